Context: an optimization exercise on an open-source flow, tuned for small area, a short achievable clock period and few clock cycles. The choices shown serve that exercise and are no tape-out recipe.
Where RTL was checked, it was by simulation tests only, not by an equivalence proof against the original.
Runs are listed by start time; runs that overlapped did not see each other's results, and the first one shown may already differ from the original design.
Some runs may be left out. An edit can pass the tests and still lose a function that they never use.
No functional check of the RTL was part of runs 30 to 32.
In runs 28 to 31 the design's own scripts or RTL, not TritonCTS, make the clock network.
The flow treats the clock pin as an ideal source. Dropping or thinning the clock tree relies on that and would not hold on a real chip.
No activity file was given, so power comes from the tool's default toggle rates.

File: flow/design.v
module trb_render (
    input  wire        clk,
    input  wire        rst,           
    input  wire        start,         
    input  wire [31:0] xscroll,       
    input  wire [31:0] yscroll,       
    input  wire        transp,        
    input  wire        sheet_valid,
    input  wire [31:0] sheet_dim,     
    output wire        busy,
    output reg         done,
    output wire        err,
    output wire [3:0]  errcode,
    output reg         tile_rd,
    output reg  [11:0] tile_addr,
    input  wire [33:0] tile_rdata,    
    output reg         idx_rd,
    output reg  [11:0] idx_addr,
    input  wire [1:0]  idx_rdata,
    output reg         fb_we,
    output reg  [9:0]  fb_addr,
    output reg  [7:0]  fb_wdata
);
    reg busy_r, chk, first;
    assign busy = busy_r;
    wire accept = start & ~busy_r;
    reg [9:0] sw;
    reg       tr;
    reg [8:0] xs;
    reg [2:0] ysl;
    reg nsv_s, small_s;
    reg err_r, ec1_r, ec0_r;
    assign err     = err_r;
    assign errcode = {1'b0, err_r, ec1_r, ec0_r};
    reg       vG, rsG;
    reg [5:0] px;
    reg [2:0] x, y;
    reg [5:0] tx, ty;
    reg [1:0] band;
    reg       vG1, ntG1, rsG1, ywG1, lastG1;
    reg [2:0] xG1;
    reg       vG2, ntG2, rsG2, ywG2, lastG2;
    reg [2:0] xG2;
    reg       vI, ntI, lastI;
    reg [2:0] xI;
    reg       ntR, lastR;
    reg       vD, lastD;
    reg       lastW;
    reg [1:0]  dbits;
    reg [11:0] yA, yB;        
    reg [31:0] color;
    reg [3:0]  is255;
    wire       ntG   = rsG | (x == 3'd0);
    wire       eol   = (px == 6'd39);
    wire [2:0] y1    = y + 3'd1;
    wire       ywrap = (y == 3'd7);
    wire       lastG = eol & ywrap & (band == 2'd2);
    wire       pywrap = eol & (band == 2'd2) & (y1 == ysl);
    wire       stall = ntG & ((vG1 & ntG1) | (vG2 & ntG2));
    wire       advG  = vG & ~stall;
    wire [5:0] ty_d  = chk ? {5'd0, ysl != 3'd0} :
                       pywrap ? 6'd61 : {5'd0, ywrap};
    wire [5:0] ty_n  = ty + ty_d;
    reg [9:0] fb_init;
    always @(*) begin
        case (yscroll[2:0])
            3'd0: fb_init = 10'd1023;
            3'd1: fb_init = 10'd279;
            3'd2: fb_init = 10'd239;
            3'd3: fb_init = 10'd199;
            3'd4: fb_init = 10'd159;
            3'd5: fb_init = 10'd119;
            3'd6: fb_init = 10'd79;
            default: fb_init = 10'd39;
        endcase
    end
    reg [7:0] subc;
    reg       sub255;
    always @(*) begin
        case (idx_rdata)
            2'd0: begin subc = color[7:0];   sub255 = is255[0]; end
            2'd1: begin subc = color[15:8];  sub255 = is255[1]; end
            2'd2: begin subc = color[23:16]; sub255 = is255[2]; end
            default: begin subc = color[31:24]; sub255 = is255[3]; end
        endcase
    end
    wire [2:0]  sx   = dbits[0] ? ~xI : xI;
    wire [11:0] base = dbits[1] ? yB : yA;
    wire [11:0] sub_in  = chk ? {sw, 2'b00} << 1 : yB;
    wire [11:0] sub_out = sub_in - {2'b00, sw};
    always @(posedge clk) begin
        nsv_s   <= ~sheet_valid;
        small_s <= (sheet_dim[15:3] == 13'd0) | (sheet_dim[31:19] == 13'd0);
        if (~busy_r) begin
            sw  <= sheet_dim[9:0];
            tr  <= transp;
            xs  <= xscroll[8:0];
            ysl <= yscroll[2:0];
            x   <= xscroll[2:0];
            tx  <= xscroll[8:3];
            ty  <= yscroll[8:3];
            y   <= 3'd0;
            band <= 2'd0;
            px  <= 6'd0;
            rsG <= 1'b1;
            fb_addr <= fb_init;
        end else begin
            if (chk) ty <= ty_n;
            if (advG) begin
                rsG <= eol;
                if (eol) begin
                    px <= 6'd0;
                    x  <= xs[2:0];
                    tx <= xs[8:3];
                    y  <= y1;
                    ty <= ty_n;
                    if (ywrap) band <= band + 2'd1;
                end else begin
                    px <= px + 6'd1;
                    x  <= x + 3'd1;
                    if (x == 3'd7) tx <= tx + 6'd1;
                end
            end
            if (vD) fb_addr <= (fb_addr == 10'd959) ? 10'd0 : fb_addr + 10'd1;
        end
        if (chk) begin
            err_r <= nsv_s | small_s;
            ec1_r <= ~nsv_s & small_s;
            ec0_r <= nsv_s;
        end
        xG1 <= x;
        ntG1 <= ntG;  rsG1 <= rsG;  ywG1 <= (y == 3'd0);
        xG2 <= xG1; ntG2 <= ntG1; rsG2 <= rsG1; ywG2 <= ywG1;
        xI  <= xG2; ntI  <= ntG2;
        ntR <= ntI;
        if (advG) tile_addr <= {ty, tx};
        if (vG2 & ntG2) dbits <= tile_rdata[33:32];
        if (chk) yB <= sub_out;
        else if (vG2 & rsG2) begin
            if (ywG2) begin
                yA <= 12'd0;
                if (~first) yB <= yA;
            end else begin
                yA <= yA + {2'b00, sw};
                yB <= sub_out;
            end
        end
        idx_addr <= base + {9'd0, sx};
        if (idx_rd & ntR) begin
            color <= tile_rdata[31:0];
            is255 <= {&tile_rdata[31:24], &tile_rdata[23:16],
                      &tile_rdata[15:8],  &tile_rdata[7:0]};
        end
        fb_wdata <= subc;
    end
    always @(posedge clk) begin
        if (rst) begin
            busy_r <= 1'b0; chk <= 1'b0; first <= 1'b0; done <= 1'b0;
            vG <= 1'b0; vG1 <= 1'b0; vG2 <= 1'b0; vI <= 1'b0; vD <= 1'b0;
            lastG1 <= 1'b0; lastG2 <= 1'b0; lastI <= 1'b0; lastR <= 1'b0;
            lastD <= 1'b0; lastW <= 1'b0;
            tile_rd <= 1'b0; idx_rd <= 1'b0; fb_we <= 1'b0;
        end else begin
            chk  <= accept;
            done <= (chk & (nsv_s | small_s)) | lastW;
            if (accept) busy_r <= 1'b1;
            else if ((chk & (nsv_s | small_s)) | lastW) busy_r <= 1'b0;
            if (accept) first <= 1'b1;
            else if (vG2 & rsG2) first <= 1'b0;
            if (chk) vG <= ~(nsv_s | small_s);
            else if (advG & lastG) vG <= 1'b0;
            vG1    <= advG;
            lastG1 <= advG & lastG;
            vG2 <= vG1; lastG2 <= lastG1;
            vI  <= vG2; lastI  <= lastG2;
            idx_rd <= vI; lastR <= lastI;
            vD  <= idx_rd; lastD <= lastR;
            lastW <= lastD;
            fb_we <= vD & ~(tr & sub255);
            tile_rd <= (advG & ntG) | (vG2 & ntG2);
        end
    end
endmodule
File: flow/config.mk
export PLATFORM = sky130hd
export DESIGN_NAME = trb_render
export DESIGN_NICKNAME = trb_render
export VERILOG_FILES = /design/flow/design.v
export SDC_FILE = /design/flow/constraint.sdc
export NUM_CORES = 4
export LEC_CHECK = 0
export CAP_MARGIN = 20
export CORE_MARGIN = 2
export CORE_UTILIZATION = 40
export SLEW_MARGIN = 20
File: flow/constraint.sdc
create_clock -name core_clock -period 10.0 [get_ports {clk}]
set_input_delay 2.0000 -clock core_clock [delete_from_list [all_inputs] [get_ports {clk}]]
set_output_delay 2.0000 -clock core_clock [all_outputs]
set_load 0.01 [all_outputs]
File: flow/run.sh
#!/bin/bash
# synth_recipe.tcl (not shown) runs the flow's synth.tcl, then flattens the netlist and writes it again
# the make line also repeats each setting of config.mk as NAME=value (left out here)
make -C /OpenROAD-flow-scripts/flow DESIGN_CONFIG=/design/flow/config.mk WORK_HOME=/design/flow/orfs CLKGATE_MAP_FILE= SYNTH_SCRIPT=/design/flow/synth_recipe.tcl finish
==> metrics.md, run 1 <==
| Metric | Value |
|---|---|
| Top cell type by total area after synthesis | `edfxtp_1` |
| Worst Skew | `0.008307 ns` |
| Worst path bufs/invs | `1` |
| Setup bufs post-CTS | `0` |
| CP Max Fanout | `6` |
| Vias after detailed routing | `5,857` |
| Final worst slack | `6.503 ns` |
| Finish-stage setup viols | `0` |
| Antenna violations before repair | `0` |
| Layout Utilization | `0.5166` |
| 1st-iter DRT viols | `about 240` |
| Crit path max-delay family | `buffers and inverters` |
| Die width | `150.9 um` |
| Mapped Area | `~0.0086 mm2` |
| CP required | `around 8 ns` |
| Setup crit end kind | `output port` |
| Reg2reg end | `yB[10]` |
| Reg2reg path depth | `10` |
| Worst path cell trace | `clkdlybuf4s50_1` |
| Ant. Diodes | `0` |
| Clk sink count | `194` |
| Initial Utilization | `0.4093` |
| Status | `timing/DRC/antenna clean` |
| Total Die Area | `0.02277 mm2` |
| Cell count after placement | `1,114` |
| Startpoint Class | `register` |
| Slew @ Worst Pin | `0.9366 ns` |
| Pwr Total | `1.881 mW` |
| RR Startpoint | `chk` |
| WP data arrival | `1.50 ns` |
| Flop and latch count out of synthesis | `194` |
| Post-synthesis sequential area ratio | `0.5879` |
| Synth unique cells | `60` |
| Top post-synthesis cells by area | `edfxtp_1, dfxtp_1, ha_1` |
| Hold depth | `0` |
| Max-slew violation count | `0` |
| Critical Path Slowest Stage Cell | `clkdlybuf4s50_1` |
| Placeable Area | `0.02109 mm2` |
| Async S/R FF share, synth | `0` |
| First-pass GRT wire length | `29.09 mm` |
| Routed WL | `~18 mm` |
| Syn-to-layout area delta | `26.21%` |
| Hold endpoint | `xI[2]` |
| IO Count | `189` |
| Crit path kind | `reg -> out` |
| Startpoint of the worst hold path | `xG2[2]` |
| HPWL after DPL | `13.26 mm` |
| Routability Congestion | `around 0.86` |
| Worst hold path class | `reg -> reg` |
| Clock insertion delay at the later pin of the skew report | `0.44 ns` |
| CTS tree | `done` |
| Row cnt | `53` |
| Final hold violations | `0` |
| Nets | `1,036` |
| Main synth FF type | `edfxtp_1` |
| Avg Vias per Cell | `5.106` |
| Total negative setup slack | `0 ns` |
| Pre-CTS setup slack | `6.245 ns` |
| Clk pin slew, worst setup/hold paths | `0.08 ns` |
| Non-filler cells, final | `approximately 1,100` |
| Syn_area_per_cell | `11.97 um2` |
| Unrepaired setup endpoints after global routing | `false` |
| Syn Inst Count | `721` |
| Clock Tree Buf Depth | `2` |
| Total GRT Usage | `0.1656` |
| EDFF count, synth | `approximately 120` |
| Max-Cap Viols | `0` |
| Yosys warnings | `1` |
| Syn Nets | `between 800 and 900` |
| Pleak | `~4 nW` |
| CTS root buffer | `clkbuf_16` |
| Share of the synthesized area in the top cell type | `0.4140` |
| Hold_ws | `0.3264 ns` |
| Highest cell delay on the worst timing path | `0.59 ns` |
| Flop2flop setup slack | `6.82 ns` |
| Grt ovf | `0` |
| Ratio of cells with drive above 1 in the final layout | `0.08372` |
| Vias in the first global route | `5,841` |
| Rel. slew slack | `0.3690` |
| Port Buf Inserts | `138` |
| Post-route ant nets | `0` |
| Die Ht | `around 150 um` |
| Fmax | `286.0 MHz` |
| Max VDD drop | `~0.1 mV` |
| Largest net degree at the start of global routing | `42` |
| Post-layout minimum cycle time | `3.497 ns` |
| Placement Cell Area | `0.01027 mm2` |
| CTS buffer count | `17` |
| WL/cell | `~16 um` |
| Final period util | `0.3497` |
| 1st-pass router iterations | `5` |
| CTS hold repair buffers | `0` |
| PD cells | `172.6 mW/mm2` |
| Post-cts resize count | `0` |
| Final instance area | `0.01089 mm2` |
| H-tree levels | `4` |
| Residual DRC | `0` |
-- how the worst max path moves through the flow --
stage	start	to	slack (ns)	cells past startpoint
floorplan	idx_rdata[0]	fb_we	6.78	3
global placement	idx_rdata[0]	fb_we	6.30	3
detailed placement	idx_rdata[0]	fb_we	6.25	3
CTS	fb_addr[6]	fb_addr[6]	6.48	1
global route	fb_addr[6]	fb_addr[6]	6.44	1
finish	fb_addr[6]	fb_addr[6]	6.50	1
-- cells by family after synthesis --
family | share of synthesized area
AOI/OAI and AO/OA | 0.08813
muxes | 0.05580
and+or+nand+nor | 0.1349
xor gates and xnor gates | 0.04769
buffers and inverters | 0.02450
adders and majority gates | 0.06059
DFF | 0.5879
other | 0.0004344
-- where the power goes --
part	total, mW	internal, mW	switching [mW]
Sequential	0.931	0.899	0.0325
Combinational	0.244	0.128	0.116
Clock	0.706	0.348	0.358
Total	1.88	1.37	0.507
-- layer usage --
| layer | vias to the layer above | GRT usage | part of all wire |
|---|---|---|---|
| met5 | - | 0 | 0 |
| li1 | 2897 | - | - |
| met2 | 141 | 0.2809 | 0.50 |
| met1 | 2797 | 0.2101 | 0.44 |
| met3 | 22 | 0.03494 | 0.039 |
| met4 | 0 | 0.05841 | 0.014 |
-- synth_stat cells, types with 4 or more instances --
library cell,n
dfxtp_1,75
xor2_1,23
nand3_1,17
nand2b_1,11
buf_4,4
nor2_1,69
nand4_1,15
edfxtp_1,119
nand2_1,57
mux2i_1,11
nor4_1,5
a31oi_1,6
o21a_1,5
clkbuf_1,16
nor3_1,14
nor2b_1,26
a211oi_1,4
inv_1,23
mux4_2,9
o21ai_0,29
ha_1,37
or3_1,4
mux2_2,14
a32oi_1,4
xnor2_1,24
a21oi_1,44
-- layout by cell type, fill, tap and decap left out, types with 24 or more instances in the layout --
cell type,instances
edfxtp_1,119
clkdlybuf4s50_1,138
nand2_1,57
a21oi_1,44
xnor2_1,24
ha_1,37
nor2b_1,26
nor2_1,69
dfxtp_1,75
o21ai_0,29
-- flip-flops by register name (all words and copies together) (netlist names), 9 cells and up --
signal,count
yB,12
tile_addr,12
fb_addr,10
xs,9
sw,10
yA,12
color,32
idx_addr,12
-- cell type report --
class	instances	area (um2)
Fill cell	1856	10190
Sequential cell	194	5075
Multi-Input combinational cell	479	3346
Timing Repair Buffer	143	1419
Clock buffer	17	425.4
Tap cell	275	344.1
Clock inverter	15	193.9
Inverter	24	91.34
Testbench counts, summed over its fixed seeds: cycles 63,056.
==> run 2: changes to the inputs <==
==> flow/flow/run.sh (new file) <==
#!/bin/bash
set -euo pipefail
export BUFFER_PORTS_ARGS="-buffer_cell sky130_fd_sc_hd__buf_1"
bash standard.sh > standard.log 2>&1
==> flow/standard.sh (new file) <==
#!/bin/bash
# synth_recipe.tcl (not shown) runs the flow's synth.tcl, then flattens the netlist and writes it again
# the make line also repeats each setting of config.mk as NAME=value (left out here)
make -C /OpenROAD-flow-scripts/flow DESIGN_CONFIG=/design/flow/config.mk WORK_HOME=/design/flow/orfs CLKGATE_MAP_FILE= SYNTH_SCRIPT=/design/flow/synth_recipe.tcl "${@:-finish}"
removed: flow/run.sh
==> run 2 against run 1 <==
- still clean
- first-iteration DRC count is 5.3% lower
- register-to-register slack better by 0.14 ns
- wire length is 5.9% lower
- clock skew is 0.012 ns higher
- largest power group unchanged
==> metrics.md, run 2 <==
| Metric | Value |
|---|---|
| Status | `timing/DRC/antenna clean` |
| CP Max Fanout | `6 (unchanged)` |
| Syn_area_per_cell | `11.97 um2 (unchanged)` |
| Crit path kind | `reg -> out` |
| Syn Inst Count | `721 (unchanged)` |
| Total GRT Usage | `0.1554 (-0.01020)` |
| Crit path launch | `fb_addr[6]` |
| Clock insertion delay at the later pin of the skew report | `0.44 ns (about the same)` |
| Nets | `1,036 (unchanged)` |
| Setup crit end kind | `output port` |
| Avg Vias per Cell | `4.969 (-2.7%)` |
| CTS hold repair buffers | `0 (unchanged)` |
| Worst hold path class | `reg -> reg` |
| Top post-synthesis cells by area | `edfxtp_1, dfxtp_1, ha_1` |
| Max-Cap Viols | `0 (unchanged)` |
| Startpoint of the worst hold path | `ywG1` |
| Flop and latch count out of synthesis | `194 (unchanged)` |
| Total Die Area | `0.02277 mm2 (unchanged)` |
| Unrepaired setup endpoints after global routing | `false` |
| WP data arrival | `1.10 ns (-0.40 ns)` |
| Hold depth | `0 (unchanged)` |
| Ratio of cells with drive above 1 in the final layout | `0.08372 (unchanged)` |
| Max VDD drop | `0.09897 mV (-1.5%)` |
| Placement Cell Area | `0.009412 mm2 (-8.3%)` |
| Row cnt | `53 (unchanged)` |
| Slew @ Worst Pin | `0.9379 ns (+0.001311 ns)` |
| Clock Tree Buf Depth | `2 (unchanged)` |
| Post-route ant nets | `0 (unchanged)` |
| Antenna violations before repair | `0 (unchanged)` |
| Share of the synthesized area in the top cell type | `0.4140 (unchanged)` |
| CTS buffer count | `17 (unchanged)` |
| # fillers | `1,943 (+4.7%)` |
| Pre-CTS setup slack | `6.593 ns (+0.3472 ns)` |
| Worst Skew | `0.02011 ns (+0.01181 ns)` |
| Syn-to-layout area delta | `16.51%` |
| Routed WL | `17.02 mm (-5.9%)` |
| PD cells | `184.0 mW/mm2 (+6.6%)` |
| HPWL after DPL | `12.25 mm (-7.6%)` |
| Count leader, synth | `edfxtp_1` |
| First-pass GRT wire length | `27.28 mm (-6.2%)` |
| Routability Congestion | `0.8313 (-2.8%)` |
| Fmax | `322.3 MHz (+13%)` |
| Post-synth top cells | `edfxtp_1, dfxtp_1, nor2_1, nand2_1, a21oi_1` |
| Commonest non-fill, non-tap cells in the layout | `buf_1, edfxtp_1, dfxtp_1` |
| Synth unique cells | `60 (unchanged)` |
| CP required | `8.00 ns (about the same)` |
| 1st-iter DRT viols | `230 (-5.3%)` |
| Mapped Area | `0.008632 mm2 (unchanged)` |
| Max reg flops | `32 (unchanged)` |
| Critical Path Slowest Stage Cell | `edfxtp_1` |
| Vias in the first global route | `5,338 (-8.6%)` |
| Hold endpoint | `ywG2` |
| Post-synthesis sequential area ratio | `0.5879 (unchanged)` |
| Flop2flop setup slack | `6.96 ns (+0.14 ns)` |
| Layout Utilization | `0.4769 (-0.03969)` |
| Main synth FF type | `edfxtp_1` |
| Worst path bufs/invs | `1 (unchanged)` |
| EDFF count, synth | `119 (unchanged)` |
| Ant. Diodes | `0 (unchanged)` |
| Hold_ws | `0.3230 ns (-0.003461 ns)` |
| Total negative setup slack | `0 ns (unchanged)` |
| Reg2reg path depth | `11 (+1)` |
| Final worst slack | `6.897 ns (+0.3941 ns)` |
| Post-cts resize count | `0 (unchanged)` |
| Clk pin slew, worst setup/hold paths | `0.08 ns (about the same)` |
| H-tree levels | `4 (unchanged)` |
| Post-layout minimum cycle time | `3.103 ns (-0.3941 ns)` |
| Top reg by flops | `color` |
| Final hold violations | `0 (unchanged)` |
| WL/cell | `14.84 um (-5.9%)` |
| Commonest non-fill, non-tap cell in the layout | `buf_1` |
| Largest net degree at the start of global routing | `42 (unchanged)` |
| Top cell type by total area after synthesis | `edfxtp_1` |
| Placeable Area | `0.02109 mm2 (unchanged)` |
| Yosys warnings | `1 (unchanged)` |
| Final instance area | `0.01006 mm2 (-7.7%)` |
| Rel. slew slack | `0.3681 (-0.0008830)` |
| Highest cell delay on the worst timing path | `0.50 ns (-0.09 ns)` |
| Max-slew violation count | `0 (unchanged)` |
| Reg2reg end | `ty[2]` |
| Clk sink count | `194 (unchanged)` |
| CTS root buffer | `clkbuf_16` |
| Die width | `150.9 um (unchanged)` |
| RR Startpoint | `y[0]` |
| Syn Nets | `898 (unchanged)` |
| 1st-pass router iterations | `4 (-1)` |
| Residual DRC | `0 (unchanged)` |
| Die Ht | `150.9 um (unchanged)` |
| Port Buf Inserts | `138 (unchanged)` |
| CTS tree | `done` |
| Worst path cell trace | `buf_1` |
| Initial Utilization | `0.4093 (unchanged)` |
| IO Count | `189 (unchanged)` |
| Setup bufs post-CTS | `0 (unchanged)` |
| Startpoint Class | `register` |
| Pleak | `3.587 nW (-9.3%)` |
| Async S/R FF share, synth | `0 (unchanged)` |
| Vias after detailed routing | `5,699 (-2.7%)` |
| Grt ovf | `0 (unchanged)` |
| Finish-stage setup viols | `0 (unchanged)` |
| Final period util | `0.3103 (-0.03941)` |
| Crit path max-delay family | `flip-flops` |
run 2: cell types whose count changed in the layout (fill, tap and decap cells not counted), sizes merged:
cell | previous run | this run
inv | 34 | 33
clkinv | 5 | 6
buf | 5 | 143
clkdlybuf4s50 | 138 | 0
run 2: cells by family (layout without fill, tap and decap cells):
group	count (synthesis)	count (layout)	synth area share
mux	35	35	0.05580
compound gates	120	120	0.08813
flops	194	194	0.5879
buf+inv	48	199	0.02450
fa+ha+maj	40	40	0.06059
simple gates	236	236	0.1349
xor+xnor	47	47	0.04769
other cells	1	1	0.0004344
run 2: metal layers:
metal | track usage | up-vias | wire length [um]
li1 | - | 2907 | -
met1 | 0.2072 | 2661 | 7934
met2 | 0.2527 | 120 | 8225
met3 | 0.03675 | 11 | 691
met4 | 0.04673 | 0 | 166
met5 | 0 | - | 0
run 2: worst max path at each step:
stage	slack, ns	cells past startpoint	to
after detailed placement	6.59	3	fb_we
final	6.90	1	fb_addr[6]
after global placement	6.60	3	fb_we
after global routing	6.79	11	ty[2]
after floorplan	6.78	3	fb_we
after CTS	6.87	1	fb_addr[6]
run 2: stage by stage:
step | total power, mW | std cells
finish | 1.851 | 1147
CTS | 1.875 | 1147
floorplan | 1.085 | 721
detailed placement | 1.150 | 1115
global placement | 1.147 | 1114
global route | 1.940 | 1147
run 2: layout make-up:
class | count | area (um2) | share of cell area
sequential | 194 | 5075 | 0.5046
multi-input combinational | 479 | 3346 | 0.3327
timing repair buffer | 143 | 555.5 | 0.05524
clock buffer | 17 | 425.4 | 0.04230
tap | 275 | 344.1 | 0.03421
clock inverter | 15 | 220.2 | 0.02190
inverter | 24 | 91.34 | 0.009082
run 2: worst reg2reg max path, stage by stage (launching register included):
cell,delay (ns)
dfxtp_1,0.37
ha_1,0.22
ha_1,0.30
xor2_1,0.19
nor4_4,0.47
nand2_2,0.14
nand2_1,0.08
ha_1,0.20
ha_1,0.22
xor2_1,0.18
mux2_1,0.33
a221o_1,0.25
run 2: power breakdown:
group	internal (mW)	total, mW	switching [mW]
Sequential	0.899	0.931	0.0318
Combinational	0.0861	0.200	0.114
Clock	0.355	0.720	0.365
==> run 3: changes to the inputs <==
==> flow/design.v (replaced) <==
module trb_render (
    input  wire        clk,
    input  wire        rst,           
    input  wire        start,         
    input  wire [31:0] xscroll,       
    input  wire [31:0] yscroll,       
    input  wire        transp,        
    input  wire        sheet_valid,
    input  wire [31:0] sheet_dim,     
    output wire        busy,
    output reg         done,
    output wire        err,
    output wire [3:0]  errcode,
    output reg         tile_rd,
    output wire [11:0] tile_addr,
    input  wire [33:0] tile_rdata,    
    output reg         idx_rd,
    output reg  [11:0] idx_addr,
    input  wire [1:0]  idx_rdata,
    output reg         fb_we,
    output reg  [9:0]  fb_addr,
    output reg  [7:0]  fb_wdata
);
    reg busy_r, chk, first;
    assign busy = busy_r;
    wire accept = start & ~busy_r;
    reg [9:0] sw;
    reg       tr;
    reg [2:0] ysl;
    reg       err_r, ec1_r, ec0_r;
    assign err     = err_r;
    assign errcode = {1'b0, err_r, ec1_r, ec0_r};
    reg       vG, rsG;
    reg [5:0] px;
    reg [2:0] x, y;
    reg [5:0] tx, ty;
    reg [1:0] band;
    reg       nt0, nt1, nt2, nt3;    
    assign tile_addr = {ty, tx};
    reg       v1, rs1, yw1;
    reg [2:0] x1;
    reg       vI;
    reg [2:0] xI;
    reg       vD, lastW;
    reg [1:0]  dbits;
    reg [11:0] yA, yB;        
    reg [31:0] color;
    wire       eol     = (px == 6'd39);
    wire       xw      = (x == 3'd7);
    wire       yw      = (y == 3'd7);
    wire [2:0] y1      = y + 3'd1;
    wire       next_nt = eol | xw;
    wire       advG    = vG & ~(next_nt & (nt0 | nt1));
    wire       pywrap  = (band == 2'd2) & (y1 == ysl);
    wire [5:0] tx_d = eol ? (xw ? 6'd60 : 6'd59) : {5'd0, xw};
    wire [5:0] ty_d = chk ? {5'd0, ysl != 3'd0} :
                      pywrap ? 6'd61 : {5'd0, yw};
    wire [5:0] ty_n = ty + ty_d;
    reg [9:0] fb_init, fb_lastm1;
    always @(*) begin
        case (yscroll[2:0])
            3'd0: fb_init = 10'd1023;
            3'd1: fb_init = 10'd279;
            3'd2: fb_init = 10'd239;
            3'd3: fb_init = 10'd199;
            3'd4: fb_init = 10'd159;
            3'd5: fb_init = 10'd119;
            3'd6: fb_init = 10'd79;
            default: fb_init = 10'd39;
        endcase
        case (ysl)
            3'd0: fb_lastm1 = 10'd958;
            3'd1: fb_lastm1 = 10'd278;
            3'd2: fb_lastm1 = 10'd238;
            3'd3: fb_lastm1 = 10'd198;
            3'd4: fb_lastm1 = 10'd158;
            3'd5: fb_lastm1 = 10'd118;
            3'd6: fb_lastm1 = 10'd78;
            default: fb_lastm1 = 10'd38;
        endcase
    end
    wire lastD = vD & (fb_addr == fb_lastm1);
    reg [7:0] subc;
    always @(*) begin
        case (idx_rdata)
            2'd0: subc = color[7:0];
            2'd1: subc = color[15:8];
            2'd2: subc = color[23:16];
            default: subc = color[31:24];
        endcase
    end
    wire [2:0]  sx   = dbits[0] ? ~xI : xI;
    wire [11:0] base = dbits[1] ? yB : yA;
    wire [11:0] sub_in  = chk ? {sw, 2'b00} << 1 : yB;
    wire [11:0] sub_out = sub_in - {2'b00, sw};
    always @(posedge clk) begin
        if (~busy_r) begin
            sw    <= sheet_dim[9:0];
            tr    <= transp;
            ysl   <= yscroll[2:0];
            err_r <= ~sheet_valid | (sheet_dim[15:3] == 13'd0) | (sheet_dim[31:19] == 13'd0);
            ec1_r <= sheet_valid & ((sheet_dim[15:3] == 13'd0) | (sheet_dim[31:19] == 13'd0));
            ec0_r <= ~sheet_valid;
            x     <= xscroll[2:0];
            tx    <= xscroll[8:3];
            ty    <= yscroll[8:3];
            y     <= 3'd0;
            band  <= 2'd0;
            px    <= 6'd0;
            rsG   <= 1'b1;
            fb_addr <= fb_init;
        end else begin
            if (chk) ty <= ty_n;
            if (advG) begin
                rsG <= eol;
                x   <= x + 3'd1;
                tx  <= tx + tx_d;
                if (eol) begin
                    px <= 6'd0;
                    y  <= y1;
                    ty <= ty_n;
                    if (yw) band <= band + 2'd1;
                end else begin
                    px <= px + 6'd1;
                end
            end
            if (vD) fb_addr <= (fb_addr == 10'd959) ? 10'd0 : fb_addr + 10'd1;
        end
        x1  <= x;  rs1 <= rsG;  yw1 <= (y == 3'd0);
        xI  <= x1;
        nt2 <= nt1; nt3 <= nt2;
        if (nt1) dbits <= tile_rdata[33:32];
        if (nt3) color <= tile_rdata[31:0];
        if (chk) yB <= sub_out;
        else if (v1 & rs1) begin
            if (yw1) begin
                yA <= 12'd0;
                if (~first) yB <= yA;
            end else begin
                yA <= yA + {2'b00, sw};
                yB <= sub_out;
            end
        end
        idx_addr <= base + {9'd0, sx};
        fb_wdata <= subc;
    end
    always @(posedge clk) begin
        if (rst) begin
            busy_r <= 1'b0; chk <= 1'b0; first <= 1'b0; done <= 1'b0;
            vG <= 1'b0; v1 <= 1'b0; vI <= 1'b0; vD <= 1'b0; lastW <= 1'b0;
            nt0 <= 1'b0; nt1 <= 1'b0;
            tile_rd <= 1'b0; idx_rd <= 1'b0; fb_we <= 1'b0;
        end else begin
            chk   <= accept;
            lastW <= lastD;
            done  <= (chk & err_r) | lastW;
            if (accept) busy_r <= 1'b1;
            else if ((chk & err_r) | lastW) busy_r <= 1'b0;
            if (accept) first <= 1'b1;
            else if (v1 & rs1) first <= 1'b0;
            fb_we <= vD & ~(tr & (subc == 8'hFF));
            if (lastD) begin
                vG <= 1'b0; v1 <= 1'b0; vI <= 1'b0; idx_rd <= 1'b0; vD <= 1'b0;
                nt0 <= 1'b0; nt1 <= 1'b0; tile_rd <= 1'b0;
            end else begin
                if (chk) vG <= ~err_r;
                nt0 <= (chk & ~err_r) | (advG & next_nt);
                nt1 <= nt0;
                tile_rd <= (chk & ~err_r) | (advG & next_nt) | nt1;
                v1 <= advG;
                vI <= v1;
                idx_rd <= vI;
                vD <= idx_rd;
            end
        end
    end
endmodule
==> flow/run.sh (new file) <==
#!/bin/bash
# synth_recipe.tcl (not shown) runs the flow's synth.tcl, then flattens the netlist and writes it again
# the make line also repeats each setting of config.mk as NAME=value (left out here)
make -C /OpenROAD-flow-scripts/flow DESIGN_CONFIG=/design/flow/config.mk WORK_HOME=/design/flow/orfs CLKGATE_MAP_FILE= SYNTH_SCRIPT=/design/flow/synth_recipe.tcl finish
removed: flow/flow/run.sh
removed: flow/standard.sh
==> run 3 against run 2 <==
- synthesized area is 11% lower
- highest routed layer unchanged
- fmax decreased by 18%
- clock skew decreased by 0.011 ns
- largest cell class unchanged
- cell count fell by 4.8%
- non-clock buffer count did not move
- critical path depth increased by 1
- via count fell by 1.9%
- critical path type unchanged
- hold slack better by 0.011 ns
- final area decreased by 1.1%
- flip-flop and latch count is 38 lower
- power is 7.7% lower
- first-iteration DRC count rose by 7.0%
==> metrics.md, run 3 <==
| Metric | Value |
|---|---|
| Avg Vias per Cell | `5.117 (+3.0%)` |
| Clock insertion delay at the later pin of the skew report | `0.42 ns (-0.02 ns)` |
| Async S/R FF share, synth | `0 (unchanged)` |
| Top post-synthesis cells by area | `edfxtp_1, dfxtp_1, ha_1` |
| Final instance area | `0.009947 mm2 (-1.1%)` |
| Final period util | `0.3763 (+0.06606)` |
| Fmax | `265.7 MHz (-18%)` |
| Reg2reg path depth | `11 (unchanged)` |
| CTS root buffer | `clkbuf_16` |
| Max reg flops | `32 (unchanged)` |
| CTS hold repair buffers | `0 (unchanged)` |
| Yosys warnings | `1 (unchanged)` |
| Slew @ Worst Pin | `0.8718 ns (-0.06612 ns)` |
| Top reg by flops | `color` |
| Count leader, synth | `edfxtp_1` |
| HPWL after DPL | `12.98 mm (+6.0%)` |
| Pwr Total | `1.708 mW (-7.7%)` |
| Pre-CTS setup slack | `6.050 ns (-0.5431 ns)` |
| Syn Nets | `868 (-3.3%)` |
| Largest net degree at the start of global routing | `41 (-2.4%)` |
| Total negative setup slack | `0 ns (unchanged)` |
| PD cells | `171.7 mW/mm2 (-6.7%)` |
| Setup bufs post-CTS | `0 (unchanged)` |
| Crit path kind | `reg -> out` |
| Max VDD drop | `0.1087 mV (+9.8%)` |
| Crit path launch | `busy_r` |
| First-pass GRT wire length | `28.15 mm (+3.2%)` |
| Final hold violations | `0 (unchanged)` |
| Residual DRC | `0 (unchanged)` |
| Top cell type by total area after synthesis | `edfxtp_1` |
| Post-synthesis sequential area ratio | `0.5269 (-0.06098)` |
| Post-route ant nets | `0 (unchanged)` |
| WL/cell | `15.88 um (+7.1%)` |
| Vias in the first global route | `5,541 (+3.8%)` |
| CTS buffer count | `17 (unchanged)` |
| Worst setup path endpoint | `busy` |
| Critical path depth | `2 (+1)` |
| Mapped Area | `0.007712 mm2 (-11%)` |
| Routability Congestion | `0.8413 (+1.2%)` |
| Row cnt | `50 (-5.7%)` |
| Share of the synthesized area in the top cell type | `0.3660 (-0.04798)` |
| Routed WL | `17.35 mm (+1.9%)` |
| Ratio of cells with drive above 1 in the final layout | `0.08413 (+0.0004190)` |
| Die Ht | `142.9 um (-5.3%)` |
| Placement Cell Area | `0.009344 mm2 (-0.72%)` |
| Unrepaired setup endpoints after global routing | `false` |
| Placeable Area | `0.01883 mm2 (-11%)` |
| Clk sink count | `156 (-20%)` |
| Setup crit end kind | `output port` |
| Finish-stage setup viols | `0 (unchanged)` |
| Worst path bufs/invs | `2 (+1)` |
| Status | `timing/DRC/antenna clean` |
| Total GRT Usage | `0.1783 (+0.02288)` |
| Post-synth top cells | `edfxtp_1, dfxtp_1, nor2_1, ha_1` |
| IO Count | `189 (unchanged)` |
| Initial Utilization | `0.4096 (about the same)` |
| Antenna violations before repair | `0 (unchanged)` |
| Worst hold path class | `reg -> reg` |
| Clock Tree Buf Depth | `2 (unchanged)` |
| Flop2flop setup slack | `6.93 ns (-0.03 ns)` |
| CP required | `8.00 ns (about the same)` |
| 1st-iter DRT viols | `246 (+7.0%)` |
| Port Buf Inserts | `138 (unchanged)` |
| Nets | `1,006 (-2.9%)` |
| # fillers | `1,648 (-15%)` |
| Pleak | `3.759 nW (+4.8%)` |
| Commonest non-fill, non-tap cells in the layout | `clkdlybuf4s50_1, edfxtp_1, dfxtp_1` |
| Max-slew violation count | `0 (unchanged)` |
| Reg2reg end | `yB[10]` |
| Ant. Diodes | `0 (unchanged)` |
| Vias after detailed routing | `5,588 (-1.9%)` |
| Synth unique cells | `62 (+3.3%)` |
| CTS tree | `done` |
| Rel. slew slack | `0.4188 (+0.05069)` |
| Critical Path Slowest Stage Cell | `clkdlybuf4s50_1` |
| Worst path cell trace | `buf_4, clkdlybuf4s50_1` |
| Main synth FF type | `edfxtp_1` |
| 1st-pass router iterations | `4 (unchanged)` |
| Crit path max-delay family | `buffers and inverters` |
| Clk pin slew, worst setup/hold paths | `0.06 ns (-0.02 ns)` |
| Grt ovf | `0 (unchanged)` |
| H-tree levels | `4 (unchanged)` |
| Commonest non-fill, non-tap cell in the layout | `clkdlybuf4s50_1` |
| Worst Skew | `0.009439 ns (-0.01067 ns)` |
| Syn_area_per_cell | `11.33 um2 (-5.4%)` |
| Syn-to-layout area delta | `28.97%` |
| Syn Inst Count | `681 (-5.5%)` |
| Max-Cap Viols | `0 (unchanged)` |
| EDFF count, synth | `94 (-21%)` |
| Flop and latch count out of synthesis | `156 (-20%)` |
| CP Max Fanout | `40 (+34)` |
| Die width | `142.9 um (-5.3%)` |
| Highest cell delay on the worst timing path | `0.63 ns (+0.13 ns)` |
| Final worst slack | `6.237 ns (-0.6606 ns)` |
| RR Startpoint | `chk` |
| Startpoint Class | `register` |
| Post-layout minimum cycle time | `3.763 ns (+0.6606 ns)` |
| WP data arrival | `1.76 ns (+0.66 ns)` |
| Post-cts resize count | `0 (unchanged)` |
| Total Die Area | `0.02041 mm2 (-10%)` |
-- run 3: where the power goes --
group	internal, mW	leakage, nW	switching [mW]
Combinational	0.152	2.05	0.135
Sequential	0.732	1.41	0.0371
Clock	0.381	0.300	0.271
-- run 3: per-stage QoR --
stage | std cells | hold slack [ns] | utilization
detailed placement | 1060 | 0.3211 | 0.4962
global route | 1092 | 0.3510 | 0.5282
floorplan | 681 | 0.3096 | -
global placement | 1060 | 0.3128 | 0.4962
finish | 1092 | 0.3339 | 0.5282
CTS | 1092 | 0.3396 | 0.5280
-- run 3: metal layers --
| layer | global-route usage | wire length, um |
|---|---|---|
| met2 | 0.3117 | 9017 |
| met3 | 0.04393 | 620 |
| met5 | 0 | 0 |
| met4 | 0.04846 | 214 |
| met1 | 0.2199 | 7492 |
-- run 3: kinds of logic (layout without fill, tap and decap cells) --
family / count (synthesis) / count (layout) / synth area share
and+or+nand+nor: 196 / 196 / 0.1239
other: 1 / 1 / 0.0004862
AOI/OAI and AO/OA: 140 / 140 / 0.1170
buffers and inverters: 53 / 204 / 0.02871
adders and majority gates: 50 / 50 / 0.08501
xor gates and xnor gates: 50 / 50 / 0.05678
DFF: 156 / 156 / 0.5269
muxes: 35 / 35 / 0.06116
-- run 3: layout make-up --
type / count / area, um2 / share of cell area
Inverter: 29 / 108.9 / 0.01094
Clock buffer: 18 / 439.2 / 0.04415
Clock inverter: 14 / 158.9 / 0.01597
Timing Repair Buffer: 143 / 1419 / 0.1426
Tap cell: 260 / 325.3 / 0.03270
Multi-Input combinational cell: 472 / 3432 / 0.3450
Sequential cell: 156 / 4064 / 0.4086
-- run 3: worst min path at each step --
stage          startpoint    end  slack (ns)  cells past startpoint
4_1_cts             x1[2]  xI[2]        0.34                      0
2_1_floorplan         nt2    nt3        0.31                      0
6_report            x1[2]  xI[2]        0.33                      0
3_3_place_gp          nt2    nt3        0.31                      0
3_5_place_dp        x1[2]  xI[2]        0.32                      0
5_1_grt             x1[1]  xI[1]        0.35                      0
Testbench counts for the RTL of run 3, summed over its fixed seeds: cycles 63,016.
==> run 4: changes to the inputs <==
--- a/flow/design.v
+++ b/flow/design.v
@@ -23,5 +23,5 @@
 );
-    reg busy_r, chk, first;
+    reg busy_r, idle_r, chk, first;
     assign busy = busy_r;
-    wire accept = start & ~busy_r;
+    wire accept = start & idle_r;
     reg [9:0] sw;
@@ -96,3 +96,3 @@
     always @(posedge clk) begin
-        if (~busy_r) begin
+        if (idle_r) begin
             sw    <= sheet_dim[9:0];
@@ -148,3 +148,3 @@
         if (rst) begin
-            busy_r <= 1'b0; chk <= 1'b0; first <= 1'b0; done <= 1'b0;
+            busy_r <= 1'b0; idle_r <= 1'b1; chk <= 1'b0; first <= 1'b0; done <= 1'b0;
             vG <= 1'b0; v1 <= 1'b0; vI <= 1'b0; vD <= 1'b0; lastW <= 1'b0;
@@ -156,4 +156,7 @@
             done  <= (chk & err_r) | lastW;
-            if (accept) busy_r <= 1'b1;
-            else if ((chk & err_r) | lastW) busy_r <= 1'b0;
+            if (accept) begin
+                busy_r <= 1'b1; idle_r <= 1'b0;
+            end else if ((chk & err_r) | lastW) begin
+                busy_r <= 1'b0; idle_r <= 1'b1;
+            end
             if (accept) first <= 1'b1;
==> flow/flow/run.sh (new file) <==
#!/bin/bash
set -euo pipefail
export BUFFER_PORTS_ARGS="-buffer_cell sky130_fd_sc_hd__buf_1"
bash standard.sh > standard.log 2>&1
==> flow/standard.sh (new file) <==
#!/bin/bash
# synth_recipe.tcl (not shown) runs the flow's synth.tcl, then flattens the netlist and writes it again
# the make line also repeats each setting of config.mk as NAME=value (left out here)
make -C /OpenROAD-flow-scripts/flow DESIGN_CONFIG=/design/flow/config.mk WORK_HOME=/design/flow/orfs CLKGATE_MAP_FILE= SYNTH_SCRIPT=/design/flow/synth_recipe.tcl "${@:-finish}"
removed: flow/run.sh
==> run 4 against run 3 <==
- critical path depth increased by 3
- synthesized cell count decreased by 0.15%
- die area increased by 1.5%
==> metrics.md, run 4 <==
| Metric | Value |
|---|---|
| Slew @ Worst Pin | `0.8864 ns (+0.01467 ns)` |
| Largest net degree at the start of global routing | `51 (+24%)` |
| Switching pwr | `430.9 uW (-2.8%)` |
| CTS buffer count | `17 (unchanged)` |
| Async S/R FF share, synth | `0 (unchanged)` |
| Count leader, synth | `edfxtp_1` |
| Placeable Area | `0.01933 mm2 (+2.7%)` |
| Routed WL | `16.30 mm (-6.0%)` |
| Yosys warnings | `1 (unchanged)` |
| Status | `timing/DRC/antenna clean` |
| Sw Share | `0.2656 (+0.005997)` |
| Total Die Area | `0.02071 mm2 (+1.5%)` |
| H-tree levels | `4 (unchanged)` |
| Syn Inst Count | `680 (-0.15%)` |
| CTS tree | `done` |
| Post-synthesis sequential area ratio | `0.5215 (-0.005442)` |
| Syn_area_per_cell | `11.52 um2 (+1.7%)` |
| WL/cell | `14.87 um (-6.4%)` |
| First-pass GRT wire length | `26.03 mm (-7.6%)` |
| Pleak | `3.444 nW (-8.4%)` |
| CP required | `10.34 ns (+2.34 ns)` |
| CTS hold repair buffers | `0 (unchanged)` |
| Combinational Power Share | `0.146 (-0.022)` |
| Die Ht | `143.9 um (+0.75%)` |
| Hold_ws | `0.3261 ns (-0.007758 ns)` |
| Max reg flops | `32 (unchanged)` |
| Row cnt | `51 (+2.0%)` |
| Post-synth top cells | `edfxtp_1, dfxtp_1, nor2_1, nand2_1, ha_1` |
| Flop and latch count out of synthesis | `157 (+0.64%)` |
| Residual DRC | `0 (unchanged)` |
| Top post-synthesis cells by area | `edfxtp_1, dfxtp_1, ha_1` |
| Die width | `143.9 um (+0.75%)` |
| Syn Nets | `867 (-0.12%)` |
| Clock Tree Buf Depth | `2 (unchanged)` |
| Routability Congestion | `0.8490 (+0.92%)` |
| Unrepaired setup endpoints after global routing | `false` |
| Max VDD drop | `0.1160 mV (+6.8%)` |
| Top reg by flops | `color` |
| Top cell type by total area after synthesis | `edfxtp_1` |
| # fillers | `1,834 (+11%)` |
| Ant. Diodes | `0 (unchanged)` |
| Pwr Total | `1.622 mW (-5.0%)` |
| Fmax | `313.4 MHz (+18%)` |
| Mapped Area | `0.007831 mm2 (+1.5%)` |
| Post-layout minimum cycle time | `3.191 ns (-0.5719 ns)` |
| Total negative setup slack | `0 ns (unchanged)` |
| IO Count | `189 (unchanged)` |
| Startpoint Class | `input pin` |
| Final period util | `0.3191 (-0.05719)` |
| WP data arrival | `3.53 ns (+1.77 ns)` |
| Commonest non-fill, non-tap cell in the layout | `buf_1` |
| Initial Utilization | `0.4050 (-0.004533)` |
| Post-cts resize count | `0 (unchanged)` |
| Main synth FF type | `edfxtp_1` |
| Post-route ant nets | `0 (unchanged)` |
| Setup bufs post-CTS | `0 (unchanged)` |
| Max-slew violation count | `0 (unchanged)` |
| Final worst slack | `6.809 ns (+0.5719 ns)` |
| CP Max Fanout | `8 (-80%)` |
| Synth unique cells | `68 (+9.7%)` |
| Crit path kind | `in -> reg` |
| Startpoint of the worst hold path | `x1[1]` |
| PD cells | `177.3 mW/mm2 (+3.3%)` |
| Pre-CTS setup slack | `6.288 ns (+0.2380 ns)` |
| Clock insertion delay at the later pin of the skew report | `0.42 ns (about the same)` |
| Final hold violations | `0 (unchanged)` |
| Total GRT Usage | `0.1640 (-0.01422)` |
| 1st-pass router iterations | `5 (+1)` |
| 1st-iter DRT viols | `255 (+3.7%)` |
| Worst Skew | `0.009458 ns (+0.00001924 ns)` |
| Layout Utilization | `0.4732 (-0.05500)` |
| Commonest non-fill, non-tap cells in the layout | `buf_1, edfxtp_1, dfxtp_1` |
| HPWL after DPL | `11.83 mm (-8.8%)` |
| Vias after detailed routing | `5,460 (-2.3%)` |
| Port Buf Inserts | `138 (unchanged)` |
| RR Startpoint | `y[0]` |
| Clk sink count | `157 (+0.64%)` |
| Max-Cap Viols | `0 (unchanged)` |
| Avg Vias per Cell | `4.982 (-2.6%)` |
| Worst hold path class | `reg -> reg` |
| Share of power burned in registers | `0.476 (+0.026)` |
| CTS root buffer | `clkbuf_16` |
| Setup crit end kind | `register` |
| Rel. slew slack | `0.4069 (-0.01196)` |
| Internal | `1.191 mW (-5.8%)` |
| Syn-to-layout area delta | `16.84%` |
| Antenna violations before repair | `0 (unchanged)` |
| EDFF count, synth | `94 (unchanged)` |
| Grt ovf | `0 (unchanged)` |
| Nets | `1,005 (-0.099%)` |
| Share of the synthesized area in the top cell type | `0.3604 (-0.005555)` |
| Crit path launch | `idx_rdata[0]` |
| Finish-stage setup viols | `0 (unchanged)` |
| Clk pin slew, worst setup/hold paths | `0.06 ns (about the same)` |
| Clock power frac | `0.378 (-0.004)` |
| Ratio of cells with drive above 1 in the final layout | `0.07581 (-0.008322)` |
| Vias in the first global route | `5,141 (-7.2%)` |
run 4: logic make-up after synthesis:
| logic type | count (synthesis) | synth area share |
|---|---|---|
| flops | 157 | 0.5215 |
| xor+xnor | 52 | 0.06007 |
| fa+ha+maj | 50 | 0.08372 |
| compound gates | 132 | 0.1061 |
| mux | 41 | 0.06806 |
| buf+inv | 57 | 0.03323 |
| other cells | 1 | 0.0004789 |
| simple gates | 190 | 0.1269 |
run 4: final cells by class:
type | count | area [um2] | area share
flip-flops and latches | 157 | 4085 | 0.4465
well taps | 265 | 331.6 | 0.03624
clock inverters | 12 | 78.83 | 0.008615
repair buffers | 142 | 548.0 | 0.05989
multi-input cells | 466 | 3490 | 0.3814
inverters | 34 | 127.6 | 0.01395
clock buffers | 20 | 489.2 | 0.05347
run 4: through the flow:
stage | std cells | area [um2]
floorplan | 680 | 7831
global placement | 1064 | 8579
detailed placement | 1064 | 8579
CTS | 1096 | 9148
global route | 1096 | 9150
finish | 1096 | 9150
run 4: power by group through the flow:
stage,clock [mW],combinational [mW],sequential [mW]
floorplan,0,0.164,0.787
finish,0.613,0.237,0.772
CTS,0.629,0.240,0.772
detailed placement,0,0.237,0.786
global route,0.653,0.268,0.778
global placement,0,0.235,0.786
run 4: path summary, 6_finish.rpt:
path | cells past startpoint | slack (ns) | to
worst max-delay path | 5 | 6.81 | fb_we
worst min-delay path | 0 | 0.33 | xI[1]
worst max register to register | 11 | 6.97 | ty[5]
worst min register to register | 0 | 0.33 | xI[1]
run 4: worst max-delay path, cell delays in order:
cell and delay (ns):
buf_1 0.53, mux4_2 0.61, nand4_1 0.14, nor3_1 0.09, nor3b_1 0.16
run 4: metal layers:
metal  routed length [um]  share of wire  up-vias  GRT usage
li1                     -              -     2758          -
met1                 7483           0.46     2585     0.2112
met2                 7936           0.49      100     0.2714
met3                  620          0.038       17    0.03799
met4                  257          0.016        0    0.05779
met5                    0              0        -          0
Testbench counts for the RTL of run 4, summed over its fixed seeds: cycles 63,016.
==> run 5: changes to the inputs <==
--- a/flow/config.mk
+++ b/flow/config.mk
@@ -10,2 +10,3 @@
 export CORE_UTILIZATION = 40
+export CTS_BUF_LIST = sky130_fd_sc_hd__clkbuf_4 sky130_fd_sc_hd__clkbuf_8
 export SLEW_MARGIN = 20
==> run 5 against run 4 <==
- sequential share of layout area increased by 0.90 points
- cell count did not move
- clock-buffer cell count decreased by 2
- flip-flop and latch count unchanged
- still clean
- utilization shrank 0.94 points
- highest routed layer unchanged
- first-iteration DRC count increased by 8.2%
- fmax grew 0.14%
- clock skew rose by 0.0017 ns
==> metrics.md, run 5 <==
| Metric | Value |
|---|---|
| First-pass GRT wire length | `25.96 mm (-0.24%)` |
| Initial Utilization | `0.4050 (unchanged)` |
| Worst hold path class | `reg -> reg` |
| Ratio of cells with drive above 1 in the final layout | `0.07581 (unchanged)` |
| Syn-to-layout area delta | `14.52%` |
| Cell count after placement | `1,064 (unchanged)` |
| Post-layout minimum cycle time | `3.187 ns (-0.004320 ns)` |
| Die Ht | `143.9 um (unchanged)` |
| Max VDD drop | `0.09218 mV (-21%)` |
| Mux contribution to synthesized area | `0.06806 (unchanged)` |
| Yosys warnings | `1 (unchanged)` |
| Final period util | `0.3187 (-0.0004320)` |
| Pleak | `3.360 nW (-2.4%)` |
| 1st-iter DRT viols | `276 (+8.2%)` |
| Vias after detailed routing | `5,461 (+0.018%)` |
| XOR/XNOR share of the synthesized area | `0.06007 (unchanged)` |
| Worst path bufs/invs | `1 (unchanged)` |
| Non-filler cells, final | `1,096 (unchanged)` |
| Rel. slew slack | `0.3970 (-0.009866)` |
| Max-slew violation count | `0 (unchanged)` |
| Syn Inst Count | `680 (unchanged)` |
| Clk pin slew, worst setup/hold paths | `0.09 ns (+0.03 ns)` |
| Max reg flops | `32 (unchanged)` |
| Commonest non-fill, non-tap cell in the layout | `buf_1` |
| Ant. Diodes | `0 (unchanged)` |
| PD cells | `164.7 mW/mm2 (-7.1%)` |
| H-tree levels | `4 (unchanged)` |
| Unrepaired setup endpoints after global routing | `false` |
| Finish-stage setup viols | `0 (unchanged)` |
| HPWL after DPL | `11.83 mm (unchanged)` |
| Async S/R FF share, synth | `0 (unchanged)` |
| Clk sink count | `157 (unchanged)` |
| Clock Tree Buf Depth | `2 (unchanged)` |
| CTS buffer count | `17 (unchanged)` |
| Port Buf Inserts | `138 (unchanged)` |
| Compound-gate portion of the synthesized area | `0.1061 (unchanged)` |
| Largest net degree at the start of global routing | `51 (unchanged)` |
| Setup bufs post-CTS | `0 (unchanged)` |
| Highest cell delay on the worst timing path | `0.54 ns (-0.07 ns)` |
| Final hold violations | `0 (unchanged)` |
| Crit path max-delay family | `flip-flops` |
| Startpoint Class | `register` |
| Antenna violations before repair | `0 (unchanged)` |
| Syn_area_per_cell | `11.52 um2 (unchanged)` |
| Largest family of logic cells by synthesized area | `simple AND/OR/NAND/NOR gates` |
| Worst Skew | `0.01119 ns (+0.001734 ns)` |
| Routed WL | `16.19 mm (-0.68%)` |
| Post-synthesis sequential area ratio | `0.5215 (unchanged)` |
| CP Max Fanout | `9 (+1)` |
| Syn Nets | `867 (unchanged)` |
| Slew @ Worst Pin | `0.9012 ns (+0.01475 ns)` |
| Max-Cap Viols | `0 (unchanged)` |
| Critical Path Slowest Stage Cell | `edfxtp_1` |
| Total GRT Usage | `0.1633 (-0.0007729)` |
| Top cell type by total area after synthesis | `edfxtp_1` |
| WP data arrival | `1.19 ns (-2.34 ns)` |
| 1st-pass router iterations | `6 (+1)` |
| Share of the synthesized area in the top cell type | `0.3604 (unchanged)` |
| Total negative setup slack | `0 ns (unchanged)` |
| Main synth FF type | `edfxtp_1` |
| Post-route ant nets | `0 (unchanged)` |
| Routability Congestion | `0.8490 (unchanged)` |
| Setup crit end kind | `output port` |
| CTS hold repair buffers | `0 (unchanged)` |
| Avg Vias per Cell | `4.983 (about the same)` |
| Clock insertion delay at the later pin of the skew report | `0.45 ns (+0.03 ns)` |
| Crit path kind | `reg -> out` |
| Top reg by flops | `color` |
| Count leader, synth | `edfxtp_1` |
| CTS root buffer | `clkbuf_8` |
| Top post-synthesis cells by area | `edfxtp_1, dfxtp_1, ha_1` |
| Grt ovf | `0 (unchanged)` |
| Status | `timing/DRC/antenna clean` |
| WL/cell | `14.77 um (-0.68%)` |
| Synth unique cells | `68 (unchanged)` |
| CP required | `8.00 ns (-2.34 ns)` |
| Placeable Area | `0.01933 mm2 (unchanged)` |
| Nets | `1,005 (unchanged)` |
| Post-cts resize count | `0 (unchanged)` |
| Synthesized-area fraction occupied by adder cells | `0.08372 (unchanged)` |
| IO Count | `189 (unchanged)` |
| Total Die Area | `0.02071 mm2 (unchanged)` |
| Row cnt | `51 (unchanged)` |
| Residual DRC | `0 (unchanged)` |
| Post-synth top cells | `edfxtp_1, dfxtp_1, nor2_1, nand2_1, ha_1` |
| Die width | `143.9 um (unchanged)` |
| Flop and latch count out of synthesis | `157 (unchanged)` |
| Commonest non-fill, non-tap cells in the layout | `buf_1, edfxtp_1, dfxtp_1` |
| Vias in the first global route | `5,133 (-0.16%)` |
| CTS tree | `done` |
| Fmax | `313.8 MHz (+0.14%)` |
| Worst path cell trace | `buf_1` |
| Simple-gate portion of the synthesized area | `0.1269 (unchanged)` |
| Mapped Area | `0.007831 mm2 (unchanged)` |
| EDFF count, synth | `94 (unchanged)` |
run 5: cell count changes in the layout (fill, tap and decap cells not counted):
cell | before | now
clkbuf_16 | 19 | 0
bufinv_16 | 0 | 2
clkbuf_8 | 1 | 18
run 5: cells by family after synthesis:
logic type / Yosys count
compound gates: 132
fa+ha+maj: 50
flops: 157
buf+inv: 57
simple gates: 190
xor+xnor: 52
other cells: 1
mux: 41
run 5: metal layers:
metal  share of wire  GRT usage
met5               0          0
met4           0.018    0.05882
met3           0.039    0.03899
met1            0.46     0.2106
met2            0.48     0.2682
run 5: layout make-up:
class,instances,area (um2)
clock inverters,14,138.9
clock buffers,18,247.7
inverters,34,127.6
fillers,1872,10370
repair buffers,142,548.0
flip-flops and latches,157,4085
multi-input cells,466,3490
well taps,265,331.6
run 5: where the power goes:
group / switching [mW] / internal [mW] / total (mW)
Clock: 0.241 / 0.228 / 0.469
Sequential: 0.0350 / 0.735 / 0.771
Combinational: 0.136 / 0.101 / 0.237
Total: 0.412 / 1.06 / 1.48
run 5: worst paths after layout:
path               from         end  slack (ns)  depth (start not counted)
min               x1[1]       xI[1]        0.33                          0
min reg2reg       x1[1]       xI[1]        0.33                          0
max          fb_addr[6]  fb_addr[6]        6.81                          1
max reg2reg        y[0]       ty[5]        6.97                         11
run 5: metrics by stage:
| step | hold WS, ns | power, mW | setup slack, ns | area (um2) | util |
|---|---|---|---|---|---|
| 6_report | 0.3313 | 1.477 | 6.813 | 8969 | 0.4639 |
| 4_1_cts | 0.3317 | 1.493 | 6.783 | 8966 | 0.4637 |
| 3_5_place_dp | 0.3121 | 1.023 | 6.288 | 8579 | 0.4437 |
| 5_1_grt | 0.3421 | 1.553 | 6.684 | 8969 | 0.4639 |
| 2_1_floorplan | 0.3096 | 0.9508 | 6.876 | 7831 | - |
| 3_3_place_gp | 0.3117 | 1.021 | 6.260 | 8579 | 0.4437 |
==> run 6: changes to the inputs <==
==> flow/design.v (replaced) <==
module trb_render (
    input  wire        clk,
    input  wire        rst,           
    input  wire        start,         
    input  wire [31:0] xscroll,       
    input  wire [31:0] yscroll,       
    input  wire        transp,        
    input  wire        sheet_valid,
    input  wire [31:0] sheet_dim,     
    output wire        busy,
    output reg         done,
    output wire        err,
    output wire [3:0]  errcode,
    output reg         tile_rd,
    output wire [11:0] tile_addr,
    input  wire [33:0] tile_rdata,    
    output reg         idx_rd,
    output reg  [11:0] idx_addr,
    input  wire [1:0]  idx_rdata,
    output reg         fb_we,
    output reg  [9:0]  fb_addr,
    output reg  [7:0]  fb_wdata
);
    reg busy_r, idle_r, chk;
    assign busy = busy_r;
    wire accept = start & idle_r;
    reg [9:0] sw;
    reg       tr;
    reg       err_r, ec1_r, ec0_r;
    assign err     = err_r;
    assign errcode = {1'b0, err_r, ec1_r, ec0_r};
    reg       vG;
    reg [5:0] px;
    reg [2:0] x, y;
    reg [5:0] tx, ty;
    reg       nt0, nt1, nt2, nt3;    
    assign tile_addr = {ty, tx};
    reg       v1, vI, vD, lastW;
    reg [2:0] x1, y1, xI, yI;
    reg [1:0] dbits;
    reg [31:0] color;
    wire       eol     = (px == 6'd39);
    wire       xw      = (x == 3'd7);
    wire       next_nt = eol | xw;
    wire       advG    = vG & ~(next_nt & (nt0 | nt1));
    wire [5:0] tx_d    = eol ? (xw ? 6'd60 : 6'd59) : {5'd0, xw};
    wire lastD = vD & (fb_addr == 10'd958);
    wire kill  = lastD | (chk & err_r);
    reg [7:0] subc;
    always @(*) begin
        case (idx_rdata)
            2'd0: subc = color[7:0];
            2'd1: subc = color[15:8];
            2'd2: subc = color[23:16];
            default: subc = color[31:24];
        endcase
    end
    wire [2:0] sx = dbits[0] ? ~xI : xI;
    wire [2:0] sy = dbits[1] ? ~yI : yI;
    always @(posedge clk) begin
        if (idle_r) begin
            sw    <= sheet_dim[9:0];
            tr    <= transp;
            err_r <= ~sheet_valid | (sheet_dim[15:3] == 13'd0) | (sheet_dim[31:19] == 13'd0);
            ec1_r <= sheet_valid & ((sheet_dim[15:3] == 13'd0) | (sheet_dim[31:19] == 13'd0));
            ec0_r <= ~sheet_valid;
            x     <= xscroll[2:0];
            tx    <= xscroll[8:3];
            y     <= yscroll[2:0];
            ty    <= yscroll[8:3];
            px    <= 6'd0;
            fb_addr <= 10'h3FF;
        end else begin
            if (advG) begin
                x  <= x + 3'd1;
                tx <= tx + tx_d;
                if (eol) begin
                    px <= 6'd0;
                    y  <= y + 3'd1;
                    if (y == 3'd7) ty <= ty + 6'd1;
                end else begin
                    px <= px + 6'd1;
                end
            end
            if (vD) fb_addr <= fb_addr + 10'd1;
        end
        x1 <= x;  y1 <= y;
        xI <= x1; yI <= y1;
        nt2 <= nt1; nt3 <= nt2;
        if (nt1) dbits <= tile_rdata[33:32];
        if (nt3) color <= tile_rdata[31:0];
        idx_addr <= sy * sw + {9'd0, sx};
        fb_wdata <= subc;
    end
    always @(posedge clk) begin
        if (rst) begin
            busy_r <= 1'b0; idle_r <= 1'b1; chk <= 1'b0; done <= 1'b0;
            vG <= 1'b0; v1 <= 1'b0; vI <= 1'b0; vD <= 1'b0; lastW <= 1'b0;
            nt0 <= 1'b0; nt1 <= 1'b0;
            tile_rd <= 1'b0; idx_rd <= 1'b0; fb_we <= 1'b0;
        end else begin
            chk   <= accept;
            lastW <= lastD;
            done  <= (chk & err_r) | lastW;
            if (accept) begin
                busy_r <= 1'b1; idle_r <= 1'b0;
            end else if ((chk & err_r) | lastW) begin
                busy_r <= 1'b0; idle_r <= 1'b1;
            end
            fb_we <= vD & ~(tr & (subc == 8'hFF));
            if (kill) begin
                vG <= 1'b0; v1 <= 1'b0; vI <= 1'b0; idx_rd <= 1'b0; vD <= 1'b0;
                nt0 <= 1'b0; nt1 <= 1'b0; tile_rd <= 1'b0;
            end else begin
                if (accept) vG <= 1'b1;
                nt0 <= accept | (advG & next_nt);
                nt1 <= nt0;
                tile_rd <= accept | (advG & next_nt) | nt1;
                v1 <= advG;
                vI <= v1;
                idx_rd <= vI;
                vD <= idx_rd;
            end
        end
    end
endmodule
==> run 6 against run 5 <==
- synthesized area is 27% lower
- synthesized cell count down 35%
- worst setup slack got worse by 0.48 ns
- sequential share of layout area increased by 2.8 points
- combinational power is 21% higher
- final area fell by 25%
- clock skew barely moved
- global-route usage fell by 1.1 points
- critical path depth is 11 higher
- highest routed layer unchanged
==> metrics.md, run 6 <==
| Metric | Value |
|---|---|
| Status | `timing/DRC/antenna clean` |
| XOR/XNOR share of the synthesized area | `0.05824 (-0.001832)` |
| CP most frequent cell | `fa_1` |
| Clock Tree Buf Depth | `2 (unchanged)` |
| Post-cts resize count | `0 (unchanged)` |
| 1st-iter DRT viols | `115 (-58%)` |
| Syn_area_per_cell | `12.82 um2 (+11%)` |
| Worst hold path class | `reg -> reg` |
| Mapped Area | `0.005693 mm2 (-27%)` |
| Compound-gate portion of the synthesized area | `0.05495 (-0.05114)` |
| Avg Vias per Cell | `4.810 (-3.5%)` |
| Yosys warnings | `1 (unchanged)` |
| Async S/R FF share, synth | `0 (unchanged)` |
| Finish-stage setup viols | `0 (unchanged)` |
| Fmax | `272.7 MHz (-13%)` |
| Multi-input gate area | `0.002301 mm2 (-34%)` |
| Top flop regs | `color x32, idx_addr x12` |
| Ratio of cells with drive above 1 in the final layout | `0.08113 (+0.005314)` |
| CP required | `10.36 ns (+2.36 ns)` |
| Sw Share | `0.2891 (+0.01022)` |
| Port Buf Inserts | `138 (unchanged)` |
| CTS hold repair buffers | `0 (unchanged)` |
| CTS root buffer | `clkbuf_8` |
| Max VDD drop | `0.1426 mV (+55%)` |
| Clk sink count | `130 (-17%)` |
| Syn Inst Count | `444 (-35%)` |
| Antenna violations before repair | `0 (unchanged)` |
| Reg2reg path depth | `12 (+1)` |
| CTS tree | `done` |
| Crit path max-delay family | `adder cells` |
| Synthesized-area fraction occupied by adder cells | `0.1222 (+0.03848)` |
| Setup bufs post-CTS | `0 (unchanged)` |
| Clock insertion delay at the later pin of the skew report | `0.44 ns (about the same)` |
| Grt ovf | `0 (unchanged)` |
| CP Max Fanout | `10 (+1)` |
| Routability Congestion | `0.8137 (-4.2%)` |
| Rel. slew slack | `0.5073 (+0.1103)` |
| Placeable Area | `0.01388 mm2 (-28%)` |
| Highest cell delay on the worst timing path | `0.56 ns (+0.02 ns)` |
| Largest family of logic cells by synthesized area | `simple AND/OR/NAND/NOR gates` |
| Worst path cell trace | `xor2_1, nand2_1, fa_1, inv_1, fa_1, inv_1, fa_1, nand2b_1, a21oi_1, nor3_1, a21oi_1, xor2_1` |
| Synth unique cells | `45 (-34%)` |
| Commonest non-fill, non-tap cells in the layout | `buf_1, edfxtp_1, dfxtp_1` |
| Clock power frac | `0.306 (-0.012)` |
| Top reg by flops | `color` |
| Die width | `123.3 um (-14%)` |
| Sequential cell area | `0.003264 mm2 (-20%)` |
| Syn Nets | `630 (-27%)` |
| Max-Cap Viols | `0 (unchanged)` |
| Top post-synthesis cells by area | `edfxtp_1, dfxtp_1, ha_1` |
| Count leader, synth | `edfxtp_1` |
| Total negative setup slack | `0 ns (unchanged)` |
| WP data arrival | `4.03 ns (+2.84 ns)` |
| Worst Skew | `0.01109 ns (-0.00009960 ns)` |
| Vias in the first global route | `3,787 (-26%)` |
| Share of the synthesized area in the top cell type | `0.3481 (-0.01231)` |
| # fillers | `1,319 (-30%)` |
| Pleak | `2.610 nW (-22%)` |
| Vias after detailed routing | `3,771 (-31%)` |
| PD cells | `199.7 mW/mm2 (+21%)` |
| Top cell type by total area after synthesis | `edfxtp_1` |
| First-pass GRT wire length | `17.44 mm (-33%)` |
| Residual DRC | `0 (unchanged)` |
| Placement Cell Area | `0.006380 mm2 (-26%)` |
| EDFF count, synth | `66 (-30%)` |
| Max-slew violation count | `0 (unchanged)` |
| Startpoint Class | `register` |
| Commonest non-fill, non-tap cell in the layout | `buf_1` |
| Crit path kind | `reg -> reg` |
| Post-layout minimum cycle time | `3.667 ns (+0.4806 ns)` |
| Post-synthesis sequential area ratio | `0.5732 (+0.05170)` |
| Total Die Area | `0.01520 mm2 (-27%)` |
| Nets | `777 (-23%)` |
| HPWL after DPL | `8.301 mm (-30%)` |
| Internal | `958.1 uW (-10%)` |
| Slew @ Worst Pin | `0.7390 ns (-0.1622 ns)` |
| Simple-gate portion of the synthesized area | `0.1226 (-0.004220)` |
| Final instance area | `0.006750 mm2 (-25%)` |
| Unrepaired setup endpoints after global routing | `false` |
| Final hold violations | `0 (unchanged)` |
| Die Ht | `123.3 um (-14%)` |
| WL/cell | `14.16 um (-4.1%)` |
| Max reg flops | `32 (unchanged)` |
| CTS buffer count | `17 (unchanged)` |
| Critical path depth | `12 (+11)` |
| Main synth FF type | `edfxtp_1` |
| Worst path bufs/invs | `2 (+1)` |
| Total GRT Usage | `0.1520 (-0.01129)` |
| Share of power burned in registers | `0.482 (-0.040)` |
| Ant. Diodes | `0 (unchanged)` |
| Syn-to-layout area delta | `18.57%` |
| IO Count | `189 (unchanged)` |
| Mux contribution to synthesized area | `0.04549 (-0.02257)` |
| Post-synth top cells | `edfxtp_1, dfxtp_1, ha_1, nand2_1, and2_1` |
| Post-route ant nets | `0 (unchanged)` |
| Flop and latch count out of synthesis | `130 (-17%)` |
| Combinational Power Share | `0.212 (+0.052)` |
| 1st-pass router iterations | `4 (-2)` |
| Final period util | `0.3667 (+0.04806)` |
| Clk pin slew, worst setup/hold paths | `0.07 ns (-0.02 ns)` |
| Initial Utilization | `0.4101 (+0.005097)` |
| Setup crit end kind | `register` |
| Switching pwr | `389.7 uW (-5.4%)` |
| Row cnt | `43 (-16%)` |
| Hold depth | `0 (unchanged)` |
| Largest net degree at the start of global routing | `62 (+22%)` |
| H-tree levels | `4 (unchanged)` |
| Routed WL | `11.11 mm (-31%)` |
| Critical Path Slowest Stage Cell | `fa_1` |
[run 6: cell types whose count changed after synthesis, moves of 10 or more]
cell / delta
mux2i_1: -15
edfxtp_1: -28
inv_1: -16
nor2_1: -33
xor2_1: -10
a21oi_1: -10
o21ai_0: -20
and2_1: +21
nand2_1: -11
[run 6: kinds of logic (layout without fill, tap and decap cells)]
logic type | Yosys count | after routing
other | 1 | 1
AOI/OAI and AO/OA | 52 | 52
and+or+nand+nor | 133 | 133
adders and majority gates | 49 | 49
DFF | 130 | 130
xor gates and xnor gates | 37 | 37
buffers and inverters | 27 | 187
muxes | 15 | 15
[run 6: final cells by class]
| class | instances | share of cell area |
|---|---|---|
| clock buffer | 20 | 0.03892 |
| clock inverter | 12 | 0.01594 |
| inverter | 15 | 0.008341 |
| multi-input combinational | 287 | 0.3409 |
| sequential | 130 | 0.4836 |
| tap | 180 | 0.03336 |
| timing repair buffer | 140 | 0.07896 |
[run 6: layer usage]
metal  wire (um)  share of wire  GRT usage
met5           0              0          0
met4         212          0.019    0.06179
met3         506          0.046    0.05489
met2        5660           0.51     0.2483
met1        4726           0.43     0.1819
[run 6: worst paths after layout]
path                 start          end  slack (ns)
setup / recovery  dbits[1]  idx_addr[9]        6.33
hold / removal       x1[0]        xI[0]        0.33
setup reg to reg  dbits[1]  idx_addr[9]        6.33
hold reg to reg      x1[0]        xI[0]        0.33
[run 6: stage by stage]
step | setup WS [ns] | std cells | total power, mW | hold slack [ns] | util
final | 6.333 | 784 | 1.348 | 0.3281 | 0.4863
after global routing | 6.007 | 784 | 1.434 | 0.3375 | 0.4863
after CTS | 6.286 | 784 | 1.366 | 0.3302 | 0.4863
after detailed placement | 6.313 | 752 | 0.9493 | 0.3128 | 0.4596
after global placement | 6.323 | 752 | 0.9431 | 0.3125 | 0.4596
after floorplan | 6.684 | 444 | 0.8655 | 0.3096 | -
[run 6: power by group through the flow]
stage	clock network, mW	registers, mW	logic [mW]
CTS	0.426	0.650	0.291
global placement	0	0.660	0.283
finish	0.413	0.649	0.286
floorplan	0	0.679	0.186
detailed placement	0	0.662	0.287
global route	0.448	0.657	0.328
Testbench counts for the RTL of run 6, summed over its fixed seeds: cycles 62,952.
==> run 7: changes to the inputs <==
--- a/flow/config.mk
+++ b/flow/config.mk
@@ -10,3 +10,3 @@
 export CORE_UTILIZATION = 40
-export CTS_BUF_LIST = sky130_fd_sc_hd__clkbuf_4 sky130_fd_sc_hd__clkbuf_8
+export CTS_BUF_LIST = sky130_fd_sc_hd__clkbuf_2 sky130_fd_sc_hd__clkbuf_4
 export SLEW_MARGIN = 20
==> run 7 against run 6 <==
- still clean on timing, DRC and antenna
- fmax shrank 0.32%
- via count increased by 0.24%
- flip-flop and latch count did not move
- critical path type unchanged
- critical endpoint unchanged
- largest cell class unchanged
- highest routed layer unchanged
==> metrics.md, run 7 <==
| Metric | Value |
|---|---|
| H-tree levels | `4 (unchanged)` |
| Fmax | `271.8 MHz (-0.32%)` |
| Post-synth top cells | `edfxtp_1, dfxtp_1, ha_1, nand2_1, and2_1` |
| Hold endpoint | `nt3` |
| Pleak | `2.560 nW (-1.9%)` |
| Post-synthesis sequential area ratio | `0.5732 (unchanged)` |
| Total Die Area | `0.01520 mm2 (unchanged)` |
| Die width | `123.3 um (unchanged)` |
| Commonest non-fill, non-tap cells in the layout | `buf_1, edfxtp_1, dfxtp_1` |
| Die Ht | `123.3 um (unchanged)` |
| Hold depth | `0 (unchanged)` |
| Residual DRC | `0 (unchanged)` |
| Main synth FF type | `edfxtp_1` |
| Slew @ Worst Pin | `0.7275 ns (-0.01154 ns)` |
| Sw Share | `0.3018 (+0.01271)` |
| Synth unique cells | `45 (unchanged)` |
| Max-slew violation count | `0 (unchanged)` |
| Total negative setup slack | `0 ns (unchanged)` |
| Max VDD drop | `0.09985 mV (-30%)` |
| Rel. slew slack | `0.5150 (+0.007693)` |
| Post-layout minimum cycle time | `3.679 ns (+0.01161 ns)` |
| Top post-synthesis cells by area | `edfxtp_1, dfxtp_1, ha_1` |
| Top reg by flops | `color` |
| Worst path cell trace | `xor2_1, nand2_1, fa_1, inv_1, fa_1, inv_1, fa_1, nand2b_1, a21oi_1, nor3_1, a21oi_1, xor2_1` |
| EDFF count, synth | `66 (unchanged)` |
| Combinational Power Share | `0.227 (+0.015)` |
| Switching pwr | `379.3 uW (-2.7%)` |
| Syn_area_per_cell | `12.82 um2 (unchanged)` |
| Setup crit end kind | `register` |
| IO Count | `189 (unchanged)` |
| Worst path bufs/invs | `2 (unchanged)` |
| Critical Path Slowest Stage Cell | `fa_1` |
| Clock power frac | `0.257 (-0.049)` |
| Antenna violations before repair | `1 (+1)` |
| Yosys warnings | `1 (unchanged)` |
| CTS root buffer | `clkbuf_4` |
| Post-cts resize count | `0 (unchanged)` |
| Max Used Layer | `met4` |
| Top cell type by total area after synthesis | `edfxtp_1` |
| Post-route ant nets | `0 (unchanged)` |
| Mapped Area | `0.005693 mm2 (unchanged)` |
| Async S/R FF share, synth | `0 (unchanged)` |
| Initial Utilization | `0.4101 (unchanged)` |
| Flop2flop setup slack | `6.32 ns (about the same)` |
| Avg Vias per Cell | `4.815 (+0.11%)` |
| 1st-iter DRT viols | `107 (-7.0%)` |
| Final hold violations | `0 (unchanged)` |
| Worst hold path class | `reg -> reg` |
| Crit path max-delay family | `adder cells` |
| Clk pin slew, worst setup/hold paths | `0.12 ns (+0.05 ns)` |
| RR Startpoint | `dbits[1]` |
| Grt ovf | `0 (unchanged)` |
| WL/cell | `14.06 um (-0.72%)` |
| Crit path kind | `reg -> reg` |
| Cell count after placement | `752 (unchanged)` |
| CP required | `10.45 ns (+0.09 ns)` |
| Placeable Area | `0.01388 mm2 (unchanged)` |
| Clock Tree Buf Depth | `2 (unchanged)` |
| Hold_ws | `0.3335 ns (+0.005443 ns)` |
| Status | `timing/DRC/antenna clean` |
| Setup bufs post-CTS | `0 (unchanged)` |
| Port Buf Inserts | `138 (unchanged)` |
| Commonest non-fill, non-tap cell in the layout | `buf_1` |
| CP Max Fanout | `10 (unchanged)` |
| HPWL after DPL | `8.301 mm (unchanged)` |
| Reg2reg end | `idx_addr[9]` |
| 1st-pass router iterations | `4 (unchanged)` |
| Pwr Total | `1.257 mW (-6.8%)` |
| Worst Skew | `0.01909 ns (+0.007996 ns)` |
| Unrepaired setup endpoints after global routing | `false` |
| Internal | `877.3 uW (-8.4%)` |
| Met2 WL post-DR | `5.484 mm (-3.1%)` |
| Flop and latch count out of synthesis | `130 (unchanged)` |
| Startpoint Class | `register` |
| First-pass GRT wire length | `17.39 mm (-0.28%)` |
| Nets | `777 (unchanged)` |
| CTS buffer count | `17 (unchanged)` |
| Clk sink count | `130 (unchanged)` |
| Max reg flops | `32 (unchanged)` |
| Top flop regs | `color x32, idx_addr x12` |
| Syn Nets | `630 (unchanged)` |
| Syn-to-layout area delta | `16.57%` |
| Non-filler cells, final | `785 (+0.13%)` |
| Highest cell delay on the worst timing path | `0.56 ns (about the same)` |
| Total GRT Usage | `0.1515 (-0.0004782)` |
| Count leader, synth | `edfxtp_1` |
| Largest net degree at the start of global routing | `62 (unchanged)` |
| Finish-stage setup viols | `0 (unchanged)` |
| Max-Cap Viols | `0 (unchanged)` |
| Reg2reg path depth | `12 (unchanged)` |
| Vias in the first global route | `3,799 (+0.32%)` |
| Routed WL | `11.04 mm (-0.59%)` |
| Clock insertion delay at the later pin of the skew report | `0.53 ns (+0.09 ns)` |
| Ratio of cells with drive above 1 in the final layout | `0.07947 (-0.001656)` |
| Metal1 wirelength | `4.741 mm (+0.32%)` |
| Routability Congestion | `0.8137 (unchanged)` |
| CTS tree | `done` |
| Final worst slack | `6.321 ns (-0.01161 ns)` |
| Startpoint of the worst hold path | `nt2` |
| Vias after detailed routing | `3,780 (+0.24%)` |
| Share of power burned in registers | `0.516 (+0.034)` |
| Pre-CTS setup slack | `6.313 ns (unchanged)` |
| Share of the synthesized area in the top cell type | `0.3481 (unchanged)` |
| CP most frequent cell | `fa_1` |
| Syn Inst Count | `444 (unchanged)` |
| Met3 wire length | `527 um (+4.2%)` |
| WP data arrival | `4.13 ns (+0.10 ns)` |
| PD cells | `189.4 mW/mm2 (-5.2%)` |
| CTS hold repair buffers | `0 (unchanged)` |
| Final period util | `0.3679 (+0.001161)` |
| Row cnt | `43 (unchanged)` |
[run 7: final cells by class]
cell class,instances,area (um2)
antenna,1,2.502
clock buffer,19,142.6
clock inverter,13,111.4
fill,1341,7244
inverter,15,56.30
multi-input combinational,287,2301
sequential,130,3264
tap,180,225.2
timing repair buffer,140,533.0
[run 7: cells by family after synthesis]
group	synth area share
flops	0.5732
fa+ha+maj	0.1222
other cells	0.0006587
compound gates	0.05495
xor+xnor	0.05824
mux	0.04549
simple gates	0.1226
buf+inv	0.02264
[run 7: worst max path at each step]
| stage | from | end | slack, ns | depth (start not counted) |
|---|---|---|---|---|
| final | dbits[1] | idx_addr[9] | 6.32 | 12 |
| after detailed placement | dbits[1] | idx_addr[9] | 6.31 | 12 |
| after global routing | dbits[1] | idx_addr[9] | 6.00 | 12 |
| after global placement | dbits[1] | idx_addr[9] | 6.32 | 12 |
| after floorplan | dbits[1] | idx_addr[9] | 6.68 | 12 |
| after CTS | dbits[1] | idx_addr[9] | 6.27 | 12 |
[run 7: layer usage]
metal | GRT usage | up-vias
met1 | 0.1808 | 1801
met2 | 0.2452 | 85
met4 | 0.07102 | 0
met5 | 0 | -
met3 | 0.05258 | 24
li1 | - | 1870
[run 7: per-stage QoR]
stage          area, um2  utilization
2_1_floorplan       5693            -
3_3_place_gp        6380       0.4596
3_5_place_dp        6380       0.4596
4_1_cts             6634       0.4779
5_1_grt             6636       0.4781
6_report            6636       0.4781
[run 7: power groups by stage]
| stage | Sequential, mW | Clock [mW] | Combinational (mW) |
|---|---|---|---|
| 6_report | 0.649 | 0.323 | 0.286 |
| 5_1_grt | 0.657 | 0.358 | 0.328 |
| 2_1_floorplan | 0.679 | 0 | 0.186 |
| 3_5_place_dp | 0.662 | 0 | 0.287 |
| 3_3_place_gp | 0.660 | 0 | 0.283 |
| 4_1_cts | 0.650 | 0.336 | 0.291 |
==> run 8: changes to the inputs <==
==> flow/flow/run.sh (replaced) <==
#!/bin/bash
set -euo pipefail
export BUFFER_PORTS_ARGS="-buffer_cell sky130_fd_sc_hd__buf_1"
export SETUP_SLACK_MARGIN=7.0
bash standard.sh > standard.log 2>&1
--- a/flow/config.mk
+++ b/flow/config.mk
@@ -10,3 +10,3 @@
 export CORE_UTILIZATION = 40
-export CTS_BUF_LIST = sky130_fd_sc_hd__clkbuf_2 sky130_fd_sc_hd__clkbuf_4
+export CTS_BUF_LIST = sky130_fd_sc_hd__clkbuf_4 sky130_fd_sc_hd__clkbuf_8
 export SLEW_MARGIN = 20
==> run 8 against run 7 <==
- critical path depth unchanged
- sequential share of layout area down 3.4 points
- via count increased by 2.1%
- fmax up 20%
- critical endpoint is now idx_addr[8]
- largest power group unchanged
==> metrics.md, run 8 <==
| Metric | Value |
|---|---|
| Status | `timing/DRC/antenna clean` |
| Share of the synthesized area in the top cell type | `0.3481 (unchanged)` |
| CP required | `10.36 ns (-0.09 ns)` |
| Commonest non-fill, non-tap cells in the layout | `buf_1, edfxtp_1, dfxtp_1` |
| EDFF count, synth | `66 (unchanged)` |
| Pre-CTS setup slack | `6.294 ns (-0.01900 ns)` |
| HPWL after DPL | `8.501 mm (+2.4%)` |
| Clk sink count | `130 (unchanged)` |
| Synth unique cells | `45 (unchanged)` |
| Max reg flops | `32 (unchanged)` |
| Top flop regs | `color x32, idx_addr x12` |
| Top post-synthesis cells by area | `edfxtp_1, dfxtp_1, ha_1` |
| Grt ovf | `0 (unchanged)` |
| Max-Cap Viols | `0 (unchanged)` |
| Port Buf Inserts | `138 (unchanged)` |
| CTS hold repair buffers | `0 (unchanged)` |
| H-tree levels | `4 (unchanged)` |
| Max-slew violation count | `0 (unchanged)` |
| Simple-gate portion of the synthesized area | `0.1226 (unchanged)` |
| RR Startpoint | `dbits[1]` |
| Worst hold path class | `reg -> reg` |
| Crit path kind | `reg -> reg` |
| XOR/XNOR share of the synthesized area | `0.05824 (unchanged)` |
| Main synth FF type | `edfxtp_1` |
| Final instance area | `0.007207 mm2 (+8.6%)` |
| Syn Inst Count | `444 (unchanged)` |
| Yosys warnings | `1 (unchanged)` |
| Flop and latch count out of synthesis | `130 (unchanged)` |
| Flop2flop setup slack | `6.92 ns (+0.60 ns)` |
| Antenna violations before repair | `0 (-1)` |
| Finish-stage setup viols | `0 (unchanged)` |
| Unrepaired setup endpoints after global routing | `true` |
| Top reg by flops | `color` |
| 1st-pass router iterations | `4 (unchanged)` |
| PD cells | `206.0 mW/mm2 (+8.8%)` |
| Clk pin slew, worst setup/hold paths | `0.07 ns (-0.05 ns)` |
| Ant. Diodes | `0 (-1)` |
| Routed WL | `11.65 mm (+5.6%)` |
| Syn_area_per_cell | `12.82 um2 (unchanged)` |
| Worst setup path endpoint | `idx_addr[8]` |
| CTS root buffer | `clkbuf_8` |
| Slew @ Worst Pin | `0.6198 ns (-0.1077 ns)` |
| Total negative setup slack | `0 ns (unchanged)` |
| Vias after detailed routing | `3,860 (+2.1%)` |
| Final worst slack | `6.925 ns (+0.6038 ns)` |
| 1st-iter DRT viols | `87 (-19%)` |
| Crit path launch | `dbits[1]` |
| Hold depth | `0 (unchanged)` |
| Total Die Area | `0.01520 mm2 (unchanged)` |
| Ratio of cells with drive above 1 in the final layout | `0.1994 (+0.1199)` |
| WP data arrival | `3.44 ns (-0.69 ns)` |
| Total GRT Usage | `0.1585 (+0.007056)` |
| Largest net degree at the start of global routing | `62 (unchanged)` |
| Largest family of logic cells by synthesized area | `simple AND/OR/NAND/NOR gates` |
| Async S/R FF share, synth | `0 (unchanged)` |
| Final period util | `0.3075 (-0.06038)` |
| Final hold violations | `0 (unchanged)` |
| Post-synth top cells | `edfxtp_1, dfxtp_1, ha_1, nand2_1, and2_1` |
| Pleak | `2.836 nW (+11%)` |
| Compound-gate portion of the synthesized area | `0.05495 (unchanged)` |
| CTS tree | `done` |
| Synthesized-area fraction occupied by adder cells | `0.1222 (unchanged)` |
| Post-layout minimum cycle time | `3.075 ns (-0.6038 ns)` |
| Syn-to-layout area delta | `26.59%` |
| Clock insertion delay at the later pin of the skew report | `0.44 ns (-0.09 ns)` |
| Max VDD drop | `0.08665 mV (-13%)` |
| IO Count | `189 (unchanged)` |
| Setup crit end kind | `register` |
| CTS buffer count | `17 (unchanged)` |
| Startpoint Class | `register` |
| Avg Vias per Cell | `4.783 (-0.67%)` |
| Mapped Area | `0.005693 mm2 (unchanged)` |
| Worst Skew | `0.007852 ns (-0.01124 ns)` |
| Die width | `123.3 um (unchanged)` |
| Nets | `800 (+3.0%)` |
| Die Ht | `123.3 um (unchanged)` |
| Commonest non-fill, non-tap cell in the layout | `buf_1` |
| First-pass GRT wire length | `17.92 mm (+3.0%)` |
| Multi-input gate area | `0.002441 mm2 (+6.1%)` |
| Reg2reg end | `idx_addr[8]` |
| Post-route ant nets | `0 (unchanged)` |
| Placement Cell Area | `0.006427 mm2 (+0.75%)` |
| Fmax | `325.2 MHz (+20%)` |
| Clock Tree Buf Depth | `2 (unchanged)` |
| Count leader, synth | `edfxtp_1` |
| # fillers | `1,285 (-4.2%)` |
| Vias in the first global route | `3,824 (+0.66%)` |
| Top cell type by total area after synthesis | `edfxtp_1` |
| Row cnt | `43 (unchanged)` |
| Initial Utilization | `0.4101 (unchanged)` |
| Placeable Area | `0.01388 mm2 (unchanged)` |
| Rel. slew slack | `0.5868 (+0.07180)` |
| Post-synthesis sequential area ratio | `0.5732 (unchanged)` |
| Sequential cell area | `0.003297 mm2 (+1.0%)` |
| Mux contribution to synthesized area | `0.04549 (unchanged)` |
| Hold_ws | `0.3269 ns (-0.006640 ns)` |
| Routability Congestion | `0.7992 (-1.8%)` |
| WL/cell | `14.44 um (+2.7%)` |
| Residual DRC | `0 (unchanged)` |
| Reg2reg path depth | `12 (unchanged)` |
| Syn Nets | `630 (unchanged)` |
| CP Max Fanout | `3 (-7)` |
run 8: kinds of logic after synthesis:
| kind of cell | count (synthesis) |
|---|---|
| flops | 130 |
| simple gates | 133 |
| xor+xnor | 37 |
| other cells | 1 |
| fa+ha+maj | 49 |
| mux | 15 |
| buf+inv | 27 |
| compound gates | 52 |
run 8: per-stage QoR:
step                      utilization  power, mW  instances
after global placement         0.4630     0.9515        752
after floorplan                     -     0.8751        444
after CTS                      0.5107      1.483        802
after detailed placement       0.4630     0.9584        752
after global routing           0.5192      1.573        807
final                          0.5192      1.484        807
run 8: where the power goes:
| part | internal (mW) | total (mW) | switching [mW] |
|---|---|---|---|
| logic | 0.159 | 0.342 | 0.182 |
| registers | 0.624 | 0.647 | 0.0227 |
| clock network | 0.302 | 0.496 | 0.194 |
run 8: what timing repair did:
| action | CTS | global route |
|---|---|---|
| setup buffers | 18 | 5 |
| pin swaps | 7 | 8 |
| gates resized for setup | 30 | 33 |
| setup endpoints to repair | 35 | 32 |
run 8: critical path, cell delays in order (launching register included):
cell and delay [ns]:
edfxtp_1 0.38, buf_6 0.16, xor2_4 0.14, nand2_2 0.08
fa_1 0.53, inv_1 0.05, fa_1 0.57, ha_1 0.25
a21oi_2 0.20, o2111ai_2 0.18, a21o_1 0.21, a21oi_2 0.12
xnor2_1 0.13
run 8: how the worst min path moves through the flow:
stage	start	end
4_1_cts	x1[0]	xI[0]
3_5_place_dp	x1[0]	xI[0]
6_report	nt2	nt3
2_1_floorplan	nt2	nt3
5_1_grt	x1[1]	xI[1]
3_3_place_gp	y1[2]	yI[2]
run 8: final cells by class:
class	instances	area share
clock buffers	20	0.03559
clock inverters	12	0.02604
inverters	15	0.007813
multi-input cells	287	0.3387
flip-flops and latches	130	0.4575
well taps	180	0.03125
repair buffers	163	0.1031
run 8: routing by layer:
metal | track usage | up-vias | routed length, um
met5 | 0 | - | 0
met4 | 0.07386 | 0 | 313
met3 | 0.05673 | 25 | 633
met2 | 0.2648 | 91 | 6054
met1 | 0.1814 | 1829 | 4653
li1 | - | 1915 | -
==> run 9: changes to the inputs <==
--- a/flow/design.v
+++ b/flow/design.v
@@ -38,3 +38,3 @@
     reg       v1, vI, vD, lastW;
-    reg [2:0] x1, y1, xI, yI;
+    reg [2:0] x1, y1, sx, sy;    
     reg [1:0] dbits;
@@ -57,4 +57,3 @@
     end
-    wire [2:0] sx = dbits[0] ? ~xI : xI;
-    wire [2:0] sy = dbits[1] ? ~yI : yI;
+    wire [1:0] dnow = nt1 ? tile_rdata[33:32] : dbits;
     always @(posedge clk) begin
@@ -87,3 +86,4 @@
         x1 <= x;  y1 <= y;
-        xI <= x1; yI <= y1;
+        sx <= x1 ^ {3{dnow[0]}};
+        sy <= y1 ^ {3{dnow[1]}};
         nt2 <= nt1; nt3 <= nt2;
==> flow/flow/run.sh (replaced) <==
#!/bin/bash
set -euo pipefail
export BUFFER_PORTS_ARGS="-buffer_cell sky130_fd_sc_hd__buf_1"
bash standard.sh > standard.log 2>&1
==> run 9 against run 8 <==
- global-route usage shrank 0.82 points
- sequential power rose by 4.6%
- critical endpoint is now fb_we
- critical path depth is 7 lower
- combinational power up 32%
- clock-buffer cell count is 2 lower
- cell count fell by 3.0%
- non-clock buffer count is 23 lower
==> metrics.md, run 9 <==
| Metric | Value |
|---|---|
| Status | `timing/DRC/antenna clean` |
| Nets | `776 (-3.0%)` |
| Hold_ws | `0.3307 ns (+0.003772 ns)` |
| Startpoint Class | `input pin` |
| Ratio of cells with drive above 1 in the final layout | `0.07960 (-0.1198)` |
| Placement Cell Area | `0.006376 mm2 (-0.80%)` |
| Max VDD drop | `0.08828 mV (+1.9%)` |
| Setup bufs post-CTS | `0 (-18)` |
| Non-filler cells, final | `783 (-3.0%)` |
| Final period util | `0.3144 (+0.006906)` |
| Commonest non-fill, non-tap cell in the layout | `buf_1` |
| Final instance area | `0.006797 mm2 (-5.7%)` |
| Worst Skew | `0.009851 ns (+0.001999 ns)` |
| WL/cell | `14.10 um (-2.4%)` |
| Vias in the first global route | `3,677 (-3.8%)` |
| Syn Inst Count | `443 (-0.23%)` |
| Top flop regs | `color x32, idx_addr x12` |
| First-pass GRT wire length | `17.14 mm (-4.4%)` |
| 1st-pass router iterations | `4 (unchanged)` |
| Largest net degree at the start of global routing | `52 (-16%)` |
| Finish-stage setup viols | `0 (unchanged)` |
| Clock Tree Buf Depth | `2 (unchanged)` |
| Total negative setup slack | `0 ns (unchanged)` |
| CTS buffer count | `17 (unchanged)` |
| Placeable Area | `0.01388 mm2 (unchanged)` |
| Share of the synthesized area in the top cell type | `0.3380 (-0.01018)` |
| Max Used Layer | `met4` |
| Top cell type by total area after synthesis | `edfxtp_1` |
| Clk sink count | `130 (unchanged)` |
| Sequential cell area | `0.003244 mm2 (-1.6%)` |
| Max-Cap Viols | `0 (unchanged)` |
| Synth unique cells | `48 (+6.7%)` |
| Port Buf Inserts | `138 (unchanged)` |
| Syn-to-layout area delta | `19.52%` |
| Die Ht | `123.2 um (about the same)` |
| Pwr Total | `1.599 mW (+7.7%)` |
| Rel. slew slack | `0.5335 (-0.05335)` |
| IO Count | `189 (unchanged)` |
| Pleak | `2.608 nW (-8.0%)` |
| # fillers | `1,291 (+0.47%)` |
| Syn_area_per_cell | `12.84 um2 (+0.12%)` |
| Met2 WL post-DR | `5.506 mm (-9.1%)` |
| Multi-input gate area | `0.002317 mm2 (-5.1%)` |
| Initial Utilization | `0.4097 (-0.0004507)` |
| EDFF count, synth | `64 (-3.0%)` |
| WP data arrival | `3.47 ns (+0.03 ns)` |
| Count leader, synth | `dfxtp_1` |
| HPWL after DPL | `8.227 mm (-3.2%)` |
| Grt ovf | `0 (unchanged)` |
| Layout Utilization | `0.4896 (-0.02957)` |
| Top post-synthesis cells by area | `edfxtp_1, dfxtp_1, ha_1` |
| Ant. Diodes | `0 (unchanged)` |
| Post-route ant nets | `0 (unchanged)` |
| H-tree levels | `4 (unchanged)` |
| Residual DRC | `0 (unchanged)` |
| Clock insertion delay at the later pin of the skew report | `0.45 ns (about the same)` |
| 1st-iter DRT viols | `171 (+97%)` |
| Post-synthesis sequential area ratio | `0.5703 (-0.002890)` |
| Row cnt | `43 (unchanged)` |
| Post-layout minimum cycle time | `3.144 ns (+0.06906 ns)` |
| Max-slew violation count | `0 (unchanged)` |
| Die width | `123.2 um (about the same)` |
| Avg Vias per Cell | `4.727 (-1.2%)` |
| Async S/R FF share, synth | `0 (unchanged)` |
| Antenna violations before repair | `0 (unchanged)` |
| Post-synth top cells | `dfxtp_1, edfxtp_1, ha_1, nand2_1, and2_1` |
| Setup crit end kind | `register` |
| CTS tree | `done` |
| Slew @ Worst Pin | `0.6998 ns (+0.08002 ns)` |
| Final hold violations | `0 (unchanged)` |
| Top reg by flops | `color` |
| Main synth FF type | `dfxtp_1` |
| CP Max Fanout | `8 (+5)` |
| Mapped Area | `0.005687 mm2 (-0.11%)` |
| CP required | `10.33 ns (-0.03 ns)` |
| Metal1 wirelength | `4.584 mm (-1.5%)` |
| Final worst slack | `6.856 ns (-0.06906 ns)` |
| Routability Congestion | `0.7812 (-2.3%)` |
| Commonest non-fill, non-tap cells in the layout | `buf_1, dfxtp_1, edfxtp_1` |
| Cell count after placement | `751 (-0.13%)` |
| Yosys warnings | `1 (unchanged)` |
| Routed WL | `11.04 mm (-5.3%)` |
| Vias after detailed routing | `3,701 (-4.1%)` |
| PD cells | `235.3 mW/mm2 (+14%)` |
| Met3 wire length | `655 um (+3.5%)` |
| Total GRT Usage | `0.1503 (-0.008239)` |
| Max reg flops | `32 (unchanged)` |
| Crit path kind | `in -> reg` |
| Worst hold path class | `reg -> reg` |
| Total Die Area | `0.01519 mm2 (-0.11%)` |
| CTS root buffer | `clkbuf_8` |
| Fmax | `318.0 MHz (-2.2%)` |
| Flop and latch count out of synthesis | `130 (unchanged)` |
| Pre-CTS setup slack | `6.341 ns (+0.04646 ns)` |
| Unrepaired setup endpoints after global routing | `false` |
| CTS hold repair buffers | `0 (unchanged)` |
| Post-cts resize count | `0 (-100%)` |
| Clk pin slew, worst setup/hold paths | `0.08 ns (about the same)` |
| Syn Nets | `629 (-0.16%)` |
-- run 9: cell count changes in the layout (fill, tap and decap cells not counted), moves of 4 or more --
cell and delta:
buf_1 +25, buf_2 -11, buf_4 -23, clkbuf_2 -13, dfxtp_1 +12, dfxtp_4 -8
ha_1 +4, inv_6 +4, o21ai_0 +7, o21ai_1 -7, xnor2_1 +9, xor2_1 -5
-- run 9: where the power goes --
part / total, mW / leakage [nW] / switching [mW] / internal [mW]
logic: 0.451 / 1.24 / 0.241 / 0.209
registers: 0.677 / 1.17 / 0.0383 / 0.639
clock network: 0.471 / 0.204 / 0.219 / 0.253
total: 1.60 / 2.61 / 0.498 / 1.10
-- run 9: cell families (layout without fill, tap and decap cells) --
| logic type | Yosys count | count (layout) | share of synthesized area |
|---|---|---|---|
| other | 1 | 1 | 0.0006594 |
| adder cells (fa/ha/maj) | 49 | 49 | 0.1223 |
| AND/OR/NAND/NOR | 132 | 132 | 0.1223 |
| flip-flops | 130 | 130 | 0.5703 |
| XOR/XNOR | 38 | 38 | 0.05853 |
| buffers and inverters | 27 | 187 | 0.02222 |
| AO/OA/AOI/OAI | 49 | 49 | 0.05457 |
| multiplexers | 17 | 17 | 0.04907 |
-- run 9: area by class of cell --
class,instances,share of cell area
Inverter,15,0.008284
Timing Repair Buffer,140,0.07842
Tap cell,180,0.03314
Clock buffer,18,0.03553
Multi-Input combinational cell,286,0.3409
Clock inverter,14,0.02633
Sequential cell,130,0.4774
-- run 9: final timing paths --
kind	from	endpoint	slack (ns)	cells after the start
setup / recovery	idx_rdata[0]	fb_we	6.86	5
hold / removal	nt2	nt3	0.33	0
setup reg to reg	sy[2]	idx_addr[11]	6.87	11
hold reg to reg	nt2	nt3	0.33	0
-- run 9: layer usage --
metal | up-vias | global-route usage
li1 | 1863 | -
met1 | 1710 | 0.1674
met2 | 102 | 0.2572
met3 | 26 | 0.04751
met4 | 0 | 0.07741
met5 | - | 0
-- run 9: worst max-delay path, cell delays in order --
cell and delay (ns):
buf_1 0.52, mux4_2 0.37, nand4_1 0.13, nor3_1 0.38, nor3b_2 0.08
Testbench counts for the RTL of run 9, summed over its fixed seeds: cycles 62,952.
==> run 10: changes to the inputs <==
==> flow/flow/run.sh (replaced) <==
#!/bin/bash
set -euo pipefail
export BUFFER_PORTS_ARGS="-buffer_cell sky130_fd_sc_hd__buf_1"
export SETUP_SLACK_MARGIN=6.95
bash standard.sh > standard.log 2>&1
==> run 10 against run 9 <==
- via count increased by 1.4%
- power rose by 1.3%
- critical path type is now reg -> out
- wire length up 1.7%
- cell count increased by 1.5%
- final area grew 1.9%
- clock skew is essentially flat
- non-clock buffer count rose by 12
- global-route usage is essentially flat
- first-iteration DRC count is 16% lower
- still clean
- utilization rose by 0.93 points
- flip-flop and latch count stayed put
==> metrics.md, run 10 <==
| Metric | Value |
|---|---|
| Simple-gate portion of the synthesized area | `0.1223 (unchanged)` |
| Top reg by flops | `color` |
| Initial Utilization | `0.4097 (unchanged)` |
| CTS buffer count | `17 (unchanged)` |
| XOR/XNOR share of the synthesized area | `0.05853 (unchanged)` |
| Post-layout minimum cycle time | `3.035 ns (-0.1088 ns)` |
| First-pass GRT wire length | `17.19 mm (+0.32%)` |
| Startpoint of the worst hold path | `nt2` |
| Commonest non-fill, non-tap cell in the layout | `buf_1` |
| Highest cell delay on the worst timing path | `0.44 ns (-0.08 ns)` |
| Count leader, synth | `dfxtp_1` |
| Synthesized-area fraction occupied by adder cells | `0.1223 (unchanged)` |
| Ant. Diodes | `0 (unchanged)` |
| Worst Skew | `0.009829 ns (-0.00002190 ns)` |
| CTS tree | `done` |
| Setup crit end kind | `output port` |
| Hold endpoint | `nt3` |
| Share of the synthesized area in the top cell type | `0.3380 (unchanged)` |
| Worst path cell trace | `clkbuf_2` |
| Share of power burned in registers | `0.418 (-0.006)` |
| Clk pin slew, worst setup/hold paths | `0.07 ns (about the same)` |
| Total GRT Usage | `0.1506 (+0.0002959)` |
| Status | `timing/DRC/antenna clean` |
| Residual DRC | `0 (unchanged)` |
| Startpoint Class | `register` |
| Placement Cell Area | `0.006376 mm2 (unchanged)` |
| Max reg flops | `32 (unchanged)` |
| Clock power frac | `0.292 (-0.003)` |
| Grt ovf | `0 (unchanged)` |
| Critical Path Slowest Stage Cell | `edfxtp_1` |
| Reg2reg path depth | `11 (unchanged)` |
| Combinational Power Share | `0.290 (+0.008)` |
| Internal | `1.115 mW (+1.3%)` |
| Final hold violations | `0 (unchanged)` |
| Vias after detailed routing | `3,753 (+1.4%)` |
| Synth unique cells | `48 (unchanged)` |
| Rel. slew slack | `0.6575 (+0.1241)` |
| Mapped Area | `0.005687 mm2 (unchanged)` |
| Mux contribution to synthesized area | `0.04906 (unchanged)` |
| Post-route ant nets | `0 (unchanged)` |
| IO Count | `189 (unchanged)` |
| Top flop regs | `color x32, idx_addr x12` |
| Syn Inst Count | `443 (unchanged)` |
| Max VDD drop | `0.09098 mV (+3.1%)` |
| Top post-synthesis cells by area | `edfxtp_1, dfxtp_1, ha_1` |
| RR Startpoint | `sy[2]` |
| WL/cell | `14.12 um (+0.14%)` |
| 1st-pass router iterations | `4 (unchanged)` |
| Main synth FF type | `dfxtp_1` |
| Final worst slack | `6.965 ns (+0.1088 ns)` |
| Final period util | `0.3035 (-0.01088)` |
| Syn_area_per_cell | `12.84 um2 (unchanged)` |
| Avg Vias per Cell | `4.721 (-0.13%)` |
| Clock insertion delay at the later pin of the skew report | `0.45 ns (about the same)` |
| Reg2reg end | `idx_addr[11]` |
| Async S/R FF share, synth | `0 (unchanged)` |
| Syn-to-layout area delta | `21.78%` |
| Die Ht | `123.2 um (unchanged)` |
| Clock Tree Buf Depth | `2 (unchanged)` |
| Pleak | `2.688 nW (+3.1%)` |
| Pre-CTS setup slack | `6.341 ns (unchanged)` |
| Max-Cap Viols | `0 (unchanged)` |
| CP Max Fanout | `3 (-5)` |
| Layout Utilization | `0.4989 (+0.009284)` |
| Worst path bufs/invs | `1 (unchanged)` |
| Clk sink count | `130 (unchanged)` |
| Commonest non-fill, non-tap cells in the layout | `buf_1, edfxtp_1, dfxtp_1` |
| Yosys warnings | `1 (unchanged)` |
| Antenna violations before repair | `0 (unchanged)` |
| Crit path kind | `reg -> out` |
| 1st-iter DRT viols | `144 (-16%)` |
| Total negative setup slack | `0 ns (unchanged)` |
| Post-synthesis sequential area ratio | `0.5703 (unchanged)` |
| Vias in the first global route | `3,704 (+0.73%)` |
| Die width | `123.2 um (unchanged)` |
| Hold depth | `0 (unchanged)` |
| Finish-stage setup viols | `0 (unchanged)` |
| H-tree levels | `4 (unchanged)` |
| PD cells | `233.9 mW/mm2 (-0.59%)` |
| Final instance area | `0.006925 mm2 (+1.9%)` |
| Largest family of logic cells by synthesized area | `simple AND/OR/NAND/NOR gates` |
| Slew @ Worst Pin | `0.5137 ns (-0.1861 ns)` |
| Port Buf Inserts | `138 (unchanged)` |
| Compound-gate portion of the synthesized area | `0.05457 (unchanged)` |
| EDFF count, synth | `64 (unchanged)` |
| # fillers | `1,282 (-0.70%)` |
| Largest net degree at the start of global routing | `52 (unchanged)` |
| Max-slew violation count | `0 (unchanged)` |
| CP required | `8.00 ns (-2.33 ns)` |
| Post-synth top cells | `dfxtp_1, edfxtp_1, ha_1, nand2_1, and2_1` |
| Routed WL | `11.23 mm (+1.7%)` |
| HPWL after DPL | `8.227 mm (unchanged)` |
| Ratio of cells with drive above 1 in the final layout | `0.1366 (+0.05698)` |
| WP data arrival | `1.04 ns (-2.43 ns)` |
| Flop2flop setup slack | `7.06 ns (+0.19 ns)` |
| Placeable Area | `0.01388 mm2 (unchanged)` |
| Sw Share | `0.3117 (about the same)` |
| Nets | `788 (+1.5%)` |
| Worst hold path class | `reg -> reg` |
| Total Die Area | `0.01519 mm2 (unchanged)` |
| CTS hold repair buffers | `0 (unchanged)` |
| Unrepaired setup endpoints after global routing | `true` |
| Fmax | `329.4 MHz (+3.6%)` |
| Row cnt | `43 (unchanged)` |
| Flop and latch count out of synthesis | `130 (unchanged)` |
| Crit path max-delay family | `flip-flops` |
| Routability Congestion | `0.7812 (unchanged)` |
| CTS root buffer | `clkbuf_8` |
| Syn Nets | `629 (unchanged)` |
| Top cell type by total area after synthesis | `edfxtp_1` |
| Pwr Total | `1.620 mW (+1.3%)` |
| Switching pwr | `505.0 uW (+1.4%)` |
==> run 10: cell counts after synthesis <==
No cell type changed its count.
==> run 10: layout make-up <==
type	instances	area, um2	area share
sequential	130	3264	0.4714
multi-input combinational	286	2323	0.3355
timing repair buffer	152	635.6	0.09178
clock buffer	18	241.5	0.03487
tap	180	225.2	0.03252
clock inverter	14	178.9	0.02584
inverter	15	56.30	0.008130
==> run 10: what timing repair did <==
item,CTS,global route
resized for setup,8,18
setup buffers,7,5
endpoints found under the setup margin,20,18
==> run 10: how the worst max path moves through the flow <==
stage / start / depth (start not counted) / end / slack (ns)
after floorplan: idx_rdata[0] / 5 / fb_we / 7.01
after global placement: idx_rdata[0] / 5 / fb_we / 6.35
after detailed placement: idx_rdata[0] / 5 / fb_we / 6.34
after CTS: sy[1] / 11 / idx_addr[11] / 6.87
after global routing: err_r / 1 / err / 6.90
final: err_r / 1 / errcode[2] / 6.96
==> run 10: logic make-up after synthesis <==
kind of cell	count (synthesis)
compound gates	49
xor+xnor	38
fa+ha+maj	49
buf+inv	27
flops	130
mux	17
other cells	1
simple gates	132
==> run 10: per-layer routing <==
layer / up-vias / track usage / routed length, um
met5: - / 0 / 0
met4: 0 / 0.07741 / 293
met3: 26 / 0.04751 / 644
met2: 100 / 0.2572 / 5674
met1: 1741 / 0.1683 / 4612
li1: 1886 / - / -
==> run 10: power groups by stage <==
stage	Sequential (mW)	Combinational (mW)	Clock (mW)
final	0.678	0.470	0.473
after global routing	0.687	0.534	0.504
after CTS	0.678	0.464	0.483
after detailed placement	0.691	0.452	0
after global placement	0.690	0.443	0
after floorplan	0.702	0.324	0
==> run 10: metrics by stage <==
stage	hold slack [ns]	cells
floorplan	0.3096	443
global placement	0.3142	751
detailed placement	0.3128	751
CTS	0.3307	790
global route	0.3386	795
finish	0.3307	795
==> run 11: changes to the inputs <==
==> flow/flow/run.sh (replaced) <==
#!/bin/bash
set -euo pipefail
export BUFFER_PORTS_ARGS="-buffer_cell sky130_fd_sc_hd__buf_1"
export SETUP_SLACK_MARGIN=6.90
bash standard.sh > standard.log 2>&1
==> run 11 against run 10 <==
- clock skew barely moved
- hold slack barely moved
- combinational power fell by 2%
- worst setup slack got worse by 0.024 ns
- critical path depth did not move
- wire length fell by 0.69%
- critical path type unchanged
- critical endpoint is now tile_addr[9]
==> metrics.md, run 11 <==
| Metric | Value |
|---|---|
| Post-synth top cells | `dfxtp_1, edfxtp_1, ha_1, nand2_1, and2_1` |
| Synth unique cells | `48 (unchanged)` |
| WP data arrival | `1.06 ns (+0.02 ns)` |
| Die Ht | `123.2 um (unchanged)` |
| Top reg by flops | `color` |
| Sequential cell area | `0.003258 mm2 (-0.19%)` |
| Post-layout minimum cycle time | `3.060 ns (+0.02418 ns)` |
| Setup crit end kind | `output port` |
| Worst Skew | `0.009766 ns (-0.00006334 ns)` |
| Syn_area_per_cell | `12.84 um2 (unchanged)` |
| Count leader, synth | `dfxtp_1` |
| Max reg flops | `32 (unchanged)` |
| Rel. slew slack | `0.6576 (about the same)` |
| Avg Vias per Cell | `4.729 (+0.17%)` |
| EDFF count, synth | `64 (unchanged)` |
| Die width | `123.2 um (unchanged)` |
| HPWL after DPL | `8.227 mm (unchanged)` |
| Share of power burned in registers | `0.421 (+0.003)` |
| Mapped Area | `0.005687 mm2 (unchanged)` |
| Grt ovf | `0 (unchanged)` |
| Sw Share | `0.3117 (about the same)` |
| Initial Utilization | `0.4097 (unchanged)` |
| CTS hold repair buffers | `0 (unchanged)` |
| Top post-synthesis cells by area | `edfxtp_1, dfxtp_1, ha_1` |
| Ant. Diodes | `0 (unchanged)` |
| Startpoint Class | `register` |
| CTS root buffer | `clkbuf_8` |
| Crit path max-delay family | `flip-flops` |
| Async S/R FF share, synth | `0 (unchanged)` |
| Fmax | `326.8 MHz (-0.79%)` |
| Total Die Area | `0.01519 mm2 (unchanged)` |
| Switching pwr | `503.0 uW (-0.40%)` |
| Worst hold path class | `reg -> reg` |
| Placeable Area | `0.01388 mm2 (unchanged)` |
| Syn-to-layout area delta | `20.73%` |
| Largest net degree at the start of global routing | `52 (unchanged)` |
| Total GRT Usage | `0.1502 (-0.0003945)` |
| Main synth FF type | `dfxtp_1` |
| Pwr Total | `1.614 mW (-0.39%)` |
| Max-slew violation count | `0 (unchanged)` |
| Finish-stage setup viols | `0 (unchanged)` |
| Pleak | `2.645 nW (-1.6%)` |
| Status | `timing/DRC/antenna clean` |
| Residual DRC | `0 (unchanged)` |
| CTS tree | `done` |
| Final hold violations | `0 (unchanged)` |
| CP Max Fanout | `4 (+1)` |
| Commonest non-fill, non-tap cell in the layout | `buf_1` |
| Slew @ Worst Pin | `0.5136 ns (-0.0001179 ns)` |
| Top cell type by total area after synthesis | `edfxtp_1` |
| Combinational Power Share | `0.286 (-0.004)` |
| Share of the synthesized area in the top cell type | `0.3380 (unchanged)` |
| Commonest non-fill, non-tap cells in the layout | `buf_1, edfxtp_1, dfxtp_1` |
| Antenna violations before repair | `0 (unchanged)` |
| Internal | `1.111 mW (-0.39%)` |
| # fillers | `1,284 (+0.16%)` |
| Multi-input gate area | `0.002323 mm2 (unchanged)` |
| PD cells | `235.1 mW/mm2 (+0.48%)` |
| Flop and latch count out of synthesis | `130 (unchanged)` |
| Critical Path Slowest Stage Cell | `edfxtp_1` |
| Yosys warnings | `1 (unchanged)` |
| Worst path bufs/invs | `1 (unchanged)` |
| Vias in the first global route | `3,681 (-0.62%)` |
| WL/cell | `14.13 um (about the same)` |
| Syn Nets | `629 (unchanged)` |
| Vias after detailed routing | `3,731 (-0.59%)` |
| IO Count | `189 (unchanged)` |
| H-tree levels | `4 (unchanged)` |
| Port Buf Inserts | `138 (unchanged)` |
| Worst path cell trace | `buf_1` |
| Ratio of cells with drive above 1 in the final layout | `0.1084 (-0.02821)` |
| CP required | `8.00 ns (about the same)` |
| Row cnt | `43 (unchanged)` |
| Unrepaired setup endpoints after global routing | `true` |
| Clock insertion delay at the later pin of the skew report | `0.45 ns (about the same)` |
| Total negative setup slack | `0 ns (unchanged)` |
| Max VDD drop | `0.08830 mV (-2.9%)` |
| Post-route ant nets | `0 (unchanged)` |
| Max-Cap Viols | `0 (unchanged)` |
| 1st-iter DRT viols | `164 (+14%)` |
| First-pass GRT wire length | `17.14 mm (-0.32%)` |
| Routed WL | `11.15 mm (-0.69%)` |
| Syn Inst Count | `443 (unchanged)` |
| Clk sink count | `130 (unchanged)` |
| CTS buffer count | `17 (unchanged)` |
| Routability Congestion | `0.7812 (unchanged)` |
| Highest cell delay on the worst timing path | `0.45 ns (about the same)` |
| Crit path kind | `reg -> out` |
| Clk pin slew, worst setup/hold paths | `0.08 ns (about the same)` |
| Clock power frac | `0.293 (about the same)` |
| Clock Tree Buf Depth | `2 (unchanged)` |
| Nets | `782 (-0.76%)` |
| 1st-pass router iterations | `4 (unchanged)` |
| Top flop regs | `color x32, idx_addr x12` |
| Post-synthesis sequential area ratio | `0.5703 (unchanged)` |
| Final period util | `0.3060 (+0.002418)` |
==> run 11: cell count changes in the layout (fill, tap and decap cells not counted) <==
cell	previous run	this run
clkbuf_2	8	2
buf_1	128	135
dfxtp_1	53	58
dfxtp_2	11	6
buf_4	14	8
buf_2	2	1
==> run 11: power groups by stage <==
stage	clock [mW]	sequential [mW]	combinational [mW]
final	0.472	0.679	0.462
after global routing	0.504	0.688	0.527
after CTS	0.483	0.680	0.457
after detailed placement	0	0.691	0.452
after global placement	0	0.690	0.443
after floorplan	0	0.702	0.324
==> run 11: metrics by stage <==
| step | cells | setup slack, ns | utilization | cell area, um2 | hold slack, ns |
|---|---|---|---|---|---|
| 5_1_grt | 789 | 6.886 | 0.4946 | 6865 | 0.3386 |
| 2_1_floorplan | 443 | 7.009 | - | 5687 | 0.3096 |
| 3_3_place_gp | 751 | 6.348 | 0.4593 | 6376 | 0.3142 |
| 4_1_cts | 784 | 6.873 | 0.4904 | 6807 | 0.3307 |
| 3_5_place_dp | 751 | 6.341 | 0.4593 | 6376 | 0.3128 |
| 6_report | 789 | 6.940 | 0.4946 | 6865 | 0.3307 |
==> run 11: final cells by class <==
type                            instances  share of cell area
Inverter                               15            0.008201
Sequential cell                       130              0.4746
Clock inverter                         14             0.02606
Tap cell                              180             0.03280
Clock buffer                           18             0.03517
Multi-Input combinational cell        286              0.3384
Timing Repair Buffer                  146             0.08475
==> run 11: per-layer routing <==
layer | wire, um | track usage | vias to the layer above
met5 | 0 | 0 | -
met4 | 293 | 0.07741 | 0
met3 | 659 | 0.04751 | 26
met2 | 5615 | 0.2569 | 101
met1 | 4579 | 0.1674 | 1730
li1 | - | - | 1874
==> run 11: kinds of logic (layout without fill, tap and decap cells) <==
group           count (synthesis)  in the layout  synth area share
mux                            17             17           0.04907
flops                         130            130            0.5703
xor+xnor                       38             38           0.05853
fa+ha+maj                      49             49            0.1223
simple gates                  132            132            0.1223
buf+inv                        27            193           0.02222
compound gates                 49             49           0.05457
other cells                     1              1         0.0006594
==> run 11: repair_timing <==
| action | CTS | global route |
|---|---|---|
| resized for setup | 2 | 12 |
| endpoints found under the hold margin | 0 | 0 |
| endpoints found under the setup margin | 6 | 14 |
| setup buffers | 1 | 5 |
==> run 11: path summary, 6_finish.rpt <==
check,from,to,slack [ns],cells past startpoint
setup / recovery,ty[3],tile_addr[9],6.94,1
hold / removal,nt2,nt3,0.33,0
setup reg to reg,sy[2],idx_addr[11],7.06,11
hold reg to reg,nt2,nt3,0.33,0
==> run 12: changes to the inputs <==
==> flow/flow/run.sh (replaced) <==
#!/bin/bash
set -euo pipefail
export BUFFER_PORTS_ARGS="-buffer_cell sky130_fd_sc_hd__buf_1"
export SETUP_SLACK_MARGIN=6.95
bash standard.sh > standard.log 2>&1
--- a/flow/config.mk
+++ b/flow/config.mk
@@ -10,3 +10,5 @@
 export CORE_UTILIZATION = 40
-export CTS_BUF_LIST = sky130_fd_sc_hd__clkbuf_4 sky130_fd_sc_hd__clkbuf_8
+export CTS_BUF_LIST = sky130_fd_sc_hd__clkbuf_8 sky130_fd_sc_hd__clkbuf_16
+export CTS_CLUSTER_DIAMETER = 200
+export CTS_CLUSTER_SIZE = 40
 export SLEW_MARGIN = 20
==> run 12 against run 11 <==
- sequential power barely moved
- synthesized cell count stayed put
- clock power up 34%
- clock-buffer cell count fell by 1
- final area grew 3.0%
- largest power group unchanged
==> metrics.md, run 12 <==
| Metric | Value |
|---|---|
| CP Max Fanout | `4 (unchanged)` |
| Port Buf Inserts | `138 (unchanged)` |
| CTS tree | `done` |
| Antenna violations before repair | `0 (unchanged)` |
| Total negative setup slack | `0 ns (unchanged)` |
| Routability Congestion | `0.7812 (unchanged)` |
| Clk sink count | `130 (unchanged)` |
| Non-filler cells, final | `791 (+0.25%)` |
| Yosys warnings | `1 (unchanged)` |
| Count leader, synth | `dfxtp_1` |
| 1st-pass router iterations | `4 (unchanged)` |
| Cell count after placement | `751 (unchanged)` |
| Initial Utilization | `0.4097 (unchanged)` |
| Share of the synthesized area in the top cell type | `0.3380 (unchanged)` |
| Worst hold path class | `reg -> reg` |
| Syn-to-layout area delta | `24.33%` |
| Worst path cell trace | `buf_1` |
| Simple-gate portion of the synthesized area | `0.1223 (unchanged)` |
| Final worst slack | `6.992 ns (+0.05210 ns)` |
| Post-synthesis sequential area ratio | `0.5703 (unchanged)` |
| Top flop regs | `color x32, idx_addr x12` |
| CTS hold repair buffers | `0 (unchanged)` |
| Mapped Area | `0.005687 mm2 (unchanged)` |
| Syn_area_per_cell | `12.84 um2 (unchanged)` |
| Final hold violations | `0 (unchanged)` |
| Status | `timing/DRC/antenna clean` |
| Flop and latch count out of synthesis | `130 (unchanged)` |
| H-tree levels | `4 (unchanged)` |
| Main synth FF type | `dfxtp_1` |
| Worst Skew | `0.006571 ns (-0.003195 ns)` |
| Largest net degree at the start of global routing | `52 (unchanged)` |
| WP data arrival | `1.01 ns (-0.05 ns)` |
| Post-route ant nets | `0 (unchanged)` |
| Die width | `123.2 um (unchanged)` |
| Synth unique cells | `48 (unchanged)` |
| Top reg by flops | `color` |
| Post-layout minimum cycle time | `3.008 ns (-0.05210 ns)` |
| Final period util | `0.3008 (-0.005210)` |
| HPWL after DPL | `8.227 mm (unchanged)` |
| Row cnt | `43 (unchanged)` |
| IO Count | `189 (unchanged)` |
| Placeable Area | `0.01388 mm2 (unchanged)` |
| Pwr Total | `1.778 mW (+10%)` |
| Pleak | `2.745 nW (+3.8%)` |
| XOR/XNOR share of the synthesized area | `0.05853 (unchanged)` |
| Setup crit end kind | `output port` |
| WL/cell | `14.10 um (-0.23%)` |
| Top cell type by total area after synthesis | `edfxtp_1` |
| Total Die Area | `0.01519 mm2 (unchanged)` |
| Commonest non-fill, non-tap cell in the layout | `buf_1` |
| Routed WL | `11.15 mm (about the same)` |
| Finish-stage setup viols | `0 (unchanged)` |
| Residual DRC | `0 (unchanged)` |
| Fmax | `332.5 MHz (+1.7%)` |
| Ratio of cells with drive above 1 in the final layout | `0.1129 (+0.004555)` |
| Unrepaired setup endpoints after global routing | `true` |
| PD cells | `251.5 mW/mm2 (+7.0%)` |
| Max-Cap Viols | `0 (unchanged)` |
| Clock insertion delay at the later pin of the skew report | `0.42 ns (-0.03 ns)` |
| CTS root buffer | `clkbuf_16` |
| Synthesized-area fraction occupied by adder cells | `0.1223 (unchanged)` |
| Highest cell delay on the worst timing path | `0.43 ns (-0.02 ns)` |
| Layout Utilization | `0.5094 (+0.01478)` |
| Final instance area | `0.007071 mm2 (+3.0%)` |
| Syn Inst Count | `443 (unchanged)` |
| Clk pin slew, worst setup/hold paths | `0.06 ns (-0.02 ns)` |
| Vias in the first global route | `3,698 (+0.46%)` |
| Largest family of logic cells by synthesized area | `simple AND/OR/NAND/NOR gates` |
| Die Ht | `123.2 um (unchanged)` |
| Top post-synthesis cells by area | `edfxtp_1, dfxtp_1, ha_1` |
| Pre-CTS setup slack | `6.341 ns (unchanged)` |
| Crit path max-delay family | `flip-flops` |
| Max reg flops | `32 (unchanged)` |
| Compound-gate portion of the synthesized area | `0.05457 (unchanged)` |
| Nets | `784 (+0.26%)` |
| Mux contribution to synthesized area | `0.04906 (unchanged)` |
| Hold_ws | `0.3266 ns (-0.004025 ns)` |
| Vias after detailed routing | `3,755 (+0.64%)` |
| Async S/R FF share, synth | `0 (unchanged)` |
| Max-slew violation count | `0 (unchanged)` |
| Commonest non-fill, non-tap cells in the layout | `buf_1, edfxtp_1, dfxtp_1` |
| CTS buffer count | `17 (unchanged)` |
| 1st-iter DRT viols | `178 (+8.5%)` |
| CP required | `8.00 ns (about the same)` |
| Avg Vias per Cell | `4.747 (+0.39%)` |
| Placement Cell Area | `0.006376 mm2 (unchanged)` |
| Startpoint Class | `register` |
| Ant. Diodes | `0 (unchanged)` |
| Clock Tree Buf Depth | `2 (unchanged)` |
| Worst path bufs/invs | `1 (unchanged)` |
| # fillers | `1,258 (-2.0%)` |
| Crit path kind | `reg -> out` |
| First-pass GRT wire length | `17.13 mm (about the same)` |
| Critical Path Slowest Stage Cell | `edfxtp_1` |
| EDFF count, synth | `64 (unchanged)` |
| Syn Nets | `629 (unchanged)` |
| Post-synth top cells | `dfxtp_1, edfxtp_1, ha_1, nand2_1, and2_1` |
| Max VDD drop | `0.1137 mV (+29%)` |
| Grt ovf | `0 (unchanged)` |
| Total GRT Usage | `0.1507 (+0.0005080)` |
[run 12: worst paths after layout]
| path | start | end | slack (ns) | cells after the start |
|---|---|---|---|---|
| worst max register to register | sy[2] | idx_addr[11] | 7.06 | 11 |
| worst min-delay path | nt2 | nt3 | 0.33 | 0 |
| worst max-delay path | ty[3] | tile_addr[9] | 6.99 | 1 |
| worst min register to register | nt2 | nt3 | 0.33 | 0 |
[run 12: repair_timing]
item,in CTS,in global routing
setup buffers,1,7
setup endpoints to repair,7,16
resized for setup,5,11
[run 12: power breakdown]
| part | switching, mW | total (mW) | internal, mW |
|---|---|---|---|
| Sequential | 0.0373 | 0.680 | 0.643 |
| Clock | 0.239 | 0.633 | 0.394 |
| Combinational | 0.247 | 0.465 | 0.218 |
[run 12: metal layers]
metal	vias up	track usage	part of all wire
met3	17	0.05120	0.060
met4	0	0.07102	0.017
met2	107	0.2569	0.51
met1	1754	0.1692	0.41
met5	-	0	0
li1	1877	-	-
[run 12: cell families (layout without fill, tap and decap cells)]
logic type / after synthesis / count (layout)
xor gates and xnor gates: 38 / 38
and+or+nand+nor: 132 / 132
adders and majority gates: 49 / 49
DFF: 130 / 130
buffers and inverters: 27 / 195
muxes: 17 / 17
other: 1 / 1
AOI/OAI and AO/OA: 49 / 49
[run 12: layout make-up]
type,instances,area (um2),area share
sequential,130,3259,0.4610
multi-input combinational,286,2323,0.3286
timing repair buffer,148,598.1,0.08459
clock buffer,17,425.4,0.06017
tap,180,225.2,0.03185
clock inverter,15,182.7,0.02584
inverter,15,56.30,0.007963
==> run 13: changes to the inputs <==
--- a/flow/config.mk
+++ b/flow/config.mk
@@ -10,5 +10,5 @@
 export CORE_UTILIZATION = 40
-export CTS_BUF_LIST = sky130_fd_sc_hd__clkbuf_8 sky130_fd_sc_hd__clkbuf_16
-export CTS_CLUSTER_DIAMETER = 200
-export CTS_CLUSTER_SIZE = 40
+export CTS_BUF_LIST = sky130_fd_sc_hd__clkbuf_4 sky130_fd_sc_hd__clkbuf_8
+export CTS_CLUSTER_DIAMETER = 100
+export CTS_CLUSTER_SIZE = 30
 export SLEW_MARGIN = 20
==> run 13 against run 12 <==
- hold slack gained 0.0040 ns
- clock power shrank 25%
- still clean on timing, DRC and antenna
- cell count grew 0.51%
- critical endpoint is now errcode[2]
- clock-buffer cell count grew 1
- largest cell class unchanged
- clock skew grew 0.0033 ns
- die area is the same
- final area shrank 2.1%
- worst setup slack lost 0.028 ns
- critical path type unchanged
- first-iteration DRC count shrank 19%
==> metrics.md, run 13 <==
| Metric | Value |
|---|---|
| Total Die Area | `0.01519 mm2 (unchanged)` |
| Ant. Diodes | `0 (unchanged)` |
| WL/cell | `14.12 um (+0.16%)` |
| Vias in the first global route | `3,704 (+0.16%)` |
| Routed WL | `11.23 mm (+0.66%)` |
| Post-synthesis sequential area ratio | `0.5703 (unchanged)` |
| Post-synth top cells | `dfxtp_1, edfxtp_1, ha_1, nand2_1, and2_1` |
| Total negative setup slack | `0 ns (unchanged)` |
| Share of the synthesized area in the top cell type | `0.3380 (unchanged)` |
| CP required | `8.00 ns (about the same)` |
| CTS root buffer | `clkbuf_8` |
| Setup crit end kind | `output port` |
| Synth unique cells | `48 (unchanged)` |
| Syn Inst Count | `443 (unchanged)` |
| Clock Tree Buf Depth | `2 (unchanged)` |
| WP data arrival | `1.04 ns (+0.03 ns)` |
| Yosys warnings | `1 (unchanged)` |
| Placeable Area | `0.01388 mm2 (unchanged)` |
| Clk sink count | `130 (unchanged)` |
| Row cnt | `43 (unchanged)` |
| Pwr Total | `1.620 mW (-8.9%)` |
| Rel. slew slack | `0.6575` |
| Total GRT Usage | `0.1506 (about the same)` |
| Syn-to-layout area delta | `21.78%` |
| Vias after detailed routing | `3,753 (-0.053%)` |
| Top flop regs | `color x32, idx_addr x12` |
| Worst path cell trace | `clkbuf_2` |
| Worst Skew | `0.009829 ns (+0.003258 ns)` |
| CTS tree | `done` |
| Fmax | `329.4 MHz (-0.92%)` |
| Final period util | `0.3035 (+0.002792)` |
| Max reg flops | `32 (unchanged)` |
| Final instance area | `0.006925 mm2 (-2.1%)` |
| Ratio of cells with drive above 1 in the final layout | `0.1366 (+0.02366)` |
| Highest cell delay on the worst timing path | `0.44 ns (about the same)` |
| Die width | `123.2 um (unchanged)` |
| Port Buf Inserts | `138 (unchanged)` |
| Max-slew violation count | `0 (unchanged)` |
| EDFF count, synth | `64 (unchanged)` |
| Worst hold path class | `reg -> reg` |
| Syn_area_per_cell | `12.84 um2 (unchanged)` |
| Top cell type by total area after synthesis | `edfxtp_1` |
| IO Count | `189 (unchanged)` |
| Worst path bufs/invs | `1 (unchanged)` |
| CTS hold repair buffers | `0 (unchanged)` |
| Grt ovf | `0 (unchanged)` |
| Nets | `788 (+0.51%)` |
| Top reg by flops | `color` |
| Post-route ant nets | `0 (unchanged)` |
| Status | `timing/DRC/antenna clean` |
| Async S/R FF share, synth | `0 (unchanged)` |
| First-pass GRT wire length | `17.19 mm (+0.36%)` |
| HPWL after DPL | `8.227 mm (unchanged)` |
| Clk pin slew, worst setup/hold paths | `0.07 ns (about the same)` |
| Placement Cell Area | `0.006376 mm2 (unchanged)` |
| Critical Path Slowest Stage Cell | `edfxtp_1` |
| Clock insertion delay at the later pin of the skew report | `0.45 ns (+0.03 ns)` |
| CP Max Fanout | `3 (-1)` |
| Commonest non-fill, non-tap cell in the layout | `buf_1` |
| Avg Vias per Cell | `4.721 (-0.56%)` |
| Crit path kind | `reg -> out` |
| Mapped Area | `0.005687 mm2 (unchanged)` |
| Count leader, synth | `dfxtp_1` |
| Post-layout minimum cycle time | `3.035 ns (+0.02792 ns)` |
| Finish-stage setup viols | `0 (unchanged)` |
| Flop and latch count out of synthesis | `130 (unchanged)` |
| 1st-iter DRT viols | `144 (-19%)` |
| Max VDD drop | `0.09098 mV (-20%)` |
| Crit path max-delay family | `flip-flops` |
| Main synth FF type | `dfxtp_1` |
| 1st-pass router iterations | `4 (unchanged)` |
| Max-Cap Viols | `0 (unchanged)` |
| Startpoint Class | `register` |
| Commonest non-fill, non-tap cells in the layout | `buf_1, edfxtp_1, dfxtp_1` |
| Layout Utilization | `0.4989 (-0.01046)` |
| H-tree levels | `4 (unchanged)` |
| Die Ht | `123.2 um (unchanged)` |
| Largest net degree at the start of global routing | `52 (unchanged)` |
| Top post-synthesis cells by area | `edfxtp_1, dfxtp_1, ha_1` |
| Pleak | `2.688 nW (-2.1%)` |
| Unrepaired setup endpoints after global routing | `true` |
| PD cells | `233.9 mW/mm2 (-7.0%)` |
| Antenna violations before repair | `0 (unchanged)` |
| Residual DRC | `0 (unchanged)` |
| Initial Utilization | `0.4097 (unchanged)` |
| Routability Congestion | `0.7812 (unchanged)` |
| Final hold violations | `0 (unchanged)` |
| CTS buffer count | `17 (unchanged)` |
| Syn Nets | `629 (unchanged)` |
| Slew @ Worst Pin | `just over 0.5 ns` |
[run 13: cell counts after synthesis]
Identical to the previous run, type by type.
[run 13: kinds of logic after synthesis]
kind of cell	after synthesis	synth area share
simple gates	132	0.1223
xor+xnor	38	0.05853
fa+ha+maj	49	0.1223
mux	17	0.04907
flops	130	0.5703
other cells	1	0.0006594
compound gates	49	0.05457
buf+inv	27	0.02222
[run 13: metrics by stage]
step / setup slack [ns] / hold WS (ns) / instances
after global placement: 6.348 / 0.3142 / 751
after floorplan: 7.009 / 0.3096 / 443
final: 6.965 / 0.3307 / 795
after global routing: 6.897 / 0.3386 / 795
after detailed placement: 6.341 / 0.3128 / 751
after CTS: 6.873 / 0.3307 / 790
[run 13: where the power goes]
part | total (mW) | switching [mW] | internal (mW)
sequential | 0.678 | 0.0362 | 0.642
clock | 0.473 | 0.220 | 0.253
combinational | 0.470 | 0.249 | 0.221
total | 1.62 | 0.505 | 1.12
[run 13: cell type report]
cell class / count / area [um2]
sequential: 130 / 3264
multi-input combinational: 286 / 2323
inverter: 15 / 56.30
clock buffer: 18 / 241.5
fill: 1282 / 6955
clock inverter: 14 / 178.9
timing repair buffer: 152 / 635.6
tap: 180 / 225.2
[run 13: worst paths after layout]
check	from	cells past startpoint	end	slack (ns)
min	nt2	0	nt3	0.33
max	err_r	1	errcode[2]	6.96
max reg2reg	sy[2]	11	idx_addr[11]	7.06
min reg2reg	nt2	0	nt3	0.33
[run 13: routing by layer]
layer	share of wire	track usage	routed length, um
met5	0	0	0
met4	0.026	0.07741	293
met3	0.057	0.04751	644
met2	0.51	0.2572	5674
met1	0.41	0.1683	4612
[run 13: repair_timing]
item / CTS / global route
setup endpoints to repair: 20 / 18
pin swaps: 0 / 0
setup buffers: 7 / 5
cloned: 0 / 0
endpoints found under the hold margin: 0 / 0
resized for setup: 8 / 18
==> run 14: changes to the inputs <==
--- a/flow/flow/run.sh
+++ b/flow/flow/run.sh
@@ -4,2 +4,3 @@
 export SETUP_SLACK_MARGIN=6.95
+export CTS_ARGS="-sink_clustering_enable -repair_clock_nets -sink_clustering_size 30 -sink_clustering_max_diameter 100 -sink_buffer_max_cap_derate 1.0 -buf_list sky130_fd_sc_hd__clkbuf_4\ sky130_fd_sc_hd__clkbuf_8"
 bash standard.sh > standard.log 2>&1
--- a/flow/config.mk
+++ b/flow/config.mk
@@ -10,5 +10,2 @@
 export CORE_UTILIZATION = 40
-export CTS_BUF_LIST = sky130_fd_sc_hd__clkbuf_4 sky130_fd_sc_hd__clkbuf_8
-export CTS_CLUSTER_DIAMETER = 100
-export CTS_CLUSTER_SIZE = 30
 export SLEW_MARGIN = 20
==> run 14 against run 13 <==
- still clean on timing, DRC and antenna
- critical path depth stayed put
- utilization is 2.1 points higher
- first-iteration DRC count is 6.9% higher
- global-route usage is 0.31 points higher
- final area is 4.2% higher
- clock power is 1% lower
- non-clock buffer count is 15 higher
==> metrics.md, run 14 <==
| Metric | Value |
|---|---|
| Top post-synthesis cells by area | `edfxtp_1, dfxtp_1, ha_1` |
| Clock insertion delay at the later pin of the skew report | `0.59 ns (+0.14 ns)` |
| Nets | `803 (+1.9%)` |
| IO Count | `189 (unchanged)` |
| Crit path max-delay family | `flip-flops` |
| Syn_area_per_cell | `12.84 um2 (unchanged)` |
| Final period util | `0.3185 (+0.01491)` |
| Port Buf Inserts | `138 (unchanged)` |
| Max reg flops | `32 (unchanged)` |
| Die width | `123.2 um (unchanged)` |
| Residual DRC | `0 (unchanged)` |
| Commonest non-fill, non-tap cell in the layout | `buf_1` |
| CP Max Fanout | `3 (unchanged)` |
| EDFF count, synth | `64 (unchanged)` |
| Clk sink count | `130 (unchanged)` |
| Pwr Total | `1.640 mW (+1.2%)` |
| Post-synthesis sequential area ratio | `0.5703 (unchanged)` |
| Final hold violations | `0 (unchanged)` |
| Share of the synthesized area in the top cell type | `0.3380 (unchanged)` |
| Avg Vias per Cell | `4.710 (-0.23%)` |
| Die Ht | `123.2 um (unchanged)` |
| Main synth FF type | `dfxtp_1` |
| Count leader, synth | `dfxtp_1` |
| Routed WL | `11.44 mm (+1.9%)` |
| CTS tree | `done` |
| Ratio of cells with drive above 1 in the final layout | `0.2286 (+0.09199)` |
| Synth unique cells | `48 (unchanged)` |
| Row cnt | `43 (unchanged)` |
| Worst hold path class | `reg -> reg` |
| Critical Path Slowest Stage Cell | `edfxtp_1` |
| Setup crit end kind | `output port` |
| 1st-pass router iterations | `5 (+1)` |
| Clk pin slew, worst setup/hold paths | `0.08 ns (about the same)` |
| Highest cell delay on the worst timing path | `0.44 ns (about the same)` |
| Syn-to-layout area delta | `26.84%` |
| Crit path kind | `reg -> out` |
| Reg2reg end | `idx_addr[11]` |
| Total GRT Usage | `0.1537 (+0.003058)` |
| Slew @ Worst Pin | `0.5078 ns (-0.005935 ns)` |
| Startpoint Class | `register` |
| Post-route ant nets | `0 (unchanged)` |
| CTS buffer count | `17 (unchanged)` |
| PD cells | `227.3 mW/mm2 (-2.8%)` |
| Total Die Area | `0.01519 mm2 (unchanged)` |
| Total negative setup slack | `0 ns (unchanged)` |
| Syn Inst Count | `443 (unchanged)` |
| First-pass GRT wire length | `17.55 mm (+2.1%)` |
| Placeable Area | `0.01388 mm2 (unchanged)` |
| Worst path bufs/invs | `1 (unchanged)` |
| Worst path cell trace | `buf_1` |
| Vias in the first global route | `3,784 (+2.2%)` |
| Syn Nets | `629 (unchanged)` |
| Routability Congestion | `0.7812 (unchanged)` |
| Post-synth top cells | `dfxtp_1, edfxtp_1, ha_1, nand2_1, and2_1` |
| Flop2flop setup slack | `7.10 ns (+0.04 ns)` |
| Clock Tree Buf Depth | `2 (unchanged)` |
| Post-layout minimum cycle time | `3.185 ns (+0.1491 ns)` |
| Reg2reg path depth | `11 (unchanged)` |
| Top flop regs | `color x32, idx_addr x12` |
| Top reg by flops | `color` |
| Unrepaired setup endpoints after global routing | `true` |
| Grt ovf | `0 (unchanged)` |
| HPWL after DPL | `8.227 mm (unchanged)` |
| Max VDD drop | `0.09202 mV (+1.1%)` |
| Yosys warnings | `1 (unchanged)` |
| Hold depth | `0 (unchanged)` |
| 1st-iter DRT viols | `154 (+6.9%)` |
| Mapped Area | `0.005687 mm2 (unchanged)` |
| CTS hold repair buffers | `0 (unchanged)` |
| WL/cell | `14.13 um (about the same)` |
| RR Startpoint | `sw[0]` |
| WP data arrival | `1.18 ns (+0.14 ns)` |
| Final instance area | `0.007213 mm2 (+4.2%)` |
| Antenna violations before repair | `0 (unchanged)` |
| Pleak | `2.902 nW (+7.9%)` |
| Async S/R FF share, synth | `0 (unchanged)` |
| Status | `timing/DRC/antenna clean` |
| Max-Cap Viols | `0 (unchanged)` |
| Ant. Diodes | `0 (unchanged)` |
| Worst Skew | `0.008476 ns (-0.001353 ns)` |
| CP required | `8.00 ns (about the same)` |
| H-tree levels | `4 (unchanged)` |
| Top cell type by total area after synthesis | `edfxtp_1` |
| Vias after detailed routing | `3,815 (+1.7%)` |
| Hold endpoint | `nt3` |
| Largest net degree at the start of global routing | `52 (unchanged)` |
| Finish-stage setup viols | `0 (unchanged)` |
| Flop and latch count out of synthesis | `130 (unchanged)` |
| Placement Cell Area | `0.006376 mm2 (unchanged)` |
| Initial Utilization | `0.4097 (unchanged)` |
| Rel. slew slack | `0.6615 (+0.003957)` |
| Max-slew violation count | `0 (unchanged)` |
| Cell count after placement | `751 (unchanged)` |
| Commonest non-fill, non-tap cells in the layout | `buf_1, edfxtp_1, dfxtp_1` |
| Non-filler cells, final | `810 (+1.9%)` |
| CTS root buffer | `clkbuf_4` |
| Startpoint of the worst hold path | `nt2` |
| Fmax | `314.0 MHz (-4.7%)` |
==> run 14: cell counts after synthesis <==
No cell type changed its count.
==> run 14: layer usage <==
metal | global-route usage | vias to the layer above | share of wire
li1 | - | 1917 | -
met1 | 0.1713 | 1771 | 0.41
met2 | 0.2641 | 100 | 0.51
met3 | 0.04797 | 27 | 0.058
met4 | 0.07741 | 0 | 0.026
met5 | 0 | - | 0
==> run 14: worst max-delay path by stage <==
stage                             from  slack, ns    endpoint  cells past startpoint
after floorplan           idx_rdata[0]       7.01       fb_we                      5
after global placement    idx_rdata[0]       6.35       fb_we                      5
after detailed placement  idx_rdata[0]       6.34       fb_we                      5
after CTS                        err_r       6.77  errcode[2]                      1
after global routing             err_r       6.74  errcode[2]                      1
final                            err_r       6.82  errcode[2]                      1
==> run 14: repair_timing <==
action,in CTS,in global routing
setup buffers,21,6
resized for setup,71,23
setup endpoints to repair,55,56
gates cloned,0,0
pin swaps,0,1
==> run 14: power breakdown <==
part	total, mW	internal [mW]	switching, mW
Combinational	0.498	0.241	0.256
Sequential	0.676	0.641	0.0346
Clock	0.466	0.247	0.219
==> run 14: cells by family after synthesis <==
| family | Yosys count | share of synthesized area |
|---|---|---|
| xor+xnor | 38 | 0.05853 |
| fa+ha+maj | 49 | 0.1223 |
| other cells | 1 | 0.0006594 |
| buf+inv | 27 | 0.02222 |
| compound gates | 49 | 0.05457 |
| simple gates | 132 | 0.1223 |
| flops | 130 | 0.5703 |
| mux | 17 | 0.04907 |
==> run 14: cell type report <==
class | count | area [um2]
Fill cell | 1237 | 6668
Tap cell | 180 | 225.2
Sequential cell | 130 | 3282
Clock buffer | 18 | 235.2
Timing Repair Buffer | 167 | 899.6
Inverter | 15 | 56.30
Multi-Input combinational cell | 286 | 2336
Clock inverter | 14 | 178.9
==> run 14: metrics by stage <==
step           hold slack (ns)  setup WS (ns)    util
3_5_place_dp            0.3128          6.341  0.4593
6_report                0.3313          6.815  0.5197
4_1_cts                 0.3315          6.768  0.5123
5_1_grt                 0.3393          6.744  0.5197
2_1_floorplan           0.3096          7.009       -
3_3_place_gp            0.3142          6.348  0.4593
==> run 15: changes to the inputs <==
==> flow/flow/run.sh (replaced) <==
#!/bin/bash
set -euo pipefail
export BUFFER_PORTS_ARGS="-buffer_cell sky130_fd_sc_hd__buf_1"
export SETUP_SLACK_MARGIN=6.95
export CTS_ARGS="-sink_clustering_enable -repair_clock_nets -sink_clustering_size 30 -sink_clustering_max_diameter 100 -sink_buffer_max_cap_derate 0.5 -buf_list sky130_fd_sc_hd__clkbuf_4\ sky130_fd_sc_hd__clkbuf_8"
bash standard.sh > standard.log 2>&1
==> run 15 against run 14 <==
- critical path type unchanged
- hold slack is the same
- highest routed layer unchanged
- sequential share of layout area is the same
- largest power group unchanged
- clock-buffer cell count is the same
- global-route usage stayed put
- largest cell class unchanged
- cell count unchanged
==> metrics.md, run 15 <==
| Metric | Value |
|---|---|
| Status | `timing/DRC/antenna clean` |
| Final worst slack | `6.815 ns (unchanged)` |
| Startpoint Class | `register` |
| Post-synthesis sequential area ratio | `0.5703 (unchanged)` |
| CP Max Fanout | `3 (unchanged)` |
| H-tree levels | `4 (unchanged)` |
| Fmax | `314.0 MHz (unchanged)` |
| Critical Path Slowest Stage Cell | `edfxtp_1` |
| Total GRT Usage | `0.1537 (unchanged)` |
| Final hold violations | `0 (unchanged)` |
| Top flop regs | `color x32, idx_addr x12` |
| Commonest non-fill, non-tap cells in the layout | `buf_1, edfxtp_1, dfxtp_1` |
| Worst path bufs/invs | `1 (unchanged)` |
| CTS buffer count | `17 (unchanged)` |
| Multi-input gate area | `0.002336 mm2 (unchanged)` |
| Clock Tree Buf Depth | `2 (unchanged)` |
| Initial Utilization | `0.4097 (unchanged)` |
| Max reg flops | `32 (unchanged)` |
| Slew @ Worst Pin | `0.5078 ns (unchanged)` |
| Sequential cell area | `0.003282 mm2 (unchanged)` |
| Setup crit end kind | `output port` |
| EDFF count, synth | `64 (unchanged)` |
| Grt ovf | `0 (unchanged)` |
| Die width | `123.2 um (unchanged)` |
| Syn-to-layout area delta | `26.84% (unchanged)` |
| IO Count | `189 (unchanged)` |
| Reg2reg path depth | `11 (unchanged)` |
| Port Buf Inserts | `138 (unchanged)` |
| Crit path max-delay family | `flip-flops` |
| Vias after detailed routing | `3,815 (unchanged)` |
| Antenna violations before repair | `0 (unchanged)` |
| Routability Congestion | `0.7812 (unchanged)` |
| 1st-iter DRT viols | `154 (unchanged)` |
| Async S/R FF share, synth | `0 (unchanged)` |
| Yosys warnings | `1 (unchanged)` |
| Synth unique cells | `48 (unchanged)` |
| Pleak | `2.902 nW (unchanged)` |
| WL/cell | `14.13 um (unchanged)` |
| WP data arrival | `1.18 ns (about the same)` |
| 1st-pass router iterations | `5 (unchanged)` |
| Worst hold path class | `reg -> reg` |
| Syn_area_per_cell | `12.84 um2 (unchanged)` |
| Final period util | `0.3185 (unchanged)` |
| PD cells | `227.3 mW/mm2 (unchanged)` |
| Total Die Area | `0.01519 mm2 (unchanged)` |
| Main synth FF type | `dfxtp_1` |
| Count leader, synth | `dfxtp_1` |
| Ant. Diodes | `0 (unchanged)` |
| Placeable Area | `0.01388 mm2 (unchanged)` |
| Rel. slew slack | `0.6615 (unchanged)` |
| CP required | `8.00 ns (about the same)` |
| Total negative setup slack | `0 ns (unchanged)` |
| First-pass GRT wire length | `17.55 mm (unchanged)` |
| Max-Cap Viols | `0 (unchanged)` |
| Worst path cell trace | `buf_1` |
| Top reg by flops | `color` |
| Finish-stage setup viols | `0 (unchanged)` |
| Hold depth | `0 (unchanged)` |
| Clock insertion delay at the later pin of the skew report | `0.59 ns (about the same)` |
| Top cell type by total area after synthesis | `edfxtp_1` |
| Row cnt | `43 (unchanged)` |
| Top post-synthesis cells by area | `edfxtp_1, dfxtp_1, ha_1` |
| Commonest non-fill, non-tap cell in the layout | `buf_1` |
| Placement Cell Area | `0.006376 mm2 (unchanged)` |
| Residual DRC | `0 (unchanged)` |
| Routed WL | `11.44 mm (unchanged)` |
| Largest net degree at the start of global routing | `52 (unchanged)` |
| Critical path depth | `1 (unchanged)` |
| Mapped Area | `0.005687 mm2 (unchanged)` |
| Unrepaired setup endpoints after global routing | `true` |
| Max VDD drop | `0.09202 mV (unchanged)` |
| Clk pin slew, worst setup/hold paths | `0.08 ns (about the same)` |
| Hold_ws | `0.3313 ns (unchanged)` |
| Share of the synthesized area in the top cell type | `0.3380 (unchanged)` |
| Cell count after placement | `751 (unchanged)` |
| Nets | `803 (unchanged)` |
| CTS root buffer | `clkbuf_4` |
| Die Ht | `123.2 um (unchanged)` |
| HPWL after DPL | `8.227 mm (unchanged)` |
| Ratio of cells with drive above 1 in the final layout | `0.2286 (unchanged)` |
| Clk sink count | `130 (unchanged)` |
| Final instance area | `0.007213 mm2 (unchanged)` |
| Avg Vias per Cell | `4.710 (unchanged)` |
| Crit path kind | `reg -> out` |
| # fillers | `1,237 (unchanged)` |
| Post-synth top cells | `dfxtp_1, edfxtp_1, ha_1, nand2_1, and2_1` |
| CTS tree | `done` |
| Syn Inst Count | `443 (unchanged)` |
| Max-slew violation count | `0 (unchanged)` |
| Flop and latch count out of synthesis | `130 (unchanged)` |
| Post-layout minimum cycle time | `3.185 ns (unchanged)` |
| Syn Nets | `629 (unchanged)` |
| Worst Skew | `0.008476 ns (unchanged)` |
| Highest cell delay on the worst timing path | `0.44 ns (about the same)` |
| Post-route ant nets | `0 (unchanged)` |
| Non-filler cells, final | `810 (unchanged)` |
| Vias in the first global route | `3,784 (unchanged)` |
| Pre-CTS setup slack | `6.341 ns (unchanged)` |
[run 15: logic make-up after synthesis]
logic type | count (synthesis) | synth area share
AND/OR/NAND/NOR | 132 | 0.1223
other | 1 | 0.0006594
multiplexers | 17 | 0.04907
adder cells (fa/ha/maj) | 49 | 0.1223
buffers and inverters | 27 | 0.02222
XOR/XNOR | 38 | 0.05853
flip-flops | 130 | 0.5703
AO/OA/AOI/OAI | 49 | 0.05457
[run 15: layout make-up]
class	count	share of cell area
sequential	130	0.4550
clock buffer	18	0.03261
clock inverter	14	0.02480
tap	180	0.03122
multi-input combinational	286	0.3239
timing repair buffer	167	0.1247
inverter	15	0.007806
[run 15: layer usage]
layer	vias up	GRT usage	part of all wire
li1	1917	-	-
met1	1771	0.1713	0.41
met2	100	0.2641	0.51
met3	27	0.04797	0.058
met4	0	0.07741	0.026
met5	-	0	0
[run 15: worst paths after layout]
kind,from,to,slack [ns]
hold / removal,nt2,nt3,0.33
setup / recovery,err_r,errcode[2],6.82
hold reg to reg,nt2,nt3,0.33
setup reg to reg,sw[0],idx_addr[11],7.10
[run 15: what timing repair did]
action | CTS | global route
setup buffers | 21 | 6
resized for setup | 71 | 23
setup endpoints to repair | 55 | 56
hold buffers | 0 | 0
pin swaps | 0 | 1
[run 15: power by group]
group / switching, mW / internal (mW)
registers: 0.0346 / 0.641
logic: 0.256 / 0.241
clock network: 0.219 / 0.247
[run 15: through the flow]
step / power, mW / util
2_1_floorplan: 1.025 / -
3_3_place_gp: 1.133 / 0.4593
3_5_place_dp: 1.144 / 0.4593
4_1_cts: 1.635 / 0.5123
5_1_grt: 1.745 / 0.5197
6_report: 1.640 / 0.5197
==> run 16: changes to the inputs <==
--- a/flow/design.v
+++ b/flow/design.v
@@ -65,22 +65,9 @@
             ec0_r <= ~sheet_valid;
-            x     <= xscroll[2:0];
-            tx    <= xscroll[8:3];
-            y     <= yscroll[2:0];
-            ty    <= yscroll[8:3];
-            px    <= 6'd0;
-            fb_addr <= 10'h3FF;
-        end else begin
-            if (advG) begin
-                x  <= x + 3'd1;
-                tx <= tx + tx_d;
-                if (eol) begin
-                    px <= 6'd0;
-                    y  <= y + 3'd1;
-                    if (y == 3'd7) ty <= ty + 6'd1;
-                end else begin
-                    px <= px + 6'd1;
-                end
-            end
-            if (vD) fb_addr <= fb_addr + 10'd1;
         end
+        x  <= idle_r ? xscroll[2:0] : x + {2'd0, advG};
+        tx <= idle_r ? xscroll[8:3] : tx + (advG ? tx_d : 6'd0);
+        y  <= idle_r ? yscroll[2:0] : y + {2'd0, advG & eol};
+        ty <= idle_r ? yscroll[8:3] : ty + {5'd0, advG & eol & (y == 3'd7)};
+        px <= (idle_r | (advG & eol)) ? 6'd0 : px + {5'd0, advG};
+        fb_addr <= idle_r ? 10'h3FF : fb_addr + {9'd0, vD};
         x1 <= x;  y1 <= y;
==> flow/flow/run.sh (replaced) <==
#!/bin/bash
set -euo pipefail
export BUFFER_PORTS_ARGS="-buffer_cell sky130_fd_sc_hd__buf_1"
export SETUP_SLACK_MARGIN=6.95
bash standard.sh > standard.log 2>&1
--- a/flow/config.mk
+++ b/flow/config.mk
@@ -10,2 +10,3 @@
 export CORE_UTILIZATION = 40
+export CTS_BUF_LIST = sky130_fd_sc_hd__clkbuf_4 sky130_fd_sc_hd__clkbuf_8
 export SLEW_MARGIN = 20
==> run 16 against run 15 <==
- first-iteration DRC count grew 21%
- cell count shrank 3.7%
- synthesized cell count shrank 1.1%
- critical endpoint is now err
- clock-buffer cell count grew 2
- power shrank 4.9%
- fmax grew 6.8%
- register-to-register slack lost 0.03 ns
- wire length shrank 9.3%
==> metrics.md, run 16 <==
| Metric | Value |
|---|---|
| Status | `timing/DRC/antenna clean` |
| IO Count | `189 (unchanged)` |
| Pleak | `2.615 nW (-9.9%)` |
| H-tree levels | `4 (unchanged)` |
| Total negative setup slack | `0 ns (unchanged)` |
| Crit path kind | `reg -> out` |
| Top post-synthesis cells by area | `dfxtp_1, edfxtp_1, ha_1` |
| Port Buf Inserts | `138 (unchanged)` |
| Clk pin slew, worst setup/hold paths | `0.07 ns (about the same)` |
| Simple-gate portion of the synthesized area | `0.1380 (+0.01562)` |
| Count leader, synth | `dfxtp_1` |
| Total GRT Usage | `0.1471 (-0.006546)` |
| Clock insertion delay at the later pin of the skew report | `0.43 ns (-0.16 ns)` |
| EDFF count, synth | `46 (-28%)` |
| Synthesized-area fraction occupied by adder cells | `0.1255 (+0.003204)` |
| Die width | `121.7 um (-1.2%)` |
| 1st-pass router iterations | `4 (-1)` |
| Slew @ Worst Pin | `0.9308 ns (+0.4230 ns)` |
| Flop2flop setup slack | `7.07 ns (-0.03 ns)` |
| CTS buffer count | `17 (unchanged)` |
| Largest net degree at the start of global routing | `44 (-15%)` |
| Synth unique cells | `48 (unchanged)` |
| Max VDD drop | `0.07927 mV (-14%)` |
| Row cnt | `43 (unchanged)` |
| CTS hold repair buffers | `0 (unchanged)` |
| PD cells | `232.2 mW/mm2 (+2.1%)` |
| Flop and latch count out of synthesis | `130 (unchanged)` |
| Final period util | `0.2981 (-0.02036)` |
| Syn-to-layout area delta | `21.13%` |
| Rel. slew slack | `0.3795 (-0.2820)` |
| First-pass GRT wire length | `16.69 mm (-4.9%)` |
| 1st-iter DRT viols | `187 (+21%)` |
| Total Die Area | `0.01481 mm2 (-2.5%)` |
| CTS root buffer | `clkbuf_8` |
| Antenna violations before repair | `0 (unchanged)` |
| Initial Utilization | `0.4039 (-0.005759)` |
| Combinational Power Share | `0.274 (-0.029)` |
| CP required | `8.00 ns (about the same)` |
| Main synth FF type | `dfxtp_1` |
| Post-synthesis sequential area ratio | `0.5527 (-0.01758)` |
| Worst hold path class | `reg -> reg` |
| Clk sink count | `130 (unchanged)` |
| Highest cell delay on the worst timing path | `0.41 ns (-0.03 ns)` |
| Worst Skew | `0.01006 ns (+0.001584 ns)` |
| Async S/R FF share, synth | `0 (unchanged)` |
| HPWL after DPL | `7.841 mm (-4.7%)` |
| Startpoint Class | `register` |
| Syn_area_per_cell | `12.65 um2 (-1.4%)` |
| Top reg by flops | `color` |
| Commonest non-fill, non-tap cells in the layout | `buf_1, dfxtp_1, edfxtp_1` |
| Fmax | `335.5 MHz (+6.8%)` |
| Clock Tree Buf Depth | `2 (unchanged)` |
| Final hold violations | `0 (unchanged)` |
| Switching pwr | `463.2 uW (-9.2%)` |
| Max-slew violation count | `0 (unchanged)` |
| Compound-gate portion of the synthesized area | `0.04696 (-0.007602)` |
| XOR/XNOR share of the synthesized area | `0.05825 (-0.0002734)` |
| Top flop regs | `color x32, idx_addr x12` |
| Ratio of cells with drive above 1 in the final layout | `0.1400 (-0.08857)` |
| Internal | `1.095 mW (-3.0%)` |
| Syn Inst Count | `438 (-1.1%)` |
| Mux contribution to synthesized area | `0.05419 (+0.005123)` |
| Vias after detailed routing | `3,684 (-3.4%)` |
| Routability Congestion | `0.7397 (-5.3%)` |
| Largest family of logic cells by synthesized area | `simple AND/OR/NAND/NOR gates` |
| Worst path cell trace | `clkbuf_2` |
| Crit path max-delay family | `flip-flops` |
| Post-route ant nets | `0 (unchanged)` |
| Grt ovf | `0 (unchanged)` |
| Pwr Total | `1.559 mW (-4.9%)` |
| Finish-stage setup viols | `0 (unchanged)` |
| Post-layout minimum cycle time | `2.981 ns (-0.2036 ns)` |
| Setup crit end kind | `output port` |
| Worst path bufs/invs | `1 (unchanged)` |
| Nets | `773 (-3.7%)` |
| Vias in the first global route | `3,635 (-3.9%)` |
| Critical Path Slowest Stage Cell | `edfxtp_1` |
| Max-Cap Viols | `0 (unchanged)` |
| WL/cell | `13.31 um (-5.8%)` |
| Yosys warnings | `1 (unchanged)` |
| Avg Vias per Cell | `4.723 (+0.28%)` |
| Die Ht | `121.7 um (-1.2%)` |
| Syn Nets | `624 (-0.79%)` |
| Unrepaired setup endpoints after global routing | `true` |
| Ant. Diodes | `0 (unchanged)` |
| Routed WL | `10.38 mm (-9.3%)` |
| Residual DRC | `0 (unchanged)` |
| CTS tree | `done` |
| Top cell type by total area after synthesis | `dfxtp_1` |
| WP data arrival | `0.98 ns (-0.20 ns)` |
| Post-synth top cells | `dfxtp_1, edfxtp_1, ha_1, and2_1, nand2_1` |
| Commonest non-fill, non-tap cell in the layout | `buf_1` |
| Placeable Area | `0.01372 mm2 (-1.2%)` |
| Share of the synthesized area in the top cell type | `0.3035 (-0.03450)` |
| Max reg flops | `32 (unchanged)` |
| Share of power burned in registers | `0.423 (+0.011)` |
| Sw Share | `0.2972 (-0.01378)` |
| Mapped Area | `0.005542 mm2 (-2.6%)` |
| Clock power frac | `0.304 (+0.020)` |
| CP Max Fanout | `3 (unchanged)` |
run 16: changes by cell type after synthesis, moves of 6 or more:
cell,before,now
and2_1,29,36
dfxtp_1,66,84
edfxtp_1,64,46
mux2_1,7,0
mux2_2,0,8
nand2_1,34,25
nor3_1,6,12
o21ai_0,10,16
o21ai_1,8,0
run 16: cell families after synthesis:
kind of cell / after synthesis
simple gates: 137
flops: 130
fa+ha+maj: 49
compound gates: 42
xor+xnor: 36
buf+inv: 24
mux: 19
other cells: 1
run 16: path summary, 6_finish.rpt:
path / startpoint / endpoint / depth (start not counted)
hold reg to reg: nt2 / nt3 / 0
setup reg to reg: sy[2] / idx_addr[11] / 10
setup / recovery: err_r / err / 1
hold / removal: nt2 / nt3 / 0
run 16: repair_timing:
item | 4_1_cts | 5_1_grt
setup buffers | 1 | 1
endpoints found under the setup margin | 13 | 15
resized for setup | 13 | 16
pin swaps | 0 | 3
run 16: layout make-up:
cell class / instances / area (um2)
repair buffers: 142 / 558.0
multi-input cells: 284 / 2377
fillers: 1272 / 7007
flip-flops and latches: 130 / 3083
inverters: 12 / 45.04
well taps: 180 / 225.2
clock inverters: 12 / 161.4
clock buffers: 20 / 262.8
run 16: metrics by stage:
step	std cells	util	area (um2)	setup WS (ns)	hold WS, ns
after global routing	780	0.4893	6713	6.940	0.3351
after CTS	779	0.4863	6671	6.854	0.3337
after detailed placement	746	0.4533	6218	6.221	0.3174
final	780	0.4893	6713	7.019	0.3323
after floorplan	438	-	5548	6.954	0.3096
after global placement	746	0.4533	6218	6.201	0.3098
run 16: worst reg2reg max path, delay by kind of cell (launching register included):
kind,cells,cell delay (ns)
compound gates,3,0.49
buf+inv,1,0.05
simple gates,3,0.58
flops,1,0.39
fa+ha+maj,3,1.39
run 16: routing by layer:
layer,track usage,share of wire,vias up
met4,0.05819,0.0091,0
met1,0.1707,0.43,1728
met2,0.2472,0.50,98
met3,0.05478,0.059,9
li1,-,-,1849
met5,0,0,-
run 16: power by group through the flow:
| stage | clock network (mW) | logic (mW) | registers (mW) |
|---|---|---|---|
| final | 0.473 | 0.427 | 0.659 |
| after global routing | 0.515 | 0.492 | 0.667 |
| after CTS | 0.488 | 0.418 | 0.660 |
| after detailed placement | 0 | 0.408 | 0.669 |
| after global placement | 0 | 0.403 | 0.667 |
| after floorplan | 0 | 0.292 | 0.679 |
Testbench counts for the RTL of run 16, summed over its fixed seeds: cycles 62,952.
==> run 17: changes to the inputs <==
--- a/flow/config.mk
+++ b/flow/config.mk
@@ -9,3 +9,3 @@
 export CORE_MARGIN = 2
-export CORE_UTILIZATION = 40
+export CORE_UTILIZATION = 65
 export CTS_BUF_LIST = sky130_fd_sc_hd__clkbuf_4 sky130_fd_sc_hd__clkbuf_8
==> run 17 against run 16 <==
- combinational power about the same
- final area decreased by 1.9%
- synthesized cell count unchanged
- sequential power about the same
- still clean on timing, DRC and antenna
- utilization increased by 31 points
==> metrics.md, run 17 <==
| Metric | Value |
|---|---|
| Status | `timing/DRC/antenna clean` |
| IO Count | `189 (unchanged)` |
| Vias after detailed routing | `3,714 (+0.81%)` |
| Yosys warnings | `1 (unchanged)` |
| PD cells | `231.7 mW/mm2 (-0.21%)` |
| HPWL after DPL | `7.529 mm (-4.0%)` |
| WP data arrival | `1.00 ns (+0.02 ns)` |
| EDFF count, synth | `46 (unchanged)` |
| Share of power burned in registers | `0.431 (+0.008)` |
| Die Ht | `96.34 um (-21%)` |
| Crit path max-delay family | `flip-flops` |
| Switching pwr | `485.9 uW (+4.9%)` |
| Worst path cell trace | `buf_1` |
| Routability Congestion | `0.7078 (-4.3%)` |
| Clock Tree Buf Depth | `2 (unchanged)` |
| Post-synth top cells | `dfxtp_1, edfxtp_1, ha_1, and2_1, nand2_1` |
| Top reg by flops | `color` |
| Commonest non-fill, non-tap cells in the layout | `buf_1, dfxtp_1, edfxtp_1` |
| Max-Cap Viols | `0 (unchanged)` |
| Syn_area_per_cell | `12.65 um2 (unchanged)` |
| Met2 WL post-DR | `5.252 mm (+0.31%)` |
| Grt ovf | `0 (unchanged)` |
| Post-synthesis sequential area ratio | `0.5527 (unchanged)` |
| Residual DRC | `0 (unchanged)` |
| Initial Utilization | `0.6711 (+0.2671)` |
| Final hold violations | `0 (unchanged)` |
| Finish-stage setup viols | `0 (unchanged)` |
| Clk sink count | `130 (unchanged)` |
| Ratio of cells with drive above 1 in the final layout | `0.1350 (-0.005000)` |
| Mapped Area | `0.005542 mm2 (unchanged)` |
| Routed WL | `9.934 mm (-4.3%)` |
| CTS buffer count | `17 (unchanged)` |
| Internal | `1.040 mW (-5.0%)` |
| Total Die Area | `0.009280 mm2 (-37%)` |
| CP required | `8.00 ns (about the same)` |
| 1st-pass router iterations | `6 (+2)` |
| H-tree levels | `4 (unchanged)` |
| Reg2reg path depth | `10 (unchanged)` |
| Slew @ Worst Pin | `0.7793 ns (-0.1514 ns)` |
| Top cell type by total area after synthesis | `dfxtp_1` |
| Worst hold path class | `reg -> reg` |
| Port Buf Inserts | `138 (unchanged)` |
| Nets | `773 (unchanged)` |
| CP Max Fanout | `6 (+3)` |
| Post-route ant nets | `0 (unchanged)` |
| 1st-iter DRT viols | `202 (+8.0%)` |
| Final period util | `0.2999 (+0.001827)` |
| Synth unique cells | `48 (unchanged)` |
| Avg Vias per Cell | `5.268 (+12%)` |
| Flop and latch count out of synthesis | `130 (unchanged)` |
| Antenna violations before repair | `0 (unchanged)` |
| Combinational Power Share | `0.278 (+0.004)` |
| Metal1 wirelength | `4.028 mm (-9.1%)` |
| Row cnt | `33 (-23%)` |
| Async S/R FF share, synth | `0 (unchanged)` |
| CTS hold repair buffers | `0 (unchanged)` |
| Pre-CTS setup slack | `6.336 ns (+0.1154 ns)` |
| Met3 wire length | `511 um (-17%)` |
| Ant. Diodes | `0 (unchanged)` |
| Startpoint Class | `register` |
| Top post-synthesis cells by area | `dfxtp_1, edfxtp_1, ha_1` |
| Total negative setup slack | `0 ns (unchanged)` |
| First-pass GRT wire length | `15.77 mm (-5.5%)` |
| Syn-to-layout area delta | `18.88%` |
| Placeable Area | `0.008258 mm2 (-40%)` |
| Syn Nets | `624 (unchanged)` |
| Max Used Layer | `met4` |
| CTS tree | `done` |
| Top flop regs | `color x32, idx_addr x12` |
| Critical path depth | `1 (unchanged)` |
| CTS root buffer | `clkbuf_8` |
| Worst path bufs/invs | `1 (unchanged)` |
| Sw Share | `0.3184 (+0.02114)` |
| Total GRT Usage | `0.2252 (+0.07813)` |
| RR Startpoint | `sy[2]` |
| Critical Path Slowest Stage Cell | `dfxtp_1` |
| Setup crit end kind | `output port` |
| Highest cell delay on the worst timing path | `0.42 ns (about the same)` |
| Flop2flop setup slack | `7.11 ns (+0.04 ns)` |
| Reg2reg end | `idx_addr[11]` |
| Clock insertion delay at the later pin of the skew report | `0.42 ns (about the same)` |
| Fmax | `333.4 MHz (-0.61%)` |
| Worst Skew | `0.01575 ns (+0.005695 ns)` |
| Max VDD drop | `0.1191 mV (+50%)` |
| Main synth FF type | `dfxtp_1` |
| WL/cell | `14.09 um (+5.9%)` |
| Commonest non-fill, non-tap cell in the layout | `buf_1` |
| Pleak | `2.603 nW (-0.45%)` |
| Post-layout minimum cycle time | `2.999 ns (+0.01827 ns)` |
| Vias in the first global route | `3,605 (-0.83%)` |
| Die width | `96.34 um (-21%)` |
| Final worst slack | `7.001 ns (-0.01827 ns)` |
| Largest net degree at the start of global routing | `47 (+6.8%)` |
| Unrepaired setup endpoints after global routing | `true` |
| Max-slew violation count | `0 (unchanged)` |
| Crit path kind | `reg -> out` |
| Worst setup path endpoint | `tile_addr[3]` |
| Max reg flops | `32 (unchanged)` |
| # fillers | `521 (-59%)` |
| Crit path launch | `tx[3]` |
| Syn Inst Count | `438 (unchanged)` |
| Share of the synthesized area in the top cell type | `0.3035 (unchanged)` |
| Clk pin slew, worst setup/hold paths | `0.07 ns (about the same)` |
| Count leader, synth | `dfxtp_1` |
| Rel. slew slack | `0.4804 (+0.1009)` |
| Clock power frac | `0.291 (-0.013)` |
run 17: cell types whose count changed in the layout (fill, tap and decap cells not counted), moves of 2 or more:
cell and change:
inv_6 +6, bufinv_16 -2, clkbuf_4 -2, dfxtp_1 +5
clkinv_1 -4, dfxtp_2 -5, clkinv_4 +3, buf_1 +2
run 17: area by class of cell:
class                   instances  area [um2]  share of cell area
flip-flops and latches        130        3077              0.4670
multi-input cells             284        2376              0.3607
repair buffers                142       555.5             0.08433
clock inverters                15       168.9             0.02564
well taps                     105       131.4             0.01994
clock buffers                  17       234.0             0.03552
inverters                      12       45.04            0.006838
run 17: power groups by stage:
stage,Combinational (mW),Sequential (mW),Clock [mW]
detailed placement,0.411,0.668,0
CTS,0.419,0.658,0.452
finish,0.425,0.657,0.444
global placement,0.391,0.666,0
floorplan,0.292,0.679,0
global route,0.482,0.669,0.474
run 17: how the worst min path moves through the flow:
stage | start | cells past startpoint | slack, ns | to
floorplan | nt2 | 0 | 0.31 | nt3
global placement | nt2 | 0 | 0.31 | nt3
detailed placement | nt2 | 0 | 0.32 | nt3
CTS | nt2 | 0 | 0.33 | nt3
global route | nt2 | 0 | 0.36 | nt3
finish | nt2 | 0 | 0.33 | nt3
run 17: timing repair:
action                     4_1_cts  5_1_grt
setup buffers                    0        2
resized for setup               11       11
pin swaps                        1        3
setup endpoints to repair        6       15
gates cloned                     0        0
run 17: per-stage QoR:
| stage | power, mW | hold slack, ns | area (um2) | util | instances |
|---|---|---|---|---|---|
| 4_1_cts | 1.528 | 0.3338 | 6551 | 0.7933 | 703 |
| 3_5_place_dp | 1.079 | 0.3165 | 6125 | 0.7417 | 671 |
| 6_report | 1.526 | 0.3324 | 6588 | 0.7977 | 705 |
| 2_1_floorplan | 0.9707 | 0.3096 | 5548 | - | 438 |
| 3_3_place_gp | 1.057 | 0.3102 | 6125 | 0.7417 | 671 |
| 5_1_grt | 1.625 | 0.3585 | 6588 | 0.7977 | 705 |
run 17: kinds of logic (layout without fill, tap and decap cells):
logic type / after synthesis / count (layout) / synth area share
AO/OA/AOI/OAI: 42 / 42 / 0.04696
XOR/XNOR: 36 / 36 / 0.05825
adder cells (fa/ha/maj): 49 / 49 / 0.1255
buffers and inverters: 24 / 186 / 0.02370
flip-flops: 130 / 130 / 0.5527
multiplexers: 19 / 19 / 0.05419
other: 1 / 1 / 0.0006767
AND/OR/NAND/NOR: 137 / 137 / 0.1380
run 17: metal layers:
layer,GRT usage,up-vias
li1,-,1849
met4,0.08333,0
met3,0.07909,14
met5,0,-
met1,0.2457,1752
met2,0.4022,99
==> run 18: changes to the inputs <==
--- a/flow/design.v
+++ b/flow/design.v
@@ -38,3 +38,3 @@
     reg       v1, vI, vD, lastW;
-    reg [2:0] x1, y1, sx, sy;    
+    reg [2:0] sx, sy;            
     reg [1:0] dbits;
@@ -72,5 +72,4 @@
         fb_addr <= idle_r ? 10'h3FF : fb_addr + {9'd0, vD};
-        x1 <= x;  y1 <= y;
-        sx <= x1 ^ {3{dnow[0]}};
-        sy <= y1 ^ {3{dnow[1]}};
+        sx <= (x - 3'd1) ^ {3{dnow[0]}};
+        sy <= (y - {2'd0, px == 6'd0}) ^ {3{dnow[1]}};
         nt2 <= nt1; nt3 <= nt2;
--- a/flow/flow/run.sh
+++ b/flow/flow/run.sh
@@ -4,2 +4,3 @@
 export SETUP_SLACK_MARGIN=6.95
+export CTS_ARGS="-sink_clustering_enable -repair_clock_nets -dont_use_dummy_load -buf_list {sky130_fd_sc_hd__clkbuf_4 sky130_fd_sc_hd__clkbuf_8}"
 bash standard.sh > standard.log 2>&1
--- a/flow/config.mk
+++ b/flow/config.mk
@@ -9,4 +9,3 @@
 export CORE_MARGIN = 2
-export CORE_UTILIZATION = 65
-export CTS_BUF_LIST = sky130_fd_sc_hd__clkbuf_4 sky130_fd_sc_hd__clkbuf_8
+export CORE_UTILIZATION = 40
 export SLEW_MARGIN = 20
==> run 18 against run 17 <==
- fmax shrank 2.6%
- still clean on timing, DRC and antenna
- synthesized area is 0.11% higher
- highest routed layer unchanged
- hold slack better by 0.012 ns
==> metrics.md, run 18 <==
| Metric | Value |
|---|---|
| Top cell type by total area after synthesis | `dfxtp_1` |
| Placeable Area | `0.01372 mm2 (+66%)` |
| Total negative setup slack | `0 ns (unchanged)` |
| Setup crit end kind | `output port` |
| Die Ht | `121.8 um (+26%)` |
| Slew @ Worst Pin | `0.7298 ns (-0.04951 ns)` |
| Flop2flop setup slack | `7.11 ns (about the same)` |
| Worst hold path class | `reg -> reg` |
| Clk sink count | `124 (-4.6%)` |
| Total GRT Usage | `0.1486 (-0.07662)` |
| CP required | `8.00 ns (about the same)` |
| Port Buf Inserts | `138 (unchanged)` |
| Ant. Diodes | `0 (unchanged)` |
| Post-synthesis sequential area ratio | `0.5304 (-0.02227)` |
| CTS tree | `done` |
| Syn Nets | `637 (+2.1%)` |
| CTS hold repair buffers | `0 (unchanged)` |
| Share of the synthesized area in the top cell type | `0.2815 (-0.02199)` |
| CP Max Fanout | `3 (-3)` |
| WP data arrival | `1.08 ns (+0.08 ns)` |
| Vias in the first global route | `3,679 (+2.1%)` |
| Syn Inst Count | `447 (+2.1%)` |
| WL/cell | `13.34 um (-5.3%)` |
| Antenna violations before repair | `0 (unchanged)` |
| Pwr Total | `1.496 mW (-2.0%)` |
| Nets | `786 (+1.7%)` |
| Post-route ant nets | `0 (unchanged)` |
| Share of power burned in registers | `0.425 (-0.006)` |
| Top reg by flops | `color` |
| HPWL after DPL | `7.528 mm (about the same)` |
| CTS buffer count | `17 (unchanged)` |
| PD cells | `226.2 mW/mm2 (-2.4%)` |
| Async S/R FF share, synth | `0 (unchanged)` |
| Max-Cap Viols | `0 (unchanged)` |
| Die width | `121.8 um (+26%)` |
| GRT busiest layer | `met2` |
| Final hold violations | `0 (unchanged)` |
| Crit path max-delay family | `flip-flops` |
| First-pass GRT wire length | `16.95 mm (+7.5%)` |
| Commonest non-fill, non-tap cell in the layout | `buf_1` |
| Status | `timing/DRC/antenna clean` |
| Commonest non-fill, non-tap cells in the layout | `buf_1, dfxtp_1, edfxtp_1` |
| Highest cell delay on the worst timing path | `0.48 ns (+0.06 ns)` |
| Max reg flops | `32 (unchanged)` |
| Final period util | `0.3081 (+0.008159)` |
| GR Util met3 | `0.05056 (-0.02853)` |
| Synth unique cells | `55 (+15%)` |
| Count leader, synth | `dfxtp_1` |
| Syn_area_per_cell | `12.41 um2 (-1.9%)` |
| Top post-synthesis cells by area | `dfxtp_1, edfxtp_1, ha_1` |
| Max-slew violation count | `0 (unchanged)` |
| H-tree levels | `4 (unchanged)` |
| Flop and latch count out of synthesis | `124 (-4.6%)` |
| Startpoint Class | `register` |
| Post-layout minimum cycle time | `3.081 ns (+0.08159 ns)` |
| Worst Skew | `0.01671 ns (+0.0009565 ns)` |
| Critical Path Slowest Stage Cell | `edfxtp_1` |
| Vias after detailed routing | `3,710 (-0.11%)` |
| Top flop regs | `color x32, idx_addr x12` |
| Clock power frac | `0.210 (-0.081)` |
| Row cnt | `43 (+30%)` |
| EDFF count, synth | `46 (unchanged)` |
| Max VDD drop | `0.1120 mV (-5.9%)` |
| Switching pwr | `482.8 uW (-0.64%)` |
| Clk pin slew, worst setup/hold paths | `0.07 ns (about the same)` |
| Combinational Power Share | `0.365 (+0.087)` |
| 1st-pass router iterations | `4 (-2)` |
| Largest net degree at the start of global routing | `60 (+28%)` |
| Ratio of cells with drive above 1 in the final layout | `0.1313 (-0.003687)` |
| Yosys warnings | `1 (unchanged)` |
| Non-filler cells, final | `774 (+9.8%)` |
| Grt met2 use | `0.2367 (-0.1655)` |
| Finish-stage setup viols | `0 (unchanged)` |
| Post-synth top cells | `dfxtp_1, edfxtp_1, ha_1, and2_1, nand2_1` |
| Internal | `1.013 mW (-2.6%)` |
| Worst path bufs/invs | `1 (unchanged)` |
| Cell count after placement | `755 (+13%)` |
| Routed WL | `10.33 mm (+4.0%)` |
| Residual DRC | `0 (unchanged)` |
| 1st-iter DRT viols | `127 (-37%)` |
| Grt met1 use | `0.1819 (-0.06386)` |
| Total Die Area | `0.01483 mm2 (+60%)` |
| Routability Congestion | `0.8043 (+14%)` |
| Avg Vias per Cell | `4.793 (-9.0%)` |
| Mapped Area | `0.005548 mm2 (+0.11%)` |
| CTS root buffer | `clkbuf_8` |
| Rel. slew slack | `0.5105 (+0.03007)` |
| Pleak | `2.574 nW (-1.1%)` |
| Clock insertion delay at the later pin of the skew report | `0.44 ns (+0.02 ns)` |
| IO Count | `189 (unchanged)` |
| Fmax | `324.6 MHz (-2.6%)` |
| Initial Utilization | `0.4044 (-0.2667)` |
| # fillers | `1,270 (+140%)` |
| Worst path cell trace | `buf_6` |
| Unrepaired setup endpoints after global routing | `true` |
| Grt ovf | `0 (unchanged)` |
| Sw Share | `0.3227 (+0.004352)` |
| Main synth FF type | `dfxtp_1` |
| Clock Tree Buf Depth | `2 (unchanged)` |
| Syn-to-layout area delta | `19.19%` |
| Crit path kind | `reg -> out` |
[run 18: cell count changes after synthesis, moves of 3 or more]
cell / change
nor2_1: +3
nand3_1: +3
ha_1: +4
inv_1: +7
nand4_1: -4
xor2_1: +3
dfxtp_1: -6
[run 18: final timing paths]
path / from / to / cells past startpoint
setup / recovery: err_r / errcode[2] / 1
hold / removal: nt2 / nt3 / 0
setup reg to reg: sy[2] / idx_addr[10] / 10
hold reg to reg: nt2 / nt3 / 0
[run 18: power by group through the flow]
stage | Clock (mW) | Sequential (mW) | Combinational, mW
after global routing | 0.348 | 0.644 | 0.633
after detailed placement | 0 | 0.644 | 0.483
final | 0.314 | 0.636 | 0.546
after CTS | 0.328 | 0.636 | 0.501
after global placement | 0 | 0.642 | 0.477
after floorplan | 0 | 0.655 | 0.359
[run 18: routing by layer]
metal  vias to the layer above  share of wire
li1                       1853              -
met1                      1756           0.44
met2                        81           0.49
met3                        20          0.046
met4                         0          0.024
met5                         -              0
[run 18: area by class of cell]
| class | instances | area, um2 | share of cell area |
|---|---|---|---|
| Multi-Input combinational cell | 292 | 2559 | 0.3869 |
| Clock buffer | 17 | 234.0 | 0.03538 |
| Tap cell | 180 | 225.2 | 0.03406 |
| Inverter | 19 | 71.32 | 0.01079 |
| Sequential cell | 124 | 2965 | 0.4484 |
| Timing Repair Buffer | 142 | 558.0 | 0.08439 |
[run 18: through the flow]
stage               hold WS [ns]    util  cell area [um2]  worst slack (ns)
floorplan                 0.3096       -             5550             6.954
global placement          0.3336  0.4533             6218             6.395
detailed placement        0.3276  0.4533             6218             6.370
CTS                       0.3496  0.4740             6502             6.851
global route              0.3543  0.4820             6613             6.849
finish                    0.3444  0.4820             6613             6.919
[run 18: kinds of logic (layout without fill, tap and decap cells)]
logic type / after synthesis / count (layout) / synth area share
AND/OR/NAND/NOR: 139 / 139 / 0.1430
flip-flops: 124 / 124 / 0.5304
adder cells (fa/ha/maj): 53 / 53 / 0.1344
AO/OA/AOI/OAI: 41 / 41 / 0.04556
XOR/XNOR: 39 / 39 / 0.06292
buffers and inverters: 31 / 178 / 0.02887
multiplexers: 19 / 19 / 0.05413
other: 1 / 1 / 0.0006759
[run 18: timing repair]
action / CTS / global route
cloned: 0 / 0
pin swaps: 1 / 3
gates resized for setup: 18 / 20
endpoints found under the setup margin: 11 / 12
setup buffers: 0 / 2
endpoints found under the hold margin: 0 / 0
Testbench counts for the RTL of run 18, summed over its fixed seeds: cycles 62,952.
==> run 19: changes to the inputs <==
--- a/flow/design.v
+++ b/flow/design.v
@@ -38,3 +38,3 @@
     reg       v1, vI, vD, lastW;
-    reg [2:0] sx, sy;            
+    reg [2:0] x1, y1, sx, sy;    
     reg [1:0] dbits;
@@ -72,4 +72,5 @@
         fb_addr <= idle_r ? 10'h3FF : fb_addr + {9'd0, vD};
-        sx <= (x - 3'd1) ^ {3{dnow[0]}};
-        sy <= (y - {2'd0, px == 6'd0}) ^ {3{dnow[1]}};
+        x1 <= x;  y1 <= y;
+        sx <= x1 ^ {3{dnow[0]}};
+        sy <= y1 ^ {3{dnow[1]}};
         nt2 <= nt1; nt3 <= nt2;
==> run 19 against run 18 <==
- clock-buffer cell count stayed put
- first-iteration DRC count rose by 37%
- combinational power decreased by 22%
- non-clock buffer count stayed put
- hold slack lost 0.013 ns
- via count shrank 1.2%
- wire length down 0.90%
- worst setup slack improved by 0.10 ns
- final area shrank 1.5%
- cell count fell by 1.2%
==> metrics.md, run 19 <==
| Metric | Value |
|---|---|
| Status | `timing/DRC/antenna clean` |
| CTS root buffer | `clkbuf_8` |
| Ratio of cells with drive above 1 in the final layout | `0.1145 (-0.01678)` |
| Rel. slew slack | `0.3850 (-0.1255)` |
| Hold endpoint | `nt3` |
| Grt ovf | `0 (unchanged)` |
| Max reg flops | `32 (unchanged)` |
| Top flop regs | `color x32, idx_addr x12` |
| IO Count | `189 (unchanged)` |
| Port Buf Inserts | `138 (unchanged)` |
| Worst Skew | `0.02048 ns (+0.003768 ns)` |
| Final hold violations | `0 (unchanged)` |
| Crit path max-delay family | `flip-flops` |
| Finish-stage setup viols | `0 (unchanged)` |
| Syn_area_per_cell | `12.65 um2 (+1.9%)` |
| Largest net degree at the start of global routing | `44 (-27%)` |
| Syn Nets | `624 (-2.0%)` |
| Flop2flop setup slack | `7.07 ns (-0.04 ns)` |
| Residual DRC | `0 (unchanged)` |
| WP data arrival | `0.98 ns (-0.10 ns)` |
| Clk pin slew, worst setup/hold paths | `0.06 ns (about the same)` |
| Setup crit end kind | `output port` |
| Vias in the first global route | `3,620 (-1.6%)` |
| PD cells | `214.5 mW/mm2 (-5.2%)` |
| Hold depth | `0 (unchanged)` |
| 1st-pass router iterations | `4 (unchanged)` |
| CTS hold repair buffers | `0 (unchanged)` |
| Die Ht | `121.7 um (about the same)` |
| Top cell type by total area after synthesis | `dfxtp_1` |
| Async S/R FF share, synth | `0 (unchanged)` |
| Non-filler cells, final | `765 (-1.2%)` |
| Share of the synthesized area in the top cell type | `0.3035 (+0.02199)` |
| Antenna violations before repair | `0 (unchanged)` |
| Mapped Area | `0.005542 mm2 (-0.11%)` |
| Worst path cell trace | `buf_1` |
| Startpoint Class | `register` |
| Top reg by flops | `color` |
| Crit path launch | `fb_addr[1]` |
| Worst hold path class | `reg -> reg` |
| CP required | `8.00 ns (about the same)` |
| Clock insertion delay at the later pin of the skew report | `0.42 ns (-0.02 ns)` |
| Synthesized-area fraction occupied by adder cells | `0.1255 (-0.008880)` |
| Hold_ws | `0.3309 ns (-0.01350 ns)` |
| Simple-gate portion of the synthesized area | `0.1380 (-0.005032)` |
| Flop and latch count out of synthesis | `130 (+4.8%)` |
| Post-synthesis sequential area ratio | `0.5527 (+0.02227)` |
| Unrepaired setup endpoints after global routing | `true` |
| Internal | `964.3 uW (-4.8%)` |
| Pleak | `2.516 nW (-2.2%)` |
| Row cnt | `43 (unchanged)` |
| Crit path kind | `reg -> out` |
| H-tree levels | `4 (unchanged)` |
| WL/cell | `13.38 um (+0.27%)` |
| CTS tree | `done` |
| XOR/XNOR share of the synthesized area | `0.05825 (-0.004670)` |
| Post-synth top cells | `dfxtp_1, edfxtp_1, ha_1, and2_1, nand2_1` |
| Total GRT Usage | `0.1453 (-0.003305)` |
| Critical Path Slowest Stage Cell | `dfxtp_1` |
| Slew @ Worst Pin | `0.9225 ns (+0.1927 ns)` |
| Worst path bufs/invs | `1 (unchanged)` |
| Max-slew violation count | `0 (unchanged)` |
| Syn Inst Count | `438 (-2.0%)` |
| Total negative setup slack | `0 ns (unchanged)` |
| Cell count after placement | `746 (-1.2%)` |
| Fmax | `335.9 MHz (+3.5%)` |
| Initial Utilization | `0.4039 (-0.0004560)` |
| Count leader, synth | `dfxtp_1` |
| Max VDD drop | `0.06957 mV (-38%)` |
| Reg2reg end | `idx_addr[11]` |
| Ant. Diodes | `0 (unchanged)` |
| First-pass GRT wire length | `16.47 mm (-2.8%)` |
| CTS buffer count | `17 (unchanged)` |
| Die width | `121.7 um (about the same)` |
| Routed WL | `10.24 mm (-0.90%)` |
| Post-layout minimum cycle time | `2.977 ns (-0.1034 ns)` |
| Final period util | `0.2977 (-0.01034)` |
| Clock power frac | `0.223 (+0.013)` |
| Vias after detailed routing | `3,667 (-1.2%)` |
| Mux contribution to synthesized area | `0.05419 (+0.00006111)` |
| Clock Tree Buf Depth | `2 (unchanged)` |
| Syn-to-layout area delta | `17.57%` |
| Commonest non-fill, non-tap cell in the layout | `buf_1` |
| Total Die Area | `0.01481 mm2 (-0.11%)` |
| Combinational Power Share | `0.305 (-0.060)` |
| Placeable Area | `0.01372 mm2 (unchanged)` |
| Yosys warnings | `1 (unchanged)` |
| Post-route ant nets | `0 (unchanged)` |
| HPWL after DPL | `7.841 mm (+4.2%)` |
| Share of power burned in registers | `0.471 (+0.046)` |
| Highest cell delay on the worst timing path | `0.37 ns (-0.11 ns)` |
| Clk sink count | `130 (+4.8%)` |
| Reg2reg path depth | `10 (unchanged)` |
| Synth unique cells | `48 (-13%)` |
| Sw Share | `0.3100 (-0.01273)` |
| Main synth FF type | `dfxtp_1` |
| Commonest non-fill, non-tap cells in the layout | `buf_1, dfxtp_1, edfxtp_1` |
| Avg Vias per Cell | `4.793 (about the same)` |
| Nets | `773 (-1.7%)` |
| Startpoint of the worst hold path | `nt2` |
| EDFF count, synth | `46 (unchanged)` |
| Largest family of logic cells by synthesized area | `simple AND/OR/NAND/NOR gates` |
| CP Max Fanout | `4 (+1)` |
| Max-Cap Viols | `0 (unchanged)` |
| Switching pwr | `433.2 uW (-10%)` |
| RR Startpoint | `sy[2]` |
| Routability Congestion | `0.7397 (-8.0%)` |
| 1st-iter DRT viols | `174 (+37%)` |
| Top post-synthesis cells by area | `dfxtp_1, edfxtp_1, ha_1` |
| Compound-gate portion of the synthesized area | `0.04696 (+0.001406)` |
## run 19: cell types whose count changed in the layout (fill, tap and decap cells not counted), moves of 3 or more
cell and change:
dfxtp_1 +9, ha_4 -3, inv_1 -7, nand3_1 -3, nand4_1 +4, xor2_1 -3
## run 19: layer usage
metal  GRT usage  up-vias  part of all wire
met5           0        -                 0
met4     0.06466        0             0.015
met3     0.05337       12             0.056
met2      0.2440       92              0.50
met1      0.1662     1729              0.42
li1            -     1834                 -
## run 19: cells by family (layout without fill, tap and decap cells)
| logic type | after synthesis | after routing |
|---|---|---|
| adder cells (fa/ha/maj) | 49 | 49 |
| XOR/XNOR | 36 | 36 |
| buffers and inverters | 24 | 171 |
| flip-flops | 130 | 130 |
| multiplexers | 19 | 19 |
| other | 1 | 1 |
| AO/OA/AOI/OAI | 42 | 42 |
| AND/OR/NAND/NOR | 137 | 137 |
## run 19: metrics by stage
stage | power [mW] | util | setup slack [ns] | instance area, um2
floorplan | 0.9707 | - | 6.954 | 5548
global placement | 1.069 | 0.4533 | 6.201 | 6218
detailed placement | 1.077 | 0.4533 | 6.221 | 6218
CTS | 1.405 | 0.4723 | 6.853 | 6480
global route | 1.508 | 0.4749 | 6.947 | 6515
finish | 1.398 | 0.4749 | 7.023 | 6515
## run 19: worst max-delay path by stage
stage                   endpoint  cells past startpoint  slack [ns]
floorplan                  fb_we                      5        6.95
global placement           fb_we                      5        6.20
detailed placement         fb_we                      5        6.22
CTS                 idx_addr[11]                     10        6.85
global route                 err                      1        6.95
finish                fb_addr[1]                      1        7.02
## run 19: layout make-up
class                      instances  area [um2]
inverter                          12       45.04
tap                              180       225.2
fill                            1294        7204
multi-input combinational        284        2377
clock buffer                      17       234.0
timing repair buffer             142       554.3
sequential                       130        3079
## run 19: what timing repair did
action                                  CTS  global route
pin swaps                                 0             3
setup buffers                             1             1
endpoints found under the setup margin   12            11
gates resized for setup                  12            11
hold endpoints to repair                  0             0
## run 19: power by group through the flow
stage | clock (mW) | sequential, mW | combinational (mW)
global route | 0.350 | 0.667 | 0.491
floorplan | 0 | 0.679 | 0.292
detailed placement | 0 | 0.669 | 0.408
global placement | 0 | 0.667 | 0.403
CTS | 0.327 | 0.660 | 0.418
finish | 0.312 | 0.659 | 0.427
## run 19: worst reg2reg max path, cell delays in order (launching register included)
cell and delay (ns):
dfxtp_4 0.38, nand2_1 0.09, fa_1 0.54, inv_1 0.05, fa_1 0.48, fa_2 0.37, a21o_1 0.22, a21oi_4 0.16
o31ai_2 0.11, or4_1 0.40, nand3_1 0.09
Testbench counts for the RTL of run 19, summed over its fixed seeds: cycles 62,952.
==> run 20: changes to the inputs <==
--- a/flow/config.mk
+++ b/flow/config.mk
@@ -7,2 +7,3 @@
 export LEC_CHECK = 0
+export ABC_AREA = 1
 export CAP_MARGIN = 20
==> run 20 against run 19 <==
- still clean
- global-route usage is 0.76 points higher
- sequential power up 2%
- flip-flop and latch count stayed put
- non-clock buffer count decreased by 1
- fmax down 0.58%
- utilization grew 0.24 points
- power is 3.6% higher
- synthesized area increased by 2.5%
- clock-buffer cell count did not move
- critical path type unchanged
- critical endpoint is now err
==> metrics.md, run 20 <==
| Metric | Value |
|---|---|
| Top cell type by total area after synthesis | `dfxtp_1` |
| Multi-input gate area | `0.002271 mm2 (-4.5%)` |
| CTS hold repair buffers | `0 (unchanged)` |
| CP Max Fanout | `3 (-1)` |
| Clk pin slew, worst setup/hold paths | `0.06 ns (about the same)` |
| Ratio of cells with drive above 1 in the final layout | `0.08642 (-0.02811)` |
| Post-synth top cells | `nand2_1, dfxtp_1, inv_1, edfxtp_1, nor2_1` |
| Port Buf Inserts | `138 (unchanged)` |
| EDFF count, synth | `46 (unchanged)` |
| Syn-to-layout area delta | `16.68%` |
| Initial Utilization | `0.4090 (+0.005128)` |
| Largest family of logic cells by synthesized area | `simple AND/OR/NAND/NOR gates` |
| Clock insertion delay at the later pin of the skew report | `0.44 ns (+0.02 ns)` |
| Yosys warnings | `1 (unchanged)` |
| Synthesized-area fraction occupied by adder cells | `0.1225 (-0.003015)` |
| Top reg by flops | `color` |
| Placeable Area | `0.01388 mm2 (+1.2%)` |
| XOR/XNOR share of the synthesized area | `0.04011 (-0.01815)` |
| Vias after detailed routing | `4,181 (+14%)` |
| Pleak | `2.982 nW (+19%)` |
| Unrepaired setup endpoints after global routing | `true` |
| CTS buffer count | `17 (unchanged)` |
| Crit path kind | `reg -> out` |
| Main synth FF type | `dfxtp_1` |
| 1st-pass router iterations | `4 (unchanged)` |
| CTS tree | `done` |
| Cell count after placement | `890 (+19%)` |
| Count leader, synth | `nand2_1` |
| H-tree levels | `4 (unchanged)` |
| Syn_area_per_cell | `9.723 um2 (-23%)` |
| Max-slew violation count | `0 (unchanged)` |
| Clk sink count | `130 (unchanged)` |
| Die width | `123.1 um (+1.2%)` |
| CTS root buffer | `clkbuf_8` |
| Syn Nets | `770 (+23%)` |
| Final worst slack | `7.005 ns (-0.01724 ns)` |
| Mux contribution to synthesized area | `0 (-0.05419)` |
| 1st-iter DRT viols | `260 (+49%)` |
| Total GRT Usage | `0.1529 (+0.007554)` |
| Post-synthesis sequential area ratio | `0.5394 (-0.01328)` |
| WL/cell | `12.10 um (-9.6%)` |
| Residual DRC | `0 (unchanged)` |
| Die Ht | `123.1 um (+1.2%)` |
| Compound-gate portion of the synthesized area | `0.05201 (+0.005042)` |
| # fillers | `1,366 (+5.6%)` |
| Max VDD drop | `0.08330 mV (+20%)` |
| Row cnt | `43 (unchanged)` |
| Commonest non-fill, non-tap cell in the layout | `nand2_1` |
| Slew @ Worst Pin | `0.9143 ns (-0.008231 ns)` |
| HPWL after DPL | `8.337 mm (+6.3%)` |
| Antenna violations before repair | `0 (unchanged)` |
| CP required | `8.00 ns (about the same)` |
| Nets | `917 (+19%)` |
| Final period util | `0.2995 (+0.001724)` |
| Mapped Area | `0.005678 mm2 (+2.5%)` |
| Total Die Area | `0.01516 mm2 (+2.4%)` |
| Top flop regs | `color x32, idx_addr x12` |
| Sequential cell area | `0.003077 mm2 (about the same)` |
| Clock Tree Buf Depth | `2 (unchanged)` |
| Flop and latch count out of synthesis | `130 (unchanged)` |
| Vias in the first global route | `4,036 (+11%)` |
| Commonest non-fill, non-tap cells in the layout | `nand2_1, buf_1, dfxtp_1` |
| Fmax | `333.9 MHz (-0.58%)` |
| Startpoint Class | `register` |
| Routed WL | `11.00 mm (+7.4%)` |
| First-pass GRT wire length | `17.75 mm (+7.8%)` |
| Top post-synthesis cells by area | `dfxtp_1, edfxtp_1, nand2_1` |
| Pre-CTS setup slack | `6.113 ns (-0.1079 ns)` |
| Layout Utilization | `0.4773 (+0.002410)` |
| Max reg flops | `32 (unchanged)` |
| Final hold violations | `0 (unchanged)` |
| Grt ovf | `0 (unchanged)` |
| WP data arrival | `0.99 ns (about the same)` |
| Largest net degree at the start of global routing | `46 (+4.5%)` |
| Worst path bufs/invs | `1 (unchanged)` |
| Routability Congestion | `0.7701 (+4.1%)` |
| Share of the synthesized area in the top cell type | `0.2962 (-0.007289)` |
| Post-route ant nets | `0 (unchanged)` |
| Non-filler cells, final | `909 (+19%)` |
| Finish-stage setup viols | `0 (unchanged)` |
| Syn Inst Count | `584 (+33%)` |
| Worst path cell trace | `clkbuf_2` |
| Worst hold path class | `reg -> reg` |
| Avg Vias per Cell | `4.600 (-4.0%)` |
| Post-layout minimum cycle time | `2.995 ns (+0.01724 ns)` |
| Rel. slew slack | `0.3905 (+0.005487)` |
| IO Count | `189 (unchanged)` |
| Async S/R FF share, synth | `0 (unchanged)` |
| Highest cell delay on the worst timing path | `0.42 ns (+0.05 ns)` |
| Critical Path Slowest Stage Cell | `edfxtp_1` |
| Synth unique cells | `37 (-23%)` |
| Crit path max-delay family | `flip-flops` |
| Setup crit end kind | `output port` |
| Worst Skew | `0.02071 ns (+0.0002345 ns)` |
| Ant. Diodes | `0 (unchanged)` |
| Simple-gate portion of the synthesized area | `0.1838 (+0.04583)` |
| Total negative setup slack | `0 ns (unchanged)` |
| PD cells | `218.5 mW/mm2 (+1.8%)` |
| Max-Cap Viols | `0 (unchanged)` |
| Status | `timing/DRC/antenna clean` |
[run 20: cell types whose count changed after synthesis, moves of 11 or more]
cell / previous run / this run
and2_1: 36 / 0
inv_1: 12 / 60
inv_2: 0 / 11
nand2_1: 25 / 135
nand3_1: 12 / 27
nor2_1: 10 / 40
o21ai_1: 0 / 23
xnor2_1: 20 / 8
[run 20: final cells by class]
type,count,area share
flip-flops and latches,130,0.4644
multi-input cells,369,0.3428
repair buffers,141,0.08272
inverters,72,0.04079
clock buffers,17,0.03532
well taps,180,0.03399
[run 20: timing repair]
action                                  CTS  global route
setup buffers                             1             1
resized for setup                         4            13
endpoints found under the setup margin    5            12
[run 20: per-layer routing]
layer	vias to the layer above	GRT usage	share of wire
li1	2171	-	-
met1	1896	0.1805	0.45
met2	98	0.2517	0.48
met3	16	0.04613	0.050
met4	0	0.07741	0.018
met5	-	0	0
[run 20: final timing paths]
path	startpoint	to	slack (ns)	cells past startpoint
setup / recovery	err_r	err	7.01	1
hold / removal	nt2	nt3	0.34	0
setup reg to reg	sy[2]	idx_addr[8]	7.14	11
hold reg to reg	nt2	nt3	0.34	0
[run 20: kinds of logic after synthesis]
family | Yosys count
xor gates and xnor gates | 26
AOI/OAI and AO/OA | 56
adders and majority gates | 49
and+or+nand+nor | 237
buffers and inverters | 85
DFF | 130
other | 1
[run 20: power by group]
part | switching, mW | total (mW) | internal [mW]
clock network | 0.166 | 0.315 | 0.149
registers | 0.0460 | 0.675 | 0.629
logic | 0.271 | 0.458 | 0.186
[run 20: worst register-to-register path, stage by stage (launching register included)]
cell	delay [ns]
dfxtp_2	0.42
nand2_1	0.10
fa_1	0.54
inv_1	0.05
fa_1	0.39
ha_1	0.37
a21oi_1	0.24
o21ai_1	0.12
a21oi_1	0.22
nor2_1	0.07
nor2_1	0.12
xor2_1	0.14
[run 20: per-stage QoR]
step                      power, mW  instance area (um2)  hold slack (ns)
after detailed placement      1.137                 6351           0.3274
after global placement        1.131                 6351           0.3110
final                         1.447                 6625           0.3393
after floorplan               1.019                 5678           0.3096
after global routing          1.564                 6625           0.3467
after CTS                     1.462                 6598           0.3412
==> run 21: changes to the inputs <==
==> flow/flow/run.sh (replaced) <==
#!/bin/bash
set -euo pipefail
export BUFFER_PORTS_ARGS="-buffer_cell sky130_fd_sc_hd__buf_1"
export SETUP_SLACK_MARGIN=7.05
export CTS_ARGS="-sink_clustering_enable -repair_clock_nets -dont_use_dummy_load -buf_list {sky130_fd_sc_hd__clkbuf_4 sky130_fd_sc_hd__clkbuf_8}"
bash standard.sh > standard.log 2>&1
--- a/flow/config.mk
+++ b/flow/config.mk
@@ -7,3 +7,2 @@
 export LEC_CHECK = 0
-export ABC_AREA = 1
 export CAP_MARGIN = 20
==> run 21 against run 20 <==
- synthesized area down 2.4%
- cell count is 14% lower
- wire length decreased by 0.44%
- sequential share of layout area down 0.38 points
- hold slack worse by 0.023 ns
- critical endpoint unchanged
- largest power group unchanged
==> metrics.md, run 21 <==
| Metric | Value |
|---|---|
| PD cells | `210.4 mW/mm2 (-3.7%)` |
| First-pass GRT wire length | `16.80 mm (-5.4%)` |
| Routability Congestion | `0.7512 (-2.5%)` |
| Crit path kind | `reg -> out` |
| Share of power burned in registers | `0.464 (-0.002)` |
| Row cnt | `43 (unchanged)` |
| Internal | `978.8 uW (+1.5%)` |
| IO Count | `189 (unchanged)` |
| Flop and latch count out of synthesis | `130 (unchanged)` |
| H-tree levels | `4 (unchanged)` |
| Routed WL | `10.95 mm (-0.44%)` |
| Total negative setup slack | `0 ns (unchanged)` |
| Max reg flops | `32 (unchanged)` |
| Top cell type by total area after synthesis | `dfxtp_1` |
| Top post-synthesis cells by area | `dfxtp_1, edfxtp_1, ha_1` |
| Antenna violations before repair | `0 (unchanged)` |
| Mapped Area | `0.005542 mm2 (-2.4%)` |
| Port Buf Inserts | `138 (unchanged)` |
| WL/cell | `14.07 um (+16%)` |
| Pre-CTS setup slack | `6.306 ns (+0.1924 ns)` |
| Reg2reg path depth | `10 (-1)` |
| 1st-pass router iterations | `4 (unchanged)` |
| EDFF count, synth | `46 (unchanged)` |
| Ratio of cells with drive above 1 in the final layout | `0.2341 (+0.1477)` |
| Max-slew violation count | `0 (unchanged)` |
| HPWL after DPL | `8.109 mm (-2.7%)` |
| Initial Utilization | `0.4039 (-0.005128)` |
| Count leader, synth | `dfxtp_1` |
| Status | `timing/DRC/antenna clean` |
| Placeable Area | `0.01372 mm2 (-1.2%)` |
| Commonest non-fill, non-tap cell in the layout | `buf_1` |
| Met3 wire length | `576 um (+4.3%)` |
| Worst path bufs/invs | `1 (unchanged)` |
| WP data arrival | `1.02 ns (+0.03 ns)` |
| Top reg by flops | `color` |
| Layout Utilization | `0.4927 (+0.01537)` |
| Share of the synthesized area in the top cell type | `0.3035 (+0.007289)` |
| Clock Tree Buf Depth | `2 (unchanged)` |
| Fmax | `330.8 MHz (-0.93%)` |
| CP required | `8.00 ns (about the same)` |
| Clock insertion delay at the later pin of the skew report | `0.43 ns (about the same)` |
| Avg Vias per Cell | `4.789 (+4.1%)` |
| Slew @ Worst Pin | `0.7133 ns (-0.2009 ns)` |
| Grt ovf | `0 (unchanged)` |
| Nets | `786 (-14%)` |
| Placement Cell Area | `0.006216 mm2 (-2.1%)` |
| Syn Nets | `624 (-19%)` |
| Post-route ant nets | `0 (unchanged)` |
| Finish-stage setup viols | `0 (unchanged)` |
| Post-layout minimum cycle time | `3.023 ns (+0.02801 ns)` |
| Crit path max-delay family | `flip-flops` |
| Switching pwr | `443.5 uW (-8.2%)` |
| Rel. slew slack | `0.5244 (+0.1340)` |
| Commonest non-fill, non-tap cells in the layout | `buf_1, dfxtp_1, edfxtp_1` |
| Worst hold path class | `reg -> reg` |
| Setup crit end kind | `output port` |
| Die width | `121.7 um (-1.2%)` |
| Async S/R FF share, synth | `0 (unchanged)` |
| Total Die Area | `0.01481 mm2 (-2.3%)` |
| CTS hold repair buffers | `0 (unchanged)` |
| Clock power frac | `0.221 (+0.004)` |
| Clk sink count | `130 (unchanged)` |
| Unrepaired setup endpoints after global routing | `true` |
| Critical path depth | `1 (unchanged)` |
| Final period util | `0.3023 (+0.002801)` |
| Largest net degree at the start of global routing | `62 (+35%)` |
| Vias after detailed routing | `3,726 (-11%)` |
| Sw Share | `0.3118 (-0.02207)` |
| Syn Inst Count | `438 (-25%)` |
| Critical Path Slowest Stage Cell | `edfxtp_1` |
| Max-Cap Viols | `0 (unchanged)` |
| CP Max Fanout | `3 (unchanged)` |
| Pleak | `2.677 nW (-10%)` |
| Clk pin slew, worst setup/hold paths | `0.07 ns (about the same)` |
| Yosys warnings | `1 (unchanged)` |
| Main synth FF type | `dfxtp_1` |
| Worst path cell trace | `clkbuf_2` |
| Final hold violations | `0 (unchanged)` |
| CTS buffer count | `17 (unchanged)` |
| Die Ht | `121.7 um (-1.2%)` |
| Final instance area | `0.006759 mm2 (+2.0%)` |
| Ant. Diodes | `0 (unchanged)` |
| Top flop regs | `color x32, idx_addr x12` |
| 1st-iter DRT viols | `84 (-68%)` |
| Met2 WL post-DR | `5.372 mm (+0.77%)` |
| Synth unique cells | `48 (+30%)` |
| Max Used Layer | `met4` |
| Combinational Power Share | `0.316 (about the same)` |
| CTS root buffer | `clkbuf_8` |
| Syn-to-layout area delta | `21.97%` |
| Final worst slack | `6.977 ns (-0.02801 ns)` |
| Post-synth top cells | `dfxtp_1, edfxtp_1, ha_1, and2_1, nand2_1` |
| Post-synthesis sequential area ratio | `0.5527 (+0.01328)` |
| Vias in the first global route | `3,629 (-10%)` |
| Startpoint Class | `register` |
| Highest cell delay on the worst timing path | `0.43 ns (about the same)` |
| Syn_area_per_cell | `12.65 um2 (+30%)` |
| Worst Skew | `0.01716 ns (-0.003555 ns)` |
| Max VDD drop | `0.07511 mV (-9.8%)` |
| Total GRT Usage | `0.1516 (-0.001225)` |
| Residual DRC | `0 (unchanged)` |
| Metal1 wirelength | `4.741 mm (-3.5%)` |
| CTS tree | `done` |
| Hold depth | `0 (unchanged)` |
[run 21: area by class of cell]
class,count,area (um2)
clock buffer,17,234.0
fill,1281,6960
inverter,12,45.04
multi-input combinational,284,2422
sequential,130,3113
tap,180,225.2
timing repair buffer,155,719.4
[run 21: logic make-up after synthesis]
family | Yosys count | synth area share
other | 1 | 0.0006767
muxes | 19 | 0.05419
buffers and inverters | 24 | 0.02370
and+or+nand+nor | 137 | 0.1380
xor gates and xnor gates | 36 | 0.05825
DFF | 130 | 0.5527
adders and majority gates | 49 | 0.1255
AOI/OAI and AO/OA | 42 | 0.04696
[run 21: per-stage QoR]
stage / instances / power, mW / hold WS, ns
floorplan: 438 / 0.9730 / 0.3096
global placement: 745 / 1.067 / 0.3169
detailed placement: 745 / 1.077 / 0.3147
CTS: 773 / 1.418 / 0.3172
global route: 778 / 1.521 / 0.3340
finish: 778 / 1.422 / 0.3167
[run 21: timing repair]
action,in CTS,in global routing
setup endpoints to repair,39,25
pin swaps,3,7
setup buffers,11,5
endpoints found under the hold margin,0,0
gates resized for setup,63,29
gates cloned,0,0
[run 21: path summary, 6_finish.rpt]
path | slack, ns | to | startpoint
max reg2reg | 7.11 | idx_addr[11] | sy[1]
max | 6.98 | err | err_r
min | 0.32 | nt3 | nt2
min reg2reg | 0.32 | nt3 | nt2
[run 21: power by group through the flow]
stage | Clock (mW) | Combinational [mW] | Sequential (mW)
finish | 0.314 | 0.449 | 0.660
floorplan | 0 | 0.294 | 0.679
global placement | 0 | 0.396 | 0.671
detailed placement | 0 | 0.403 | 0.673
CTS | 0.329 | 0.428 | 0.662
global route | 0.345 | 0.508 | 0.667
[run 21: routing by layer]
layer | global-route usage | vias to the layer above
met1 | 0.1773 | 1742
met5 | 0 | -
met4 | 0.07687 | 0
met2 | 0.2493 | 94
li1 | - | 1869
met3 | 0.05056 | 21
==> run 22: changes to the inputs <==
==> flow/flow/run.sh (replaced) <==
#!/bin/bash
set -euo pipefail
export BUFFER_PORTS_ARGS="-buffer_cell sky130_fd_sc_hd__buf_1"
export SETUP_SLACK_MARGIN=6.90
export CTS_ARGS="-sink_clustering_enable -repair_clock_nets -dont_use_dummy_load -buf_list {sky130_fd_sc_hd__clkbuf_4 sky130_fd_sc_hd__clkbuf_8}"
bash standard.sh > standard.log 2>&1
==> run 22 against run 21 <==
- still clean
- final area decreased by 3.9%
- critical path type is now in -> reg
- sequential power hardly changed
- cell count is 1.8% lower
- global-route usage down 0.42 points
==> metrics.md, run 22 <==
| Metric | Value |
|---|---|
| Status | `timing/DRC/antenna clean` |
| Worst Skew | `0.01412 ns (-0.003044 ns)` |
| Pleak | `2.502 nW (-6.5%)` |
| Vias in the first global route | `3,649 (+0.55%)` |
| Finish-stage setup viols | `0 (unchanged)` |
| Mapped Area | `0.005542 mm2 (unchanged)` |
| EDFF count, synth | `46 (unchanged)` |
| Syn Nets | `624 (unchanged)` |
| Clk pin slew, worst setup/hold paths | `0.07 ns (about the same)` |
| Reg2reg end | `idx_addr[11]` |
| Clock Tree Buf Depth | `2 (unchanged)` |
| Slew @ Worst Pin | `0.9251 ns (+0.2118 ns)` |
| Residual DRC | `0 (unchanged)` |
| Routed WL | `10.20 mm (-6.9%)` |
| Final period util | `0.3023 (about the same)` |
| Ant. Diodes | `0 (unchanged)` |
| Max Used Layer | `met4` |
| Pwr Total | `1.391 mW (-2.2%)` |
| Synth unique cells | `48 (unchanged)` |
| Pre-CTS setup slack | `6.227 ns (-0.07879 ns)` |
| Top reg by flops | `color` |
| Unrepaired setup endpoints after global routing | `true` |
| Grt ovf | `0 (unchanged)` |
| Antenna violations before repair | `0 (unchanged)` |
| WP data arrival | `3.32 ns (+2.30 ns)` |
| Worst hold path class | `reg -> reg` |
| WL/cell | `13.35 um (-5.2%)` |
| Post-synthesis sequential area ratio | `0.5527 (unchanged)` |
| 1st-iter DRT viols | `177 (+110%)` |
| Top cell type by total area after synthesis | `dfxtp_1` |
| Largest net degree at the start of global routing | `41 (-34%)` |
| Total negative setup slack | `0 ns (unchanged)` |
| Main synth FF type | `dfxtp_1` |
| Max-slew violation count | `0 (unchanged)` |
| CTS root buffer | `clkbuf_8` |
| Max-Cap Viols | `0 (unchanged)` |
| PD cells | `214.3 mW/mm2 (+1.8%)` |
| Max reg flops | `32 (unchanged)` |
| Final hold violations | `0 (unchanged)` |
| Die Ht | `121.7 um (unchanged)` |
| Metal1 wirelength | `4.294 mm (-9.4%)` |
| Reg2reg path depth | `10 (unchanged)` |
| Count leader, synth | `dfxtp_1` |
| # fillers | `1,287 (+0.47%)` |
| Yosys warnings | `1 (unchanged)` |
| Crit path kind | `in -> reg` |
| Top flop regs | `color x32, idx_addr x12` |
| IO Count | `189 (unchanged)` |
| Initial Utilization | `0.4039 (unchanged)` |
| Commonest non-fill, non-tap cell in the layout | `buf_1` |
| Vias after detailed routing | `3,650 (-2.0%)` |
| CTS buffer count | `17 (unchanged)` |
| Total GRT Usage | `0.1474 (-0.004236)` |
| Rel. slew slack | `0.3833 (-0.1412)` |
| Clk sink count | `130 (unchanged)` |
| Post-synth top cells | `dfxtp_1, edfxtp_1, ha_1, and2_1, nand2_1` |
| Top post-synthesis cells by area | `dfxtp_1, edfxtp_1, ha_1` |
| Post-layout minimum cycle time | `3.023 ns (+0.0001100 ns)` |
| RR Startpoint | `sy[2]` |
| Flop2flop setup slack | `6.99 ns (-0.12 ns)` |
| Startpoint of the worst hold path | `nt2` |
| Die width | `121.7 um (unchanged)` |
| Hold_ws | `0.3317 ns (+0.01496 ns)` |
| Avg Vias per Cell | `4.777 (-0.24%)` |
| Met2 WL post-DR | `5.119 mm (-4.7%)` |
| Max VDD drop | `0.07179 mV (-4.4%)` |
| CP required | `10.29 ns (+2.29 ns)` |
| Commonest non-fill, non-tap cells in the layout | `buf_1, dfxtp_1, edfxtp_1` |
| Nets | `772 (-1.8%)` |
| CTS tree | `done` |
| CP Max Fanout | `8 (+5)` |
| Post-route ant nets | `0 (unchanged)` |
| Syn Inst Count | `438 (unchanged)` |
| Routability Congestion | `0.7434 (-1.0%)` |
| Flop and latch count out of synthesis | `130 (unchanged)` |
| Syn-to-layout area delta | `17.16%` |
| Met3 wire length | `569 um (-1.2%)` |
| H-tree levels | `4 (unchanged)` |
| Clock insertion delay at the later pin of the skew report | `0.41 ns (-0.02 ns)` |
| Syn_area_per_cell | `12.65 um2 (unchanged)` |
| Startpoint Class | `input pin` |
| Share of the synthesized area in the top cell type | `0.3035 (unchanged)` |
| 1st-pass router iterations | `4 (unchanged)` |
| Crit path launch | `idx_rdata[1]` |
| HPWL after DPL | `7.680 mm (-5.3%)` |
| Setup crit end kind | `register` |
| Placeable Area | `0.01372 mm2 (unchanged)` |
| Final worst slack | `6.977 ns (-0.0001100 ns)` |
| Ratio of cells with drive above 1 in the final layout | `0.09932 (-0.1348)` |
| Fmax | `330.8 MHz (about the same)` |
| Async S/R FF share, synth | `0 (unchanged)` |
| Port Buf Inserts | `138 (unchanged)` |
| Total Die Area | `0.01481 mm2 (unchanged)` |
| First-pass GRT wire length | `16.85 mm (+0.29%)` |
| Worst setup path endpoint | `fb_we` |
| Row cnt | `43 (unchanged)` |
==> run 22: repair_timing <==
item / 4_1_cts / 5_1_grt
setup endpoints to repair: 6 / 9
resized for setup: 5 / 10
setup buffers: 0 / 1
endpoints found under the hold margin: 0 / 0
hold buffers: 0 / 0
pin swaps: 0 / 2
==> run 22: kinds of logic after synthesis <==
group | Yosys count | synth area share
AO/OA/AOI/OAI | 42 | 0.04696
adder cells (fa/ha/maj) | 49 | 0.1255
multiplexers | 19 | 0.05419
other | 1 | 0.0006767
AND/OR/NAND/NOR | 137 | 0.1380
XOR/XNOR | 36 | 0.05825
flip-flops | 130 | 0.5527
buffers and inverters | 24 | 0.02370
==> run 22: metrics by stage <==
| step | cells | utilization | area [um2] |
|---|---|---|---|
| after CTS | 763 | 0.4704 | 6454 |
| after floorplan | 438 | - | 5544 |
| after detailed placement | 746 | 0.4530 | 6215 |
| after global placement | 746 | 0.4530 | 6215 |
| final | 764 | 0.4732 | 6492 |
| after global routing | 764 | 0.4732 | 6492 |
==> run 22: layer usage <==
layer / GRT usage / vias to the layer above
met5: 0 / -
met4: 0.06394 / 0
met3: 0.05571 / 14
met2: 0.2479 / 88
met1: 0.1680 / 1713
li1: - / 1835
==> run 22: report_power, final <==
part | internal [mW] | switching [mW] | total (mW)
Combinational | 0.189 | 0.230 | 0.419
Sequential | 0.623 | 0.0368 | 0.660
Clock | 0.149 | 0.163 | 0.312
Total | 0.961 | 0.430 | 1.39
==> run 22: worst max-delay path: stages <==
cell and delay (ns):
buf_1 0.38, mux4_2 0.32, nand4_1 0.14, nor3_1 0.38, nor3b_1 0.09
==> run 22: worst min-delay path by stage <==
stage | end | slack [ns] | cells after the start
finish | nt3 | 0.33 | 0
global route | nt3 | 0.34 | 0
CTS | nt3 | 0.33 | 0
detailed placement | nt3 | 0.31 | 0
global placement | nt3 | 0.31 | 0
floorplan | nt3 | 0.31 | 0
==> run 22: final cells by class <==
type / count / area, um2 / share of cell area
Tap cell: 180 / 225.2 / 0.03469
Timing Repair Buffer: 141 / 541.8 / 0.08345
Clock buffer: 17 / 234.0 / 0.03604
Sequential cell: 130 / 3075 / 0.4737
Multi-Input combinational cell: 284 / 2371 / 0.3652
Inverter: 12 / 45.04 / 0.006938
==> run 23: changes to the inputs <==
==> flow/flow/run.sh (replaced) <==
#!/bin/bash
set -euo pipefail
export BUFFER_PORTS_ARGS="-buffer_cell sky130_fd_sc_hd__buf_1"
export SETUP_SLACK_MARGIN=6.95
export CTS_ARGS="-sink_clustering_enable -repair_clock_nets -dont_use_dummy_load -sink_clustering_size 40 -sink_clustering_max_diameter 300 -sink_clustering_levels 1 -buf_list {sky130_fd_sc_hd__clkbuf_4 sky130_fd_sc_hd__clkbuf_8}"
bash standard.sh > standard.log 2>&1
==> run 23 against run 22 <==
- sequential share of layout area is 0.11 points lower
- synthesized area is the same
- synthesized cell count stayed put
- utilization increased by 0.16 points
- flip-flop and latch count is the same
- first-iteration DRC count is 1.7% lower
- clock power is essentially flat
- via count rose by 0.47%
- final area grew 0.35%
- critical path type is now reg -> out
- highest routed layer unchanged
==> metrics.md, run 23 <==
| Metric | Value |
|---|---|
| Status | `timing/DRC/antenna clean` |
| Flop2flop setup slack | `7.07 ns (+0.08 ns)` |
| CTS root buffer | `clkbuf_8` |
| Finish-stage setup viols | `0 (unchanged)` |
| Row cnt | `43 (unchanged)` |
| Avg Vias per Cell | `4.793 (+0.33%)` |
| WP data arrival | `0.98 ns (-2.34 ns)` |
| Pre-CTS setup slack | `6.221 ns (-0.005780 ns)` |
| Commonest non-fill, non-tap cells in the layout | `buf_1, dfxtp_1, edfxtp_1` |
| Post-synth top cells | `dfxtp_1, edfxtp_1, ha_1, and2_1, nand2_1` |
| Clk pin slew, worst setup/hold paths | `0.06 ns (about the same)` |
| 1st-pass router iterations | `4 (unchanged)` |
| Residual DRC | `0 (unchanged)` |
| Highest cell delay on the worst timing path | `0.37 ns (about the same)` |
| CP Max Fanout | `4 (-4)` |
| Worst hold path class | `reg -> reg` |
| Async S/R FF share, synth | `0 (unchanged)` |
| Synth unique cells | `48 (unchanged)` |
| Top reg by flops | `color` |
| WL/cell | `13.38 um (+0.25%)` |
| Crit path max-delay family | `flip-flops` |
| Vias after detailed routing | `3,667 (+0.47%)` |
| Post-route ant nets | `0 (unchanged)` |
| Total GRT Usage | `0.1453 (-0.002093)` |
| Max-slew violation count | `0 (unchanged)` |
| Ant. Diodes | `0 (unchanged)` |
| Max reg flops | `32 (unchanged)` |
| First-pass GRT wire length | `16.47 mm (-2.2%)` |
| # fillers | `1,294 (+0.54%)` |
| Total Die Area | `0.01481 mm2 (unchanged)` |
| Mapped Area | `0.005542 mm2 (unchanged)` |
| CP required | `8.00 ns (-2.29 ns)` |
| Vias in the first global route | `3,620 (-0.79%)` |
| HPWL after DPL | `7.841 mm (+2.1%)` |
| Grt ovf | `0 (unchanged)` |
| Flop and latch count out of synthesis | `130 (unchanged)` |
| Hold endpoint | `nt3` |
| H-tree levels | `4 (unchanged)` |
| Initial Utilization | `0.4039 (unchanged)` |
| Final hold violations | `0 (unchanged)` |
| Pleak | `2.516 nW (+0.55%)` |
| Hold depth | `0 (unchanged)` |
| Max VDD drop | `0.06957 mV (-3.1%)` |
| Port Buf Inserts | `138 (unchanged)` |
| Crit path kind | `reg -> out` |
| PD cells | `214.5 mW/mm2 (+0.12%)` |
| Die Ht | `121.7 um (unchanged)` |
| Top flop regs | `color x32, idx_addr x12` |
| Commonest non-fill, non-tap cell in the layout | `buf_1` |
| Syn Inst Count | `438 (unchanged)` |
| Clock insertion delay at the later pin of the skew report | `0.42 ns (about the same)` |
| Pwr Total | `1.398 mW (+0.46%)` |
| Fmax | `335.9 MHz (+1.5%)` |
| Slew @ Worst Pin | `0.9225 ns (-0.002603 ns)` |
| Final worst slack | `7.023 ns (+0.04536 ns)` |
| Largest net degree at the start of global routing | `44 (+7.3%)` |
| Die width | `121.7 um (unchanged)` |
| Clock Tree Buf Depth | `2 (unchanged)` |
| Syn_area_per_cell | `12.65 um2 (unchanged)` |
| CTS tree | `done` |
| Routed WL | `10.24 mm (+0.38%)` |
| Post-synthesis sequential area ratio | `0.5527 (unchanged)` |
| Startpoint Class | `register` |
| Setup crit end kind | `output port` |
| Worst Skew | `0.02048 ns (+0.006365 ns)` |
| Main synth FF type | `dfxtp_1` |
| Critical Path Slowest Stage Cell | `dfxtp_1` |
| CTS buffer count | `17 (unchanged)` |
| Yosys warnings | `1 (unchanged)` |
| Syn-to-layout area delta | `17.57%` |
| Clk sink count | `130 (unchanged)` |
| Routability Congestion | `0.7397 (-0.50%)` |
| IO Count | `189 (unchanged)` |
| Unrepaired setup endpoints after global routing | `true` |
| 1st-iter DRT viols | `174 (-1.7%)` |
| Worst path cell trace | `buf_1` |
| Startpoint of the worst hold path | `nt2` |
| Max-Cap Viols | `0 (unchanged)` |
| Rel. slew slack | `0.3850 (+0.001736)` |
| EDFF count, synth | `46 (unchanged)` |
| Reg2reg end | `idx_addr[11]` |
| Nets | `773 (+0.13%)` |
| Placeable Area | `0.01372 mm2 (unchanged)` |
| Share of the synthesized area in the top cell type | `0.3035 (unchanged)` |
| Worst path bufs/invs | `1 (unchanged)` |
| Count leader, synth | `dfxtp_1` |
| Top cell type by total area after synthesis | `dfxtp_1` |
| Reg2reg path depth | `10 (unchanged)` |
| Ratio of cells with drive above 1 in the final layout | `0.1145 (+0.01521)` |
| Post-layout minimum cycle time | `2.977 ns (-0.04536 ns)` |
| Syn Nets | `624 (unchanged)` |
| Top post-synthesis cells by area | `dfxtp_1, edfxtp_1, ha_1` |
| Antenna violations before repair | `0 (unchanged)` |
| Total negative setup slack | `0 ns (unchanged)` |
| Final period util | `0.2977 (-0.004536)` |
| RR Startpoint | `sy[2]` |
run 23: per-stage QoR:
stage                     cells  hold WS (ns)  cell area, um2    util
after detailed placement    746        0.3174            6218  0.4533
after floorplan             438        0.3096            5548       -
after global placement      746        0.3098            6218  0.4533
after CTS                   764        0.3315            6480  0.4723
after global routing        765        0.3329            6515  0.4749
final                       765        0.3309            6515  0.4749
run 23: kinds of logic (layout without fill, tap and decap cells):
| logic type | Yosys count | after routing | share of synthesized area |
|---|---|---|---|
| AO/OA/AOI/OAI | 42 | 42 | 0.04696 |
| XOR/XNOR | 36 | 36 | 0.05825 |
| adder cells (fa/ha/maj) | 49 | 49 | 0.1255 |
| buffers and inverters | 24 | 171 | 0.02370 |
| flip-flops | 130 | 130 | 0.5527 |
| multiplexers | 19 | 19 | 0.05419 |
| other | 1 | 1 | 0.0006767 |
| AND/OR/NAND/NOR | 137 | 137 | 0.1380 |
run 23: layer usage:
metal / part of all wire / vias to the layer above / global-route usage
li1: - / 1834 / -
met1: 0.42 / 1729 / 0.1662
met2: 0.50 / 92 / 0.2440
met3: 0.056 / 12 / 0.05337
met4: 0.015 / 0 / 0.06466
met5: 0 / - / 0
run 23: where the power goes:
group          leakage [nW]  switching (mW)  internal, mW  total, mW
registers              1.13          0.0357         0.623      0.659
logic                  1.26           0.234         0.192      0.427
clock network         0.122           0.163         0.149      0.312
total                  2.52           0.433         0.964       1.40
run 23: worst max path at each step:
stage / from / end / slack, ns / cells after the start
after floorplan: idx_rdata[0] / fb_we / 6.95 / 5
after global placement: idx_rdata[0] / fb_we / 6.20 / 5
after detailed placement: idx_rdata[0] / fb_we / 6.22 / 5
after CTS: sy[2] / idx_addr[11] / 6.85 / 10
after global routing: err_r / err / 6.95 / 1
final: fb_addr[1] / fb_addr[1] / 7.02 / 1
run 23: final cells by class:
class                      instances  area (um2)  area share
multi-input combinational        284        2377      0.3649
timing repair buffer             142       554.3     0.08508
inverter                          12       45.04    0.006914
sequential                       130        3079      0.4726
tap                              180       225.2     0.03457
clock buffer                      17       234.0     0.03591
run 23: what timing repair did:
| action | CTS | global route |
|---|---|---|
| endpoints found under the setup margin | 12 | 11 |
| hold buffers | 0 | 0 |
| pin swaps | 0 | 3 |
| setup buffers | 1 | 1 |
| gates resized for setup | 12 | 11 |
==> run 24: changes to the inputs <==
==> flow/flow/run.sh (replaced) <==
#!/bin/bash
set -euo pipefail
export BUFFER_PORTS_ARGS="-buffer_cell sky130_fd_sc_hd__buf_1"
export SETUP_SLACK_MARGIN=6.95
export CTS_ARGS="-sink_clustering_enable -repair_clock_nets -dont_use_dummy_load -balance_levels -buf_list {sky130_fd_sc_hd__clkbuf_8}"
bash standard.sh > standard.log 2>&1
==> run 24 against run 23 <==
- cell count unchanged
- synthesized area stayed put
- hold slack is the same
- wire length is the same
- worst setup slack did not move
- clock skew unchanged
- final area is the same
- power stayed put
- via count stayed put
- flip-flop and latch count unchanged
==> metrics.md, run 24 <==
| Metric | Value |
|---|---|
| Pleak | `2.516 nW (unchanged)` |
| Port Buf Inserts | `138 (unchanged)` |
| Post-route ant nets | `0 (unchanged)` |
| Worst hold path class | `reg -> reg` |
| Highest cell delay on the worst timing path | `0.37 ns (about the same)` |
| Largest net degree at the start of global routing | `44 (unchanged)` |
| WL/cell | `13.38 um (unchanged)` |
| Total negative setup slack | `0 ns (unchanged)` |
| Vias after detailed routing | `3,667 (unchanged)` |
| Startpoint Class | `register` |
| Post-synth top cells | `dfxtp_1, edfxtp_1, ha_1, and2_1, nand2_1` |
| Placeable Area | `0.01372 mm2 (unchanged)` |
| Routed WL | `10.24 mm (unchanged)` |
| Top cell type by total area after synthesis | `dfxtp_1` |
| Avg Vias per Cell | `4.793 (unchanged)` |
| Clk pin slew, worst setup/hold paths | `0.06 ns (about the same)` |
| Syn_area_per_cell | `12.65 um2 (unchanged)` |
| Clk sink count | `130 (unchanged)` |
| Residual DRC | `0 (unchanged)` |
| Total GRT Usage | `0.1453 (unchanged)` |
| Commonest non-fill, non-tap cells in the layout | `buf_1, dfxtp_1, edfxtp_1` |
| Rel. slew slack | `0.3850 (unchanged)` |
| Row cnt | `43 (unchanged)` |
| Max-Cap Viols | `0 (unchanged)` |
| HPWL after DPL | `7.841 mm (unchanged)` |
| Syn-to-layout area delta | `17.57% (unchanged)` |
| Crit path max-delay family | `flip-flops` |
| Unrepaired setup endpoints after global routing | `true` |
| Total Die Area | `0.01481 mm2 (unchanged)` |
| Routability Congestion | `0.7397 (unchanged)` |
| Worst path bufs/invs | `1 (unchanged)` |
| Grt met1 use | `0.1662 (unchanged)` |
| # fillers | `1,294 (unchanged)` |
| H-tree levels | `4 (unchanged)` |
| 1st-pass router iterations | `4 (unchanged)` |
| Max-slew violation count | `0 (unchanged)` |
| CTS root buffer | `clkbuf_8` |
| Max VDD drop | `0.06957 mV (unchanged)` |
| Async S/R FF share, synth | `0 (unchanged)` |
| Ratio of cells with drive above 1 in the final layout | `0.1145 (unchanged)` |
| Pwr Total | `1.398 mW (unchanged)` |
| Main synth FF type | `dfxtp_1` |
| CP Max Fanout | `4 (unchanged)` |
| Syn Inst Count | `438 (unchanged)` |
| PD cells | `214.5 mW/mm2 (unchanged)` |
| Final hold violations | `0 (unchanged)` |
| Antenna violations before repair | `0 (unchanged)` |
| Cell count after placement | `746 (unchanged)` |
| 1st-iter DRT viols | `174 (unchanged)` |
| Final period util | `0.2977 (unchanged)` |
| GRT busiest layer | `met2` |
| Worst path cell trace | `buf_1` |
| Grt ovf | `0 (unchanged)` |
| Mapped Area | `0.005542 mm2 (unchanged)` |
| Post-layout minimum cycle time | `2.977 ns (unchanged)` |
| Worst Skew | `0.02048 ns (unchanged)` |
| CTS tree | `done` |
| Ant. Diodes | `0 (unchanged)` |
| Crit path kind | `reg -> out` |
| Die Ht | `121.7 um (unchanged)` |
| Syn Nets | `624 (unchanged)` |
| Initial Utilization | `0.4039 (unchanged)` |
| Die width | `121.7 um (unchanged)` |
| Synth unique cells | `48 (unchanged)` |
| Top reg by flops | `color` |
| Top post-synthesis cells by area | `dfxtp_1, edfxtp_1, ha_1` |
| Count leader, synth | `dfxtp_1` |
| Clock insertion delay at the later pin of the skew report | `0.42 ns (about the same)` |
| Grt met2 use | `0.2440 (unchanged)` |
| Critical Path Slowest Stage Cell | `dfxtp_1` |
| Commonest non-fill, non-tap cell in the layout | `buf_1` |
| Clock Tree Buf Depth | `2 (unchanged)` |
| Flop and latch count out of synthesis | `130 (unchanged)` |
| GR Util met3 | `0.05337 (unchanged)` |
| CTS hold repair buffers | `0 (unchanged)` |
| Fmax | `335.9 MHz (unchanged)` |
| Top flop regs | `color x32, idx_addr x12` |
| First-pass GRT wire length | `16.47 mm (unchanged)` |
| Slew @ Worst Pin | `0.9225 ns (unchanged)` |
| Share of the synthesized area in the top cell type | `0.3035 (unchanged)` |
| EDFF count, synth | `46 (unchanged)` |
| Yosys warnings | `1 (unchanged)` |
| Vias in the first global route | `3,620 (unchanged)` |
| CP required | `8.00 ns (about the same)` |
| WP data arrival | `0.98 ns (about the same)` |
| CTS buffer count | `17 (unchanged)` |
| Max reg flops | `32 (unchanged)` |
| Post-synthesis sequential area ratio | `0.5527 (unchanged)` |
| Finish-stage setup viols | `0 (unchanged)` |
| Non-filler cells, final | `765 (unchanged)` |
| IO Count | `189 (unchanged)` |
| Nets | `773 (unchanged)` |
| Setup crit end kind | `output port` |
| Status | `timing/DRC/antenna clean` |
## run 24: logic make-up after synthesis
kind of cell,Yosys count,synth area share
mux,19,0.05419
buf+inv,24,0.02370
xor+xnor,36,0.05825
compound gates,42,0.04696
flops,130,0.5527
simple gates,137,0.1380
other cells,1,0.0006767
fa+ha+maj,49,0.1255
## run 24: final timing paths
kind         startpoint  slack, ns            to  depth (start not counted)
min reg2reg         nt2       0.33           nt3                          0
max reg2reg       sy[2]       7.07  idx_addr[11]                         10
max          fb_addr[1]       7.02    fb_addr[1]                          1
min                 nt2       0.33           nt3                          0
## run 24: area by class of cell
| cell class | instances | area [um2] | area share |
|---|---|---|---|
| Inverter | 12 | 45.04 | 0.006914 |
| Timing Repair Buffer | 142 | 554.3 | 0.08508 |
| Clock buffer | 17 | 234.0 | 0.03591 |
| Multi-Input combinational cell | 284 | 2377 | 0.3649 |
| Sequential cell | 130 | 3079 | 0.4726 |
| Tap cell | 180 | 225.2 | 0.03457 |
## run 24: layer usage
metal	vias to the layer above	part of all wire
met3	12	0.056
li1	1834	-
met2	92	0.50
met5	-	0
met4	0	0.015
met1	1729	0.42
## run 24: stage by stage
stage | instance area (um2) | hold WS (ns) | utilization | setup slack, ns
global placement | 6218 | 0.3098 | 0.4533 | 6.201
CTS | 6480 | 0.3315 | 0.4723 | 6.853
finish | 6515 | 0.3309 | 0.4749 | 7.023
global route | 6515 | 0.3329 | 0.4749 | 6.947
detailed placement | 6218 | 0.3174 | 0.4533 | 6.221
floorplan | 5548 | 0.3096 | - | 6.954
## run 24: timing repair
action,in CTS,in global routing
setup buffers,1,1
gates cloned,0,0
endpoints found under the hold margin,0,0
pin swaps,0,3
resized for setup,12,11
setup endpoints to repair,12,11
## run 24: where the power goes
part | internal [mW] | total (mW) | switching, mW
registers | 0.623 | 0.659 | 0.0357
logic | 0.192 | 0.427 | 0.234
clock network | 0.149 | 0.312 | 0.163
total | 0.964 | 1.40 | 0.433
==> run 25: changes to the inputs <==
==> flow/flow/run.sh (replaced) <==
#!/bin/bash
set -euo pipefail
export BUFFER_PORTS_ARGS="-buffer_cell sky130_fd_sc_hd__buf_1"
export SETUP_SLACK_MARGIN=6.95
export CTS_ARGS="-sink_clustering_enable -repair_clock_nets -dont_use_dummy_load -buf_list {sky130_fd_sc_hd__clkbuf_4 sky130_fd_sc_hd__clkbuf_8}"
bash standard.sh > standard.log 2>&1
--- a/flow/config.mk
+++ b/flow/config.mk
@@ -10,2 +10,3 @@
 export CORE_UTILIZATION = 40
+export PLACE_DENSITY = 0.75
 export SLEW_MARGIN = 20
==> run 25 against run 24 <==
- hold slack improved by 0.0046 ns
- flip-flop and latch count unchanged
- highest routed layer unchanged
- clock-buffer cell count unchanged
- power increased by 0.96%
- still clean on timing, DRC and antenna
- first-iteration DRC count increased by 2.9%
- via count increased by 1.4%
- combinational power increased by 4%
- sequential share of layout area decreased by 0.20 points
- synthesized cell count unchanged
- sequential power about the same
- final area increased by 0.46%
==> metrics.md, run 25 <==
| Metric | Value |
|---|---|
| Vias after detailed routing | `3,720 (+1.4%)` |
| Setup crit end kind | `output port` |
| First-pass GRT wire length | `17.04 mm (+3.4%)` |
| Unrepaired setup endpoints after global routing | `true` |
| Crit path kind | `reg -> out` |
| Commonest non-fill, non-tap cell in the layout | `buf_1` |
| WL/cell | `13.78 um (+3.0%)` |
| Row cnt | `43 (unchanged)` |
| Count leader, synth | `dfxtp_1` |
| Vias in the first global route | `3,713 (+2.6%)` |
| CP required | `8.00 ns (about the same)` |
| Share of the synthesized area in the top cell type | `0.3035 (unchanged)` |
| Initial Utilization | `0.4039 (unchanged)` |
| Yosys warnings | `1 (unchanged)` |
| Slew @ Worst Pin | `0.7575 ns (-0.1650 ns)` |
| Clock insertion delay at the later pin of the skew report | `0.43 ns (about the same)` |
| Top cell type by total area after synthesis | `dfxtp_1` |
| # fillers | `1,256 (-2.9%)` |
| Post-synthesis sequential area ratio | `0.5527 (unchanged)` |
| Top post-synthesis cells by area | `dfxtp_1, edfxtp_1, ha_1` |
| 1st-iter DRT viols | `179 (+2.9%)` |
| Highest cell delay on the worst timing path | `0.40 ns (+0.03 ns)` |
| RR Startpoint | `sw[0]` |
| CTS buffer count | `17 (unchanged)` |
| Crit path launch | `ty[3]` |
| Antenna violations before repair | `0 (unchanged)` |
| Fmax | `335.1 MHz (-0.24%)` |
| Worst setup path endpoint | `tile_addr[9]` |
| EDFF count, synth | `46 (unchanged)` |
| Rel. slew slack | `0.4950 (+0.1100)` |
| Final period util | `0.2985 (+0.0007110)` |
| Pwr Total | `1.411 mW (+0.96%)` |
| Async S/R FF share, synth | `0 (unchanged)` |
| Critical path depth | `1 (unchanged)` |
| Startpoint Class | `register` |
| Top reg by flops | `color` |
| Reg2reg end | `idx_addr[11]` |
| Critical Path Slowest Stage Cell | `dfxtp_1` |
| Syn_area_per_cell | `12.65 um2 (unchanged)` |
| Syn Nets | `624 (unchanged)` |
| Placeable Area | `0.01372 mm2 (unchanged)` |
| Max-Cap Viols | `0 (unchanged)` |
| Worst hold path class | `reg -> reg` |
| PD cells | `215.6 mW/mm2 (+0.49%)` |
| Clk sink count | `130 (unchanged)` |
| Synth unique cells | `48 (unchanged)` |
| Max-slew violation count | `0 (unchanged)` |
| Max reg flops | `32 (unchanged)` |
| Pleak | `2.523 nW (+0.29%)` |
| Status | `timing/DRC/antenna clean` |
| Worst Skew | `0.02283 ns (+0.002353 ns)` |
| H-tree levels | `4 (unchanged)` |
| Post-route ant nets | `0 (unchanged)` |
| Port Buf Inserts | `138 (unchanged)` |
| IO Count | `189 (unchanged)` |
| Flop2flop setup slack | `7.06 ns (about the same)` |
| Clock Tree Buf Depth | `2 (unchanged)` |
| Clk pin slew, worst setup/hold paths | `0.07 ns (about the same)` |
| CTS root buffer | `clkbuf_8` |
| Residual DRC | `0 (unchanged)` |
| Mapped Area | `0.005542 mm2 (unchanged)` |
| Flop and latch count out of synthesis | `130 (unchanged)` |
| Top flop regs | `color x32, idx_addr x12` |
| Reg2reg path depth | `11 (+1)` |
| 1st-pass router iterations | `4 (unchanged)` |
| Commonest non-fill, non-tap cells in the layout | `buf_1, dfxtp_1, edfxtp_1` |
| WP data arrival | `0.98 ns (about the same)` |
| Total negative setup slack | `0 ns (unchanged)` |
| Nets | `775 (+0.26%)` |
| CTS tree | `done` |
| Largest net degree at the start of global routing | `47 (+6.8%)` |
| Layout Utilization | `0.4771 (+0.002188)` |
| Crit path max-delay family | `flip-flops` |
| CP Max Fanout | `4 (unchanged)` |
| Grt ovf | `0 (unchanged)` |
| Syn Inst Count | `438 (unchanged)` |
| Post-layout minimum cycle time | `2.985 ns (+0.007110 ns)` |
| Ratio of cells with drive above 1 in the final layout | `0.1193 (+0.004721)` |
| Die Ht | `121.7 um (unchanged)` |
| Syn-to-layout area delta | `18.11%` |
| Worst path bufs/invs | `1 (unchanged)` |
| Avg Vias per Cell | `4.850 (+1.2%)` |
| HPWL after DPL | `8.079 mm (+3.0%)` |
| Main synth FF type | `dfxtp_1` |
| Ant. Diodes | `0 (unchanged)` |
| Die width | `121.7 um (unchanged)` |
| Routed WL | `10.57 mm (+3.3%)` |
| Max VDD drop | `0.07780 mV (+12%)` |
| Routability Congestion | `0.7814 (+5.6%)` |
| Worst path cell trace | `buf_1` |
| Finish-stage setup viols | `0 (unchanged)` |
| Total Die Area | `0.01481 mm2 (unchanged)` |
| Post-synth top cells | `dfxtp_1, edfxtp_1, ha_1, and2_1, nand2_1` |
| Final hold violations | `0 (unchanged)` |
| Total GRT Usage | `0.1510 (+0.005695)` |
-- run 25: cell counts after synthesis --
Identical to the previous run, type by type.
-- run 25: cells by family after synthesis --
group                    after synthesis  share of synthesized area
multiplexers                          19                    0.05419
XOR/XNOR                              36                    0.05825
AND/OR/NAND/NOR                      137                     0.1380
buffers and inverters                 24                    0.02370
AO/OA/AOI/OAI                         42                    0.04696
flip-flops                           130                     0.5527
adder cells (fa/ha/maj)               49                     0.1255
other                                  1                  0.0006767
-- run 25: report_power, final --
group,switching (mW),total (mW),internal [mW]
registers,0.0333,0.657,0.623
logic,0.245,0.443,0.198
clock network,0.162,0.311,0.149
total,0.440,1.41,0.971
-- run 25: area by class of cell --
cell class              count  area, um2  share of cell area
clock buffers              17      234.0             0.03575
inverters                  12      45.04            0.006882
multi-input cells         284       2391              0.3653
flip-flops and latches    130       3080              0.4707
well taps                 180      225.2             0.03441
repair buffers            144      569.3             0.08698
-- run 25: what timing repair did --
item,in CTS,in global routing
setup endpoints to repair,10,12
hold endpoints to repair,0,0
pin swaps,1,5
setup buffers,1,3
gates cloned,0,0
gates resized for setup,11,15
hold buffers,0,0
-- run 25: metal layers --
metal  vias to the layer above  track usage  part of all wire
li1                       1837            -                 -
met1                      1768       0.1647              0.41
met2                        94       0.2616              0.51
met3                        21      0.05103             0.052
met4                         0      0.07687             0.026
met5                         -            0                 0
-- run 25: worst min-delay path by stage --
stage,startpoint,endpoint,depth (start not counted),slack (ns)
after floorplan,nt2,nt3,0,0.31
after global placement,nt2,nt3,0,0.31
after detailed placement,nt2,nt3,0,0.32
after CTS,nt2,nt3,0,0.34
after global routing,nt2,nt3,0,0.35
final,nt2,nt3,0,0.34
-- run 25: metrics by stage --
| step | setup slack, ns | instances | area (um2) | hold slack [ns] |
|---|---|---|---|---|
| after CTS | 6.875 | 764 | 6476 | 0.3365 |
| after floorplan | 6.954 | 438 | 5548 | 0.3096 |
| after global routing | 6.909 | 767 | 6545 | 0.3469 |
| after global placement | 6.277 | 746 | 6218 | 0.3135 |
| after detailed placement | 6.247 | 746 | 6218 | 0.3184 |
| final | 7.015 | 767 | 6545 | 0.3355 |
==> run 26: changes to the inputs <==
--- a/flow/config.mk
+++ b/flow/config.mk
@@ -10,3 +10,3 @@
 export CORE_UTILIZATION = 40
-export PLACE_DENSITY = 0.75
+export GPL_TIMING_DRIVEN = 0
 export SLEW_MARGIN = 20
==> run 26 against run 25 <==
- still clean on timing, DRC and antenna
- cell count rose by 0.65%
- clock power hardly changed
- clock skew decreased by 0.00075 ns
- worst setup slack lost 0.10 ns
- synthesized area did not move
- via count fell by 0.62%
- critical path depth increased by 1
- first-iteration DRC count shrank 26%
- clock-buffer cell count unchanged
- register-to-register slack got worse by 0.04 ns
- largest cell class unchanged
- largest power group unchanged
- highest routed layer unchanged
==> metrics.md, run 26 <==
| Metric | Value |
|---|---|
| Status | `timing/DRC/antenna clean` |
| Final period util | `0.3084 (+0.009971)` |
| Clock power frac | `0.223 (+0.002)` |
| Setup crit end kind | `output port` |
| Max VDD drop | `0.1097 mV (+41%)` |
| Async S/R FF share, synth | `0 (unchanged)` |
| Commonest non-fill, non-tap cell in the layout | `buf_1` |
| Clk sink count | `130 (unchanged)` |
| Share of the synthesized area in the top cell type | `0.3035 (unchanged)` |
| Total negative setup slack | `0 ns (unchanged)` |
| Fmax | `324.2 MHz (-3.2%)` |
| Post-synth top cells | `dfxtp_1, edfxtp_1, ha_1, and2_1, nand2_1` |
| Flop and latch count out of synthesis | `130 (unchanged)` |
| Routed WL | `10.49 mm (-0.73%)` |
| Top post-synthesis cells by area | `dfxtp_1, edfxtp_1, ha_1` |
| Routability Congestion | `0.7652 (-2.1%)` |
| Residual DRC | `0 (unchanged)` |
| Syn-to-layout area delta | `19.39%` |
| Pwr Total | `1.398 mW (-0.89%)` |
| Top flop regs | `color x32, idx_addr x12` |
| CTS hold repair buffers | `0 (unchanged)` |
| Yosys warnings | `1 (unchanged)` |
| Startpoint Class | `register` |
| Max-Cap Viols | `0 (unchanged)` |
| Synth unique cells | `48 (unchanged)` |
| CTS tree | `done` |
| Share of power burned in registers | `0.473 (+0.008)` |
| Placeable Area | `0.01372 mm2 (unchanged)` |
| Largest net degree at the start of global routing | `33 (-30%)` |
| First-pass GRT wire length | `16.87 mm (-0.97%)` |
| EDFF count, synth | `46 (unchanged)` |
| PD cells | `211.4 mW/mm2 (-2.0%)` |
| Worst hold path class | `reg -> reg` |
| WL/cell | `13.59 um (-1.4%)` |
| Finish-stage setup viols | `0 (unchanged)` |
| Crit path kind | `reg -> out` |
| Internal | `966.6 uW (-0.41%)` |
| Avg Vias per Cell | `4.789 (-1.3%)` |
| Final hold violations | `0 (unchanged)` |
| Clk pin slew, worst setup/hold paths | `0.07 ns (about the same)` |
| Max-slew violation count | `0 (unchanged)` |
| Syn Nets | `624 (unchanged)` |
| Sw Share | `0.3088 (-0.003283)` |
| CTS root buffer | `clkbuf_8` |
| Combinational Power Share | `0.305 (-0.009)` |
| Pleak | `2.560 nW (+1.5%)` |
| Layout Utilization | `0.4823 (+0.005199)` |
| Hold_ws | `0.3493 ns (+0.01381 ns)` |
| Clock insertion delay at the later pin of the skew report | `0.43 ns (about the same)` |
| Post-layout minimum cycle time | `3.084 ns (+0.09971 ns)` |
| CTS buffer count | `17 (unchanged)` |
| Mapped Area | `0.005542 mm2 (unchanged)` |
| # fillers | `1,287 (+2.5%)` |
| Vias in the first global route | `3,664 (-1.3%)` |
| Row cnt | `43 (unchanged)` |
| HPWL after DPL | `8.056 mm (-0.29%)` |
| Vias after detailed routing | `3,697 (-0.62%)` |
| Slew @ Worst Pin | `0.8398 ns (+0.08235 ns)` |
| 1st-pass router iterations | `4 (unchanged)` |
| Grt ovf | `0 (unchanged)` |
| Count leader, synth | `dfxtp_1` |
| H-tree levels | `4 (unchanged)` |
| Ant. Diodes | `0 (unchanged)` |
| Max reg flops | `32 (unchanged)` |
| Die Ht | `121.7 um (unchanged)` |
| Worst Skew | `0.02208 ns (-0.0007543 ns)` |
| Initial Utilization | `0.4039 (unchanged)` |
| Syn_area_per_cell | `12.65 um2 (unchanged)` |
| Switching pwr | `431.9 uW (-1.9%)` |
| Main synth FF type | `dfxtp_1` |
| Nets | `780 (+0.65%)` |
| Total GRT Usage | `0.1491 (-0.001913)` |
| 1st-iter DRT viols | `133 (-26%)` |
| Unrepaired setup endpoints after global routing | `true` |
| Post-route ant nets | `0 (unchanged)` |
| CP Max Fanout | `3 (-1)` |
| Post-synthesis sequential area ratio | `0.5527 (unchanged)` |
| WP data arrival | `1.08 ns (+0.10 ns)` |
| Antenna violations before repair | `0 (unchanged)` |
| Clock Tree Buf Depth | `2 (unchanged)` |
| Top reg by flops | `color` |
| Syn Inst Count | `438 (unchanged)` |
| Total Die Area | `0.01481 mm2 (unchanged)` |
| Rel. slew slack | `0.4401 (-0.05490)` |
| Port Buf Inserts | `136 (-1.4%)` |
| Top cell type by total area after synthesis | `dfxtp_1` |
| Die width | `121.7 um (unchanged)` |
| CP required | `8.00 ns (about the same)` |
| Commonest non-fill, non-tap cells in the layout | `buf_1, dfxtp_1, edfxtp_1` |
| IO Count | `189 (unchanged)` |
| Ratio of cells with drive above 1 in the final layout | `0.1267 (+0.007439)` |
==> run 26: per-layer routing <==
layer / share of wire / track usage / up-vias
li1: - / - / 1852
met1: 0.43 / 0.1686 / 1752
met2: 0.50 / 0.2567 / 84
met3: 0.057 / 0.05431 / 9
met4: 0.013 / 0.05891 / 0
met5: 0 / 0 / -
==> run 26: cells by family after synthesis <==
| kind of cell | Yosys count | share of synthesized area |
|---|---|---|
| flip-flops | 130 | 0.5527 |
| XOR/XNOR | 36 | 0.05825 |
| AND/OR/NAND/NOR | 137 | 0.1380 |
| multiplexers | 19 | 0.05419 |
| other | 1 | 0.0006767 |
| AO/OA/AOI/OAI | 42 | 0.04696 |
| buffers and inverters | 24 | 0.02370 |
| adder cells (fa/ha/maj) | 49 | 0.1255 |
==> run 26: cell type report <==
cell class,instances,area (um2),share of cell area
clock buffer,17,234.0,0.03536
sequential,130,3079,0.4654
multi-input combinational,284,2392,0.3616
buffer,12,96.34,0.01456
inverter,12,45.04,0.006808
tap,180,225.2,0.03404
timing repair buffer,137,544.3,0.08226
==> run 26: through the flow <==
step	std cells	instance area [um2]	setup slack [ns]
CTS	772	6564	6.849
finish	772	6616	6.916
global placement	754	6284	6.401
global route	772	6616	6.853
floorplan	438	5548	6.954
detailed placement	754	6285	6.404
==> run 26: power by group through the flow <==
stage	sequential [mW]	clock, mW	combinational, mW
after floorplan	0.679	0	0.292
after global placement	0.668	0	0.406
after detailed placement	0.671	0	0.408
after CTS	0.663	0.326	0.419
after global routing	0.669	0.347	0.492
final	0.661	0.311	0.426
==> run 26: final timing paths <==
kind / cells past startpoint / from / slack (ns) / endpoint
worst max register to register: 10 / sy[2] / 7.02 / idx_addr[11]
worst min-delay path: 0 / nt2 / 0.35 / nt3
worst min register to register: 0 / nt2 / 0.35 / nt3
worst max-delay path: 2 / err_r / 6.92 / errcode[2]
==> run 26: worst max-delay path, cell delays in order, from the launching register on <==
cell and delay [ns]:
edfxtp_1 0.42, buf_6 0.14, buf_6 0.10
==> run 26: repair_timing <==
item,CTS,global route
gates resized for setup,15,18
cloned,0,0
pin swaps,0,2
hold endpoints to repair,0,0
setup buffers,1,0
setup endpoints to repair,13,13
==> run 27: changes to the inputs <==
--- a/flow/design.v
+++ b/flow/design.v
@@ -45,3 +45,2 @@
     wire       advG    = vG & ~(next_nt & (nt0 | nt1));
-    wire [5:0] tx_d    = eol ? (xw ? 6'd60 : 6'd59) : {5'd0, xw};
     wire lastD = vD & (fb_addr == 10'd958);
@@ -66,6 +65,5 @@
         end
-        x  <= idle_r ? xscroll[2:0] : x + {2'd0, advG};
-        tx <= idle_r ? xscroll[8:3] : tx + (advG ? tx_d : 6'd0);
-        y  <= idle_r ? yscroll[2:0] : y + {2'd0, advG & eol};
-        ty <= idle_r ? yscroll[8:3] : ty + {5'd0, advG & eol & (y == 3'd7)};
+        {tx, x} <= idle_r ? xscroll[8:0] :
+                   {tx, x} + (advG ? (eol ? 9'h1D9 : 9'h001) : 9'h000);
+        {ty, y} <= idle_r ? yscroll[8:0] : {ty, y} + {8'd0, advG & eol};
         px <= (idle_r | (advG & eol)) ? 6'd0 : px + {5'd0, advG};
--- a/flow/config.mk
+++ b/flow/config.mk
@@ -10,3 +10,2 @@
 export CORE_UTILIZATION = 40
-export GPL_TIMING_DRIVEN = 0
 export SLEW_MARGIN = 20
==> run 27 against run 26 <==
- sequential share of layout area is 0.42 points higher
- global-route usage is 0.87 points higher
- synthesized cell count is 5.3% higher
- power is 0.37% lower
- sequential power hardly changed
- utilization is 0.42 points lower
- hold slack worse by 0.0048 ns
- clock power hardly changed
- final area is 0.49% lower
- worst setup slack better by 0.077 ns
==> metrics.md, run 27 <==
| Metric | Value |
|---|---|
| WL/cell | `14.07 um (+3.5%)` |
| Pre-CTS setup slack | `6.316 ns (-0.08804 ns)` |
| Post-synthesis sequential area ratio | `0.5478 (-0.004947)` |
| Residual DRC | `0 (unchanged)` |
| Grt ovf | `0 (unchanged)` |
| Routed WL | `11.07 mm (+5.5%)` |
| Top flop regs | `color x32, idx_addr x12` |
| Die width | `122.2 um (+0.44%)` |
| Max Used Layer | `met4` |
| Critical Path Slowest Stage Cell | `edfxtp_1` |
| CP required | `8.00 ns (about the same)` |
| CTS root buffer | `clkbuf_8` |
| Clk sink count | `130 (unchanged)` |
| Mapped Area | `0.005592 mm2 (+0.90%)` |
| Final instance area | `0.006584 mm2 (-0.49%)` |
| Post-synth top cells | `dfxtp_1, edfxtp_1, nand2_1, ha_1` |
| Post-route ant nets | `0 (unchanged)` |
| Initial Utilization | `0.4060 (+0.002056)` |
| Status | `timing/DRC/antenna clean` |
| Met3 wire length | `511 um (-15%)` |
| Share of the synthesized area in the top cell type | `0.3007 (-0.002716)` |
| Fmax | `332.5 MHz (+2.5%)` |
| Vias after detailed routing | `3,855 (+4.3%)` |
| Pleak | `2.505 nW (-2.1%)` |
| Setup crit end kind | `output port` |
| Row cnt | `43 (unchanged)` |
| Top post-synthesis cells by area | `dfxtp_1, edfxtp_1, ha_1` |
| WP data arrival | `1.01 ns (-0.07 ns)` |
| Total Die Area | `0.01494 mm2 (+0.87%)` |
| Top reg by flops | `color` |
| Startpoint Class | `register` |
| Clk pin slew, worst setup/hold paths | `0.06 ns (about the same)` |
| Multi-input gate area | `0.002407 mm2 (+0.63%)` |
| Crit path max-delay family | `flip-flops` |
| Final hold violations | `0 (unchanged)` |
| Syn-to-layout area delta | `17.74%` |
| First-pass GRT wire length | `17.91 mm (+6.1%)` |
| EDFF count, synth | `46 (unchanged)` |
| H-tree levels | `4 (unchanged)` |
| Syn Nets | `638 (+2.2%)` |
| Ratio of cells with drive above 1 in the final layout | `0.1334 (+0.006754)` |
| Post-layout minimum cycle time | `3.008 ns (-0.07667 ns)` |
| Ant. Diodes | `0 (unchanged)` |
| 1st-iter DRT viols | `174 (+31%)` |
| Syn_area_per_cell | `12.13 um2 (-4.1%)` |
| Total GRT Usage | `0.1578 (+0.008718)` |
| Async S/R FF share, synth | `0 (unchanged)` |
| Nets | `786 (+0.77%)` |
| Antenna violations before repair | `0 (unchanged)` |
| Final worst slack | `6.992 ns (+0.07667 ns)` |
| Unrepaired setup endpoints after global routing | `true` |
| Met2 WL post-DR | `5.659 mm (+7.2%)` |
| Flop and latch count out of synthesis | `130 (unchanged)` |
| Crit path kind | `reg -> out` |
| HPWL after DPL | `8.472 mm (+5.2%)` |
| Max VDD drop | `0.09360 mV (-15%)` |
| CP Max Fanout | `3 (unchanged)` |
| Placement Cell Area | `0.006271 mm2 (-0.22%)` |
| Highest cell delay on the worst timing path | `0.43 ns (about the same)` |
| Max-Cap Viols | `0 (unchanged)` |
| Routability Congestion | `0.8151 (+6.5%)` |
| CTS tree | `done` |
| Clock insertion delay at the later pin of the skew report | `0.43 ns (about the same)` |
| Final period util | `0.3008 (-0.007667)` |
| Vias in the first global route | `3,760 (+2.6%)` |
| Main synth FF type | `dfxtp_1` |
| Count leader, synth | `dfxtp_1` |
| Largest net degree at the start of global routing | `50 (+52%)` |
| Worst Skew | `0.01848 ns (-0.003596 ns)` |
| Yosys warnings | `1 (unchanged)` |
| Slew @ Worst Pin | `0.5269 ns (-0.3130 ns)` |
| Clock Tree Buf Depth | `2 (unchanged)` |
| 1st-pass router iterations | `4 (unchanged)` |
| Syn Inst Count | `461 (+5.3%)` |
| Finish-stage setup viols | `0 (unchanged)` |
| Commonest non-fill, non-tap cells in the layout | `buf_1, dfxtp_1, edfxtp_1` |
| # fillers | `1,313 (+2.0%)` |
| Max-slew violation count | `0 (unchanged)` |
| Worst hold path class | `reg -> reg` |
| Placeable Area | `0.01377 mm2 (+0.39%)` |
| Die Ht | `122.2 um (+0.44%)` |
| Worst path cell trace | `clkbuf_2` |
| PD cells | `211.6 mW/mm2 (+0.12%)` |
| Max reg flops | `32 (unchanged)` |
| Sequential cell area | `0.003092 mm2 (+0.41%)` |
| Port Buf Inserts | `138 (+1.5%)` |
| Metal1 wirelength | `4.818 mm (+7.6%)` |
| IO Count | `189 (unchanged)` |
| Total negative setup slack | `0 ns (unchanged)` |
| Avg Vias per Cell | `4.898 (+2.3%)` |
| Rel. slew slack | `0.6488 (+0.2086)` |
| Synth unique cells | `60 (+25%)` |
| CTS buffer count | `17 (unchanged)` |
| Top cell type by total area after synthesis | `dfxtp_1` |
| Commonest non-fill, non-tap cell in the layout | `buf_1` |
| Worst path bufs/invs | `1 (-1)` |
## run 27: cell types whose count changed after synthesis, moves of 6 or more
cell,before,now
and2_1,36,26
ha_1,38,30
nand2_1,25,37
nor2_1,10,18
o21ai_1,0,7
xnor2_1,20,26
## run 27: power breakdown
part | switching (mW) | internal, mW | total (mW)
logic | 0.227 | 0.192 | 0.419
clock network | 0.164 | 0.149 | 0.314
registers | 0.0390 | 0.622 | 0.661
## run 27: routing by layer
metal / track usage / vias up
li1: - / 1920
met3: 0.05204 / 6
met1: 0.1896 / 1848
met2: 0.2618 / 81
met5: 0 / -
met4: 0.06250 / 0
## run 27: final timing paths
kind / to / slack [ns] / startpoint / cells after the start
worst max-delay path: err / 6.99 / err_r / 1
worst min-delay path: nt3 / 0.34 / nt2 / 0
worst min register to register: nt3 / 0.34 / nt2 / 0
worst max register to register: idx_addr[11] / 7.08 / sy[2] / 10
## run 27: layout make-up
cell class,count,share of cell area
flip-flops and latches,130,0.4696
multi-input cells,302,0.3656
repair buffers,141,0.08457
clock buffers,17,0.03554
well taps,180,0.03421
inverters,17,0.01045
## run 27: cell families after synthesis
| kind of cell | share of synthesized area |
|---|---|
| compound gates | 0.05885 |
| xor+xnor | 0.06243 |
| fa+ha+maj | 0.1049 |
| buf+inv | 0.02663 |
| flops | 0.5478 |
| mux | 0.04945 |
| other cells | 0.0006706 |
| simple gates | 0.1493 |
## run 27: stage by stage
step | hold slack, ns | utilization | std cells | power [mW]
CTS | 0.3533 | 0.4747 | 787 | 1.407
detailed placement | 0.3409 | 0.4553 | 769 | 1.077
global route | 0.3609 | 0.4780 | 787 | 1.505
global placement | 0.3435 | 0.4553 | 769 | 1.066
finish | 0.3444 | 0.4780 | 787 | 1.393
floorplan | 0.3096 | - | 461 | 0.9715
## run 27: timing repair
| item | CTS | global route |
|---|---|---|
| setup buffers | 1 | 0 |
| hold buffers | 0 | 0 |
| resized for setup | 17 | 20 |
| pin swaps | 0 | 3 |
| endpoints found under the setup margin | 15 | 16 |
Testbench counts for the RTL of run 27, summed over its fixed seeds: cycles 62,952.
==> run 28: changes to the inputs <==
--- a/flow/design.v
+++ b/flow/design.v
@@ -45,2 +45,3 @@
     wire       advG    = vG & ~(next_nt & (nt0 | nt1));
+    wire [5:0] tx_d    = eol ? (xw ? 6'd60 : 6'd59) : {5'd0, xw};
     wire lastD = vD & (fb_addr == 10'd958);
@@ -65,5 +66,6 @@
         end
-        {tx, x} <= idle_r ? xscroll[8:0] :
-                   {tx, x} + (advG ? (eol ? 9'h1D9 : 9'h001) : 9'h000);
-        {ty, y} <= idle_r ? yscroll[8:0] : {ty, y} + {8'd0, advG & eol};
+        x  <= idle_r ? xscroll[2:0] : x + {2'd0, advG};
+        tx <= idle_r ? xscroll[8:3] : tx + (advG ? tx_d : 6'd0);
+        y  <= idle_r ? yscroll[2:0] : y + {2'd0, advG & eol};
+        ty <= idle_r ? yscroll[8:3] : ty + {5'd0, advG & eol & (y == 3'd7)};
         px <= (idle_r | (advG & eol)) ? 6'd0 : px + {5'd0, advG};
==> flow/flow/run.sh (replaced) <==
#!/bin/bash
set -euo pipefail
export BUFFER_PORTS_ARGS="-buffer_cell sky130_fd_sc_hd__buf_1"
export SETUP_SLACK_MARGIN=7.10
export FLAT_TCL=$PWD/flow/flat.tcl
export POST_CTS_TCL=$PWD/flow/post_cts.tcl
bash standard.sh > standard.log 2>&1
==> flow/flow/flat.tcl (new file) <==
# Rebuild the clock tree as one level: the clock port drives NBUF clock
# buffers, each driving the flip-flops of one region of the core.
proc flat_clock_tree { nbuf bufmaster } {
  set block [ord::get_db_block]
  set db [ord::get_db]
  set master [$db findMaster $bufmaster]
  set clkport_net [$block findNet clk]
  # flip-flop clock pins
  set sinks {}
  foreach inst [$block getInsts] {
    set m [$inst getMaster]
    if { [$m isSequential] } {
      set it [$inst findITerm CLK]
      if { $it != "NULL" } { lappend sinks $it }
    }
  }
  # remove the clock buffers that drive only the clock tree
  set old {}
  foreach inst [$block getInsts] {
    set name [[$inst getMaster] getName]
    if { [string match "sky130_fd_sc_hd__clk*" $name] || [string match "clkload*" [$inst getName]] } {
      set in [$inst findITerm A]
      if { $in != "NULL" && [$in getNet] != "NULL" } {
        set n [[$in getNet] getName]
        if { $n == "clk" || [string match "clknet*" $n] } { lappend old $inst }
      }
    }
  }
  foreach it $sinks { $it disconnect }
  set oldnets {}
  foreach inst $old {
    foreach it [$inst getITerms] {
      set n [$it getNet]
      if { $n != "NULL" && [string match "clknet*" [$n getName]] } { lappend oldnets $n }
      $it disconnect
    }
    odb::dbInst_destroy $inst
  }
  foreach n [lsort -unique $oldnets] { odb::dbNet_destroy $n }
  # split the sinks by x then y into nbuf groups (nbuf = 1, 2 or 4)
  set pts {}
  foreach it $sinks {
    set bb [[$it getInst] getBBox]
    lappend pts [list [expr {([$bb xMin] + [$bb xMax]) / 2}] [expr {([$bb yMin] + [$bb yMax]) / 2}] $it]
  }
  set groups [list $pts]
  if { $nbuf >= 2 } {
    set s [lsort -integer -index 0 $pts]
    set h [expr {[llength $s] / 2}]
    set groups [list [lrange $s 0 [expr {$h - 1}]] [lrange $s $h end]]
  }
  if { $nbuf >= 4 } {
    set g2 {}
    foreach g $groups {
      set s [lsort -integer -index 1 $g]
      set h [expr {[llength $s] / 2}]
      lappend g2 [lrange $s 0 [expr {$h - 1}]] [lrange $s $h end]
    }
    set groups $g2
  }
  set i 0
  foreach g $groups {
    set sx 0; set sy 0
    foreach p $g { incr sx [lindex $p 0]; incr sy [lindex $p 1] }
    set cx [expr {$sx / [llength $g]}]
    set cy [expr {$sy / [llength $g]}]
    set b [odb::dbInst_create $block $master "clkflat_$i"]
    set n [odb::dbNet_create $block "clknet_flat_$i"]
    $n setSigType CLOCK
    [$b findITerm A] connect $clkport_net
    [$b findITerm X] connect $n
    $b setLocation $cx $cy
    $b setPlacementStatus PLACED
    foreach p $g { [lindex $p 2] connect $n }
    incr i
  }
  puts "flat clock tree: [llength $sinks] sinks, removed [llength $old] buffers, $i new $bufmaster"
}
==> flow/flow/post_cts.tcl (new file) <==
# Runs at the end of ORFS's CTS step: replace the clock tree that CTS built by
# a one-level tree (four clock buffers on the clock port, each driving the
# flip-flops of one quarter of the core), then legalize and repair timing
# again.
source $::env(FLAT_TCL)
flat_clock_tree 4 sky130_fd_sc_hd__clkbuf_16
set_propagated_clock [all_clocks]
estimate_parasitics -placement
detailed_placement
estimate_parasitics -placement
repair_timing_helper
detailed_placement
check_placement -verbose
==> run 28 against run 27 <==
- critical endpoint is now fb_we
- synthesized area fell by 0.90%
- final area increased by 1.8%
- sequential share of layout area fell by 0.51 points
- synthesized cell count shrank 5.0%
- sequential power is 1% lower
- utilization increased by 1.1 points
==> metrics.md, run 28 <==
| Metric | Value |
|---|---|
| Clk sink count | `130 (unchanged)` |
| Startpoint Class | `input pin` |
| Antenna violations before repair | `0 (unchanged)` |
| Worst Skew | `0.01600 ns (-0.002485 ns)` |
| Status | `timing/DRC/antenna clean` |
| Vias in the first global route | `3,607 (-4.1%)` |
| HPWL after DPL | `8.151 mm (-3.8%)` |
| Max VDD drop | `0.09192 mV (-1.8%)` |
| Main synth FF type | `dfxtp_1` |
| IO Count | `189 (unchanged)` |
| 1st-iter DRT viols | `85 (-51%)` |
| Initial Utilization | `0.4039 (-0.002056)` |
| Post-synthesis sequential area ratio | `0.5527 (+0.004947)` |
| Commonest non-fill, non-tap cell in the layout | `buf_1` |
| EDFF count, synth | `46 (unchanged)` |
| Die Ht | `121.7 um (-0.43%)` |
| Worst hold path class | `reg -> reg` |
| Startpoint of the worst hold path | `nt2` |
| Routed WL | `10.81 mm (-2.4%)` |
| # fillers | `1,261 (-4.0%)` |
| Pleak | `2.618 nW (+4.5%)` |
| PD cells | `198.4 mW/mm2 (-6.3%)` |
| Avg Vias per Cell | `4.794 (-2.1%)` |
| Die width | `121.7 um (-0.43%)` |
| Routability Congestion | `0.7479 (-8.2%)` |
| Non-filler cells, final | `770 (-2.2%)` |
| Top post-synthesis cells by area | `dfxtp_1, edfxtp_1, ha_1` |
| Grt ovf | `0 (unchanged)` |
| Max-Cap Viols | `0 (unchanged)` |
| Pre-CTS setup slack | `6.319 ns (+0.002860 ns)` |
| Final hold violations | `0 (unchanged)` |
| WL/cell | `14.03 um (-0.25%)` |
| Total Die Area | `0.01481 mm2 (-0.87%)` |
| Ratio of cells with drive above 1 in the final layout | `0.2153 (+0.08181)` |
| Largest net degree at the start of global routing | `62 (+24%)` |
| Residual DRC | `0 (unchanged)` |
| Max Used Layer | `met4` |
| Synth unique cells | `48 (-20%)` |
| Total negative setup slack | `0 ns (unchanged)` |
| Clk pin slew, worst setup/hold paths | `0.12 ns (+0.06 ns)` |
| Ant. Diodes | `0 (unchanged)` |
| Final instance area | `0.006705 mm2 (+1.8%)` |
| CP required | `10.11 ns (+2.11 ns)` |
| Unrepaired setup endpoints after global routing | `true` |
| Cell count after placement | `745 (-3.1%)` |
| CP Max Fanout | `8 (+5)` |
| Hold endpoint | `nt3` |
| Total GRT Usage | `0.1442 (-0.01357)` |
| Reg2reg end | `idx_addr[11]` |
| Flop and latch count out of synthesis | `130 (unchanged)` |
| Setup crit end kind | `register` |
| Vias after detailed routing | `3,691 (-4.3%)` |
| Fmax | `343.0 MHz (+3.2%)` |
| Final worst slack | `7.085 ns (+0.09235 ns)` |
| First-pass GRT wire length | `16.89 mm (-5.7%)` |
| Syn Nets | `624 (-2.2%)` |
| Rel. slew slack | `0.5859 (-0.06288)` |
| Met2 WL post-DR | `5.488 mm (-3.0%)` |
| Hold depth | `0 (unchanged)` |
| Syn Inst Count | `438 (-5.0%)` |
| Syn_area_per_cell | `12.65 um2 (+4.3%)` |
| Port Buf Inserts | `138 (unchanged)` |
| WP data arrival | `3.03 ns (+2.02 ns)` |
| Yosys warnings | `1 (unchanged)` |
| 1st-pass router iterations | `4 (unchanged)` |
| Syn-to-layout area delta | `21.00%` |
| Count leader, synth | `dfxtp_1` |
| Slew @ Worst Pin | `0.6212 ns (+0.09432 ns)` |
| Final period util | `0.2915 (-0.009235)` |
| Mapped Area | `0.005542 mm2 (-0.90%)` |
| Metal1 wirelength | `4.720 mm (-2.0%)` |
| RR Startpoint | `sw[1]` |
| Met3 wire length | `426 um (-17%)` |
| Reg2reg path depth | `11 (+1)` |
| Pwr Total | `1.330 mW (-4.5%)` |
| Async S/R FF share, synth | `0 (unchanged)` |
| Row cnt | `43 (unchanged)` |
| Placeable Area | `0.01372 mm2 (-0.39%)` |
| Max-slew violation count | `0 (unchanged)` |
| Commonest non-fill, non-tap cells in the layout | `buf_1, dfxtp_1, edfxtp_1` |
| Post-synth top cells | `dfxtp_1, edfxtp_1, ha_1, and2_1, nand2_1` |
| Crit path kind | `in -> reg` |
| Hold_ws | `0.3433 ns (-0.001162 ns)` |
| Post-layout minimum cycle time | `2.915 ns (-0.09235 ns)` |
| Layout Utilization | `0.4887 (+0.01072)` |
| Share of the synthesized area in the top cell type | `0.3035 (+0.002716)` |
| Post-route ant nets | `0 (unchanged)` |
| Clock insertion delay at the later pin of the skew report | `0.18 ns (-0.25 ns)` |
| Top reg by flops | `color` |
| Nets | `778 (-1.0%)` |
| Flop2flop setup slack | `7.12 ns (+0.04 ns)` |
| Max reg flops | `32 (unchanged)` |
| Placement Cell Area | `0.006216 mm2 (-0.88%)` |
| Top cell type by total area after synthesis | `dfxtp_1` |
| Top flop regs | `color x32, idx_addr x12` |
| Finish-stage setup viols | `0 (unchanged)` |
run 28: cell types whose count changed after synthesis, moves of 4 or more:
cell     before  now
and2_1       26   36
ha_1         30   38
inv_1        16   12
nand2_1      37   25
nor2_1       18   10
o21ai_1       7    0
xnor2_1      26   20
run 28: layout make-up:
class | instances | area [um2] | share of cell area
flip-flops and latches | 130 | 3114 | 0.4645
multi-input cells | 284 | 2457 | 0.3665
well taps | 180 | 225.2 | 0.03359
plain buffers | 4 | 100.1 | 0.01493
inverters | 12 | 45.04 | 0.006718
repair buffers | 160 | 763.2 | 0.1138
run 28: layer usage:
metal,track usage,vias to the layer above
met4,0.03951,0
met2,0.2542,60
li1,-,1845
met5,0,-
met3,0.02575,10
met1,0.1825,1776
run 28: kinds of logic (layout without fill, tap and decap cells):
logic type               after synthesis  count (layout)  synth area share
XOR/XNOR                              36              36           0.05825
other                                  1               1         0.0006767
flip-flops                           130             130            0.5527
AND/OR/NAND/NOR                      137             137            0.1380
buffers and inverters                 24             176           0.02370
AO/OA/AOI/OAI                         42              42           0.04696
adder cells (fa/ha/maj)               49              49            0.1255
multiplexers                          19              19           0.05419
run 28: worst max-delay path, stage by stage:
cell,delay (ns)
buf_12,0.12
mux4_2,0.51
nand4_1,0.17
nor3_2,0.07
nor3b_2,0.16
run 28: power by group:
| part | internal [mW] | switching (mW) | total (mW) |
|---|---|---|---|
| clock | 0.0749 | 0.130 | 0.205 |
| combinational | 0.220 | 0.252 | 0.472 |
| sequential | 0.622 | 0.0310 | 0.653 |
| total | 0.917 | 0.413 | 1.33 |
run 28: worst max path at each step:
stage                 start    end  slack (ns)  depth (start not counted)
3_3_place_gp   idx_rdata[0]  fb_we        6.30                          5
5_1_grt        idx_rdata[0]  fb_we        6.99                          5
3_5_place_dp   idx_rdata[0]  fb_we        6.32                          5
2_1_floorplan  idx_rdata[0]  fb_we        7.03                          5
6_report       idx_rdata[0]  fb_we        7.08                          5
Testbench counts for the RTL of run 28, summed over its fixed seeds: cycles 62,952.
==> run 29: changes to the inputs <==
--- a/flow/flow/run.sh
+++ b/flow/flow/run.sh
@@ -3,3 +3,3 @@
 export BUFFER_PORTS_ARGS="-buffer_cell sky130_fd_sc_hd__buf_1"
-export SETUP_SLACK_MARGIN=7.10
+export SETUP_SLACK_MARGIN=7.25
 export FLAT_TCL=$PWD/flow/flat.tcl
==> run 29 against run 28 <==
- critical path type unchanged
- fmax is essentially flat
- clock skew decreased by 0.0041 ns
- hold slack better by 0.0063 ns
- final area grew 5.5%
- register-to-register slack lost 0.03 ns
==> metrics.md, run 29 <==
| Metric | Value |
|---|---|
| Yosys warnings | `1 (unchanged)` |
| Vias after detailed routing | `3,760 (+1.9%)` |
| Placement Cell Area | `0.006231 mm2 (+0.24%)` |
| Routability Congestion | `0.7389 (-1.2%)` |
| Worst Skew | `0.01187 ns (-0.004123 ns)` |
| Max-slew violation count | `0 (unchanged)` |
| Non-filler cells, final | `786 (+2.1%)` |
| PD cells | `190.6 mW/mm2 (-3.9%)` |
| Total Die Area | `0.01481 mm2 (unchanged)` |
| Clk sink count | `130 (unchanged)` |
| RR Startpoint | `sw[0]` |
| Initial Utilization | `0.4039 (unchanged)` |
| WL/cell | `14.57 um (+3.8%)` |
| Max reg flops | `32 (unchanged)` |
| IO Count | `189 (unchanged)` |
| Avg Vias per Cell | `4.784 (-0.20%)` |
| Ratio of cells with drive above 1 in the final layout | `0.2937 (+0.07848)` |
| EDFF count, synth | `46 (unchanged)` |
| Die Ht | `121.7 um (unchanged)` |
| Post-synth top cells | `dfxtp_1, edfxtp_1, ha_1, and2_1, nand2_1` |
| Cell count after placement | `745 (unchanged)` |
| Unrepaired setup endpoints after global routing | `true` |
| Top flop regs | `color x32, idx_addr x12` |
| Syn Nets | `624 (unchanged)` |
| Max VDD drop | `0.1056 mV (+15%)` |
| Commonest non-fill, non-tap cells in the layout | `buf_1, dfxtp_1, edfxtp_1` |
| Startpoint of the worst hold path | `nt2` |
| Pre-CTS setup slack | `6.357 ns (+0.03835 ns)` |
| Total GRT Usage | `0.1527 (+0.008408)` |
| Finish-stage setup viols | `0 (unchanged)` |
| Setup crit end kind | `register` |
| Row cnt | `43 (unchanged)` |
| First-pass GRT wire length | `17.69 mm (+4.7%)` |
| Routed WL | `11.45 mm (+6.0%)` |
| Status | `timing/DRC/antenna clean` |
| Post-layout minimum cycle time | `2.916 ns (+0.0009800 ns)` |
| Share of the synthesized area in the top cell type | `0.3035 (unchanged)` |
| Syn Inst Count | `438 (unchanged)` |
| Residual DRC | `0 (unchanged)` |
| Rel. slew slack | `0.5904 (+0.004538)` |
| Main synth FF type | `dfxtp_1` |
| Port Buf Inserts | `138 (unchanged)` |
| 1st-pass router iterations | `4 (unchanged)` |
| Fmax | `342.9 MHz (about the same)` |
| 1st-iter DRT viols | `93 (+9.4%)` |
| Clock insertion delay at the later pin of the skew report | `0.18 ns (about the same)` |
| Pleak | `2.837 nW (+8.4%)` |
| Flop and latch count out of synthesis | `130 (unchanged)` |
| Final worst slack | `7.084 ns (-0.0009800 ns)` |
| Largest net degree at the start of global routing | `62 (unchanged)` |
| Clk pin slew, worst setup/hold paths | `0.12 ns (about the same)` |
| HPWL after DPL | `8.137 mm (-0.17%)` |
| Syn-to-layout area delta | `27.64%` |
| Final hold violations | `0 (unchanged)` |
| Crit path kind | `in -> reg` |
| Flop2flop setup slack | `7.09 ns (-0.03 ns)` |
| Antenna violations before repair | `0 (unchanged)` |
| Slew @ Worst Pin | `0.6144 ns (-0.006808 ns)` |
| Top cell type by total area after synthesis | `dfxtp_1` |
| Post-route ant nets | `0 (unchanged)` |
| Syn_area_per_cell | `12.65 um2 (unchanged)` |
| CP required | `10.10 ns (about the same)` |
| Worst hold path class | `reg -> reg` |
| Total negative setup slack | `0 ns (unchanged)` |
| Startpoint Class | `input pin` |
| CP Max Fanout | `8 (unchanged)` |
| Crit path launch | `idx_rdata[0]` |
| Top post-synthesis cells by area | `dfxtp_1, edfxtp_1, ha_1` |
| Ant. Diodes | `0 (unchanged)` |
| Synth unique cells | `48 (unchanged)` |
| Count leader, synth | `dfxtp_1` |
| Final instance area | `0.007073 mm2 (+5.5%)` |
| Vias in the first global route | `3,753 (+4.0%)` |
| Die width | `121.7 um (unchanged)` |
| Nets | `794 (+2.1%)` |
| Async S/R FF share, synth | `0 (unchanged)` |
| Top reg by flops | `color` |
| Max-Cap Viols | `0 (unchanged)` |
| Placeable Area | `0.01372 mm2 (unchanged)` |
| Post-synthesis sequential area ratio | `0.5527 (unchanged)` |
| Grt ovf | `0 (unchanged)` |
| Commonest non-fill, non-tap cell in the layout | `buf_1` |
| Final period util | `0.2916 (about the same)` |
| WP data arrival | `3.02 ns (about the same)` |
| Mapped Area | `0.005542 mm2 (unchanged)` |
==> run 29: final timing paths <==
path                                     end  depth (start not counted)
worst max-delay path                   fb_we                          5
worst min-delay path                     nt3                          0
worst max register to register  idx_addr[11]                         10
worst min register to register           nt3                          0
==> run 29: layout make-up <==
| type | count | area (um2) |
|---|---|---|
| Buffer | 4 | 100.1 |
| Fill cell | 1235 | 6646 |
| Inverter | 12 | 47.55 |
| Multi-Input combinational cell | 284 | 2509 |
| Sequential cell | 130 | 3120 |
| Tap cell | 180 | 225.2 |
| Timing Repair Buffer | 176 | 1071 |
==> run 29: cell families (layout without fill, tap and decap cells) <==
logic type	Yosys count	count (layout)	synth area share
AND/OR/NAND/NOR	137	137	0.1380
flip-flops	130	130	0.5527
adder cells (fa/ha/maj)	49	49	0.1255
AO/OA/AOI/OAI	42	42	0.04696
XOR/XNOR	36	36	0.05825
buffers and inverters	24	192	0.02370
multiplexers	19	19	0.05419
other	1	1	0.0006767
==> run 29: layer usage <==
layer / share of wire / vias up / GRT usage
met5: 0 / - / 0
met4: 0.015 / 0 / 0.04741
met3: 0.039 / 10 / 0.02388
met2: 0.53 / 86 / 0.2837
met1: 0.41 / 1783 / 0.1804
li1: - / 1881 / -
==> run 29: report_power, final <==
| group | internal, mW | total (mW) | leakage (nW) | switching (mW) |
|---|---|---|---|---|
| Combinational | 0.234 | 0.484 | 1.65 | 0.250 |
| Clock | 0.0749 | 0.203 | 0.0493 | 0.128 |
| Sequential | 0.623 | 0.661 | 1.13 | 0.0379 |
| Total | 0.931 | 1.35 | 2.84 | 0.417 |
==> run 29: metrics by stage <==
| stage | total power, mW | utilization | hold slack, ns |
|---|---|---|---|
| after floorplan | 0.9758 | - | 0.3096 |
| after global placement | 1.072 | 0.4542 | 0.3133 |
| after detailed placement | 1.083 | 0.4542 | 0.3157 |
| after global routing | 1.439 | 0.5155 | 0.3709 |
| final | 1.348 | 0.5155 | 0.3496 |
==> run 29: critical path, cell delays in order <==
cell and delay, ns:
buf_12 0.12, mux4_2 0.52, nand4_1 0.15, nor3_1 0.08, nor3b_1 0.16
==> run 30: changes to the inputs <==
--- a/flow/design.v
+++ b/flow/design.v
@@ -41,2 +41,3 @@
     reg [31:0] color;
+    reg [3:0]  is255;                
     wire       eol     = (px == 6'd39);
@@ -49,8 +50,9 @@
     reg [7:0] subc;
+    reg       sub255;
     always @(*) begin
         case (idx_rdata)
-            2'd0: subc = color[7:0];
-            2'd1: subc = color[15:8];
-            2'd2: subc = color[23:16];
-            default: subc = color[31:24];
+            2'd0: begin subc = color[7:0];   sub255 = is255[0]; end
+            2'd1: begin subc = color[15:8];  sub255 = is255[1]; end
+            2'd2: begin subc = color[23:16]; sub255 = is255[2]; end
+            default: begin subc = color[31:24]; sub255 = is255[3]; end
         endcase
@@ -77,3 +79,7 @@
         if (nt1) dbits <= tile_rdata[33:32];
-        if (nt3) color <= tile_rdata[31:0];
+        if (nt3) begin
+            color <= tile_rdata[31:0];
+            is255 <= {&tile_rdata[31:24], &tile_rdata[23:16],
+                      &tile_rdata[15:8],  &tile_rdata[7:0]};
+        end
         idx_addr <= sy * sw + {9'd0, sx};
@@ -96,3 +102,3 @@
             end
-            fb_we <= vD & ~(tr & (subc == 8'hFF));
+            fb_we <= vD & ~(tr & sub255);
             if (kill) begin
--- a/flow/flow/run.sh
+++ b/flow/flow/run.sh
@@ -3,3 +3,3 @@
 export BUFFER_PORTS_ARGS="-buffer_cell sky130_fd_sc_hd__buf_1"
-export SETUP_SLACK_MARGIN=7.25
+export SETUP_SLACK_MARGIN=7.10
 export FLAT_TCL=$PWD/flow/flat.tcl
--- a/flow/flow/flat.tcl
+++ b/flow/flow/flat.tcl
@@ -1,3 +1 @@
-# Rebuild the clock tree as one level: the clock port drives NBUF clock
-# buffers, each driving the flip-flops of one region of the core.
 proc flat_clock_tree { nbuf bufmaster } {
@@ -39,3 +37,4 @@
   foreach n [lsort -unique $oldnets] { odb::dbNet_destroy $n }
-  # split the sinks by x then y into nbuf groups (nbuf = 1, 2 or 4)
+  # split the sinks into nbuf groups (a power of 2) by alternate halving
+  # in x and y
   set pts {}
@@ -46,11 +45,7 @@
   set groups [list $pts]
-  if { $nbuf >= 2 } {
-    set s [lsort -integer -index 0 $pts]
-    set h [expr {[llength $s] / 2}]
-    set groups [list [lrange $s 0 [expr {$h - 1}]] [lrange $s $h end]]
-  }
-  if { $nbuf >= 4 } {
+  set axis 0
+  while { [llength $groups] < $nbuf } {
     set g2 {}
     foreach g $groups {
-      set s [lsort -integer -index 1 $g]
+      set s [lsort -integer -index $axis $g]
       set h [expr {[llength $s] / 2}]
@@ -59,2 +54,18 @@
     set groups $g2
+    set axis [expr {1 - $axis}]
+  }
+  # a root buffer on the clock port drives the group buffers when there are
+  # more than four
+  set drv $clkport_net
+  if { $nbuf > 4 } {
+    set sx 0; set sy 0
+    foreach p $pts { incr sx [lindex $p 0]; incr sy [lindex $p 1] }
+    set r [odb::dbInst_create $block $master "clkflat_root"]
+    set rn [odb::dbNet_create $block "clknet_flat_root"]
+    $rn setSigType CLOCK
+    [$r findITerm A] connect $clkport_net
+    [$r findITerm X] connect $rn
+    $r setLocation [expr {$sx / [llength $pts]}] [expr {$sy / [llength $pts]}]
+    $r setPlacementStatus PLACED
+    set drv $rn
   }
@@ -69,3 +80,3 @@
     $n setSigType CLOCK
-    [$b findITerm A] connect $clkport_net
+    [$b findITerm A] connect $drv
     [$b findITerm X] connect $n
==> run 30 against run 29 <==
- cell count decreased by 0.13%
- first-iteration DRC count increased by 150%
- clock power about the same
- power increased by 1.0%
- sequential power increased by 1%
- synthesized area increased by 3.4%
- wire length decreased by 5.3%
- worst setup slack improved by 0.021 ns
- largest cell class unchanged
==> metrics.md, run 30 <==
| Metric | Value |
|---|---|
| Status | `timing/DRC/antenna clean` |
| Count leader, synth | `dfxtp_1` |
| Max VDD drop | `0.1146 mV (+8.6%)` |
| Syn-to-layout area delta | `20.18%` |
| WP data arrival | `3.01 ns (about the same)` |
| 1st-pass router iterations | `6 (+2)` |
| Clk pin slew, worst setup/hold paths | `0.12 ns (about the same)` |
| Post-layout minimum cycle time | `2.895 ns (-0.02127 ns)` |
| Pwr Total | `1.362 mW (+1.0%)` |
| Commonest non-fill, non-tap cell in the layout | `buf_1` |
| Mapped Area | `0.005729 mm2 (+3.4%)` |
| Sequential cell area | `0.003232 mm2 (+3.6%)` |
| Share of the synthesized area in the top cell type | `0.2935 (-0.009941)` |
| IO Count | `189 (unchanged)` |
| Antenna violations before repair | `0 (unchanged)` |
| Row cnt | `43 (unchanged)` |
| Final hold violations | `0 (unchanged)` |
| Ratio of cells with drive above 1 in the final layout | `0.2149 (-0.07885)` |
| Syn Nets | `638 (+2.2%)` |
| Flop2flop setup slack | `7.11 ns (+0.02 ns)` |
| Non-filler cells, final | `785 (-0.13%)` |
| Slew @ Worst Pin | `0.5986 ns (-0.01574 ns)` |
| Pleak | `2.662 nW (-6.2%)` |
| # fillers | `1,256 (+1.7%)` |
| EDFF count, synth | `50 (+8.7%)` |
| Worst hold path class | `reg -> reg` |
| 1st-iter DRT viols | `232 (+150%)` |
| Finish-stage setup viols | `0 (unchanged)` |
| Post-synth top cells | `dfxtp_1, edfxtp_1, ha_1, and2_1, nand2_1` |
| Grt ovf | `0 (unchanged)` |
| Startpoint Class | `register` |
| Highest cell delay on the worst timing path | `0.53 ns (about the same)` |
| Flop and latch count out of synthesis | `134 (+3.1%)` |
| Top post-synthesis cells by area | `dfxtp_1, edfxtp_1, ha_1` |
| Syn_area_per_cell | `12.68 um2 (+0.18%)` |
| Multi-input gate area | `0.002527 mm2 (+0.75%)` |
| Final period util | `0.2895 (-0.002127)` |
| Port Buf Inserts | `138 (unchanged)` |
| Total GRT Usage | `0.1458 (-0.006852)` |
| Residual DRC | `0 (unchanged)` |
| Reg2reg path depth | `10 (unchanged)` |
| Reg2reg end | `idx_addr[11]` |
| Nets | `793 (-0.13%)` |
| Setup crit end kind | `register` |
| Clk sink count | `134 (+3.1%)` |
| CP required | `10.12 ns (+0.02 ns)` |
| WL/cell | `13.81 um (-5.2%)` |
| Async S/R FF share, synth | `0 (unchanged)` |
| CP Max Fanout | `3 (-5)` |
| Total negative setup slack | `0 ns (unchanged)` |
| PD cells | `197.8 mW/mm2 (+3.8%)` |
| Max-Cap Viols | `0 (unchanged)` |
| Die Ht | `123.7 um (+1.6%)` |
| Critical Path Slowest Stage Cell | `fa_1` |
| Crit path kind | `reg -> reg` |
| Avg Vias per Cell | `4.832 (+1.0%)` |
| Worst Skew | `0.009468 ns (-0.002406 ns)` |
| HPWL after DPL | `7.983 mm (-1.9%)` |
| Die width | `123.7 um (+1.6%)` |
| Max reg flops | `32 (unchanged)` |
| Worst setup path endpoint | `idx_addr[11]` |
| Top cell type by total area after synthesis | `dfxtp_1` |
| Crit path launch | `sw[0]` |
| Post-synthesis sequential area ratio | `0.5556 (+0.002859)` |
| RR Startpoint | `sw[0]` |
| CP most frequent cell | `fa_2` |
| Yosys warnings | `1 (unchanged)` |
| Post-route ant nets | `0 (unchanged)` |
| Routed WL | `10.84 mm (-5.3%)` |
| Top reg by flops | `color` |
| Max-slew violation count | `0 (unchanged)` |
| Synth unique cells | `45 (-6.3%)` |
| Vias in the first global route | `3,899 (+3.9%)` |
| Worst path cell trace | `nand2_2, fa_1, inv_1, fa_2, fa_2, a21o_1, a21oi_4, o31ai_4, or4_1, nand3_1` |
| Rel. slew slack | `0.6009 (+0.01050)` |
| First-pass GRT wire length | `17.60 mm (-0.54%)` |
| Fmax | `345.4 MHz (+0.73%)` |
| Vias after detailed routing | `3,793 (+0.88%)` |
| Cell count after placement | `760 (+2.0%)` |
| Commonest non-fill, non-tap cells in the layout | `buf_1, dfxtp_1, edfxtp_1` |
| Main synth FF type | `dfxtp_1` |
| Unrepaired setup endpoints after global routing | `true` |
| Clock insertion delay at the later pin of the skew report | `0.18 ns (about the same)` |
| Total Die Area | `0.01530 mm2 (+3.3%)` |
| Ant. Diodes | `0 (unchanged)` |
| Routability Congestion | `0.7453 (+0.87%)` |
| Largest net degree at the start of global routing | `62 (unchanged)` |
| Top flop regs | `color x32, idx_addr x12` |
| Initial Utilization | `0.4112 (+0.007230)` |
| Syn Inst Count | `452 (+3.2%)` |
| Placeable Area | `0.01393 mm2 (+1.6%)` |
==> run 30: worst max-delay path: cells and delay by family (launching register included) <==
family                   cells  cell delay [ns]
adder cells (fa/ha/maj)      3             1.34
AND/OR/NAND/NOR              3             0.57
flip-flops                   1             0.39
buffers and inverters        1             0.05
AO/OA/AOI/OAI                3             0.49
==> run 30: worst min path at each step <==
stage	endpoint	slack, ns	cells past startpoint	from
2_1_floorplan	nt3	0.31	0	nt2
3_3_place_gp	nt3	0.31	0	nt2
3_5_place_dp	nt3	0.32	0	nt2
5_1_grt	nt3	0.36	0	nt2
6_report	nt3	0.35	0	nt2
==> run 30: routing by layer <==
layer,track usage,vias up,wire (um)
met2,0.2558,90,5280
li1,-,1909,-
met1,0.1806,1784,4791
met4,0.04261,0,154
met3,0.03068,10,617
met5,0,-,0
==> run 30: area by class of cell <==
| cell class | instances | area share |
|---|---|---|
| Timing Repair Buffer | 161 | 0.1098 |
| Buffer | 4 | 0.01454 |
| Multi-Input combinational cell | 294 | 0.3671 |
| Sequential cell | 134 | 0.4694 |
| Inverter | 12 | 0.006542 |
| Tap cell | 180 | 0.03271 |
==> run 30: per-stage QoR <==
| stage | utilization | area (um2) | setup WS, ns | hold slack [ns] |
|---|---|---|---|---|
| 2_1_floorplan | - | 5738 | 7.041 | 0.3096 |
| 3_3_place_gp | 0.4599 | 6409 | 6.539 | 0.3112 |
| 3_5_place_dp | 0.4599 | 6409 | 6.523 | 0.3179 |
| 5_1_grt | 0.4941 | 6885 | 7.008 | 0.3557 |
| 6_report | 0.4941 | 6885 | 7.105 | 0.3471 |
==> run 30: cells by family after synthesis <==
kind of cell,share of synthesized area
AO/OA/AOI/OAI,0.04630
flip-flops,0.5556
multiplexers,0.05634
adder cells (fa/ha/maj),0.1214
AND/OR/NAND/NOR,0.1404
buffers and inverters,0.02293
other,0.0006545
XOR/XNOR,0.05635
==> run 30: power breakdown <==
group / switching [mW] / internal [mW]
sequential: 0.0293 / 0.641
clock: 0.131 / 0.0750
combinational: 0.263 / 0.222
total: 0.423 / 0.938
==> run 31: changes to the inputs <==
--- a/flow/config.mk
+++ b/flow/config.mk
@@ -9,3 +9,3 @@
 export CORE_MARGIN = 2
-export CORE_UTILIZATION = 40
+export CORE_UTILIZATION = 60
 export SLEW_MARGIN = 20
==> run 31 against run 30 <==
- power rose by 1.2%
- global-route usage rose by 8.3 points
- hold slack got worse by 0.0034 ns
- die area fell by 32%
- synthesized area did not move
- first-iteration DRC count fell by 59%
- largest power group unchanged
- wire length rose by 5.6%
- register-to-register slack barely moved
- sequential share of layout area fell by 1.0 points
- critical path depth did not move
- via count rose by 2.6%
- critical endpoint unchanged
==> metrics.md, run 31 <==
| Metric | Value |
|---|---|
| Highest cell delay on the worst timing path | `0.52 ns (about the same)` |
| Die Ht | `101.7 um (-18%)` |
| Finish-stage setup viols | `0 (unchanged)` |
| Layout Utilization | `0.7645 (+0.2704)` |
| Syn_area_per_cell | `12.68 um2 (unchanged)` |
| Largest net degree at the start of global routing | `44 (-29%)` |
| Top cell type by total area after synthesis | `dfxtp_1` |
| Routability Congestion | `0.7567 (+1.5%)` |
| Syn Nets | `638 (unchanged)` |
| Fmax | `345.9 MHz (+0.12%)` |
| Rel. slew slack | `0.6543 (+0.05343)` |
| Non-filler cells, final | `742 (-5.5%)` |
| WL/cell | `15.43 um (+12%)` |
| Flop and latch count out of synthesis | `134 (unchanged)` |
| Avg Vias per Cell | `5.244 (+8.5%)` |
| Post-layout minimum cycle time | `2.891 ns (-0.003530 ns)` |
| Max reg flops | `32 (unchanged)` |
| Placement Cell Area | `0.006345 mm2 (-1.0%)` |
| Ratio of cells with drive above 1 in the final layout | `0.2643 (+0.04940)` |
| Synth unique cells | `45 (unchanged)` |
| Routed WL | `11.45 mm (+5.6%)` |
| Count leader, synth | `dfxtp_1` |
| Max VDD drop | `0.1163 mV (+1.5%)` |
| CP most frequent cell | `fa_1` |
| Worst path cell trace | `nand2_2, fa_1, inv_1, fa_1, fa_2, a21o_1, a21oi_2, o31ai_2, or4_1, nand3_1` |
| Pleak | `2.819 nW (+5.9%)` |
| Slew @ Worst Pin | `0.5185 ns (-0.08014 ns)` |
| Row cnt | `35 (-19%)` |
| Antenna violations before repair | `0 (unchanged)` |
| 1st-iter DRT viols | `94 (-59%)` |
| Nets | `801 (+1.0%)` |
| Unrepaired setup endpoints after global routing | `true` |
| # fillers | `583 (-54%)` |
| Cell count after placement | `709 (-6.7%)` |
| Startpoint Class | `register` |
| PD cells | `195.1 mW/mm2 (-1.4%)` |
| Clock insertion delay at the later pin of the skew report | `0.18 ns (about the same)` |
| Port Buf Inserts | `138 (unchanged)` |
| Syn Inst Count | `452 (unchanged)` |
| CP required | `10.12 ns (about the same)` |
| Setup crit end kind | `register` |
| First-pass GRT wire length | `18.48 mm (+5.0%)` |
| Top flop regs | `color x32, idx_addr x12` |
| Total Die Area | `0.01035 mm2 (-32%)` |
| Post-route ant nets | `0 (unchanged)` |
| Final period util | `0.2891 (-0.0003530)` |
| Total GRT Usage | `0.2289 (+0.08315)` |
| Residual DRC | `0 (unchanged)` |
| CP Max Fanout | `3 (unchanged)` |
| Async S/R FF share, synth | `0 (unchanged)` |
| Vias in the first global route | `3,904 (+0.13%)` |
| Main synth FF type | `dfxtp_1` |
| Max-slew violation count | `0 (unchanged)` |
| Crit path kind | `reg -> reg` |
| Post-synthesis sequential area ratio | `0.5556 (unchanged)` |
| Vias after detailed routing | `3,891 (+2.6%)` |
| Top post-synthesis cells by area | `dfxtp_1, edfxtp_1, ha_1` |
| Worst hold path class | `reg -> reg` |
| Total negative setup slack | `0 ns (unchanged)` |
| IO Count | `189 (unchanged)` |
| Commonest non-fill, non-tap cells in the layout | `buf_1, edfxtp_1, dfxtp_1` |
| Grt ovf | `0 (unchanged)` |
| Final instance area | `0.007064 mm2 (+2.6%)` |
| Final hold violations | `0 (unchanged)` |
| Critical Path Slowest Stage Cell | `fa_1` |
| EDFF count, synth | `50 (unchanged)` |
| Placeable Area | `0.009240 mm2 (-34%)` |
| Clk sink count | `134 (unchanged)` |
| Share of the synthesized area in the top cell type | `0.2935 (unchanged)` |
| WP data arrival | `3.01 ns (about the same)` |
| Top reg by flops | `color` |
| Status | `timing/DRC/antenna clean` |
| Die width | `101.7 um (-18%)` |
| Initial Utilization | `0.6200 (+0.2089)` |
| Syn-to-layout area delta | `23.30%` |
| Post-synth top cells | `dfxtp_1, edfxtp_1, ha_1, and2_1, nand2_1` |
| HPWL after DPL | `7.730 mm (-3.2%)` |
| Ant. Diodes | `0 (unchanged)` |
| Worst Skew | `0.009754 ns (+0.0002855 ns)` |
| 1st-pass router iterations | `4 (-2)` |
| Yosys warnings | `1 (unchanged)` |
| Clk pin slew, worst setup/hold paths | `0.12 ns (about the same)` |
| Max-Cap Viols | `0 (unchanged)` |
| Commonest non-fill, non-tap cell in the layout | `buf_1` |
| Mapped Area | `0.005729 mm2 (unchanged)` |
[run 31: cell count changes in the layout (fill, tap and decap cells not counted), moves of 7 or more]
cell and change:
buf_6 +27, buf_1 -19, dfxtp_2 +11, buf_2 -8
dfxtp_1 -10, buf_4 +7
[run 31: cells by family (layout without fill, tap and decap cells)]
logic type	Yosys count	in the layout	share of synthesized area
other	1	1	0.0006545
AND/OR/NAND/NOR	145	145	0.1404
AO/OA/AOI/OAI	43	43	0.04630
adder cells (fa/ha/maj)	49	49	0.1214
flip-flops	134	134	0.5556
buffers and inverters	24	185	0.02293
XOR/XNOR	36	36	0.05635
multiplexers	20	20	0.05634
[run 31: final cells by class]
class                   count  area (um2)  share of cell area
multi-input cells         294        2507              0.3549
repair buffers            169        1008              0.1428
well taps                 129       161.4             0.02285
plain buffers               4       100.1             0.01417
flip-flops and latches    134        3242              0.4589
inverters                  12       45.04            0.006376
[run 31: worst paths after layout]
kind              slack [ns]  depth (start not counted)      endpoint  startpoint
hold / removal          0.34                          0           nt3         nt2
setup / recovery        7.11                         10  idx_addr[11]       sw[0]
setup reg to reg        7.11                         10  idx_addr[11]       sw[0]
hold reg to reg         0.34                          0           nt3         nt2
[run 31: metal layers]
layer / vias up / wire, um / GRT usage
met2: 105 / 6045 / 0.4074
met1: 1847 / 4653 / 0.2804
li1: 1921 / - / -
met5: - / 0 / 0
met3: 18 / 499 / 0.03796
met4: 0 / 251 / 0.08212
[run 31: through the flow]
step	hold slack [ns]	total power [mW]	worst slack, ns
floorplan	0.3096	0.9905	7.041
global route	0.3520	1.474	7.028
detailed placement	0.3168	1.099	6.593
finish	0.3437	1.378	7.109
global placement	0.3116	1.085	6.629
[run 31: worst max-delay path, delay by kind of cell, from the launching register on]
kind,cells,cell delay (ns)
buffers and inverters,1,0.05
AND/OR/NAND/NOR,3,0.57
adder cells (fa/ha/maj),3,1.37
AO/OA/AOI/OAI,3,0.44
flip-flops,1,0.40
[run 31: power breakdown]
part	total, mW	switching [mW]	internal, mW
clock network	0.201	0.127	0.0748
registers	0.675	0.0328	0.642
logic	0.502	0.264	0.238
==> run 32: changes to the inputs <==
==> flow/flow/run.sh (replaced) <==
#!/bin/bash
set -euo pipefail
export BUFFER_PORTS_ARGS="-buffer_cell sky130_fd_sc_hd__buf_1"
export SETUP_SLACK_MARGIN=6.95
export CTS_ARGS="-sink_clustering_enable -repair_clock_nets -dont_use_dummy_load -buf_list {sky130_fd_sc_hd__clkbuf_4 sky130_fd_sc_hd__clkbuf_8}"
bash standard.sh > standard.log 2>&1
--- a/flow/config.mk
+++ b/flow/config.mk
@@ -9,3 +9,3 @@
 export CORE_MARGIN = 2
-export CORE_UTILIZATION = 60
+export CORE_UTILIZATION = 40
 export SLEW_MARGIN = 20
removed: flow/flow/flat.tcl
removed: flow/flow/post_cts.tcl
==> run 32 against run 31 <==
- clock power rose by 58%
- largest power group unchanged
- wire length fell by 5.5%
- die area rose by 48%
- critical endpoint is now tile_addr[8]
- highest routed layer unchanged
- final area fell by 5.0%
- largest cell class unchanged
- combinational power fell by 17%
- utilization fell by 28 points
- power rose by 2.6%
- via count fell by 2.1%
==> metrics.md, run 32 <==
| Metric | Value |
|---|---|
| Setup crit end kind | `output port` |
| Post-route ant nets | `0 (unchanged)` |
| Syn Inst Count | `452 (unchanged)` |
| WL/cell | `13.85 um (-10%)` |
| Pleak | `2.577 nW (-8.6%)` |
| Placement Cell Area | `0.006406 mm2 (+0.97%)` |
| Slew @ Worst Pin | `0.7788 ns (+0.2603 ns)` |
| Syn Nets | `638 (unchanged)` |
| Ant. Diodes | `0 (unchanged)` |
| Highest cell delay on the worst timing path | `0.40 ns (-0.12 ns)` |
| Max-slew violation count | `0 (unchanged)` |
| Startpoint Class | `register` |
| Main synth FF type | `dfxtp_1` |
| Cell count after placement | `760 (+7.2%)` |
| Clock insertion delay at the later pin of the skew report | `0.44 ns (+0.26 ns)` |
| Commonest non-fill, non-tap cells in the layout | `buf_1, dfxtp_1, edfxtp_1` |
| Crit path max-delay family | `flip-flops` |
| Die width | `123.7 um (+22%)` |
| WP data arrival | `1.00 ns (-2.01 ns)` |
| Worst Skew | `0.02362 ns (+0.01387 ns)` |
| RR Startpoint | `sy[2]` |
| Antenna violations before repair | `0 (unchanged)` |
| Rel. slew slack | `0.4808 (-0.1736)` |
| 1st-iter DRT viols | `195 (+110%)` |
| Post-synth top cells | `dfxtp_1, edfxtp_1, ha_1, and2_1, nand2_1` |
| Total GRT Usage | `0.1477 (-0.08128)` |
| Unrepaired setup endpoints after global routing | `true` |
| Finish-stage setup viols | `0 (unchanged)` |
| Metal1 wirelength | `4.693 mm (+0.86%)` |
| Die Ht | `123.7 um (+22%)` |
| Clk pin slew, worst setup/hold paths | `0.06 ns (-0.06 ns)` |
| Initial Utilization | `0.4112 (-0.2089)` |
| CP required | `8.00 ns (-2.12 ns)` |
| Total Die Area | `0.01530 mm2 (+48%)` |
| Grt ovf | `0 (unchanged)` |
| Routability Congestion | `0.7613 (+0.61%)` |
| Top cell type by total area after synthesis | `dfxtp_1` |
| Avg Vias per Cell | `4.878 (-7.0%)` |
| Final instance area | `0.006711 mm2 (-5.0%)` |
| Max-Cap Viols | `0 (unchanged)` |
| Yosys warnings | `1 (unchanged)` |
| Fmax | `333.8 MHz (-3.5%)` |
| Post-layout minimum cycle time | `2.996 ns (+0.1044 ns)` |
| Crit path launch | `ty[2]` |
| First-pass GRT wire length | `16.90 mm (-8.6%)` |
| CP Max Fanout | `4 (+1)` |
| Count leader, synth | `dfxtp_1` |
| Ratio of cells with drive above 1 in the final layout | `0.1165 (-0.1478)` |
| Residual DRC | `0 (unchanged)` |
| CTS hold repair buffers | `0` |
| Non-filler cells, final | `781 (+5.3%)` |
| Routed WL | `10.82 mm (-5.5%)` |
| Startpoint of the worst hold path | `nt2` |
| Layout Utilization | `0.4816 (-0.2829)` |
| Largest net degree at the start of global routing | `47 (+6.8%)` |
| Post-synthesis sequential area ratio | `0.5556 (unchanged)` |
| 1st-pass router iterations | `4 (unchanged)` |
| IO Count | `189 (unchanged)` |
| Placeable Area | `0.01393 mm2 (+51%)` |
| Crit path kind | `reg -> out` |
| Port Buf Inserts | `138 (unchanged)` |
| Final hold violations | `0 (unchanged)` |
| Vias in the first global route | `3,734 (-4.4%)` |
| Met2 WL post-DR | `5.230 mm (-13%)` |
| Top reg by flops | `color` |
| Max VDD drop | `0.1077 mV (-7.4%)` |
| Status | `timing/DRC/antenna clean` |
| PD cells | `210.7 mW/mm2 (+8.0%)` |
| H-tree levels | `4` |
| Max Used Layer | `met4` |
| EDFF count, synth | `50 (unchanged)` |
| Pwr Total | `1.414 mW (+2.6%)` |
| Worst path cell trace | `buf_1` |
| # fillers | `1,285 (+120%)` |
| Syn-to-layout area delta | `17.14%` |
| Commonest non-fill, non-tap cell in the layout | `buf_1` |
| Met3 wire length | `684 um (+37%)` |
| Clock Tree Buf Depth | `2` |
| Top post-synthesis cells by area | `dfxtp_1, edfxtp_1, ha_1` |
| HPWL after DPL | `8.188 mm (+5.9%)` |
| Top flop regs | `color x32, idx_addr x12` |
| CTS buffer count | `17` |
| Row cnt | `43 (+23%)` |
| Async S/R FF share, synth | `0 (unchanged)` |
| Total negative setup slack | `0 ns (unchanged)` |
| Critical Path Slowest Stage Cell | `dfxtp_1` |
| CTS root buffer | `clkbuf_8` |
| Syn_area_per_cell | `12.68 um2 (unchanged)` |
| Mapped Area | `0.005729 mm2 (unchanged)` |
| Multi-input gate area | `0.002440 mm2 (-2.7%)` |
| Clk sink count | `134 (unchanged)` |
| Final period util | `0.2996 (+0.01044)` |
| Synth unique cells | `45 (unchanged)` |
| Nets | `789 (-1.5%)` |
| Share of the synthesized area in the top cell type | `0.2935 (unchanged)` |
| Flop and latch count out of synthesis | `134 (unchanged)` |
| Worst path bufs/invs | `1 (unchanged)` |
| Vias after detailed routing | `3,810 (-2.1%)` |
| Sequential cell area | `0.003199 mm2 (-1.3%)` |
| Worst hold path class | `reg -> reg` |
| CTS tree | `done` |
| Max reg flops | `32 (unchanged)` |
-- run 32: final timing paths --
kind	end	slack, ns	cells past startpoint
hold / removal	nt3	0.33	0
hold reg to reg	nt3	0.33	0
setup reg to reg	idx_addr[11]	7.04	10
setup / recovery	tile_addr[8]	7.00	1
-- run 32: repair_timing --
item / CTS / global route
setup buffers: 1 / 3
gates resized for setup: 11 / 12
cloned: 0 / 0
pin swaps: 0 / 5
setup endpoints to repair: 9 / 12
-- run 32: metal layers --
layer / vias to the layer above / GRT usage
li1: 1905 / -
met1: 1785 / 0.1658
met2: 101 / 0.2510
met3: 19 / 0.05082
met4: 0 / 0.07031
met5: - / 0
-- run 32: cell type report --
class | count | area share
inverter | 12 | 0.006711
tap | 180 | 0.03356
sequential | 134 | 0.4767
multi-input combinational | 294 | 0.3635
clock buffer | 17 | 0.03486
timing repair buffer | 144 | 0.08464
-- run 32: power breakdown --
| group | total (mW) | internal (mW) | switching, mW |
|---|---|---|---|
| combinational | 0.419 | 0.187 | 0.232 |
| sequential | 0.677 | 0.641 | 0.0355 |
| clock | 0.318 | 0.149 | 0.169 |
| total | 1.41 | 0.977 | 0.437 |
-- run 32: kinds of logic after synthesis --
family | after synthesis | synth area share
xor gates and xnor gates | 36 | 0.05635
buffers and inverters | 24 | 0.02293
and+or+nand+nor | 145 | 0.1404
DFF | 134 | 0.5556
other | 1 | 0.0006545
muxes | 20 | 0.05634
adders and majority gates | 49 | 0.1214
AOI/OAI and AO/OA | 43 | 0.04630
-- run 32: stage by stage --
step           hold slack, ns  setup WS [ns]
2_1_floorplan          0.3096          6.985
3_3_place_gp           0.3108          6.534
3_5_place_dp           0.3150          6.504
4_1_cts                0.3287          6.874
5_1_grt                0.3460          6.917
6_report               0.3257          7.004

[afterwards: timing with drivers on the ports]
In the flow no input, the clock included, has a driving cell. The finished layouts below were timed again as built, in two steps.
Step 1 assumes that a clkbuf_16 drives the clock port and a buf_2 every other input.
Step 2 adds t to the input delays and takes it off the output delays; t is the mean of the earliest and latest rising clock arrival at the registers after step 1. Input paths then give back, and output paths get back, about the clock's delay inside the block.
Three values: ideal, step 1, step 2; two values: the first two.
| run | t (ns) | slack for setup (ns) | worst setup path after step 2 | worst data-port slew with drivers (ns) |
|---|---|---|---|---|
| run 1 | 0.483 | 6.503 / 6.456 / 6.280 | input to register | 0.04 |
| run 2 | 0.479 | 6.897 / 6.851 / 6.625 | input to register | 0.05 |
| run 3 | 0.464 | 6.237 / 6.193 / 6.086 | input to register | 0.06 |
| run 4 | 0.462 | 6.809 / 6.812 / 6.366 | input to register | 0.06 |
| run 5 | 0.486 | 6.813 / 6.774 / 6.392 | input to register | 0.06 |
| run 6 | 0.468 | 6.333 / 6.333 / 6.333 | register to register | 0.04 |
| run 7 | 0.549 | 6.321 / 6.321 / 6.321 | register to register | 0.05 |
| run 8 | 0.467 | 6.925 / 6.925 / 6.652 | input to register | 0.07 |
| run 9 | 0.476 | 6.856 / 6.866 / 6.390 | input to register | 0.07 |
| run 10 | 0.476 | 6.965 / 6.928 / 6.572 | input to register | 0.07 |
| run 11 | 0.476 | 6.940 / 6.904 / 6.573 | input to register | 0.07 |
| run 12 | 0.454 | 6.992 / 6.951 / 6.703 | input to register | 0.07 |
| run 13 | 0.476 | 6.965 / 6.928 / 6.572 | input to register | 0.07 |
| run 14 | 0.619 | 6.815 / 6.780 / 6.538 | input to register | 0.06 |
| run 15 | 0.619 | 6.815 / 6.780 / 6.538 | input to register | 0.06 |
| run 16 | 0.454 | 7.019 / 6.984 / 6.649 | input to register | 0.05 |
| run 17 | 0.443 | 7.001 / 6.969 / 6.641 | input to register | 0.06 |
| run 18 | 0.460 | 6.919 / 6.883 / 6.671 | input to register | 0.06 |
| run 19 | 0.451 | 7.023 / 6.986 / 6.658 | input to register | 0.05 |
| run 20 | 0.461 | 7.005 / 6.969 / 6.566 | input to register | 0.05 |
| run 21 | 0.461 | 6.977 / 6.940 / 6.705 | input to register | 0.05 |
| run 22 | 0.443 | 6.977 / 6.951 / 6.542 | input to register | 0.05 |
| run 23 | 0.451 | 7.023 / 6.986 / 6.658 | input to register | 0.05 |
| run 24 | 0.451 | 7.023 / 6.986 / 6.658 | input to register | 0.05 |
| run 25 | 0.450 | 7.015 / 6.982 / 6.669 | input to register | 0.06 |
| run 26 | 0.453 | 6.916 / 6.879 / 6.684 | input to register | 0.05 |
| run 27 | 0.455 | 6.992 / 6.956 / 6.645 | input to register | 0.04 |
| run 28 | 0.255 | 7.085 / 7.092 / 6.837 | input to register | 0.07 |
| run 29 | 0.262 | 7.084 / 7.087 / 6.846 | input to register | 0.07 |
| run 30 | 0.260 | 7.105 / 7.105 / 6.992 | input to register | 0.05 |
| run 31 | 0.257 | 7.109 / 7.086 / 6.973 | input to register | 0.06 |
| run 32 | 0.458 | 7.004 / 6.971 / 6.842 | input to register | 0.05 |
After both steps every run listed still meets setup and hold. For run 9, which loses most, drivers alone change the setup slack by +0.010 ns; drivers and shift together by -0.466 ns.
